Context: an optimization exercise on an open-source flow, tuned for small area, a short achievable clock period and few clock cycles per item. The choices shown serve that exercise and are no tape-out recipe. Where RTL was checked, it was by simulation tests only, not by an equivalence proof against the original. Runs are listed by start time; runs that overlapped did not see each other's results, and the first one shown may already differ from the original design. Some runs may be left out. An edit can pass the tests and still lose a function that they never use. For runs 4 to 9, 16, 17, 23, 24, 28, 29, 35, 36, 39, 40, 43 and 44, only the layout was checked, not whether the RTL still works. The clock cells of runs 21 and 23 to 52 come from the design's own scripts or RTL, not from TritonCTS. No driver is modelled on the clock port, so clock power and skew are understated where the tree is cut down; a real chip needs a root buffer or a tree.

===== flow/design.v =====
module glyph_rounder (
    input  wire       clk,
    input  wire       rst,         
    input  wire       in_valid,
    output wire       in_ready,
    input  wire [7:0] in_data,
    output wire       out_valid,
    input  wire       out_ready,
    output wire [7:0] out_data
);
    localparam [1:0] S_LOAD = 2'd0,
                     S_CALC = 2'd1,
                     S_SEND = 2'd2;
    reg [1:0] state;
    reg [2:0] row_idx;
    reg [7:0] in_rows  [0:7];
    reg [7:0] out_rows [0:7];
    assign in_ready  = (state == S_LOAD);
    assign out_valid = (state == S_SEND);
    assign out_data  = out_rows[row_idx];
    reg [5:0] count;
    integer   r, b;
    always @* begin
        count = 6'd0;
        for (r = 0; r < 8; r = r + 1)
            for (b = 0; b < 7; b = b + 1)
                count = count + {5'd0, in_rows[r][b]};
    end
    wire inv = (count > 6'd28);
    wire [8:0] pad [0:9];
    genvar gy, gx;
    assign pad[0] = 9'd0;
    assign pad[9] = 9'd0;
    generate
        for (gy = 0; gy < 8; gy = gy + 1) begin : g_ink
            assign pad[gy + 1] = {1'b0, in_rows[gy][6:0] ^ {7{inv}}, 1'b0};
        end
    endgenerate
    wire [7:0] rounded [0:7];
    generate
        for (gy = 0; gy < 8; gy = gy + 1) begin : g_row
            wire [6:0] keep;
            for (gx = 0; gx < 7; gx = gx + 1) begin : g_col
                wire ink = pad[gy + 1][gx + 1];
                wire nl  = pad[gy + 1][gx];
                wire nr  = pad[gy + 1][gx + 2];
                wire nu  = pad[gy][gx + 1];
                wire nd  = pad[gy + 2][gx + 1];
                wire corner = (nr & nd & ~nl & ~nu) |
                              (nl & nd & ~nr & ~nu) |
                              (nr & nu & ~nl & ~nd) |
                              (nl & nu & ~nr & ~nd);
                assign keep[gx] = ink & ~corner;
            end
            assign rounded[gy] = {in_rows[gy][7], keep ^ {7{inv}}};
        end
    endgenerate
    integer i;
    always @(posedge clk) begin
        if (rst) begin
            state   <= S_LOAD;
            row_idx <= 3'd0;
        end else begin
            case (state)
                S_LOAD: if (in_valid) begin
                    in_rows[row_idx] <= in_data;
                    row_idx          <= row_idx + 3'd1;
                    if (row_idx == 3'd7)
                        state <= S_CALC;
                end
                S_CALC: begin
                    for (i = 0; i < 8; i = i + 1)
                        out_rows[i] <= rounded[i];
                    state <= S_SEND;
                end
                S_SEND: if (out_ready) begin
                    row_idx <= row_idx + 3'd1;
                    if (row_idx == 3'd7)
                        state <= S_LOAD;
                end
                default: state <= S_LOAD;
            endcase
        end
    end
endmodule

===== flow/run.sh =====
#!/bin/bash
# synth_recipe.tcl (not shown) runs the flow's synth.tcl, then flattens the netlist and writes it again
# the make line also repeats each setting of config.mk as NAME=value (left out here)
make -C /OpenROAD-flow-scripts/flow DESIGN_CONFIG=/design/flow/config.mk WORK_HOME=/design/flow/orfs CLKGATE_MAP_FILE= SYNTH_SCRIPT=/design/flow/synth_recipe.tcl finish

===== flow/config.mk =====
export PLATFORM = sky130hd
export DESIGN_NAME = glyph_rounder
export DESIGN_NICKNAME = glyph_rounder
export VERILOG_FILES = /design/flow/design.v
export SDC_FILE = /design/flow/constraint.sdc
export NUM_CORES = 4
export LEC_CHECK = 0
export CAP_MARGIN = 20
export CORE_MARGIN = 2
export CORE_UTILIZATION = 40
export PLACE_DENSITY = 0.6
export SLEW_MARGIN = 20

===== flow/constraint.sdc =====
create_clock -name core_clock -period 8.0 [get_ports {clk}]
set_input_delay 1.6000 -clock core_clock [delete_from_list [all_inputs] [get_ports {clk}]]
set_output_delay 1.6000 -clock core_clock [all_outputs]
set_load 0.01 [all_outputs]

==> results of run 1 <==
-- worst paths after layout --
path                  from        endpoint  slack [ps]  cells after the start
max          in_rows[4][2]  out_rows[1][1]         540                     21
min          in_rows[5][7]  out_rows[5][7]         420                      0
max reg2reg  in_rows[4][2]  out_rows[1][1]         540                     21
min reg2reg  in_rows[5][7]  out_rows[5][7]         420                      0
-- sequential cells by signal, summed over array words and instances, names as in the netlist --
| register | flops |
|---|---|
| in_rows | 64 |
| row_idx | 3 |
| state | 2 |
| out_rows | 64 |
-- layout make-up --
class,count,area share
repair buffers,26,0.0284
flip-flops and latches,133,0.431
multi-input cells,413,0.405
clock inverters,15,0.0183
clock buffers,17,0.0465
well taps,270,0.0369
inverters,81,0.0332
-- worst reg2reg max path: stages (launching register included) --
cell	delay [ps]
edfxtp_1	520
inv_1	140
fa_1	550
inv_1	50
fa_1	500
fa_1	540
inv_1	50
fa_1	490
fa_1	520
fa_1	530
fa_1	520
fa_1	560
inv_1	40
ha_1	220
fa_1	500
o22ai_1	80
a21oi_1	110
o211a_1	490
buf_4	270
a21oi_4	70
buf_12	220
a31oi_1	290
-- metal layers --
layer  GRT usage  wire, µm
met1       0.284      9340
met2       0.309      9630
met3      0.0360      1130
met5           0         0
met4      0.0817       584
-- cell usage after synthesis, drive strengths merged (2+ instances only) --
| master | instances |
|---|---|
| edfxtp | 128 |
| inv | 80 |
| xor2 | 80 |
| a21oi | 67 |
| nor2 | 47 |
| fa | 46 |
| clkbuf | 39 |
| a31oi | 36 |
| nand2 | 29 |
| ha | 21 |
| a221oi | 18 |
| buf | 18 |
| a221o | 9 |
| o21ai | 8 |
| a222oi | 7 |
| a2bb2oi | 7 |
| dfxtp | 5 |
| xnor2 | 4 |
| nand2b | 3 |
| nor2b | 3 |
| a211oi | 2 |
| a21o | 2 |
| a22oi | 2 |
| and2 | 2 |
| and3 | 2 |
| mux2 | 2 |
| mux2i | 2 |
| nor3 | 2 |
| o21a | 2 |
-- cells by family after synthesis --
| logic type | share of synthesized area |
|---|---|
| AND/OR/NAND/NOR | 0.0490 |
| XOR/XNOR | 0.0909 |
| flip-flops | 0.482 |
| buffers and inverters | 0.0675 |
| adder cells (fa/ha/maj) | 0.145 |
| AO/OA/AOI/OAI | 0.160 |
| multiplexers | 0.00520 |
-- through the flow --
| step | setup WS (ps) | hold WS (ps) | cell area, µm² | instances | util |
|---|---|---|---|---|---|
| floorplan | 1200 | 400 | 8180 | 684 | - |
| global placement | 582 | 406 | 8540 | 923 | 0.424 |
| detailed placement | 602 | 406 | 8540 | 923 | 0.424 |
| CTS | 559 | 420 | 9140 | 955 | 0.453 |
| global route | 282 | 434 | 9150 | 955 | 0.454 |
| finish | 537 | 418 | 9150 | 955 | 0.454 |
==> flow_summary.yaml, run 1 <==
clock_network:
  root_buffer: "clkbuf_16"
  path_clk_slew_ps: 60
  cts_resized: 0
  cts_buffers: 17
  htreeDepth: 4
  clock_latency_ps: 430
  clock-sinks: 133
  post-cts-setup-buffer-count: 0
  cts_hold_buf: 0
  cts_tree: "done"
  clock_path_buffers: 2
global_routing:
  grt_pass1_wl_mm: 31.6
  grt_overflow: 0
  grt_pass1_vias: 5266
  antenna_found_initial: 0
  groute.usage.overall: 0.201
  grt_max_degree: 65
route:
  wire_per_inst_um: 21.7
  drcViolationCount: 0
  vias: 5205
  ant_nets: 0
  dr.pass1.iters: 4
  drtIter0Drc: 559
  routed_via_density: 5.45
  drt-total-wl_mm: 20.7
synthesis:
  synth_area_leaders: "edfxtp_1, fa_1, xor2_1"
  synth_top_area_frac: 0.470
  ys_ff_latch: 133
  yosys.area.top_type: "edfxtp_1"
  syn_area_um2: 8180
  synth_top_flop_cell: "edfxtp_1"
  avgSynthCellArea_um2: 12.0
  syn_inst: 684
  synth-edff-count: 128
  ys_seq_area_frac: 0.482
  ys_warn_count: 2
  synth_async_sr_flop_share: 0
  synth_cell_types: 50
  syn_nets: 763
sta:
  setup_viol: 0
  hold_violations: 0
  worst_clock_skew_ps: 6.68
  fin_crit_ps: 7460
  max_slew.worst_pin.slew_ps: 1220
  min_period_over_period: 0.933
  rsz0062_at_grt: "no"
  slew_viol_final: 0
  tns_ps: 0
  relSlewSlack: 0.181
  max_freq_mhz: 134
final_layout:
  final_cell_mix: "edfxtp_1, inv_1, xor2_1"
  drive_above_1_share: 0.114
  fillers: 1841
  area_delta_synth_final_pct: 11.9
  regArea_um2: 3940
  final_common_cell: "edfxtp_1"
  multiInputGateArea_um2: 3710
  diodes: 0
  nNetsFinal: 751
die:
  ioPinCount: 22
  num_rows: 52
  die_h_um: 147
  core-area_um2: 20200
  initial_utilization: 0.405
  die_w_um: 147
  die_area_um2: 21600
setup_path:
  cp_num_buf_inv: 6
  cp.arrival_ps: 7690
  start_kind: "register"
  cp_max_fo: 32
  cp_slowest_cell: "fa_1"
  timing.critical_path.to_type: "register"
  critical_path_class: "register to register"
  cpPeakStageDelay_ps: 560
  path_delay_family: "adder cells"
  crit_top_cell: "fa_1"
  path_cells: "inv_1 -> fa_1 -> inv_1 -> fa_1 -> fa_1 -> inv_1 -> fa_1 -> fa_1 -> fa_1 -> fa_1 -> fa_1 -> inv_1 -> ha_1 -> fa_1 -> o22ai_1 -> a21oi_1 -> o211a_1 -> buf_4 -> a21oi_4 -> buf_12 -> a31oi_1"
  cp.required_ps: 8220
placed_design:
  gp_congestion: 0.960
  port_buffers: 21
  dp_hpwl_mm: 15.7
run_status:
  status: "timing/DRC/antenna clean"
worst_hold_path:
  hp-class: "register to register"
job:
  maxCapViolations: 0
Testbench counts, summed over its fixed seeds: cycles 54,400, items 3,200.
Power of run 1 is not shown: the default activity estimate is doubtful for this run.
==> run 2: changes to the inputs <==
==> flow/design.v (replaced) <==
module glyph_rounder (
    input  wire       clk,
    input  wire       rst,         
    input  wire       in_valid,
    output wire       in_ready,
    input  wire [7:0] in_data,
    output wire       out_valid,
    input  wire       out_ready,
    output wire [7:0] out_data
);
    reg [7:0] a [0:7];
    reg [6:0] up;
    reg [2:0] kin;           
    reg [2:0] j;             
    reg       pend;          
    reg       newrow;        
    reg [5:0] acc;           
    reg       inv_p;         
    reg [7:0] obuf, skid;
    reg       ov, sv;
    reg       rdy;
    assign in_ready  = rdy;
    assign out_valid = ov;
    assign out_data  = obuf;
    wire do_upper = pend & ~sv;
    wire do_lower = in_valid & rdy;
    wire complete = do_lower & (kin == 3'd7);
    wire [2:0] pc = a[0][0] + a[0][1] + a[0][2] + a[0][3] +
                    a[0][4] + a[0][5] + a[0][6];
    wire [5:0] tot   = acc + {3'd0, pc};
    wire       inv_c = (tot > 6'd28);
    wire       first_cyc = newrow & (kin == 3'd0);    
    wire       inv = first_cyc ? inv_c : inv_p;
    wire [6:0] ctr = a[7][6:0];
    wire [6:0] dn  = (j == 3'd7) ? {7{inv}} : a[6][6:0];
    wire [6:0] upv = (j == 3'd0) ? {7{inv}} : up;
    wire [6:0] vx  = upv ^ dn;
    wire [8:0] hp  = {inv, ctr, inv};
    wire [6:0] res;
    genvar gx;
    generate
        for (gx = 0; gx < 7; gx = gx + 1) begin : g_col
            wire c = (hp[gx] ^ hp[gx + 2]) & vx[gx];
            assign res[gx] = c ? inv : ctr[gx];
        end
    endgenerate
    wire [7:0] row_out = {a[7][7], res};
    integer p;
    always @(posedge clk) begin
        if (do_lower)
            a[0] <= in_data;
        for (p = 1; p < 8; p = p + 1)
            if ((do_lower && p <= kin) || (do_upper && p > kin))
                a[p] <= a[p - 1];
        if (do_upper)
            up <= ctr;
        if (newrow) begin
            acc <= (kin == 3'd1) ? {3'd0, pc} : tot;
            if (kin == 3'd0)
                inv_p <= inv_c;
        end
    end
    wire       take   = ov & out_ready;
    wire       ofree  = ~ov | take;
    wire [2:0] kin_n  = kin + {2'd0, do_lower};
    wire [2:0] j_n    = j + {2'd0, do_upper};
    wire       pend_n = (pend & ~(do_upper & (j == 3'd7))) | complete;
    wire       sv_n   = ofree ? 1'b0 : (sv | do_upper);
    always @(posedge clk) begin
        if (ofree)
            obuf <= sv ? skid : row_out;
        else if (do_upper)
            skid <= row_out;
    end
    always @(posedge clk) begin
        if (rst) begin
            kin    <= 3'd0;
            j      <= 3'd0;
            pend   <= 1'b0;
            newrow <= 1'b0;
            ov     <= 1'b0;
            sv     <= 1'b0;
            rdy    <= 1'b1;
        end else begin
            kin    <= kin_n;
            j      <= j_n;
            pend   <= pend_n;
            newrow <= do_lower;
            ov     <= ofree ? (sv | do_upper) : 1'b1;
            sv     <= sv_n;
            rdy    <= ~pend_n | (j_n != kin_n) | ~sv_n;
        end
    end
endmodule
==> run 2 against run 1 <==
Effect of this change: routed wire length shrank 63%; count of clock-buffer cells in the layout decreased by 6; critical path depth shrank 7; die area shrank 44%; critical path type unchanged.
==> flow_summary.yaml, run 2 <==
run_status:
  status: "timing/DRC/antenna clean"
job:
  maxCapViolations: 0
global_routing:
  met2_usage: 0.230
  grt_use_met1: 0.182
  grt_overflow: 0
  groute.usage.overall: 0.142
  grt_pass1_wl_mm: 12.7
  antenna_found_initial: 0
  grt_max_degree: 19
  grtUsageMet3: 0.0320
  grt_pass1_vias: 2548
  top_usage_layer: "met2"
clock_network:
  post-cts-setup-buffer-count: 0
  clock_latency_ps: 370
  cts_tree: "done"
  cts_hold_buf: 0
  clock_path_buffers: 2
  path_clk_slew_ps: 100
  root_buffer: "clkbuf_8"
  cts_buffers: 9
  clock-sinks: 105
  htreeDepth: 3
  cts_resized: 0
sta:
  max_slew.worst_pin.slew_ps: 1050
  slew_viol_final: 0
  rsz0062_at_grt: "no"
  setup_viol: 0
  min_period_over_period: 0.686
  worst_clock_skew_ps: 15.2
  fin_crit_ps: 5480
  max_freq_mhz: 182
  tns_ps: 0
  relSlewSlack: 0.297
  hold_violations: 0
setup_path:
  critical_path_class: "register to register"
  timing.critical_path.to_type: "register"
  startpoint: "a[0][0]"
  r2r_end: "skid[3]"
  cp.required_ps: 8120
  start_kind: "register"
  reg2regPathDepth: 14
  cp_max_fo: 18
  reg2reg_from: "a[0][0]"
  cp.arrival_ps: 5610
  cp-endpoint: "skid[3]"
  reg2reg_slack_ps: 2520
synthesis:
  syn_nets: 325
  ys_seq_area_frac: 0.678
  synth_top_area_frac: 0.629
  ys_ff_latch: 105
  syn_area_um2: 4490
  ys_warn_count: 2
  synth_area_leaders: "edfxtp_1, dfxtp_1, fa_1"
  synth_async_sr_flop_share: 0
  avgSynthCellArea_um2: 14.9
  synth_top_flop_cell: "edfxtp_1"
  yosys-top-cells-count: "edfxtp_1, inv_1, nand2_1, nor2_1, nor2b_1"
  synth.most_common_cell: "edfxtp_1"
  synth-edff-count: 94
  yosys.area.top_type: "edfxtp_1"
  synth_cell_types: 43
  syn_inst: 301
placed_design:
  dp_hpwl_mm: 5.23
  port_buffers: 21
  gp_congestion: 0.809
route:
  vias: 2523
  ant_nets: 0
  drtIter0Drc: 129
  drt-total-wl_mm: 7.66
  drcViolationCount: 0
  dr.pass1.iters: 4
  wire_per_inst_um: 16.4
  routed_via_density: 5.39
final_layout:
  area_delta_synth_final_pct: 12.0
  top_register: "a"
  final_cell_mix: "edfxtp_1, clkdlybuf4s50_1, inv_1"
  drive_above_1_share: 0.0884
  diodes: 0
  reg_top3: "a x64, obuf x8, skid x8"
  largest_register_ffs: 64
  final_common_cell: "edfxtp_1"
  nNetsFinal: 347
die:
  ioPinCount: 22
  initial_utilization: 0.412
  die_h_um: 110
  num_rows: 38
  core-area_um2: 10900
  die_area_um2: 12100
  die_w_um: 110
worst_hold_path:
  hp-class: "register to register"
## run 2: cell families (layout without fill, tap and decap cells)
kind of cell	Yosys count	in the layout	synth area share
AND/OR/NAND/NOR	68	68	0.0822
flip-flops	105	105	0.678
multiplexers	16	16	0.0382
XOR/XNOR	14	14	0.0273
AO/OA/AOI/OAI	56	56	0.106
adder cells (fa/ha/maj)	12	12	0.0418
buffers and inverters	30	57	0.0265
## run 2: area by class of cell
class	count	area [µm²]
flip-flops and latches	105	3040
multi-input cells	166	1330
clock inverters	5	63.8
well taps	140	175
inverters	20	75.1
fillers	959	5860
clock buffers	11	131
repair buffers	21	210
## run 2: metrics by stage
stage	worst slack (ps)	instances	instance area, µm²	utilization	hold WS (ps)
finish	2520	468	5030	0.462	424
global route	2290	468	5030	0.462	428
CTS	2490	468	5030	0.462	426
detailed placement	2510	452	4830	0.444	405
global placement	2650	452	4830	0.444	401
floorplan	3150	301	4490	-	400
## run 2: worst min-delay path by stage
| stage | start | end | slack (ps) | cells past startpoint |
|---|---|---|---|---|
| finish | a[4][5] | a[5][5] | 420 | 0 |
| global route | a[5][5] | a[6][5] | 430 | 0 |
| CTS | a[5][1] | a[6][1] | 430 | 0 |
| detailed placement | a[1][2] | a[2][2] | 400 | 0 |
| global placement | a[2][0] | a[3][0] | 400 | 0 |
| floorplan | a[0][7] | a[1][7] | 400 | 0 |
## run 2: critical path: stages (launching register included)
cell      delay, ps
edfxtp_1        430
fa_1            540
inv_1            50
fa_1            450
fa_1            400
fa_1            500
fa_1            550
nand2b_1         90
a221oi_2        280
and4bb_4        290
a211oi_4        680
a221oi_1        210
a31o_1          260
o311ai_1        120
mux2_1          390
## run 2: metal layers
metal / up-vias / wire length (µm)
li1: 1187 / -
met1: 1252 / 3490
met2: 69 / 3720
met3: 15 / 304
met4: 0 / 142
met5: - / 0
Testbench counts for the RTL of run 2, summed over its fixed seeds: cycles 25,672, items 3,200.
Power of run 2 is not shown: the default activity estimate is doubtful for this run.
==> run 3: changes to the inputs <==
--- a/flow/config.mk
+++ b/flow/config.mk
@@ -7,2 +7,3 @@
 export LEC_CHECK = 0
+export ABC_CLOCK_PERIOD_IN_PS = 2500
 export CAP_MARGIN = 20
@@ -11,2 +12,3 @@
 export PLACE_DENSITY = 0.6
+export SETUP_SLACK_MARGIN = 5.0
 export SLEW_MARGIN = 20
==> run 3 against run 2 <==
Effect of this change: count of clock-buffer cells in the layout down 2; worst hold slack worse by 5.2 ps; first-iteration DRC count down 16%; non-clock buffer count up 18; design area up 8.3%; synthesized cell count unchanged; core utilization up 3.8 points; clock skew down 2.4 ps; flip-flop and latch count unchanged; cell count up 3.8%; routed wire length up 3.8%.
==> flow_summary.yaml, run 3 <==
sta:
  setup_viol: 0
  relSlewSlack: 0.199
  rsz0062_at_grt: "yes"
  max_slew.worst_pin.slew_ps: 1190
  max_freq_mhz: 201
  tns_ps: 0
  worst_clock_skew_ps: 12.8
  fin_crit_ps: 4980
  hold_violations: 0
  slew_viol_final: 0
  min_period_over_period: 0.622
global_routing:
  grt_max_degree: 24
  grt_overflow: 0
  groute.usage.overall: 0.139
  grt_pass1_vias: 2658
  antenna_found_initial: 0
  grt_pass1_wl_mm: 12.7
synthesis:
  syn_nets: 325
  ys_seq_area_frac: 0.678
  ys_warn_count: 2
  yosys.area.top_type: "edfxtp_1"
  synth-edff-count: 94
  synth_cell_types: 43
  avgSynthCellArea_um2: 14.9
  synth_async_sr_flop_share: 0
  synth_top_area_frac: 0.629
  ys_ff_latch: 105
  synth_top_flop_cell: "edfxtp_1"
  yosys-top-cells-count: "edfxtp_1, inv_1, nand2_1, nor2_1, nor2b_1"
  synth.most_common_cell: "edfxtp_1"
  syn_inst: 301
  synth_area_leaders: "edfxtp_1, dfxtp_1, fa_1"
  syn_area_um2: 4490
worst_hold_path:
  whs_path_depth: 0
  hp-class: "register to register"
setup_path:
  timing.critical_path.to_type: "register"
  cp.arrival_ps: 5110
  cp_slowest_cell: "fa_2"
  reg2reg_slack_ps: 3020
  path_cells: "fa_1 -> inv_1 -> fa_1 -> fa_2 -> fa_2 -> fa_2 -> nand2b_4 -> a221oi_4 -> and4bb_4 -> a211oi_4 -> buf_4 -> buf_12 -> a221oi_2 -> a31o_1 -> o311ai_1 -> mux2_1"
  cp.required_ps: 8140
  reg2regPathDepth: 16
  cpPeakStageDelay_ps: 580
  crit_top_cell: "fa_2"
  cp-endpoint: "skid[1]"
  start_kind: "register"
  startpoint: "a[0][0]"
  r2r_end: "skid[1]"
  reg2reg_from: "a[0][0]"
  cp_max_fo: 7
  critical_path_class: "register to register"
final_layout:
  final_common_cell: "edfxtp_1"
  nNetsFinal: 365
  largest_register_ffs: 64
  final_cell_mix: "edfxtp_1, clkdlybuf4s50_1, inv_1"
  fillers: 924
  area_delta_synth_final_pct: 21.2
  drive_above_1_share: 0.228
  post-route-util: 0.500
  top_register: "a"
  reg_top3: "a x64, obuf x8, skid x8"
  multiInputGateArea_um2: 1550
  diodes: 0
  regArea_um2: 3040
route:
  routed_via_density: 5.38
  drtIter0Drc: 109
  wire_per_inst_um: 16.4
  vias: 2617
  dr.pass1.iters: 5
  drcViolationCount: 0
  drt-total-wl_mm: 7.95
  ant_nets: 0
clock_network:
  clock_latency_ps: 380
  htreeDepth: 3
  path_clk_slew_ps: 120
  cts_tree: "done"
  cts_buffers: 9
  clock-sinks: 105
  root_buffer: "clkbuf_8"
  clock_path_buffers: 2
placed_design:
  dp_hpwl_mm: 5.11
  port_buffers: 21
  gp_congestion: 0.796
die:
  die_area_um2: 12100
  initial_utilization: 0.412
  core-area_um2: 10900
  num_rows: 38
  die_w_um: 110
  die_h_um: 110
  ioPinCount: 22
run_status:
  status: "timing/DRC/antenna clean"
job:
  maxCapViolations: 0
## run 3: cell counts after synthesis
Identical to the previous run, type by type.
## run 3: final cells by class
type,instances,share of cell area
clock buffers,9,0.0228
clock inverters,7,0.0177
inverters,20,0.0145
multi-input cells,166,0.284
flip-flops and latches,105,0.559
well taps,140,0.0322
repair buffers,39,0.0697
## run 3: stage by stage
step           worst slack, ps  hold slack [ps]  instance area [µm²]  std cells
6_report                  3020              419                 5440        486
5_1_grt                   2890              428                 5440        486
4_1_cts                   3000              423                 5240        478
3_5_place_dp              2610              405                 4870        452
3_3_place_gp              2680              401                 4870        452
2_1_floorplan             3180              400                 4530        301
## run 3: repair_timing
action	CTS	global route
gates cloned	0	1
gates resized for setup	15	18
pin swaps	4	11
setup buffers	10	7
hold buffers	0	0
setup endpoints to repair	39	29
## run 3: logic make-up after synthesis
kind of cell,after synthesis,synth area share
flip-flops,105,0.678
AND/OR/NAND/NOR,68,0.0822
AO/OA/AOI/OAI,56,0.106
buffers and inverters,30,0.0265
multiplexers,16,0.0382
XOR/XNOR,14,0.0273
adder cells (fa/ha/maj),12,0.0418
## run 3: worst max-delay path: cells and delay by family, from the launching register on
| family | cells | cell delay (ps) |
|---|---|---|
| AOI/OAI and AO/OA | 5 | 880 |
| adders and majority gates | 5 | 2390 |
| buffers and inverters | 3 | 330 |
| DFF | 1 | 430 |
| muxes | 1 | 360 |
| and+or+nand+nor | 2 | 320 |
## run 3: how the worst min path moves through the flow
stage	from	to	slack (ps)
final	a[5][4]	a[6][4]	420
after CTS	a[5][4]	a[6][4]	420
after global placement	a[0][7]	a[1][7]	400
after detailed placement	a[1][0]	a[2][0]	400
after floorplan	a[0][7]	a[1][7]	400
after global routing	a[5][0]	a[6][0]	430
## run 3: routing by layer
metal	GRT usage	routed length (µm)	vias to the layer above	share of wire
met4	0.0470	136	0	0.017
met5	0	0	-	0
met2	0.241	4130	65	0.52
met1	0.166	3350	1318	0.42
li1	-	-	1220	-
met3	0.0391	330	14	0.042
Power of run 3 is not shown: the default activity estimate is doubtful for this run.
==> run 4: changes to the inputs <==
--- a/flow/design.v
+++ b/flow/design.v
@@ -27,5 +27,6 @@
     wire complete = do_lower & (kin == 3'd7);
-    wire [2:0] pc = a[0][0] + a[0][1] + a[0][2] + a[0][3] +
-                    a[0][4] + a[0][5] + a[0][6];
-    wire [5:0] tot   = acc + {3'd0, pc};
+    reg  [2:0] pcr;
+    wire [2:0] pc_in = in_data[0] + in_data[1] + in_data[2] + in_data[3] +
+                       in_data[4] + in_data[5] + in_data[6];
+    wire [5:0] tot   = acc + {3'd0, pcr};
     wire       inv_c = (tot > 6'd28);
@@ -34,7 +35,5 @@
     wire [6:0] ctr = a[7][6:0];
-    wire [6:0] dn  = (j == 3'd7) ? {7{inv}} : a[6][6:0];
-    wire [6:0] upv = (j == 3'd0) ? {7{inv}} : up;
-    wire [6:0] vx  = upv ^ dn;
-    wire [8:0] hp  = {inv, ctr, inv};
-    wire [6:0] res;
+    wire       top = (j == 3'd0);
+    wire       bot = (j == 3'd7);
+    wire [6:0] res0, res1;
     genvar gx;
@@ -42,7 +41,17 @@
         for (gx = 0; gx < 7; gx = gx + 1) begin : g_col
-            wire c = (hp[gx] ^ hp[gx + 2]) & vx[gx];
-            assign res[gx] = c ? inv : ctr[gx];
+            wire l0 = (gx == 0) ? 1'b0 : ctr[(gx == 0) ? 0 : gx - 1];
+            wire l1 = (gx == 0) ? 1'b1 : ctr[(gx == 0) ? 0 : gx - 1];
+            wire r0 = (gx == 6) ? 1'b0 : ctr[(gx == 6) ? 6 : gx + 1];
+            wire r1 = (gx == 6) ? 1'b1 : ctr[(gx == 6) ? 6 : gx + 1];
+            wire u0 = top ? 1'b0 : up[gx];
+            wire u1 = top ? 1'b1 : up[gx];
+            wire d0 = bot ? 1'b0 : a[6][gx];
+            wire d1 = bot ? 1'b1 : a[6][gx];
+            wire c0 = (l0 ^ r0) & (u0 ^ d0);
+            wire c1 = (l1 ^ r1) & (u1 ^ d1);
+            assign res0[gx] = ctr[gx] & ~c0;
+            assign res1[gx] = ctr[gx] | c1;
         end
     endgenerate
-    wire [7:0] row_out = {a[7][7], res};
+    wire [7:0] row_out = {a[7][7], inv ? res1 : res0};
     integer p;
@@ -56,4 +65,5 @@
             up <= ctr;
+        pcr <= pc_in;
         if (newrow) begin
-            acc <= (kin == 3'd1) ? {3'd0, pc} : tot;
+            acc <= (kin == 3'd1) ? {3'd0, pcr} : tot;
             if (kin == 3'd0)
--- a/flow/config.mk
+++ b/flow/config.mk
@@ -7,3 +7,2 @@
 export LEC_CHECK = 0
-export ABC_CLOCK_PERIOD_IN_PS = 2500
 export CAP_MARGIN = 20
@@ -12,3 +11,2 @@
 export PLACE_DENSITY = 0.6
-export SETUP_SLACK_MARGIN = 5.0
 export SLEW_MARGIN = 20
==> run 4 against run 3 <==
Effect of this change: via count rose by 9.5%; flip-flop and latch count is 3 higher; core utilization is 3.1 points lower; critical path type is now primary input to register; largest cell class unchanged.
==> flow_summary.yaml, run 4 <==
run_status:
  status: "timing/DRC/antenna clean"
synthesis:
  synth_area_leaders: "edfxtp_1, dfxtp_1, fa_1"
  synth_async_sr_flop_share: 0
  avgSynthCellArea_um2: 13.5
  ys_warn_count: 2
  syn_area_um2: 4760
  synth_top_area_frac: 0.593
  yosys-top-cells-count: "edfxtp_1, inv_1, a21oi_1"
  synth-edff-count: 94
  syn_inst: 353
  syn_nets: 377
  yosys.area.top_type: "edfxtp_1"
  ys_ff_latch: 108
  synth_top_flop_cell: "edfxtp_1"
  synth_cell_types: 48
  synth.most_common_cell: "edfxtp_1"
  ys_seq_area_frac: 0.651
sta:
  rsz0062_at_grt: "no"
  hold_violations: 0
  setup_viol: 0
  tns_ps: 0
  worst_clock_skew_ps: 6.99
  relSlewSlack: 0.378
  fin_crit_ps: 3780
  max_slew.worst_pin.slew_ps: 931
  slew_viol_final: 0
  worst_slack_ps: 4220
  min_period_over_period: 0.473
  hold_ws_ps: 421
  max_freq_mhz: 264
placed_design:
  port_buffers: 21
  dp_slack_ps: 3850
  gp_congestion: 0.839
  dp_hpwl_mm: 5.81
route:
  drtIter0Drc: 195
  wire_per_inst_um: 16.2
  drt-total-wl_mm: 8.39
  routed_via_density: 5.54
  dr.pass1.iters: 15
  ant_nets: 0
  vias: 2866
  drcViolationCount: 0
die:
  die_area_um2: 12800
  initial_utilization: 0.414
  core-area_um2: 11500
  num_rows: 39
  ioPinCount: 22
  die_w_um: 113
  die_h_um: 113
setup_path:
  cp_max_fo: 2
  r2r_end: "obuf[4]"
  reg2regPathDepth: 8
  cp.required_ps: 8300
  reg2reg_from: "acc[0]"
  cp.arrival_ps: 4090
  start_kind: "primary input"
  critical_path_class: "primary input to register"
  reg2reg_slack_ps: 5240
  timing.critical_path.to_type: "register"
  startpoint: "in_data[0]"
global_routing:
  grt_pass1_vias: 2756
  antenna_found_initial: 0
  groute.usage.overall: 0.145
  grt_pass1_wl_mm: 14.3
  grt_max_degree: 30
  grt_overflow: 0
worst_hold_path:
  whs_path_depth: 0
  min_to: "a[5][1]"
  worstHoldStart: "a[4][1]"
  hp-class: "register to register"
final_layout:
  drive_above_1_share: 0.0856
  largest_register_ffs: 64
  final_common_cell: "edfxtp_1"
  fillers: 1037
  reg_top3: "a x64, obuf x8, skid x8"
  area_delta_synth_final_pct: 13.3
  post-route-util: 0.468
  final_cell_mix: "edfxtp_1, clkdlybuf4s50_1, inv_1"
  top_register: "a"
  diodes: 0
  nNetsFinal: 393
clock_network:
  cts_tree: "done"
  cts_hold_buf: 0
  path_clk_slew_ps: 80
  clock_path_buffers: 2
  cts_buffers: 9
  clock-sinks: 108
  root_buffer: "clkbuf_16"
  post-cts-setup-buffer-count: 0
  clock_latency_ps: 350
  cts_resized: 0
  htreeDepth: 3
job:
  maxCapViolations: 0
==> run 4: layout make-up <==
cell class	count	area, µm²	share of cell area
repair buffers	23	223	0.0413
well taps	143	179	0.0332
multi-input cells	209	1520	0.282
flip-flops and latches	108	3100	0.575
clock inverters	7	77.6	0.0144
clock buffers	9	225	0.0417
inverters	18	67.6	0.0125
==> run 4: how the worst max path moves through the flow <==
| stage | to | slack, ps | cells past startpoint |
|---|---|---|---|
| 6_report | pcr[1] | 4220 | 9 |
| 5_1_grt | pcr[1] | 4120 | 9 |
| 4_1_cts | pcr[1] | 4190 | 9 |
| 3_5_place_dp | pcr[1] | 3850 | 9 |
| 3_3_place_gp | pcr[1] | 3910 | 9 |
| 2_1_floorplan | pcr[1] | 4420 | 8 |
==> run 4: logic make-up (layout without fill, tap and decap cells) <==
kind of cell	after synthesis	count (layout)	share of synthesized area
flip-flops	108	108	0.651
AO/OA/AOI/OAI	94	94	0.144
AND/OR/NAND/NOR	80	80	0.0885
buffers and inverters	36	57	0.0302
XOR/XNOR	13	13	0.0239
adder cells (fa/ha/maj)	12	12	0.0394
multiplexers	10	10	0.0221
==> run 4: critical path: stages <==
cell,delay [ps]
clkdlybuf4s50_1,440
fa_1,550
inv_1,50
fa_1,490
inv_1,50
fa_1,350
inv_1,70
fa_1,410
inv_1,60
==> run 4: per-layer routing <==
layer	vias up	wire (µm)	track usage
met3	11	378	0.0423
met2	57	4060	0.229
met1	1383	3800	0.191
met4	0	148	0.0512
met5	-	0	0
li1	1415	-	-
==> run 4: metrics by stage <==
stage               area (µm²)  instances
floorplan                 4760        353
global placement          5080        499
detailed placement        5080        500
CTS                       5380        516
global route              5400        517
finish                    5400        517
Power of run 4 is not shown: the default activity estimate is doubtful for this run.
==> run 5: changes to the inputs <==
--- a/flow/config.mk
+++ b/flow/config.mk
@@ -7,2 +7,3 @@
 export LEC_CHECK = 0
+export ABC_CLOCK_PERIOD_IN_PS = 2500
 export CAP_MARGIN = 20
==> run 5 against run 4 <==
Effect of this change: count of clock-buffer cells in the layout did not move; design area did not move; worst hold slack did not move; first-iteration DRC count did not move; critical endpoint unchanged; largest cell class unchanged; highest routed layer unchanged.
==> flow_summary.yaml, run 5 <==
synthesis:
  syn_inst: 353
  yosys.area.top_type: "edfxtp_1"
  avgSynthCellArea_um2: 13.5
  synth_cell_types: 48
  syn_nets: 377
  synth_async_sr_flop_share: 0
  synth_top_area_frac: 0.593
  ys_seq_area_frac: 0.651
  synth_top_flop_cell: "edfxtp_1"
  syn_area_um2: 4760
  ys_warn_count: 2
  synth_area_leaders: "edfxtp_1, dfxtp_1, fa_1"
  synth-edff-count: 94
  yosys-top-cells-count: "edfxtp_1, inv_1, a21oi_1"
  synth.most_common_cell: "edfxtp_1"
  ys_ff_latch: 108
route:
  ant_nets: 0
  drt-total-wl_mm: 8.39
  wire_per_inst_um: 16.2
  routed_via_density: 5.54
  drcViolationCount: 0
  drtIter0Drc: 195
  vias: 2866
  dr.pass1.iters: 15
clock_network:
  post-cts-setup-buffer-count: 0
  clock_latency_ps: 350
  clock-sinks: 108
  cts_tree: "done"
  cts_resized: 0
  cts_hold_buf: 0
  cts_buffers: 9
  path_clk_slew_ps: 80
  htreeDepth: 3
  clock_path_buffers: 2
  root_buffer: "clkbuf_16"
final_layout:
  final_common_cell: "edfxtp_1"
  fillers: 1037
  diodes: 0
  final_cell_mix: "edfxtp_1, clkdlybuf4s50_1, inv_1"
  area_delta_synth_final_pct: 13.3
  drive_above_1_share: 0.0856
  nNetsFinal: 393
  largest_register_ffs: 64
  reg_top3: "a x64, obuf x8, skid x8"
  top_register: "a"
setup_path:
  path_delay_family: "adder cells"
  timing.critical_path.to_type: "register"
  path_cells: "clkdlybuf4s50_1 -> fa_1 -> inv_1 -> fa_1 -> inv_1 -> fa_1 -> inv_1 -> fa_1 -> inv_1"
  cpPeakStageDelay_ps: 550
  crit_cells: 9
  critical_path_class: "primary input to register"
  reg2regPathDepth: 8
  cp_num_buf_inv: 5
  cp_slowest_cell: "fa_1"
  start_kind: "primary input"
  cp.arrival_ps: 4090
  cp.required_ps: 8300
  cp_max_fo: 2
die:
  num_rows: 39
  core-area_um2: 11500
  die_h_um: 113
  die_w_um: 113
  die_area_um2: 12800
  initial_utilization: 0.414
  ioPinCount: 22
global_routing:
  grt_overflow: 0
  grt_max_degree: 30
  groute.usage.overall: 0.145
  grt_pass1_wl_mm: 14.3
  grt_pass1_vias: 2756
  antenna_found_initial: 0
sta:
  hold_ws_ps: 421
  tns_ps: 0
  worst_clock_skew_ps: 6.99
  max_freq_mhz: 264
  slew_viol_final: 0
  setup_viol: 0
  fin_crit_ps: 3780
  relSlewSlack: 0.378
  min_period_over_period: 0.473
  max_slew.worst_pin.slew_ps: 931
  hold_violations: 0
  rsz0062_at_grt: "no"
placed_design:
  gp_congestion: 0.839
  port_buffers: 21
  dp_hpwl_mm: 5.81
run_status:
  status: "timing/DRC/antenna clean"
worst_hold_path:
  whs_path_depth: 0
  hp-class: "register to register"
job:
  maxCapViolations: 0
[run 5: cell counts after synthesis]
No cell type changed its count.
[run 5: worst paths after layout]
check	slack [ps]	endpoint	start
setup reg to reg	5240	obuf[4]	acc[0]
hold / removal	420	a[5][1]	a[4][1]
hold reg to reg	420	a[5][1]	a[4][1]
setup / recovery	4220	pcr[1]	in_data[0]
[run 5: area by class of cell]
cell class,instances,area (µm²),area share
sequential,108,3100,0.575
multi-input combinational,209,1520,0.282
clock buffer,9,225,0.0417
timing repair buffer,23,223,0.0413
tap,143,179,0.0332
clock inverter,7,77.6,0.0144
inverter,18,67.6,0.0125
[run 5: stage by stage]
step,instances,worst slack (ps),instance area [µm²],util
after floorplan,353,4420,4760,-
after global placement,499,3910,5080,0.441
after detailed placement,500,3850,5080,0.441
after CTS,516,4190,5380,0.468
after global routing,517,4120,5400,0.468
final,517,4220,5400,0.468
[run 5: routing by layer]
layer	part of all wire	vias to the layer above	GRT usage
li1	-	1415	-
met1	0.45	1383	0.191
met2	0.48	57	0.229
met3	0.045	11	0.0423
met4	0.018	0	0.0512
met5	0	-	0
[run 5: kinds of logic (layout without fill, tap and decap cells)]
group           after synthesis  count (layout)  share of synthesized area
flops                       108             108                      0.651
compound gates               94              94                      0.144
simple gates                 80              80                     0.0885
buf+inv                      36              57                     0.0302
xor+xnor                     13              13                     0.0239
fa+ha+maj                    12              12                     0.0394
mux                          10              10                     0.0221
Power of run 5 is not shown: the default activity estimate is doubtful for this run.
==> run 6: changes to the inputs <==
==> flow/design.v (replaced) <==
module glyph_rounder (
    input  wire       clk,
    input  wire       rst,         
    input  wire       in_valid,
    output wire       in_ready,
    input  wire [7:0] in_data,
    output wire       out_valid,
    input  wire       out_ready,
    output wire [7:0] out_data
);
    reg [7:0] a [0:8];
    reg [6:0] up;
    reg [2:0] kin;           
    reg [2:0] j;             
    reg       pend;          
    reg       pre;           
    reg       newrow;        
    reg       pv;            
    reg [2:0] pcr;
    reg [5:0] acc;
    reg       inv_a;         
    reg       inv_b;         
    reg [7:0] obuf, skid;
    reg       ov, sv;
    reg       rdy;
    assign in_ready  = rdy;
    assign out_valid = ov;
    assign out_data  = obuf;
    wire adv      = pend ? ~sv : pre;           
    wire consume  = pend & ~sv;
    wire do_lower = in_valid & rdy;
    wire complete = do_lower & (kin == 3'd7);
    wire cdone    = ~pend | (j == 3'd7);        
    wire [2:0] pc = a[0][0] + a[0][1] + a[0][2] + a[0][3] +
                    a[0][4] + a[0][5] + a[0][6];
    wire [2:0] pidx   = kin - {2'd0, newrow} - 3'd1;    
    wire       pfirst = (pidx == 3'd0);
    wire       plast  = pv & (pidx == 3'd7);
    wire [5:0] tot    = acc + {3'd0, pcr};
    wire       inv_c  = (tot > 6'd28);
    wire       cnew   = plast & (j == 3'd0);        
    wire       inv    = cnew ? inv_c : inv_a;
    wire [6:0] ctr = a[8][6:0];
    wire       top = (j == 3'd0);
    wire       bot = (j == 3'd7);
    wire [6:0] res0, res1;
    genvar gx;
    generate
        for (gx = 0; gx < 7; gx = gx + 1) begin : g_col
            wire l0 = (gx == 0) ? 1'b0 : ctr[(gx == 0) ? 0 : gx - 1];
            wire l1 = (gx == 0) ? 1'b1 : ctr[(gx == 0) ? 0 : gx - 1];
            wire r0 = (gx == 6) ? 1'b0 : ctr[(gx == 6) ? 6 : gx + 1];
            wire r1 = (gx == 6) ? 1'b1 : ctr[(gx == 6) ? 6 : gx + 1];
            wire u0 = top ? 1'b0 : up[gx];
            wire u1 = top ? 1'b1 : up[gx];
            wire d0 = bot ? 1'b0 : a[7][gx];
            wire d1 = bot ? 1'b1 : a[7][gx];
            wire c0 = (l0 ^ r0) & (u0 ^ d0);
            wire c1 = (l1 ^ r1) & (u1 ^ d1);
            assign res0[gx] = ctr[gx] & ~c0;
            assign res1[gx] = ctr[gx] | c1;
        end
    endgenerate
    wire [7:0] row_out = {a[8][7], inv ? res1 : res0};
    integer p;
    always @(posedge clk) begin
        if (do_lower)
            a[0] <= in_data;
        for (p = 1; p < 9; p = p + 1)
            if ((do_lower && p <= kin) || (adv && p > kin))
                a[p] <= a[p - 1];
        if (adv)
            up <= ctr;
        pcr <= pc;
        if (pv)
            acc <= pfirst ? {3'd0, pcr} : tot;
        if (plast && !(pend && top))
            inv_b <= inv_c;
        if (cnew)
            inv_a <= inv_c;
        else if (adv && cdone)
            inv_a <= plast ? inv_c : inv_b;
    end
    wire       take   = ov & out_ready;
    wire       ofree  = ~ov | take;
    wire [2:0] kin_n  = kin + {2'd0, do_lower};
    wire       pre_n  = (pre & ~(adv & cdone)) | complete;
    wire       pend_n = (adv & cdone) ? pre : pend;
    wire [2:0] j_n    = (adv & cdone) ? 3'd0 : j + {2'd0, adv};
    wire       sv_n   = ofree ? 1'b0 : (sv | consume);
    wire [2:0] kin_1  = kin + 3'd1;
    wire       pre_0  = pre & ~(adv & cdone);
    wire       pre_1  = pre_0 | (kin == 3'd7);
    wire       rdy_0  = ~pre_0 & (~pend_n | (kin   <= j_n)) | (pend_n ? ~sv_n : pre_0);
    wire       rdy_1  = ~pre_1 & (~pend_n | (kin_1 <= j_n)) | (pend_n ? ~sv_n : pre_1);
    wire       rdy_l  = rdy ? rdy_1 : rdy_0;
    wire       rdy_n0 = rdy_0;
    always @(posedge clk) begin
        if (ofree)
            obuf <= sv ? skid : row_out;
        else if (consume)
            skid <= row_out;
    end
    always @(posedge clk) begin
        if (rst) begin
            kin    <= 3'd0;
            j      <= 3'd0;
            pend   <= 1'b0;
            pre    <= 1'b0;
            newrow <= 1'b0;
            pv     <= 1'b0;
            ov     <= 1'b0;
            sv     <= 1'b0;
            rdy    <= 1'b1;
        end else begin
            kin    <= kin_n;
            j      <= j_n;
            pend   <= pend_n;
            pre    <= pre_n;
            newrow <= do_lower;
            pv     <= newrow;
            ov     <= ofree ? (sv | consume) : 1'b1;
            sv     <= sv_n;
            rdy    <= in_valid ? rdy_l : rdy_n0;
        end
    end
endmodule
--- a/flow/config.mk
+++ b/flow/config.mk
@@ -7,3 +7,3 @@
 export LEC_CHECK = 0
-export ABC_CLOCK_PERIOD_IN_PS = 2500
+export ABC_AREA = 1
 export CAP_MARGIN = 20
@@ -12,2 +12,3 @@
 export PLACE_DENSITY = 0.6
+export SETUP_SLACK_MARGIN = 5.0
 export SLEW_MARGIN = 20
==> run 6 against run 5 <==
Effect of this change: global-route usage decreased by 0.45 points; first-iteration DRC count decreased by 5.1%; area after synthesis increased by 6.6%; clock skew decreased by 2.8 ps; critical path type unchanged.
==> flow_summary.yaml, run 6 <==
final_layout:
  final_cells: 631
  drive_above_1_share: 0.133
  final_cell_mix: "edfxtp_1, nand2_1, inv_1"
  top_register: "a"
  reg_top3: "a x72, obuf x8, skid x8"
  diodes: 0
  final_common_cell: "edfxtp_1"
  nNetsFinal: 482
  largest_register_ffs: 72
  post-route-util: 0.488
  area_delta_synth_final_pct: 20.3
route:
  routed_via_density: 4.78
  wire_per_inst_um: 13.2
  drt-total-wl_mm: 8.31
  top_layer: "met4"
  met2WireLength_mm: 4.21
  wl_met1_mm: 3.57
  dr.pass1.iters: 4
  drtIter0Drc: 185
  vias: 3015
  drcViolationCount: 0
  ant_nets: 0
  route.met3.wl_um: 325
setup_path:
  r2r_end: "rdy"
  cp_max_fo: 10
  cpPeakStageDelay_ps: 460
  reg2reg_from: "sv"
  timing.critical_path.to_type: "register"
  critical_path_class: "primary input to register"
  crit_top_cell: "nand2_1"
  cp.arrival_ps: 2960
  cp.required_ps: 8040
  startpoint: "in_valid"
  reg2reg_slack_ps: 5250
  reg2regPathDepth: 13
  path_cells: "clkdlybuf4s50_1 -> nand2_1 -> clkinvlp_4 -> nand2_1 -> o21ai_1"
  cp_slowest_cell: "clkdlybuf4s50_1"
  start_kind: "primary input"
die:
  ioPinCount: 22
  die_area_um2: 13600
  core-area_um2: 12500
  num_rows: 41
  die_h_um: 117
  initial_utilization: 0.406
  die_w_um: 117
global_routing:
  grt_pass1_wl_mm: 14.1
  groute.usage.overall: 0.140
  grt_overflow: 0
  grt_pass1_vias: 3015
  grt_max_degree: 22
  antenna_found_initial: 0
placed_design:
  dp_hpwl_mm: 5.73
  place_inst: 595
  gp_congestion: 0.741
  port_buffers: 21
clock_network:
  clock_latency_ps: 410
  clock_path_buffers: 2
  cts_tree: "done"
  cts_buffers: 17
  root_buffer: "clkbuf_16"
  clock-sinks: 119
  htreeDepth: 4
  path_clk_slew_ps: 50
sta:
  setup_viol: 0
  min_period_over_period: 0.365
  hold_violations: 0
  fin_crit_ps: 2920
  relSlewSlack: 0.540
  worst_clock_skew_ps: 4.19
  slew_viol_final: 0
  tns_ps: 0
  max_freq_mhz: 343
  rsz0062_at_grt: "yes"
  max_slew.worst_pin.slew_ps: 685
run_status:
  status: "timing/DRC/antenna clean"
synthesis:
  ys_seq_area_frac: 0.672
  syn_inst: 410
  synth-xor-area-share: 0.0170
  synth_cell_types: 43
  synth_top_flop_cell: "edfxtp_1"
  yosys.area.top_type: "edfxtp_1"
  ys_ff_latch: 119
  muxShareOfSynthArea: 0.00222
  syn_area_um2: 5080
  avgSynthCellArea_um2: 12.4
  synth-simple-area-share: 0.140
  syn_nets: 446
  synth_top_area_frac: 0.609
  ys_warn_count: 2
  synth_area_leaders: "edfxtp_1, dfxtp_1, nand2_1"
  yosys-top-cells-count: "edfxtp_1, nand2_1, inv_1"
  synth_fa_ha_area_frac: 0.0666
  synth.most_common_cell: "edfxtp_1"
  synth_compound_area_frac: 0.0569
  synth-edff-count: 103
  synth_async_sr_flop_share: 0
  synth_comb_area_leader: "simple AND/OR/NAND/NOR gates"
job:
  maxCapViolations: 0
worst_hold_path:
  whs_path_depth: 0
  worstHoldStart: "a[2][2]"
  hp-class: "register to register"
  min_to: "a[3][2]"
==> run 6: per-layer routing <==
| layer | up-vias | track usage |
|---|---|---|
| met5 | - | 0 |
| met2 | 40 | 0.233 |
| met3 | 23 | 0.0529 |
| met1 | 1435 | 0.160 |
| met4 | 0 | 0.0675 |
| li1 | 1517 | - |
==> run 6: kinds of logic (layout without fill, tap and decap cells) <==
kind of cell / Yosys count / in the layout
AOI/OAI and AO/OA: 46 / 46
buffers and inverters: 57 / 106
xor gates and xnor gates: 9 / 9
muxes: 1 / 1
and+or+nand+nor: 154 / 154
adders and majority gates: 24 / 24
DFF: 119 / 119
==> run 6: worst max-delay path by stage <==
stage                    to  cells past startpoint
CTS                  kin[2]                      7
floorplan           a[1][0]                      4
global placement    a[1][7]                      5
finish              a[5][3]                      5
detailed placement  a[1][7]                      5
global route            rdy                     13
==> run 6: repair_timing <==
action	4_1_cts	5_1_grt
hold buffers	0	0
setup buffers	1	3
pin swaps	0	0
setup endpoints to repair	65	27
gates resized for setup	11	2
==> run 6: layout make-up <==
class	instances	area [µm²]
Fill cell	1136	6410
Sequential cell	119	3410
Multi-Input combinational cell	234	1460
Clock buffer	19	433
Timing Repair Buffer	25	240
Tap cell	172	215
Inverter	49	191
Clock inverter	13	155
==> run 6: worst max-delay path, delay by kind of cell <==
kind                   cells  cell delay, ps
buffers and inverters      2             720
AO/OA/AOI/OAI              1             370
AND/OR/NAND/NOR            2             260
==> run 6: stage by stage <==
| stage | hold WS, ps | instance area (µm²) | setup WS [ps] |
|---|---|---|---|
| global placement | 402 | 5460 | 4350 |
| global route | 418 | 6110 | 4970 |
| finish | 414 | 6110 | 5080 |
| floorplan | 400 | 5080 | 5100 |
| detailed placement | 405 | 5460 | 4280 |
| CTS | 416 | 6070 | 4980 |
Power of run 6 is not shown: the default activity estimate is doubtful for this run.
==> run 7: changes to the inputs <==
--- a/flow/config.mk
+++ b/flow/config.mk
@@ -7,3 +7,2 @@
 export LEC_CHECK = 0
-export ABC_AREA = 1
 export CAP_MARGIN = 20
@@ -12,3 +11,2 @@
 export PLACE_DENSITY = 0.6
-export SETUP_SLACK_MARGIN = 5.0
 export SLEW_MARGIN = 20
==> run 7 against run 6 <==
Effect of this change: synthesized cell count down 8.3%; routed wire length up 5.8%; sequential share of layout area about the same; register-to-register slack worse by 920 ps; first-iteration DRC count down 7.6%; non-clock buffer count down 4; design area about the same; fmax down 20%; clock skew up 1.3 ps; highest routed layer unchanged.
==> flow_summary.yaml, run 7 <==
die:
  core-area_um2: 12700
  die_h_um: 118
  ioPinCount: 22
  initial_utilization: 0.410
  die_area_um2: 13900
  die_w_um: 118
  num_rows: 41
clock_network:
  path_clk_slew_ps: 60
  clock-sinks: 119
  clock_latency_ps: 410
  cts_tree: "done"
  root_buffer: "clkbuf_16"
  htreeDepth: 4
  clock_path_buffers: 2
  cts_buffers: 17
  cts_hold_buf: 0
  cts_resized: 0
  post-cts-setup-buffer-count: 0
final_layout:
  largest_register_ffs: 72
  reg_top3: "a x72, obuf x8, skid x8"
  regArea_um2: 3410
  drive_above_1_share: 0.115
  multiInputGateArea_um2: 1650
  diodes: 0
  top_register: "a"
  nNetsFinal: 441
  fillers: 1114
  final_common_cell: "edfxtp_1"
  area_delta_synth_final_pct: 17.4
  final_cell_mix: "edfxtp_1, a21oi_1, nor2_1, nand2_1, clkdlybuf4s50_1"
global_routing:
  grt_pass1_vias: 3136
  grt_pass1_wl_mm: 15.0
  groute.usage.overall: 0.140
  grt_max_degree: 19
  grt_overflow: 0
  antenna_found_initial: 0
route:
  dr.pass1.iters: 4
  routed_via_density: 5.08
  wire_per_inst_um: 14.9
  drcViolationCount: 0
  drtIter0Drc: 171
  drt-total-wl_mm: 8.79
  vias: 2999
  ant_nets: 0
job:
  maxCapViolations: 0
synthesis:
  synth_top_flop_cell: "edfxtp_1"
  yosys-top-cells-count: "edfxtp_1, a21oi_1, nand2_1, nor2_1, inv_1"
  synth_async_sr_flop_share: 0
  synth.most_common_cell: "edfxtp_1"
  syn_nets: 412
  synth_area_leaders: "edfxtp_1, dfxtp_1, ha_1"
  muxShareOfSynthArea: 0.0272
  synth-simple-area-share: 0.0927
  synth_fa_ha_area_frac: 0.0669
  ys_ff_latch: 119
  synth_top_area_frac: 0.595
  synth_cell_types: 53
  avgSynthCellArea_um2: 13.8
  ys_seq_area_frac: 0.657
  synth-edff-count: 103
  synth_comb_area_leader: "compound AO/OA/AOI/OAI gates"
  syn_area_um2: 5200
  synth_compound_area_frac: 0.107
  syn_inst: 376
  yosys.area.top_type: "edfxtp_1"
  ys_warn_count: 2
  synth-xor-area-share: 0.0217
sta:
  setup_viol: 0
  min_period_over_period: 0.458
  relSlewSlack: 0.432
  worst_clock_skew_ps: 5.46
  max_slew.worst_pin.slew_ps: 828
  rsz0062_at_grt: "no"
  fin_crit_ps: 3670
  hold_violations: 0
  max_freq_mhz: 273
  slew_viol_final: 0
  tns_ps: 0
setup_path:
  cp_max_fo: 18
  cp.arrival_ps: 4020
  cp.required_ps: 8350
  timing.critical_path.to_type: "register"
  cp_slowest_cell: "dfxtp_1"
  cpPeakStageDelay_ps: 750
  path_delay_family: "adder cells"
  start_kind: "register"
  path_cells: "nand2_1 -> o21ai_1 -> inv_1 -> ha_1 -> ha_1 -> nand2_1 -> ha_1 -> nor2b_1 -> o21a_1 -> o22ai_1 -> a22oi_1 -> maj3_1 -> nand2_1"
  cp_num_buf_inv: 1
  critical_path_class: "register to register"
placed_design:
  port_buffers: 21
  gp_congestion: 0.801
  dp_hpwl_mm: 6.27
run_status:
  status: "timing/DRC/antenna clean"
worst_hold_path:
  hp-class: "register to register"
[run 7: cell types whose count changed after synthesis, sizes merged, moves of 6 or more]
cell / change
nand4: -13
nand2: -54
nor4: +6
xnor2: +7
a21oi: +18
inv: -27
nor2b: +7
mux2i: +7
nand3: -22
a21o: +6
[run 7: logic make-up (layout without fill, tap and decap cells)]
group | Yosys count | count (layout)
XOR/XNOR | 12 | 12
AND/OR/NAND/NOR | 92 | 92
multiplexers | 13 | 13
buffers and inverters | 31 | 73
flip-flops | 119 | 119
adder cells (fa/ha/maj) | 25 | 25
AO/OA/AOI/OAI | 84 | 84
[run 7: metrics by stage]
stage	hold WS [ps]	util	instances	instance area (µm²)	worst slack, ps
finish	415	0.482	590	6100	4330
global placement	401	0.438	558	5560	4340
detailed placement	405	0.438	558	5560	4220
global route	421	0.482	590	6100	4010
floorplan	400	-	376	5200	4960
CTS	417	0.481	590	6100	4350
[run 7: final cells by class]
type	count	area share
repair buffers	21	0.0344
multi-input cells	226	0.270
clock inverters	14	0.0189
well taps	172	0.0353
flip-flops and latches	119	0.559
inverters	20	0.0123
clock buffers	18	0.0703
[run 7: worst paths after layout]
check | startpoint | endpoint | slack (ps) | depth (start not counted)
max | sv | rdy | 4330 | 13
min | a[2][7] | a[3][7] | 420 | 0
max reg2reg | sv | rdy | 4330 | 13
min reg2reg | a[2][7] | a[3][7] | 420 | 0
[run 7: metal layers]
metal / track usage / wire length, µm
met4: 0.0813 / 184
met3: 0.0441 / 269
met1: 0.157 / 3840
met5: 0 / 0
met2: 0.234 / 4490
Power of run 7 is not shown: the default activity estimate is doubtful for this run.
==> run 8: changes to the inputs <==
--- a/flow/config.mk
+++ b/flow/config.mk
@@ -7,2 +7,3 @@
 export LEC_CHECK = 0
+export ABC_AREA = 1
 export CAP_MARGIN = 20
@@ -10,3 +11,5 @@
 export CORE_UTILIZATION = 40
+export CTS_BUF_LIST = sky130_fd_sc_hd__clkbuf_4
 export PLACE_DENSITY = 0.6
+export SETUP_SLACK_MARGIN = 5.0
 export SLEW_MARGIN = 20
==> run 8 against run 7 <==
Effect of this change: register-to-register slack better by 910 ps; non-clock buffer count is 3 higher; routed wire length is 5.9% lower; critical endpoint is now a[3][7]; first-iteration DRC count increased by 9.9%; still clean; largest cell class unchanged; design area decreased by 5.4%; highest routed layer unchanged; worst hold slack better by 4.2 ps.
==> flow_summary.yaml, run 8 <==
final_layout:
  diodes: 0
  fillers: 1175
  top_register: "a"
  reg_top3: "a x72, obuf x8, skid x8"
  area_delta_synth_final_pct: 13.8
  largest_register_ffs: 72
  final_common_cell: "edfxtp_1"
  final_cell_mix: "edfxtp_1, nand2_1, inv_1"
  drive_above_1_share: 0.133
  nNetsFinal: 481
global_routing:
  grt_pass1_vias: 2978
  grt_use_met1: 0.158
  grtUsageMet3: 0.0451
  met2_usage: 0.236
  grt_overflow: 0
  grt_max_degree: 22
  top_usage_layer: "met2"
  grt_pass1_wl_mm: 14.0
  antenna_found_initial: 0
  groute.usage.overall: 0.138
synthesis:
  synth_cell_types: 43
  ys_warn_count: 2
  syn_inst: 410
  synth-edff-count: 103
  synth.most_common_cell: "edfxtp_1"
  synth_area_leaders: "edfxtp_1, dfxtp_1, nand2_1"
  avgSynthCellArea_um2: 12.4
  ys_seq_area_frac: 0.672
  yosys-top-cells-count: "edfxtp_1, nand2_1, inv_1"
  yosys.area.top_type: "edfxtp_1"
  syn_nets: 446
  synth_top_flop_cell: "edfxtp_1"
  synth_top_area_frac: 0.609
  ys_ff_latch: 119
  syn_area_um2: 5080
  synth_async_sr_flop_share: 0
route:
  drcViolationCount: 0
  vias: 3024
  wire_per_inst_um: 13.1
  ant_nets: 0
  dr.pass1.iters: 4
  drtIter0Drc: 188
  drt-total-wl_mm: 8.27
  routed_via_density: 4.80
job:
  maxCapViolations: 0
clock_network:
  clock_path_buffers: 2
  root_buffer: "clkbuf_4"
  cts_buffers: 17
  clock-sinks: 119
  path_clk_slew_ps: 110
  clock_latency_ps: 510
  htreeDepth: 4
  cts_tree: "done"
  cts_hold_buf: 0
sta:
  min_period_over_period: 0.369
  slew_viol_final: 0
  rsz0062_at_grt: "yes"
  max_slew.worst_pin.slew_ps: 981
  max_freq_mhz: 339
  hold_violations: 0
  tns_ps: 0
  worst_clock_skew_ps: 11.1
  relSlewSlack: 0.339
  fin_crit_ps: 2950
  setup_viol: 0
setup_path:
  critical_path_class: "primary input to register"
  start_kind: "primary input"
  reg2reg_slack_ps: 5240
  cp_max_fo: 8
  cp.required_ps: 8140
  timing.critical_path.to_type: "register"
  cp.arrival_ps: 3090
placed_design:
  port_buffers: 21
  gp_congestion: 0.741
  dp_hpwl_mm: 5.73
die:
  initial_utilization: 0.406
  ioPinCount: 22
  die_h_um: 117
  die_w_um: 117
  die_area_um2: 13600
  core-area_um2: 12500
  num_rows: 41
run_status:
  status: "timing/DRC/antenna clean"
worst_hold_path:
  hp-class: "register to register"
==> run 8: cell types whose count changed after synthesis, sizes merged, moves of 13 or more <==
cell / previous run / this run
nand2: 24 / 78
inv: 20 / 47
nand3: 5 / 27
a21oi: 26 / 8
nand4: 0 / 13
==> run 8: layout make-up <==
cell class,instances,area [µm²],share of cell area
clock buffer,19,143,0.0247
clock inverter,13,155,0.0269
inverter,49,191,0.0331
multi-input combinational,234,1440,0.250
sequential,119,3410,0.591
tap,172,215,0.0373
timing repair buffer,24,215,0.0373
==> run 8: timing repair <==
item	4_1_cts	5_1_grt
pin swaps	0	0
resized for setup	15	2
setup endpoints to repair	43	9
setup buffers	1	0
==> run 8: logic make-up after synthesis <==
| family | Yosys count | synth area share |
|---|---|---|
| xor+xnor | 9 | 0.0170 |
| simple gates | 154 | 0.140 |
| compound gates | 46 | 0.0569 |
| fa+ha+maj | 24 | 0.0666 |
| buf+inv | 57 | 0.0451 |
| mux | 1 | 0.00222 |
| flops | 119 | 0.672 |
==> run 8: through the flow <==
stage / cell area (µm²) / utilization / setup WS, ps / hold slack [ps] / cells
6_report: 5780 / 0.462 / 5050 / 419 / 630
4_1_cts: 5770 / 0.461 / 5020 / 424 / 628
3_5_place_dp: 5460 / 0.436 / 4280 / 405 / 595
3_3_place_gp: 5460 / 0.436 / 4350 / 402 / 595
5_1_grt: 5780 / 0.462 / 4980 / 431 / 630
2_1_floorplan: 5080 / - / 5100 / 400 / 410
==> run 8: layer usage <==
metal  wire [µm]  part of all wire
met1        3580              0.43
met2        4230              0.51
met3         299             0.036
met4         159             0.019
met5           0                 0
==> run 8: final timing paths <==
check,startpoint,to,cells after the start
hold / removal,a[2][2],a[3][2],0
setup reg to reg,sv,rdy,13
setup / recovery,in_valid,a[3][7],3
hold reg to reg,a[2][2],a[3][2],0
==> run 8: worst max-delay path, stage by stage <==
cell and delay, ps:
clkdlybuf4s50_1 460, nand2_1 190, o21ai_0 840
Power of run 8 is not shown: the default activity estimate is doubtful for this run.
==> run 9: changes to the inputs <==
==> flow/flow/run.sh (new file) <==
#!/bin/bash
# Standard layout, with the port buffers made of sky130_fd_sc_hd__buf_2
# instead of the cell buffer_ports picks by default.  Make's output goes to
# flow_make.log; each ORFS step keeps its own log under orfs/logs/.
set -euo pipefail
bash standard.sh finish \
    "BUFFER_PORTS_ARGS=-buffer_cell sky130_fd_sc_hd__buf_2" > flow_make.log 2>&1
==> flow/standard.sh (new file) <==
#!/bin/bash
# synth_recipe.tcl (not shown) runs the flow's synth.tcl, then flattens the netlist and writes it again
# the make line also repeats each setting of config.mk as NAME=value (left out here)
make -C /OpenROAD-flow-scripts/flow DESIGN_CONFIG=/design/flow/config.mk WORK_HOME=/design/flow/orfs CLKGATE_MAP_FILE= SYNTH_SCRIPT=/design/flow/synth_recipe.tcl "${@:-finish}"
removed: flow/run.sh
==> run 9 against run 8 <==
Effect of this change: global-route usage down 0.62 points; clock skew rose by 3.4 ps; via count decreased by 1.9%; critical path depth increased by 2; die area is the same; fmax up 7.8%; design area fell by 2.3%; flip-flop and latch count unchanged; core utilization is 1.0 points lower; synthesized cell count did not move; register-to-register slack gained 50 ps; sequential share of layout area increased by 1.4 points.
==> flow_summary.yaml, run 9 <==
run_status:
  status: "timing/DRC/antenna clean"
die:
  die_h_um: 117
  ioPinCount: 22
  num_rows: 41
  die_area_um2: 13600
  core-area_um2: 12500
  initial_utilization: 0.406
  die_w_um: 117
route:
  drcViolationCount: 0
  routed_via_density: 4.73
  ant_nets: 0
  drt-total-wl_mm: 7.97
  dr.pass1.iters: 4
  vias: 2968
  drtIter0Drc: 195
  wire_per_inst_um: 12.7
final_layout:
  diodes: 0
  reg_top3: "a x72, obuf x8, skid x8"
  drive_above_1_share: 0.169
  area_delta_synth_final_pct: 11.2
  top_register: "a"
  final_common_cell: "edfxtp_1"
  largest_register_ffs: 72
  nNetsFinal: 479
  final_cell_mix: "edfxtp_1, nand2_1, inv_1"
global_routing:
  grt_pass1_wl_mm: 13.5
  top_usage_layer: "met2"
  grt_use_met1: 0.152
  grt_max_degree: 22
  grt_pass1_vias: 2989
  grt_overflow: 0
  met2_usage: 0.226
  groute.usage.overall: 0.132
  antenna_found_initial: 0
  grtUsageMet3: 0.0529
placed_design:
  dp_slack_ps: 4700
  dp_hpwl_mm: 5.59
  gp_congestion: 0.786
  port_buffers: 21
synthesis:
  ys_warn_count: 2
  yosys.area.top_type: "edfxtp_1"
  syn_area_um2: 5080
  yosys-top-cells-count: "edfxtp_1, nand2_1, inv_1"
  synth_compound_area_frac: 0.0569
  ys_seq_area_frac: 0.672
  synth-xor-area-share: 0.0170
  synth_area_leaders: "edfxtp_1, dfxtp_1, nand2_1"
  ys_ff_latch: 119
  synth-edff-count: 103
  avgSynthCellArea_um2: 12.4
  synth_top_flop_cell: "edfxtp_1"
  syn_inst: 410
  synth.most_common_cell: "edfxtp_1"
  synth_async_sr_flop_share: 0
  synth_top_area_frac: 0.609
  synth_cell_types: 43
  syn_nets: 446
  synth_comb_area_leader: "simple AND/OR/NAND/NOR gates"
  muxShareOfSynthArea: 0.00222
  synth_fa_ha_area_frac: 0.0666
  synth-simple-area-share: 0.140
sta:
  tns_ps: 0
  max_freq_mhz: 365
  relSlewSlack: 0.294
  setup_viol: 0
  slew_viol_final: 0
  worst_slack_ps: 5260
  fin_crit_ps: 2740
  hold_violations: 0
  min_period_over_period: 0.342
  rsz0062_at_grt: "no"
  max_slew.worst_pin.slew_ps: 1050
  worst_clock_skew_ps: 14.5
setup_path:
  cp_max_fo: 14
  start_kind: "primary input"
  cp.required_ps: 8150
  critical_path_class: "primary input to register"
  reg2regPathDepth: 13
  cp.arrival_ps: 2890
  timing.critical_path.to_type: "register"
clock_network:
  cts_buffers: 17
  htreeDepth: 4
  cts_hold_buf: 0
  clock-sinks: 119
  clock_path_buffers: 2
  cts_tree: "done"
  root_buffer: "clkbuf_4"
  path_clk_slew_ps: 110
  clock_latency_ps: 520
job:
  maxCapViolations: 0
worst_hold_path:
  hp-class: "register to register"
  whs_path_depth: 0
[run 9: cell counts after synthesis]
No cell type changed its count.
[run 9: routing by layer]
| layer | wire [µm] | vias to the layer above |
|---|---|---|
| li1 | - | 1514 |
| met1 | 3510 | 1401 |
| met3 | 252 | 13 |
| met4 | 139 | 0 |
| met5 | 0 | - |
| met2 | 4070 | 40 |
[run 9: worst paths after layout]
check                              start      end  slack, ps
worst max-delay path            in_valid  a[1][0]       5260
worst max register to register      pend      rdy       5290
worst min-delay path             a[1][7]  a[2][7]        410
worst min register to register   a[1][7]  a[2][7]        410
[run 9: cell families (layout without fill, tap and decap cells)]
| group | after synthesis | count (layout) |
|---|---|---|
| DFF | 119 | 119 |
| xor gates and xnor gates | 9 | 9 |
| muxes | 1 | 1 |
| adders and majority gates | 24 | 24 |
| buffers and inverters | 57 | 103 |
| AOI/OAI and AO/OA | 46 | 46 |
| and+or+nand+nor | 154 | 154 |
[run 9: metrics by stage]
step                hold WS [ps]  cells  area [µm²]  utilization
finish                       412    628        5650        0.451
global placement             402    595        5350        0.428
detailed placement           405    595        5350        0.428
floorplan                    400    410        5080            -
CTS                          424    628        5650        0.451
global route                 423    628        5650        0.451
[run 9: final cells by class]
type | count | area [µm²]
clock buffer | 17 | 128
clock inverter | 15 | 155
fill | 1164 | 6870
inverter | 49 | 188
multi-input combinational | 234 | 1430
sequential | 119 | 3410
tap | 172 | 215
timing repair buffer | 22 | 113
[run 9: what timing repair did]
item                                    in CTS  in global routing
setup buffers                                1                  0
endpoints found under the setup margin       1                  1
gates resized for setup                      1                  1
[run 9: critical path, cell delays in order]
cell     delay, ps
buf_2           70
nand2_1        150
inv_1          430
nor2_1         100
a21oi_1        540
Power of run 9 is not shown: the default activity estimate is doubtful for this run.
==> run 10: changes to the inputs <==
--- a/flow/design.v
+++ b/flow/design.v
@@ -35,5 +35,3 @@
                     a[0][4] + a[0][5] + a[0][6];
-    wire [2:0] pidx   = kin - {2'd0, newrow} - 3'd1;    
-    wire       pfirst = (pidx == 3'd0);
-    wire       plast  = pv & (pidx == 3'd7);
+    wire       plast  = pv & (newrow ? (kin == 3'd1) : (kin == 3'd0));
     wire [5:0] tot    = acc + {3'd0, pcr};
@@ -64,8 +62,17 @@
     wire [7:0] row_out = {a[8][7], inv ? res1 : res0};
+    wire [8:0] lo_m, up_m, en;
+    genvar gp;
+    generate
+        for (gp = 0; gp < 9; gp = gp + 1) begin : g_en
+            assign lo_m[gp] = rdy & (gp <= kin);
+            assign up_m[gp] = adv & (gp > kin);
+            assign en[gp]   = (in_valid & lo_m[gp]) | up_m[gp];
+        end
+    endgenerate
     integer p;
     always @(posedge clk) begin
-        if (do_lower)
+        if (en[0])
             a[0] <= in_data;
         for (p = 1; p < 9; p = p + 1)
-            if ((do_lower && p <= kin) || (adv && p > kin))
+            if (en[p])
                 a[p] <= a[p - 1];
@@ -74,4 +81,2 @@
         pcr <= pc;
-        if (pv)
-            acc <= pfirst ? {3'd0, pcr} : tot;
         if (plast && !(pend && top))
@@ -95,4 +100,2 @@
     wire       rdy_1  = ~pre_1 & (~pend_n | (kin_1 <= j_n)) | (pend_n ? ~sv_n : pre_1);
-    wire       rdy_l  = rdy ? rdy_1 : rdy_0;
-    wire       rdy_n0 = rdy_0;
     always @(posedge clk) begin
@@ -111,2 +114,3 @@
             pv     <= 1'b0;
+            acc    <= 6'd0;
             ov     <= 1'b0;
@@ -121,5 +125,9 @@
             pv     <= newrow;
+            if (plast)
+                acc <= 6'd0;
+            else if (pv)
+                acc <= tot;
             ov     <= ofree ? (sv | consume) : 1'b1;
             sv     <= sv_n;
-            rdy    <= in_valid ? rdy_l : rdy_n0;
+            rdy    <= (in_valid & rdy) ? rdy_1 : rdy_0;
         end
==> run 10 against run 9 <==
Effect of this change: highest routed layer unchanged; flip-flop and latch count did not move; still clean on timing, DRC and antenna; worst hold slack better by 16 ps; register-to-register slack worse by 30 ps; critical path depth grew 8; clock skew grew 0.71 ps.
==> flow_summary.yaml, run 10 <==
clock_network:
  cts_hold_buf: 0
  cts_tree: "done"
  clock_latency_ps: 510
  clock-sinks: 119
  clock_path_buffers: 2
  path_clk_slew_ps: 100
  htreeDepth: 4
  root_buffer: "clkbuf_4"
  cts_buffers: 17
setup_path:
  cp_slowest_cell: "dfxtp_1"
  crit_cells: 13
  critical_path_class: "register to register"
  path_cells: "nor2_1 -> a21oi_2 -> clkinvlp_4 -> ha_1 -> ha_1 -> xor2_1 -> nand2_1 -> ha_1 -> nand2_1 -> nor2_1 -> a211oi_1 -> o221ai_1 -> nand2_1"
  reg2regPathDepth: 13
  reg2reg_slack_ps: 5260
  start_kind: "register"
  cp_num_buf_inv: 1
  timing.critical_path.to_type: "register"
  cp.arrival_ps: 3190
  cpPeakStageDelay_ps: 570
  cp_max_fo: 12
  cp.required_ps: 8450
  path_delay_family: "adder cells"
synthesis:
  synth-edff-count: 97
  ys_ff_latch: 119
  synth_top_flop_cell: "edfxtp_1"
  avgSynthCellArea_um2: 12.2
  yosys-top-cells-count: "edfxtp_1, nand2_1, inv_1"
  synth_async_sr_flop_share: 0
  synth_area_leaders: "edfxtp_1, dfxtp_1, nand2_1"
  ys_seq_area_frac: 0.667
  yosys.area.top_type: "edfxtp_1"
  synth_top_area_frac: 0.579
  ys_warn_count: 2
  syn_area_um2: 5030
  synth_cell_types: 38
  synth.most_common_cell: "edfxtp_1"
  syn_nets: 445
  syn_inst: 412
sta:
  rsz0062_at_grt: "no"
  relSlewSlack: 0.302
  max_freq_mhz: 365
  fin_crit_ps: 2740
  min_period_over_period: 0.343
  max_slew.worst_pin.slew_ps: 1040
  setup_viol: 0
  slew_viol_final: 0
  worst_clock_skew_ps: 15.2
  tns_ps: 0
  hold_violations: 0
final_layout:
  final_cells: 627
  top_register: "a"
  largest_register_ffs: 72
  area_delta_synth_final_pct: 12.0
  final_common_cell: "edfxtp_1"
  stdcell_area_um2: 5630
  diodes: 0
  nNetsFinal: 479
  final_cell_mix: "edfxtp_1, nand2_1, inv_1"
  reg_top3: "a x72, obuf x8, skid x8"
  post-route-util: 0.463
  drive_above_1_share: 0.170
global_routing:
  grt_pass1_wl_mm: 13.7
  grt_pass1_vias: 3100
  groute.usage.overall: 0.134
  grt_use_met1: 0.153
  grtUsageMet3: 0.0420
  grt_max_degree: 17
  grt_overflow: 0
  top_usage_layer: "met2"
  met2_usage: 0.235
  antenna_found_initial: 0
placed_design:
  dpl-instance-area_um2: 5290
  port_buffers: 21
  gp_congestion: 0.810
  dp_hpwl_mm: 5.81
  place_inst: 593
route:
  drt-total-wl_mm: 8.00
  drtIter0Drc: 125
  routed_via_density: 4.79
  drcViolationCount: 0
  ant_nets: 0
  wire_per_inst_um: 12.8
  vias: 3005
  dr.pass1.iters: 4
die:
  die_h_um: 116
  die_area_um2: 13500
  num_rows: 40
  die_w_um: 116
  core-area_um2: 12200
  ioPinCount: 22
  initial_utilization: 0.414
job:
  maxCapViolations: 0
worst_hold_path:
  whs_path_depth: 0
  hp-class: "register to register"
run_status:
  status: "timing/DRC/antenna clean"
[run 10: cell count changes in the layout (fill, tap and decap cells not counted), moves of 3 or more]
cell / change
o21ai_0: -5
dfxtp_1: +7
nand4_1: -4
clkinvlp_4: -3
o21bai_1: +3
nand3_1: +4
a21oi_1: +3
a211oi_1: +3
edfxtp_1: -6
ha_1: -3
[run 10: final timing paths]
check,start,to
min reg2reg,a[4][4],a[5][4]
max reg2reg,sv,rdy
min,a[4][4],a[5][4]
max,sv,rdy
[run 10: area by class of cell]
class,instances,area (µm²)
clock buffer,17,128
clock inverter,15,199
fill,1106,6530
inverter,47,180
multi-input combinational,238,1450
sequential,119,3350
tap,168,210
timing repair buffer,22,113
timing repair inverter,1,5.00
[run 10: routing by layer]
layer | part of all wire | up-vias
li1 | - | 1515
met1 | 0.45 | 1435
met2 | 0.50 | 40
met3 | 0.031 | 15
met4 | 0.020 | 0
met5 | 0 | -
[run 10: logic make-up after synthesis]
logic type	Yosys count	synth area share
AOI/OAI and AO/OA	49	0.0604
xor gates and xnor gates	9	0.0157
muxes	1	0.00224
DFF	119	0.666
buffers and inverters	55	0.0470
adders and majority gates	21	0.0597
and+or+nand+nor	158	0.148
[run 10: timing repair]
| action | CTS | global route |
|---|---|---|
| setup endpoints to repair | 1 | 0 |
| gates resized for setup | 2 | 0 |
| setup buffers | 1 | 0 |
[run 10: through the flow]
stage | worst slack (ps) | hold WS, ps
final | 5260 | 428
after global placement | 4840 | 403
after CTS | 5260 | 430
after global routing | 5010 | 434
after floorplan | 5130 | 400
after detailed placement | 4710 | 405
Testbench counts for the RTL of run 10, summed over its fixed seeds: cycles 25,680, items 3,200.
Power of run 10 is not shown: the default activity estimate is doubtful for this run.
==> run 11: changes to the inputs <==
--- a/flow/flow/run.sh
+++ b/flow/flow/run.sh
@@ -6,2 +6,2 @@
 bash standard.sh finish \
-    "BUFFER_PORTS_ARGS=-buffer_cell sky130_fd_sc_hd__buf_2" > flow_make.log 2>&1
+    "BUFFER_PORTS_ARGS=-buffer_cell sky130_fd_sc_hd__buf_2" SETUP_SLACK_MARGIN=5.6 > flow_make.log 2>&1
==> run 11 against run 10 <==
Effect of this change: still clean on timing, DRC and antenna; via count up 1.7%; critical path depth is 12 lower; first-iteration DRC count increased by 110%; worst hold slack worse by 2.5 ps; register-to-register slack better by 280 ps; critical path type is now register to primary output.
==> flow_summary.yaml, run 11 <==
synthesis:
  syn_area_um2: 5030
  yosys.area.top_type: "edfxtp_1"
  ys_seq_area_frac: 0.667
  synth_top_area_frac: 0.579
  synth_top_flop_cell: "edfxtp_1"
  avgSynthCellArea_um2: 12.2
  synth.most_common_cell: "edfxtp_1"
  ys_ff_latch: 119
  syn_inst: 412
  synth_cell_types: 38
  synth_async_sr_flop_share: 0
  syn_nets: 445
  yosys-top-cells-count: "edfxtp_1, nand2_1, inv_1"
  ys_warn_count: 2
  synth-edff-count: 97
  synth_area_leaders: "edfxtp_1, dfxtp_1, nand2_1"
global_routing:
  grt_overflow: 0
  grt_pass1_vias: 3079
  antenna_found_initial: 0
  groute.usage.overall: 0.137
  grt_max_degree: 22
  grt_pass1_wl_mm: 14.0
setup_path:
  cp_slowest_cell: "edfxtp_1"
  reg2reg_from: "pend"
  cp_num_buf_inv: 1
  r2r_end: "rdy"
  cp-endpoint: "out_data[6]"
  startpoint: "obuf[6]"
  cp.arrival_ps: 1050
  cpPeakStageDelay_ps: 400
  reg2regPathDepth: 14
  reg2reg_slack_ps: 5540
  crit_cells: 1
  path_cells: "buf_2"
  cp_max_fo: 1
  timing.critical_path.to_type: "primary output"
  cp.required_ps: 6400
  critical_path_class: "register to primary output"
  start_kind: "register"
  path_delay_family: "flip-flops"
clock_network:
  root_buffer: "clkbuf_4"
  clock_latency_ps: 490
  clock_path_buffers: 2
  cts_buffers: 17
  clock-sinks: 119
  cts_tree: "done"
  cts_hold_buf: 0
  path_clk_slew_ps: 110
  htreeDepth: 4
route:
  vias: 3057
  wire_per_inst_um: 13.1
  drcViolationCount: 0
  drt-total-wl_mm: 8.32
  ant_nets: 0
  dr.pass1.iters: 4
  routed_via_density: 4.83
  drtIter0Drc: 263
placed_design:
  dp_hpwl_mm: 5.93
  gp_congestion: 0.795
  port_buffers: 21
  place_inst: 593
final_layout:
  top_register: "a"
  largest_register_ffs: 72
  reg_top3: "a x72, obuf x8, skid x8"
  final_cell_mix: "edfxtp_1, nand2_1, inv_1"
  area_delta_synth_final_pct: 13.4
  final_cells: 633
  final_common_cell: "edfxtp_1"
  post-route-util: 0.469
  drive_above_1_share: 0.204
  nNetsFinal: 485
  diodes: 0
die:
  die_h_um: 116
  ioPinCount: 22
  num_rows: 40
  core-area_um2: 12200
  die_area_um2: 13500
  initial_utilization: 0.414
  die_w_um: 116
sta:
  worst_clock_skew_ps: 15.2
  max_slew.worst_pin.slew_ps: 710
  setup_viol: 0
  tns_ps: 0
  max_freq_mhz: 378
  slew_viol_final: 0
  rsz0062_at_grt: "yes"
  relSlewSlack: 0.524
  min_period_over_period: 0.331
  hold_violations: 0
  fin_crit_ps: 2650
  hold_ws_ps: 425
worst_hold_path:
  hp-class: "register to register"
job:
  maxCapViolations: 0
run_status:
  status: "timing/DRC/antenna clean"
## run 11: layout make-up
class,instances,area [µm²]
repair inverters,1,5.00
flip-flops and latches,119,3360
repair buffers,28,170
inverters,47,184
clock buffers,18,135
well taps,168,210
multi-input cells,238,1500
fillers,1147,6450
clock inverters,14,135
## run 11: worst min path at each step
stage,slack (ps),to,cells past startpoint,start
final,430,a[3][5],0,a[2][5]
after global routing,440,a[3][4],0,a[2][4]
after CTS,430,a[3][4],0,a[2][4]
after detailed placement,410,a[5][2],0,a[4][2]
after global placement,400,a[6][4],0,a[5][4]
after floorplan,400,a[1][7],0,a[0][7]
## run 11: what timing repair did
| item | CTS | global route |
|---|---|---|
| cloned | 0 | 1 |
| setup endpoints to repair | 12 | 12 |
| pin swaps | 1 | 0 |
| endpoints found under the hold margin | 0 | 0 |
| setup buffers | 1 | 6 |
| gates resized for setup | 9 | 5 |
## run 11: layer usage
layer | share of wire | global-route usage
met1 | 0.43 | 0.157
met2 | 0.51 | 0.236
met3 | 0.032 | 0.0415
met4 | 0.025 | 0.0651
met5 | 0 | 0
## run 11: worst register-to-register path: cells and delay by family, from the launching register on
family                     cells  cell delay [ps]
adders and majority gates      3              700
AOI/OAI and AO/OA              3              480
and+or+nand+nor                5              450
DFF                            1              360
buffers and inverters          2              230
xor gates and xnor gates       1              140
## run 11: stage by stage
stage / area (µm²) / setup slack (ps)
3_3_place_gp: 5340 / 5210
2_1_floorplan: 5090 / 5490
3_5_place_dp: 5340 / 5130
5_1_grt: 5710 / 5290
4_1_cts: 5640 / 5300
6_report: 5710 / 5350
## run 11: kinds of logic (layout without fill, tap and decap cells)
kind of cell               count (synthesis)  count (layout)  share of synthesized area
and+or+nand+nor                          158             158                      0.148
DFF                                      119             119                      0.666
buffers and inverters                     55             108                     0.0470
AOI/OAI and AO/OA                         49              49                     0.0604
adders and majority gates                 21              21                     0.0597
xor gates and xnor gates                   9               9                     0.0157
muxes                                      1               1                    0.00224
Power of run 11 is not shown: the default activity estimate is doubtful for this run.
==> run 12: changes to the inputs <==
--- a/flow/config.mk
+++ b/flow/config.mk
@@ -11,3 +11,5 @@
 export CORE_UTILIZATION = 40
-export CTS_BUF_LIST = sky130_fd_sc_hd__clkbuf_4
+export CTS_BUF_LIST = sky130_fd_sc_hd__clkbuf_16
+export CTS_CLUSTER_DIAMETER = 100
+export CTS_CLUSTER_SIZE = 40
 export PLACE_DENSITY = 0.6
==> run 12 against run 11 <==
Effect of this change: critical path depth unchanged; sequential share of layout area down 3.5 points; cell count up 1.1%.
==> flow_summary.yaml, run 12 <==
placed_design:
  port_buffers: 21
  dpl-instance-area_um2: 5340
  gp_congestion: 0.795
  dp_hpwl_mm: 5.93
  dp_slack_ps: 5130
die:
  initial_utilization: 0.414
  num_rows: 40
  die_w_um: 116
  die_area_um2: 13500
  ioPinCount: 22
  core-area_um2: 12200
  die_h_um: 116
synthesis:
  ys_seq_area_frac: 0.667
  synth_top_flop_cell: "edfxtp_1"
  synth_async_sr_flop_share: 0
  ys_warn_count: 2
  avgSynthCellArea_um2: 12.2
  synth_cell_types: 38
  syn_nets: 445
  synth_top_area_frac: 0.579
  syn_area_um2: 5030
  synth.most_common_cell: "edfxtp_1"
  synth_area_leaders: "edfxtp_1, dfxtp_1, nand2_1"
  syn_inst: 412
  yosys.area.top_type: "edfxtp_1"
  ys_ff_latch: 119
  yosys-top-cells-count: "edfxtp_1, nand2_1, inv_1"
  synth-edff-count: 97
global_routing:
  antenna_found_initial: 0
  groute.usage.overall: 0.143
  grt_pass1_wl_mm: 14.5
  grt_overflow: 0
  grt_max_degree: 22
  grt_pass1_vias: 3139
final_layout:
  stdcell_area_um2: 6070
  drive_above_1_share: 0.220
  final_common_cell: "edfxtp_1"
  reg_top3: "a x72, obuf x8, skid x8"
  final_cell_mix: "edfxtp_1, nand2_1, inv_1"
  top_register: "a"
  diodes: 0
  fillers: 1101
  nNetsFinal: 492
  area_delta_synth_final_pct: 20.7
  largest_register_ffs: 72
sta:
  worst_clock_skew_ps: 5.40
  max_freq_mhz: 393
  max_slew.worst_pin.slew_ps: 671
  tns_ps: 0
  rsz0062_at_grt: "yes"
  worst_slack_ps: 5450
  slew_viol_final: 0
  setup_viol: 0
  min_period_over_period: 0.318
  relSlewSlack: 0.550
  fin_crit_ps: 2550
  hold_violations: 0
clock_network:
  clock_path_buffers: 2
  root_buffer: "clkbuf_16"
  cts_tree: "done"
  htreeDepth: 4
  cts_hold_buf: 0
  clock_latency_ps: 410
  cts_buffers: 17
  path_clk_slew_ps: 50
  clock-sinks: 119
route:
  drt-total-wl_mm: 8.66
  routed_via_density: 4.89
  ant_nets: 0
  drtIter0Drc: 250
  drcViolationCount: 0
  wire_per_inst_um: 13.5
  vias: 3129
  dr.pass1.iters: 4
setup_path:
  path_cells: "buf_2"
  cp_num_buf_inv: 1
  timing.critical_path.to_type: "primary output"
  cp_slowest_cell: "edfxtp_1"
  cp.arrival_ps: 950
  path_delay_family: "flip-flops"
  start_kind: "register"
  cp.required_ps: 6400
  cpPeakStageDelay_ps: 390
  critical_path_class: "register to primary output"
  cp_max_fo: 1
worst_hold_path:
  hp-class: "register to register"
run_status:
  status: "timing/DRC/antenna clean"
job:
  maxCapViolations: 0
-- run 12: cell counts after synthesis --
No cell type changed its count.
-- run 12: per-layer routing --
| layer | global-route usage | vias up | wire (µm) |
|---|---|---|---|
| li1 | - | 1544 | - |
| met1 | 0.159 | 1514 | 3590 |
| met2 | 0.249 | 57 | 4550 |
| met3 | 0.0509 | 14 | 369 |
| met4 | 0.0579 | 0 | 151 |
| met5 | 0 | - | 0 |
-- run 12: final timing paths --
| check | cells past startpoint | slack [ps] | end | startpoint |
|---|---|---|---|---|
| max | 1 | 5450 | out_data[6] | obuf[6] |
| min | 0 | 420 | a[7][5] | a[6][5] |
| min reg2reg | 0 | 420 | a[7][5] | a[6][5] |
| max reg2reg | 8 | 5590 | pcr[1] | a[0][3] |
-- run 12: repair_timing --
action	4_1_cts	5_1_grt
pin swaps	1	2
resized for setup	9	8
gates cloned	0	1
endpoints found under the setup margin	12	28
setup buffers	2	12
-- run 12: logic make-up after synthesis --
kind of cell / Yosys count / synth area share
adder cells (fa/ha/maj): 21 / 0.0597
flip-flops: 119 / 0.666
multiplexers: 1 / 0.00224
AND/OR/NAND/NOR: 158 / 0.148
AO/OA/AOI/OAI: 49 / 0.0604
XOR/XNOR: 9 / 0.0157
buffers and inverters: 55 / 0.0470
-- run 12: area by class of cell --
type                            instances  area, µm²  share of cell area
Sequential cell                       119       3360               0.554
Clock buffer                           17        425              0.0701
Multi-Input combinational cell        238       1520               0.251
Tap cell                              168        210              0.0346
Timing Repair Buffer                   35        223              0.0367
Timing Repair inverter                  1       5.00            0.000824
Clock inverter                         15        139              0.0229
Inverter                               47        184              0.0303
-- run 12: metrics by stage --
stage          instances  hold WS [ps]   util
2_1_floorplan        412           400      -
3_3_place_gp         593           401  0.439
3_5_place_dp         593           405  0.439
4_1_cts              627           418  0.489
5_1_grt              640           422  0.499
6_report             640           416  0.499
Power of run 12 is not shown: the default activity estimate is doubtful for this run.
==> run 13: changes to the inputs <==
--- a/flow/config.mk
+++ b/flow/config.mk
@@ -11,5 +11,5 @@
 export CORE_UTILIZATION = 40
-export CTS_BUF_LIST = sky130_fd_sc_hd__clkbuf_16
+export CTS_BUF_LIST = sky130_fd_sc_hd__clkbuf_8
 export CTS_CLUSTER_DIAMETER = 100
-export CTS_CLUSTER_SIZE = 40
+export CTS_CLUSTER_SIZE = 30
 export PLACE_DENSITY = 0.6
==> run 13 against run 12 <==
Effect of this change: sequential share of layout area up 2.2 points; synthesized cell count unchanged; largest cell class unchanged; cell count down 0.47%; non-clock buffer count down 3; routed wire length down 1.4%.
==> flow_summary.yaml, run 13 <==
run_status:
  status: "timing/DRC/antenna clean"
synthesis:
  synth.most_common_cell: "edfxtp_1"
  synth_top_area_frac: 0.579
  ys_seq_area_frac: 0.667
  avgSynthCellArea_um2: 12.2
  ys_ff_latch: 119
  syn_area_um2: 5030
  synth_top_flop_cell: "edfxtp_1"
  synth_area_leaders: "edfxtp_1, dfxtp_1, nand2_1"
  syn_inst: 412
  synth-edff-count: 97
  yosys.area.top_type: "edfxtp_1"
  yosys-top-cells-count: "edfxtp_1, nand2_1, inv_1"
  syn_nets: 445
  synth_cell_types: 38
  ys_warn_count: 2
  synth_async_sr_flop_share: 0
worst_hold_path:
  whs_path_depth: 0
  worstHoldStart: "a[2][4]"
  hp-class: "register to register"
  min_to: "a[3][4]"
setup_path:
  cp.arrival_ps: 960
  r2r_end: "pcr[1]"
  path_delay_family: "flip-flops"
  startpoint: "obuf[6]"
  cpPeakStageDelay_ps: 390
  critical_path_class: "register to primary output"
  reg2reg_slack_ps: 5590
  cp_max_fo: 1
  timing.critical_path.to_type: "primary output"
  path_cells: "buf_2"
  reg2regPathDepth: 8
  start_kind: "register"
  cp_slowest_cell: "edfxtp_1"
  cp.required_ps: 6400
  reg2reg_from: "a[0][3]"
  cp_num_buf_inv: 1
sta:
  relSlewSlack: 0.527
  setup_viol: 0
  fin_crit_ps: 2560
  max_freq_mhz: 390
  min_period_over_period: 0.320
  worst_clock_skew_ps: 10.2
  tns_ps: 0
  rsz0062_at_grt: "yes"
  hold_violations: 0
  slew_viol_final: 0
  max_slew.worst_pin.slew_ps: 707
placed_design:
  port_buffers: 21
  gp_congestion: 0.795
  dp_hpwl_mm: 5.93
  dpl-instance-area_um2: 5340
route:
  drtIter0Drc: 223
  dr.pass1.iters: 4
  vias: 3094
  ant_nets: 0
  drcViolationCount: 0
  drt-total-wl_mm: 8.54
  routed_via_density: 4.86
  wire_per_inst_um: 13.4
global_routing:
  grt_pass1_vias: 3109
  grt_pass1_wl_mm: 14.2
  grt_overflow: 0
  grt_max_degree: 22
  groute.usage.overall: 0.141
  antenna_found_initial: 0
clock_network:
  cts_hold_buf: 0
  root_buffer: "clkbuf_8"
  clock_latency_ps: 420
  path_clk_slew_ps: 70
  clock_path_buffers: 2
  htreeDepth: 4
  clock-sinks: 119
  cts_buffers: 17
  cts_tree: "done"
final_layout:
  final_common_cell: "edfxtp_1"
  area_delta_synth_final_pct: 16.1
  final_cell_mix: "edfxtp_1, nand2_1, inv_1"
  drive_above_1_share: 0.209
  fillers: 1125
  stdcell_area_um2: 5840
  diodes: 0
  reg_top3: "a x72, obuf x8, skid x8"
  nNetsFinal: 489
  largest_register_ffs: 72
  top_register: "a"
die:
  num_rows: 40
  die_h_um: 116
  core-area_um2: 12200
  die_w_um: 116
  initial_utilization: 0.414
  die_area_um2: 13500
  ioPinCount: 22
job:
  maxCapViolations: 0
[run 13: cell counts after synthesis]
Identical to the previous run, type by type.
[run 13: stage by stage]
stage          std cells  utilization  setup slack (ps)  hold slack, ps
2_1_floorplan        412            -              5490             400
3_3_place_gp         593        0.439              5210             401
3_5_place_dp         593        0.439              5130             405
4_1_cts              627        0.473              5400             421
5_1_grt              637        0.480              5390             427
6_report             637        0.480              5440             419
[run 13: cell families after synthesis]
family | Yosys count | synth area share
AOI/OAI and AO/OA | 49 | 0.0604
buffers and inverters | 55 | 0.0470
and+or+nand+nor | 158 | 0.148
muxes | 1 | 0.00224
adders and majority gates | 21 | 0.0597
xor gates and xnor gates | 9 | 0.0157
DFF | 119 | 0.666
[run 13: area by class of cell]
cell class              count  area [µm²]  area share
multi-input cells         238        1510       0.258
inverters                  47         184      0.0315
clock buffers              17         234      0.0401
flip-flops and latches    119        3360       0.575
clock inverters            15         139      0.0238
well taps                 168         210      0.0360
repair inverters            1        5.00    0.000857
repair buffers             32         200      0.0343
[run 13: what timing repair did]
item	in CTS	in global routing
pin swaps	1	2
gates resized for setup	9	5
setup buffers	2	9
setup endpoints to repair	12	20
gates cloned	0	1
[run 13: worst max path at each step]
stage                              to  slack, ps  cells after the start
after floorplan               a[4][0]       5490                      2
after global placement        a[4][0]       5210                      5
after detailed placement          rdy       5130                     13
after CTS                 out_data[6]       5400                      1
after global routing              rdy       5390                     14
final                     out_data[6]       5440                      1
[run 13: routing by layer]
| metal | GRT usage | part of all wire |
|---|---|---|
| met4 | 0.0659 | 0.015 |
| met3 | 0.0477 | 0.035 |
| met5 | 0 | 0 |
| met2 | 0.244 | 0.52 |
| met1 | 0.156 | 0.43 |
Power of run 13 is not shown: the default activity estimate is doubtful for this run.
==> run 14: changes to the inputs <==
==> flow/flow/run.sh (replaced) <==
#!/bin/bash
# Standard layout with sky130_fd_sc_hd__buf_2 port buffers, a tighter
# repair_timing target and explicit clock tree settings.  Make's output goes
# to flow_make.log; each ORFS step keeps its own log under orfs/logs/.
set -euo pipefail
bash standard.sh finish \
    "BUFFER_PORTS_ARGS=-buffer_cell sky130_fd_sc_hd__buf_2" \
    SETUP_SLACK_MARGIN=5.6 \
    "CTS_ARGS=-sink_clustering_enable -repair_clock_nets -sink_clustering_size 30 -sink_clustering_max_diameter 150 -sink_clustering_levels 1 -buf_list sky130_fd_sc_hd__clkbuf_8 -root_buf sky130_fd_sc_hd__clkbuf_16" \
    > flow_make.log 2>&1
==> run 14 against run 13 <==
Effect of this change: still clean; area after synthesis stayed put; sequential share of layout area is 0.70 points lower; first-iteration DRC count is 11% higher; die area stayed put; largest cell class unchanged; highest routed layer unchanged.
==> flow_summary.yaml, run 14 <==
global_routing:
  grt_pass1_vias: 3142
  grt_overflow: 0
  grt_pass1_wl_mm: 14.3
  antenna_found_initial: 0
  groute.usage.overall: 0.141
  grt_max_degree: 22
die:
  die_h_um: 116
  ioPinCount: 22
  initial_utilization: 0.414
  num_rows: 40
  die_w_um: 116
  core-area_um2: 12200
  die_area_um2: 13500
final_layout:
  area_delta_synth_final_pct: 17.6
  reg_top3: "a x72, obuf x8, skid x8"
  final_cell_mix: "edfxtp_1, nand2_1, inv_1"
  nNetsFinal: 492
  diodes: 0
  top_register: "a"
  largest_register_ffs: 72
  drive_above_1_share: 0.229
  final_common_cell: "edfxtp_1"
sta:
  min_period_over_period: 0.312
  setup_viol: 0
  fin_crit_ps: 2500
  relSlewSlack: 0.664
  tns_ps: 0
  slew_viol_final: 0
  rsz0062_at_grt: "yes"
  hold_violations: 0
  max_slew.worst_pin.slew_ps: 502
  max_freq_mhz: 400
  worst_clock_skew_ps: 8.74
synthesis:
  synth_async_sr_flop_share: 0
  ys_warn_count: 2
  synth.most_common_cell: "edfxtp_1"
  synth_area_leaders: "edfxtp_1, dfxtp_1, nand2_1"
  ys_ff_latch: 119
  synth-edff-count: 97
  yosys-top-cells-count: "edfxtp_1, nand2_1, inv_1"
  ys_seq_area_frac: 0.667
  synth_top_area_frac: 0.579
  yosys.area.top_type: "edfxtp_1"
  syn_area_um2: 5030
  syn_nets: 445
  syn_inst: 412
  avgSynthCellArea_um2: 12.2
  synth_top_flop_cell: "edfxtp_1"
  synth_cell_types: 38
clock_network:
  root_buffer: "clkbuf_16"
  cts_buffers: 17
  clock_path_buffers: 2
  clock_latency_ps: 350
  htreeDepth: 4
  path_clk_slew_ps: 60
  clock-sinks: 119
  cts_tree: "done"
placed_design:
  port_buffers: 21
  dp_hpwl_mm: 5.93
  gp_congestion: 0.795
setup_path:
  path_cells: "buf_2"
  cp.arrival_ps: 900
  path_delay_family: "flip-flops"
  cp_num_buf_inv: 1
  cp.required_ps: 6400
  timing.critical_path.to_type: "primary output"
  cpPeakStageDelay_ps: 390
  reg2reg_slack_ps: 5590
  cp_max_fo: 1
  critical_path_class: "register to primary output"
  cp_slowest_cell: "edfxtp_1"
  start_kind: "register"
route:
  routed_via_density: 4.88
  dr.pass1.iters: 4
  ant_nets: 0
  vias: 3124
  drt-total-wl_mm: 8.56
  drtIter0Drc: 247
  drcViolationCount: 0
  wire_per_inst_um: 13.4
job:
  maxCapViolations: 0
run_status:
  status: "timing/DRC/antenna clean"
worst_hold_path:
  hp-class: "register to register"
## run 14: logic make-up (layout without fill, tap and decap cells)
group                    count (synthesis)  count (layout)  synth area share
AO/OA/AOI/OAI                           49              49            0.0604
XOR/XNOR                                 9               9            0.0157
adder cells (fa/ha/maj)                 21              21            0.0597
buffers and inverters                   55             115            0.0470
flip-flops                             119             119             0.666
multiplexers                             1               1           0.00224
AND/OR/NAND/NOR                        158             158             0.148
## run 14: routing by layer
metal / GRT usage / up-vias / part of all wire / wire (µm)
li1: - / 1542 / - / -
met3: 0.0493 / 8 / 0.040 / 346
met4: 0.0651 / 0 / 0.012 / 102
met5: 0 / - / 0 / 0
met2: 0.246 / 47 / 0.54 / 4600
met1: 0.156 / 1527 / 0.41 / 3510
## run 14: metrics by stage
step | hold slack (ps) | cells | setup slack, ps | utilization | instance area [µm²]
final | 420 | 640 | 5500 | 0.486 | 5920
after global routing | 426 | 640 | 5440 | 0.486 | 5920
after CTS | 421 | 628 | 5480 | 0.476 | 5790
after detailed placement | 405 | 593 | 5130 | 0.439 | 5340
after global placement | 401 | 593 | 5210 | 0.439 | 5340
after floorplan | 400 | 412 | 5490 | - | 5090
## run 14: timing repair
item / CTS / global route
hold buffers: 0 / 0
cloned: 0 / 1
endpoints found under the setup margin: 28 / 36
setup buffers: 3 / 11
gates resized for setup: 13 / 8
pin swaps: 2 / 3
## run 14: final timing paths
kind / start / end / cells past startpoint
worst max-delay path: obuf[6] / out_data[6] / 1
worst min-delay path: a[5][7] / a[6][7] / 0
worst max register to register: a[0][3] / pcr[1] / 8
worst min register to register: a[5][7] / a[6][7] / 0
## run 14: final cells by class
type,instances,area (µm²)
timing repair buffer,35,223
multi-input combinational,238,1550
inverter,47,184
fill,1116,6250
clock inverter,15,139
clock buffer,17,245
sequential,119,3360
timing repair inverter,1,5.00
tap,168,210
Power of run 14 is not shown: the default activity estimate is doubtful for this run.
==> run 15: changes to the inputs <==
==> flow/flow/run.sh (replaced) <==
#!/bin/bash
# Standard ORFS layout (standard.sh) with a few extra make settings:
# port buffers of a chosen cell, the repair_timing target and clock tree
# options.  Make's output goes to flow_make.log; each ORFS step keeps its own
# log under orfs/logs/.
set -euo pipefail
bash standard.sh finish \
    "BUFFER_PORTS_ARGS=-buffer_cell sky130_fd_sc_hd__buf_2" \
    SETUP_SLACK_MARGIN=5.6 \
    "CTS_ARGS=-sink_clustering_enable -repair_clock_nets -buf_list sky130_fd_sc_hd__clkbuf_4 -root_buf sky130_fd_sc_hd__clkbuf_16" \
    > flow_make.log 2>&1
--- a/flow/config.mk
+++ b/flow/config.mk
@@ -11,5 +11,2 @@
 export CORE_UTILIZATION = 40
-export CTS_BUF_LIST = sky130_fd_sc_hd__clkbuf_8
-export CTS_CLUSTER_DIAMETER = 100
-export CTS_CLUSTER_SIZE = 30
 export PLACE_DENSITY = 0.6
==> run 15 against run 14 <==
Effect of this change: synthesized cell count unchanged; worst hold slack better by 0.87 ps; still clean on timing, DRC and antenna; routed wire length rose by 0.14%.
==> flow_summary.yaml, run 15 <==
synthesis:
  syn_nets: 445
  synth_area_leaders: "edfxtp_1, dfxtp_1, nand2_1"
  synth-edff-count: 97
  syn_area_um2: 5030
  ys_ff_latch: 119
  synth_cell_types: 38
  ys_seq_area_frac: 0.667
  synth_top_flop_cell: "edfxtp_1"
  avgSynthCellArea_um2: 12.2
  syn_inst: 412
  synth.most_common_cell: "edfxtp_1"
  synth_async_sr_flop_share: 0
  ys_warn_count: 2
  yosys-top-cells-count: "edfxtp_1, nand2_1, inv_1"
  synth_top_area_frac: 0.579
  yosys.area.top_type: "edfxtp_1"
clock_network:
  cts_hold_buf: 0
  clock_path_buffers: 2
  htreeDepth: 4
  root_buffer: "clkbuf_16"
  cts_buffers: 17
  path_clk_slew_ps: 100
  clock-sinks: 119
  clock_latency_ps: 360
  cts_tree: "done"
setup_path:
  r2r_end: "pcr[1]"
  cp_max_fo: 1
  reg2regPathDepth: 8
  crit_cells: 1
  start_kind: "register"
  cp.arrival_ps: 910
  reg2reg_from: "a[0][3]"
  cp.required_ps: 6400
  startpoint: "obuf[6]"
  critical_path_class: "register to primary output"
  reg2reg_slack_ps: 5590
  cpPeakStageDelay_ps: 400
  timing.critical_path.to_type: "primary output"
  cp_slowest_cell: "edfxtp_1"
  path_delay_family: "flip-flops"
  cp_num_buf_inv: 1
  path_cells: "buf_2"
final_layout:
  nNetsFinal: 490
  post-route-util: 0.478
  top_register: "a"
  area_delta_synth_final_pct: 15.7
  final_cell_mix: "edfxtp_1, nand2_1, inv_1"
  final_cells: 638
  largest_register_ffs: 72
  drive_above_1_share: 0.230
  reg_top3: "a x72, obuf x8, skid x8"
  final_common_cell: "edfxtp_1"
  diodes: 0
placed_design:
  port_buffers: 21
  dp_hpwl_mm: 5.93
  gp_congestion: 0.795
  place_inst: 593
die:
  die_area_um2: 13500
  die_h_um: 116
  die_w_um: 116
  core-area_um2: 12200
  ioPinCount: 22
  initial_utilization: 0.414
  num_rows: 40
run_status:
  status: "timing/DRC/antenna clean"
route:
  drt-total-wl_mm: 8.58
  drtIter0Drc: 260
  routed_via_density: 4.83
  wire_per_inst_um: 13.4
  vias: 3082
  dr.pass1.iters: 4
  ant_nets: 0
  drcViolationCount: 0
sta:
  relSlewSlack: 0.553
  tns_ps: 0
  hold_ws_ps: 421
  worst_clock_skew_ps: 14.2
  fin_crit_ps: 2510
  max_slew.worst_pin.slew_ps: 666
  rsz0062_at_grt: "yes"
  slew_viol_final: 0
  min_period_over_period: 0.313
  max_freq_mhz: 399
  hold_violations: 0
  setup_viol: 0
worst_hold_path:
  whs_path_depth: 0
  worstHoldStart: "a[2][4]"
  min_to: "a[3][4]"
  hp-class: "register to register"
global_routing:
  groute.usage.overall: 0.139
  grt_pass1_wl_mm: 14.2
  grt_pass1_vias: 3114
  grt_max_degree: 22
  grt_overflow: 0
  antenna_found_initial: 0
job:
  maxCapViolations: 0
[run 15: kinds of logic after synthesis]
kind of cell               Yosys count  share of synthesized area
AOI/OAI and AO/OA                   49                     0.0604
xor gates and xnor gates             9                     0.0157
adders and majority gates           21                     0.0597
buffers and inverters               55                     0.0470
DFF                                119                      0.666
muxes                                1                    0.00224
and+or+nand+nor                    158                      0.148
[run 15: final cells by class]
type | instances | area [µm²]
fillers | 1127 | 6340
flip-flops and latches | 119 | 3370
multi-input cells | 238 | 1550
well taps | 168 | 210
repair buffers | 33 | 208
inverters | 47 | 198
clock buffers | 18 | 153
clock inverters | 14 | 135
repair inverters | 1 | 5.00
[run 15: through the flow]
| step | setup WS, ps | area [µm²] |
|---|---|---|
| global placement | 5210 | 5340 |
| floorplan | 5490 | 5090 |
| CTS | 5470 | 5680 |
| global route | 5460 | 5820 |
| finish | 5490 | 5820 |
| detailed placement | 5130 | 5340 |
[run 15: how the worst max path moves through the flow]
stage	to	slack, ps
finish	out_data[6]	5490
global placement	a[4][0]	5210
CTS	out_data[6]	5470
detailed placement	rdy	5130
global route	out_data[6]	5460
floorplan	a[4][0]	5490
[run 15: per-layer routing]
metal	wire length [µm]	GRT usage	vias up	part of all wire
li1	-	-	1547	-
met1	3650	0.157	1477	0.43
met2	4480	0.244	45	0.52
met3	288	0.0457	13	0.034
met4	159	0.0579	0	0.019
met5	0	0	-	0
[run 15: what timing repair did]
item | CTS | global route
pin swaps | 2 | 4
gates resized for setup | 12 | 13
setup endpoints to repair | 28 | 28
setup buffers | 3 | 9
gates cloned | 0 | 1
endpoints found under the hold margin | 0 | 0
Power of run 15 is not shown: the default activity estimate is doubtful for this run.
==> run 16: changes to the inputs <==
--- a/flow/design.v
+++ b/flow/design.v
@@ -43,21 +43,7 @@
     wire       bot = (j == 3'd7);
-    wire [6:0] res0, res1;
-    genvar gx;
-    generate
-        for (gx = 0; gx < 7; gx = gx + 1) begin : g_col
-            wire l0 = (gx == 0) ? 1'b0 : ctr[(gx == 0) ? 0 : gx - 1];
-            wire l1 = (gx == 0) ? 1'b1 : ctr[(gx == 0) ? 0 : gx - 1];
-            wire r0 = (gx == 6) ? 1'b0 : ctr[(gx == 6) ? 6 : gx + 1];
-            wire r1 = (gx == 6) ? 1'b1 : ctr[(gx == 6) ? 6 : gx + 1];
-            wire u0 = top ? 1'b0 : up[gx];
-            wire u1 = top ? 1'b1 : up[gx];
-            wire d0 = bot ? 1'b0 : a[7][gx];
-            wire d1 = bot ? 1'b1 : a[7][gx];
-            wire c0 = (l0 ^ r0) & (u0 ^ d0);
-            wire c1 = (l1 ^ r1) & (u1 ^ d1);
-            assign res0[gx] = ctr[gx] & ~c0;
-            assign res1[gx] = ctr[gx] | c1;
-        end
-    endgenerate
-    wire [7:0] row_out = {a[8][7], inv ? res1 : res0};
+    wire [8:0] hp  = {inv, ctr, inv};                  
+    wire [6:0] uu  = top ? {7{inv}} : up;
+    wire [6:0] dd  = bot ? {7{inv}} : a[7][6:0];
+    wire [6:0] cor = (hp[8:2] ^ hp[6:0]) & (uu ^ dd);
+    wire [7:0] row_out = {a[8][7], (ctr & ~cor) | ({7{inv}} & cor)};
     wire [8:0] lo_m, up_m, en;
==> run 16 against run 15 <==
Effect of this change: first-iteration DRC count down 32%; core utilization rose by 0.62 points; critical path type unchanged; still clean; cell count increased by 2.2%; sequential share of layout area shrank 0.46 points.
==> flow_summary.yaml, run 16 <==
sta:
  slew_viol_final: 0
  max_slew.worst_pin.slew_ps: 675
  setup_viol: 0
  max_freq_mhz: 402
  relSlewSlack: 0.546
  hold_violations: 0
  worst_clock_skew_ps: 13.2
  tns_ps: 0
  fin_crit_ps: 2490
  rsz0062_at_grt: "yes"
  min_period_over_period: 0.311
clock_network:
  cts_tree: "done"
  cts_buffers: 17
  clock_path_buffers: 2
  clock_latency_ps: 360
  cts_hold_buf: 0
  root_buffer: "clkbuf_16"
  path_clk_slew_ps: 100
  htreeDepth: 4
  clock-sinks: 119
synthesis:
  yosys.area.top_type: "edfxtp_1"
  synth_cell_types: 34
  ys_ff_latch: 119
  syn_area_um2: 5020
  ys_seq_area_frac: 0.668
  synth_compound_area_frac: 0.0399
  yosys-top-cells-count: "edfxtp_1, nand2_1, inv_1"
  ys_warn_count: 2
  synth_async_sr_flop_share: 0
  syn_nets: 464
  synth_fa_ha_area_frac: 0.0623
  muxShareOfSynthArea: 0
  synth_top_area_frac: 0.580
  avgSynthCellArea_um2: 11.7
  synth-simple-area-share: 0.166
  synth_top_flop_cell: "edfxtp_1"
  synth_comb_area_leader: "simple AND/OR/NAND/NOR gates"
  synth-edff-count: 97
  syn_inst: 430
  synth_area_leaders: "edfxtp_1, dfxtp_1, nand2_1"
  synth-xor-area-share: 0.0140
final_layout:
  final_cells: 652
  post-route-util: 0.485
  nNetsFinal: 506
  stdcell_area_um2: 5870
  reg_top3: "a x72, obuf x8, skid x8"
  final_cell_mix: "edfxtp_1, nand2_1, inv_1"
  area_delta_synth_final_pct: 16.9
  drive_above_1_share: 0.269
  largest_register_ffs: 72
  diodes: 0
  top_register: "a"
  final_common_cell: "edfxtp_1"
die:
  ioPinCount: 22
  core-area_um2: 12100
  die_area_um2: 13500
  die_h_um: 116
  initial_utilization: 0.414
  die_w_um: 116
  num_rows: 40
route:
  wire_per_inst_um: 12.7
  vias: 3042
  top_layer: "met4"
  ant_nets: 0
  drtIter0Drc: 176
  dr.pass1.iters: 4
  wl_met1_mm: 3.56
  drcViolationCount: 0
  route.met3.wl_um: 252
  met2WireLength_mm: 4.28
  routed_via_density: 4.67
  drt-total-wl_mm: 8.27
setup_path:
  cp_num_buf_inv: 1
  crit_cells: 1
  critical_path_class: "register to primary output"
  cpPeakStageDelay_ps: 380
  cp.required_ps: 6400
  cp_slowest_cell: "edfxtp_1"
  start_kind: "register"
  cp_max_fo: 1
  reg2regPathDepth: 13
  timing.critical_path.to_type: "primary output"
  cp.arrival_ps: 890
  path_cells: "buf_2"
  path_delay_family: "flip-flops"
worst_hold_path:
  whs_path_depth: 0
  hp-class: "register to register"
placed_design:
  dpl-instance-area_um2: 5360
  dp_hpwl_mm: 5.69
  place_inst: 614
  port_buffers: 21
  gp_congestion: 0.762
run_status:
  status: "timing/DRC/antenna clean"
job:
  maxCapViolations: 0
global_routing:
  groute.usage.overall: 0.135
  grt_pass1_vias: 2935
  antenna_found_initial: 0
  grt_pass1_wl_mm: 13.4
  grt_overflow: 0
  grt_max_degree: 17
run 16: changes by cell type after synthesis, sizes merged, moves of 3 or more:
cell / change
o22ai: -10
nand4: -3
nand3: -3
o21ai: +3
nor2: +3
a31o: -3
nand2: +27
inv: +14
o21bai: -4
buf: -5
run 16: through the flow:
stage / hold WS (ps) / setup WS [ps]
global placement: 402 / 5210
floorplan: 400 / 5480
global route: 434 / 5410
detailed placement: 405 / 5060
CTS: 428 / 5490
finish: 424 / 5510
run 16: cell type report:
class | instances | area, µm²
clock buffers | 17 | 145
clock inverters | 14 | 160
fillers | 1096 | 6240
inverters | 60 | 225
multi-input cells | 247 | 1600
flip-flops and latches | 119 | 3370
well taps | 168 | 210
repair buffers | 27 | 163
run 16: logic make-up after synthesis:
logic type,Yosys count
flops,119
simple gates,181
xor+xnor,8
buf+inv,65
fa+ha+maj,22
compound gates,35
run 16: path summary, 6_finish.rpt:
check | start | to | slack (ps)
min reg2reg | a[2][0] | a[3][0] | 420
min | a[2][0] | a[3][0] | 420
max reg2reg | acc[0] | skid[1] | 5550
max | obuf[4] | out_data[4] | 5510
run 16: what timing repair did:
action / CTS / global route
endpoints found under the setup margin: 31 / 50
gates cloned: 1 / 0
gates resized for setup: 39 / 12
setup buffers: 3 / 3
pin swaps: 25 / 17
run 16: layer usage:
layer,global-route usage,vias up
li1,-,1538
met1,0.150,1444
met3,0.0377,15
met2,0.235,45
met5,0,-
met4,0.0754,0
Power of run 16 is not shown: the default activity estimate is doubtful for this run.
==> run 17: changes to the inputs <==
--- a/flow/flow/run.sh
+++ b/flow/flow/run.sh
@@ -8,3 +8,3 @@
     "BUFFER_PORTS_ARGS=-buffer_cell sky130_fd_sc_hd__buf_2" \
-    SETUP_SLACK_MARGIN=5.6 \
+    SETUP_SLACK_MARGIN=5.8 \
     "CTS_ARGS=-sink_clustering_enable -repair_clock_nets -buf_list sky130_fd_sc_hd__clkbuf_4 -root_buf sky130_fd_sc_hd__clkbuf_16" \
==> run 17 against run 16 <==
Effect of this change: still clean; critical path depth up 12; first-iteration DRC count is 47% lower; non-clock buffer count increased by 10; via count increased by 2.1%; sequential share of layout area decreased by 2.8 points; die area did not move; flip-flop and latch count unchanged; cell count up 1.7%; clock skew increased by 6.7 ps; register-to-register slack lost 60 ps; routed wire length rose by 4.2%; critical path type is now register to register.
==> flow_summary.yaml, run 17 <==
synthesis:
  ys_warn_count: 2
  syn_area_um2: 5020
  synth_cell_types: 34
  synth_top_area_frac: 0.580
  yosys.area.top_type: "edfxtp_1"
  synth_area_leaders: "edfxtp_1, dfxtp_1, nand2_1"
  synth-edff-count: 97
  syn_inst: 430
  synth_async_sr_flop_share: 0
  ys_seq_area_frac: 0.668
  yosys-top-cells-count: "edfxtp_1, nand2_1, inv_1"
  syn_nets: 464
  ys_ff_latch: 119
  synth_top_flop_cell: "edfxtp_1"
  avgSynthCellArea_um2: 11.7
route:
  drcViolationCount: 0
  ant_nets: 0
  wire_per_inst_um: 13.0
  routed_via_density: 4.69
  dr.pass1.iters: 4
  drtIter0Drc: 94
  vias: 3107
  drt-total-wl_mm: 8.62
die:
  num_rows: 40
  initial_utilization: 0.414
  core-area_um2: 12100
  die_w_um: 116
  die_area_um2: 13500
  die_h_um: 116
  ioPinCount: 22
global_routing:
  grt_pass1_wl_mm: 13.7
  groute.usage.overall: 0.137
  grt_overflow: 0
  grt_pass1_vias: 2977
  antenna_found_initial: 0
  grt_max_degree: 17
setup_path:
  timing.critical_path.to_type: "register"
  cp.arrival_ps: 2630
  cp.required_ps: 8120
  critical_path_class: "register to register"
  start_kind: "register"
  cp_max_fo: 7
sta:
  setup_viol: 0
  relSlewSlack: 0.548
  fin_crit_ps: 2510
  tns_ps: 0
  worst_clock_skew_ps: 19.9
  rsz0062_at_grt: "yes"
  slew_viol_final: 0
  max_slew.worst_pin.slew_ps: 670
  max_freq_mhz: 398
  min_period_over_period: 0.314
  hold_violations: 0
clock_network:
  cts_hold_buf: 0
  cts_buffers: 17
  cts_tree: "done"
  clock-sinks: 119
  htreeDepth: 4
  clock_latency_ps: 360
  root_buffer: "clkbuf_16"
  clock_path_buffers: 2
  path_clk_slew_ps: 100
worst_hold_path:
  hp-class: "register to register"
final_layout:
  reg_top3: "a x72, obuf x8, skid x8"
  area_delta_synth_final_pct: 23.0
  diodes: 0
  final_cell_mix: "edfxtp_1, nand2_1, inv_1"
  drive_above_1_share: 0.341
  nNetsFinal: 516
  fillers: 1079
  final_common_cell: "edfxtp_1"
  largest_register_ffs: 72
  top_register: "a"
job:
  maxCapViolations: 0
run_status:
  status: "timing/DRC/antenna clean"
placed_design:
  dp_hpwl_mm: 5.63
  gp_congestion: 0.803
  port_buffers: 21
-- run 17: cell families (layout without fill, tap and decap cells) --
kind of cell | count (synthesis) | count (layout) | share of synthesized area
XOR/XNOR | 8 | 8 | 0.0140
buffers and inverters | 65 | 129 | 0.0499
AND/OR/NAND/NOR | 181 | 181 | 0.166
flip-flops | 119 | 119 | 0.668
AO/OA/AOI/OAI | 35 | 36 | 0.0399
adder cells (fa/ha/maj) | 22 | 22 | 0.0623
-- run 17: path summary, 6_finish.rpt --
path / startpoint / endpoint / slack, ps / cells past startpoint
hold reg to reg: a[6][5] / a[7][5] / 410 / 0
setup reg to reg: acc[0] / skid[1] / 5490 / 13
hold / removal: a[6][5] / a[7][5] / 410 / 0
setup / recovery: acc[0] / skid[1] / 5490 / 13
-- run 17: layout make-up --
| cell class | instances | area (µm²) | area share |
|---|---|---|---|
| well taps | 168 | 210 | 0.0340 |
| repair buffers | 37 | 248 | 0.0401 |
| multi-input cells | 247 | 1770 | 0.286 |
| clock buffers | 18 | 153 | 0.0247 |
| clock inverters | 14 | 196 | 0.0318 |
| flip-flops and latches | 119 | 3370 | 0.546 |
| inverters | 60 | 231 | 0.0375 |
-- run 17: stage by stage --
step / hold slack [ps] / instance area, µm² / cells / util / setup slack (ps)
2_1_floorplan: 400 / 5150 / 430 / - / 5480
3_3_place_gp: 401 / 5440 / 614 / 0.449 / 5200
3_5_place_dp: 405 / 5440 / 614 / 0.449 / 5040
4_1_cts: 414 / 6010 / 656 / 0.497 / 5500
5_1_grt: 413 / 6180 / 663 / 0.510 / 5380
6_report: 413 / 6180 / 663 / 0.510 / 5490
-- run 17: critical path, stage by stage (launching register included) --
cell	delay, ps
dfxtp_2	350
ha_4	160
fa_2	540
or2_4	120
nand2_2	50
nor2_2	130
nand2_2	90
nand3_4	110
nand3_4	200
nand2_2	130
nand2_1	80
nand3_1	90
nand2_1	70
and2_1	150
-- run 17: what timing repair did --
action,CTS,global route
cloned,1,0
gates resized for setup,41,27
hold endpoints to repair,0,0
pin swaps,32,21
setup endpoints to repair,88,62
setup buffers,9,7
-- run 17: layer usage --
layer  vias up  track usage  share of wire
met5         -            0              0
met4         0       0.0683          0.024
li1       1560            -              -
met2        51        0.235           0.52
met3        18       0.0518          0.038
met1      1478        0.148           0.42
Power of run 17 is not shown: the default activity estimate is doubtful for this run.
==> run 18: changes to the inputs <==
--- a/flow/design.v
+++ b/flow/design.v
@@ -33,4 +33,6 @@
     wire cdone    = ~pend | (j == 3'd7);        
-    wire [2:0] pc = a[0][0] + a[0][1] + a[0][2] + a[0][3] +
-                    a[0][4] + a[0][5] + a[0][6];
+    wire top      = (j == 3'd0);
+    wire bot      = (j == 3'd7);
+    wire [2:0] pc     = a[0][0] + a[0][1] + a[0][2] + a[0][3] +
+                        a[0][4] + a[0][5] + a[0][6];
     wire       plast  = pv & (newrow ? (kin == 3'd1) : (kin == 3'd0));
@@ -38,8 +40,6 @@
     wire       inv_c  = (tot > 6'd28);
-    wire       cnew   = plast & (j == 3'd0);        
+    wire       cnew   = plast & top;                
     wire       inv    = cnew ? inv_c : inv_a;
     wire [6:0] ctr = a[8][6:0];
-    wire       top = (j == 3'd0);
-    wire       bot = (j == 3'd7);
-    wire [8:0] hp  = {inv, ctr, inv};                  
+    wire [8:0] hp  = {inv, ctr, inv};               
     wire [6:0] uu  = top ? {7{inv}} : up;
@@ -48,3 +48,3 @@
     wire [7:0] row_out = {a[8][7], (ctr & ~cor) | ({7{inv}} & cor)};
-    wire [8:0] lo_m, up_m, en;
+    wire [8:0] up_m, en;
     genvar gp;
@@ -52,5 +52,4 @@
         for (gp = 0; gp < 9; gp = gp + 1) begin : g_en
-            assign lo_m[gp] = rdy & (gp <= kin);
             assign up_m[gp] = adv & (gp > kin);
-            assign en[gp]   = (in_valid & lo_m[gp]) | up_m[gp];
+            assign en[gp]   = do_lower | up_m[gp];
         end
@@ -81,7 +80,2 @@
     wire       sv_n   = ofree ? 1'b0 : (sv | consume);
-    wire [2:0] kin_1  = kin + 3'd1;
-    wire       pre_0  = pre & ~(adv & cdone);
-    wire       pre_1  = pre_0 | (kin == 3'd7);
-    wire       rdy_0  = ~pre_0 & (~pend_n | (kin   <= j_n)) | (pend_n ? ~sv_n : pre_0);
-    wire       rdy_1  = ~pre_1 & (~pend_n | (kin_1 <= j_n)) | (pend_n ? ~sv_n : pre_1);
     always @(posedge clk) begin
@@ -117,3 +111,3 @@
             sv     <= sv_n;
-            rdy    <= (in_valid & rdy) ? rdy_1 : rdy_0;
+            rdy    <= ~pend_n | ~sv_n;
         end
--- a/flow/flow/run.sh
+++ b/flow/flow/run.sh
@@ -8,3 +8,3 @@
     "BUFFER_PORTS_ARGS=-buffer_cell sky130_fd_sc_hd__buf_2" \
-    SETUP_SLACK_MARGIN=5.8 \
+    SETUP_SLACK_MARGIN=5.3 \
     "CTS_ARGS=-sink_clustering_enable -repair_clock_nets -buf_list sky130_fd_sc_hd__clkbuf_4 -root_buf sky130_fd_sc_hd__clkbuf_16" \
==> run 18 against run 17 <==
Effect of this change: design area is 13% lower; non-clock buffer count down 14; area after synthesis is 5.9% lower; synthesized cell count fell by 10%; critical endpoint is now a[5][5]; cell count down 13%; global-route usage is 1.4 points lower; register-to-register slack worse by 40 ps; highest routed layer unchanged.
==> flow_summary.yaml, run 18 <==
run_status:
  status: "timing/DRC/antenna clean"
worst_hold_path:
  hp-class: "register to register"
  worstHoldStart: "a[2][7]"
  whs_path_depth: 0
  min_to: "a[3][7]"
clock_network:
  path_clk_slew_ps: 120
  clock-sinks: 119
  clock_latency_ps: 360
  cts_buffers: 17
  cts_tree: "done"
  htreeDepth: 4
  clock_path_buffers: 2
  root_buffer: "clkbuf_16"
sta:
  min_period_over_period: 0.327
  hold_ws_ps: 422
  worst_slack_ps: 5390
  rsz0062_at_grt: "yes"
  tns_ps: 0
  max_slew.worst_pin.slew_ps: 896
  worst_clock_skew_ps: 14.8
  fin_crit_ps: 2610
  hold_violations: 0
  setup_viol: 0
  slew_viol_final: 0
  relSlewSlack: 0.398
  max_freq_mhz: 383
final_layout:
  diodes: 0
  fillers: 1052
  drive_above_1_share: 0.174
  top_register: "a"
  regArea_um2: 3350
  final_cells: 580
  final_cell_mix: "edfxtp_1, nand2_1, inv_1"
  multiInputGateArea_um2: 1220
  final_common_cell: "edfxtp_1"
  reg_top3: "a x72, obuf x8, skid x8"
  area_delta_synth_final_pct: 14.3
  nNetsFinal: 448
  largest_register_ffs: 72
synthesis:
  ys_ff_latch: 119
  synth_async_sr_flop_share: 0
  ys_warn_count: 2
  synth.most_common_cell: "edfxtp_1"
  ys_seq_area_frac: 0.710
  yosys.area.top_type: "edfxtp_1"
  synth_top_area_frac: 0.617
  synth_area_leaders: "edfxtp_1, dfxtp_1, nand2_1"
  synth-edff-count: 97
  syn_inst: 386
  synth_top_flop_cell: "edfxtp_1"
  synth_cell_types: 31
  syn_nets: 410
  yosys-top-cells-count: "edfxtp_1, nand2_1, inv_1"
  syn_area_um2: 4720
  avgSynthCellArea_um2: 12.2
setup_path:
  path_delay_family: "compound AO/OA/AOI/OAI gates"
  cp.arrival_ps: 2620
  reg2reg_slack_ps: 5450
  critical_path_class: "primary input to register"
  reg2reg_from: "pcr[0]"
  cp_num_buf_inv: 2
  reg2regPathDepth: 16
  timing.critical_path.to_type: "register"
  cp.required_ps: 8010
  path_cells: "buf_2 -> nand2_1 -> inv_1 -> nor2_1 -> a31oi_2"
  cp_max_fo: 8
  cpPeakStageDelay_ps: 420
  cp_slowest_cell: "a31oi_2"
  r2r_end: "obuf[6]"
  start_kind: "primary input"
die:
  die_area_um2: 12700
  die_h_um: 113
  initial_utilization: 0.412
  core-area_um2: 11500
  num_rows: 39
  die_w_um: 113
  ioPinCount: 22
route:
  routed_via_density: 4.76
  drcViolationCount: 0
  drtIter0Drc: 182
  dr.pass1.iters: 4
  wire_per_inst_um: 12.6
  ant_nets: 0
  vias: 2763
  drt-total-wl_mm: 7.31
placed_design:
  dp_slack_ps: 4820
  dp_hpwl_mm: 4.94
  gp_congestion: 0.794
  port_buffers: 21
  place_inst: 545
global_routing:
  grt_pass1_wl_mm: 12.2
  grt_max_degree: 17
  groute.usage.overall: 0.123
  grt_pass1_vias: 2763
  antenna_found_initial: 0
  grt_overflow: 0
job:
  maxCapViolations: 0
-- run 18: cell type report --
| cell class | instances | share of cell area |
|---|---|---|
| Tap cell | 143 | 0.0331 |
| Sequential cell | 119 | 0.621 |
| Timing Repair Buffer | 23 | 0.0222 |
| Inverter | 51 | 0.0354 |
| Multi-Input combinational cell | 212 | 0.226 |
| Clock buffer | 17 | 0.0269 |
| Clock inverter | 15 | 0.0354 |
-- run 18: worst max path at each step --
stage	from	slack, ps	cells past startpoint	end
3_5_place_dp	in_valid	4820	5	a[1][7]
2_1_floorplan	in_valid	5190	4	a[1][0]
6_report	in_valid	5390	5	a[5][5]
4_1_cts	in_valid	5250	5	a[5][4]
5_1_grt	pcr[0]	5260	16	obuf[6]
3_3_place_gp	in_valid	4870	5	a[1][1]
-- run 18: per-layer routing --
layer,wire [µm],up-vias,GRT usage
met5,0,-,0
met4,180,0,0.0618
li1,-,1398,-
met1,3320,1290,0.150
met3,293,18,0.0400
met2,3510,57,0.195
-- run 18: what timing repair did --
item                       4_1_cts  5_1_grt
pin swaps                        0        3
hold buffers                     0        0
setup endpoints to repair       23       46
cloned                           0        2
gates resized for setup          2        8
setup buffers                    0        1
-- run 18: cell families (layout without fill, tap and decap cells) --
logic type	after synthesis	after routing	share of synthesized area
XOR/XNOR	9	9	0.0167
buffers and inverters	57	106	0.0490
flip-flops	119	119	0.710
AND/OR/NAND/NOR	166	168	0.158
AO/OA/AOI/OAI	23	23	0.0268
adder cells (fa/ha/maj)	12	12	0.0397
-- run 18: stage by stage --
stage	instance area, µm²	util
5_1_grt	5400	0.471
2_1_floorplan	4730	-
3_5_place_dp	4980	0.434
3_3_place_gp	4980	0.434
6_report	5400	0.471
4_1_cts	5330	0.464
-- run 18: worst register-to-register path, stage by stage, from the launching register on --
cell and delay (ps):
dfxtp_1 350, ha_4 180, fa_1 420, xor2_1 200, nand2_1 80, nor2_1 130
nand2_2 100, nand3_4 160, nand3_4 140, nand2_1 130, inv_1 50, nand2_1 70
nand3_1 70, nand2_1 60, nand2_1 70, nand2_1 60, nand2_1 50
Testbench counts for the RTL of run 18, summed over its fixed seeds: cycles 25,680, items 3,200.
Power of run 18 is not shown: the default activity estimate is doubtful for this run.
==> run 19: changes to the inputs <==
--- a/flow/flow/run.sh
+++ b/flow/flow/run.sh
@@ -8,3 +8,3 @@
     "BUFFER_PORTS_ARGS=-buffer_cell sky130_fd_sc_hd__buf_2" \
-    SETUP_SLACK_MARGIN=5.3 \
+    SETUP_SLACK_MARGIN=5.6 \
     "CTS_ARGS=-sink_clustering_enable -repair_clock_nets -buf_list sky130_fd_sc_hd__clkbuf_4 -root_buf sky130_fd_sc_hd__clkbuf_16" \
==> run 19 against run 18 <==
Effect of this change: still clean; clock skew increased by 1.6 ps; flip-flop and latch count unchanged; sequential share of layout area decreased by 1.7 points; synthesized cell count unchanged; highest routed layer unchanged.
==> flow_summary.yaml, run 19 <==
run_status:
  status: "timing/DRC/antenna clean"
die:
  die_w_um: 113
  die_h_um: 113
  ioPinCount: 22
  initial_utilization: 0.412
  die_area_um2: 12700
  core-area_um2: 11500
  num_rows: 39
clock_network:
  cts_tree: "done"
  path_clk_slew_ps: 120
  clock-sinks: 119
  cts_buffers: 17
  root_buffer: "clkbuf_16"
  clock_latency_ps: 370
  clock_path_buffers: 2
  htreeDepth: 4
sta:
  hold_violations: 0
  relSlewSlack: 0.599
  tns_ps: 0
  worst_clock_skew_ps: 16.5
  hold_ws_ps: 426
  max_slew.worst_pin.slew_ps: 598
  slew_viol_final: 0
  fin_crit_ps: 2510
  max_freq_mhz: 399
  rsz0062_at_grt: "yes"
  setup_viol: 0
  min_period_over_period: 0.313
setup_path:
  cp_num_buf_inv: 1
  cp.required_ps: 6400
  critical_path_class: "register to primary output"
  path_delay_family: "flip-flops"
  cpPeakStageDelay_ps: 400
  cp_slowest_cell: "edfxtp_1"
  path_cells: "buf_2"
  timing.critical_path.to_type: "primary output"
  cp_max_fo: 1
  start_kind: "register"
  cp.arrival_ps: 910
synthesis:
  syn_area_um2: 4720
  synth-edff-count: 97
  synth_top_flop_cell: "edfxtp_1"
  synth_async_sr_flop_share: 0
  ys_ff_latch: 119
  synth_cell_types: 31
  yosys.area.top_type: "edfxtp_1"
  synth_top_area_frac: 0.617
  avgSynthCellArea_um2: 12.2
  syn_inst: 386
  syn_nets: 410
  synth.most_common_cell: "edfxtp_1"
  yosys-top-cells-count: "edfxtp_1, nand2_1, inv_1"
  ys_seq_area_frac: 0.710
  synth_area_leaders: "edfxtp_1, dfxtp_1, nand2_1"
  ys_warn_count: 2
global_routing:
  groute.usage.overall: 0.133
  grt_max_degree: 17
  grt_pass1_wl_mm: 13.1
  antenna_found_initial: 0
  grt_overflow: 0
  grt_pass1_vias: 2907
route:
  drtIter0Drc: 165
  drcViolationCount: 0
  wire_per_inst_um: 12.8
  vias: 2848
  drt-total-wl_mm: 7.52
  routed_via_density: 4.85
  dr.pass1.iters: 4
  ant_nets: 0
final_layout:
  final_cells: 587
  drive_above_1_share: 0.250
  area_delta_synth_final_pct: 17.7
  top_register: "a"
  final_cell_mix: "edfxtp_1, nand2_1, inv_1"
  final_common_cell: "edfxtp_1"
  nNetsFinal: 455
  largest_register_ffs: 72
  diodes: 0
  reg_top3: "a x72, obuf x8, skid x8"
  post-route-util: 0.485
worst_hold_path:
  hp-class: "register to register"
job:
  maxCapViolations: 0
placed_design:
  place_inst: 545
  dp_hpwl_mm: 5.07
  gp_congestion: 0.852
  port_buffers: 21
==> run 19: cell counts after synthesis <==
No cell type changed its count.
==> run 19: cell families (layout without fill, tap and decap cells) <==
kind of cell | count (synthesis) | after routing | synth area share
simple gates | 166 | 168 | 0.158
buf+inv | 57 | 113 | 0.0490
compound gates | 23 | 23 | 0.0268
fa+ha+maj | 12 | 12 | 0.0397
flops | 119 | 119 | 0.710
xor+xnor | 9 | 9 | 0.0167
==> run 19: worst reg2reg max path, delay by kind of cell (launching register included) <==
family,cells,cell delay [ps]
buffers and inverters,1,170
and+or+nand+nor,10,1090
adders and majority gates,2,630
DFF,1,360
==> run 19: final timing paths <==
path / cells past startpoint / slack (ps) / startpoint / end
hold reg to reg: 0 / 430 / a[2][3] / a[3][3]
hold / removal: 0 / 430 / a[2][3] / a[3][3]
setup / recovery: 1 / 5490 / obuf[3] / out_data[3]
setup reg to reg: 13 / 5520 / acc[0] / skid[1]
==> run 19: area by class of cell <==
class / instances / area, µm²
Timing Repair Buffer: 30 / 195
Multi-Input combinational cell: 212 / 1350
Clock inverter: 15 / 130
Fill cell: 994 / 5910
Sequential cell: 119 / 3360
Inverter: 51 / 196
Clock buffer: 17 / 145
Tap cell: 143 / 179
==> run 19: metrics by stage <==
stage	instance area (µm²)	setup WS [ps]
after floorplan	4810	5570
after global placement	5060	5340
after detailed placement	5060	5320
after CTS	5480	5470
after global routing	5560	5390
final	5560	5490
==> run 19: timing repair <==
| item | in CTS | in global routing |
|---|---|---|
| gates cloned | 2 | 0 |
| hold buffers | 0 | 0 |
| pin swaps | 16 | 22 |
| setup buffers | 4 | 3 |
| setup endpoints to repair | 25 | 25 |
| resized for setup | 23 | 15 |
| hold endpoints to repair | 0 | 0 |
==> run 19: per-layer routing <==
| metal | share of wire | track usage | up-vias |
|---|---|---|---|
| met5 | 0 | 0 | - |
| met3 | 0.038 | 0.0448 | 11 |
| met1 | 0.43 | 0.153 | 1363 |
| met2 | 0.52 | 0.226 | 62 |
| li1 | - | - | 1412 |
| met4 | 0.015 | 0.0561 | 0 |
Power of run 19 is not shown: the default activity estimate is doubtful for this run.
==> run 20: changes to the inputs <==
--- a/flow/config.mk
+++ b/flow/config.mk
@@ -10,4 +10,4 @@
 export CORE_MARGIN = 2
-export CORE_UTILIZATION = 40
-export PLACE_DENSITY = 0.6
+export CORE_UTILIZATION = 65
+export PLACE_DENSITY = 0.75
 export SETUP_SLACK_MARGIN = 5.0
==> run 20 against run 19 <==
Effect of this change: flip-flop and latch count is the same; largest cell class unchanged; via count grew 1.6%; routed wire length grew 7.5%; non-clock buffer count down 3; critical endpoint is now skid[4].
==> flow_summary.yaml, run 20 <==
run_status:
  status: "timing/DRC/antenna clean"
setup_path:
  cp_max_fo: 7
  cp_num_buf_inv: 1
  cp_slowest_cell: "fa_2"
  cp.required_ps: 8120
  critical_path_class: "register to register"
  cpPeakStageDelay_ps: 530
  reg2reg_from: "acc[0]"
  r2r_end: "skid[4]"
  reg2reg_slack_ps: 5480
  cp.arrival_ps: 2640
  path_cells: "ha_4 -> fa_2 -> or2_4 -> nand2_2 -> nor2_2 -> nand2_2 -> nand3_4 -> nand3_4 -> buf_4 -> nand2_4 -> nand2_4 -> nand3_2 -> nand2_2 -> and2_4"
  path_delay_family: "simple AND/OR/NAND/NOR gates"
  start_kind: "register"
  reg2regPathDepth: 14
  crit_top_cell: "nand2_2"
  timing.critical_path.to_type: "register"
final_layout:
  final_cell_mix: "edfxtp_1, nand2_1, inv_1"
  drive_above_1_share: 0.277
  largest_register_ffs: 72
  diodes: 0
  final_common_cell: "edfxtp_1"
  area_delta_synth_final_pct: 17.7
  top_register: "a"
  nNetsFinal: 452
  reg_top3: "a x72, obuf x8, skid x8"
  post-route-util: 0.779
clock_network:
  cts_tree: "done"
  cts_hold_buf: 0
  clock-sinks: 119
  clock_latency_ps: 360
  cts_buffers: 17
  root_buffer: "clkbuf_16"
  path_clk_slew_ps: 110
  clock_path_buffers: 2
  htreeDepth: 4
synthesis:
  synth.most_common_cell: "edfxtp_1"
  yosys.area.top_type: "edfxtp_1"
  synth_top_flop_cell: "edfxtp_1"
  synth-simple-area-share: 0.158
  ys_warn_count: 2
  synth_fa_ha_area_frac: 0.0397
  syn_nets: 410
  syn_inst: 386
  synth-edff-count: 97
  avgSynthCellArea_um2: 12.2
  syn_area_um2: 4720
  synth-xor-area-share: 0.0167
  synth_top_area_frac: 0.617
  synth_cell_types: 31
  synth_comb_area_leader: "simple AND/OR/NAND/NOR gates"
  muxShareOfSynthArea: 0
  ys_ff_latch: 119
  yosys-top-cells-count: "edfxtp_1, nand2_1, inv_1"
  synth_compound_area_frac: 0.0268
  synth_area_leaders: "edfxtp_1, dfxtp_1, nand2_1"
  ys_seq_area_frac: 0.710
  synth_async_sr_flop_share: 0
sta:
  slew_viol_final: 0
  max_freq_mhz: 397
  setup_viol: 0
  min_period_over_period: 0.315
  hold_violations: 0
  rsz0062_at_grt: "yes"
  tns_ps: 0
  fin_crit_ps: 2520
  max_slew.worst_pin.slew_ps: 745
  hold_ws_ps: 415
  worst_clock_skew_ps: 14.0
  relSlewSlack: 0.500
placed_design:
  gp_congestion: 0.817
  port_buffers: 21
  dp_hpwl_mm: 5.22
die:
  core-area_um2: 7140
  ioPinCount: 22
  die_h_um: 89.2
  initial_utilization: 0.662
  die_area_um2: 7960
  die_w_um: 89.2
  num_rows: 31
global_routing:
  grt_overflow: 0
  grt_max_degree: 17
  antenna_found_initial: 0
  grt_pass1_wl_mm: 12.4
  grt_pass1_vias: 2719
  groute.usage.overall: 0.217
worst_hold_path:
  min_to: "a[5][5]"
  hp-class: "register to register"
  worstHoldStart: "a[4][5]"
  whs_path_depth: 0
route:
  drt-total-wl_mm: 8.08
  ant_nets: 0
  dr.pass1.iters: 4
  drtIter0Drc: 172
  vias: 2893
  drcViolationCount: 0
  wire_per_inst_um: 15.0
  routed_via_density: 5.36
job:
  maxCapViolations: 0
## run 20: logic make-up (layout without fill, tap and decap cells)
family / after synthesis / in the layout
AND/OR/NAND/NOR: 166 / 168
flip-flops: 119 / 119
buffers and inverters: 57 / 110
AO/OA/AOI/OAI: 23 / 23
adder cells (fa/ha/maj): 12 / 12
XOR/XNOR: 9 / 9
## run 20: worst reg2reg max path, cell delays in order, from the launching register on
cell and delay [ps]:
dfxtp_2 350, ha_4 160, fa_2 530, or2_4 120, nand2_2 50, nor2_2 100, nand2_2 90, nand3_4 150
nand3_4 170, buf_4 190, nand2_4 60, nand2_4 60, nand3_2 70, nand2_2 50, and2_4 150
## run 20: layout make-up
type / count / area [µm²]
Timing Repair Buffer: 27 / 163
Inverter: 51 / 196
Fill cell: 449 / 1580
Clock inverter: 14 / 151
Sequential cell: 119 / 3360
Multi-Input combinational cell: 212 / 1410
Tap cell: 99 / 124
Clock buffer: 18 / 153
## run 20: worst max path at each step
stage          cells after the start      from  slack, ps           to
2_1_floorplan                      4  in_valid       5570      a[3][0]
3_3_place_gp                       3  in_valid       5360      a[7][0]
3_5_place_dp                       3  in_valid       5320      a[7][0]
4_1_cts                            1   obuf[0]       5490  out_data[0]
5_1_grt                           15    acc[0]       5390      obuf[4]
6_report                          14    acc[0]       5480      skid[4]
## run 20: what timing repair did
item | 4_1_cts | 5_1_grt
setup buffers | 3 | 2
resized for setup | 29 | 26
endpoints found under the setup margin | 33 | 25
cloned | 2 | 0
pin swaps | 18 | 27
## run 20: routing by layer
metal	global-route usage	routed length, µm
met1	0.257	3210
met2	0.360	4230
met3	0.0702	444
met4	0.106	189
met5	0	0
## run 20: per-stage QoR
step           setup slack [ps]  instance area [µm²]  cells
2_1_floorplan              5570                 4810    386
3_3_place_gp               5360                 5010    501
3_5_place_dp               5320                 5010    501
4_1_cts                    5490                 5460    538
5_1_grt                    5390                 5560    540
6_report                   5480                 5560    540
Power of run 20 is not shown: the default activity estimate is doubtful for this run.
==> run 21: changes to the inputs <==
==> flow/flow/run.sh (replaced) <==
#!/bin/bash
# Standard ORFS layout (standard.sh) with these changes:
#  - port buffers of sky130_fd_sc_hd__buf_2,
#  - a tighter repair_timing target (SETUP_SLACK_MARGIN),
#  - the clock tree built by flow/mcts.tcl: the clock port drives four
#    clkbuf_16, each driving the clock pins of one quarter of the registers.
# Make's output goes to flow_make.log; each ORFS step keeps its own log
# under orfs/logs/.
set -euo pipefail
here=$(pwd)
export MCTS_K=4
export MCTS_BUF=sky130_fd_sc_hd__clkbuf_16
bash standard.sh finish \
    "BUFFER_PORTS_ARGS=-buffer_cell sky130_fd_sc_hd__buf_2" \
    SETUP_SLACK_MARGIN=5.6 \
    "PRE_CTS_TCL=$here/flow/pre_cts.tcl" \
    > flow_make.log 2>&1
==> flow/flow/mcts.tcl (new file) <==
proc mcts_build {} {
  set K [expr {[info exists ::env(MCTS_K)] ? $::env(MCTS_K) : 4}]
  set cell [expr {[info exists ::env(MCTS_BUF)] ? $::env(MCTS_BUF) : "sky130_fd_sc_hd__clkbuf_16"}]
  set block [ord::get_db_block]
  set master [[ord::get_db] findMaster $cell]
  set clk [$block findNet clk]
  set sinks {}
  foreach it [$clk getITerms] {
    if {[[$it getMTerm] getSigType] eq "CLOCK" || [[$it getMTerm] getName] eq "CLK"} {
      set xy [$it getAvgXY]
      lappend sinks [list [lindex $xy 1] [lindex $xy 2] $it]
    }
  }
  # split into K groups: halves by x, then by y
  set groups [list $sinks]
  set dim 0
  while {[llength $groups] < $K} {
    set ng {}
    foreach g $groups {
      set s [lsort -real -index $dim $g]
      set h [expr {[llength $s] / 2}]
      lappend ng [lrange $s 0 [expr {$h - 1}]] [lrange $s $h end]
    }
    set groups $ng
    set dim [expr {1 - $dim}]
  }
  set k 0
  foreach g $groups {
    set sx 0; set sy 0
    foreach s $g { set sx [expr {$sx + [lindex $s 0]}]; set sy [expr {$sy + [lindex $s 1]}] }
    set n [llength $g]
    set cx [expr {int($sx / $n)}]; set cy [expr {int($sy / $n)}]
    set inst [odb::dbInst_create $block $master "mcts_buf_$k"]
    $inst setLocation $cx $cy
    $inst setPlacementStatus PLACED
    set net [odb::dbNet_create $block "mcts_net_$k"]
    $net setSigType CLOCK
    foreach s $g {
      set it [lindex $s 2]
      $it disconnect
      $it connect $net
    }
    [$inst findITerm X] connect $net
    [$inst findITerm A] connect $clk
    incr k
  }
  puts "mcts: $K buffers of $cell for [llength $sinks] clock pins"
}
==> flow/flow/pre_cts.tcl (new file) <==
# Sourced by ORFS's cts step before clock_tree_synthesis (PRE_CTS_TCL).
# Swaps clock_tree_synthesis for the balanced one-level tree of mcts.tcl;
# the rest of the cts step (placement legalisation, repair_timing) runs as
# usual.
source [file join [file dirname [info script]] mcts.tcl]
rename clock_tree_synthesis orfs_clock_tree_synthesis
proc clock_tree_synthesis {args} {
  mcts_build
  set_propagated_clock [all_clocks]
}
--- a/flow/config.mk
+++ b/flow/config.mk
@@ -10,4 +10,4 @@
 export CORE_MARGIN = 2
-export CORE_UTILIZATION = 65
-export PLACE_DENSITY = 0.75
+export CORE_UTILIZATION = 40
+export PLACE_DENSITY = 0.6
 export SETUP_SLACK_MARGIN = 5.0
==> run 21 against run 20 <==
Effect of this change: clock skew increased by 2.6 ps; global-route usage down 10 points; flip-flop and latch count unchanged; core utilization down 30 points; setup slack improved by 62 ps; worst hold slack gained 7.5 ps; cell count rose by 4.1%; via count decreased by 5.3%; critical endpoint is now skid[0]; routed wire length shrank 8.5%; register-to-register slack gained 60 ps.
==> flow_summary.yaml, run 21 <==
setup_path:
  timing.critical_path.to_type: "register"
  cp.required_ps: 7950
  path_cells: "ha_4 -> fa_2 -> or2_4 -> nand2_2 -> nor2_2 -> nand2_2 -> nand3_4 -> nand3_4 -> buf_6 -> nand2_2 -> nand2_2 -> nand3_2 -> nand2_2 -> and2_4"
  cp_slowest_cell: "fa_2"
  reg2reg_from: "acc[0]"
  reg2reg_slack_ps: 5550
  r2r_end: "skid[0]"
  reg2regPathDepth: 14
  cp_max_fo: 7
  cpPeakStageDelay_ps: 530
  crit_top_cell: "nand2_2"
  critical_path_class: "register to register"
  cp.arrival_ps: 2400
  start_kind: "register"
final_layout:
  reg_top3: "a x72, obuf x8, skid x8"
  area_delta_synth_final_pct: 16.2
  final_common_cell: "edfxtp_1"
  diodes: 0
  top_register: "a"
  largest_register_ffs: 72
  final_cell_mix: "edfxtp_1, nand2_1, inv_1"
  stdcell_area_um2: 5490
  nNetsFinal: 445
  drive_above_1_share: 0.248
synthesis:
  synth.most_common_cell: "edfxtp_1"
  ys_warn_count: 2
  avgSynthCellArea_um2: 12.2
  yosys-top-cells-count: "edfxtp_1, nand2_1, inv_1"
  synth_area_leaders: "edfxtp_1, dfxtp_1, nand2_1"
  syn_nets: 410
  syn_inst: 386
  yosys.area.top_type: "edfxtp_1"
  syn_area_um2: 4720
  synth_top_flop_cell: "edfxtp_1"
  synth_top_area_frac: 0.617
  synth-edff-count: 97
  ys_ff_latch: 119
  ys_seq_area_frac: 0.710
  synth_async_sr_flop_share: 0
  synth_cell_types: 31
route:
  wire_per_inst_um: 13.2
  drcViolationCount: 0
  ant_nets: 0
  vias: 2740
  dr.pass1.iters: 4
  routed_via_density: 4.88
  drt-total-wl_mm: 7.39
  drtIter0Drc: 115
placed_design:
  dpl-instance-area_um2: 5060
  dp_slack_ps: 5320
  dp_hpwl_mm: 5.07
  port_buffers: 21
  gp_congestion: 0.852
global_routing:
  antenna_found_initial: 0
  grt_pass1_vias: 2752
  groute.usage.overall: 0.115
  grt_max_degree: 31
  grt_overflow: 0
  grt_pass1_wl_mm: 12.4
die:
  core-area_um2: 11500
  initial_utilization: 0.412
  ioPinCount: 22
  die_w_um: 113
  die_h_um: 113
  num_rows: 39
  die_area_um2: 12700
clock_network:
  path_clk_slew_ps: 110
  clock_latency_ps: 170
sta:
  worst_slack_ps: 5550
  relSlewSlack: 0.586
  fin_crit_ps: 2450
  slew_viol_final: 0
  min_period_over_period: 0.307
  setup_viol: 0
  worst_clock_skew_ps: 16.6
  max_freq_mhz: 407
  max_slew.worst_pin.slew_ps: 618
  tns_ps: 0
  hold_violations: 0
  rsz0062_at_grt: "yes"
worst_hold_path:
  min_to: "a[5][5]"
  worstHoldStart: "a[4][5]"
  hp-class: "register to register"
  whs_path_depth: 0
run_status:
  status: "timing/DRC/antenna clean"
job:
  maxCapViolations: 0
## run 21: cell counts after synthesis
No cell type changed its count.
## run 21: through the flow
| step | hold slack, ps | std cells | utilization |
|---|---|---|---|
| 3_3_place_gp | 401 | 545 | 0.441 |
| 3_5_place_dp | 405 | 545 | 0.441 |
| 5_1_grt | 433 | 562 | 0.478 |
| 6_report | 422 | 562 | 0.478 |
| 2_1_floorplan | 400 | 386 | - |
| 4_1_cts | 427 | 557 | 0.463 |
## run 21: how the worst max path moves through the flow
stage	cells past startpoint	slack (ps)	to	startpoint
2_1_floorplan	4	5570	a[3][0]	in_valid
3_3_place_gp	4	5340	skid[1]	out_ready
3_5_place_dp	3	5320	a[7][1]	in_valid
4_1_cts	16	5530	obuf[6]	acc[0]
5_1_grt	18	5430	obuf[6]	acc[0]
6_report	14	5550	skid[0]	acc[0]
## run 21: kinds of logic (layout without fill, tap and decap cells)
logic type | Yosys count | in the layout | share of synthesized area
AOI/OAI and AO/OA | 23 | 23 | 0.0268
xor gates and xnor gates | 9 | 9 | 0.0167
adders and majority gates | 12 | 12 | 0.0397
buffers and inverters | 57 | 87 | 0.0490
DFF | 119 | 119 | 0.710
and+or+nand+nor | 166 | 169 | 0.158
## run 21: worst max-delay path, delay by kind of cell, from the launching register on
kind | cells | cell delay (ps)
adder cells (fa/ha/maj) | 2 | 690
flip-flops | 1 | 350
buffers and inverters | 1 | 170
AND/OR/NAND/NOR | 11 | 1020
## run 21: final cells by class
class | count | area, µm²
fill | 997 | 5980
buffer | 4 | 100
tap | 143 | 179
sequential | 119 | 3360
multi-input combinational | 213 | 1450
inverter | 51 | 199
timing repair buffer | 32 | 201
## run 21: layer usage
metal / vias up / GRT usage / part of all wire
met5: - / 0 / 0
met3: 5 / 0.00918 / 0.037
li1: 1379 / - / -
met4: 0 / 0.00813 / 0.0068
met2: 37 / 0.218 / 0.52
met1: 1319 / 0.152 / 0.43
## run 21: timing repair
| action | CTS | global route |
|---|---|---|
| setup endpoints to repair | 75 | 56 |
| resized for setup | 23 | 38 |
| cloned | 2 | 1 |
| pin swaps | 22 | 41 |
| hold buffers | 0 | 0 |
| setup buffers | 6 | 4 |
Power of run 21 is not shown: the default activity estimate is doubtful for this run.
==> run 22: changes to the inputs <==
==> flow/flow/run.sh (replaced) <==
#!/bin/bash
# Standard ORFS layout (standard.sh) with a few extra make settings:
# port buffers of a chosen cell, the repair_timing target and clock tree
# options.  Make's output goes to flow_make.log; each ORFS step keeps its own
# log under orfs/logs/.
set -euo pipefail
bash standard.sh finish \
    "BUFFER_PORTS_ARGS=-buffer_cell sky130_fd_sc_hd__buf_2" \
    SETUP_SLACK_MARGIN=5.45 \
    "CTS_ARGS=-sink_clustering_enable -repair_clock_nets -buf_list sky130_fd_sc_hd__clkbuf_4 -root_buf sky130_fd_sc_hd__clkbuf_16" \
    > flow_make.log 2>&1
removed: flow/flow/mcts.tcl
removed: flow/flow/pre_cts.tcl
==> run 22 against run 21 <==
Effect of this change: routed wire length shrank 0.72%; setup slack lost 38 ps; worst hold slack lost 9.7 ps; fmax shrank 1.5%; synthesized cell count is the same; core utilization grew 0.74 points; critical path depth shrank 13; first-iteration DRC count grew 37%; design area grew 1.6%; sequential share of layout area shrank 0.93 points; global-route usage grew 1.1 points; critical path type is now register to primary output; critical endpoint is now in_ready; largest cell class unchanged; highest routed layer unchanged.
==> flow_summary.yaml, run 22 <==
sta:
  hold_violations: 0
  setup_viol: 0
  slew_viol_final: 0
  max_slew.worst_pin.slew_ps: 719
  rsz0062_at_grt: "yes"
  tns_ps: 0
  max_freq_mhz: 401
  relSlewSlack: 0.518
  min_period_over_period: 0.312
  worst_clock_skew_ps: 14.7
  fin_crit_ps: 2490
setup_path:
  critical_path_class: "register to primary output"
  cp.arrival_ps: 890
  timing.critical_path.to_type: "primary output"
  cp_num_buf_inv: 1
  path_delay_family: "flip-flops"
  cp_max_fo: 2
  start_kind: "register"
  cp.required_ps: 6400
  path_cells: "buf_2"
  cp_slowest_cell: "dfxtp_2"
  startpoint: "rdy"
  reg2reg_from: "acc[0]"
  cpPeakStageDelay_ps: 400
route:
  wire_per_inst_um: 12.6
  drtIter0Drc: 157
  ant_nets: 0
  drcViolationCount: 0
  routed_via_density: 4.70
  dr.pass1.iters: 5
  vias: 2742
  drt-total-wl_mm: 7.34
synthesis:
  avgSynthCellArea_um2: 12.2
  ys_ff_latch: 119
  synth_cell_types: 31
  syn_area_um2: 4720
  synth_top_area_frac: 0.617
  synth.most_common_cell: "edfxtp_1"
  synth-edff-count: 97
  synth_top_flop_cell: "edfxtp_1"
  syn_nets: 410
  yosys-top-cells-count: "edfxtp_1, nand2_1, inv_1"
  yosys.area.top_type: "edfxtp_1"
  synth_async_sr_flop_share: 0
  synth_area_leaders: "edfxtp_1, dfxtp_1, nand2_1"
  ys_seq_area_frac: 0.710
  syn_inst: 386
  ys_warn_count: 2
final_layout:
  drive_above_1_share: 0.245
  area_delta_synth_final_pct: 18.0
  regArea_um2: 3360
  fillers: 1029
  final_common_cell: "edfxtp_1"
  top_register: "a"
  final_cell_mix: "edfxtp_1, nand2_1, inv_1"
  diodes: 0
  multiInputGateArea_um2: 1350
  nNetsFinal: 451
  reg_top3: "a x72, obuf x8, skid x8"
  largest_register_ffs: 72
global_routing:
  groute.usage.overall: 0.126
  grt_pass1_wl_mm: 12.3
  antenna_found_initial: 0
  grt_max_degree: 17
  grt_pass1_vias: 2692
  grt_overflow: 0
job:
  maxCapViolations: 0
die:
  num_rows: 39
  die_area_um2: 12700
  die_w_um: 113
  core-area_um2: 11500
  die_h_um: 113
  initial_utilization: 0.412
  ioPinCount: 22
placed_design:
  dp_hpwl_mm: 5.03
  port_buffers: 21
  gp_congestion: 0.824
clock_network:
  clock_latency_ps: 360
  htreeDepth: 4
  cts_buffers: 17
  clock_path_buffers: 2
  cts_hold_buf: 0
  root_buffer: "clkbuf_16"
  cts_tree: "done"
  clock-sinks: 119
  path_clk_slew_ps: 110
worst_hold_path:
  hp-class: "register to register"
  worstHoldStart: "a[5][6]"
run_status:
  status: "timing/DRC/antenna clean"
[run 22: cell counts after synthesis]
Identical to the previous run, type by type.
[run 22: worst paths after layout]
check | to | slack (ps) | cells past startpoint
worst max-delay path | in_ready | 5510 | 1
worst min-delay path | a[6][6] | 410 | 0
worst max register to register | obuf[6] | 5550 | 16
worst min register to register | a[6][6] | 410 | 0
[run 22: layer usage]
metal	wire length [µm]	part of all wire	vias up	track usage
li1	-	-	1403	-
met1	3320	0.45	1264	0.149
met2	3540	0.48	60	0.203
met3	309	0.042	15	0.0454
met4	172	0.023	0	0.0659
met5	0	0	-	0
[run 22: cells by family after synthesis]
| group | after synthesis | synth area share |
|---|---|---|
| AOI/OAI and AO/OA | 23 | 0.0268 |
| xor gates and xnor gates | 9 | 0.0167 |
| adders and majority gates | 12 | 0.0397 |
| buffers and inverters | 57 | 0.0490 |
| DFF | 119 | 0.710 |
| and+or+nand+nor | 166 | 0.158 |
[run 22: what timing repair did]
item	4_1_cts	5_1_grt
endpoints found under the setup margin	15	15
gates cloned	2	0
pin swaps	3	29
gates resized for setup	6	32
setup buffers	1	3
[run 22: stage by stage]
stage	hold WS, ps	area [µm²]	worst slack (ps)	std cells	util
after floorplan	400	4790	5510	386	-
final	413	5570	5510	583	0.486
after global routing	423	5570	5410	583	0.486
after CTS	420	5440	5410	580	0.474
after global placement	401	5040	5320	545	0.440
after detailed placement	405	5040	5260	545	0.440
[run 22: area by class of cell]
cell class / count / area share
sequential: 119 / 0.603
inverter: 51 / 0.0344
clock buffer: 19 / 0.0287
timing repair buffer: 26 / 0.0278
multi-input combinational: 212 / 0.242
tap: 143 / 0.0321
clock inverter: 13 / 0.0321
Power of run 22 is not shown: the default activity estimate is doubtful for this run.
==> run 23: changes to the inputs <==
--- a/flow/design.v
+++ b/flow/design.v
@@ -19,3 +19,3 @@
     reg [2:0] pcr;
-    reg [5:0] acc;
+    reg [5:0] rem;           
     reg       inv_a;         
@@ -24,3 +24,3 @@
     reg       ov, sv;
-    reg       rdy;
+    reg       rdy;           
     assign in_ready  = rdy;
@@ -30,3 +30,4 @@
     wire consume  = pend & ~sv;
-    wire do_lower = in_valid & rdy;
+    wire rdy_i    = ~pend | ~sv;                 
+    wire do_lower = in_valid & rdy_i;
     wire complete = do_lower & (kin == 3'd7);
@@ -38,4 +39,5 @@
     wire       plast  = pv & (newrow ? (kin == 3'd1) : (kin == 3'd0));
-    wire [5:0] tot    = acc + {3'd0, pcr};
-    wire       inv_c  = (tot > 6'd28);
+    wire [5:0] rem_n  = rem - {3'd0, pcr};
+    wire       inv_c  = rem[5] | (rem == 6'd0) |
+                        ((rem[4:3] == 2'd0) & (pcr >= rem[2:0]));
     wire       cnew   = plast & top;                
@@ -94,3 +96,3 @@
             pv     <= 1'b0;
-            acc    <= 6'd0;
+            rem    <= 6'd29;
             ov     <= 1'b0;
@@ -106,5 +108,5 @@
             if (plast)
-                acc <= 6'd0;
+                rem <= 6'd29;
             else if (pv)
-                acc <= tot;
+                rem <= rem_n;
             ov     <= ofree ? (sv | consume) : 1'b1;
==> flow/flow/run.sh (replaced) <==
#!/bin/bash
# Standard ORFS layout (standard.sh) with these changes:
#  - port buffers of sky130_fd_sc_hd__buf_2,
#  - a tighter repair_timing target (SETUP_SLACK_MARGIN),
#  - the clock tree built by flow/mcts.tcl: the clock port drives four
#    clkbuf_16, each driving the clock pins of one quarter of the registers.
# Make's output goes to flow_make.log; each ORFS step keeps its own log
# under orfs/logs/.
set -euo pipefail
here=$(pwd)
export MCTS_K=4
export MCTS_BUF=sky130_fd_sc_hd__clkbuf_16
bash standard.sh finish \
    "BUFFER_PORTS_ARGS=-buffer_cell sky130_fd_sc_hd__buf_2" \
    SETUP_SLACK_MARGIN=5.6 \
    "PRE_CTS_TCL=$here/flow/pre_cts.tcl" \
    > flow_make.log 2>&1
==> flow/flow/mcts.tcl (new file) <==
proc mcts_build {} {
  set K [expr {[info exists ::env(MCTS_K)] ? $::env(MCTS_K) : 4}]
  set cell [expr {[info exists ::env(MCTS_BUF)] ? $::env(MCTS_BUF) : "sky130_fd_sc_hd__clkbuf_16"}]
  set block [ord::get_db_block]
  set master [[ord::get_db] findMaster $cell]
  set clk [$block findNet clk]
  set sinks {}
  foreach it [$clk getITerms] {
    if {[[$it getMTerm] getSigType] eq "CLOCK" || [[$it getMTerm] getName] eq "CLK"} {
      set xy [$it getAvgXY]
      lappend sinks [list [lindex $xy 1] [lindex $xy 2] $it]
    }
  }
  # split into K groups: halves by x, then by y
  set groups [list $sinks]
  set dim 0
  while {[llength $groups] < $K} {
    set ng {}
    foreach g $groups {
      set s [lsort -real -index $dim $g]
      set h [expr {[llength $s] / 2}]
      lappend ng [lrange $s 0 [expr {$h - 1}]] [lrange $s $h end]
    }
    set groups $ng
    set dim [expr {1 - $dim}]
  }
  set k 0
  foreach g $groups {
    set sx 0; set sy 0
    foreach s $g { set sx [expr {$sx + [lindex $s 0]}]; set sy [expr {$sy + [lindex $s 1]}] }
    set n [llength $g]
    set cx [expr {int($sx / $n)}]; set cy [expr {int($sy / $n)}]
    set inst [odb::dbInst_create $block $master "mcts_buf_$k"]
    $inst setLocation $cx $cy
    $inst setPlacementStatus PLACED
    set net [odb::dbNet_create $block "mcts_net_$k"]
    $net setSigType CLOCK
    foreach s $g {
      set it [lindex $s 2]
      $it disconnect
      $it connect $net
    }
    [$inst findITerm X] connect $net
    [$inst findITerm A] connect $clk
    incr k
  }
  puts "mcts: $K buffers of $cell for [llength $sinks] clock pins"
}
==> flow/flow/pre_cts.tcl (new file) <==
# Sourced by ORFS's cts step before clock_tree_synthesis (PRE_CTS_TCL).
# Swaps clock_tree_synthesis for the balanced one-level tree of mcts.tcl;
# the rest of the cts step (placement legalisation, repair_timing) runs as
# usual.
source [file join [file dirname [info script]] mcts.tcl]
rename clock_tree_synthesis orfs_clock_tree_synthesis
proc clock_tree_synthesis {args} {
  mcts_build
  set_propagated_clock [all_clocks]
}
==> run 23 against run 22 <==
Effect of this change: largest cell class unchanged; clock skew increased by 3.8 ps; first-iteration DRC count down 36%; critical endpoint is now a[3][7]; critical path depth is 5 higher; register-to-register slack better by 20 ps; worst hold slack improved by 11 ps; core utilization decreased by 2.6 points; still clean; global-route usage down 1.9 points; design area down 4.9%; via count fell by 4.7%; setup slack gained 11 ps.
==> flow_summary.yaml, run 23 <==
run_status:
  status: "timing/DRC/antenna clean"
final_layout:
  drive_above_1_share: 0.134
  reg_top3: "a x72, obuf x8, skid x8"
  nNetsFinal: 448
  top_register: "a"
  largest_register_ffs: 72
  area_delta_synth_final_pct: 11.7
  final_cell_mix: "edfxtp_1, nand2_1, inv_1"
  diodes: 0
  final_common_cell: "edfxtp_1"
global_routing:
  top_usage_layer: "met2"
  met2_usage: 0.205
  antenna_found_initial: 0
  grt_pass1_wl_mm: 11.7
  grt_overflow: 0
  grt_use_met1: 0.140
  grt_max_degree: 31
  grtUsageMet3: 0.00696
  groute.usage.overall: 0.107
  grt_pass1_vias: 2606
sta:
  max_freq_mhz: 403
  slew_viol_final: 0
  rsz0062_at_grt: "yes"
  hold_violations: 0
  worst_clock_skew_ps: 18.5
  fin_crit_ps: 2480
  tns_ps: 0
  min_period_over_period: 0.310
  setup_viol: 0
  max_slew.worst_pin.slew_ps: 792
  relSlewSlack: 0.458
route:
  ant_nets: 0
  drtIter0Drc: 101
  routed_via_density: 4.65
  dr.pass1.iters: 15
  drt-total-wl_mm: 6.84
  wire_per_inst_um: 12.2
  drcViolationCount: 0
  vias: 2613
clock_network:
  path_clk_slew_ps: 110
  cts_hold_buf: 0
  clock_latency_ps: 170
setup_path:
  timing.critical_path.to_type: "register"
  reg2reg_slack_ps: 5570
  path_cells: "buf_8 -> nand2_8 -> inv_8 -> nor2_4 -> a311oi_4 -> buf_6"
  cp.arrival_ps: 2370
  cp_max_fo: 8
  critical_path_class: "primary input to register"
  cpPeakStageDelay_ps: 270
  cp.required_ps: 7890
  reg2reg_from: "a[0][0]"
  start_kind: "primary input"
  cp_slowest_cell: "a311oi_4"
  r2r_end: "pcr[1]"
  startpoint: "in_valid"
  reg2regPathDepth: 8
synthesis:
  synth_top_area_frac: 0.614
  syn_area_um2: 4740
  syn_nets: 420
  ys_ff_latch: 119
  synth-edff-count: 97
  ys_warn_count: 2
  synth_top_flop_cell: "edfxtp_1"
  synth.most_common_cell: "edfxtp_1"
  synth_cell_types: 27
  synth_async_sr_flop_share: 0
  ys_seq_area_frac: 0.707
  synth_area_leaders: "edfxtp_1, dfxtp_1, nand2_1"
  syn_inst: 393
  avgSynthCellArea_um2: 12.1
  yosys-top-cells-count: "edfxtp_1, nand2_1, inv_1"
  yosys.area.top_type: "edfxtp_1"
die:
  die_h_um: 113
  die_area_um2: 12700
  die_w_um: 113
  core-area_um2: 11500
  ioPinCount: 22
  initial_utilization: 0.412
  num_rows: 39
worst_hold_path:
  hp-class: "register to register"
  whs_path_depth: 0
  worstHoldStart: "a[2][5]"
  min_to: "a[3][5]"
placed_design:
  gp_congestion: 0.788
  port_buffers: 21
  dp_hpwl_mm: 5.07
job:
  maxCapViolations: 0
[run 23: final cells by class]
class                   instances  area (µm²)
plain buffers                   4         100
fillers                      1059        6220
inverters                      68         265
multi-input cells             204        1240
flip-flops and latches        119        3350
well taps                     143         179
repair buffers                 24         154
[run 23: metal layers]
metal	wire length, µm	vias up
li1	-	1345
met1	3200	1234
met2	3430	27
met3	144	7
met4	65	0
met5	0	-
[run 23: cell families after synthesis]
logic type | synth area share
xor+xnor | 0.0185
buf+inv | 0.0554
simple gates | 0.144
flops | 0.707
compound gates | 0.0272
fa+ha+maj | 0.0475
[run 23: worst max-delay path by stage]
stage	end	slack, ps	cells after the start
final	a[3][7]	5520	6
after global routing	pcr[1]	5480	8
after CTS	pcr[1]	5540	8
after detailed placement	a[3][7]	5170	5
after global placement	a[3][3]	5180	5
after floorplan	a[3][0]	5430	4
[run 23: worst max-delay path, delay by kind of cell]
family          cells  cell delay, ps
buf+inv             3             340
simple gates        2             140
compound gates      1             270
[run 23: timing repair]
item                       in CTS  in global routing
setup endpoints to repair      62                 66
pin swaps                       6                  5
setup buffers                   3                  0
gates resized for setup        14                  7
cloned                          0                  0
[run 23: stage by stage]
stage / cell area [µm²] / cells / utilization / setup slack (ps) / hold WS (ps)
after floorplan: 4820 / 393 / - / 5430 / 400
after global routing: 5300 / 562 / 0.460 / 5480 / 433
after CTS: 5270 / 562 / 0.458 / 5540 / 427
after detailed placement: 5090 / 555 / 0.442 / 5170 / 405
after global placement: 5090 / 555 / 0.442 / 5180 / 402
final: 5300 / 562 / 0.460 / 5520 / 423
Power of run 23 is not shown: the default activity estimate is doubtful for this run.
==> run 24: changes to the inputs <==
--- a/flow/flow/run.sh
+++ b/flow/flow/run.sh
@@ -14,3 +14,3 @@
     "BUFFER_PORTS_ARGS=-buffer_cell sky130_fd_sc_hd__buf_2" \
-    SETUP_SLACK_MARGIN=5.6 \
+    SETUP_SLACK_MARGIN=5.75 \
     "PRE_CTS_TCL=$here/flow/pre_cts.tcl" \
==> run 24 against run 23 <==
Effect of this change: highest routed layer unchanged; cell count increased by 1.2%; largest cell class unchanged; die area is the same; area after synthesis is the same; clock skew down 6.9 ps; synthesized cell count did not move; critical endpoint unchanged; worst hold slack better by 1.0 ps.
==> flow_summary.yaml, run 24 <==
synthesis:
  yosys-top-cells-count: "edfxtp_1, nand2_1, inv_1"
  syn_area_um2: 4740
  ys_ff_latch: 119
  synth_area_leaders: "edfxtp_1, dfxtp_1, nand2_1"
  synth_top_flop_cell: "edfxtp_1"
  synth-edff-count: 97
  ys_seq_area_frac: 0.707
  synth_top_area_frac: 0.614
  ys_warn_count: 2
  synth.most_common_cell: "edfxtp_1"
  syn_inst: 393
  avgSynthCellArea_um2: 12.1
  synth_async_sr_flop_share: 0
  syn_nets: 420
  synth_cell_types: 27
  yosys.area.top_type: "edfxtp_1"
route:
  wire_per_inst_um: 12.5
  vias: 2688
  routed_via_density: 4.72
  drtIter0Drc: 92
  ant_nets: 0
  dr.pass1.iters: 15
  drt-total-wl_mm: 7.13
  drcViolationCount: 0
placed_design:
  port_buffers: 21
  place_inst: 555
  gp_congestion: 0.786
  dp_hpwl_mm: 5.17
final_layout:
  final_common_cell: "edfxtp_1"
  final_cells: 569
  reg_top3: "a x72, obuf x8, skid x8"
  top_register: "a"
  area_delta_synth_final_pct: 15.2
  final_cell_mix: "edfxtp_1, nand2_1, inv_1"
  drive_above_1_share: 0.167
  fillers: 1060
  diodes: 0
  nNetsFinal: 455
  largest_register_ffs: 72
global_routing:
  grt_max_degree: 31
  grt_pass1_vias: 2755
  antenna_found_initial: 0
  grt_overflow: 0
  groute.usage.overall: 0.115
  grt_pass1_wl_mm: 12.5
sta:
  hold_violations: 0
  min_period_over_period: 0.309
  max_freq_mhz: 404
  setup_viol: 0
  max_slew.worst_pin.slew_ps: 805
  rsz0062_at_grt: "yes"
  worst_clock_skew_ps: 11.6
  fin_crit_ps: 2470
  slew_viol_final: 0
  relSlewSlack: 0.449
  tns_ps: 0
setup_path:
  start_kind: "primary input"
  path_cells: "buf_8 -> nand2_8 -> inv_8 -> nor2_4 -> a311oi_4 -> buf_6"
  cp_max_fo: 8
  reg2reg_from: "a[0][0]"
  cp_slowest_cell: "a311oi_4"
  startpoint: "in_valid"
  cp.required_ps: 7890
  cp_num_buf_inv: 3
  critical_path_class: "primary input to register"
  path_delay_family: "buffers and inverters"
  cp.arrival_ps: 2360
  timing.critical_path.to_type: "register"
  cpPeakStageDelay_ps: 270
die:
  die_h_um: 113
  ioPinCount: 22
  die_area_um2: 12700
  die_w_um: 113
  initial_utilization: 0.412
  core-area_um2: 11500
  num_rows: 39
job:
  maxCapViolations: 0
worst_hold_path:
  worstHoldStart: "a[1][2]"
  hp-class: "register to register"
run_status:
  status: "timing/DRC/antenna clean"
clock_network:
  clock_latency_ps: 170
  path_clk_slew_ps: 110
-- run 24: path summary, 6_finish.rpt --
path,slack [ps],to,cells after the start
max,5530,a[3][7],6
min,420,a[2][2],0
max reg2reg,5570,pcr[1],8
min reg2reg,420,a[2][2],0
-- run 24: stage by stage --
step	area (µm²)	hold WS, ps	util	setup slack, ps
3_5_place_dp	5100	405	0.443	5150
2_1_floorplan	4820	400	-	5430
6_report	5460	424	0.474	5530
5_1_grt	5460	431	0.474	5470
3_3_place_gp	5100	402	0.443	5180
4_1_cts	5350	425	0.464	5550
-- run 24: cell type report --
type | count | area, µm² | share of cell area
Buffer | 4 | 100 | 0.0183
Inverter | 68 | 275 | 0.0504
Multi-Input combinational cell | 204 | 1300 | 0.237
Sequential cell | 119 | 3360 | 0.614
Tap cell | 143 | 179 | 0.0328
Timing Repair Buffer | 31 | 255 | 0.0467
-- run 24: logic make-up (layout without fill, tap and decap cells) --
kind of cell	Yosys count	count (layout)	share of synthesized area
xor gates and xnor gates	10	10	0.0185
and+or+nand+nor	158	158	0.144
AOI/OAI and AO/OA	21	21	0.0272
DFF	119	119	0.707
buffers and inverters	70	103	0.0554
adders and majority gates	15	15	0.0475
-- run 24: what timing repair did --
item	in CTS	in global routing
hold buffers	0	0
endpoints found under the setup margin	89	108
endpoints found under the hold margin	0	0
pin swaps	6	4
resized for setup	18	19
setup buffers	6	4
-- run 24: routing by layer --
layer	track usage	up-vias	part of all wire
li1	-	1356	-
met4	0.0122	0	0.010
met1	0.149	1288	0.44
met3	0.0107	6	0.035
met2	0.217	38	0.52
met5	0	-	0
Power of run 24 is not shown: the default activity estimate is doubtful for this run.
==> run 25: changes to the inputs <==
--- a/flow/design.v
+++ b/flow/design.v
@@ -31,4 +31,3 @@
     wire rdy_i    = ~pend | ~sv;                 
-    wire do_lower = in_valid & rdy_i;
-    wire complete = do_lower & (kin == 3'd7);
+    wire do_lower;
     wire cdone    = ~pend | (j == 3'd7);        
@@ -36,4 +35,10 @@
     wire bot      = (j == 3'd7);
-    wire [2:0] pc     = a[0][0] + a[0][1] + a[0][2] + a[0][3] +
-                        a[0][4] + a[0][5] + a[0][6];
+    wire [6:0] b0  = a[0][6:0];
+    wire       s1  = b0[0] ^ b0[1] ^ b0[2];
+    wire       c1  = (b0[0] & b0[1]) | (b0[0] & b0[2]) | (b0[1] & b0[2]);
+    wire       s2  = b0[3] ^ b0[4] ^ b0[5];
+    wire       c2  = (b0[3] & b0[4]) | (b0[3] & b0[5]) | (b0[4] & b0[5]);
+    wire       s3  = s1 ^ s2 ^ b0[6];
+    wire       c3  = (s1 & s2) | (s1 & b0[6]) | (s2 & b0[6]);
+    wire [2:0] pc  = {(c1 & c2) | (c1 & c3) | (c2 & c3), c1 ^ c2 ^ c3, s3};
     wire       plast  = pv & (newrow ? (kin == 3'd1) : (kin == 3'd0));
@@ -55,3 +60,2 @@
             assign up_m[gp] = adv & (gp > kin);
-            assign en[gp]   = do_lower | up_m[gp];
         end
@@ -75,9 +79,32 @@
     end
-    wire       take   = ov & out_ready;
-    wire       ofree  = ~ov | take;
-    wire [2:0] kin_n  = kin + {2'd0, do_lower};
-    wire       pre_n  = (pre & ~(adv & cdone)) | complete;
+    wire       ofree, skid_en, ov_n, sv_n, rdy_n;
+    glyph_rounder_oready u_oready (
+        .out_ready (out_ready),
+        .ov        (ov),
+        .sv        (sv),
+        .consume   (consume),
+        .pend_n    (pend_n),
+        .ofree     (ofree),
+        .skid_en   (skid_en),
+        .ov_n      (ov_n),
+        .sv_n      (sv_n),
+        .rdy_n     (rdy_n)
+    );
+    wire [2:0] kin_n;
+    wire       pre_n;
+    glyph_rounder_late u_late (
+        .in_valid (in_valid),
+        .rdy_i    (rdy_i),
+        .up_m     (up_m),
+        .kin      (kin),
+        .kin_inc  (kin + 3'd1),
+        .pre_0    (pre & ~(adv & cdone)),
+        .kin7     (kin == 3'd7),
+        .do_lower (do_lower),
+        .en       (en),
+        .kin_n    (kin_n),
+        .pre_n    (pre_n)
+    );
     wire       pend_n = (adv & cdone) ? pre : pend;
     wire [2:0] j_n    = (adv & cdone) ? 3'd0 : j + {2'd0, adv};
-    wire       sv_n   = ofree ? 1'b0 : (sv | consume);
     always @(posedge clk) begin
@@ -85,3 +112,3 @@
             obuf <= sv ? skid : row_out;
-        else if (consume)
+        if (skid_en)
             skid <= row_out;
@@ -111,5 +138,5 @@
                 rem <= rem_n;
-            ov     <= ofree ? (sv | consume) : 1'b1;
+            ov     <= ov_n;
             sv     <= sv_n;
-            rdy    <= ~pend_n | ~sv_n;
+            rdy    <= rdy_n;
         end
@@ -117 +144,37 @@
 endmodule
+module glyph_rounder_oready (
+    input  wire out_ready,
+    input  wire ov,
+    input  wire sv,
+    input  wire consume,
+    input  wire pend_n,
+    output wire ofree,       
+    output wire skid_en,     
+    output wire ov_n,
+    output wire sv_n,
+    output wire rdy_n
+);
+    assign ofree   = ~ov | out_ready;
+    assign skid_en = ov & ~out_ready & consume;
+    assign ov_n    = sv | consume | (ov & ~out_ready);
+    assign sv_n    = ov & ~out_ready & (sv | consume);
+    assign rdy_n   = ~pend_n | ~sv_n;
+endmodule
+module glyph_rounder_late (
+    input  wire       in_valid,
+    input  wire       rdy_i,
+    input  wire [8:0] up_m,
+    input  wire [2:0] kin,
+    input  wire [2:0] kin_inc,
+    input  wire       pre_0,
+    input  wire       kin7,
+    output wire       do_lower,
+    output wire [8:0] en,
+    output wire [2:0] kin_n,
+    output wire       pre_n
+);
+    assign do_lower = in_valid & rdy_i;
+    assign en       = {9{do_lower}} | up_m;
+    assign kin_n    = do_lower ? kin_inc : kin;
+    assign pre_n    = pre_0 | (do_lower & kin7);
+endmodule
--- a/flow/flow/run.sh
+++ b/flow/flow/run.sh
@@ -14,3 +14,3 @@
     "BUFFER_PORTS_ARGS=-buffer_cell sky130_fd_sc_hd__buf_2" \
-    SETUP_SLACK_MARGIN=5.75 \
+    SETUP_SLACK_MARGIN=5.6 \
     "PRE_CTS_TCL=$here/flow/pre_cts.tcl" \
--- a/flow/config.mk
+++ b/flow/config.mk
@@ -14 +14,3 @@
 export SLEW_MARGIN = 20
+export SYNTH_HIERARCHICAL = 1
+export SYNTH_MINIMUM_KEEP_SIZE = 0
==> run 25 against run 24 <==
Effect of this change: synthesized cell count up 9.2%; critical path depth fell by 3; via count rose by 4.8%; still clean on timing, DRC and antenna; register-to-register slack improved by 220 ps; design area shrank 1.9%; largest cell class unchanged.
==> flow_summary.yaml, run 25 <==
run_status:
  status: "timing/DRC/antenna clean"
final_layout:
  final_cell_mix: "nand2_1, edfxtp_1, inv_1"
  fillers: 1091
  top_register: "a"
  drive_above_1_share: 0.117
  final_common_cell: "nand2_1"
  nNetsFinal: 483
  diodes: 0
  reg_top3: "a x72, obuf x8, skid x8"
  largest_register_ffs: 72
  area_delta_synth_final_pct: 8.38
worst_hold_path:
  worstHoldStart: "a[5][4]"
  min_to: "a[6][4]"
  hp-class: "register to register"
  whs_path_depth: 0
placed_design:
  gp_congestion: 0.772
  dp_hpwl_mm: 5.62
  port_buffers: 21
clock_network:
  clock_latency_ps: 170
  cts_hold_buf: 0
  path_clk_slew_ps: 110
global_routing:
  grt_max_degree: 31
  grt_pass1_vias: 2782
  antenna_found_initial: 0
  grt_pass1_wl_mm: 13.0
  groute.usage.overall: 0.118
  grt_overflow: 0
die:
  ioPinCount: 22
  core-area_um2: 12000
  die_w_um: 115
  num_rows: 40
  initial_utilization: 0.411
  die_h_um: 115
  die_area_um2: 13300
setup_path:
  cp.arrival_ps: 2250
  reg2reg_slack_ps: 5790
  timing.critical_path.to_type: "register"
  reg2regPathDepth: 10
  reg2reg_from: "j[1]"
  cp_max_fo: 13
  critical_path_class: "primary input to register"
  cp.required_ps: 7850
  start_kind: "primary input"
  r2r_end: "skid[2]"
synthesis:
  synth_fa_ha_area_frac: 0.0506
  muxShareOfSynthArea: 0
  ys_warn_count: 8
  synth.most_common_cell: "nand2_1"
  synth_async_sr_flop_share: 0
  synth-simple-area-share: 0.175
  synth_compound_area_frac: 0.0198
  synth_comb_area_leader: "simple AND/OR/NAND/NOR gates"
  ys_seq_area_frac: 0.679
  synth_area_leaders: "edfxtp_1, dfxtp_1, nand2_1"
  ys_ff_latch: 119
  syn_inst: 429
  syn_area_um2: 4940
  syn_nets: 458
  yosys-top-cells-count: "nand2_1, edfxtp_1, inv_1"
  yosys.area.top_type: "edfxtp_1"
  synth-xor-area-share: 0.0142
  avgSynthCellArea_um2: 11.5
  synth_top_flop_cell: "edfxtp_1"
  synth-edff-count: 97
  synth_top_area_frac: 0.590
  synth_cell_types: 31
route:
  vias: 2817
  dr.pass1.iters: 5
  wire_per_inst_um: 12.7
  ant_nets: 0
  drt-total-wl_mm: 7.63
  routed_via_density: 4.70
  drtIter0Drc: 121
  drcViolationCount: 0
sta:
  max_slew.worst_pin.slew_ps: 475
  worst_clock_skew_ps: 17.9
  setup_viol: 0
  relSlewSlack: 0.681
  hold_violations: 0
  fin_crit_ps: 2410
  min_period_over_period: 0.301
  slew_viol_final: 0
  rsz0062_at_grt: "yes"
  tns_ps: 0
  max_freq_mhz: 416
job:
  maxCapViolations: 0
-- run 25: changes by cell type after synthesis, moves of 2 or more --
cell,delta
nand2_2,+3
xnor2_1,-2
nand2_1,+16
nand4_1,+6
ha_1,+2
nor2_2,+4
nand3_1,+5
buf_6,+3
o21ai_0,-2
-- run 25: layout make-up --
| class | count | area, µm² | share of cell area |
|---|---|---|---|
| flip-flops and latches | 119 | 3360 | 0.627 |
| multi-input cells | 237 | 1340 | 0.250 |
| inverters | 70 | 263 | 0.0491 |
| well taps | 147 | 184 | 0.0343 |
| repair buffers | 22 | 113 | 0.0210 |
| plain buffers | 4 | 100 | 0.0187 |
-- run 25: layer usage --
| metal | routed length [µm] | vias up | GRT usage |
|---|---|---|---|
| met3 | 169 | 14 | 0.00580 |
| met1 | 3310 | 1305 | 0.151 |
| li1 | - | 1452 | - |
| met2 | 4010 | 46 | 0.228 |
| met5 | 0 | - | 0 |
| met4 | 146 | 0 | 0.0137 |
-- run 25: per-stage QoR --
| step | worst slack, ps | std cells | instance area, µm² | utilization | hold slack [ps] |
|---|---|---|---|---|---|
| final | 5590 | 599 | 5360 | 0.446 | 418 |
| after global routing | 5510 | 599 | 5360 | 0.446 | 437 |
| after CTS | 5590 | 596 | 5290 | 0.441 | 418 |
| after detailed placement | 5390 | 592 | 5190 | 0.432 | 405 |
| after global placement | 5420 | 592 | 5190 | 0.432 | 401 |
| after floorplan | 5670 | 429 | 4950 | - | 400 |
-- run 25: cells by family after synthesis --
logic type / count (synthesis)
fa+ha+maj: 17
xor+xnor: 8
compound gates: 17
flops: 119
simple gates: 193
buf+inv: 75
-- run 25: worst max-delay path, stage by stage --
cell and delay [ps]:
buf_2 130, nand2_2 180, nand2_1 340
-- run 25: timing repair --
action	4_1_cts	5_1_grt
cloned	0	2
setup buffers	0	1
pin swaps	0	3
resized for setup	1	9
setup endpoints to repair	53	86
-- run 25: worst max-delay path by stage --
stage          slack (ps)       to      from  cells after the start
3_5_place_dp         5390  a[8][7]  in_valid                      3
3_3_place_gp         5420  a[8][2]  in_valid                      3
6_report             5590  a[8][7]  in_valid                      3
4_1_cts              5590  a[8][7]  in_valid                      3
2_1_floorplan        5670  a[0][0]  in_valid                      3
5_1_grt              5510  a[5][3]  in_valid                      3
-- run 25: per-module statistics from Yosys (local to each module, per instance) --
module	area, µm²	flops+latches	copies in the design	cells inside
glyph_rounder_oready	53.8	0	1	12
glyph_rounder_late	139	0	1	33
glyph_rounder	4750	119	1	384
Testbench counts for the RTL of run 25, summed over its fixed seeds: cycles 25,680, items 3,200.
Power of run 25 is not shown: the default activity estimate is doubtful for this run.
==> run 26: changes to the inputs <==
--- a/flow/flow/run.sh
+++ b/flow/flow/run.sh
@@ -14,3 +14,3 @@
     "BUFFER_PORTS_ARGS=-buffer_cell sky130_fd_sc_hd__buf_2" \
-    SETUP_SLACK_MARGIN=5.6 \
+    SETUP_SLACK_MARGIN=5.7 \
     "PRE_CTS_TCL=$here/flow/pre_cts.tcl" \
==> run 26 against run 25 <==
Effect of this change: still clean on timing, DRC and antenna; cell count is 2.0% higher; clock skew is 2.2 ps higher; via count is 0.78% higher; die area stayed put; sequential share of layout area is 1.9 points lower; synthesized cell count stayed put; flip-flop and latch count stayed put; worst hold slack worse by 0.65 ps; routed wire length is 1.3% lower; highest routed layer unchanged.
==> flow_summary.yaml, run 26 <==
final_layout:
  diodes: 0
  fillers: 1093
  regArea_um2: 3360
  drive_above_1_share: 0.168
  nNetsFinal: 495
  stdcell_area_um2: 5540
  largest_register_ffs: 72
  final_cell_mix: "edfxtp_1, nand2_1, inv_1"
  top_register: "a"
  area_delta_synth_final_pct: 12.1
  reg_top3: "a x72, obuf x8, skid x8"
  final_common_cell: "edfxtp_1"
  multiInputGateArea_um2: 1410
global_routing:
  grt_overflow: 0
  grt_pass1_wl_mm: 13.0
  antenna_found_initial: 0
  met2_usage: 0.227
  grt_pass1_vias: 2814
  grt_use_met1: 0.147
  groute.usage.overall: 0.118
  top_usage_layer: "met2"
  grtUsageMet3: 0.0111
  grt_max_degree: 31
sta:
  tns_ps: 0
  max_freq_mhz: 436
  min_period_over_period: 0.287
  slew_viol_final: 0
  worst_clock_skew_ps: 20.1
  rsz0062_at_grt: "yes"
  setup_viol: 0
  hold_violations: 0
  fin_crit_ps: 2290
  relSlewSlack: 0.704
  max_slew.worst_pin.slew_ps: 441
placed_design:
  dp_hpwl_mm: 5.54
  dpl-instance-area_um2: 5200
  port_buffers: 21
  gp_congestion: 0.809
clock_network:
  cts_hold_buf: 0
  clock_latency_ps: 170
  path_clk_slew_ps: 110
setup_path:
  start_kind: "primary input"
  critical_path_class: "primary input to register"
  cpPeakStageDelay_ps: 230
  reg2reg_slack_ps: 5890
  cp_max_fo: 13
  reg2regPathDepth: 14
  cp.arrival_ps: 2160
  path_delay_family: "simple AND/OR/NAND/NOR gates"
  r2r_end: "skid[2]"
  path_cells: "buf_2 -> nand2_4 -> nand2_2"
  cp.required_ps: 7870
  timing.critical_path.to_type: "register"
  crit_cells: 3
  cp_slowest_cell: "nand2_2"
  reg2reg_from: "pcr[0]"
  cp_num_buf_inv: 1
synthesis:
  synth_area_leaders: "edfxtp_1, dfxtp_1, nand2_1"
  syn_area_um2: 4940
  yosys.area.top_type: "edfxtp_1"
  synth_top_area_frac: 0.590
  ys_seq_area_frac: 0.679
  ys_ff_latch: 119
  syn_nets: 458
  syn_inst: 429
  synth_top_flop_cell: "edfxtp_1"
  ys_warn_count: 8
  avgSynthCellArea_um2: 11.5
  synth.most_common_cell: "nand2_1"
  yosys-top-cells-count: "nand2_1, edfxtp_1, inv_1"
  synth_cell_types: 31
  synth-edff-count: 97
  synth_async_sr_flop_share: 0
route:
  drcViolationCount: 0
  wire_per_inst_um: 12.3
  dr.pass1.iters: 4
  routed_via_density: 4.65
  ant_nets: 0
  drt-total-wl_mm: 7.53
  drtIter0Drc: 162
  vias: 2839
die:
  initial_utilization: 0.411
  die_area_um2: 13300
  ioPinCount: 22
  core-area_um2: 12000
  num_rows: 40
  die_h_um: 115
  die_w_um: 115
job:
  maxCapViolations: 0
worst_hold_path:
  min_to: "a[6][0]"
  whs_path_depth: 0
  worstHoldStart: "a[5][0]"
  hp-class: "register to register"
run_status:
  status: "timing/DRC/antenna clean"
## run 26: cell type report
type,count,share of cell area
flip-flops and latches,119,0.607
multi-input cells,236,0.254
inverters,70,0.0483
repair buffers,35,0.0386
well taps,147,0.0332
plain buffers,4,0.0181
## run 26: cell families after synthesis
logic type | synth area share
AO/OA/AOI/OAI | 0.0197
XOR/XNOR | 0.0142
adder cells (fa/ha/maj) | 0.0506
buffers and inverters | 0.0615
flip-flops | 0.679
AND/OR/NAND/NOR | 0.175
## run 26: per-stage QoR
stage / worst slack, ps / util / hold WS [ps] / std cells
2_1_floorplan: 5670 / - / 400 / 429
3_3_place_gp: 5410 / 0.433 / 400 / 592
3_5_place_dp: 5370 / 0.433 / 405 / 592
4_1_cts: 5710 / 0.447 / 420 / 597
5_1_grt: 5650 / 0.461 / 420 / 611
6_report: 5710 / 0.461 / 418 / 611
## run 26: worst max-delay path by stage
stage / startpoint / endpoint / slack, ps
after floorplan: in_valid / a[0][0] / 5670
after global placement: in_valid / a[8][3] / 5410
after detailed placement: in_valid / a[2][2] / 5370
after CTS: obuf[6] / out_data[6] / 5710
after global routing: obuf[5] / out_data[5] / 5650
final: in_valid / a[7][2] / 5710
## run 26: per-layer routing
metal / vias up / routed length (µm)
li1: 1481 / -
met1: 1298 / 3250
met2: 49 / 3930
met3: 11 / 238
met4: 0 / 109
met5: - / 0
## run 26: per-module statistics from Yosys, one instance, submodules excluded
module / cells inside / flops+latches / copies in the design
glyph_rounder: 384 / 119 / 1
glyph_rounder_late: 33 / 0 / 1
glyph_rounder_oready: 12 / 0 / 1
## run 26: repair_timing
| item | 4_1_cts | 5_1_grt |
|---|---|---|
| pin swaps | 2 | 4 |
| resized for setup | 18 | 19 |
| setup buffers | 1 | 13 |
| endpoints found under the setup margin | 86 | 67 |
| gates cloned | 0 | 1 |
Power of run 26 is not shown: the default activity estimate is doubtful for this run.
==> run 27: changes to the inputs <==
==> flow/design.v (replaced) <==
module glyph_rounder (
    input  wire       clk,
    input  wire       rst,         
    input  wire       in_valid,
    output wire       in_ready,
    input  wire [7:0] in_data,
    output wire       out_valid,
    input  wire       out_ready,
    output wire [7:0] out_data
);
    reg [7:0] a [0:8];
    reg [6:0] up;
    reg [2:0] rcv;           
    reg       a0v;           
    reg [2:0] j;             
    reg       pend;          
    reg       newrow;        
    reg       pv;            
    reg [2:0] pcr;
    reg [5:0] rem;           
    reg       inv_a;         
    reg       inv_b;         
    reg [7:0] obuf, skid;
    reg       ov, sv;
    reg       rdy;           
    assign in_ready  = rdy;
    assign out_valid = ov;
    assign out_data  = obuf;
    wire upper    = pend & ~sv;                 
    wire lower    = a0v & (~pend | ~sv);        
    wire rdy_i    = ~a0v | ~pend | ~sv;         
    wire [2:0] kin = rcv - {2'd0, a0v};         
    wire complete = lower & (rcv == 3'd0);      
    wire top      = (j == 3'd0);
    wire bot      = (j == 3'd7);
    wire [6:0] b0  = a[0][6:0];
    wire       s1  = b0[0] ^ b0[1] ^ b0[2];
    wire       c1  = (b0[0] & b0[1]) | (b0[0] & b0[2]) | (b0[1] & b0[2]);
    wire       s2  = b0[3] ^ b0[4] ^ b0[5];
    wire       c2  = (b0[3] & b0[4]) | (b0[3] & b0[5]) | (b0[4] & b0[5]);
    wire       s3  = s1 ^ s2 ^ b0[6];
    wire       c3  = (s1 & s2) | (s1 & b0[6]) | (s2 & b0[6]);
    wire [2:0] pc  = {(c1 & c2) | (c1 & c3) | (c2 & c3), c1 ^ c2 ^ c3, s3};
    wire       plast  = pv & (newrow ? (rcv == 3'd1) : (rcv == 3'd0));
    wire [5:0] rem_n  = rem - {3'd0, pcr};
    wire       inv_c  = rem[5] | (rem == 6'd0) |
                        ((rem[4:3] == 2'd0) & (pcr >= rem[2:0]));
    wire       cnew   = plast & top;                
    wire       inv    = cnew ? inv_c : inv_a;
    wire [6:0] ctr = a[8][6:0];
    wire [8:0] hp  = {inv, ctr, inv};               
    wire [6:0] uu  = top ? {7{inv}} : up;
    wire [6:0] dd  = bot ? {7{inv}} : a[7][6:0];
    wire [6:0] cor = (hp[8:2] ^ hp[6:0]) & (uu ^ dd);
    wire [7:0] row_out = {a[8][7], (ctr & ~cor) | ({7{inv}} & cor)};
    wire [8:1] en;
    genvar gp;
    generate
        for (gp = 1; gp < 9; gp = gp + 1) begin : g_en
            assign en[gp] = lower | (upper & (gp > kin));
        end
    endgenerate
    wire       do_lower;
    wire [2:0] rcv_n;
    wire       a0v_n, ofree, skid_en, ov_n, sv_n, rdy_n;
    wire       pend_n = complete | (pend & ~(upper & bot));
    wire [2:0] j_n    = complete ? 3'd0 : j + {2'd0, upper};
    glyph_rounder_late u_late (
        .in_valid  (in_valid),
        .out_ready (out_ready),
        .rdy_i     (rdy_i),
        .rcv       (rcv),
        .rcv_inc   (rcv + 3'd1),
        .a0v_keep  (a0v & ~lower),
        .pend_n    (pend_n),
        .ov        (ov),
        .sv        (sv),
        .consume   (upper),
        .do_lower  (do_lower),
        .rcv_n     (rcv_n),
        .a0v_n     (a0v_n),
        .ofree     (ofree),
        .skid_en   (skid_en),
        .ov_n      (ov_n),
        .sv_n      (sv_n),
        .rdy_n     (rdy_n)
    );
    integer p;
    always @(posedge clk) begin
        if (do_lower)
            a[0] <= in_data;
        for (p = 1; p < 9; p = p + 1)
            if (en[p])
                a[p] <= a[p - 1];
        if (upper)
            up <= ctr;
        pcr <= pc;
        if (plast && !(pend && top))
            inv_b <= inv_c;
        if (cnew)
            inv_a <= inv_c;
        else if (complete)
            inv_a <= plast ? inv_c : inv_b;
        if (ofree)
            obuf <= sv ? skid : row_out;
        if (skid_en)
            skid <= row_out;
    end
    always @(posedge clk) begin
        if (rst) begin
            rcv    <= 3'd0;
            a0v    <= 1'b0;
            j      <= 3'd0;
            pend   <= 1'b0;
            newrow <= 1'b0;
            pv     <= 1'b0;
            rem    <= 6'd29;
            ov     <= 1'b0;
            sv     <= 1'b0;
            rdy    <= 1'b1;
        end else begin
            rcv    <= rcv_n;
            a0v    <= a0v_n;
            j      <= j_n;
            pend   <= pend_n;
            newrow <= do_lower;
            pv     <= newrow;
            if (plast)
                rem <= 6'd29;
            else if (pv)
                rem <= rem_n;
            ov     <= ov_n;
            sv     <= sv_n;
            rdy    <= rdy_n;
        end
    end
endmodule
module glyph_rounder_late (
    input  wire       in_valid,
    input  wire       out_ready,
    input  wire       rdy_i,
    input  wire [2:0] rcv,
    input  wire [2:0] rcv_inc,
    input  wire       a0v_keep,
    input  wire       pend_n,
    input  wire       ov,
    input  wire       sv,
    input  wire       consume,
    output wire       do_lower,   
    output wire [2:0] rcv_n,
    output wire       a0v_n,
    output wire       ofree,      
    output wire       skid_en,    
    output wire       ov_n,
    output wire       sv_n,
    output wire       rdy_n
);
    assign do_lower = in_valid & rdy_i;
    assign rcv_n    = do_lower ? rcv_inc : rcv;
    assign a0v_n    = do_lower | a0v_keep;
    assign ofree    = ~ov | out_ready;
    assign skid_en  = ov & ~out_ready & consume;
    assign ov_n     = sv | consume | (ov & ~out_ready);
    assign sv_n     = ov & ~out_ready & (sv | consume);
    assign rdy_n    = ~a0v_n | ~pend_n | ~sv_n;
endmodule
--- a/flow/flow/run.sh
+++ b/flow/flow/run.sh
@@ -14,3 +14,3 @@
     "BUFFER_PORTS_ARGS=-buffer_cell sky130_fd_sc_hd__buf_2" \
-    SETUP_SLACK_MARGIN=5.7 \
+    SETUP_SLACK_MARGIN=5.8 \
     "PRE_CTS_TCL=$here/flow/pre_cts.tcl" \
==> run 27 against run 26 <==
Effect of this change: still clean on timing, DRC and antenna; die area fell by 1.5%; routed wire length fell by 1.7%; critical path depth fell by 2; global-route usage fell by 0.16 points; area after synthesis fell by 1.5%; worst hold slack got worse by 3.2 ps; fmax fell by 0.21%; design area rose by 0.70%; register-to-register slack improved by 40 ps; sequential share of layout area fell by 0.31 points; clock skew fell by 2.1 ps.
==> flow_summary.yaml, run 27 <==
synthesis:
  yosys.area.top_type: "edfxtp_1"
  synth_top_flop_cell: "edfxtp_1"
  syn_nets: 439
  syn_area_um2: 4870
  synth-edff-count: 97
  ys_warn_count: 8
  ys_ff_latch: 119
  syn_inst: 409
  avgSynthCellArea_um2: 11.9
  yosys-top-cells-count: "edfxtp_1, nand2_1, inv_1"
  ys_seq_area_frac: 0.689
  synth_top_area_frac: 0.599
  synth_area_leaders: "edfxtp_1, dfxtp_1, nand2_1"
  synth_async_sr_flop_share: 0
  synth_cell_types: 32
final_layout:
  area_delta_synth_final_pct: 14.6
  diodes: 0
  largest_register_ffs: 72
  top_register: "a"
  reg_top3: "a x72, obuf x8, skid x8"
  drive_above_1_share: 0.210
  final_cell_mix: "edfxtp_1, nand2_1, inv_1"
  final_common_cell: "edfxtp_1"
  nNetsFinal: 475
die:
  die_w_um: 114
  die_h_um: 114
  num_rows: 40
  die_area_um2: 13100
  initial_utilization: 0.407
  core-area_um2: 12000
  ioPinCount: 22
setup_path:
  cp.arrival_ps: 700
  path_cells: "buf_2"
  path_delay_family: "flip-flops"
  cp_slowest_cell: "edfxtp_1"
  cp_num_buf_inv: 1
  reg2regPathDepth: 7
  timing.critical_path.to_type: "primary output"
  start_kind: "register"
  critical_path_class: "register to primary output"
  cpPeakStageDelay_ps: 380
  cp_max_fo: 1
  reg2reg_slack_ps: 5930
  r2r_end: "a[3][7]"
  cp.required_ps: 6400
  reg2reg_from: "rcv[0]"
sta:
  hold_violations: 0
  max_slew.worst_pin.slew_ps: 726
  rsz0062_at_grt: "yes"
  fin_crit_ps: 2300
  min_period_over_period: 0.287
  setup_viol: 0
  worst_clock_skew_ps: 18.0
  tns_ps: 0
  max_freq_mhz: 435
  slew_viol_final: 0
  relSlewSlack: 0.513
clock_network:
  clock_latency_ps: 180
  path_clk_slew_ps: 110
  cts_hold_buf: 0
worst_hold_path:
  hp-class: "register to register"
  worstHoldStart: "a[5][2]"
  whs_path_depth: 0
  min_to: "a[6][2]"
global_routing:
  grt_max_degree: 31
  groute.usage.overall: 0.116
  grt_pass1_vias: 2761
  antenna_found_initial: 0
  grt_pass1_wl_mm: 12.6
  grt_overflow: 0
job:
  maxCapViolations: 0
route:
  ant_nets: 0
  vias: 2795
  drtIter0Drc: 93
  drcViolationCount: 0
  dr.pass1.iters: 5
  wire_per_inst_um: 12.5
  drt-total-wl_mm: 7.40
  routed_via_density: 4.74
placed_design:
  dp_hpwl_mm: 5.29
  port_buffers: 21
  gp_congestion: 0.777
run_status:
  status: "timing/DRC/antenna clean"
==> run 27: changes by cell type after synthesis, moves of 2 or more <==
cell / previous run / this run
inv_1: 66 / 56
nor3_1: 4 / 1
nand3_1: 22 / 17
o21ai_0: 3 / 8
nor2_1: 30 / 27
clkinv_1: 0 / 3
nand2_1: 104 / 97
inv_2: 4 / 2
==> run 27: cell type report <==
cell class / count / area (µm²)
Inverter: 62 / 272
Timing Repair Buffer: 33 / 233
Sequential cell: 119 / 3370
Buffer: 4 / 100
Fill cell: 1053 / 6380
Tap cell: 147 / 184
Multi-Input combinational cell: 225 / 1420
==> run 27: through the flow <==
stage | cell area (µm²) | worst slack (ps) | hold slack, ps | instances | utilization
2_1_floorplan | 4930 | 5770 | 400 | 409 | -
3_3_place_gp | 5190 | 5520 | 401 | 573 | 0.434
3_5_place_dp | 5190 | 5520 | 405 | 573 | 0.434
4_1_cts | 5480 | 5680 | 422 | 586 | 0.458
5_1_grt | 5580 | 5650 | 432 | 590 | 0.466
6_report | 5580 | 5700 | 414 | 590 | 0.466
==> run 27: cells by family after synthesis <==
family,share of synthesized area
AO/OA/AOI/OAI,0.0237
buffers and inverters,0.0545
XOR/XNOR,0.0162
flip-flops,0.689
adder cells (fa/ha/maj),0.0540
AND/OR/NAND/NOR,0.163
==> run 27: repair_timing <==
item / in CTS / in global routing
resized for setup: 25 / 30
gates cloned: 1 / 0
setup endpoints to repair: 84 / 86
setup buffers: 8 / 4
hold endpoints to repair: 0 / 0
pin swaps: 6 / 14
==> run 27: per-layer routing <==
layer  vias up  global-route usage  part of all wire
met2        36               0.235              0.54
li1       1419                   -                 -
met5         -                   0                 0
met3        17              0.0116             0.026
met4         0              0.0236             0.025
met1      1323               0.131              0.41
==> run 27: how the worst max path moves through the flow <==
stage / from / to / slack [ps] / depth (start not counted)
after CTS: obuf[4] / out_data[4] / 5680 / 1
after global placement: out_ready / skid[1] / 5520 / 4
after global routing: obuf[4] / out_data[4] / 5650 / 1
after detailed placement: out_ready / skid[7] / 5520 / 4
final: obuf[4] / out_data[4] / 5700 / 1
after floorplan: out_ready / rdy / 5770 / 5
==> run 27: modules after synthesis, one instance, submodules excluded <==
module / cells inside / flops+latches / copies in the design
glyph_rounder: 386 / 119 / 1
glyph_rounder_late: 23 / 0 / 1
Testbench counts for the RTL of run 27, summed over its fixed seeds: cycles 25,680, items 3,200.
Power of run 27 is not shown: the default activity estimate is doubtful for this run.
==> run 28: changes to the inputs <==
--- a/flow/design.v
+++ b/flow/design.v
@@ -31,3 +31,2 @@
     wire rdy_i    = ~a0v | ~pend | ~sv;         
-    wire [2:0] kin = rcv - {2'd0, a0v};         
     wire complete = lower & (rcv == 3'd0);      
@@ -55,3 +54,3 @@
     wire [7:0] row_out = {a[8][7], (ctr & ~cor) | ({7{inv}} & cor)};
-    wire [8:1] en;
+    wire [8:1] en, gt;
     genvar gp;
@@ -59,3 +58,5 @@
         for (gp = 1; gp < 9; gp = gp + 1) begin : g_en
-            assign en[gp] = lower | (upper & (gp > kin));
+            assign gt[gp] = a0v ? ((rcv == 3'd0) ? (gp == 8) : (gp >= rcv))
+                                : (gp > rcv);
+            assign en[gp] = lower | (upper & gt[gp]);
         end
--- a/flow/flow/run.sh
+++ b/flow/flow/run.sh
@@ -14,3 +14,3 @@
     "BUFFER_PORTS_ARGS=-buffer_cell sky130_fd_sc_hd__buf_2" \
-    SETUP_SLACK_MARGIN=5.8 \
+    SETUP_SLACK_MARGIN=5.6 \
     "PRE_CTS_TCL=$here/flow/pre_cts.tcl" \
==> run 28 against run 27 <==
Effect of this change: design area is 2.0% lower; via count increased by 3.2%; highest routed layer unchanged; still clean; critical path depth stayed put; first-iteration DRC count rose by 41%.
==> flow_summary.yaml, run 28 <==
setup_path:
  reg2reg_slack_ps: 5750
  startpoint: "ov"
  path_cells: "buf_2"
  r2r_end: "skid[1]"
  cp.required_ps: 6400
  timing.critical_path.to_type: "primary output"
  cp.arrival_ps: 700
  reg2regPathDepth: 12
  start_kind: "register"
  reg2reg_from: "rcv[0]"
  path_delay_family: "flip-flops"
  critical_path_class: "register to primary output"
  cp_num_buf_inv: 1
  cp_max_fo: 2
  cpPeakStageDelay_ps: 380
  cp_slowest_cell: "dfxtp_1"
global_routing:
  grt_pass1_wl_mm: 12.5
  grt_max_degree: 31
  grt_overflow: 0
  antenna_found_initial: 0
  groute.usage.overall: 0.115
  grt_pass1_vias: 2787
synthesis:
  avgSynthCellArea_um2: 11.7
  synth_top_area_frac: 0.592
  synth.most_common_cell: "nand2_1"
  synth-edff-count: 97
  synth_cell_types: 32
  syn_nets: 450
  synth_async_sr_flop_share: 0
  syn_area_um2: 4920
  yosys.area.top_type: "edfxtp_1"
  ys_warn_count: 8
  synth_top_flop_cell: "edfxtp_1"
  ys_ff_latch: 119
  syn_inst: 421
  synth_area_leaders: "edfxtp_1, dfxtp_1, nand2_1"
  yosys-top-cells-count: "nand2_1, edfxtp_1, inv_1"
  ys_seq_area_frac: 0.681
placed_design:
  dp_hpwl_mm: 5.46
  port_buffers: 21
  gp_congestion: 0.846
sta:
  slew_viol_final: 0
  max_slew.worst_pin.slew_ps: 823
  tns_ps: 0
  fin_crit_ps: 2300
  max_freq_mhz: 436
  min_period_over_period: 0.287
  worst_clock_skew_ps: 14.3
  setup_viol: 0
  relSlewSlack: 0.437
  hold_violations: 0
  rsz0062_at_grt: "yes"
final_layout:
  top_register: "a"
  reg_top3: "a x72, obuf x8, skid x8"
  final_common_cell: "nand2_1"
  regArea_um2: 3360
  drive_above_1_share: 0.143
  area_delta_synth_final_pct: 11.0
  multiInputGateArea_um2: 1390
  largest_register_ffs: 72
  fillers: 1133
  final_cell_mix: "nand2_1, edfxtp_1, inv_1"
  nNetsFinal: 484
  diodes: 0
die:
  core-area_um2: 12000
  initial_utilization: 0.410
  die_area_um2: 13200
  die_h_um: 115
  ioPinCount: 22
  num_rows: 40
  die_w_um: 115
route:
  drtIter0Drc: 131
  vias: 2884
  dr.pass1.iters: 4
  wire_per_inst_um: 12.6
  ant_nets: 0
  drcViolationCount: 0
  drt-total-wl_mm: 7.56
  routed_via_density: 4.81
clock_network:
  path_clk_slew_ps: 110
  clock_latency_ps: 170
worst_hold_path:
  min_to: "a[2][5]"
  hp-class: "register to register"
  whs_path_depth: 0
  worstHoldStart: "a[1][5]"
run_status:
  status: "timing/DRC/antenna clean"
job:
  maxCapViolations: 0
==> run 28: cell count changes after synthesis, sizes merged, moves of 3 or more <==
| cell | delta |
|---|---|
| nand2 | +8 |
| inv | +5 |
| nor2 | -4 |
| a21oi | +3 |
==> run 28: area by class of cell <==
cell class / count / share of cell area
sequential: 119 / 0.615
multi-input combinational: 233 / 0.255
inverter: 66 / 0.0453
tap: 147 / 0.0337
timing repair buffer: 31 / 0.0330
buffer: 4 / 0.0183
==> run 28: worst max path at each step <==
stage / endpoint / slack [ps] / cells after the start
after global routing: obuf[6] / 5530 / 16
after floorplan: skid[0] / 5610 / 3
final: out_valid / 5700 / 1
after detailed placement: a[7][7] / 4870 / 4
after CTS: a[7][7] / 5630 / 3
after global placement: a[7][0] / 5100 / 4
==> run 28: per-stage QoR <==
stage,cell area (µm²),utilization,hold slack (ps),cells,setup WS [ps]
after floorplan,4920,-,400,421,5610
after global placement,5180,0.431,401,585,5100
after detailed placement,5180,0.431,405,585,4870
after CTS,5300,0.441,419,589,5630
after global routing,5460,0.455,435,600,5530
final,5460,0.455,417,600,5700
==> run 28: logic make-up after synthesis <==
kind of cell             share of synthesized area
AO/OA/AOI/OAI                               0.0364
XOR/XNOR                                    0.0142
adder cells (fa/ha/maj)                     0.0509
buffers and inverters                       0.0564
flip-flops                                   0.681
AND/OR/NAND/NOR                              0.161
==> run 28: Yosys stat by module (local to each module, per instance) <==
module / flops+latches / cells inside
glyph_rounder: 119 / 398
glyph_rounder_late: 0 / 23
==> run 28: repair_timing <==
item / 4_1_cts / 5_1_grt
hold buffers: 0 / 0
gates cloned: 0 / 1
pin swaps: 0 / 3
setup endpoints to repair: 60 / 32
gates resized for setup: 6 / 15
setup buffers: 0 / 10
endpoints found under the hold margin: 0 / 0
==> run 28: layer usage <==
layer	part of all wire	routed length, µm	GRT usage
met1	0.45	3410	0.148
met2	0.49	3740	0.213
met3	0.031	238	0.00580
met4	0.023	173	0.0249
met5	0	0	0
Power of run 28 is not shown: the default activity estimate is doubtful for this run.
==> run 29: changes to the inputs <==
--- a/flow/flow/run.sh
+++ b/flow/flow/run.sh
@@ -14,3 +14,3 @@
     "BUFFER_PORTS_ARGS=-buffer_cell sky130_fd_sc_hd__buf_2" \
-    SETUP_SLACK_MARGIN=5.6 \
+    SETUP_SLACK_MARGIN=5.7 \
     "PRE_CTS_TCL=$here/flow/pre_cts.tcl" \
==> run 29 against run 28 <==
Effect of this change: first-iteration DRC count is 29% higher; core utilization hardly changed; routed wire length is 2.4% lower; flip-flop and latch count stayed put; largest cell class unchanged; critical path depth stayed put; critical endpoint is now out_data[7]; highest routed layer unchanged; worst hold slack better by 5.7 ps.
==> flow_summary.yaml, run 29 <==
sta:
  max_freq_mhz: 438
  relSlewSlack: 0.467
  max_slew.worst_pin.slew_ps: 779
  tns_ps: 0
  rsz0062_at_grt: "yes"
  hold_violations: 0
  min_period_over_period: 0.285
  setup_viol: 0
  hold_ws_ps: 423
  fin_crit_ps: 2280
  worst_clock_skew_ps: 12.6
  slew_viol_final: 0
clock_network:
  cts_hold_buf: 0
  path_clk_slew_ps: 110
  clock_latency_ps: 170
route:
  vias: 2837
  dr.pass1.iters: 4
  wire_per_inst_um: 12.5
  routed_via_density: 4.79
  drt-total-wl_mm: 7.38
  ant_nets: 0
  drcViolationCount: 0
  drtIter0Drc: 169
placed_design:
  place_inst: 585
  dp_hpwl_mm: 5.40
  gp_congestion: 0.941
  dpl-instance-area_um2: 5190
  port_buffers: 21
worst_hold_path:
  hp-class: "register to register"
  whs_path_depth: 0
synthesis:
  yosys.area.top_type: "edfxtp_1"
  synth_area_leaders: "edfxtp_1, dfxtp_1, nand2_1"
  ys_ff_latch: 119
  ys_seq_area_frac: 0.681
  avgSynthCellArea_um2: 11.7
  synth_top_flop_cell: "edfxtp_1"
  syn_area_um2: 4920
  syn_nets: 450
  synth_cell_types: 32
  synth-edff-count: 97
  synth_async_sr_flop_share: 0
  synth_top_area_frac: 0.592
  syn_inst: 421
  yosys-top-cells-count: "nand2_1, edfxtp_1, inv_1"
  synth.most_common_cell: "nand2_1"
  ys_warn_count: 8
final_layout:
  final_cell_mix: "edfxtp_1, nand2_1, inv_1"
  drive_above_1_share: 0.157
  final_common_cell: "edfxtp_1"
  nNetsFinal: 476
  regArea_um2: 3360
  final_cells: 592
  fillers: 1123
  stdcell_area_um2: 5470
  reg_top3: "a x72, obuf x8, skid x8"
  top_register: "a"
  largest_register_ffs: 72
  area_delta_synth_final_pct: 11.1
  diodes: 0
  multiInputGateArea_um2: 1460
global_routing:
  grtUsageMet3: 0.00633
  grt_max_degree: 31
  grt_pass1_wl_mm: 12.3
  grt_use_met1: 0.151
  grt_pass1_vias: 2706
  top_usage_layer: "met2"
  antenna_found_initial: 0
  groute.usage.overall: 0.111
  met2_usage: 0.202
  grt_overflow: 0
setup_path:
  cp_num_buf_inv: 1
  start_kind: "register"
  path_cells: "buf_2"
  cp.arrival_ps: 680
  cpPeakStageDelay_ps: 370
  reg2regPathDepth: 12
  cp_slowest_cell: "edfxtp_1"
  critical_path_class: "register to primary output"
  timing.critical_path.to_type: "primary output"
  crit_cells: 1
  reg2reg_slack_ps: 5800
  cp_max_fo: 1
  path_delay_family: "flip-flops"
  cp.required_ps: 6400
die:
  die_h_um: 115
  num_rows: 40
  die_w_um: 115
  core-area_um2: 12000
  initial_utilization: 0.410
  die_area_um2: 13200
  ioPinCount: 22
run_status:
  status: "timing/DRC/antenna clean"
job:
  maxCapViolations: 0
## run 29: changes by cell type in the layout (fill, tap and decap cells not counted), sizes merged
cell / change
buf: -9
nand3: +1
## run 29: cell type report
| class | count | share of cell area |
|---|---|---|
| buffer | 4 | 0.0183 |
| multi-input combinational | 234 | 0.266 |
| timing repair buffer | 22 | 0.0206 |
| inverter | 66 | 0.0453 |
| sequential | 119 | 0.616 |
| tap | 147 | 0.0337 |
## run 29: through the flow
step,setup slack [ps],util
floorplan,5720,-
global placement,5370,0.433
detailed placement,5210,0.433
CTS,5680,0.444
global route,5670,0.455
finish,5720,0.455
## run 29: cells by family (layout without fill, tap and decap cells)
kind of cell,Yosys count,after routing,synth area share
fa+ha+maj,17,17,0.0509
flops,119,119,0.681
xor+xnor,8,8,0.0142
compound gates,29,29,0.0364
buf+inv,70,92,0.0564
simple gates,178,180,0.161
## run 29: worst register-to-register path: stages (launching register included)
cell and delay [ps]:
dfxtp_4 390, inv_2 110, ha_2 210, nand2_2 70, a21oi_2 160, nand3_2 130
nand2_4 200, nand3_4 150, nand2_2 110, inv_1 40, nand2_1 70, nand4_1 140
and2_1 200
## run 29: repair_timing
action / CTS / global route
pin swaps: 0 / 6
setup endpoints to repair: 47 / 39
gates resized for setup: 11 / 26
setup buffers: 0 / 1
cloned: 0 / 2
## run 29: worst paths after layout
check	start	to
setup / recovery	obuf[7]	out_data[7]
hold reg to reg	a[4][7]	a[5][7]
hold / removal	a[4][7]	a[5][7]
setup reg to reg	rcv[0]	skid[0]
## run 29: layer usage
metal,part of all wire,routed length (µm),up-vias
met1,0.46,3360,1331
li1,-,-,1448
met2,0.49,3620,51
met4,0.016,117,0
met5,0,0,-
met3,0.038,279,7
## run 29: per-module statistics from Yosys (local to each module, per instance)
module,flops+latches,cells
glyph_rounder,119,398
glyph_rounder_late,0,23
Power of run 29 is not shown: the default activity estimate is doubtful for this run.
==> run 30: changes to the inputs <==
--- a/flow/design.v
+++ b/flow/design.v
@@ -31,2 +31,3 @@
     wire rdy_i    = ~a0v | ~pend | ~sv;         
+    wire [2:0] kin = rcv - {2'd0, a0v};         
     wire complete = lower & (rcv == 3'd0);      
@@ -54,3 +55,3 @@
     wire [7:0] row_out = {a[8][7], (ctr & ~cor) | ({7{inv}} & cor)};
-    wire [8:1] en, gt;
+    wire [8:1] en;
     genvar gp;
@@ -58,5 +59,3 @@
         for (gp = 1; gp < 9; gp = gp + 1) begin : g_en
-            assign gt[gp] = a0v ? ((rcv == 3'd0) ? (gp == 8) : (gp >= rcv))
-                                : (gp > rcv);
-            assign en[gp] = lower | (upper & gt[gp]);
+            assign en[gp] = lower | (upper & (gp > kin));
         end
==> run 30 against run 29 <==
Effect of this change: clock skew down 4.6 ps; flip-flop and latch count is the same; routed wire length shrank 3.7%; cell count shrank 1.5%; via count decreased by 4.1%; first-iteration DRC count down 37%; design area fell by 1.2%; sequential share of layout area grew 0.65 points; synthesized cell count decreased by 2.9%; setup slack lost 18 ps; area after synthesis fell by 1.1%; fmax fell by 0.80%.
==> flow_summary.yaml, run 30 <==
setup_path:
  cp.required_ps: 6400
  reg2reg_slack_ps: 5860
  path_cells: "buf_2"
  cp_max_fo: 1
  cp.arrival_ps: 700
  start_kind: "register"
  reg2reg_from: "pcr[2]"
  cp_num_buf_inv: 1
  path_delay_family: "flip-flops"
  reg2regPathDepth: 15
  cpPeakStageDelay_ps: 380
  timing.critical_path.to_type: "primary output"
  cp_slowest_cell: "edfxtp_1"
  r2r_end: "skid[3]"
  critical_path_class: "register to primary output"
route:
  vias: 2722
  routed_via_density: 4.67
  ant_nets: 0
  drcViolationCount: 0
  drtIter0Drc: 107
  dr.pass1.iters: 4
  wire_per_inst_um: 12.2
  drt-total-wl_mm: 7.11
worst_hold_path:
  hp-class: "register to register"
  worstHoldStart: "a[4][3]"
  whs_path_depth: 0
  min_to: "a[5][3]"
synthesis:
  syn_inst: 409
  synth-simple-area-share: 0.163
  synth-edff-count: 97
  synth_compound_area_frac: 0.0237
  syn_nets: 439
  ys_seq_area_frac: 0.689
  ys_warn_count: 8
  yosys-top-cells-count: "edfxtp_1, nand2_1, inv_1"
  synth_comb_area_leader: "simple AND/OR/NAND/NOR gates"
  synth_top_flop_cell: "edfxtp_1"
  avgSynthCellArea_um2: 11.9
  ys_ff_latch: 119
  yosys.area.top_type: "edfxtp_1"
  synth_cell_types: 32
  synth_fa_ha_area_frac: 0.0540
  synth_area_leaders: "edfxtp_1, dfxtp_1, nand2_1"
  synth_async_sr_flop_share: 0
  synth_top_area_frac: 0.599
  synth-xor-area-share: 0.0162
  syn_area_um2: 4870
  muxShareOfSynthArea: 0
final_layout:
  nNetsFinal: 468
  reg_top3: "a x72, obuf x8, skid x8"
  multiInputGateArea_um2: 1360
  largest_register_ffs: 72
  fillers: 1080
  diodes: 0
  final_common_cell: "edfxtp_1"
  top_register: "a"
  area_delta_synth_final_pct: 10.9
  drive_above_1_share: 0.154
  final_cell_mix: "edfxtp_1, nand2_1, inv_1"
  regArea_um2: 3360
placed_design:
  port_buffers: 21
  dp_slack_ps: 5330
  gp_congestion: 0.742
  dp_hpwl_mm: 5.30
sta:
  rsz0062_at_grt: "yes"
  max_slew.worst_pin.slew_ps: 731
  fin_crit_ps: 2300
  slew_viol_final: 0
  worst_slack_ps: 5700
  relSlewSlack: 0.509
  hold_violations: 0
  max_freq_mhz: 435
  setup_viol: 0
  min_period_over_period: 0.288
  worst_clock_skew_ps: 7.96
  tns_ps: 0
clock_network:
  cts_hold_buf: 0
  clock_latency_ps: 170
  path_clk_slew_ps: 110
global_routing:
  groute.usage.overall: 0.111
  grt_max_degree: 31
  antenna_found_initial: 0
  grt_pass1_vias: 2661
  grt_overflow: 0
  grt_pass1_wl_mm: 12.0
die:
  initial_utilization: 0.407
  die_w_um: 114
  num_rows: 40
  die_h_um: 114
  core-area_um2: 12000
  die_area_um2: 13100
  ioPinCount: 22
run_status:
  status: "timing/DRC/antenna clean"
job:
  maxCapViolations: 0
-- run 30: per-layer routing --
| layer | track usage | share of wire |
|---|---|---|
| met1 | 0.140 | 0.43 |
| met2 | 0.211 | 0.52 |
| met3 | 0.00688 | 0.030 |
| met4 | 0.0187 | 0.019 |
| met5 | 0 | 0 |
-- run 30: area by class of cell --
class,count,share of cell area
plain buffers,4,0.0185
inverters,62,0.0447
multi-input cells,224,0.253
flip-flops and latches,119,0.622
well taps,147,0.0341
repair buffers,27,0.0278
-- run 30: cell families after synthesis --
| family | after synthesis |
|---|---|
| flops | 119 |
| fa+ha+maj | 18 |
| compound gates | 21 |
| buf+inv | 66 |
| simple gates | 176 |
| xor+xnor | 9 |
-- run 30: per-stage QoR --
| step | utilization | hold WS, ps | cell area, µm² | instances |
|---|---|---|---|---|
| 6_report | 0.451 | 428 | 5400 | 583 |
| 5_1_grt | 0.451 | 438 | 5400 | 583 |
| 4_1_cts | 0.442 | 428 | 5280 | 577 |
| 3_5_place_dp | 0.430 | 405 | 5140 | 573 |
| 3_3_place_gp | 0.430 | 401 | 5140 | 573 |
| 2_1_floorplan | - | 400 | 4880 | 409 |
-- run 30: worst max path at each step --
stage	cells after the start	to	from	slack, ps
global route	1	out_data[5]	obuf[5]	5670
detailed placement	7	a[1][1]	rcv[0]	5330
finish	1	out_data[6]	obuf[6]	5700
global placement	7	a[1][1]	rcv[0]	5500
CTS	7	a[7][1]	rcv[0]	5620
floorplan	5	rdy	out_ready	5720
-- run 30: timing repair --
item | CTS | global route
setup endpoints to repair | 53 | 66
gates resized for setup | 11 | 16
setup buffers | 0 | 6
pin swaps | 0 | 3
endpoints found under the hold margin | 0 | 0
-- run 30: Yosys stat by module, one instance, submodules excluded --
module / flip-flops and latches / cells
glyph_rounder: 119 / 386
glyph_rounder_late: 0 / 23
Testbench counts for the RTL of run 30, summed over its fixed seeds: cycles 25,680, items 3,200.
Power of run 30 is not shown: the default activity estimate is doubtful for this run.
==> run 31: changes to the inputs <==
--- a/flow/flow/run.sh
+++ b/flow/flow/run.sh
@@ -2,2 +2,6 @@
 # Standard ORFS layout (standard.sh) with these changes:
+#  - synthesis maps with flow/abc_area.script, an area-only ABC script
+#    (ORFS's own, with ABC_AREA 1, also buffers and sizes for delay; the
+#    layout's repair_timing does that here).  Only that file differs from
+#    ORFS's scripts folder, which is copied for the synthesis step;
 #  - port buffers of sky130_fd_sc_hd__buf_2,
@@ -6,6 +10,10 @@
 #    clkbuf_16, each driving the clock pins of one quarter of the registers.
-# Make's output goes to flow_make.log; each ORFS step keeps its own log
-# under orfs/logs/.
+# Each make run's output goes to its own log (flow_synth.log,
+# flow_make.log); each ORFS step keeps its own log under orfs/logs/.
 set -euo pipefail
 here=$(pwd)
+rm -rf "$here/scripts_area"
+cp -r "$FLOW_HOME/scripts" "$here/scripts_area"
+cp "$here/flow/abc_area.script" "$here/scripts_area/abc_area.script"
+bash standard.sh synth "SCRIPTS_DIR=$here/scripts_area" > flow_synth.log 2>&1
 export MCTS_K=4
==> flow/flow/abc_area.script (new file) <==
strash
ifraig
dc2
dch
map -a -B 0.9
topo
==> run 31 against run 30 <==
Effect of this change: clock skew increased by 4.2 ps; die area decreased by 5.0%; still clean on timing, DRC and antenna; cell count fell by 5.8%; setup slack got worse by 250 ps; via count fell by 4.8%; area after synthesis shrank 5.1%; core utilization rose by 3.8 points; design area is 2.6% higher; routed wire length rose by 1.3%; global-route usage is 0.056 points higher; flip-flop and latch count unchanged; worst hold slack worse by 1.4 ps.
==> flow_summary.yaml, run 31 <==
run_status:
  status: "timing/DRC/antenna clean"
global_routing:
  groute.usage.overall: 0.111
  grt_overflow: 0
  grt_max_degree: 31
  grt_pass1_wl_mm: 11.8
  antenna_found_initial: 0
  grt_pass1_vias: 2525
final_layout:
  reg_top3: "a x72, obuf x8, skid x8"
  top_register: "a"
  fillers: 1016
  diodes: 0
  area_delta_synth_final_pct: 20.0
  final_cell_mix: "edfxtp_1, nand2_1, clkinv_1"
  drive_above_1_share: 0.300
  nNetsFinal: 438
  largest_register_ffs: 72
  final_common_cell: "edfxtp_1"
placed_design:
  port_buffers: 21
  dp_hpwl_mm: 4.88
  gp_congestion: 0.819
  dp_slack_ps: 5080
synthesis:
  synth_top_flop_cell: "edfxtp_1"
  synth_async_sr_flop_share: 0
  syn_inst: 360
  ys_ff_latch: 119
  synth_area_leaders: "edfxtp_1, dfxtp_1, nand2_1"
  synth_top_area_frac: 0.631
  ys_seq_area_frac: 0.726
  yosys.area.top_type: "edfxtp_1"
  synth.most_common_cell: "edfxtp_1"
  ys_warn_count: 8
  avgSynthCellArea_um2: 12.8
  syn_nets: 390
  yosys-top-cells-count: "edfxtp_1, nand2_1, clkinv_1"
  synth-edff-count: 97
  syn_area_um2: 4620
  synth_cell_types: 18
route:
  ant_nets: 0
  drcViolationCount: 0
  wire_per_inst_um: 13.1
  drt-total-wl_mm: 7.20
  vias: 2591
  routed_via_density: 4.72
  drtIter0Drc: 69
  dr.pass1.iters: 4
clock_network:
  cts_hold_buf: 0
  clock_latency_ps: 170
  path_clk_slew_ps: 110
die:
  initial_utilization: 0.408
  ioPinCount: 22
  num_rows: 39
  core-area_um2: 11300
  die_h_um: 111
  die_area_um2: 12400
  die_w_um: 111
sta:
  worst_slack_ps: 5450
  max_slew.worst_pin.slew_ps: 727
  relSlewSlack: 0.512
  setup_viol: 0
  slew_viol_final: 0
  tns_ps: 0
  fin_crit_ps: 2550
  min_period_over_period: 0.319
  rsz0062_at_grt: "yes"
  worst_clock_skew_ps: 12.2
  hold_violations: 0
  max_freq_mhz: 392
setup_path:
  reg2regPathDepth: 17
  crit_top_cell: "nor2_1"
  reg2reg_from: "rcv[0]"
  cp.arrival_ps: 2600
  r2r_end: "obuf[6]"
  timing.critical_path.to_type: "register"
  cp_slowest_cell: "dfxtp_4"
  cp_max_fo: 5
  cpPeakStageDelay_ps: 380
  reg2reg_slack_ps: 5450
  path_cells: "inv_4 -> ha_4 -> nor2_1 -> nor4_4 -> clkinv_2 -> nor2_4 -> or2_4 -> nand2_8 -> nor2_4 -> buf_4 -> a21oi_2 -> xnor2_1 -> nor3_1 -> nor2_1 -> nor2_1 -> nand2_1 -> nand2_1"
  critical_path_class: "register to register"
  cp.required_ps: 8050
  cp_num_buf_inv: 3
  start_kind: "register"
  path_delay_family: "simple AND/OR/NAND/NOR gates"
worst_hold_path:
  whs_path_depth: 0
  hp-class: "register to register"
  min_to: "a[5][3]"
  worstHoldStart: "a[4][3]"
job:
  maxCapViolations: 0
[run 31: cell count changes after synthesis, moves of 6 or more]
| cell | change |
|---|---|
| a21oi_1 | +20 |
| and2_1 | -6 |
| clkinv_1 | +49 |
| inv_1 | -56 |
| nand2_1 | -41 |
| nand3_1 | -10 |
| nand4_1 | -11 |
| nor2_1 | +6 |
| o21ai_0 | +10 |
| xnor2_1 | +6 |
[run 31: worst max-delay path by stage]
stage	startpoint	to	slack, ps	depth (start not counted)
after floorplan	pend	a[6][0]	5690	6
after global placement	pend	a[7][1]	5190	6
after detailed placement	pend	a[6][1]	5080	6
after CTS	pcr[0]	obuf[0]	5540	17
after global routing	rcv[0]	obuf[6]	5210	17
final	rcv[0]	obuf[6]	5450	17
[run 31: through the flow]
stage               cells  area, µm²  utilization  hold slack [ps]
floorplan             360       4750            -              400
global placement      524       5030        0.445              401
detailed placement    524       5030        0.445              405
CTS                   538       5370        0.474              424
global route          549       5540        0.489              430
finish                549       5540        0.489              427
[run 31: cell families after synthesis]
group           share of synthesized area
flops                               0.726
simple gates                       0.0962
buf+inv                            0.0423
compound gates                     0.0572
fa+ha+maj                          0.0569
xor+xnor                           0.0209
[run 31: worst register-to-register path: cells and delay by family (launching register included)]
kind	cells	cell delay, ps
xor+xnor	1	140
fa+ha+maj	1	140
buf+inv	3	360
compound gates	1	40
flops	1	380
simple gates	11	1380
[run 31: final cells by class]
type                            instances  area [µm²]  area share
Inverter                               52         228      0.0411
Tap cell                              143         179      0.0323
Sequential cell                       119        3370       0.609
Buffer                                  4         100      0.0181
Timing Repair Buffer                   42         274      0.0495
Multi-Input combinational cell        189        1380       0.250
[run 31: timing repair]
item / in CTS / in global routing
setup endpoints to repair: 75 / 72
setup buffers: 10 / 11
resized for setup: 51 / 23
gates cloned: 0 / 0
pin swaps: 18 / 23
[run 31: per-layer routing]
layer / vias up / track usage / share of wire
met5: - / 0 / 0
met4: 0 / 0.0107 / 0.012
met3: 7 / 0.00544 / 0.020
met2: 27 / 0.210 / 0.52
met1: 1237 / 0.148 / 0.45
li1: 1320 / - / -
[run 31: Yosys stat by module (local to each module, per instance)]
module | cell area (µm²) | flip-flops and latches
glyph_rounder | 4530 | 119
glyph_rounder_late | 81.3 | 0
Power of run 31 is not shown: the default activity estimate is doubtful for this run.
==> run 32: changes to the inputs <==
--- a/flow/flow/run.sh
+++ b/flow/flow/run.sh
@@ -22,3 +22,3 @@
     "BUFFER_PORTS_ARGS=-buffer_cell sky130_fd_sc_hd__buf_2" \
-    SETUP_SLACK_MARGIN=5.7 \
+    SETUP_SLACK_MARGIN=5.6 \
     "PRE_CTS_TCL=$here/flow/pre_cts.tcl" \
==> run 32 against run 31 <==
Effect of this change: routed wire length decreased by 1.5%; synthesized cell count unchanged; still clean on timing, DRC and antenna; fmax decreased by 0.86%; via count increased by 1.4%; global-route usage about the same; die area unchanged; clock skew increased by 5.5 ps; setup slack got worse by 22 ps; register-to-register slack got worse by 20 ps; worst hold slack got worse by 3.3 ps; area after synthesis unchanged.
==> flow_summary.yaml, run 32 <==
run_status:
  status: "timing/DRC/antenna clean"
placed_design:
  gp_congestion: 0.790
  port_buffers: 21
  dp_hpwl_mm: 4.88
route:
  drt-total-wl_mm: 7.10
  ant_nets: 0
  vias: 2626
  wire_per_inst_um: 12.8
  drcViolationCount: 0
  drtIter0Drc: 99
  routed_via_density: 4.74
  dr.pass1.iters: 5
sta:
  min_period_over_period: 0.322
  max_freq_mhz: 388
  slew_viol_final: 0
  relSlewSlack: 0.458
  hold_violations: 0
  worst_clock_skew_ps: 17.6
  tns_ps: 0
  setup_viol: 0
  rsz0062_at_grt: "yes"
  fin_crit_ps: 2580
  max_slew.worst_pin.slew_ps: 807
setup_path:
  path_delay_family: "buffers and inverters"
  reg2regPathDepth: 15
  crit_top_cell: "buf_4"
  cp_num_buf_inv: 11
  cp_max_fo: 4
  cp_slowest_cell: "dfxtp_2"
  path_cells: "buf_6 -> ha_4 -> nor2_2 -> nor4_4 -> clkinv_2 -> buf_4 -> buf_6 -> buf_4 -> buf_4 -> buf_4 -> buf_4 -> buf_4 -> buf_4 -> buf_4 -> a21oi_2"
  cpPeakStageDelay_ps: 350
  critical_path_class: "register to register"
  start_kind: "register"
  crit_cells: 15
  cp.required_ps: 7890
  cp.arrival_ps: 2470
  timing.critical_path.to_type: "register"
synthesis:
  ys_warn_count: 8
  syn_area_um2: 4620
  ys_ff_latch: 119
  synth_area_leaders: "edfxtp_1, dfxtp_1, nand2_1"
  synth_async_sr_flop_share: 0
  yosys.area.top_type: "edfxtp_1"
  synth_cell_types: 18
  synth_top_flop_cell: "edfxtp_1"
  synth_top_area_frac: 0.631
  synth.most_common_cell: "edfxtp_1"
  syn_nets: 390
  avgSynthCellArea_um2: 12.8
  yosys-top-cells-count: "edfxtp_1, nand2_1, clkinv_1"
  synth-edff-count: 97
  ys_seq_area_frac: 0.726
  syn_inst: 360
clock_network:
  path_clk_slew_ps: 110
  cts_hold_buf: 0
  clock_latency_ps: 170
die:
  die_area_um2: 12400
  core-area_um2: 11300
  ioPinCount: 22
  initial_utilization: 0.408
  num_rows: 39
  die_w_um: 111
  die_h_um: 111
final_layout:
  diodes: 0
  final_common_cell: "edfxtp_1"
  reg_top3: "a x72, obuf x8, skid x8"
  final_cell_mix: "edfxtp_1, nand2_1, clkinv_1"
  fillers: 992
  area_delta_synth_final_pct: 20.2
  nNetsFinal: 443
  drive_above_1_share: 0.287
  top_register: "a"
  largest_register_ffs: 72
worst_hold_path:
  whs_path_depth: 0
  hp-class: "register to register"
global_routing:
  grt_pass1_vias: 2592
  grt_overflow: 0
  antenna_found_initial: 0
  grt_pass1_wl_mm: 11.8
  grt_max_degree: 31
  groute.usage.overall: 0.111
job:
  maxCapViolations: 0
-- run 32: repair_timing --
| item | in CTS | in global routing |
|---|---|---|
| setup buffers | 16 | 10 |
| setup endpoints to repair | 72 | 62 |
| resized for setup | 58 | 25 |
| pin swaps | 15 | 14 |
| endpoints found under the hold margin | 0 | 0 |
| cloned | 0 | 0 |
-- run 32: per-layer routing --
metal | part of all wire | track usage
met2 | 0.51 | 0.209
met3 | 0.026 | 0.00708
met5 | 0 | 0
met4 | 0.022 | 0.0214
met1 | 0.44 | 0.143
-- run 32: stage by stage --
stage	utilization	area, µm²	hold slack, ps	setup WS, ps	std cells
final	0.490	5550	423	5420	554
after global routing	0.490	5550	438	5300	554
after CTS	0.472	5350	429	5500	544
after detailed placement	0.437	4940	405	5120	524
after global placement	0.437	4940	401	5240	524
after floorplan	-	4660	400	5610	360
-- run 32: logic make-up (layout without fill, tap and decap cells) --
| family | after synthesis | in the layout | share of synthesized area |
|---|---|---|---|
| buffers and inverters | 52 | 103 | 0.0423 |
| adder cells (fa/ha/maj) | 18 | 18 | 0.0569 |
| AO/OA/AOI/OAI | 51 | 51 | 0.0572 |
| AND/OR/NAND/NOR | 109 | 109 | 0.0962 |
| XOR/XNOR | 11 | 11 | 0.0209 |
| flip-flops | 119 | 119 | 0.726 |
-- run 32: cell type report --
type	count	area, µm²	share of cell area
well taps	143	179	0.0322
inverters	52	230	0.0415
repair buffers	47	308	0.0555
multi-input cells	189	1370	0.247
plain buffers	4	100	0.0180
flip-flops and latches	119	3360	0.606
-- run 32: modules after synthesis (local to each module, per instance) --
module              cells inside  copies in the design  area [µm²]
glyph_rounder                340                     1        4530
glyph_rounder_late            20                     1        81.3
-- run 32: path summary, 6_finish.rpt --
kind                            startpoint      end  slack (ps)
worst max-delay path                rcv[0]    inv_b        5420
worst min-delay path               a[4][7]  a[5][7]         420
worst max register to register      rcv[0]    inv_b        5420
worst min register to register     a[4][7]  a[5][7]         420
-- run 32: worst reg2reg max path, delay by kind of cell (launching register included) --
| kind | cells | cell delay [ps] |
|---|---|---|
| AO/OA/AOI/OAI | 1 | 120 |
| buffers and inverters | 11 | 1350 |
| adder cells (fa/ha/maj) | 1 | 130 |
| AND/OR/NAND/NOR | 2 | 360 |
| flip-flops | 1 | 350 |
Power of run 32 is not shown: the default activity estimate is doubtful for this run.
==> run 33: changes to the inputs <==
==> flow/flow/run.sh (replaced) <==
#!/bin/bash
# Standard ORFS layout (standard.sh) with these changes:
#  - port buffers of sky130_fd_sc_hd__buf_2,
#  - a tighter repair_timing target (SETUP_SLACK_MARGIN),
#  - the clock tree built by flow/mcts.tcl: the clock port drives four
#    clkbuf_16, each driving the clock pins of one quarter of the registers.
# Make's output goes to flow_make.log; each ORFS step keeps its own log
# under orfs/logs/.
set -euo pipefail
here=$(pwd)
export MCTS_K=4
export MCTS_BUF=sky130_fd_sc_hd__clkbuf_16
bash standard.sh finish \
    "BUFFER_PORTS_ARGS=-buffer_cell sky130_fd_sc_hd__buf_2" \
    SETUP_SLACK_MARGIN=5.68 \
    "PRE_CTS_TCL=$here/flow/pre_cts.tcl" \
    > flow_make.log 2>&1
removed: flow/flow/abc_area.script
==> run 33 against run 32 <==
Effect of this change: still clean on timing, DRC and antenna; core utilization is 3.8 points lower; first-iteration DRC count shrank 4.0%; flip-flop and latch count unchanged; area after synthesis up 5.4%; fmax up 13%; register-to-register slack better by 380 ps; routed wire length decreased by 2.2%; cell count rose by 5.6%; synthesized cell count is 14% higher; highest routed layer unchanged.
==> flow_summary.yaml, run 33 <==
run_status:
  status: "timing/DRC/antenna clean"
worst_hold_path:
  whs_path_depth: 0
  hp-class: "register to register"
final_layout:
  area_delta_synth_final_pct: 11.1
  multiInputGateArea_um2: 1360
  diodes: 0
  final_cell_mix: "edfxtp_1, nand2_1, inv_1"
  largest_register_ffs: 72
  regArea_um2: 3360
  final_cells: 585
  reg_top3: "a x72, obuf x8, skid x8"
  final_common_cell: "edfxtp_1"
  top_register: "a"
  drive_above_1_share: 0.158
  post-route-util: 0.452
  fillers: 1065
  nNetsFinal: 470
die:
  die_h_um: 114
  initial_utilization: 0.407
  die_area_um2: 13100
  core-area_um2: 12000
  ioPinCount: 22
  die_w_um: 114
  num_rows: 40
synthesis:
  yosys-top-cells-count: "edfxtp_1, nand2_1, inv_1"
  ys_warn_count: 8
  synth_top_flop_cell: "edfxtp_1"
  syn_nets: 439
  synth_async_sr_flop_share: 0
  synth_top_area_frac: 0.599
  synth_area_leaders: "edfxtp_1, dfxtp_1, nand2_1"
  synth_cell_types: 32
  syn_inst: 409
  syn_area_um2: 4870
  avgSynthCellArea_um2: 11.9
  synth-edff-count: 97
  ys_ff_latch: 119
  yosys.area.top_type: "edfxtp_1"
  ys_seq_area_frac: 0.689
global_routing:
  antenna_found_initial: 0
  grt_pass1_vias: 2662
  groute.usage.overall: 0.107
  grt_overflow: 0
  grt_pass1_wl_mm: 11.8
  grt_max_degree: 31
placed_design:
  gp_congestion: 0.783
  dp_hpwl_mm: 5.11
  port_buffers: 21
  place_inst: 573
sta:
  max_freq_mhz: 437
  hold_ws_ps: 419
  relSlewSlack: 0.502
  setup_viol: 0
  rsz0062_at_grt: "yes"
  max_slew.worst_pin.slew_ps: 741
  hold_violations: 0
  tns_ps: 0
  slew_viol_final: 0
  fin_crit_ps: 2290
  min_period_over_period: 0.286
  worst_clock_skew_ps: 10.6
route:
  dr.pass1.iters: 4
  drt-total-wl_mm: 6.94
  drcViolationCount: 0
  wire_per_inst_um: 11.9
  routed_via_density: 4.64
  drtIter0Drc: 95
  ant_nets: 0
  vias: 2713
setup_path:
  cp_slowest_cell: "edfxtp_1"
  cp.arrival_ps: 690
  critical_path_class: "register to primary output"
  path_delay_family: "flip-flops"
  cp_max_fo: 1
  path_cells: "buf_2"
  reg2regPathDepth: 8
  cpPeakStageDelay_ps: 380
  crit_cells: 1
  cp_num_buf_inv: 1
  cp.required_ps: 6400
  start_kind: "register"
  timing.critical_path.to_type: "primary output"
clock_network:
  clock_latency_ps: 170
  path_clk_slew_ps: 110
job:
  maxCapViolations: 0
==> run 33: cell type report <==
class                           count  area share
Tap cell                          147      0.0340
Sequential cell                   119       0.621
Inverter                           62      0.0447
Multi-Input combinational cell    224       0.251
Buffer                              4      0.0185
Timing Repair Buffer               29      0.0306
==> run 33: logic make-up after synthesis <==
| group | after synthesis | share of synthesized area |
|---|---|---|
| simple gates | 176 | 0.163 |
| xor+xnor | 9 | 0.0162 |
| fa+ha+maj | 18 | 0.0540 |
| compound gates | 21 | 0.0237 |
| flops | 119 | 0.689 |
| buf+inv | 66 | 0.0545 |
==> run 33: what timing repair did <==
action	in CTS	in global routing
gates resized for setup	13	15
setup buffers	0	8
hold buffers	0	0
pin swaps	1	4
setup endpoints to repair	58	73
==> run 33: final timing paths <==
| kind | startpoint | endpoint | slack [ps] |
|---|---|---|---|
| min reg2reg | a[5][3] | a[6][3] | 420 |
| max reg2reg | rcv[0] | a[1][3] | 5800 |
| max | obuf[0] | out_data[0] | 5710 |
| min | a[5][3] | a[6][3] | 420 |
==> run 33: Yosys stat by module (local to each module, per instance) <==
module,flip-flops and latches,times used
glyph_rounder_late,0,1
glyph_rounder,119,1
==> run 33: per-stage QoR <==
| stage | area (µm²) | setup WS (ps) |
|---|---|---|
| 2_1_floorplan | 4870 | 5570 |
| 3_3_place_gp | 5130 | 5250 |
| 3_5_place_dp | 5130 | 5100 |
| 4_1_cts | 5290 | 5630 |
| 5_1_grt | 5410 | 5670 |
| 6_report | 5410 | 5710 |
==> run 33: routing by layer <==
layer  global-route usage  part of all wire  up-vias
met5                    0                 0        -
met2                0.207              0.52       36
li1                     -                 -     1409
met1                0.132              0.44     1259
met3               0.0106             0.026        9
met4               0.0171             0.013        0
Power of run 33 is not shown: the default activity estimate is doubtful for this run.
==> run 34: changes to the inputs <==
--- a/flow/flow/run.sh
+++ b/flow/flow/run.sh
@@ -14,3 +14,3 @@
     "BUFFER_PORTS_ARGS=-buffer_cell sky130_fd_sc_hd__buf_2" \
-    SETUP_SLACK_MARGIN=5.68 \
+    SETUP_SLACK_MARGIN=5.7 \
     "PRE_CTS_TCL=$here/flow/pre_cts.tcl" \
--- a/flow/config.mk
+++ b/flow/config.mk
@@ -8,3 +8,3 @@
 export ABC_AREA = 1
-export CAP_MARGIN = 20
+export CAP_MARGIN = 5
 export CORE_MARGIN = 2
@@ -13,3 +13,3 @@
 export SETUP_SLACK_MARGIN = 5.0
-export SLEW_MARGIN = 20
+export SLEW_MARGIN = 5
 export SYNTH_HIERARCHICAL = 1
==> run 34 against run 33 <==
Effect of this change: setup slack got worse by 11 ps; design area shrank 0.14%; flip-flop and latch count is the same; area after synthesis is the same; core utilization fell by 0.063 points; highest routed layer unchanged.
==> flow_summary.yaml, run 34 <==
setup_path:
  startpoint: "obuf[6]"
  path_delay_family: "flip-flops"
  cp.arrival_ps: 700
  reg2reg_from: "pcr[2]"
  r2r_end: "skid[3]"
  critical_path_class: "register to primary output"
  cp_max_fo: 1
  start_kind: "register"
  cp_num_buf_inv: 1
  cp.required_ps: 6400
  path_cells: "buf_2"
  cp_slowest_cell: "edfxtp_1"
  cp-endpoint: "out_data[6]"
  cpPeakStageDelay_ps: 380
  reg2regPathDepth: 15
  crit_cells: 1
  reg2reg_slack_ps: 5860
  timing.critical_path.to_type: "primary output"
synthesis:
  avgSynthCellArea_um2: 11.9
  synth_top_flop_cell: "edfxtp_1"
  yosys-top-cells-count: "edfxtp_1, nand2_1, inv_1"
  synth_cell_types: 32
  synth_area_leaders: "edfxtp_1, dfxtp_1, nand2_1"
  ys_ff_latch: 119
  ys_warn_count: 8
  syn_nets: 439
  syn_area_um2: 4870
  yosys.area.top_type: "edfxtp_1"
  syn_inst: 409
  synth-edff-count: 97
  synth_top_area_frac: 0.599
  synth_async_sr_flop_share: 0
  ys_seq_area_frac: 0.689
global_routing:
  grt_use_met1: 0.140
  grtUsageMet3: 0.00688
  grt_pass1_vias: 2661
  top_usage_layer: "met2"
  grt_max_degree: 31
  grt_pass1_wl_mm: 12.0
  grt_overflow: 0
  antenna_found_initial: 0
  groute.usage.overall: 0.111
  met2_usage: 0.211
final_layout:
  area_delta_synth_final_pct: 10.9
  final_cells: 583
  final_common_cell: "edfxtp_1"
  largest_register_ffs: 72
  post-route-util: 0.451
  top_register: "a"
  final_cell_mix: "edfxtp_1, nand2_1, inv_1"
  reg_top3: "a x72, obuf x8, skid x8"
  diodes: 0
  drive_above_1_share: 0.154
  nNetsFinal: 468
die:
  die_area_um2: 13100
  core-area_um2: 12000
  die_h_um: 114
  num_rows: 40
  initial_utilization: 0.407
  die_w_um: 114
  ioPinCount: 22
sta:
  worst_slack_ps: 5700
  max_freq_mhz: 435
  relSlewSlack: 0.232
  worst_clock_skew_ps: 7.96
  rsz0062_at_grt: "yes"
  min_period_over_period: 0.288
  max_slew.worst_pin.slew_ps: 1140
  slew_viol_final: 0
  setup_viol: 0
  tns_ps: 0
  fin_crit_ps: 2300
  hold_violations: 0
placed_design:
  port_buffers: 21
  dp_slack_ps: 5330
  place_inst: 573
  dp_hpwl_mm: 5.30
  gp_congestion: 0.742
route:
  drtIter0Drc: 107
  wire_per_inst_um: 12.2
  dr.pass1.iters: 4
  routed_via_density: 4.67
  drcViolationCount: 0
  ant_nets: 0
  vias: 2722
  drt-total-wl_mm: 7.11
worst_hold_path:
  hp-class: "register to register"
clock_network:
  cts_hold_buf: 0
  clock_latency_ps: 170
  path_clk_slew_ps: 110
job:
  maxCapViolations: 0
run_status:
  status: "timing/DRC/antenna clean"
==> run 34: layer usage <==
layer / routed length, µm / share of wire
met4: 133 / 0.019
met3: 214 / 0.030
met2: 3730 / 0.52
met1: 3030 / 0.43
met5: 0 / 0
==> run 34: metrics by stage <==
step,instance area (µm²),hold WS (ps)
after floorplan,4880,400
after global placement,5140,401
after detailed placement,5140,405
after CTS,5280,428
after global routing,5400,438
final,5400,428
==> run 34: cells by family (layout without fill, tap and decap cells) <==
| family | Yosys count | in the layout | synth area share |
|---|---|---|---|
| flip-flops | 119 | 119 | 0.689 |
| XOR/XNOR | 9 | 9 | 0.0162 |
| adder cells (fa/ha/maj) | 18 | 18 | 0.0540 |
| buffers and inverters | 66 | 93 | 0.0545 |
| AO/OA/AOI/OAI | 21 | 21 | 0.0237 |
| AND/OR/NAND/NOR | 176 | 176 | 0.163 |
==> run 34: area by class of cell <==
cell class | instances | area, µm²
Buffer | 4 | 100
Fill cell | 1080 | 6560
Inverter | 62 | 241
Multi-Input combinational cell | 224 | 1360
Sequential cell | 119 | 3360
Tap cell | 147 | 184
Timing Repair Buffer | 27 | 150
==> run 34: repair_timing <==
| action | CTS | global route |
|---|---|---|
| endpoints found under the setup margin | 53 | 72 |
| pin swaps | 0 | 3 |
| resized for setup | 11 | 16 |
| setup buffers | 0 | 6 |
==> run 34: Yosys stat by module, one instance, submodules excluded <==
module	cells inside	cell area, µm²	copies in the design
glyph_rounder	386	4770	1
glyph_rounder_late	23	95.1	1
==> run 34: worst min-delay path by stage <==
stage / slack, ps / start / cells after the start / to
after detailed placement: 400 / a[4][3] / 0 / a[5][3]
final: 430 / a[4][3] / 0 / a[5][3]
after global placement: 400 / a[1][7] / 0 / a[2][7]
after CTS: 430 / a[4][4] / 0 / a[5][4]
after global routing: 440 / a[4][4] / 0 / a[5][4]
after floorplan: 400 / a[0][7] / 0 / a[1][7]
Power of run 34 is not shown: the default activity estimate is doubtful for this run.
==> run 35: changes to the inputs <==
--- a/flow/design.v
+++ b/flow/design.v
@@ -17,4 +17,4 @@
     reg       newrow;        
-    reg       pv;            
-    reg [2:0] pcr;
+    reg       l7;            
+    reg [2:0] pcr;           
     reg [5:0] rem;           
@@ -43,3 +43,3 @@
     wire [2:0] pc  = {(c1 & c2) | (c1 & c3) | (c2 & c3), c1 ^ c2 ^ c3, s3};
-    wire       plast  = pv & (newrow ? (rcv == 3'd1) : (rcv == 3'd0));
+    wire       plast  = l7;
     wire [5:0] rem_n  = rem - {3'd0, pcr};
@@ -96,3 +96,2 @@
             up <= ctr;
-        pcr <= pc;
         if (plast && !(pend && top))
@@ -115,3 +114,4 @@
             newrow <= 1'b0;
-            pv     <= 1'b0;
+            l7     <= 1'b0;
+            pcr    <= 3'd0;
             rem    <= 6'd29;
@@ -126,7 +126,5 @@
             newrow <= do_lower;
-            pv     <= newrow;
-            if (plast)
-                rem <= 6'd29;
-            else if (pv)
-                rem <= rem_n;
+            l7     <= newrow & (rcv == 3'd0);    
+            pcr    <= newrow ? pc : 3'd0;        
+            rem    <= plast ? 6'd29 : rem_n;
             ov     <= ov_n;
--- a/flow/flow/run.sh
+++ b/flow/flow/run.sh
@@ -14,3 +14,3 @@
     "BUFFER_PORTS_ARGS=-buffer_cell sky130_fd_sc_hd__buf_2" \
-    SETUP_SLACK_MARGIN=5.7 \
+    SETUP_SLACK_MARGIN=5.68 \
     "PRE_CTS_TCL=$here/flow/pre_cts.tcl" \
--- a/flow/config.mk
+++ b/flow/config.mk
@@ -8,3 +8,3 @@
 export ABC_AREA = 1
-export CAP_MARGIN = 5
+export CAP_MARGIN = 20
 export CORE_MARGIN = 2
@@ -13,3 +13,3 @@
 export SETUP_SLACK_MARGIN = 5.0
-export SLEW_MARGIN = 5
+export SLEW_MARGIN = 20
 export SYNTH_HIERARCHICAL = 1
==> run 35 against run 34 <==
Effect of this change: highest routed layer unchanged; routed wire length rose by 5.1%; die area fell by 0.43%; worst hold slack got worse by 3.9 ps; synthesized cell count fell by 0.73%; critical path depth did not move; critical path type unchanged; critical endpoint is now out_data[7]; largest cell class unchanged.
==> flow_summary.yaml, run 35 <==
sta:
  worst_clock_skew_ps: 9.14
  min_period_over_period: 0.295
  max_freq_mhz: 424
  hold_violations: 0
  tns_ps: 0
  rsz0062_at_grt: "yes"
  max_slew.worst_pin.slew_ps: 806
  relSlewSlack: 0.459
  slew_viol_final: 0
  fin_crit_ps: 2360
  setup_viol: 0
global_routing:
  grt_max_degree: 31
  grt_use_met1: 0.143
  grtUsageMet3: 0.00741
  antenna_found_initial: 0
  top_usage_layer: "met2"
  groute.usage.overall: 0.118
  grt_pass1_wl_mm: 12.7
  grt_pass1_vias: 2664
  grt_overflow: 0
  met2_usage: 0.236
die:
  die_area_um2: 13000
  die_h_um: 114
  core-area_um2: 11900
  ioPinCount: 22
  initial_utilization: 0.407
  die_w_um: 114
  num_rows: 40
synthesis:
  synth_top_flop_cell: "edfxtp_1"
  syn_nets: 435
  syn_area_um2: 4840
  avgSynthCellArea_um2: 11.9
  ys_seq_area_frac: 0.692
  ys_ff_latch: 119
  synth-edff-count: 97
  ys_warn_count: 8
  synth_cell_types: 27
  synth_fa_ha_area_frac: 0.0517
  synth.most_common_cell: "edfxtp_1"
  synth_area_leaders: "edfxtp_1, dfxtp_1, nand2_1"
  synth_async_sr_flop_share: 0
  synth_comb_area_leader: "simple AND/OR/NAND/NOR gates"
  muxShareOfSynthArea: 0
  synth-xor-area-share: 0.0145
  yosys.area.top_type: "edfxtp_1"
  synth_top_area_frac: 0.601
  syn_inst: 406
  synth-simple-area-share: 0.163
  synth_compound_area_frac: 0.0212
  yosys-top-cells-count: "edfxtp_1, nand2_1, inv_1"
placed_design:
  port_buffers: 21
  dp_hpwl_mm: 5.66
  gp_congestion: 0.737
route:
  vias: 2723
  routed_via_density: 4.66
  ant_nets: 0
  drt-total-wl_mm: 7.47
  wire_per_inst_um: 12.8
  dr.pass1.iters: 4
  drcViolationCount: 0
  drtIter0Drc: 103
setup_path:
  cpPeakStageDelay_ps: 430
  reg2reg_slack_ps: 5850
  cp_max_fo: 1
  cp_num_buf_inv: 1
  path_delay_family: "flip-flops"
  timing.critical_path.to_type: "primary output"
  start_kind: "register"
  cp.required_ps: 6400
  critical_path_class: "register to primary output"
  path_cells: "buf_2"
  cp_slowest_cell: "edfxtp_1"
  cp.arrival_ps: 760
run_status:
  status: "timing/DRC/antenna clean"
final_layout:
  final_cell_mix: "edfxtp_1, nand2_1, inv_1"
  area_delta_synth_final_pct: 11.8
  reg_top3: "a x72, obuf x8, skid x8"
  largest_register_ffs: 72
  diodes: 0
  final_common_cell: "edfxtp_1"
  top_register: "a"
  nNetsFinal: 468
  drive_above_1_share: 0.178
clock_network:
  path_clk_slew_ps: 110
  clock_latency_ps: 170
job:
  maxCapViolations: 0
worst_hold_path:
  hp-class: "register to register"
run 35: cell count changes after synthesis, moves of 2 or more:
cell,before,now
inv_2,2,6
o21ai_0,8,10
nand2_2,5,12
o211ai_1,2,0
nand2_1,97,87
run 35: repair_timing:
item	4_1_cts	5_1_grt
setup buffers	0	11
resized for setup	9	12
pin swaps	1	5
setup endpoints to repair	71	77
hold buffers	0	0
endpoints found under the hold margin	0	0
run 35: stage by stage:
step	instances	worst slack (ps)	util	cell area, µm²	hold slack [ps]
after global placement	569	5170	0.430	5120	401
final	584	5640	0.455	5410	424
after CTS	573	5550	0.441	5250	428
after detailed placement	569	5070	0.430	5120	405
after global routing	584	5610	0.455	5410	438
after floorplan	406	5670	-	4870	400
run 35: per-module statistics from Yosys, one instance, submodules excluded:
module | cells | flip-flops and latches | area (µm²)
glyph_rounder | 383 | 119 | 4750
glyph_rounder_late | 23 | 0 | 95.1
run 35: kinds of logic (layout without fill, tap and decap cells):
kind of cell / after synthesis / in the layout
AO/OA/AOI/OAI: 20 / 20
AND/OR/NAND/NOR: 173 / 173
buffers and inverters: 69 / 100
XOR/XNOR: 8 / 8
flip-flops: 119 / 119
adder cells (fa/ha/maj): 17 / 17
run 35: per-layer routing:
layer / vias up / wire, µm
li1: 1397 / -
met1: 1291 / 3170
met2: 28 / 4050
met3: 7 / 150
met4: 0 / 110
met5: - / 0
run 35: cell type report:
cell class | instances | area (µm²)
buffer | 4 | 100
sequential | 119 | 3360
timing repair buffer | 32 | 213
tap | 147 | 184
fill | 1131 | 6500
multi-input combinational | 218 | 1320
inverter | 64 | 244
run 35: final timing paths:
path | end | start | depth (start not counted)
worst min-delay path | a[5][1] | a[4][1] | 0
worst max register to register | skid[5] | pcr[2] | 14
worst min register to register | a[5][1] | a[4][1] | 0
worst max-delay path | out_data[7] | obuf[7] | 1
Power of run 35 is not shown: the default activity estimate is doubtful for this run.
==> run 36: changes to the inputs <==
--- a/flow/flow/run.sh
+++ b/flow/flow/run.sh
@@ -14,3 +14,3 @@
     "BUFFER_PORTS_ARGS=-buffer_cell sky130_fd_sc_hd__buf_2" \
-    SETUP_SLACK_MARGIN=5.68 \
+    SETUP_SLACK_MARGIN=5.7 \
     "PRE_CTS_TCL=$here/flow/pre_cts.tcl" \
==> run 36 against run 35 <==
Effect of this change: worst hold slack lost 3.1 ps; critical path type unchanged; global-route usage fell by 1.1 points; still clean; routed wire length down 5.1%; synthesized cell count unchanged; critical endpoint is now out_data[6]; flip-flop and latch count stayed put; design area unchanged; die area stayed put.
==> flow_summary.yaml, run 36 <==
clock_network:
  path_clk_slew_ps: 110
  clock_latency_ps: 170
  cts_hold_buf: 0
sta:
  max_slew.worst_pin.slew_ps: 722
  tns_ps: 0
  relSlewSlack: 0.515
  slew_viol_final: 0
  min_period_over_period: 0.287
  setup_viol: 0
  hold_violations: 0
  max_freq_mhz: 436
  fin_crit_ps: 2290
  rsz0062_at_grt: "yes"
  worst_clock_skew_ps: 15.2
synthesis:
  synth-edff-count: 97
  syn_nets: 435
  avgSynthCellArea_um2: 11.9
  ys_seq_area_frac: 0.692
  ys_warn_count: 8
  syn_inst: 406
  synth.most_common_cell: "edfxtp_1"
  ys_ff_latch: 119
  synth_async_sr_flop_share: 0
  synth_cell_types: 27
  synth_top_flop_cell: "edfxtp_1"
  yosys-top-cells-count: "edfxtp_1, nand2_1, inv_1"
  syn_area_um2: 4840
  synth_top_area_frac: 0.601
  synth_area_leaders: "edfxtp_1, dfxtp_1, nand2_1"
  yosys.area.top_type: "edfxtp_1"
setup_path:
  reg2reg_slack_ps: 5900
  cp_max_fo: 1
  path_cells: "buf_2"
  reg2regPathDepth: 14
  cp.required_ps: 6400
  cpPeakStageDelay_ps: 380
  start_kind: "register"
  path_delay_family: "flip-flops"
  cp_slowest_cell: "edfxtp_1"
  timing.critical_path.to_type: "primary output"
  critical_path_class: "register to primary output"
  reg2reg_from: "pcr[1]"
  r2r_end: "skid[2]"
  cp_num_buf_inv: 1
  cp.arrival_ps: 690
final_layout:
  multiInputGateArea_um2: 1360
  stdcell_area_um2: 5410
  area_delta_synth_final_pct: 11.8
  drive_above_1_share: 0.185
  fillers: 1084
  final_cell_mix: "edfxtp_1, nand2_1, inv_1"
  regArea_um2: 3360
  final_common_cell: "edfxtp_1"
  reg_top3: "a x72, obuf x8, skid x8"
  top_register: "a"
  nNetsFinal: 468
  largest_register_ffs: 72
  diodes: 0
route:
  drcViolationCount: 0
  drt-total-wl_mm: 7.09
  wire_per_inst_um: 12.1
  dr.pass1.iters: 4
  ant_nets: 0
  drtIter0Drc: 107
  vias: 2746
  routed_via_density: 4.70
die:
  num_rows: 40
  die_h_um: 114
  die_w_um: 114
  die_area_um2: 13000
  core-area_um2: 11900
  initial_utilization: 0.407
  ioPinCount: 22
global_routing:
  grt_max_degree: 31
  groute.usage.overall: 0.107
  grt_overflow: 0
  antenna_found_initial: 0
  grt_pass1_wl_mm: 11.6
  grt_pass1_vias: 2618
worst_hold_path:
  hp-class: "register to register"
  worstHoldStart: "a[4][4]"
  whs_path_depth: 0
  min_to: "a[5][4]"
placed_design:
  gp_congestion: 0.776
  dpl-instance-area_um2: 5120
  dp_hpwl_mm: 5.22
  port_buffers: 21
job:
  maxCapViolations: 0
run_status:
  status: "timing/DRC/antenna clean"
run 36: cell counts after synthesis:
Identical to the previous run, type by type.
run 36: metal layers:
layer | wire (µm) | up-vias | GRT usage
li1 | - | 1401 | -
met1 | 2930 | 1281 | 0.126
met2 | 3850 | 52 | 0.212
met3 | 174 | 12 | 0.00688
met4 | 138 | 0 | 0.0220
met5 | 0 | - | 0
run 36: final cells by class:
type / instances / area share
flip-flops and latches: 119 / 0.620
multi-input cells: 220 / 0.251
inverters: 64 / 0.0451
well taps: 147 / 0.0340
repair buffers: 30 / 0.0319
plain buffers: 4 / 0.0185
run 36: cells by family (layout without fill, tap and decap cells):
logic type	Yosys count	in the layout	share of synthesized area
flip-flops	119	119	0.692
AND/OR/NAND/NOR	173	175	0.163
XOR/XNOR	8	8	0.0145
AO/OA/AOI/OAI	20	20	0.0212
adder cells (fa/ha/maj)	17	17	0.0517
buffers and inverters	69	98	0.0571
run 36: stage by stage:
step	util	setup slack (ps)	cells	hold slack [ps]
after floorplan	-	5710	406	400
after global placement	0.430	5170	569	400
after detailed placement	0.430	5080	569	405
after CTS	0.441	5640	573	425
after global routing	0.455	5660	584	433
final	0.455	5710	584	421
run 36: per-module statistics from Yosys, one instance, submodules excluded:
module | cell area (µm²) | times used
glyph_rounder | 4750 | 1
glyph_rounder_late | 95.1 | 1
run 36: worst max path at each step:
stage	start	endpoint	slack (ps)	cells after the start
6_report	obuf[6]	out_data[6]	5710	1
3_3_place_gp	sv	a[7][1]	5170	5
2_1_floorplan	pend	a[5][0]	5710	6
3_5_place_dp	sv	a[7][1]	5080	5
4_1_cts	sv	a[7][1]	5640	5
5_1_grt	obuf[6]	out_data[6]	5660	1
run 36: timing repair:
item	in CTS	in global routing
setup endpoints to repair	60	79
gates cloned	0	2
setup buffers	0	9
pin swaps	0	7
gates resized for setup	9	14
Power of run 36 is not shown: the default activity estimate is doubtful for this run.
==> run 37: changes to the inputs <==
--- a/flow/design.v
+++ b/flow/design.v
@@ -17,4 +17,4 @@
     reg       newrow;        
-    reg       l7;            
-    reg [2:0] pcr;           
+    reg       pv;            
+    reg [2:0] pcr;
     reg [5:0] rem;           
@@ -43,3 +43,3 @@
     wire [2:0] pc  = {(c1 & c2) | (c1 & c3) | (c2 & c3), c1 ^ c2 ^ c3, s3};
-    wire       plast  = l7;
+    wire       plast  = pv & (newrow ? (rcv == 3'd1) : (rcv == 3'd0));
     wire [5:0] rem_n  = rem - {3'd0, pcr};
@@ -96,2 +96,3 @@
             up <= ctr;
+        pcr <= pc;
         if (plast && !(pend && top))
@@ -114,4 +115,3 @@
             newrow <= 1'b0;
-            l7     <= 1'b0;
-            pcr    <= 3'd0;
+            pv     <= 1'b0;
             rem    <= 6'd29;
@@ -126,5 +126,7 @@
             newrow <= do_lower;
-            l7     <= newrow & (rcv == 3'd0);    
-            pcr    <= newrow ? pc : 3'd0;        
-            rem    <= plast ? 6'd29 : rem_n;
+            pv     <= newrow;
+            if (plast)
+                rem <= 6'd29;
+            else if (pv)
+                rem <= rem_n;
             ov     <= ov_n;
--- a/flow/flow/run.sh
+++ b/flow/flow/run.sh
@@ -14,3 +14,3 @@
     "BUFFER_PORTS_ARGS=-buffer_cell sky130_fd_sc_hd__buf_2" \
-    SETUP_SLACK_MARGIN=5.7 \
+    SETUP_SLACK_MARGIN=5.68 \
     "PRE_CTS_TCL=$here/flow/pre_cts.tcl" \
--- a/flow/config.mk
+++ b/flow/config.mk
@@ -10,4 +10,4 @@
 export CORE_MARGIN = 2
-export CORE_UTILIZATION = 40
-export PLACE_DENSITY = 0.6
+export CORE_UTILIZATION = 50
+export PLACE_DENSITY = 0.7
 export SETUP_SLACK_MARGIN = 5.0
==> run 37 against run 36 <==
Effect of this change: area after synthesis grew 0.44%; first-iteration DRC count is 18% lower; synthesized cell count up 0.74%; via count is 2.2% higher; core utilization rose by 11 points; worst hold slack hardly changed; sequential share of layout area hardly changed; setup slack gained 13 ps.
==> flow_summary.yaml, run 37 <==
clock_network:
  cts_hold_buf: 0
  path_clk_slew_ps: 110
  clock_latency_ps: 170
global_routing:
  antenna_found_initial: 0
  grt_max_degree: 31
  grt_overflow: 0
  grt_pass1_wl_mm: 12.1
  groute.usage.overall: 0.139
  grt_pass1_vias: 2664
die:
  ioPinCount: 22
  die_area_um2: 10500
  core-area_um2: 9590
  initial_utilization: 0.507
  die_w_um: 103
  num_rows: 36
  die_h_um: 103
final_layout:
  final_common_cell: "edfxtp_1"
  regArea_um2: 3360
  final_cells: 573
  diodes: 0
  nNetsFinal: 472
  top_register: "a"
  fillers: 806
  largest_register_ffs: 72
  multiInputGateArea_um2: 1360
  reg_top3: "a x72, obuf x8, skid x8"
  stdcell_area_um2: 5420
  area_delta_synth_final_pct: 11.3
  final_cell_mix: "edfxtp_1, nand2_1, inv_1"
  drive_above_1_share: 0.159
setup_path:
  cp_num_buf_inv: 1
  start_kind: "register"
  cpPeakStageDelay_ps: 370
  critical_path_class: "register to primary output"
  crit_cells: 1
  cp_slowest_cell: "edfxtp_1"
  path_cells: "buf_2"
  path_delay_family: "flip-flops"
  timing.critical_path.to_type: "primary output"
  cp.arrival_ps: 680
  reg2regPathDepth: 7
  cp.required_ps: 6400
  cp_max_fo: 1
synthesis:
  synth_cell_types: 32
  synth_top_flop_cell: "edfxtp_1"
  synth_top_area_frac: 0.599
  syn_inst: 409
  yosys.area.top_type: "edfxtp_1"
  syn_nets: 439
  yosys-top-cells-count: "edfxtp_1, nand2_1, inv_1"
  synth_async_sr_flop_share: 0
  ys_ff_latch: 119
  ys_warn_count: 8
  synth_area_leaders: "edfxtp_1, dfxtp_1, nand2_1"
  avgSynthCellArea_um2: 11.9
  ys_seq_area_frac: 0.689
  synth-edff-count: 97
  syn_area_um2: 4870
route:
  wire_per_inst_um: 12.9
  routed_via_density: 4.90
  drt-total-wl_mm: 7.37
  dr.pass1.iters: 4
  ant_nets: 0
  drtIter0Drc: 88
  vias: 2806
  drcViolationCount: 0
placed_design:
  dpl-instance-area_um2: 5110
  gp_congestion: 0.818
  dp_hpwl_mm: 5.43
  place_inst: 559
  dp_slack_ps: 5090
  port_buffers: 21
sta:
  max_slew.worst_pin.slew_ps: 705
  max_freq_mhz: 438
  worst_slack_ps: 5720
  tns_ps: 0
  relSlewSlack: 0.527
  slew_viol_final: 0
  min_period_over_period: 0.285
  worst_clock_skew_ps: 11.3
  rsz0062_at_grt: "yes"
  setup_viol: 0
  fin_crit_ps: 2280
  hold_violations: 0
job:
  maxCapViolations: 0
worst_hold_path:
  whs_path_depth: 0
  hp-class: "register to register"
run_status:
  status: "timing/DRC/antenna clean"
[run 37: changes by cell type after synthesis, sizes merged, moves of 2 or more]
cell	before	now
inv	62	58
clkinv	2	4
o21ai	10	8
or2	3	1
o211ai	0	2
nand2	99	103
[run 37: modules after synthesis, one instance, submodules excluded]
module              times used  flops+latches
glyph_rounder_late           1              0
glyph_rounder                1            119
[run 37: metal layers]
metal	up-vias	wire length (µm)	global-route usage
li1	1412	-	-
met1	1338	3140	0.178
met2	48	3910	0.265
met3	8	200	0.00814
met4	0	116	0.0226
met5	-	0	0
[run 37: cell families (layout without fill, tap and decap cells)]
group,after synthesis,after routing,synth area share
AND/OR/NAND/NOR,176,176,0.163
adder cells (fa/ha/maj),18,18,0.0540
buffers and inverters,66,97,0.0545
AO/OA/AOI/OAI,21,21,0.0237
XOR/XNOR,9,9,0.0162
flip-flops,119,119,0.689
[run 37: layout make-up]
| class | count | area share |
|---|---|---|
| Tap cell | 133 | 0.0307 |
| Inverter | 62 | 0.0439 |
| Sequential cell | 119 | 0.620 |
| Multi-Input combinational cell | 224 | 0.251 |
| Timing Repair Buffer | 31 | 0.0356 |
| Buffer | 4 | 0.0185 |
[run 37: what timing repair did]
item	in CTS	in global routing
resized for setup	12	15
endpoints found under the setup margin	58	69
pin swaps	1	4
setup buffers	0	10
hold endpoints to repair	0	0
[run 37: final timing paths]
| path | start | endpoint | slack (ps) |
|---|---|---|---|
| max | obuf[2] | out_data[2] | 5720 |
| min | a[4][1] | a[5][1] | 420 |
| max reg2reg | sv | j[2] | 5810 |
| min reg2reg | a[4][1] | a[5][1] | 420 |
[run 37: metrics by stage]
stage,utilization,hold WS (ps)
global placement,0.533,401
detailed placement,0.533,405
CTS,0.549,428
global route,0.564,436
finish,0.564,421
floorplan,-,400
Testbench counts for the RTL of run 37, summed over its fixed seeds: cycles 25,680, items 3,200.
Power of run 37 is not shown: the default activity estimate is doubtful for this run.
==> run 38: changes to the inputs <==
--- a/flow/config.mk
+++ b/flow/config.mk
@@ -10,4 +10,4 @@
 export CORE_MARGIN = 2
-export CORE_UTILIZATION = 50
-export PLACE_DENSITY = 0.7
+export CORE_UTILIZATION = 30
+export PLACE_DENSITY = 0.5
 export SETUP_SLACK_MARGIN = 5.0
==> run 38 against run 37 <==
Effect of this change: still clean on timing, DRC and antenna; highest routed layer unchanged; register-to-register slack better by 70 ps; synthesized cell count is the same; largest cell class unchanged; critical endpoint is now out_data[7]; core utilization down 21 points.
==> flow_summary.yaml, run 38 <==
final_layout:
  top_register: "a"
  diodes: 0
  final_cell_mix: "edfxtp_1, nand2_1, inv_1"
  nNetsFinal: 473
  final_common_cell: "edfxtp_1"
  largest_register_ffs: 72
  reg_top3: "a x72, obuf x8, skid x8"
  area_delta_synth_final_pct: 14.2
  fillers: 1562
  drive_above_1_share: 0.179
  stdcell_area_um2: 5560
global_routing:
  grt_pass1_wl_mm: 12.5
  grt_pass1_vias: 2695
  grt_overflow: 0
  grt_max_degree: 31
  antenna_found_initial: 0
  groute.usage.overall: 0.0832
setup_path:
  reg2regPathDepth: 13
  crit_cells: 1
  critical_path_class: "register to primary output"
  start_kind: "register"
  cp-endpoint: "out_data[7]"
  cp.arrival_ps: 680
  r2r_end: "obuf[2]"
  timing.critical_path.to_type: "primary output"
  path_delay_family: "flip-flops"
  cpPeakStageDelay_ps: 370
  path_cells: "buf_2"
  cp.required_ps: 6400
  cp_max_fo: 1
  cp_slowest_cell: "edfxtp_1"
  reg2reg_from: "pcr[2]"
  cp_num_buf_inv: 1
  startpoint: "obuf[7]"
  reg2reg_slack_ps: 5880
die:
  num_rows: 46
  ioPinCount: 22
  core-area_um2: 15900
  initial_utilization: 0.306
  die_w_um: 131
  die_h_um: 131
  die_area_um2: 17300
synthesis:
  avgSynthCellArea_um2: 11.9
  synth_area_leaders: "edfxtp_1, dfxtp_1, nand2_1"
  yosys-top-cells-count: "edfxtp_1, nand2_1, inv_1"
  ys_seq_area_frac: 0.689
  synth_top_area_frac: 0.599
  ys_ff_latch: 119
  synth_async_sr_flop_share: 0
  synth_cell_types: 32
  syn_area_um2: 4870
  ys_warn_count: 8
  syn_nets: 439
  yosys.area.top_type: "edfxtp_1"
  syn_inst: 409
  synth_top_flop_cell: "edfxtp_1"
  synth-edff-count: 97
clock_network:
  clock_latency_ps: 170
  cts_hold_buf: 0
  path_clk_slew_ps: 110
job:
  maxCapViolations: 0
route:
  drtIter0Drc: 168
  routed_via_density: 4.19
  drt-total-wl_mm: 7.61
  dr.pass1.iters: 4
  ant_nets: 0
  vias: 2756
  wire_per_inst_um: 11.6
  drcViolationCount: 0
placed_design:
  dp_hpwl_mm: 5.37
  port_buffers: 21
  gp_congestion: 0.747
  dpl-instance-area_um2: 5220
sta:
  setup_viol: 0
  rsz0062_at_grt: "yes"
  relSlewSlack: 0.515
  slew_viol_final: 0
  hold_violations: 0
  worst_clock_skew_ps: 7.72
  max_slew.worst_pin.slew_ps: 723
  fin_crit_ps: 2280
  tns_ps: 0
  min_period_over_period: 0.286
  max_freq_mhz: 438
worst_hold_path:
  hp-class: "register to register"
run_status:
  status: "timing/DRC/antenna clean"
run 38: cell counts after synthesis:
No cell type changed its count.
run 38: repair_timing:
item                                    in CTS  in global routing
endpoints found under the setup margin      59                 68
pin swaps                                    1                  5
setup buffers                                0                  9
resized for setup                           11                 27
gates cloned                                 0                  2
run 38: cells by family (layout without fill, tap and decap cells):
group,after synthesis,in the layout,share of synthesized area
compound gates,21,21,0.0237
xor+xnor,9,9,0.0162
fa+ha+maj,18,18,0.0540
buf+inv,66,96,0.0545
flops,119,119,0.689
simple gates,176,178,0.163
run 38: final cells by class:
cell class                 count  area (µm²)  area share
tap                          216         270      0.0486
timing repair buffer          30         176      0.0318
inverter                      62         241      0.0435
buffer                         4         100      0.0180
multi-input combinational    226        1410       0.253
sequential                   119        3360       0.605
run 38: per-module statistics from Yosys (local to each module, per instance):
module              flops+latches  cells inside  cell area (µm²)  copies in the design
glyph_rounder_late              0            23             95.1                     1
glyph_rounder                 119           386             4770                     1
run 38: worst min path at each step:
stage	slack [ps]	endpoint	start	cells past startpoint
global route	430	a[6][1]	a[5][1]	0
global placement	400	a[6][4]	a[5][4]	0
detailed placement	400	a[1][7]	a[0][7]	0
floorplan	400	a[1][7]	a[0][7]	0
finish	420	a[6][1]	a[5][1]	0
CTS	420	a[6][1]	a[5][1]	0
run 38: per-stage QoR:
step                      setup slack (ps)  instances  utilization  hold slack, ps
after floorplan                       5570        409            -             400
after global placement                5230        642        0.328             401
after detailed placement              5180        642        0.328             405
after CTS                             5560        646        0.337             423
after global routing                  5670        657        0.350             430
final                                 5720        657        0.350             420
run 38: routing by layer:
metal	track usage	part of all wire	vias to the layer above
li1	-	-	1417
met1	0.108	0.42	1280
met2	0.156	0.53	52
met3	0.00502	0.032	7
met4	0.0133	0.016	0
met5	0	0	-
Power of run 38 is not shown: the default activity estimate is doubtful for this run.
==> run 39: changes to the inputs <==
--- a/flow/design.v
+++ b/flow/design.v
@@ -50,7 +50,12 @@
     wire [6:0] ctr = a[8][6:0];
-    wire [8:0] hp  = {inv, ctr, inv};               
-    wire [6:0] uu  = top ? {7{inv}} : up;
-    wire [6:0] dd  = bot ? {7{inv}} : a[7][6:0];
-    wire [6:0] cor = (hp[8:2] ^ hp[6:0]) & (uu ^ dd);
-    wire [7:0] row_out = {a[8][7], (ctr & ~cor) | ({7{inv}} & cor)};
+    wire [7:0] row_out;
+    glyph_rounder_row u_row (
+        .ctr  (a[8]),
+        .dn   (a[7][6:0]),
+        .up   (up),
+        .top  (top),
+        .bot  (bot),
+        .inv  (inv),
+        .row  (row_out)
+    );
     wire [8:1] en;
@@ -166 +171,16 @@
 endmodule
+module glyph_rounder_row (
+    input  wire [7:0] ctr,
+    input  wire [6:0] dn,
+    input  wire [6:0] up,
+    input  wire       top,
+    input  wire       bot,
+    input  wire       inv,
+    output wire [7:0] row
+);
+    wire [8:0] hp  = {inv, ctr[6:0], inv};          
+    wire [6:0] uu  = top ? {7{inv}} : up;
+    wire [6:0] dd  = bot ? {7{inv}} : dn;
+    wire [6:0] cor = (hp[8:2] ^ hp[6:0]) & (uu ^ dd);
+    assign row = {ctr[7], (ctr[6:0] & ~cor) | ({7{inv}} & cor)};
+endmodule
--- a/flow/flow/run.sh
+++ b/flow/flow/run.sh
@@ -14,3 +14,3 @@
     "BUFFER_PORTS_ARGS=-buffer_cell sky130_fd_sc_hd__buf_2" \
-    SETUP_SLACK_MARGIN=5.68 \
+    SETUP_SLACK_MARGIN=5.7 \
     "PRE_CTS_TCL=$here/flow/pre_cts.tcl" \
--- a/flow/config.mk
+++ b/flow/config.mk
@@ -10,4 +10,4 @@
 export CORE_MARGIN = 2
-export CORE_UTILIZATION = 30
-export PLACE_DENSITY = 0.5
+export CORE_UTILIZATION = 40
+export PLACE_DENSITY = 0.6
 export SETUP_SLACK_MARGIN = 5.0
==> run 39 against run 38 <==
Effect of this change: flip-flop and latch count is the same; die area shrank 22%; synthesized cell count grew 7.6%; global-route usage grew 3.1 points; register-to-register slack lost 30 ps; routed wire length shrank 1.6%; largest cell class unchanged; design area shrank 0.18%; via count grew 3.4%; still clean; worst hold slack lost 4.9 ps; clock skew grew 6.3 ps; setup slack lost 33 ps; fmax shrank 1.4%.
==> flow_summary.yaml, run 39 <==
run_status:
  status: "timing/DRC/antenna clean"
route:
  wire_per_inst_um: 11.8
  drtIter0Drc: 159
  routed_via_density: 4.49
  dr.pass1.iters: 4
  ant_nets: 0
  drt-total-wl_mm: 7.49
  vias: 2850
  drcViolationCount: 0
clock_network:
  cts_hold_buf: 0
  clock_latency_ps: 170
  path_clk_slew_ps: 110
synthesis:
  yosys-top-cells-count: "nand2_1, edfxtp_1, inv_1"
  synth_cell_types: 32
  yosys.area.top_type: "edfxtp_1"
  ys_ff_latch: 119
  ys_seq_area_frac: 0.670
  synth_async_sr_flop_share: 0
  synth_top_flop_cell: "edfxtp_1"
  ys_warn_count: 9
  synth-edff-count: 97
  avgSynthCellArea_um2: 11.4
  synth_top_area_frac: 0.582
  synth_area_leaders: "edfxtp_1, dfxtp_1, nand2_1"
  synth.most_common_cell: "nand2_1"
  syn_nets: 470
  syn_area_um2: 5000
  syn_inst: 440
global_routing:
  grt_max_degree: 31
  grt_pass1_wl_mm: 12.6
  groute.usage.overall: 0.114
  grt_pass1_vias: 2773
  antenna_found_initial: 0
  grt_overflow: 0
die:
  die_w_um: 116
  die_area_um2: 13400
  ioPinCount: 22
  core-area_um2: 12100
  num_rows: 40
  initial_utilization: 0.413
  die_h_um: 116
final_layout:
  top_register: "a"
  nNetsFinal: 499
  final_cells: 635
  final_cell_mix: "nand2_1, edfxtp_1, inv_1"
  area_delta_synth_final_pct: 10.9
  drive_above_1_share: 0.214
  reg_top3: "a x72, obuf x8, skid x8"
  largest_register_ffs: 72
  diodes: 0
  final_common_cell: "nand2_1"
sta:
  min_period_over_period: 0.290
  max_slew.worst_pin.slew_ps: 812
  rsz0062_at_grt: "yes"
  hold_violations: 0
  tns_ps: 0
  worst_clock_skew_ps: 14.1
  relSlewSlack: 0.455
  setup_viol: 0
  max_freq_mhz: 432
  fin_crit_ps: 2320
  slew_viol_final: 0
setup_path:
  cp_slowest_cell: "edfxtp_1"
  cp_max_fo: 1
  cp.required_ps: 6400
  path_cells: "buf_2"
  critical_path_class: "register to primary output"
  start_kind: "register"
  path_delay_family: "flip-flops"
  timing.critical_path.to_type: "primary output"
  cpPeakStageDelay_ps: 400
  cp_num_buf_inv: 1
  cp.arrival_ps: 720
worst_hold_path:
  hp-class: "register to register"
job:
  maxCapViolations: 0
placed_design:
  gp_congestion: 0.895
  place_inst: 623
  port_buffers: 21
  dp_hpwl_mm: 5.47
run 39: routing by layer:
layer  vias to the layer above  share of wire  routed length, µm  GRT usage
met5                         -              0                  0          0
met2                        41           0.51               3840      0.207
met1                      1324           0.44               3260      0.151
met4                         0          0.027                204     0.0286
li1                       1468              -                  -          -
met3                        17          0.025                188    0.00680
run 39: cell type report:
type	count	area, µm²
buffer	4	100
timing repair buffer	29	165
inverter	72	278
fill	1125	6570
sequential	119	3360
multi-input combinational	243	1430
tap	168	210
run 39: repair_timing:
item / CTS / global route
setup buffers: 1 / 7
gates resized for setup: 8 / 29
pin swaps: 1 / 9
setup endpoints to repair: 31 / 52
run 39: logic make-up after synthesis:
family | count (synthesis) | share of synthesized area
and+or+nand+nor | 196 | 0.171
AOI/OAI and AO/OA | 19 | 0.0233
xor gates and xnor gates | 10 | 0.0175
DFF | 119 | 0.670
buffers and inverters | 78 | 0.0650
adders and majority gates | 18 | 0.0525
run 39: final timing paths:
check	start	endpoint	slack (ps)	cells past startpoint
min reg2reg	a[3][5]	a[4][5]	420	0
max reg2reg	pcr[2]	obuf[4]	5850	19
min	a[3][5]	a[4][5]	420	0
max	obuf[1]	out_data[1]	5680	1
run 39: per-stage QoR:
stage	area (µm²)	util	hold slack [ps]	worst slack, ps
after floorplan	5010	-	400	5720
after global placement	5280	0.436	401	5310
after detailed placement	5280	0.436	405	5250
after CTS	5420	0.447	413	5680
after global routing	5550	0.458	431	5650
final	5550	0.458	415	5680
run 39: worst reg2reg max path, cell delays in order (launching register included):
cell and delay (ps):
dfxtp_2 360, inv_2 50, ha_4 280, nand2_1 60
inv_1 50, nand2_1 50, nand2_1 70, nand2_2 70
nand2_4 90, nand2_2 60, nand2_4 140, nand2_8 100
inv_8 90, nor2_2 50, nand2_1 80, nand3_1 70
nand2_1 60, nand2_1 80, nand2_1 70, nand2_1 50
run 39: modules after synthesis (local to each module, per instance):
module / flops+latches / copies in the design / cell area [µm²] / cells
glyph_rounder_row: 0 / 1 / 566 / 118
glyph_rounder_late: 0 / 1 / 95.1 / 23
glyph_rounder: 119 / 1 / 4340 / 299
Power of run 39 is not shown: the default activity estimate is doubtful for this run.
==> run 40: changes to the inputs <==
--- a/flow/flow/run.sh
+++ b/flow/flow/run.sh
@@ -14,3 +14,3 @@
     "BUFFER_PORTS_ARGS=-buffer_cell sky130_fd_sc_hd__buf_2" \
-    SETUP_SLACK_MARGIN=5.7 \
+    SETUP_SLACK_MARGIN=5.6 \
     "PRE_CTS_TCL=$here/flow/pre_cts.tcl" \
==> run 40 against run 39 <==
Effect of this change: setup slack got worse by 37 ps; largest cell class unchanged; first-iteration DRC count is 20% lower; critical path depth rose by 3; clock skew about the same; still clean; worst hold slack better by 0.60 ps; routed wire length rose by 1.9%; critical path type is now primary input to register.
==> flow_summary.yaml, run 40 <==
sta:
  relSlewSlack: 0.459
  max_slew.worst_pin.slew_ps: 807
  worst_clock_skew_ps: 13.7
  slew_viol_final: 0
  setup_viol: 0
  max_freq_mhz: 425
  rsz0062_at_grt: "no"
  hold_violations: 0
  fin_crit_ps: 2350
  tns_ps: 0
  min_period_over_period: 0.294
final_layout:
  nNetsFinal: 500
  diodes: 0
  drive_above_1_share: 0.188
  fillers: 1155
  area_delta_synth_final_pct: 10.2
  final_common_cell: "nand2_1"
  top_register: "a"
  final_cell_mix: "nand2_1, edfxtp_1, inv_1"
  reg_top3: "a x72, obuf x8, skid x8"
  largest_register_ffs: 72
run_status:
  status: "timing/DRC/antenna clean"
global_routing:
  grt_pass1_vias: 2847
  groute.usage.overall: 0.117
  grt_overflow: 0
  grt_pass1_wl_mm: 12.9
  antenna_found_initial: 0
  grt_max_degree: 31
setup_path:
  start_kind: "primary input"
  critical_path_class: "primary input to register"
  path_cells: "buf_2 -> clkinv_1 -> nand2_2 -> nor2_4"
  cpPeakStageDelay_ps: 300
  reg2reg_from: "rcv[0]"
  startpoint: "out_ready"
  cp.arrival_ps: 2220
  cp_max_fo: 11
  reg2regPathDepth: 15
  reg2reg_slack_ps: 5800
  cp-endpoint: "skid[5]"
  cp_slowest_cell: "nor2_4"
  cp.required_ps: 7860
  timing.critical_path.to_type: "register"
  r2r_end: "obuf[6]"
synthesis:
  synth-xor-area-share: 0.0175
  syn_nets: 470
  synth_compound_area_frac: 0.0233
  synth_comb_area_leader: "simple AND/OR/NAND/NOR gates"
  muxShareOfSynthArea: 0
  synth.most_common_cell: "nand2_1"
  avgSynthCellArea_um2: 11.4
  ys_seq_area_frac: 0.670
  yosys-top-cells-count: "nand2_1, edfxtp_1, inv_1"
  synth_top_area_frac: 0.582
  syn_area_um2: 5000
  yosys.area.top_type: "edfxtp_1"
  synth-simple-area-share: 0.171
  synth_async_sr_flop_share: 0
  synth_area_leaders: "edfxtp_1, dfxtp_1, nand2_1"
  syn_inst: 440
  synth_fa_ha_area_frac: 0.0525
  synth_cell_types: 32
  synth-edff-count: 97
  ys_warn_count: 9
  ys_ff_latch: 119
  synth_top_flop_cell: "edfxtp_1"
die:
  die_w_um: 116
  ioPinCount: 22
  die_area_um2: 13400
  num_rows: 40
  initial_utilization: 0.413
  die_h_um: 116
  core-area_um2: 12100
clock_network:
  path_clk_slew_ps: 110
  cts_hold_buf: 0
  clock_latency_ps: 170
route:
  drt-total-wl_mm: 7.63
  drcViolationCount: 0
  drtIter0Drc: 127
  routed_via_density: 4.56
  ant_nets: 0
  wire_per_inst_um: 12.0
  vias: 2897
  dr.pass1.iters: 4
placed_design:
  dp_hpwl_mm: 5.72
  gp_congestion: 0.857
  port_buffers: 21
job:
  maxCapViolations: 0
worst_hold_path:
  hp-class: "register to register"
run 40: critical path: cells and delay by family:
kind,cells,cell delay (ps)
buffers and inverters,2,140
and+or+nand+nor,2,480
run 40: worst min path at each step:
stage / startpoint / end / slack, ps / cells after the start
after floorplan: a[0][7] / a[1][7] / 400 / 0
after global placement: a[4][6] / a[5][6] / 400 / 0
after detailed placement: a[0][7] / a[1][7] / 400 / 0
after CTS: a[3][7] / a[4][7] / 420 / 0
after global routing: a[1][5] / a[2][5] / 430 / 0
final: a[4][5] / a[5][5] / 420 / 0
run 40: metrics by stage:
stage          setup WS (ps)  instance area, µm²  cells  hold slack, ps   util
4_1_cts                 5620                5390    627             421  0.445
6_report                5650                5510    636             416  0.455
5_1_grt                 5590                5510    636             435  0.455
3_3_place_gp            5220                5270    623             401  0.435
3_5_place_dp            5160                5270    623             405  0.435
2_1_floorplan           5610                5000    440             400      -
run 40: cell type report:
class | instances | area [µm²] | share of cell area
tap | 168 | 210 | 0.0381
timing repair buffer | 30 | 173 | 0.0313
multi-input combinational | 243 | 1400 | 0.254
buffer | 4 | 100 | 0.0182
sequential | 119 | 3360 | 0.609
inverter | 72 | 275 | 0.0499
run 40: what timing repair did:
action,CTS,global route
setup buffers,0,9
pin swaps,0,5
gates resized for setup,4,15
setup endpoints to repair,22,14
cloned,0,0
endpoints found under the hold margin,0,0
run 40: kinds of logic after synthesis:
family	Yosys count
and+or+nand+nor	196
DFF	119
buffers and inverters	78
AOI/OAI and AO/OA	19
adders and majority gates	18
xor gates and xnor gates	10
run 40: modules after synthesis, one instance, submodules excluded:
module | flops+latches | times used
glyph_rounder_row | 0 | 1
glyph_rounder | 119 | 1
glyph_rounder_late | 0 | 1
run 40: layer usage:
metal,GRT usage,part of all wire
met5,0,0
met4,0.0262,0.026
met3,0.00680,0.023
met2,0.228,0.53
met1,0.141,0.42
Power of run 40 is not shown: the default activity estimate is doubtful for this run.
==> run 41: changes to the inputs <==
--- a/flow/design.v
+++ b/flow/design.v
@@ -50,12 +50,7 @@
     wire [6:0] ctr = a[8][6:0];
-    wire [7:0] row_out;
-    glyph_rounder_row u_row (
-        .ctr  (a[8]),
-        .dn   (a[7][6:0]),
-        .up   (up),
-        .top  (top),
-        .bot  (bot),
-        .inv  (inv),
-        .row  (row_out)
-    );
+    wire [8:0] hp  = {inv, ctr, inv};               
+    wire [6:0] uu  = top ? {7{inv}} : up;
+    wire [6:0] dd  = bot ? {7{inv}} : a[7][6:0];
+    wire [6:0] cor = (hp[8:2] ^ hp[6:0]) & (uu ^ dd);
+    wire [7:0] row_out = {a[8][7], (ctr & ~cor) | ({7{inv}} & cor)};
     wire [8:1] en;
@@ -171,16 +166 @@
 endmodule
-module glyph_rounder_row (
-    input  wire [7:0] ctr,
-    input  wire [6:0] dn,
-    input  wire [6:0] up,
-    input  wire       top,
-    input  wire       bot,
-    input  wire       inv,
-    output wire [7:0] row
-);
-    wire [8:0] hp  = {inv, ctr[6:0], inv};          
-    wire [6:0] uu  = top ? {7{inv}} : up;
-    wire [6:0] dd  = bot ? {7{inv}} : dn;
-    wire [6:0] cor = (hp[8:2] ^ hp[6:0]) & (uu ^ dd);
-    assign row = {ctr[7], (ctr[6:0] & ~cor) | ({7{inv}} & cor)};
-endmodule
--- a/flow/flow/run.sh
+++ b/flow/flow/run.sh
@@ -14,3 +14,3 @@
     "BUFFER_PORTS_ARGS=-buffer_cell sky130_fd_sc_hd__buf_2" \
-    SETUP_SLACK_MARGIN=5.6 \
+    SETUP_SLACK_MARGIN=5.7 \
     "PRE_CTS_TCL=$here/flow/pre_cts.tcl" \
--- a/flow/config.mk
+++ b/flow/config.mk
@@ -11,2 +11,3 @@
 export CORE_UTILIZATION = 40
+export GPL_TIMING_DRIVEN = 1
 export PLACE_DENSITY = 0.6
==> run 41 against run 40 <==
Effect of this change: via count down 6.0%; critical path type is now register to primary output; first-iteration DRC count down 16%; worst hold slack improved by 12 ps; sequential share of layout area rose by 1.4 points; die area shrank 2.6%; cell count down 8.3%; routed wire length is 6.8% lower.
==> flow_summary.yaml, run 41 <==
setup_path:
  cp_max_fo: 1
  cp_num_buf_inv: 1
  cp.required_ps: 6400
  path_cells: "buf_2"
  start_kind: "register"
  cpPeakStageDelay_ps: 380
  critical_path_class: "register to primary output"
  cp_slowest_cell: "edfxtp_1"
  cp.arrival_ps: 700
  path_delay_family: "flip-flops"
  timing.critical_path.to_type: "primary output"
final_layout:
  top_register: "a"
  largest_register_ffs: 72
  post-route-util: 0.451
  final_cell_mix: "edfxtp_1, nand2_1, inv_1"
  final_cells: 583
  final_common_cell: "edfxtp_1"
  reg_top3: "a x72, obuf x8, skid x8"
  area_delta_synth_final_pct: 10.9
  diodes: 0
  drive_above_1_share: 0.154
  nNetsFinal: 468
placed_design:
  dp_hpwl_mm: 5.30
  gp_congestion: 0.742
  place_inst: 573
  port_buffers: 21
route:
  drt-total-wl_mm: 7.11
  routed_via_density: 4.67
  dr.pass1.iters: 4
  vias: 2722
  ant_nets: 0
  wire_per_inst_um: 12.2
  drtIter0Drc: 107
  drcViolationCount: 0
die:
  die_area_um2: 13100
  num_rows: 40
  core-area_um2: 12000
  ioPinCount: 22
  die_w_um: 114
  die_h_um: 114
  initial_utilization: 0.407
synthesis:
  synth_area_leaders: "edfxtp_1, dfxtp_1, nand2_1"
  synth_cell_types: 32
  avgSynthCellArea_um2: 11.9
  syn_nets: 439
  ys_warn_count: 8
  synth_top_area_frac: 0.599
  synth_async_sr_flop_share: 0
  yosys-top-cells-count: "edfxtp_1, nand2_1, inv_1"
  synth_top_flop_cell: "edfxtp_1"
  yosys.area.top_type: "edfxtp_1"
  ys_ff_latch: 119
  synth-edff-count: 97
  syn_inst: 409
  syn_area_um2: 4870
  ys_seq_area_frac: 0.689
job:
  maxCapViolations: 0
global_routing:
  grt_pass1_vias: 2661
  antenna_found_initial: 0
  grt_max_degree: 31
  groute.usage.overall: 0.111
  grt_pass1_wl_mm: 12.0
  grt_overflow: 0
sta:
  hold_violations: 0
  slew_viol_final: 0
  max_freq_mhz: 435
  max_slew.worst_pin.slew_ps: 731
  worst_clock_skew_ps: 7.96
  fin_crit_ps: 2300
  relSlewSlack: 0.509
  rsz0062_at_grt: "yes"
  setup_viol: 0
  min_period_over_period: 0.288
  tns_ps: 0
clock_network:
  path_clk_slew_ps: 110
  clock_latency_ps: 170
worst_hold_path:
  hp-class: "register to register"
run_status:
  status: "timing/DRC/antenna clean"
## run 41: metrics by stage
| stage | hold WS [ps] | setup WS (ps) | cell area (µm²) |
|---|---|---|---|
| floorplan | 400 | 5720 | 4880 |
| global placement | 401 | 5500 | 5140 |
| detailed placement | 405 | 5330 | 5140 |
| CTS | 428 | 5620 | 5280 |
| global route | 438 | 5670 | 5400 |
| finish | 428 | 5700 | 5400 |
## run 41: worst register-to-register path: stages (launching register included)
cell and delay [ps]:
dfxtp_1 350, inv_1 70, ha_4 280, nand2_1 60, inv_1 50, nand2_1 40
nand2_1 50, nand2_1 120, nand3_4 160, nand3_4 150, buf_4 190, nand2_1 50
nand2_1 70, nand3_1 80, nand2_1 60, and2_1 140
## run 41: worst paths after layout
path	start	end	slack, ps	cells after the start
hold / removal	a[4][3]	a[5][3]	430	0
hold reg to reg	a[4][3]	a[5][3]	430	0
setup / recovery	obuf[6]	out_data[6]	5700	1
setup reg to reg	pcr[2]	skid[3]	5860	15
## run 41: per-module statistics from Yosys, one instance, submodules excluded
module,flip-flops and latches,times used,cells inside,cell area (µm²)
glyph_rounder_late,0,1,23,95.1
glyph_rounder,119,1,386,4770
## run 41: per-layer routing
layer,up-vias,share of wire,GRT usage
li1,1402,-,-
met1,1262,0.43,0.140
met5,-,0,0
met2,51,0.52,0.211
met4,0,0.019,0.0187
met3,7,0.030,0.00688
## run 41: area by class of cell
class | instances | area [µm²]
plain buffers | 4 | 100
fillers | 1080 | 6560
inverters | 62 | 241
multi-input cells | 224 | 1360
flip-flops and latches | 119 | 3360
well taps | 147 | 184
repair buffers | 27 | 150
## run 41: cells by family (layout without fill, tap and decap cells)
kind of cell / after synthesis / after routing / synth area share
AND/OR/NAND/NOR: 176 / 176 / 0.163
flip-flops: 119 / 119 / 0.689
buffers and inverters: 66 / 93 / 0.0545
AO/OA/AOI/OAI: 21 / 21 / 0.0237
adder cells (fa/ha/maj): 18 / 18 / 0.0540
XOR/XNOR: 9 / 9 / 0.0162
## run 41: what timing repair did
action	in CTS	in global routing
setup buffers	0	6
hold endpoints to repair	0	0
endpoints found under the setup margin	53	66
resized for setup	11	16
hold buffers	0	0
pin swaps	0	3
Testbench counts for the RTL of run 41, summed over its fixed seeds: cycles 25,680, items 3,200.
Power of run 41 is not shown: the default activity estimate is doubtful for this run.
==> run 42: changes to the inputs <==
--- a/flow/flow/run.sh
+++ b/flow/flow/run.sh
@@ -2,3 +2,3 @@
 # Standard ORFS layout (standard.sh) with these changes:
-#  - port buffers of sky130_fd_sc_hd__buf_2,
+#  - port buffers of sky130_fd_sc_hd__buf_4,
 #  - a tighter repair_timing target (SETUP_SLACK_MARGIN),
@@ -13,3 +13,3 @@
 bash standard.sh finish \
-    "BUFFER_PORTS_ARGS=-buffer_cell sky130_fd_sc_hd__buf_2" \
+    "BUFFER_PORTS_ARGS=-buffer_cell sky130_fd_sc_hd__buf_4" \
     SETUP_SLACK_MARGIN=5.7 \
--- a/flow/config.mk
+++ b/flow/config.mk
@@ -11,3 +11,2 @@
 export CORE_UTILIZATION = 40
-export GPL_TIMING_DRIVEN = 1
 export PLACE_DENSITY = 0.6
==> run 42 against run 41 <==
Effect of this change: cell count increased by 0.51%; die area unchanged; area after synthesis unchanged; fmax decreased by 0.49%; critical endpoint unchanged.
==> flow_summary.yaml, run 42 <==
route:
  vias: 2726
  drtIter0Drc: 130
  wire_per_inst_um: 12.0
  ant_nets: 0
  drcViolationCount: 0
  routed_via_density: 4.65
  dr.pass1.iters: 4
  drt-total-wl_mm: 7.02
setup_path:
  timing.critical_path.to_type: "primary output"
  reg2reg_from: "pcr[2]"
  cp_max_fo: 1
  cp_num_buf_inv: 1
  cp.required_ps: 6400
  startpoint: "obuf[6]"
  path_cells: "buf_6"
  path_delay_family: "flip-flops"
  cp.arrival_ps: 710
  start_kind: "register"
  reg2reg_slack_ps: 5860
  critical_path_class: "register to primary output"
  cp_slowest_cell: "edfxtp_1"
  cpPeakStageDelay_ps: 410
synthesis:
  synth_async_sr_flop_share: 0
  ys_ff_latch: 119
  avgSynthCellArea_um2: 11.9
  yosys-top-cells-count: "edfxtp_1, nand2_1, inv_1"
  ys_warn_count: 8
  synth_area_leaders: "edfxtp_1, dfxtp_1, nand2_1"
  synth_top_area_frac: 0.599
  syn_nets: 439
  syn_inst: 409
  synth-edff-count: 97
  ys_seq_area_frac: 0.689
  yosys.area.top_type: "edfxtp_1"
  syn_area_um2: 4870
  synth_top_flop_cell: "edfxtp_1"
  synth_cell_types: 32
placed_design:
  gp_congestion: 0.738
  dp_slack_ps: 5360
  port_buffers: 21
  dp_hpwl_mm: 5.20
  dpl-instance-area_um2: 5190
sta:
  min_period_over_period: 0.289
  setup_viol: 0
  tns_ps: 0
  worst_clock_skew_ps: 14.6
  relSlewSlack: 0.528
  hold_violations: 0
  slew_viol_final: 0
  rsz0062_at_grt: "yes"
  max_slew.worst_pin.slew_ps: 704
  fin_crit_ps: 2310
  max_freq_mhz: 433
  worst_slack_ps: 5690
worst_hold_path:
  hp-class: "register to register"
  worstHoldStart: "a[6][3]"
final_layout:
  fillers: 1091
  reg_top3: "a x72, obuf x8, skid x8"
  largest_register_ffs: 72
  final_cell_mix: "edfxtp_1, nand2_1, inv_1"
  final_common_cell: "edfxtp_1"
  post-route-util: 0.461
  stdcell_area_um2: 5520
  diodes: 0
  nNetsFinal: 471
  area_delta_synth_final_pct: 13.4
  top_register: "a"
  drive_above_1_share: 0.162
global_routing:
  groute.usage.overall: 0.109
  grt_pass1_vias: 2720
  grt_max_degree: 31
  met2_usage: 0.215
  grt_overflow: 0
  top_usage_layer: "met2"
  antenna_found_initial: 0
  grt_pass1_wl_mm: 12.0
  grtUsageMet3: 0.00582
  grt_use_met1: 0.133
job:
  maxCapViolations: 0
die:
  num_rows: 40
  initial_utilization: 0.407
  die_w_um: 114
  ioPinCount: 22
  core-area_um2: 12000
  die_h_um: 114
  die_area_um2: 13100
clock_network:
  clock_latency_ps: 170
  cts_hold_buf: 0
  path_clk_slew_ps: 110
run_status:
  status: "timing/DRC/antenna clean"
==> run 42: logic make-up after synthesis <==
kind of cell             Yosys count  share of synthesized area
AO/OA/AOI/OAI                     21                     0.0237
XOR/XNOR                           9                     0.0162
adder cells (fa/ha/maj)           18                     0.0540
buffers and inverters             66                     0.0545
flip-flops                       119                      0.689
AND/OR/NAND/NOR                  176                      0.163
==> run 42: per-stage QoR <==
| step | hold WS [ps] | std cells |
|---|---|---|
| finish | 419 | 586 |
| global route | 429 | 586 |
| CTS | 424 | 577 |
| detailed placement | 405 | 573 |
| global placement | 401 | 573 |
| floorplan | 400 | 409 |
==> run 42: layout make-up <==
cell class / instances / area [µm²] / area share
Sequential cell: 119 / 3360 / 0.609
Multi-Input combinational cell: 224 / 1370 / 0.248
Timing Repair Buffer: 30 / 268 / 0.0485
Inverter: 62 / 241 / 0.0438
Tap cell: 147 / 184 / 0.0333
Buffer: 4 / 100 / 0.0181
==> run 42: per-module statistics from Yosys (local to each module, per instance) <==
module | flip-flops and latches | copies in the design
glyph_rounder | 119 | 1
glyph_rounder_late | 0 | 1
==> run 42: per-layer routing <==
metal  up-vias  part of all wire  wire, µm
li1       1406                 -         -
met1      1280              0.43      3010
met2        33              0.53      3730
met3         7             0.023       160
met4         0             0.016       114
met5         -                 0         0
==> run 42: timing repair <==
| item | 4_1_cts | 5_1_grt |
|---|---|---|
| setup buffers | 0 | 9 |
| setup endpoints to repair | 56 | 75 |
| gates resized for setup | 20 | 16 |
| pin swaps | 0 | 5 |
==> run 42: worst paths after layout <==
path | end | depth (start not counted)
max | out_data[6] | 1
min | a[7][3] | 0
max reg2reg | skid[5] | 15
min reg2reg | a[7][3] | 0
Power of run 42 is not shown: the default activity estimate is doubtful for this run.
==> run 43: changes to the inputs <==
--- a/flow/design.v
+++ b/flow/design.v
@@ -16,4 +16,4 @@
     reg       pend;          
-    reg       newrow;        
     reg       pv;            
+    reg       plast;         
     reg [2:0] pcr;
@@ -21,3 +21,2 @@
     reg       inv_a;         
-    reg       inv_b;         
     reg [7:0] obuf, skid;
@@ -43,3 +42,2 @@
     wire [2:0] pc  = {(c1 & c2) | (c1 & c3) | (c2 & c3), c1 ^ c2 ^ c3, s3};
-    wire       plast  = pv & (newrow ? (rcv == 3'd1) : (rcv == 3'd0));
     wire [5:0] rem_n  = rem - {3'd0, pcr};
@@ -47,4 +45,3 @@
                         ((rem[4:3] == 2'd0) & (pcr >= rem[2:0]));
-    wire       cnew   = plast & top;                
-    wire       inv    = cnew ? inv_c : inv_a;
+    wire       inv    = plast ? inv_c : inv_a;
     wire [6:0] ctr = a[8][6:0];
@@ -97,8 +94,4 @@
         pcr <= pc;
-        if (plast && !(pend && top))
-            inv_b <= inv_c;
-        if (cnew)
+        if (plast)
             inv_a <= inv_c;
-        else if (complete)
-            inv_a <= plast ? inv_c : inv_b;
         if (ofree)
@@ -114,4 +107,4 @@
             pend   <= 1'b0;
-            newrow <= 1'b0;
             pv     <= 1'b0;
+            plast  <= 1'b0;
             rem    <= 6'd29;
@@ -125,4 +118,4 @@
             pend   <= pend_n;
-            newrow <= do_lower;
-            pv     <= newrow;
+            pv     <= lower;
+            plast  <= complete;
             if (plast)
--- a/flow/flow/run.sh
+++ b/flow/flow/run.sh
@@ -2,3 +2,3 @@
 # Standard ORFS layout (standard.sh) with these changes:
-#  - port buffers of sky130_fd_sc_hd__buf_4,
+#  - port buffers of sky130_fd_sc_hd__buf_2,
 #  - a tighter repair_timing target (SETUP_SLACK_MARGIN),
@@ -13,3 +13,3 @@
 bash standard.sh finish \
-    "BUFFER_PORTS_ARGS=-buffer_cell sky130_fd_sc_hd__buf_4" \
+    "BUFFER_PORTS_ARGS=-buffer_cell sky130_fd_sc_hd__buf_2" \
     SETUP_SLACK_MARGIN=5.7 \
==> run 43 against run 42 <==
Effect of this change: still clean on timing, DRC and antenna; design area down 5.5%; die area down 2.5%; worst hold slack better by 6.4 ps; flip-flop and latch count down 1; critical path depth unchanged; clock skew down 1.8 ps; via count down 4.5%; global-route usage up 0.16 points; critical path type unchanged; largest cell class unchanged.
==> flow_summary.yaml, run 43 <==
run_status:
  status: "timing/DRC/antenna clean"
synthesis:
  synth_cell_types: 32
  muxShareOfSynthArea: 0
  avgSynthCellArea_um2: 12.3
  ys_seq_area_frac: 0.699
  syn_nets: 416
  syn_inst: 387
  synth.most_common_cell: "edfxtp_1"
  ys_ff_latch: 118
  ys_warn_count: 8
  synth-xor-area-share: 0.0148
  synth_fa_ha_area_frac: 0.0528
  synth_area_leaders: "edfxtp_1, dfxtp_1, nand2_1"
  synth-edff-count: 95
  synth_top_flop_cell: "edfxtp_1"
  syn_area_um2: 4740
  yosys-top-cells-count: "edfxtp_1, nand2_1, inv_1"
  synth_async_sr_flop_share: 0
  synth_compound_area_frac: 0.0332
  synth_comb_area_leader: "simple AND/OR/NAND/NOR gates"
  yosys.area.top_type: "edfxtp_1"
  synth_top_area_frac: 0.602
  synth-simple-area-share: 0.147
route:
  drtIter0Drc: 91
  dr.pass1.iters: 15
  routed_via_density: 4.70
  ant_nets: 0
  wire_per_inst_um: 13.0
  drt-total-wl_mm: 7.20
  vias: 2602
  drcViolationCount: 0
setup_path:
  start_kind: "register"
  cp_num_buf_inv: 1
  cp_slowest_cell: "edfxtp_1"
  cp_max_fo: 1
  cp.required_ps: 6400
  cp.arrival_ps: 770
  path_cells: "buf_2"
  path_delay_family: "flip-flops"
  timing.critical_path.to_type: "primary output"
  critical_path_class: "register to primary output"
  cpPeakStageDelay_ps: 430
  reg2reg_slack_ps: 5830
global_routing:
  groute.usage.overall: 0.111
  antenna_found_initial: 0
  grt_max_degree: 31
  grt_overflow: 0
  grt_pass1_wl_mm: 11.7
  grt_pass1_vias: 2505
clock_network:
  clock_latency_ps: 170
  path_clk_slew_ps: 110
  cts_hold_buf: 0
final_layout:
  final_cell_mix: "edfxtp_1, nand2_1, inv_1"
  area_delta_synth_final_pct: 9.92
  regArea_um2: 3320
  multiInputGateArea_um2: 1270
  nNetsFinal: 442
  top_register: "a"
  diodes: 0
  drive_above_1_share: 0.139
  largest_register_ffs: 72
  fillers: 1044
  reg_top3: "a x72, obuf x8, skid x8"
  final_common_cell: "edfxtp_1"
placed_design:
  dp_hpwl_mm: 5.51
  port_buffers: 21
  gp_congestion: 0.774
sta:
  hold_ws_ps: 426
  hold_violations: 0
  fin_crit_ps: 2370
  slew_viol_final: 0
  min_period_over_period: 0.296
  max_slew.worst_pin.slew_ps: 755
  tns_ps: 0
  setup_viol: 0
  rsz0062_at_grt: "yes"
  max_freq_mhz: 423
  relSlewSlack: 0.494
  worst_clock_skew_ps: 12.7
die:
  die_w_um: 113
  ioPinCount: 22
  die_h_um: 113
  die_area_um2: 12700
  num_rows: 39
  core-area_um2: 11500
  initial_utilization: 0.412
job:
  maxCapViolations: 0
worst_hold_path:
  hp-class: "register to register"
## run 43: cell types whose count changed in the layout (fill, tap and decap cells not counted), sizes merged, moves of 2 or more
| cell | delta |
|---|---|
| buf | -6 |
| edfxtp | -2 |
| nand2 | -10 |
| nand3 | -2 |
| nor2 | -7 |
| inv | -2 |
| o21ai | +2 |
| a21oi | +4 |
## run 43: metal layers
layer  routed length (µm)  up-vias  share of wire  global-route usage
li1                     -     1340              -                   -
met1                 3160     1234           0.44               0.146
met2                 3830       23           0.53               0.210
met3                  141        5          0.020             0.00643
met4                   65        0         0.0090             0.00894
met5                    0        -              0                   0
## run 43: path summary, 6_finish.rpt
check        startpoint           to  depth (start not counted)
min reg2reg     a[7][7]      a[8][7]                          0
max             obuf[7]  out_data[7]                          1
max reg2reg      rcv[0]      a[2][1]                          7
min             a[7][7]      a[8][7]                          0
## run 43: cell type report
type                    instances  area share
plain buffers                   4      0.0192
well taps                     143      0.0343
inverters                      58      0.0425
flip-flops and latches        118       0.636
multi-input cells             207       0.243
repair buffers                 24      0.0245
## run 43: cells by family after synthesis
group | after synthesis
simple gates | 156
fa+ha+maj | 17
flops | 118
xor+xnor | 8
compound gates | 26
buf+inv | 62
## run 43: repair_timing
action                                 in CTS  in global routing
setup endpoints to repair                  56                 66
setup buffers                               0                  3
gates resized for setup                    11                 10
endpoints found under the hold margin       0                  0
## run 43: per-module statistics from Yosys (local to each module, per instance)
| module | cells inside | area (µm²) | copies in the design |
|---|---|---|---|
| glyph_rounder | 364 | 4650 | 1 |
| glyph_rounder_late | 23 | 95.1 | 1 |
## run 43: per-stage QoR
| step | instances | area, µm² | setup WS, ps | utilization |
|---|---|---|---|---|
| 3_3_place_gp | 547 | 5000 | 5340 | 0.435 |
| 4_1_cts | 551 | 5130 | 5610 | 0.446 |
| 3_5_place_dp | 547 | 5000 | 5250 | 0.435 |
| 6_report | 554 | 5210 | 5630 | 0.453 |
| 2_1_floorplan | 387 | 4750 | 5600 | - |
| 5_1_grt | 554 | 5210 | 5610 | 0.453 |
Power of run 43 is not shown: the default activity estimate is doubtful for this run.
==> run 44: changes to the inputs <==
--- a/flow/flow/run.sh
+++ b/flow/flow/run.sh
@@ -14,3 +14,3 @@
     "BUFFER_PORTS_ARGS=-buffer_cell sky130_fd_sc_hd__buf_2" \
-    SETUP_SLACK_MARGIN=5.7 \
+    SETUP_SLACK_MARGIN=5.68 \
     "PRE_CTS_TCL=$here/flow/pre_cts.tcl" \
==> run 44 against run 43 <==
Effect of this change: highest routed layer unchanged; fmax grew 2.6%; via count shrank 0.27%; largest cell class unchanged; sequential share of layout area grew 0.59 points; critical endpoint is now out_data[1]; first-iteration DRC count grew 60%; core utilization shrank 0.41 points; clock skew grew 5.3 ps; register-to-register slack lost 60 ps; global-route usage shrank 0.068 points; die area is the same; setup slack gained 60 ps.
==> flow_summary.yaml, run 44 <==
synthesis:
  synth_async_sr_flop_share: 0
  syn_area_um2: 4740
  ys_ff_latch: 118
  avgSynthCellArea_um2: 12.3
  synth.most_common_cell: "edfxtp_1"
  synth_area_leaders: "edfxtp_1, dfxtp_1, nand2_1"
  yosys-top-cells-count: "edfxtp_1, nand2_1, inv_1"
  synth_top_area_frac: 0.602
  synth-edff-count: 95
  syn_inst: 387
  syn_nets: 416
  synth_cell_types: 32
  ys_seq_area_frac: 0.699
  ys_warn_count: 8
  yosys.area.top_type: "edfxtp_1"
  synth_top_flop_cell: "edfxtp_1"
route:
  drt-total-wl_mm: 6.94
  drtIter0Drc: 146
  wire_per_inst_um: 12.6
  vias: 2595
  dr.pass1.iters: 25
  ant_nets: 0
  routed_via_density: 4.71
  drcViolationCount: 0
sta:
  fin_crit_ps: 2310
  relSlewSlack: 0.512
  slew_viol_final: 0
  max_slew.worst_pin.slew_ps: 727
  rsz0062_at_grt: "yes"
  hold_violations: 0
  min_period_over_period: 0.288
  max_freq_mhz: 434
  worst_clock_skew_ps: 18.0
  setup_viol: 0
  tns_ps: 0
clock_network:
  path_clk_slew_ps: 120
  clock_latency_ps: 180
  post-cts-setup-buffer-count: 0
setup_path:
  critical_path_class: "register to primary output"
  reg2regPathDepth: 7
  cp_max_fo: 1
  start_kind: "register"
  cp_num_buf_inv: 1
  cpPeakStageDelay_ps: 390
  cp.arrival_ps: 710
  reg2reg_slack_ps: 5770
  path_cells: "buf_2"
  r2r_end: "a[2][7]"
  path_delay_family: "flip-flops"
  reg2reg_from: "rcv[0]"
  cp_slowest_cell: "edfxtp_1"
  cp.required_ps: 6400
  timing.critical_path.to_type: "primary output"
global_routing:
  antenna_found_initial: 0
  grt_max_degree: 31
  groute.usage.overall: 0.110
  grt_overflow: 0
  grt_pass1_wl_mm: 11.8
  grt_pass1_vias: 2501
die:
  ioPinCount: 22
  core-area_um2: 11500
  die_area_um2: 12700
  die_w_um: 113
  die_h_um: 113
  num_rows: 39
  initial_utilization: 0.412
final_layout:
  multiInputGateArea_um2: 1240
  area_delta_synth_final_pct: 8.92
  final_cell_mix: "edfxtp_1, nand2_1, inv_1"
  post-route-util: 0.449
  diodes: 0
  largest_register_ffs: 72
  regArea_um2: 3320
  drive_above_1_share: 0.135
  top_register: "a"
  reg_top3: "a x72, obuf x8, skid x8"
  fillers: 1046
  final_common_cell: "edfxtp_1"
  nNetsFinal: 439
placed_design:
  dp_hpwl_mm: 5.23
  port_buffers: 21
  gp_congestion: 0.794
worst_hold_path:
  worstHoldStart: "a[5][3]"
  min_to: "a[6][3]"
  whs_path_depth: 0
  hp-class: "register to register"
run_status:
  status: "timing/DRC/antenna clean"
job:
  maxCapViolations: 0
==> run 44: cell counts after synthesis <==
Identical to the previous run, type by type.
==> run 44: kinds of logic after synthesis <==
family	Yosys count	synth area share
simple gates	156	0.147
flops	118	0.699
buf+inv	62	0.0530
compound gates	26	0.0332
fa+ha+maj	17	0.0528
xor+xnor	8	0.0148
==> run 44: worst max-delay path by stage <==
stage                              to  slack [ps]  cells past startpoint  startpoint
after floorplan               a[1][0]        5600                      7      rcv[0]
after global placement        a[1][2]        5350                      7      rcv[0]
after detailed placement      a[2][3]        5250                      7      rcv[0]
after CTS                     a[7][4]        5620                      7      rcv[0]
after global routing          a[1][3]        5580                      7      rcv[0]
final                     out_data[1]        5690                      1     obuf[1]
==> run 44: what timing repair did <==
action / CTS / global route
endpoints found under the setup margin: 57 / 58
hold buffers: 0 / 0
pin swaps: 1 / 0
gates resized for setup: 8 / 11
==> run 44: per-layer routing <==
metal	global-route usage	vias up	share of wire	routed length (µm)
met5	0	-	0	0
met4	0.0179	0	0.014	94
met3	0.00589	5	0.027	188
met2	0.199	29	0.50	3500
met1	0.151	1232	0.46	3160
li1	-	1329	-	-
==> run 44: cell type report <==
type                    instances  area share
well taps                     143      0.0346
repair buffers                 21      0.0203
multi-input cells             207       0.241
flip-flops and latches        118       0.642
inverters                      58      0.0429
plain buffers                   4      0.0194
==> run 44: per-stage QoR <==
step	cell area [µm²]	hold slack [ps]	setup WS, ps	instances
floorplan	4750	400	5600	387
global placement	5000	402	5350	547
detailed placement	5000	405	5250	547
CTS	5120	429	5620	551
global route	5160	436	5580	551
finish	5160	428	5690	551
==> run 44: Yosys stat by module (local to each module, per instance) <==
module / flops+latches / cells / copies in the design / area, µm²
glyph_rounder_late: 0 / 23 / 1 / 95.1
glyph_rounder: 118 / 364 / 1 / 4650
Power of run 44 is not shown: the default activity estimate is doubtful for this run.
==> run 45: changes to the inputs <==
--- a/flow/design.v
+++ b/flow/design.v
@@ -12,3 +12,3 @@
     reg [6:0] up;
-    reg [2:0] rcv;           
+    reg [2:0] kin;           
     reg       a0v;           
@@ -30,4 +30,3 @@
     wire rdy_i    = ~a0v | ~pend | ~sv;         
-    wire [2:0] kin = rcv - {2'd0, a0v};         
-    wire complete = lower & (rcv == 3'd0);      
+    wire complete = lower & (kin == 3'd7);      
     wire top      = (j == 3'd0);
@@ -60,3 +59,2 @@
     wire       do_lower;
-    wire [2:0] rcv_n;
     wire       a0v_n, ofree, skid_en, ov_n, sv_n, rdy_n;
@@ -68,4 +66,2 @@
         .rdy_i     (rdy_i),
-        .rcv       (rcv),
-        .rcv_inc   (rcv + 3'd1),
         .a0v_keep  (a0v & ~lower),
@@ -76,3 +72,2 @@
         .do_lower  (do_lower),
-        .rcv_n     (rcv_n),
         .a0v_n     (a0v_n),
@@ -103,3 +98,3 @@
         if (rst) begin
-            rcv    <= 3'd0;
+            kin    <= 3'd0;
             a0v    <= 1'b0;
@@ -114,3 +109,3 @@
         end else begin
-            rcv    <= rcv_n;
+            kin    <= kin + {2'd0, lower};
             a0v    <= a0v_n;
@@ -134,4 +129,2 @@
     input  wire       rdy_i,
-    input  wire [2:0] rcv,
-    input  wire [2:0] rcv_inc,
     input  wire       a0v_keep,
@@ -142,3 +135,2 @@
     output wire       do_lower,   
-    output wire [2:0] rcv_n,
     output wire       a0v_n,
@@ -151,3 +143,2 @@
     assign do_lower = in_valid & rdy_i;
-    assign rcv_n    = do_lower ? rcv_inc : rcv;
     assign a0v_n    = do_lower | a0v_keep;
==> run 45 against run 44 <==
Effect of this change: highest routed layer unchanged; register-to-register slack better by 110 ps; core utilization is 0.24 points higher; critical path depth stayed put; cell count is 0.73% higher; synthesized cell count is 0.26% lower; worst hold slack worse by 2.1 ps; global-route usage is 0.22 points higher; first-iteration DRC count is 32% lower; design area is 0.31% lower; routed wire length is 2.8% higher; sequential share of layout area is 0.20 points higher; still clean on timing, DRC and antenna.
==> flow_summary.yaml, run 45 <==
sta:
  fin_crit_ps: 2310
  max_slew.worst_pin.slew_ps: 938
  max_freq_mhz: 434
  rsz0062_at_grt: "yes"
  min_period_over_period: 0.288
  hold_violations: 0
  setup_viol: 0
  tns_ps: 0
  relSlewSlack: 0.375
  worst_clock_skew_ps: 12.8
  slew_viol_final: 0
final_layout:
  top_register: "a"
  drive_above_1_share: 0.117
  nNetsFinal: 441
  largest_register_ffs: 72
  final_cells: 555
  final_common_cell: "edfxtp_1"
  final_cell_mix: "edfxtp_1, nand2_1, inv_1"
  post-route-util: 0.451
  diodes: 0
  reg_top3: "a x72, obuf x8, skid x8"
  area_delta_synth_final_pct: 10.1
setup_path:
  r2r_end: "a[5][7]"
  cp.arrival_ps: 710
  timing.critical_path.to_type: "primary output"
  cp_max_fo: 1
  reg2reg_slack_ps: 5880
  cp-endpoint: "out_data[0]"
  critical_path_class: "register to primary output"
  reg2reg_from: "sv"
  cpPeakStageDelay_ps: 390
  cp_num_buf_inv: 1
  crit_cells: 1
  path_cells: "buf_2"
  start_kind: "register"
  path_delay_family: "flip-flops"
  cp.required_ps: 6400
  reg2regPathDepth: 5
  cp_slowest_cell: "edfxtp_1"
  startpoint: "obuf[0]"
global_routing:
  antenna_found_initial: 0
  grt_max_degree: 31
  grt_overflow: 0
  groute.usage.overall: 0.112
  grt_pass1_vias: 2524
  grt_pass1_wl_mm: 11.8
worst_hold_path:
  hp-class: "register to register"
synthesis:
  synth-simple-area-share: 0.137
  synth_area_leaders: "edfxtp_1, dfxtp_1, nand2_1"
  ys_seq_area_frac: 0.708
  muxShareOfSynthArea: 0
  avgSynthCellArea_um2: 12.1
  ys_ff_latch: 118
  syn_nets: 413
  synth_fa_ha_area_frac: 0.0481
  synth_top_area_frac: 0.610
  synth_cell_types: 30
  synth.most_common_cell: "edfxtp_1"
  synth_top_flop_cell: "edfxtp_1"
  syn_area_um2: 4680
  syn_inst: 386
  synth-xor-area-share: 0.0150
  yosys.area.top_type: "edfxtp_1"
  ys_warn_count: 8
  synth-edff-count: 95
  synth_comb_area_leader: "simple AND/OR/NAND/NOR gates"
  synth_async_sr_flop_share: 0
  yosys-top-cells-count: "edfxtp_1, nand2_1, inv_1"
  synth_compound_area_frac: 0.0334
run_status:
  status: "timing/DRC/antenna clean"
die:
  ioPinCount: 22
  num_rows: 39
  core-area_um2: 11400
  die_h_um: 112
  die_w_um: 112
  initial_utilization: 0.410
  die_area_um2: 12600
job:
  maxCapViolations: 0
placed_design:
  place_inst: 548
  dp_hpwl_mm: 5.36
  port_buffers: 21
  gp_congestion: 0.780
clock_network:
  cts_hold_buf: 0
  clock_latency_ps: 170
  path_clk_slew_ps: 110
route:
  drt-total-wl_mm: 7.14
  dr.pass1.iters: 4
  drtIter0Drc: 100
  wire_per_inst_um: 12.9
  vias: 2577
  drcViolationCount: 0
  routed_via_density: 4.64
  ant_nets: 0
## run 45: kinds of logic (layout without fill, tap and decap cells)
logic type,count (synthesis),count (layout)
adders and majority gates,15,15
buffers and inverters,72,98
AOI/OAI and AO/OA,25,25
and+or+nand+nor,148,148
xor gates and xnor gates,8,8
DFF,118,118
## run 45: metal layers
layer | routed length [µm] | vias up | track usage | share of wire
li1 | - | 1310 | - | -
met1 | 3170 | 1220 | 0.148 | 0.44
met2 | 3680 | 41 | 0.213 | 0.52
met3 | 199 | 6 | 0.00594 | 0.028
met4 | 91 | 0 | 0.0114 | 0.013
met5 | 0 | - | 0 | 0
## run 45: worst min path at each step
stage	cells after the start	slack (ps)	from	end
6_report	0	430	a[4][6]	a[5][6]
4_1_cts	0	430	a[2][0]	a[3][0]
3_3_place_gp	0	400	a[4][6]	a[5][6]
3_5_place_dp	0	400	a[1][1]	a[2][1]
2_1_floorplan	0	400	a[0][7]	a[1][7]
5_1_grt	0	440	a[3][6]	a[4][6]
## run 45: per-stage QoR
step                      cell area, µm²  worst slack, ps  hold slack (ps)
after floorplan                     4690             5670              400
after global placement              4970             5350              402
after detailed placement            4970             5230              405
after CTS                           5110             5680              430
after global routing                5150             5660              436
final                               5150             5690              426
## run 45: area by class of cell
class | instances | area, µm²
Buffer | 4 | 100
Multi-Input combinational cell | 196 | 1160
Tap cell | 143 | 179
Inverter | 70 | 263
Timing Repair Buffer | 24 | 128
Fill cell | 1076 | 6270
Sequential cell | 118 | 3320
## run 45: per-module statistics from Yosys (local to each module, per instance)
| module | cells | copies in the design | area, µm² | flops+latches |
|---|---|---|---|---|
| glyph_rounder_late | 14 | 1 | 61.3 | 0 |
| glyph_rounder | 372 | 1 | 4620 | 118 |
## run 45: repair_timing
action                                  4_1_cts  5_1_grt
gates resized for setup                       7        5
pin swaps                                     1        1
endpoints found under the setup margin       41       33
setup buffers                                 0        3
Testbench counts for the RTL of run 45, summed over its fixed seeds: cycles 25,680, items 3,200.
Power of run 45 is not shown: the default activity estimate is doubtful for this run.
==> run 46: changes to the inputs <==
--- a/flow/flow/run.sh
+++ b/flow/flow/run.sh
@@ -14,3 +14,3 @@
     "BUFFER_PORTS_ARGS=-buffer_cell sky130_fd_sc_hd__buf_2" \
-    SETUP_SLACK_MARGIN=5.68 \
+    SETUP_SLACK_MARGIN=5.7 \
     "PRE_CTS_TCL=$here/flow/pre_cts.tcl" \
==> run 46 against run 45 <==
Effect of this change: critical path depth is the same; critical endpoint is now out_data[1]; first-iteration DRC count shrank 10%; core utilization is essentially flat; design area is essentially flat; fmax grew 0.36%.
==> flow_summary.yaml, run 46 <==
setup_path:
  path_cells: "buf_2"
  start_kind: "register"
  cp.required_ps: 6400
  critical_path_class: "register to primary output"
  cpPeakStageDelay_ps: 380
  cp_num_buf_inv: 1
  cp_max_fo: 1
  cp.arrival_ps: 700
  cp_slowest_cell: "edfxtp_1"
  timing.critical_path.to_type: "primary output"
  path_delay_family: "flip-flops"
global_routing:
  grtUsageMet3: 0.00540
  met2_usage: 0.195
  grt_pass1_wl_mm: 11.4
  antenna_found_initial: 0
  top_usage_layer: "met2"
  grt_overflow: 0
  grt_pass1_vias: 2422
  groute.usage.overall: 0.107
  grt_max_degree: 31
  grt_use_met1: 0.150
placed_design:
  port_buffers: 21
  dp_hpwl_mm: 5.15
  dpl-instance-area_um2: 4970
  gp_congestion: 0.799
synthesis:
  synth_area_leaders: "edfxtp_1, dfxtp_1, nand2_1"
  avgSynthCellArea_um2: 12.1
  syn_inst: 386
  synth_top_area_frac: 0.610
  synth_top_flop_cell: "edfxtp_1"
  ys_ff_latch: 118
  yosys.area.top_type: "edfxtp_1"
  ys_warn_count: 8
  synth.most_common_cell: "edfxtp_1"
  synth_async_sr_flop_share: 0
  syn_area_um2: 4680
  synth-edff-count: 95
  synth_cell_types: 30
  ys_seq_area_frac: 0.708
  syn_nets: 413
  yosys-top-cells-count: "edfxtp_1, nand2_1, inv_1"
final_layout:
  reg_top3: "a x72, obuf x8, skid x8"
  nNetsFinal: 440
  diodes: 0
  stdcell_area_um2: 5150
  largest_register_ffs: 72
  final_cell_mix: "edfxtp_1, nand2_1, inv_1"
  drive_above_1_share: 0.117
  fillers: 1072
  post-route-util: 0.451
  top_register: "a"
  final_common_cell: "edfxtp_1"
  area_delta_synth_final_pct: 10.2
clock_network:
  clock_latency_ps: 170
  cts_hold_buf: 0
  path_clk_slew_ps: 110
die:
  die_h_um: 112
  initial_utilization: 0.410
  ioPinCount: 22
  die_w_um: 112
  num_rows: 39
  die_area_um2: 12600
  core-area_um2: 11400
sta:
  setup_viol: 0
  hold_ws_ps: 426
  hold_violations: 0
  max_slew.worst_pin.slew_ps: 927
  relSlewSlack: 0.382
  tns_ps: 0
  min_period_over_period: 0.287
  fin_crit_ps: 2300
  max_freq_mhz: 435
  worst_clock_skew_ps: 10.1
  slew_viol_final: 0
  rsz0062_at_grt: "yes"
run_status:
  status: "timing/DRC/antenna clean"
job:
  maxCapViolations: 0
route:
  dr.pass1.iters: 4
  ant_nets: 0
  wire_per_inst_um: 12.3
  drt-total-wl_mm: 6.83
  vias: 2575
  drtIter0Drc: 90
  drcViolationCount: 0
  routed_via_density: 4.65
worst_hold_path:
  hp-class: "register to register"
-- run 46: cell type report --
| class | count | area [µm²] | area share |
|---|---|---|---|
| Sequential cell | 118 | 3320 | 0.643 |
| Multi-Input combinational cell | 196 | 1180 | 0.228 |
| Inverter | 70 | 263 | 0.0510 |
| Tap cell | 143 | 179 | 0.0347 |
| Timing Repair Buffer | 23 | 120 | 0.0233 |
| Buffer | 4 | 100 | 0.0194 |
-- run 46: Yosys stat by module (local to each module, per instance) --
module | cells | area (µm²) | copies in the design | flip-flops and latches
glyph_rounder | 372 | 4620 | 1 | 118
glyph_rounder_late | 14 | 61.3 | 1 | 0
-- run 46: layer usage --
metal	up-vias	part of all wire	wire [µm]
met5	-	0	0
met4	0	0.012	84
met3	7	0.024	163
met2	36	0.50	3420
met1	1224	0.46	3160
li1	1308	-	-
-- run 46: cell families (layout without fill, tap and decap cells) --
family                   after synthesis  after routing  synth area share
AND/OR/NAND/NOR                      148            148             0.137
flip-flops                           118            118             0.708
buffers and inverters                 72             97            0.0578
AO/OA/AOI/OAI                         25             25            0.0334
adder cells (fa/ha/maj)               15             15            0.0481
XOR/XNOR                               8              8            0.0150
-- run 46: worst paths after layout --
| kind | depth (start not counted) | endpoint | slack (ps) | startpoint |
|---|---|---|---|---|
| max reg2reg | 12 | obuf[0] | 5890 | pcr[2] |
| max | 1 | out_data[1] | 5700 | obuf[1] |
| min reg2reg | 0 | a[5][0] | 430 | a[4][0] |
| min | 0 | a[5][0] | 430 | a[4][0] |
-- run 46: through the flow --
stage / setup slack (ps) / std cells
final: 5700 / 554
after global routing: 5650 / 554
after CTS: 5690 / 553
after detailed placement: 5200 / 548
after global placement: 5330 / 548
after floorplan: 5720 / 386
-- run 46: timing repair --
action                                  4_1_cts  5_1_grt
endpoints found under the setup margin       37       32
pin swaps                                     1        0
setup buffers                                 1        1
resized for setup                             6        7
Power of run 46 is not shown: the default activity estimate is doubtful for this run.
==> run 47: changes to the inputs <==
--- a/flow/design.v
+++ b/flow/design.v
@@ -16,5 +16,4 @@
     reg       pend;          
-    reg       pv;            
     reg       plast;         
-    reg [2:0] pcr;
+    reg [2:0] pcr;           
     reg [5:0] rem;           
@@ -88,3 +87,2 @@
             up <= ctr;
-        pcr <= pc;
         if (plast)
@@ -102,3 +100,3 @@
             pend   <= 1'b0;
-            pv     <= 1'b0;
+            pcr    <= 3'd0;
             plast  <= 1'b0;
@@ -113,8 +111,5 @@
             pend   <= pend_n;
-            pv     <= lower;
+            pcr    <= lower ? pc : 3'd0;
             plast  <= complete;
-            if (plast)
-                rem <= 6'd29;
-            else if (pv)
-                rem <= rem_n;
+            rem    <= plast ? 6'd29 : rem_n;
             ov     <= ov_n;
--- a/flow/flow/run.sh
+++ b/flow/flow/run.sh
@@ -14,3 +14,3 @@
     "BUFFER_PORTS_ARGS=-buffer_cell sky130_fd_sc_hd__buf_2" \
-    SETUP_SLACK_MARGIN=5.7 \
+    SETUP_SLACK_MARGIN=5.68 \
     "PRE_CTS_TCL=$here/flow/pre_cts.tcl" \
==> run 47 against run 46 <==
Effect of this change: die area fell by 0.29%; cell count decreased by 2.3%; setup slack got worse by 19 ps; register-to-register slack worse by 40 ps; still clean on timing, DRC and antenna; area after synthesis shrank 0.29%; core utilization shrank 0.65 points; flip-flop and latch count down 1; fmax shrank 0.83%; worst hold slack worse by 5.0 ps; via count decreased by 2.1%; first-iteration DRC count grew 8.9%.
==> flow_summary.yaml, run 47 <==
run_status:
  status: "timing/DRC/antenna clean"
worst_hold_path:
  worstHoldStart: "a[5][0]"
  hp-class: "register to register"
setup_path:
  cp.arrival_ps: 720
  cpPeakStageDelay_ps: 390
  critical_path_class: "register to primary output"
  cp_slowest_cell: "edfxtp_1"
  timing.critical_path.to_type: "primary output"
  path_cells: "buf_2"
  cp_num_buf_inv: 1
  cp.required_ps: 6400
  cp_max_fo: 1
  start_kind: "register"
  path_delay_family: "flip-flops"
  reg2reg_from: "sv"
  startpoint: "obuf[3]"
synthesis:
  yosys-top-cells-count: "edfxtp_1, nand2_1, inv_1"
  synth-edff-count: 95
  syn_area_um2: 4660
  ys_warn_count: 8
  ys_seq_area_frac: 0.706
  synth_async_sr_flop_share: 0
  synth_area_leaders: "edfxtp_1, dfxtp_1, nand2_1"
  synth_top_flop_cell: "edfxtp_1"
  syn_inst: 377
  synth_top_area_frac: 0.612
  synth.most_common_cell: "edfxtp_1"
  avgSynthCellArea_um2: 12.4
  ys_ff_latch: 117
  synth_cell_types: 29
  syn_nets: 404
  yosys.area.top_type: "edfxtp_1"
global_routing:
  grt_pass1_wl_mm: 11.7
  grt_max_degree: 31
  grt_pass1_vias: 2504
  groute.usage.overall: 0.111
  antenna_found_initial: 0
  grt_overflow: 0
route:
  top_layer: "met4"
  ant_nets: 0
  drt-total-wl_mm: 6.81
  wl_met1_mm: 3.13
  met2WireLength_mm: 3.29
  vias: 2522
  wire_per_inst_um: 12.6
  drtIter0Drc: 98
  routed_via_density: 4.66
  route.met3.wl_um: 237
  drcViolationCount: 0
  dr.pass1.iters: 4
final_layout:
  post-route-util: 0.445
  reg_top3: "a x72, obuf x8, skid x8"
  fillers: 1065
  multiInputGateArea_um2: 1180
  largest_register_ffs: 72
  final_cell_mix: "edfxtp_1, nand2_1, inv_1"
  nNetsFinal: 427
  final_common_cell: "edfxtp_1"
  drive_above_1_share: 0.126
  top_register: "a"
  regArea_um2: 3300
  area_delta_synth_final_pct: 8.91
  diodes: 0
sta:
  max_freq_mhz: 432
  rsz0062_at_grt: "yes"
  hold_ws_ps: 421
  slew_viol_final: 0
  tns_ps: 0
  min_period_over_period: 0.290
  worst_slack_ps: 5680
  worst_clock_skew_ps: 18.6
  max_slew.worst_pin.slew_ps: 815
  setup_viol: 0
  relSlewSlack: 0.453
  fin_crit_ps: 2320
  hold_violations: 0
placed_design:
  dp_hpwl_mm: 5.09
  gp_congestion: 0.774
  port_buffers: 21
  dp_slack_ps: 5290
die:
  num_rows: 39
  die_area_um2: 12500
  die_w_um: 112
  die_h_um: 112
  core-area_um2: 11400
  ioPinCount: 22
  initial_utilization: 0.409
clock_network:
  clock_latency_ps: 170
  post-cts-setup-buffer-count: 0
  cts_hold_buf: 0
  path_clk_slew_ps: 120
job:
  maxCapViolations: 0
## run 47: metrics by stage
stage                     area, µm²  instances
after floorplan                4670        377
after global placement         4920        537
after detailed placement       4920        537
after CTS                      5050        541
after global routing           5080        541
final                          5080        541
## run 47: cell families after synthesis
kind of cell | synth area share
simple gates | 0.155
flops | 0.706
buf+inv | 0.0547
compound gates | 0.0228
fa+ha+maj | 0.0483
xor+xnor | 0.0131
## run 47: cell type report
type / instances / area share
sequential: 117 / 0.649
multi-input combinational: 198 / 0.232
inverter: 58 / 0.0436
tap: 143 / 0.0352
timing repair buffer: 21 / 0.0207
buffer: 4 / 0.0197
## run 47: what timing repair did
item                       CTS  global route
gates cloned                 0             0
setup endpoints to repair   34            38
gates resized for setup      6             7
hold endpoints to repair     0             0
## run 47: final timing paths
path | endpoint | slack [ps] | cells after the start
worst max-delay path | out_data[3] | 5680 | 1
worst min register to register | a[6][0] | 420 | 0
worst min-delay path | a[6][0] | 420 | 0
worst max register to register | a[5][5] | 5850 | 5
## run 47: per-layer routing
layer,GRT usage,up-vias
met3,0.00871,9
met2,0.191,39
met4,0.0220,0
li1,-,1288
met5,0,-
met1,0.156,1186
## run 47: modules after synthesis, one instance, submodules excluded
module	times used	area, µm²	flip-flops and latches
glyph_rounder_late	1	61.3	0
glyph_rounder	1	4600	117
Testbench counts for the RTL of run 47, summed over its fixed seeds: cycles 25,680, items 3,200.
Power of run 47 is not shown: the default activity estimate is doubtful for this run.
==> run 48: changes to the inputs <==
--- a/flow/flow/run.sh
+++ b/flow/flow/run.sh
@@ -14,3 +14,3 @@
     "BUFFER_PORTS_ARGS=-buffer_cell sky130_fd_sc_hd__buf_2" \
-    SETUP_SLACK_MARGIN=5.68 \
+    SETUP_SLACK_MARGIN=5.7 \
     "PRE_CTS_TCL=$here/flow/pre_cts.tcl" \
==> run 48 against run 47 <==
Effect of this change: critical path type unchanged; synthesized cell count unchanged; design area up 0.12%; setup slack better by 16 ps; sequential share of layout area down 0.080 points; via count about the same; clock skew about the same; largest cell class unchanged; critical path depth unchanged; core utilization up 0.055 points; register-to-register slack better by 30 ps.
==> flow_summary.yaml, run 48 <==
run_status:
  status: "timing/DRC/antenna clean"
synthesis:
  synth_compound_area_frac: 0.0228
  synth.most_common_cell: "edfxtp_1"
  avgSynthCellArea_um2: 12.4
  ys_warn_count: 8
  synth-edff-count: 95
  muxShareOfSynthArea: 0
  ys_ff_latch: 117
  synth-simple-area-share: 0.155
  synth_top_area_frac: 0.612
  yosys.area.top_type: "edfxtp_1"
  synth_async_sr_flop_share: 0
  synth_cell_types: 29
  syn_area_um2: 4660
  synth_comb_area_leader: "simple AND/OR/NAND/NOR gates"
  synth-xor-area-share: 0.0131
  yosys-top-cells-count: "edfxtp_1, nand2_1, inv_1"
  synth_fa_ha_area_frac: 0.0483
  synth_area_leaders: "edfxtp_1, dfxtp_1, nand2_1"
  syn_nets: 404
  ys_seq_area_frac: 0.706
  syn_inst: 377
  synth_top_flop_cell: "edfxtp_1"
sta:
  min_period_over_period: 0.288
  worst_clock_skew_ps: 18.1
  hold_violations: 0
  fin_crit_ps: 2300
  relSlewSlack: 0.450
  max_slew.worst_pin.slew_ps: 819
  rsz0062_at_grt: "yes"
  max_freq_mhz: 434
  tns_ps: 0
  setup_viol: 0
  slew_viol_final: 0
setup_path:
  timing.critical_path.to_type: "primary output"
  startpoint: "obuf[1]"
  cp_slowest_cell: "edfxtp_1"
  cp.arrival_ps: 700
  critical_path_class: "register to primary output"
  path_delay_family: "flip-flops"
  path_cells: "buf_2"
  reg2reg_from: "sv"
  reg2regPathDepth: 8
  r2r_end: "a[1][1]"
  reg2reg_slack_ps: 5880
  cp_num_buf_inv: 1
  cp.required_ps: 6400
  start_kind: "register"
  cpPeakStageDelay_ps: 390
  cp_max_fo: 1
clock_network:
  post-cts-setup-buffer-count: 0
  path_clk_slew_ps: 110
  cts_hold_buf: 0
  clock_latency_ps: 170
route:
  dr.pass1.iters: 4
  ant_nets: 0
  drt-total-wl_mm: 6.85
  routed_via_density: 4.66
  drtIter0Drc: 119
  drcViolationCount: 0
  wire_per_inst_um: 12.7
  vias: 2521
final_layout:
  top_register: "a"
  diodes: 0
  nNetsFinal: 427
  area_delta_synth_final_pct: 9.04
  final_cell_mix: "edfxtp_1, nand2_1, inv_1"
  largest_register_ffs: 72
  post-route-util: 0.445
  stdcell_area_um2: 5090
  drive_above_1_share: 0.128
  reg_top3: "a x72, obuf x8, skid x8"
  final_common_cell: "edfxtp_1"
die:
  initial_utilization: 0.409
  core-area_um2: 11400
  num_rows: 39
  die_h_um: 112
  die_w_um: 112
  die_area_um2: 12500
  ioPinCount: 22
placed_design:
  dpl-instance-area_um2: 4920
  dp_hpwl_mm: 5.09
  gp_congestion: 0.779
  port_buffers: 21
worst_hold_path:
  hp-class: "register to register"
  whs_path_depth: 0
  min_to: "a[5][4]"
  worstHoldStart: "a[4][4]"
global_routing:
  grt_pass1_vias: 2438
  groute.usage.overall: 0.107
  grt_pass1_wl_mm: 11.4
  grt_overflow: 0
  grt_max_degree: 31
  antenna_found_initial: 0
job:
  maxCapViolations: 0
## run 48: final cells by class
type,count,area (µm²)
Sequential cell,117,3300
Fill cell,1062,6330
Timing Repair Buffer,21,105
Inverter,58,223
Multi-Input combinational cell,198,1180
Buffer,4,100
Tap cell,143,179
## run 48: cells by family after synthesis
logic type | Yosys count
compound gates | 17
flops | 117
fa+ha+maj | 15
buf+inv | 62
simple gates | 159
xor+xnor | 7
## run 48: timing repair
action,in CTS,in global routing
pin swaps,0,1
resized for setup,10,4
endpoints found under the setup margin,39,12
gates cloned,0,0
## run 48: modules after synthesis (local to each module, per instance)
module,cell area [µm²],flops+latches,cells,copies in the design
glyph_rounder_late,61.3,0,14,1
glyph_rounder,4600,117,363,1
## run 48: routing by layer
layer  wire length [µm]  GRT usage  part of all wire  vias up
met5                  0          0                 0        -
met4                133     0.0179             0.019        0
met3                282     0.0103             0.041        9
met2               3330      0.186              0.49       44
met1               3100      0.150              0.45     1179
li1                   -          -                 -     1289
## run 48: worst max-delay path by stage
stage | endpoint | slack (ps) | cells past startpoint
after floorplan | rdy | 5720 | 5
after global placement | a[1][1] | 5360 | 6
after detailed placement | a[1][2] | 5270 | 6
after CTS | out_data[1] | 5680 | 1
after global routing | out_data[2] | 5650 | 1
final | out_data[1] | 5700 | 1
## run 48: through the flow
stage          setup WS, ps  cells  hold WS, ps
5_1_grt                5650    541          434
3_5_place_dp           5270    537          405
2_1_floorplan          5720    377          400
4_1_cts                5680    541          421
3_3_place_gp           5360    537          400
6_report               5700    541          416
Power of run 48 is not shown: the default activity estimate is doubtful for this run.
==> run 49: changes to the inputs <==
--- a/flow/flow/run.sh
+++ b/flow/flow/run.sh
@@ -14,3 +14,3 @@
     "BUFFER_PORTS_ARGS=-buffer_cell sky130_fd_sc_hd__buf_2" \
-    SETUP_SLACK_MARGIN=5.7 \
+    SETUP_SLACK_MARGIN=5.64 \
     "PRE_CTS_TCL=$here/flow/pre_cts.tcl" \
==> run 49 against run 48 <==
Effect of this change: via count hardly changed; die area did not move; flip-flop and latch count is the same; setup slack got worse by 16 ps; cell count is the same; first-iteration DRC count is 18% lower; core utilization decreased by 0.066 points; critical endpoint is now out_data[3]; largest cell class unchanged.
==> flow_summary.yaml, run 49 <==
placed_design:
  dp_hpwl_mm: 5.09
  dp_slack_ps: 5290
  dpl-instance-area_um2: 4920
  gp_congestion: 0.774
  port_buffers: 21
sta:
  worst_slack_ps: 5680
  tns_ps: 0
  worst_clock_skew_ps: 18.6
  rsz0062_at_grt: "no"
  hold_violations: 0
  relSlewSlack: 0.453
  max_slew.worst_pin.slew_ps: 815
  setup_viol: 0
  min_period_over_period: 0.290
  fin_crit_ps: 2320
  max_freq_mhz: 432
  slew_viol_final: 0
global_routing:
  grt_pass1_wl_mm: 11.7
  groute.usage.overall: 0.111
  met2_usage: 0.191
  grt_overflow: 0
  top_usage_layer: "met2"
  grt_max_degree: 31
  grt_pass1_vias: 2496
  grt_use_met1: 0.156
  grtUsageMet3: 0.00871
  antenna_found_initial: 0
final_layout:
  stdcell_area_um2: 5080
  final_cell_mix: "edfxtp_1, nand2_1, inv_1"
  nNetsFinal: 427
  diodes: 0
  reg_top3: "a x72, obuf x8, skid x8"
  area_delta_synth_final_pct: 8.88
  drive_above_1_share: 0.123
  fillers: 1066
  top_register: "a"
  post-route-util: 0.445
  final_common_cell: "edfxtp_1"
  largest_register_ffs: 72
route:
  ant_nets: 0
  dr.pass1.iters: 4
  drtIter0Drc: 98
  drcViolationCount: 0
  wire_per_inst_um: 12.6
  routed_via_density: 4.66
  drt-total-wl_mm: 6.81
  vias: 2522
setup_path:
  cp_slowest_cell: "edfxtp_1"
  startpoint: "obuf[3]"
  critical_path_class: "register to primary output"
  path_cells: "buf_2"
  cpPeakStageDelay_ps: 390
  cp_num_buf_inv: 1
  cp_max_fo: 1
  cp.required_ps: 6400
  timing.critical_path.to_type: "primary output"
  path_delay_family: "flip-flops"
  reg2reg_from: "sv"
  start_kind: "register"
  cp.arrival_ps: 720
die:
  initial_utilization: 0.409
  num_rows: 39
  die_w_um: 112
  ioPinCount: 22
  die_h_um: 112
  core-area_um2: 11400
  die_area_um2: 12500
synthesis:
  synth_cell_types: 29
  syn_area_um2: 4660
  ys_ff_latch: 117
  syn_inst: 377
  synth_top_flop_cell: "edfxtp_1"
  syn_nets: 404
  yosys-top-cells-count: "edfxtp_1, nand2_1, inv_1"
  ys_warn_count: 8
  synth.most_common_cell: "edfxtp_1"
  yosys.area.top_type: "edfxtp_1"
  synth_async_sr_flop_share: 0
  avgSynthCellArea_um2: 12.4
  synth-edff-count: 95
  ys_seq_area_frac: 0.706
  synth_top_area_frac: 0.612
  synth_area_leaders: "edfxtp_1, dfxtp_1, nand2_1"
clock_network:
  path_clk_slew_ps: 120
  cts_hold_buf: 0
  clock_latency_ps: 170
  post-cts-setup-buffer-count: 0
worst_hold_path:
  hp-class: "register to register"
  worstHoldStart: "a[5][0]"
job:
  maxCapViolations: 0
run_status:
  status: "timing/DRC/antenna clean"
[run 49: cell types whose count changed in the layout (fill, tap and decap cells not counted), sizes merged]
cell | previous run | this run
clkinv | 2 | 1
inv | 55 | 56
[run 49: layout make-up]
cell class                 count  area, µm²  area share
buffer                         4        100      0.0197
tap                          143        179      0.0352
timing repair buffer          21        105      0.0207
sequential                   117       3290       0.649
multi-input combinational    198       1180       0.232
inverter                      58        221      0.0436
[run 49: cell families (layout without fill, tap and decap cells)]
| group | count (synthesis) | in the layout | share of synthesized area |
|---|---|---|---|
| fa+ha+maj | 15 | 15 | 0.0483 |
| buf+inv | 62 | 83 | 0.0547 |
| flops | 117 | 117 | 0.706 |
| xor+xnor | 7 | 7 | 0.0131 |
| simple gates | 159 | 159 | 0.155 |
| compound gates | 17 | 17 | 0.0228 |
[run 49: metal layers]
layer	vias up	wire length, µm
li1	1288	-
met3	9	237
met2	39	3290
met1	1186	3130
met4	0	155
met5	-	0
[run 49: final timing paths]
check / endpoint / slack [ps] / cells after the start
worst min register to register: a[6][0] / 420 / 0
worst min-delay path: a[6][0] / 420 / 0
worst max-delay path: out_data[3] / 5680 / 1
worst max register to register: a[5][5] / 5850 / 5
[run 49: timing repair]
action / 4_1_cts / 5_1_grt
gates resized for setup: 4 / 8
endpoints found under the setup margin: 30 / 45
pin swaps: 0 / 0
endpoints found under the hold margin: 0 / 0
[run 49: per-stage QoR]
stage / hold slack [ps] / cells
6_report: 421 / 541
5_1_grt: 425 / 541
4_1_cts: 418 / 541
3_5_place_dp: 405 / 537
3_3_place_gp: 400 / 537
2_1_floorplan: 400 / 377
[run 49: Yosys stat by module (local to each module, per instance)]
module	times used	cells inside	cell area, µm²
glyph_rounder_late	1	14	61.3
glyph_rounder	1	363	4600
Power of run 49 is not shown: the default activity estimate is doubtful for this run.
==> run 50: changes to the inputs <==
--- a/flow/flow/run.sh
+++ b/flow/flow/run.sh
@@ -14,3 +14,3 @@
     "BUFFER_PORTS_ARGS=-buffer_cell sky130_fd_sc_hd__buf_2" \
-    SETUP_SLACK_MARGIN=5.64 \
+    SETUP_SLACK_MARGIN=5.72 \
     "PRE_CTS_TCL=$here/flow/pre_cts.tcl" \
==> run 50 against run 49 <==
Effect of this change: highest routed layer unchanged; register-to-register slack is essentially flat; still clean; setup slack improved by 17 ps; clock skew fell by 3.3 ps; core utilization up 0.88 points; flip-flop and latch count did not move.
==> flow_summary.yaml, run 50 <==
run_status:
  status: "timing/DRC/antenna clean"
setup_path:
  cpPeakStageDelay_ps: 390
  start_kind: "register"
  timing.critical_path.to_type: "primary output"
  cp_slowest_cell: "edfxtp_1"
  critical_path_class: "register to primary output"
  cp.arrival_ps: 700
  cp_num_buf_inv: 1
  cp_max_fo: 1
  path_cells: "buf_2"
  cp.required_ps: 6400
  path_delay_family: "flip-flops"
die:
  die_w_um: 112
  die_area_um2: 12500
  initial_utilization: 0.409
  num_rows: 39
  core-area_um2: 11400
  ioPinCount: 22
  die_h_um: 112
route:
  drcViolationCount: 0
  drtIter0Drc: 162
  vias: 2597
  drt-total-wl_mm: 7.20
  ant_nets: 0
  wire_per_inst_um: 13.1
  routed_via_density: 4.72
  dr.pass1.iters: 4
final_layout:
  drive_above_1_share: 0.152
  final_cell_mix: "edfxtp_1, nand2_1, inv_1"
  nNetsFinal: 436
  largest_register_ffs: 72
  diodes: 0
  reg_top3: "a x72, obuf x8, skid x8"
  final_common_cell: "edfxtp_1"
  top_register: "a"
  area_delta_synth_final_pct: 11.0
synthesis:
  yosys-top-cells-count: "edfxtp_1, nand2_1, inv_1"
  avgSynthCellArea_um2: 12.4
  synth_top_flop_cell: "edfxtp_1"
  synth-edff-count: 95
  syn_area_um2: 4660
  syn_nets: 404
  synth_async_sr_flop_share: 0
  ys_seq_area_frac: 0.706
  synth_top_area_frac: 0.612
  ys_ff_latch: 117
  ys_warn_count: 8
  synth_cell_types: 29
  synth_area_leaders: "edfxtp_1, dfxtp_1, nand2_1"
  yosys.area.top_type: "edfxtp_1"
  syn_inst: 377
  synth.most_common_cell: "edfxtp_1"
clock_network:
  path_clk_slew_ps: 110
  clock_latency_ps: 170
  cts_hold_buf: 0
placed_design:
  gp_congestion: 0.779
  dp_hpwl_mm: 5.09
  port_buffers: 21
sta:
  max_freq_mhz: 435
  rsz0062_at_grt: "yes"
  hold_violations: 0
  worst_clock_skew_ps: 15.3
  tns_ps: 0
  fin_crit_ps: 2300
  min_period_over_period: 0.288
  setup_viol: 0
  relSlewSlack: 0.445
  slew_viol_final: 0
  max_slew.worst_pin.slew_ps: 827
global_routing:
  grt_pass1_vias: 2438
  grt_pass1_wl_mm: 11.4
  antenna_found_initial: 0
  grt_overflow: 0
  groute.usage.overall: 0.107
  grt_max_degree: 31
job:
  maxCapViolations: 0
worst_hold_path:
  hp-class: "register to register"
[run 50: layout make-up]
class,instances,area (µm²)
fill,1062,6240
multi-input combinational,200,1220
buffer,4,100
timing repair buffer,28,158
tap,143,179
sequential,117,3300
inverter,58,223
[run 50: path summary, 6_finish.rpt]
path	start	endpoint	slack [ps]	cells past startpoint
worst max register to register	pcr[2]	skid[5]	5860	12
worst min register to register	a[4][4]	a[5][4]	420	0
worst min-delay path	a[4][4]	a[5][4]	420	0
worst max-delay path	obuf[1]	out_data[1]	5700	1
[run 50: cell families (layout without fill, tap and decap cells)]
kind of cell / count (synthesis) / in the layout / synth area share
fa+ha+maj: 15 / 15 / 0.0483
flops: 117 / 117 / 0.706
xor+xnor: 7 / 7 / 0.0131
compound gates: 17 / 17 / 0.0228
simple gates: 159 / 161 / 0.155
buf+inv: 62 / 90 / 0.0547
[run 50: worst reg2reg max path, delay by kind of cell, from the launching register on]
family	cells	cell delay [ps]
AND/OR/NAND/NOR	9	1040
flip-flops	1	350
buffers and inverters	2	180
adder cells (fa/ha/maj)	1	340
[run 50: metal layers]
| metal | track usage | routed length, µm | vias up |
|---|---|---|---|
| li1 | - | - | 1312 |
| met1 | 0.150 | 3220 | 1220 |
| met2 | 0.186 | 3500 | 56 |
| met3 | 0.0103 | 356 | 9 |
| met4 | 0.0179 | 133 | 0 |
| met5 | 0 | 0 | - |
[run 50: timing repair]
action,in CTS,in global routing
setup endpoints to repair,42,23
cloned,0,2
setup buffers,0,7
resized for setup,10,8
pin swaps,0,3
[run 50: per-stage QoR]
step | util | std cells | setup slack [ps] | hold slack [ps] | instance area, µm²
2_1_floorplan | - | 377 | 5720 | 400 | 4680
3_3_place_gp | 0.431 | 537 | 5360 | 400 | 4920
3_5_place_dp | 0.431 | 537 | 5270 | 405 | 4920
6_report | 0.454 | 550 | 5700 | 416 | 5180
5_1_grt | 0.454 | 550 | 5650 | 434 | 5180
4_1_cts | 0.443 | 541 | 5680 | 421 | 5060
[run 50: Yosys stat by module, one instance, submodules excluded]
module	flip-flops and latches	times used
glyph_rounder_late	0	1
glyph_rounder	117	1
Power of run 50 is not shown: the default activity estimate is doubtful for this run.
==> run 51: changes to the inputs <==
==> flow/flow/run.sh (replaced) <==
#!/bin/bash
# Standard ORFS layout (standard.sh) with these changes:
#  - synthesis maps with flow/abc_area.script: ORFS's ABC area script
#    without its buffer and upsize passes (the layout's repair_timing
#    sizes for delay instead).  Only that file differs from
#    ORFS's scripts folder, which is copied for the synthesis step;
#  - port buffers of sky130_fd_sc_hd__buf_2,
#  - a tighter repair_timing target (SETUP_SLACK_MARGIN),
#  - the clock tree built by flow/mcts.tcl: the clock port drives four
#    clkbuf_16, each driving the clock pins of one quarter of the registers.
# Each make run's output goes to its own log (flow_synth.log,
# flow_make.log); each ORFS step keeps its own log under orfs/logs/.
set -euo pipefail
here=$(pwd)
rm -rf "$here/scripts_area"
cp -r "$FLOW_HOME/scripts" "$here/scripts_area"
cp "$here/flow/abc_area.script" "$here/scripts_area/abc_area.script"
bash standard.sh synth "SCRIPTS_DIR=$here/scripts_area" > flow_synth.log 2>&1
export MCTS_K=4
export MCTS_BUF=sky130_fd_sc_hd__clkbuf_16
bash standard.sh finish \
    "BUFFER_PORTS_ARGS=-buffer_cell sky130_fd_sc_hd__buf_2" \
    SETUP_SLACK_MARGIN=5.7 \
    "PRE_CTS_TCL=$here/flow/pre_cts.tcl" \
    > flow_make.log 2>&1
==> flow/flow/abc_area.script (new file) <==
strash
dch
map -B 0.9
topo
==> run 51 against run 50 <==
Effect of this change: first-iteration DRC count decreased by 44%; worst hold slack better by 9.8 ps; design area is 0.41% lower; via count decreased by 2.5%; core utilization rose by 0.40 points; synthesized cell count is 1.1% lower; critical path depth unchanged; flip-flop and latch count unchanged; global-route usage grew 0.44 points; routed wire length is 7.0% lower; cell count down 0.91%; largest cell class unchanged.
==> flow_summary.yaml, run 51 <==
route:
  dr.pass1.iters: 6
  vias: 2532
  ant_nets: 0
  drtIter0Drc: 91
  routed_via_density: 4.65
  drt-total-wl_mm: 6.70
  wire_per_inst_um: 12.3
  drcViolationCount: 0
die:
  die_area_um2: 12300
  die_h_um: 111
  die_w_um: 111
  ioPinCount: 22
  initial_utilization: 0.406
  core-area_um2: 11300
  num_rows: 39
setup_path:
  path_cells: "buf_2"
  critical_path_class: "register to primary output"
  path_delay_family: "flip-flops"
  cp_num_buf_inv: 1
  cpPeakStageDelay_ps: 380
  start_kind: "register"
  timing.critical_path.to_type: "primary output"
  cp.arrival_ps: 700
  cp_max_fo: 1
  cp_slowest_cell: "edfxtp_1"
  cp.required_ps: 6400
synthesis:
  synth-edff-count: 95
  syn_nets: 400
  synth_area_leaders: "edfxtp_1, dfxtp_1, nand2_1"
  synth_async_sr_flop_share: 0
  yosys-top-cells-count: "edfxtp_1, nand2_1, clkinv_1"
  ys_seq_area_frac: 0.720
  synth_cell_types: 18
  syn_area_um2: 4570
  synth_top_area_frac: 0.624
  ys_ff_latch: 117
  synth.most_common_cell: "edfxtp_1"
  synth_top_flop_cell: "edfxtp_1"
  yosys.area.top_type: "edfxtp_1"
  ys_warn_count: 8
  syn_inst: 373
  avgSynthCellArea_um2: 12.3
global_routing:
  grt_pass1_vias: 2583
  groute.usage.overall: 0.112
  grt_overflow: 0
  grt_max_degree: 31
  grt_pass1_wl_mm: 11.7
  antenna_found_initial: 0
placed_design:
  dp_hpwl_mm: 4.99
  port_buffers: 21
  dpl-instance-area_um2: 4900
  gp_congestion: 0.769
sta:
  worst_clock_skew_ps: 7.96
  hold_violations: 0
  slew_viol_final: 0
  hold_ws_ps: 426
  tns_ps: 0
  rsz0062_at_grt: "yes"
  relSlewSlack: 0.460
  max_slew.worst_pin.slew_ps: 807
  max_freq_mhz: 435
  setup_viol: 0
  min_period_over_period: 0.288
  fin_crit_ps: 2300
final_layout:
  final_common_cell: "edfxtp_1"
  diodes: 0
  final_cell_mix: "edfxtp_1, nand2_1, clkinv_1"
  stdcell_area_um2: 5160
  largest_register_ffs: 72
  reg_top3: "a x72, obuf x8, skid x8"
  area_delta_synth_final_pct: 12.8
  top_register: "a"
  nNetsFinal: 431
  drive_above_1_share: 0.149
job:
  maxCapViolations: 0
run_status:
  status: "timing/DRC/antenna clean"
clock_network:
  path_clk_slew_ps: 110
  cts_hold_buf: 0
  clock_latency_ps: 170
worst_hold_path:
  hp-class: "register to register"
run 51: kinds of logic after synthesis:
family | count (synthesis) | synth area share
buffers and inverters | 58 | 0.0476
adder cells (fa/ha/maj) | 15 | 0.0493
XOR/XNOR | 7 | 0.0134
AO/OA/AOI/OAI | 17 | 0.0200
AND/OR/NAND/NOR | 159 | 0.149
flip-flops | 117 | 0.720
run 51: metal layers:
metal | global-route usage | vias to the layer above | share of wire
met3 | 0.00656 | 6 | 0.026
met5 | 0 | - | 0
met1 | 0.149 | 1195 | 0.45
met2 | 0.206 | 26 | 0.51
li1 | - | 1305 | -
met4 | 0.0175 | 0 | 0.015
run 51: modules after synthesis, one instance, submodules excluded:
module,flip-flops and latches,cells inside,times used
glyph_rounder,117,359,1
glyph_rounder_late,0,14,1
run 51: repair_timing:
item                                    in CTS  in global routing
gates resized for setup                     10                 14
endpoints found under the setup margin      59                 69
gates cloned                                 0                  0
pin swaps                                    0                  1
setup buffers                                1                  3
run 51: per-stage QoR:
step	util	setup WS, ps	cells
floorplan	-	5680	373
global placement	0.434	5310	537
detailed placement	0.434	5250	537
CTS	0.447	5680	542
global route	0.458	5660	545
finish	0.458	5700	545
run 51: worst paths after layout:
kind	startpoint	end	slack, ps	depth (start not counted)
hold reg to reg	a[3][7]	a[4][7]	430	0
setup reg to reg	pcr[1]	skid[6]	5860	12
hold / removal	a[3][7]	a[4][7]	430	0
setup / recovery	obuf[3]	out_data[3]	5700	1
run 51: area by class of cell:
cell class | count | area (µm²)
tap | 143 | 179
inverter | 58 | 226
sequential | 117 | 3300
multi-input combinational | 198 | 1200
timing repair buffer | 25 | 160
fill | 1042 | 6110
buffer | 4 | 100
Power of run 51 is not shown: the default activity estimate is doubtful for this run.
==> run 52: changes to the inputs <==
==> flow/flow/abc_area.script (replaced) <==
strash
dch
map -B 0.9
topo
stime -c
dnsize -c
==> run 52 against run 51 <==
Effect of this change: first-iteration DRC count grew 7.7%; fmax is essentially flat; via count grew 2.1%; critical path depth is the same; cell count is the same; register-to-register slack is essentially flat; design area shrank 0.29%; routed wire length grew 3.1%; die area shrank 0.16%; core utilization shrank 0.13 points; highest routed layer unchanged.
==> flow_summary.yaml, run 52 <==
run_status:
  status: "timing/DRC/antenna clean"
route:
  routed_via_density: 4.74
  vias: 2584
  wire_per_inst_um: 12.7
  drtIter0Drc: 98
  drt-total-wl_mm: 6.91
  drcViolationCount: 0
  dr.pass1.iters: 4
  ant_nets: 0
die:
  die_w_um: 111
  ioPinCount: 22
  die_h_um: 111
  core-area_um2: 11300
  num_rows: 39
  initial_utilization: 0.405
  die_area_um2: 12300
sta:
  slew_viol_final: 0
  fin_crit_ps: 2300
  min_period_over_period: 0.288
  rsz0062_at_grt: "yes"
  max_freq_mhz: 435
  tns_ps: 0
  worst_clock_skew_ps: 18.1
  setup_viol: 0
  relSlewSlack: 0.449
  hold_violations: 0
  max_slew.worst_pin.slew_ps: 821
setup_path:
  crit_cells: 1
  cpPeakStageDelay_ps: 380
  critical_path_class: "register to primary output"
  cp_num_buf_inv: 1
  cp_slowest_cell: "edfxtp_1"
  start_kind: "register"
  path_cells: "buf_2"
  reg2regPathDepth: 13
  cp.arrival_ps: 700
  path_delay_family: "flip-flops"
  timing.critical_path.to_type: "primary output"
  cp.required_ps: 6400
  cp_max_fo: 1
synthesis:
  syn_nets: 400
  synth-xor-area-share: 0.0134
  synth_compound_area_frac: 0.0200
  synth.most_common_cell: "edfxtp_1"
  syn_inst: 373
  yosys.area.top_type: "edfxtp_1"
  ys_ff_latch: 117
  synth_fa_ha_area_frac: 0.0493
  synth_top_area_frac: 0.625
  synth_cell_types: 18
  muxShareOfSynthArea: 0
  yosys-top-cells-count: "edfxtp_1, nand2_1, clkinv_1"
  avgSynthCellArea_um2: 12.2
  ys_warn_count: 8
  synth_area_leaders: "edfxtp_1, dfxtp_1, nand2_1"
  synth-simple-area-share: 0.148
  ys_seq_area_frac: 0.721
  synth_comb_area_leader: "simple AND/OR/NAND/NOR gates"
  synth_async_sr_flop_share: 0
  synth-edff-count: 95
  synth_top_flop_cell: "edfxtp_1"
  syn_area_um2: 4560
placed_design:
  place_inst: 537
  dp_hpwl_mm: 4.89
  port_buffers: 21
  dpl-instance-area_um2: 4890
  gp_congestion: 0.774
worst_hold_path:
  whs_path_depth: 0
  hp-class: "register to register"
final_layout:
  final_common_cell: "edfxtp_1"
  area_delta_synth_final_pct: 12.7
  drive_above_1_share: 0.137
  fillers: 1024
  stdcell_area_um2: 5140
  post-route-util: 0.456
  nNetsFinal: 431
  final_cell_mix: "edfxtp_1, nand2_1, clkinv_1"
  largest_register_ffs: 72
  diodes: 0
  final_cells: 545
  reg_top3: "a x72, obuf x8, skid x8"
  top_register: "a"
global_routing:
  grt_overflow: 0
  grt_max_degree: 31
  grt_pass1_vias: 2625
  antenna_found_initial: 0
  grt_pass1_wl_mm: 11.6
  groute.usage.overall: 0.110
job:
  maxCapViolations: 0
clock_network:
  path_clk_slew_ps: 110
  clock_latency_ps: 170
  cts_hold_buf: 0
## run 52: cell types whose count changed in the layout (fill, tap and decap cells not counted), sizes merged
| cell | before | now |
|---|---|---|
| nand3 | 22 | 24 |
| clkinv | 57 | 56 |
| buf | 25 | 23 |
| clkinvlp | 1 | 2 |
## run 52: per-stage QoR
stage / setup slack [ps] / hold WS [ps]
finish: 5700 / 425
detailed placement: 5210 / 405
global route: 5680 / 434
global placement: 5310 / 401
CTS: 5670 / 425
floorplan: 5680 / 400
## run 52: cells by family (layout without fill, tap and decap cells)
kind of cell	after synthesis	count (layout)
DFF	117	117
AOI/OAI and AO/OA	17	17
and+or+nand+nor	159	161
xor gates and xnor gates	7	7
buffers and inverters	58	85
adders and majority gates	15	15
## run 52: Yosys stat by module, one instance, submodules excluded
module / flip-flops and latches / area, µm² / cells
glyph_rounder_late: 0 / 53.8 / 14
glyph_rounder: 117 / 4510 / 359
## run 52: final timing paths
check,from,endpoint,slack (ps)
worst max-delay path,obuf[6],out_data[6],5700
worst min-delay path,a[6][2],a[7][2],420
worst max register to register,rem[5],obuf[0],5850
worst min register to register,a[6][2],a[7][2],420
## run 52: repair_timing
action | 4_1_cts | 5_1_grt
setup buffers | 1 | 1
setup endpoints to repair | 56 | 73
gates resized for setup | 9 | 17
pin swaps | 0 | 2
gates cloned | 0 | 2
## run 52: layout make-up
type	count	area, µm²	share of cell area
Inverter	58	229	0.0445
Multi-Input combinational cell	200	1220	0.237
Buffer	4	100	0.0195
Timing Repair Buffer	23	120	0.0234
Sequential cell	117	3300	0.641
Tap cell	143	179	0.0348
## run 52: metal layers
| layer | track usage | routed length (µm) | vias to the layer above |
|---|---|---|---|
| met5 | 0 | 0 | - |
| met4 | 0.0208 | 116 | 0 |
| met3 | 0.00765 | 269 | 8 |
| met2 | 0.203 | 3470 | 40 |
| met1 | 0.143 | 3060 | 1230 |
| li1 | - | - | 1306 |
Power of run 52 is not shown: the default activity estimate is doubtful for this run.

## afterwards: timing with drivers on the ports
In the flow no input, the clock included, has a driving cell. The finished layouts below were timed again as built, in two steps. Step 1: set_driving_cell puts a clkbuf_16 on clk and a buf_2 on each other input, an assumption about the parent block. Step 2 times the ports against the registers' clock, not the clock port: input delays grow and output delays shrink by t, the midpoint of the rising clock arrivals with the driver on. a / b / c = ideal ports / drivers / drivers and shift; a / b = the first two.
run	t (ns)	setup WS [ns]	hold slack, ns
run 1	0.465	0.537 / 0.537 / 0.537	0.418 / 0.418 / 0.418
run 2	0.392	2.516 / 2.516 / 2.516	0.424 / 0.424 / 0.424
run 3	0.403	3.025 / 3.025 / 3.025	0.419 / 0.419 / 0.419
run 4	0.388	4.219 / 4.234 / 3.846	0.421 / 0.421 / 0.421
run 5	0.388	4.219 / 4.234 / 3.846	0.421 / 0.421 / 0.421
run 6	0.448	5.082 / 5.047 / 4.652	0.414 / 0.414 / 0.414
run 7	0.441	4.334 / 4.334 / 4.334	0.415 / 0.415 / 0.415
run 8	0.540	5.048 / 5.059 / 4.519	0.419 / 0.419 / 0.419
run 9	0.544	5.262 / 5.271 / 4.728	0.412 / 0.412 / 0.412
run 10	0.528	5.257 / 5.257 / 4.757	0.428 / 0.428 / 0.428
run 11	0.516	5.352 / 5.321 / 5.186	0.425 / 0.425 / 0.425
run 12	0.438	5.452 / 5.417 / 5.257	0.416 / 0.416 / 0.416
run 13	0.448	5.439 / 5.406 / 5.198	0.419 / 0.419 / 0.419
run 14	0.387	5.502 / 5.466 / 5.324	0.420 / 0.420 / 0.420
run 15	0.387	5.494 / 5.459 / 5.265	0.421 / 0.421 / 0.421
run 16	0.393	5.510 / 5.472 / 5.283	0.424 / 0.424 / 0.424
run 17	0.386	5.490 / 5.485 / 5.365	0.413 / 0.413 / 0.413
run 18	0.388	5.386 / 5.398 / 5.011	0.422 / 0.422 / 0.422
run 19	0.393	5.493 / 5.458 / 5.365	0.426 / 0.426 / 0.426
run 20	0.385	5.483 / 5.483 / 5.358	0.415 / 0.415 / 0.415
run 21	0.240	5.545 / 5.545 / 5.442	0.422 / 0.422 / 0.422
run 22	0.386	5.507 / 5.471 / 5.273	0.413 / 0.413 / 0.413
run 23	0.240	5.518 / 5.542 / 5.302	0.423 / 0.423 / 0.423
run 24	0.243	5.527 / 5.555 / 5.312	0.424 / 0.424 / 0.424
run 25	0.238	5.594 / 5.627 / 5.388	0.418 / 0.418 / 0.418
run 26	0.239	5.706 / 5.643 / 5.502	0.418 / 0.418 / 0.418
run 27	0.242	5.701 / 5.626 / 5.612	0.414 / 0.414 / 0.414
run 28	0.246	5.705 / 5.624 / 5.561	0.417 / 0.417 / 0.417
run 29	0.244	5.718 / 5.638 / 5.568	0.423 / 0.423 / 0.423
run 30	0.246	5.700 / 5.619 / 5.569	0.428 / 0.428 / 0.428
run 31	0.241	5.446 / 5.446 / 5.446	0.427 / 0.427 / 0.427
run 32	0.244	5.424 / 5.424 / 5.424	0.423 / 0.423 / 0.423
run 33	0.244	5.711 / 5.633 / 5.555	0.419 / 0.419 / 0.419
run 34	0.246	5.700 / 5.619 / 5.569	0.428 / 0.428 / 0.428
run 35	0.241	5.640 / 5.562 / 5.563	0.424 / 0.424 / 0.424
run 36	0.238	5.706 / 5.632 / 5.592	0.421 / 0.421 / 0.421
run 37	0.237	5.718 / 5.643 / 5.548	0.421 / 0.421 / 0.421
run 38	0.242	5.716 / 5.639 / 5.574	0.420 / 0.420 / 0.420
run 39	0.241	5.683 / 5.603 / 5.617	0.415 / 0.415 / 0.415
run 40	0.244	5.645 / 5.612 / 5.461	0.416 / 0.416 / 0.416
run 41	0.246	5.700 / 5.619 / 5.569	0.428 / 0.428 / 0.428
run 42	0.240	5.688 / 5.612 / 5.576	0.419 / 0.419 / 0.419
run 43	0.240	5.634 / 5.558 / 5.578	0.426 / 0.426 / 0.426
run 44	0.247	5.694 / 5.616 / 5.562	0.428 / 0.428 / 0.428
run 45	0.246	5.694 / 5.613 / 5.575	0.426 / 0.426 / 0.426
run 46	0.241	5.702 / 5.623 / 5.566	0.426 / 0.426 / 0.426
run 47	0.238	5.683 / 5.609 / 5.567	0.421 / 0.421 / 0.421
run 48	0.235	5.698 / 5.625 / 5.580	0.416 / 0.416 / 0.416
run 49	0.238	5.683 / 5.609 / 5.566	0.421 / 0.421 / 0.421
run 50	0.235	5.699 / 5.626 / 5.610	0.416 / 0.416 / 0.416
run 51	0.242	5.699 / 5.620 / 5.567	0.426 / 0.426 / 0.426
run 52	0.247	5.700 / 5.617 / 5.570	0.425 / 0.425 / 0.425
After both steps every run listed still meets setup and hold. For run 9, which loses most, drivers alone change the setup slack by +0.009 ns; drivers and shift together by -0.534 ns.
